This design comes from an exercise in tuning for small area on the open sky130 flow, not from production work. Where RTL was checked, it was by simulation tests only, not by an equivalence proof against the original. Runs are listed by start time; runs that overlapped did not see each other's results, and the first one shown may already differ from the original design. Some runs may be left out. An edit can pass the tests and still lose a function that they never use. No functional check of the RTL was part of runs 7 to 9, 11, 15 and 21 to 23. The flow treats the clock pin as an ideal source, which a real chip does not have. Power and IR drop assume default switching activity.

==> flow/design.v <==
module alarm_dueby #(
    parameter W = 16
) (
    input  wire [W-1:0] c,        
    input  wire [W-1:0] sched,    
    input  wire [W-1:0] extra,    
    output wire         due
);
    wire [W-1:0] target = sched + extra;
    wire [W-1:0] diff   = c - target;
    assign due = ~diff[W-1];
endmodule
module alarm_timer #(
    parameter TW = 32,
    parameter W  = 24,
    parameter S  = 8
) (
    input  wire          clk,
    input  wire          rst,
    input  wire [TW-1:0] now,
    input  wire [2:0]    t_op,
    input  wire [W-1:0]  t_arg,
    output wire          t_due
);
    localparam [2:0] OP_NOP    = 3'd0;
    localparam [2:0] OP_SET    = 3'd1;
    localparam [2:0] OP_RESET  = 3'd2;
    localparam [2:0] OP_DUEBY  = 3'd3;
    localparam [2:0] OP_WAIT   = 3'd4;
    localparam [2:0] OP_REPEAT = 3'd5;
    reg  [W-1:0] sched;
    wire [W-1:0] c = now[S +: W];
    wire due;
    alarm_dueby #(.W(W)) u_cmp (
        .c     (c),
        .sched (sched),
        .extra (t_arg),
        .due   (due)
    );
    reg due_op;
    always @(*) begin
        case (t_op)
            OP_DUEBY, OP_WAIT, OP_REPEAT: due_op = due;
            default:                      due_op = 1'b0;
        endcase
    end
    assign t_due = due_op & ~rst;
    always @(posedge clk) begin
        if (rst) begin
            sched <= {W{1'b0}};
        end else begin
            case (t_op)
                OP_SET:    sched <= c + t_arg;
                OP_RESET:  sched <= c;
                OP_WAIT:   if (due) sched <= c;
                OP_REPEAT: if (due) sched <= sched + t_arg;
                default:   sched <= sched;
            endcase
        end
    end
endmodule
module dmx_frame_decoder #(
    parameter TW           = 32,
    parameter ALARM_W      = 16,
    parameter ALARM_S      = 0,
    parameter [7:0] CHAR_BASE    = 8'h00,
    parameter [7:0] START_DELIM  = 8'h7E,
    parameter [7:0] SEND_COMMAND = 8'h06,
    parameter [7:0] FINISH_DELIM = 8'hE7,
    parameter [ALARM_W-1:0] IDLE_TIMEOUT = 200,
    parameter MAX_CEILING  = 512
) (
    input  wire          clk,
    input  wire          rst,
    input  wire          init,
    input  wire          in_valid,
    output wire          in_ready,
    input  wire [7:0]    in_data,
    input  wire [TW-1:0] now,
    output reg           sink_cfg_valid,
    output reg  [9:0]    sink_cfg_count,
    output reg           sink_wr_valid,
    output reg  [8:0]    sink_wr_index,
    output reg  [7:0]    sink_wr_data,
    output reg           ok_pulse,
    output reg           err_pulse,
    output reg  [7:0]    err_tag,
    output reg           ok_indicator
);
    localparam [2:0] ST_START  = 3'd0;
    localparam [2:0] ST_CMD    = 3'd1;
    localparam [2:0] ST_LOW    = 3'd2;
    localparam [2:0] ST_HIGH   = 3'd3;
    localparam [2:0] ST_DATA   = 3'd4;
    localparam [2:0] ST_FINISH = 3'd5;
    localparam [7:0] TAG_M    = 8'h4D;
    localparam [7:0] TAG_R    = 8'h52;
    localparam [7:0] TAG_ZERO = 8'h30;
    localparam [7:0] TAG_C    = 8'h43;
    reg [2:0]         state;
    reg [7:0]         pending_byte;
    reg [15:0]        declared_count;
    reg [9:0]         active_count;
    reg [9:0]         write_index;
    reg [ALARM_W-1:0] sched;
    assign in_ready = ~(rst | init);
    wire accept = in_valid & ~rst & ~init;
    wire       ignored = (in_data < CHAR_BASE);
    wire [7:0] ch      = in_data - CHAR_BASE;
    wire [ALARM_W-1:0] c = now[ALARM_S +: ALARM_W];
    wire idle_due;
    alarm_dueby #(.W(ALARM_W)) u_idle (
        .c     (c),
        .sched (sched),
        .extra (IDLE_TIMEOUT),
        .due   (idle_due)
    );
    wire in_start = (state == ST_START) || (state > ST_FINISH);
    wire resync   = ~in_start && (ch == START_DELIM) && idle_due;
    wire [15:0] d_new = declared_count + {ch, 8'h00};
    reg [2:0]  n_state;
    reg [15:0] n_declared;
    reg [9:0]  n_active;
    reg [9:0]  n_windex;
    reg        n_ok_ind;
    reg        ev_cfg;
    reg [9:0]  ev_cfg_count;
    reg        ev_wr;
    reg [8:0]  ev_wr_index;
    reg        ev_ok;
    reg        ev_err;
    reg [7:0]  ev_tag;
    reg        full_reset;
    reg [2:0]  st;
    reg        do_finish;
    always @(*) begin
        n_state      = state;
        n_declared   = declared_count;
        n_active     = active_count;
        n_windex     = write_index;
        n_ok_ind     = ok_indicator;
        ev_cfg       = 1'b0;
        ev_cfg_count = 10'd0;
        ev_wr        = 1'b0;
        ev_wr_index  = 9'd0;
        ev_ok        = 1'b0;
        ev_err       = 1'b0;
        ev_tag       = 8'h00;
        full_reset   = 1'b0;
        do_finish    = 1'b0;
        st = in_start ? ST_START : state;
        if (resync) begin
            ev_err       = 1'b1;
            ev_tag       = TAG_R;
            n_active     = 10'd0;
            n_windex     = 10'd0;
            n_ok_ind     = 1'b0;
            ev_cfg       = 1'b1;
            ev_cfg_count = 10'd0;
            st           = ST_START;
        end
        case (st)
            ST_START: begin
                if (ch == START_DELIM) begin
                    n_state = ST_CMD;
                end else begin
                    ev_err     = 1'b1;
                    ev_tag     = TAG_M;
                    full_reset = 1'b1;
                    n_state    = ST_START;
                end
            end
            ST_CMD: begin
                if (ch == SEND_COMMAND) begin
                    n_state = ST_LOW;
                end else begin
                    ev_err     = 1'b1;
                    ev_tag     = TAG_M;
                    full_reset = 1'b1;
                    n_state    = ST_START;
                end
            end
            ST_LOW: begin
                n_declared = {8'h00, ch};
                n_state    = ST_HIGH;
            end
            ST_HIGH: begin
                n_declared = d_new;
                if (d_new == 16'd0) begin
                    ev_err     = 1'b1;
                    ev_tag     = TAG_ZERO;
                    full_reset = 1'b1;
                end else if (d_new > MAX_CEILING) begin
                    ev_err     = 1'b1;
                    ev_tag     = TAG_C;
                    full_reset = 1'b1;
                end else begin
                    if (d_new != {6'd0, active_count}) begin
                        n_active     = d_new[9:0];
                        ev_cfg       = 1'b1;
                        ev_cfg_count = d_new[9:0];
                    end
                    n_windex = 10'd0;
                    n_state  = ST_DATA;
                end
            end
            ST_DATA: begin
                if (write_index < active_count) begin
                    ev_wr       = 1'b1;
                    ev_wr_index = write_index[8:0];
                    n_windex    = write_index + 10'd1;
                    n_state     = ST_DATA;
                end else begin
                    do_finish = 1'b1;
                end
            end
            default: begin
                do_finish = 1'b1;
            end
        endcase
        if (do_finish) begin
            if (ch == FINISH_DELIM) begin
                ev_ok    = 1'b1;
                n_ok_ind = 1'b1;
                n_state  = ST_START;
            end else begin
                ev_err     = 1'b1;
                ev_tag     = TAG_M;
                full_reset = 1'b1;
                n_state    = ST_START;
            end
        end
        if (full_reset) begin
            n_state      = ST_START;
            n_active     = 10'd0;
            n_windex     = 10'd0;
            n_ok_ind     = 1'b0;
            ev_cfg       = 1'b1;
            ev_cfg_count = 10'd0;
        end
    end
    always @(posedge clk) begin
        if (rst || init) begin
            state          <= ST_START;
            active_count   <= 10'd0;
            write_index    <= 10'd0;
            ok_indicator   <= 1'b0;
            sched          <= c;
            if (rst) begin
                pending_byte   <= 8'd0;
                declared_count <= 16'd0;
            end
            sink_cfg_valid <= 1'b1;
            sink_cfg_count <= 10'd0;
            sink_wr_valid  <= 1'b0;
            sink_wr_index  <= 9'd0;
            sink_wr_data   <= 8'd0;
            ok_pulse       <= 1'b0;
            err_pulse      <= 1'b0;
            err_tag        <= 8'h00;
        end else if (accept && !ignored) begin
            state          <= n_state;
            pending_byte   <= ch;
            declared_count <= n_declared;
            active_count   <= n_active;
            write_index    <= n_windex;
            ok_indicator   <= n_ok_ind;
            sched          <= c;           
            sink_cfg_valid <= ev_cfg;
            sink_cfg_count <= ev_cfg_count;
            sink_wr_valid  <= ev_wr;
            sink_wr_index  <= ev_wr_index;
            sink_wr_data   <= ch;
            ok_pulse       <= ev_ok;
            err_pulse      <= ev_err;
            err_tag        <= ev_tag;
        end else begin
            sink_cfg_valid <= 1'b0;
            sink_wr_valid  <= 1'b0;
            ok_pulse       <= 1'b0;
            err_pulse      <= 1'b0;
        end
    end
endmodule
module dmx_core (
    input  wire        clk,
    input  wire        rst,
    input  wire [31:0] now,
    input  wire        init,
    input  wire        in_valid,
    output wire        in_ready,
    input  wire [7:0]  in_data,
    output wire        sink_cfg_valid,
    output wire [9:0]  sink_cfg_count,
    output wire        sink_wr_valid,
    output wire [8:0]  sink_wr_index,
    output wire [7:0]  sink_wr_data,
    output wire        ok_pulse,
    output wire        err_pulse,
    output wire [7:0]  err_tag,
    output wire        ok_indicator,
    input  wire [2:0]  t_op,
    input  wire [23:0] t_arg,
    output wire        t_due
);
    dmx_frame_decoder #(
        .TW      (32),
        .ALARM_W (16),
        .ALARM_S (0)
    ) u_dec (
        .clk            (clk),
        .rst            (rst),
        .init           (init),
        .in_valid       (in_valid),
        .in_ready       (in_ready),
        .in_data        (in_data),
        .now            (now),
        .sink_cfg_valid (sink_cfg_valid),
        .sink_cfg_count (sink_cfg_count),
        .sink_wr_valid  (sink_wr_valid),
        .sink_wr_index  (sink_wr_index),
        .sink_wr_data   (sink_wr_data),
        .ok_pulse       (ok_pulse),
        .err_pulse      (err_pulse),
        .err_tag        (err_tag),
        .ok_indicator   (ok_indicator)
    );
    alarm_timer #(
        .TW (32),
        .W  (24),
        .S  (8)
    ) u_timer (
        .clk   (clk),
        .rst   (rst),
        .now   (now),
        .t_op  (t_op),
        .t_arg (t_arg),
        .t_due (t_due)
    );
endmodule
==> flow/run.sh <==
#!/bin/bash
# synth_recipe.tcl (not shown) runs the flow's synth.tcl, then flattens the netlist and writes it again
# the make line also repeats each setting of config.mk as NAME=value (left out here)
make -C /OpenROAD-flow-scripts/flow DESIGN_CONFIG=/design/flow/config.mk WORK_HOME=/design/flow/orfs CLKGATE_MAP_FILE= SYNTH_SCRIPT=/design/flow/synth_recipe.tcl finish
==> flow/config.mk <==
export PLATFORM = sky130hd
export DESIGN_NAME = dmx_core
export DESIGN_NICKNAME = dmx_core
export VERILOG_FILES = /design/flow/design.v
export SDC_FILE = /design/flow/constraint.sdc
export NUM_CORES = 4
export LEC_CHECK = 0
export CAP_MARGIN = 20
export CORE_MARGIN = 2
export CORE_UTILIZATION = 40
export SLEW_MARGIN = 20
==> flow/constraint.sdc <==
create_clock -name core_clock -period 8.0 [get_ports {clk}]
set_input_delay 1.6000 -clock core_clock [delete_from_list [all_inputs] [get_ports {clk}]]
set_output_delay 1.6000 -clock core_clock [all_outputs]
set_load 0.01 [all_outputs]
==> reports/results.ini, run 1 <==
[grt]
grt_pass1_wl_microns = 45500
grt_usage_pct = 23.7
grt_max_degree = 35
grt_pass1_vias = 8571
antenna_found_initial = 0
grt_remaining_overflow = 0

[routing]
avgViaCountPerCell = 5.75
drtAntennaViolNets = 0
drt_iter0_drc = 723
drc = 0
drt_wl_total_microns = 28400
routedWlPerCell_microns = 18.1
first_pass_iters = 5
vias = 9030

[die]
core.rowCount = 55
start_util_pct = 41.0
core_sq_mm = 0.0228
die_height_microns = 157
die_area_sq_mm = 0.0246
io_pins = 113
die_w_microns = 157

[power]
total_power_mw = 2.34
powerDensity_mw_per_mm2 = 198
peakVddDrop_v = 0.0000901
total_leakage_power_nw = 5.02

[clock_tree]
cts_tree = done
cts_max_level = 4
root_buffer = clkbuf_16
cts.clk_slew.worst_paths_ns = 0.06
numCtsBuffers = 17
cts_max_path_buffers = 2
cts.sinks = 117
cts.hold.buffers_added = 0
clk_latency_ns = 0.43

[logic_synthesis]
syn_inst = 1101
yosysTopAreaCellShare_pct = 18.2
synth_cell_types = 79
synth_flop_cell = dfxtp_1
synth.net_count = 1287
synthXorXnorAreaFrac_pct = 5.34
synth.area.mux_share_pct = 2.18
ys_warn_count = 2
yosys.area_share.adder_pct = 15.6
ys_top_cells_by_area = dfxtp_1 18%, ha_1 15%, edfxtp_1 10%
synth_compound_area_share_pct = 26.8
synthArstFlopShare_pct = 0
ys_seq_area_share_pct = 28.5
synth_edf_count = 32
synth-simple-area-share_pct = 16.7
syn_area_per_cell_sq_um = 8.49
yosysTopAreaCell = dfxtp_1
synth_seq_cells = 117
synth_comb_area_leader = compound AO/OA/AOI/OAI gates
syn-cell-area_sq_mm = 0.00935

[setup_path]
worstPathArrival_ns = 6.07
cp-start-kind = input port
crit_fanout = 3
worst-setup-path-type = in -> out
required_ns = 6.40
cp-end-kind = output pin

[sta]
finalHoldViolCount = 0
max_clock_freq_ghz = 0.130
hold_slack_ns = 0.439
relSlewSlack_pct = 30.8
fin_worst_skew_ns = 0.0122
worst_pin_slew_ns = 1.03
final.setup.tns_ns = 0
rsz0062_at_grt = false
maxSlewViolCount = 0
setup_viol_count_final = 0
finalCritPeriodShare_pct = 95.9
fin_crit_ns = 7.67

[final_layout]
syn2layout_area_growth_pct = 25.9
drive_gt1_share_pct = 9.15
stdcell_area_sq_mm = 0.0118
instances_no_fill = 1570
antenna_cells = 0
finalNetCount = 1430

[place]
place.port_buffers = 111
post-place-cells = 1537
placed_area_sq_mm = 0.0111
gp_congestion = 0.907
place_hpwl_microns = 21500

[job]
max_cap_violations = 0

[outcome]
status = complete, no violations

[min_path]
hold_path_class = reg -> reg

-- path summary, 6_finish.rpt --
| kind | start | end | slack (ns) | depth (start not counted) |
|---|---|---|---|---|
| max | t_arg[0] | t_due | 0.33 | 20 |
| min | u_dec.err_tag[5]$_SDFFE_PN0P_ | u_dec.err_tag[5]$_SDFFE_PN0P_ | 0.44 | 2 |
| max reg2reg | u_timer.sched[0]$_SDFFE_PP0P_ | u_timer.sched[19]$_SDFFE_PP0P_ | 2.91 | 21 |
| min reg2reg | u_dec.err_tag[5]$_SDFFE_PN0P_ | u_dec.err_tag[5]$_SDFFE_PN0P_ | 0.44 | 2 |
-- repair_timing --
action,CTS,global route
setup buffers,0,1
gates resized for setup,5,8
pin swaps,1,3
setup endpoints to repair,1,1
-- flip-flops by register name (all words and copies together) (netlist names), 3 cells and up --
name and count:
u_dec.active_count 10, u_dec.declared_count 16, u_dec.err_tag 6, u_dec.sched 16, u_dec.sink_cfg_count 10, u_dec.sink_wr_data 8
u_dec.sink_wr_index 9, u_dec.state 3, u_dec.write_index 10, u_timer.sched 24
-- cell usage in the layout, fill, tap and decap left out, drive strengths merged, types with 6 or more instances in the layout --
| master | synthesis | final |
|---|---|---|
| and3 | 9 | 9 |
| dfxtp | 85 | 85 |
| o2bb2ai | 12 | 12 |
| a21oi | 82 | 82 |
| o21a | 13 | 13 |
| edfxtp | 32 | 32 |
| nor3 | 37 | 37 |
| xor2 | 24 | 24 |
| a21boi | 6 | 6 |
| buf | 3 | 53 |
| nor4 | 9 | 9 |
| clkbuf | 37 | 20 |
| o22ai | 6 | 6 |
| nor2 | 77 | 77 |
| inv | 76 | 83 |
| a22oi | 10 | 10 |
| mux2i | 17 | 17 |
| o211ai | 15 | 15 |
| a31oi | 11 | 11 |
| xnor2 | 33 | 33 |
| a21o | 36 | 36 |
| ha | 112 | 112 |
| clkdlybuf4s50 | 0 | 110 |
| nand2 | 84 | 84 |
| o21ai | 53 | 53 |
| nand2b | 10 | 10 |
| nand3 | 30 | 30 |
| or3 | 7 | 7 |
| a211o | 7 | 7 |
| o31ai | 11 | 11 |
| nand4 | 9 | 9 |
| a211oi | 20 | 20 |
| a221oi | 13 | 13 |
| a22o | 23 | 23 |
-- through the flow --
step | utilization, % | setup WS (ns)
finish | 51.7 | 0.328
global route | 51.7 | 0.0826
CTS | 51.6 | 0.0722
detailed placement | 48.7 | -0.496
global placement | 48.7 | -0.388
floorplan | - | 0.911
-- cell usage after synthesis (all sizes together), types with 4 or more instances --
cell     count
ha         112
dfxtp       85
nand2       84
a21oi       82
nor2        77
inv         76
o21ai       53
clkbuf      37
nor3        37
a21o        36
xnor2       33
edfxtp      32
nand3       30
xor2        24
a22o        23
a211oi      20
mux2i       17
o211ai      15
a221oi      13
o21a        13
o2bb2ai     12
a31oi       11
o31ai       11
a22oi       10
nand2b      10
and3         9
nand4        9
nor4         9
a211o        7
or3          7
a21boi       6
o22ai        6
and2         5
nor2b        5
or2          5
a31o         4
nor3b        4
or3b         4
-- critical path, cell delays in order --
cell and delay, ns:
clkdlybuf4s50_1 0.45, ha_1 0.25, fa_1 0.41, a21o_1 0.20, a31o_2 0.28, buf_4 0.15, a31oi_2 0.16, o21ai_1 0.12
a31oi_1 0.21, xor2_1 0.21, ha_1 0.28, a211oi_1 0.18, o21ai_0 0.12, a22o_1 0.24, a2111oi_4 0.34, and3b_1 0.22
nor2_1 0.07, xor2_1 0.18, nor3_2 0.22, clkbuf_2 0.17
-- layout make-up --
| cell class | instances | area (sq um) |
|---|---|---|
| Clock inverter | 13 | 155 |
| Timing Repair Buffer | 164 | 1500 |
| Tap cell | 313 | 392 |
| Fill cell | 2215 | 11000 |
| Sequential cell | 117 | 2660 |
| Multi-Input combinational cell | 867 | 6290 |
| Clock buffer | 19 | 475 |
| Inverter | 77 | 289 |
-- power by group --
part | internal, mW | total [mW] | switching (mW)
clock network | 0.505 | 0.822 | 0.317
registers | 0.647 | 0.669 | 0.0227
logic | 0.388 | 0.844 | 0.456
-- cell families after synthesis --
group,Yosys count
flip-flops,117
AO/OA/AOI/OAI,361
AND/OR/NAND/NOR,313
XOR/XNOR,57
buffers and inverters,117
adder cells (fa/ha/maj),115
multiplexers,20
other,1
-- metal layers --
metal  vias to the layer above  GRT usage (%)  part of all wire, %
met5                         -              0                    0
met4                         0           6.68                  1.6
met3                        37           4.10                  6.1
met2                       300           36.0                   43
met1                      4272           34.3                   49
li1                       4421              -                    -
==> run 2: changes to the inputs <==
==> flow/design.v (replaced) <==
module alarm_dueby #(
    parameter W = 16
) (
    input  wire [W-1:0] c,
    input  wire [W-1:0] target,
    output wire         due
);
    wire [W-1:0] diff = c - target;
    assign due = ~diff[W-1];
endmodule
module alarm_timer (
    input  wire        clk,
    input  wire        rst,
    input  wire [23:0] tc,
    input  wire [2:0]  t_op,
    input  wire [23:0] t_arg,
    output wire        t_due
);
    reg  [23:0] tsched;
    wire op_set = (t_op == 3'd1);
    wire [23:0] base = op_set ? tc : tsched;
    wire [23:0] sum  = base + t_arg;
    wire due;
    alarm_dueby #(.W(24)) u_cmp (.c(tc), .target(sum), .due(due));
    wire due_op = (t_op == 3'd3) | (t_op == 3'd4) | (t_op == 3'd5);
    assign t_due = due_op & due & ~rst;
    always @(posedge clk) begin
        if (rst)
            tsched <= 24'd0;
        else if (op_set || (t_op == 3'd5 && due))
            tsched <= sum;
        else if (t_op == 3'd2 || (t_op == 3'd4 && due))
            tsched <= tc;
    end
endmodule
module dmx_frame_decoder (
    input  wire        clk,
    input  wire        rst,
    input  wire        init,
    input  wire        in_valid,
    output wire        in_ready,
    input  wire [7:0]  in_data,
    input  wire [15:0] c,
    output reg         sink_cfg_valid,
    output wire [9:0]  sink_cfg_count,
    output reg         sink_wr_valid,
    output wire [8:0]  sink_wr_index,
    output wire [7:0]  sink_wr_data,
    output reg         ok_pulse,
    output reg         err_pulse,
    output wire [7:0]  err_tag,
    output reg         ok_indicator
);
    localparam [2:0] ST_START = 3'd0;
    localparam [2:0] ST_CMD   = 3'd1;
    localparam [2:0] ST_LOW   = 3'd2;
    localparam [2:0] ST_HIGH  = 3'd3;
    localparam [2:0] ST_DATA  = 3'd4;
    reg [2:0]  state;
    reg [7:0]  last_byte;
    reg [9:0]  active;
    reg [9:0]  idx;
    reg [15:0] sched;
    reg        tag4, tag1;    
    wire rst_any = rst | init;
    assign in_ready = ~rst_any;
    wire accept = in_valid & ~rst_any;
    wire [7:0] ch = in_data;
    assign sink_cfg_count = active;
    assign sink_wr_index  = idx[8:0];
    assign sink_wr_data   = last_byte;
    wire tag_m = ~tag4 & ~tag1;
    assign err_tag = {1'b0, ~(tag4 & ~tag1), tag4 & ~tag1, tag4,
                      tag_m, tag_m, tag1, ~tag4};
    wire idle_due;
    alarm_dueby #(.W(16)) u_idle (.c(c), .target(sched + 16'd200), .due(idle_due));
    wire is_start = (state == ST_START);
    wire m_start  = (ch == 8'h7E);
    wire resync   = ~is_start & m_start & idle_due;
    wire d_zero = (ch == 8'd0) & (last_byte == 8'd0);
    wire d_over = (ch[7:2] != 6'd0) | (ch[1] & (ch[0] | (last_byte != 8'd0)));
    wire [9:0] d = {ch[1:0], last_byte};
    wire [9:0] windex = idx + 10'd1;
    wire more = (windex != active);
    reg [2:0] n_state;
    reg       err, e4, e1, ok, wr, cfg, set_active, start_data;
    always @(*) begin
        n_state    = state;
        err        = 1'b0;
        e4         = 1'b0;
        e1         = 1'b0;
        ok         = 1'b0;
        wr         = 1'b0;
        cfg        = 1'b0;
        set_active = 1'b0;
        start_data = 1'b0;
        if (is_start | resync) begin
            if (m_start) begin
                n_state = ST_CMD;
                if (resync) begin
                    err = 1'b1; e4 = 1'b1; e1 = 1'b1;
                end
            end else begin
                err = 1'b1;
            end
        end else begin
            case (state)
                ST_CMD: begin
                    if (ch == 8'h06) n_state = ST_LOW;
                    else             err = 1'b1;
                end
                ST_LOW: n_state = ST_HIGH;
                ST_HIGH: begin
                    if (d_zero) begin
                        err = 1'b1; e4 = 1'b1;
                    end else if (d_over) begin
                        err = 1'b1; e1 = 1'b1;
                    end else begin
                        n_state    = ST_DATA;
                        start_data = 1'b1;
                        if (d != active) begin
                            set_active = 1'b1;
                            cfg        = 1'b1;
                        end
                    end
                end
                default: begin
                    if (more) begin
                        wr = 1'b1;
                    end else if (ch == 8'hE7) begin
                        ok      = 1'b1;
                        n_state = ST_START;
                    end else begin
                        err = 1'b1;
                    end
                end
            endcase
        end
    end
    always @(posedge clk) begin
        if (accept) begin
            last_byte <= ch;
            tag4      <= e4;
            tag1      <= e1;
        end
        if (accept & start_data)
            idx <= 10'h3FF;
        else if (accept & wr)
            idx <= windex;
        if (rst_any | accept)
            sched <= c;
    end
    always @(posedge clk) begin
        if (rst_any) begin
            state          <= ST_START;
            active         <= 10'd0;
            ok_indicator   <= 1'b0;
            sink_cfg_valid <= 1'b1;
            sink_wr_valid  <= 1'b0;
            ok_pulse       <= 1'b0;
            err_pulse      <= 1'b0;
        end else if (accept) begin
            state          <= err & ~resync ? ST_START : n_state;
            if (err)
                active <= 10'd0;
            else if (set_active)
                active <= d;
            if (err)
                ok_indicator <= 1'b0;
            else if (ok)
                ok_indicator <= 1'b1;
            sink_cfg_valid <= err | cfg;
            sink_wr_valid  <= wr;
            ok_pulse       <= ok;
            err_pulse      <= err;
        end else begin
            sink_cfg_valid <= 1'b0;
            sink_wr_valid  <= 1'b0;
            ok_pulse       <= 1'b0;
            err_pulse      <= 1'b0;
        end
    end
endmodule
module dmx_core (
    input  wire        clk,
    input  wire        rst,
    input  wire [31:0] now,
    input  wire        init,
    input  wire        in_valid,
    output wire        in_ready,
    input  wire [7:0]  in_data,
    output wire        sink_cfg_valid,
    output wire [9:0]  sink_cfg_count,
    output wire        sink_wr_valid,
    output wire [8:0]  sink_wr_index,
    output wire [7:0]  sink_wr_data,
    output wire        ok_pulse,
    output wire        err_pulse,
    output wire [7:0]  err_tag,
    output wire        ok_indicator,
    input  wire [2:0]  t_op,
    input  wire [23:0] t_arg,
    output wire        t_due
);
    dmx_frame_decoder u_dec (
        .clk            (clk),
        .rst            (rst),
        .init           (init),
        .in_valid       (in_valid),
        .in_ready       (in_ready),
        .in_data        (in_data),
        .c              (now[15:0]),
        .sink_cfg_valid (sink_cfg_valid),
        .sink_cfg_count (sink_cfg_count),
        .sink_wr_valid  (sink_wr_valid),
        .sink_wr_index  (sink_wr_index),
        .sink_wr_data   (sink_wr_data),
        .ok_pulse       (ok_pulse),
        .err_pulse      (err_pulse),
        .err_tag        (err_tag),
        .ok_indicator   (ok_indicator)
    );
    alarm_timer u_timer (
        .clk   (clk),
        .rst   (rst),
        .tc    (now[31:8]),
        .t_op  (t_op),
        .t_arg (t_arg),
        .t_due (t_due)
    );
endmodule
==> run 2 against run 1 <==
Against the previous run:
- worst setup slack got worse by 0.13 ns
- die area fell by 33%
- via count fell by 36%
- area after synthesis fell by 34%
- clock skew fell by 0.0012 ns
- cell count fell by 33%
- critical path depth rose by 6
- sequential share of layout area fell by 1.7 points
- largest power group unchanged
- register-to-register slack improved by 0.03 ns
- fmax fell by 1.6%
==> reports/results.ini, run 2 <==
[place]
dp_slack_ns = -0.834  ; was -0.496 ns
gp_congestion = 0.893  ; was 0.907
place_hpwl_microns = 13200  ; was 21500 microns
placed_area_sq_mm = 0.00801  ; was 0.0111 sq mm
place.port_buffers = 111  ; unchanged

[sta]
max_clock_freq_ghz = 0.128  ; was 0.130 GHz
fin_crit_ns = 7.80  ; was 7.67 ns
finalHoldViolCount = 0  ; unchanged
fin_worst_skew_ns = 0.0110  ; was 0.0122 ns
relSlewSlack_pct = 35.5  ; was 30.8%
finalCritPeriodShare_pct = 97.5  ; was 95.9%
setup_viol_count_final = 0  ; unchanged
fin_ws_ns = 0.200  ; was 0.328 ns
maxSlewViolCount = 0  ; unchanged
rsz0062_at_grt = true  ; was false
worst_pin_slew_ns = 0.967  ; was 1.03 ns

[routing]
drt_wl_total_microns = 17600  ; was 28400 microns
routedWlPerCell_microns = 16.7  ; was 18.1 microns
drt_iter0_drc = 341  ; was 723
drc = 0  ; unchanged
vias = 5819  ; was 9030
avgViaCountPerCell = 5.53  ; was 5.75
drtAntennaViolNets = 0  ; unchanged
first_pass_iters = 4  ; was 5

[logic_synthesis]
synth_comb_area_leader = compound AO/OA/AOI/OAI gates  ; unchanged
ys_warn_count = 2  ; unchanged
synth_flop_cell = dfxtp_1  ; unchanged
synth_compound_area_share_pct = 23.4  ; was 26.8%
synth_seq_cells = 78  ; was 117
ys_top_cells_by_area = dfxtp_1 17%, ha_1 15%, edfxtp_1 13%  ; was dfxtp_1 18%, ha_1 15%, edfxtp_1 10%
yosysTopAreaCell = dfxtp_1  ; unchanged
synthArstFlopShare_pct = 0  ; unchanged
yosysMostFrequentCell = ha_1  ; unchanged
syn_area_per_cell_sq_um = 9.21  ; was 8.49 sq um
synth.area.mux_share_pct = 5.02  ; was 2.18%
syn_inst = 669  ; was 1101
synth_common_cells = 74 x ha_1, 52 x dfxtp_1, 49 x a21oi_1  ; was 112 x ha_1, 85 x dfxtp_1, 84 x nand2_1
syn-cell-area_sq_mm = 0.00616  ; was 0.00935 sq mm
ys_seq_area_share_pct = 29.6  ; was 28.5%
synth_cell_types = 70  ; was 79
synth_edf_count = 26  ; was 32
yosys.area_share.adder_pct = 15.4  ; was 15.6%
synth-simple-area-share_pct = 13.0  ; was 16.7%
synth.net_count = 815  ; was 1287
synthXorXnorAreaFrac_pct = 7.39  ; was 5.34%
yosysTopAreaCellShare_pct = 16.9  ; was 18.2%

[clock_tree]
cts_tree = done  ; unchanged
cts.clk_slew.worst_paths_ns = 0.06  ; about the same
cts_max_path_buffers = 2  ; unchanged
cts.sinks = 78  ; was 117
cts.hold.buffers_added = 0  ; unchanged
cts_max_level = 3  ; was 4
root_buffer = clkbuf_16  ; unchanged
numCtsBuffers = 9  ; was 17
clk_latency_ns = 0.35  ; was 0.43 ns

[min_path]
hold_path_class = reg -> reg  ; unchanged
worstHoldPathCells = 2  ; unchanged

[die]
die_height_microns = 128  ; was 157 microns
core.rowCount = 45  ; was 55
io_pins = 113  ; unchanged
die_area_sq_mm = 0.0164  ; was 0.0246 sq mm
start_util_pct = 40.7  ; was 41.0%
core_sq_mm = 0.0151  ; was 0.0228 sq mm
die_w_microns = 128  ; was 157 microns

[grt]
grt_remaining_overflow = 0  ; unchanged
grt_max_degree = 24  ; was 35
antenna_found_initial = 0  ; unchanged
grt_usage_pct = 21.7  ; was 23.7%
grt_pass1_wl_microns = 28500  ; was 45500 microns
grt_pass1_vias = 5778  ; was 8571

[setup_path]
reg2reg_depth = 25  ; was 21
cp-end-kind = output pin  ; unchanged
worstPathArrival_ns = 6.20  ; was 6.07 ns
worst-setup-path-type = in -> out  ; unchanged
required_ns = 6.40  ; about the same
cp-start-kind = input port  ; unchanged
crit_fanout = 6  ; was 3

[final_layout]
reg_top3 = u_timer.tsched (24), u_dec.sched (16)  ; was u_timer.sched (24), u_dec.declared_count (16), u_dec.sched (16)
final_common_cell = clkdlybuf4s50_1  ; was ha_1
largest_register = u_timer.tsched  ; was u_timer.sched
fill_cells = 1311  ; was 2215
final_util_pct = 57.5  ; was 51.7%
drive_gt1_share_pct = 24.7  ; was 9.15%
layout_common_cells = 107 x clkdlybuf4s50_1, 102 x buf_4, 66 x ha_1, 52 x dfxtp_1, 46 x nand2_1  ; was 112 x ha_1, 110 x clkdlybuf4s50_1, 85 x dfxtp_1, 84 x nand2_1, 81 x a21oi_1
finalNetCount = 1006  ; was 1430
antenna_cells = 0  ; unchanged
stdcell_area_sq_mm = 0.00871  ; was 0.0118 sq mm
largest_reg_flops = 24  ; unchanged
syn2layout_area_growth_pct = 41.4  ; was 25.9%

[outcome]
status = complete, no violations  ; unchanged

[job]
max_cap_violations = 0  ; unchanged

[power]
peakVddDrop_v = 0.000118  ; was 0.0000901 V
powerDensity_mw_per_mm2 = 218  ; was 198 mW/mm^2
total_leakage_power_nw = 3.81  ; was 5.02 nW

[run 2: cell types whose count changed after synthesis, sizes merged, moves of 22 or more]
cell | before | now
nand2 | 84 | 46
a21oi | 82 | 50
nor2 | 77 | 23
inv | 76 | 46
nor3 | 37 | 15
clkbuf | 37 | 13
dfxtp | 85 | 52
ha | 112 | 74
a21o | 36 | 13
[run 2: report_power, final]
group | internal [mW] | total, mW | switching, mW
logic | 0.531 | 1.01 | 0.480
registers | 0.452 | 0.477 | 0.0243
clock network | 0.217 | 0.407 | 0.189
[run 2: worst paths after layout]
check,endpoint,slack [ns],startpoint
setup / recovery,t_due,0.20,t_op[2]
hold / removal,u_dec.idx[9]$_SDFFE_PP1P_,0.52,u_dec.idx[9]$_SDFFE_PP1P_
setup reg to reg,u_timer.tsched[1]$_SDFFE_PP0P_,2.94,u_timer.tsched[0]$_SDFFE_PP0P_
hold reg to reg,u_dec.idx[9]$_SDFFE_PP1P_,0.52,u_dec.idx[9]$_SDFFE_PP1P_
[run 2: cell families after synthesis]
group                      after synthesis
AOI/OAI and AO/OA                      199
xor gates and xnor gates                52
adders and majority gates               75
buffers and inverters                   83
DFF                                     78
muxes                                   28
other                                    1
and+or+nand+nor                        153
[run 2: critical path, stage by stage]
cell and delay (ns):
buf_6 0.10, nor3b_4 0.22, buf_12 0.16, buf_8 0.14, buf_6 0.10, mux2_4 0.32, ha_4 0.30, and3_4 0.18
buf_4 0.10, buf_4 0.09, o2111ai_2 0.13, a31oi_2 0.29, a31oi_2 0.13, o21ai_1 0.17, xnor2_1 0.18, ha_1 0.30
nand4_1 0.14, nor4_2 0.07, buf_4 0.14, a221oi_2 0.24, o21ai_2 0.10, o21a_1 0.21, a211o_1 0.28, and2_4 0.15
a211oi_2 0.18, buf_2 0.16
[run 2: layer usage]
metal / global-route usage [%] / vias to the layer above / share of wire [%]
li1: - / 2868 / -
met1: 28.1 / 2770 / 46
met2: 37.6 / 156 / 48
met3: 2.84 / 25 / 3.7
met4: 6.92 / 0 / 2.1
met5: 0 / - / 0
[run 2: what timing repair did]
action | 4_1_cts | 5_1_grt
setup buffers | 14 | 3
setup endpoints to repair | 1 | 1
resized for setup | 37 | 33
pin swaps | 24 | 27
[run 2: final cells by class]
class | instances | area [sq um] | area share, %
Clock buffer | 9 | 225 | 2.59
Tap cell | 188 | 235 | 2.70
Sequential cell | 78 | 1820 | 20.9
Timing Repair Buffer | 217 | 1940 | 22.2
Clock inverter | 7 | 63.8 | 0.733
Multi-Input combinational cell | 508 | 4260 | 48.9
Inverter | 46 | 173 | 1.98
[run 2: stage by stage]
stage	hold slack, ns	std cells	setup TNS [ns]	power, mW
6_report	0.523	1053	0	1.90
5_1_grt	0.545	1053	-0.131	2.02
4_1_cts	0.530	1050	0	1.85
3_5_place_dp	0.513	1020	-0.834	1.35
3_3_place_gp	0.501	1020	-0.688	1.33
2_1_floorplan	0.479	669	0	1.01
==> run 3: changes to the inputs <==
--- a/flow/design.v
+++ b/flow/design.v
@@ -5,8 +5,15 @@
     input  wire [W-1:0] target,
     output wire         due
 );
-    wire [W-1:0] diff = c - target;
-    assign due = ~diff[W-1];
+    wire [W-1:0] cy;
+    assign cy[0] = 1'b1;
+    genvar i;
+    generate
+        for (i = 0; i < W - 1; i = i + 1) begin : g_chain
+            assign cy[i+1] = (c[i] & ~target[i]) | (cy[i] & (c[i] | ~target[i]));
+        end
+    endgenerate
+    assign due = ~(c[W-1] ^ ~target[W-1] ^ cy[W-1]);
 endmodule
 module alarm_timer (
     input  wire        clk,
@@ -19,7 +26,20 @@
     reg  [23:0] tsched;
     wire op_set = (t_op == 3'd1);
     wire [23:0] base = op_set ? tc : tsched;
-    wire [23:0] sum  = base + t_arg;
+    wire [23:0] g = base & t_arg;
+    wire [23:0] p = base ^ t_arg;
+    wire [23:0] sum;
+    wire [24:0] cy;
+    assign cy[0] = 1'b0;
+    genvar i;
+    generate
+        for (i = 0; i < 24; i = i + 2) begin : g_add
+            assign cy[i+1] = g[i] | (p[i] & cy[i]);
+            assign cy[i+2] = (g[i+1] | (p[i+1] & g[i])) | (p[i+1] & p[i] & cy[i]);
+            assign sum[i]   = p[i] ^ cy[i];
+            assign sum[i+1] = p[i+1] ^ cy[i+1];
+        end
+    endgenerate
     wire due;
     alarm_dueby #(.W(24)) u_cmp (.c(tc), .target(sum), .due(due));
     wire due_op = (t_op == 3'd3) | (t_op == 3'd4) | (t_op == 3'd5);
@@ -60,7 +80,7 @@
     reg [7:0]  last_byte;
     reg [9:0]  active;
     reg [9:0]  idx;
-    reg [15:0] sched;
+    reg [15:0] deadline;   
     reg        tag4, tag1;    
     wire rst_any = rst | init;
     assign in_ready = ~rst_any;
@@ -73,14 +93,38 @@
     assign err_tag = {1'b0, ~(tag4 & ~tag1), tag4 & ~tag1, tag4,
                       tag_m, tag_m, tag1, ~tag4};
     wire idle_due;
-    alarm_dueby #(.W(16)) u_idle (.c(c), .target(sched + 16'd200), .due(idle_due));
+    alarm_dueby #(.W(16)) u_idle (.c(c), .target(deadline), .due(idle_due));
+    wire [15:0] c_dl;
+    wire [16:3] ic;
+    assign c_dl[2:0] = c[2:0];
+    assign ic[3] = 1'b0;
+    genvar k;
+    generate
+        for (k = 3; k < 16; k = k + 1) begin : g_dl
+            if (k == 3 || k == 6 || k == 7) begin : g_one
+                assign c_dl[k] = ~(c[k] ^ ic[k]);
+                assign ic[k+1] = c[k] | ic[k];
+            end else begin : g_zero
+                assign c_dl[k] = c[k] ^ ic[k];
+                assign ic[k+1] = c[k] & ic[k];
+            end
+        end
+    endgenerate
     wire is_start = (state == ST_START);
     wire m_start  = (ch == 8'h7E);
     wire resync   = ~is_start & m_start & idle_due;
     wire d_zero = (ch == 8'd0) & (last_byte == 8'd0);
     wire d_over = (ch[7:2] != 6'd0) | (ch[1] & (ch[0] | (last_byte != 8'd0)));
     wire [9:0] d = {ch[1:0], last_byte};
-    wire [9:0] windex = idx + 10'd1;
+    wire [9:0] windex;
+    wire [10:0] wc;
+    assign wc[0] = 1'b1;
+    generate
+        for (k = 0; k < 10; k = k + 1) begin : g_inc
+            assign windex[k] = idx[k] ^ wc[k];
+            assign wc[k+1]   = idx[k] & wc[k];
+        end
+    endgenerate
     wire more = (windex != active);
     reg [2:0] n_state;
     reg       err, e4, e1, ok, wr, cfg, set_active, start_data;
@@ -148,7 +192,7 @@
         else if (accept & wr)
             idx <= windex;
         if (rst_any | accept)
-            sched <= c;
+            deadline <= c_dl;
     end
     always @(posedge clk) begin
         if (rst_any) begin
--- a/flow/config.mk
+++ b/flow/config.mk
@@ -5,7 +5,9 @@
 export SDC_FILE = /design/flow/constraint.sdc
 export NUM_CORES = 4
 export LEC_CHECK = 0
+export ABC_AREA = 1
 export CAP_MARGIN = 20
 export CORE_MARGIN = 2
 export CORE_UTILIZATION = 40
+export GPL_TIMING_DRIVEN = 0
 export SLEW_MARGIN = 20
==> run 3 against run 2 <==
Against the previous run:
- still clean on timing, DRC and antenna
- total power fell by 21%
- die area fell by 7.3%
- register-to-register slack improved by 0.06 ns
- sequential cell count did not move
- synthesized cell count rose by 19%
- critical endpoint unchanged
==> reports/results.ini, run 3 <==
[setup_path]
path_common_cell = nand2_1  ; was buf_4
worst-setup-path-type = in -> out  ; unchanged
cpPeakStageDelay_ns = 0.43  ; was 0.32 ns
crit_fanout = 6  ; unchanged
cp-end-kind = output pin  ; unchanged
required_ns = 6.40  ; about the same
worstPathArrival_ns = 6.09  ; was 6.20 ns
slowest_stage = fa_1  ; was mux2_4
cp-start-kind = input port  ; unchanged

[logic_synthesis]
synth_edf_count = 26  ; unchanged
syn_area_per_cell_sq_um = 7.13  ; was 9.21 sq um
yosysTopAreaCellShare_pct = 18.3  ; was 16.9%
synth.net_count = 922  ; was 815
synthArstFlopShare_pct = 0  ; unchanged
ys_top_cells_by_area = dfxtp_1 18%, edfxtp_1 14%, nand2_1 14%  ; was dfxtp_1 17%, ha_1 15%, edfxtp_1 13%
synth_flop_cell = dfxtp_1  ; unchanged
ys_seq_area_share_pct = 32.0  ; was 29.6%
syn_inst = 799  ; was 669
ys_warn_count = 2  ; unchanged
synth_seq_cells = 78  ; unchanged
syn-cell-area_sq_mm = 0.00570  ; was 0.00616 sq mm
synth_cell_types = 40  ; was 70
synth_common_cells = 206 x nand2_1, 127 x inv_1, 73 x nand3_1  ; was 74 x ha_1, 52 x dfxtp_1, 49 x a21oi_1
yosysMostFrequentCell = nand2_1  ; was ha_1
yosysTopAreaCell = dfxtp_1  ; unchanged

[grt]
grt_max_degree = 17  ; was 24
grt_usage_pct = 20.9  ; was 21.7%
antenna_found_initial = 0  ; unchanged
grt_pass1_vias = 5387  ; was 5778
grt_pass1_wl_microns = 25100  ; was 28500 microns
grt_remaining_overflow = 0  ; unchanged

[sta]
maxSlewViolCount = 0  ; unchanged
max_clock_freq_ghz = 0.130  ; was 0.128 GHz
finalCritPeriodShare_pct = 96.2  ; was 97.5%
setup_viol_count_final = 0  ; unchanged
hold_slack_ns = 0.442  ; was 0.523 ns
finalHoldViolCount = 0  ; unchanged
relSlewSlack_pct = 51.7  ; was 35.5%
fin_worst_skew_ns = 0.00391  ; was 0.0110 ns
worst_pin_slew_ns = 0.722  ; was 0.967 ns
fin_crit_ns = 7.69  ; was 7.80 ns

[die]
die_height_microns = 123  ; was 128 microns
die_w_microns = 123  ; was 128 microns
die_area_sq_mm = 0.0152  ; was 0.0164 sq mm
start_util_pct = 41.0  ; was 40.7%
core_sq_mm = 0.0139  ; was 0.0151 sq mm
core.rowCount = 43  ; was 45
io_pins = 113  ; unchanged

[clock_tree]
cts.clk_slew.worst_paths_ns = 0.06  ; about the same
cts_tree = done  ; unchanged
cts.hold.buffers_added = 0  ; unchanged
numCtsBuffers = 9  ; unchanged
clk_latency_ns = 0.34  ; was 0.35 ns
cts.sinks = 78  ; unchanged
cts_max_path_buffers = 2  ; unchanged
root_buffer = clkbuf_16  ; unchanged
cts_max_level = 3  ; unchanged

[final_layout]
stdcell_area_sq_mm = 0.00762  ; was 0.00871 sq mm
final_common_cell = nand2_1  ; was clkdlybuf4s50_1
antenna_cells = 0  ; unchanged
syn2layout_area_growth_pct = 33.7  ; was 41.4%
finalNetCount = 1063  ; was 1006
largest_register = u_timer.tsched  ; unchanged
reg_top3 = u_timer.tsched (24), u_dec.deadline (16)  ; was u_timer.tsched (24), u_dec.sched (16)
instances_no_fill = 1125  ; was 1053
largest_reg_flops = 24  ; unchanged
drive_gt1_share_pct = 10.4  ; was 24.7%
layout_common_cells = 199 x nand2_1, 123 x inv_1, 102 x clkdlybuf4s50_1, 73 x nand3_1, 63 x nor2_1  ; was 107 x clkdlybuf4s50_1, 102 x buf_4, 66 x ha_1, 52 x dfxtp_1, 46 x nand2_1

[power]
total_leakage_power_nw = 3.80  ; was 3.81 nW
peakVddDrop_v = 0.000120  ; was 0.000118 V
powerDensity_mw_per_mm2 = 195  ; was 218 mW/mm^2

[routing]
drc = 0  ; unchanged
drtAntennaViolNets = 0  ; unchanged
first_pass_iters = 5  ; was 4
vias = 5602  ; was 5819
drt_iter0_drc = 339  ; was 341
avgViaCountPerCell = 4.98  ; was 5.53
routedWlPerCell_microns = 13.8  ; was 16.7 microns
drt_wl_total_microns = 15500  ; was 17600 microns

[min_path]
hold_path_class = reg -> reg  ; unchanged

[outcome]
status = complete, no violations  ; unchanged

[place]
place_hpwl_microns = 11800  ; was 13200 microns
post-place-cells = 1089  ; was 1020
gp_congestion = 0.850  ; was 0.893
placed_area_sq_mm = 0.00702  ; was 0.00801 sq mm
place.port_buffers = 110  ; was 111

[job]
max_cap_violations = 0  ; unchanged

[run 3: kinds of logic after synthesis]
family                     Yosys count  share of synthesized area (%)
and+or+nand+nor                    375                           28.1
buffers and inverters              165                           12.5
AOI/OAI and AO/OA                   96                           9.38
DFF                                 78                           32.0
adders and majority gates           52                           13.0
xor gates and xnor gates            30                           4.61
muxes                                2                          0.373
other                                1                         0.0658
[run 3: area by class of cell]
cell class              count  area (sq um)
multi-input cells         556          3270
inverters                 132           500
clock buffers              12           236
fillers                  1310          6260
flip-flops and latches     78          1820
well taps                 180           225
plain buffers              33           270
repair buffers            130          1250
clock inverters             4          48.8
[run 3: worst max-delay path, delay by kind of cell]
family          cells  cell delay, ns
buf+inv            14            1.31
compound gates      3            0.38
fa+ha+maj           3            0.98
simple gates       27            1.78
[run 3: what timing repair did]
action                     CTS  global route
setup buffers               16             5
pin swaps                    9            31
gates cloned                 0             0
resized for setup           41            26
setup endpoints to repair    1             1
[run 3: final timing paths]
kind                            slack [ns]  depth (start not counted)                           start                              end
worst min register to register        0.44                          2  u_timer.tsched[6]$_SDFFE_PP0P_   u_timer.tsched[6]$_SDFFE_PP0P_
worst max-delay path                  0.31                         47                         t_op[1]                            t_due
worst max register to register        3.00                         47  u_timer.tsched[0]$_SDFFE_PP0P_  u_timer.tsched[19]$_SDFFE_PP0P_
worst min-delay path                  0.44                          2  u_timer.tsched[6]$_SDFFE_PP0P_   u_timer.tsched[6]$_SDFFE_PP0P_
[run 3: power by group]
part	total (mW)	internal (mW)	leakage (nW)	switching, mW
sequential	0.475	0.451	0.685	0.0243
combinational	0.608	0.265	2.97	0.343
clock	0.405	0.242	0.141	0.163
total	1.49	0.958	3.80	0.530
[run 3: routing by layer]
layer | GRT usage (%) | wire [microns]
met3 | 4.89 | 885
met1 | 26.6 | 7080
met4 | 5.61 | 229
met2 | 35.4 | 7290
met5 | 0 | 0
[run 3: stage by stage]
stage	setup TNS, ns	setup WS, ns	util, %	power [mW]
6_report	0	0.308	54.9	1.49
5_1_grt	-0.0136	-0.0136	54.9	1.60
4_1_cts	0	0.101	54.3	1.48
3_5_place_dp	-1.43	-1.43	50.6	1.04
3_3_place_gp	-1.42	-1.42	50.6	1.03
2_1_floorplan	0	0.439	-	0.874
==> run 4: changes to the inputs <==
==> flow/flow/run.sh (new file) <==
#!/bin/bash
# The standard layout, with two changes:
#  - synthesis maps with ABC's area-oriented script flow/area.abc (the rest of
#    the standard flow's synthesis script is unchanged, so the registers are the same);
#  - port buffers are sky130_fd_sc_hd__buf_1 cells.
set -euo pipefail
HERE=$PWD
{
  echo "proc abc {args} {"
  echo "  set i [lsearch -exact \$args -script]"
  echo "  if {\$i >= 0} { lset args [expr {\$i + 1}] $HERE/flow/area.abc }"
  echo "  yosys abc {*}\$args"
  echo "}"
  cat synth_recipe.tcl
} > my_synth.tcl
sed "s#SYNTH_SCRIPT=[^ ]*#SYNTH_SCRIPT=$HERE/my_synth.tcl#" standard.sh > my_standard.sh
export BUFFER_PORTS_ARGS="-buffer_cell sky130_fd_sc_hd__buf_1"
if [[ -f flow/cts_args.txt ]]; then export CTS_ARGS="$(cat flow/cts_args.txt)"; fi
bash my_standard.sh > flow.log 2>&1
==> flow/flow/area.abc (new file) <==
strash
&get -n
&st
&dch -f
&nf -a
&put
topo
stime -c
==> flow/standard.sh (new file) <==
#!/bin/bash
# synth_recipe.tcl (not shown) runs the flow's synth.tcl, then flattens the netlist and writes it again
# the make line also repeats each setting of config.mk as NAME=value (left out here)
make -C /OpenROAD-flow-scripts/flow DESIGN_CONFIG=/design/flow/config.mk WORK_HOME=/design/flow/orfs CLKGATE_MAP_FILE= SYNTH_SCRIPT=/design/flow/synth_recipe.tcl "${@:-finish}"
--- a/flow/config.mk
+++ b/flow/config.mk
@@ -5,7 +5,6 @@
 export SDC_FILE = /design/flow/constraint.sdc
 export NUM_CORES = 4
 export LEC_CHECK = 0
-export ABC_AREA = 1
 export CAP_MARGIN = 20
 export CORE_MARGIN = 2
 export CORE_UTILIZATION = 40
removed: flow/run.sh
==> run 4 against run 3 <==
Against the previous run:
- clock power up 8.6%
- global-route usage shrank 2.1 points
- largest power group unchanged
- highest routed layer unchanged
- still clean on timing, DRC and antenna
- fmax increased by 0.99%
- non-clock buffer count is 28 lower
- combinational power increased by 3.5%
- worst setup slack gained 0.075 ns
- critical path depth fell by 17
- utilization down 5.0 points
- register-to-register slack worse by 0.59 ns
- routed wire length is 17% lower
- total power up 4.8%
- largest cell class unchanged
==> reports/results.ini, run 4 <==
[outcome]
status = complete, no violations  ; unchanged

[setup_path]
worstPathArrival_ns = 6.02  ; was 6.09 ns
rr_endpoint = u_timer.tsched[22]$_SDFFE_PP0P_  ; was u_timer.tsched[19]$_SDFFE_PP0P_
path_common_cell = nand3_1  ; was nand2_1
r2r_slack_ns = 2.41  ; was 3.00 ns
crit_fanout = 12  ; was 6
reg2reg_depth = 30  ; was 47
required_ns = 6.40  ; about the same
cpPeakStageDelay_ns = 0.39  ; was 0.43 ns
slowest_stage = fa_1  ; unchanged
cp-end-kind = output pin  ; unchanged
crit-reg2reg-launch = u_timer.tsched[0]$_SDFFE_PP0P_  ; unchanged
worst-setup-path-type = in -> out  ; unchanged
cp-start-kind = input port  ; unchanged

[place]
place.port_buffers = 111  ; was 110
gp_congestion = 0.830  ; was 0.850
place_hpwl_microns = 9300  ; was 11800 microns

[logic_synthesis]
synth_flop_cell = dfxtp_1  ; unchanged
syn_inst = 573  ; was 799
synth_seq_cells = 78  ; unchanged
synth.area.mux_share_pct = 3.01  ; was 0.373%
yosys.area_share.adder_pct = 14.8  ; was 13.0%
synth_comb_area_leader = simple AND/OR/NAND/NOR gates  ; unchanged
synth_compound_area_share_pct = 17.6  ; was 9.38%
ys_warn_count = 2  ; unchanged
ys_top_cells_by_area = dfxtp_1 20%, edfxtp_1 15%, ha_1 9.7%  ; was dfxtp_1 18%, edfxtp_1 14%, nand2_1 14%
synth.net_count = 696  ; was 922
yosysTopAreaCell = dfxtp_1  ; unchanged
syn-cell-area_sq_mm = 0.00515  ; was 0.00570 sq mm
yosysTopAreaCellShare_pct = 20.2  ; was 18.3%
synthXorXnorAreaFrac_pct = 6.63  ; was 4.61%
yosysMostFrequentCell = nand2_1  ; unchanged
synth_cell_types = 50  ; was 40
synth_edf_count = 26  ; unchanged
synthArstFlopShare_pct = 0  ; unchanged
synth-simple-area-share_pct = 17.6  ; was 28.1%
synth_common_cells = 79 x nand2_1, 52 x dfxtp_1, 43 x a21oi_1  ; was 206 x nand2_1, 127 x inv_1, 73 x nand3_1
ys_seq_area_share_pct = 35.4  ; was 32.0%
syn_area_per_cell_sq_um = 8.99  ; was 7.13 sq um

[grt]
grt_pass1_wl_microns = 20900  ; was 25100 microns
use_met2_pct = 31.5  ; was 35.4%
grt_remaining_overflow = 0  ; unchanged
grt_usage_pct = 18.8  ; was 20.9%
top_usage_layer = met2  ; unchanged
met3_usage_pct = 5.72  ; was 4.89%
grt_pass1_vias = 4385  ; was 5387
grt_max_degree = 28  ; was 17
use_met1_pct = 23.0  ; was 26.6%
antenna_found_initial = 0  ; unchanged

[sta]
fin_crit_ns = 7.62  ; was 7.69 ns
fin_worst_skew_ns = 0.00518  ; was 0.00391 ns
max_clock_freq_ghz = 0.131  ; was 0.130 GHz
relSlewSlack_pct = 33.7  ; was 51.7%
finalHoldViolCount = 0  ; unchanged
finalCritPeriodShare_pct = 95.2  ; was 96.2%
setup_viol_count_final = 0  ; unchanged
worst_pin_slew_ns = 0.994  ; was 0.722 ns
final.setup.tns_ns = 0  ; unchanged
maxSlewViolCount = 0  ; unchanged

[final_layout]
largest_register = u_timer.tsched  ; unchanged
antenna_cells = 0  ; unchanged
reg_top3 = u_timer.tsched (24), u_dec.deadline (16)  ; unchanged
layout_common_cells = 106 x buf_1, 77 x nand2_1, 52 x dfxtp_1, 41 x clkinv_1, 41 x nor2_1  ; was 199 x nand2_1, 123 x inv_1, 102 x clkdlybuf4s50_1, 73 x nand3_1, 63 x nor2_1
final_common_cell = buf_1  ; was nand2_1
drive_gt1_share_pct = 8.86  ; was 10.4%
largest_reg_flops = 24  ; unchanged
final_util_pct = 49.9  ; was 54.9%
finalNetCount = 829  ; was 1063
syn2layout_area_growth_pct = 22.2  ; was 33.7%

[power]
total_leakage_power_nw = 2.46  ; was 3.80 nW
powerDensity_mw_per_mm2 = 248  ; was 195 mW/mm^2
peakVddDrop_v = 0.000176  ; was 0.000120 V

[clock_tree]
clk_latency_ns = 0.34  ; about the same
cts_tree = done  ; unchanged
cts_max_level = 3  ; unchanged
cts.sinks = 78  ; unchanged
numCtsBuffers = 9  ; unchanged
cts.clk_slew.worst_paths_ns = 0.06  ; about the same
root_buffer = clkbuf_16  ; unchanged
cts_max_path_buffers = 2  ; unchanged

[routing]
drc = 0  ; unchanged
vias = 4651  ; was 5602
routedWlPerCell_microns = 14.6  ; was 13.8 microns
drt_iter0_drc = 216  ; was 339
drtAntennaViolNets = 0  ; unchanged
first_pass_iters = 4  ; was 5
avgViaCountPerCell = 5.27  ; was 4.98
drt_wl_total_microns = 12900  ; was 15500 microns

[die]
start_util_pct = 40.8  ; was 41.0%
io_pins = 113  ; unchanged
core_sq_mm = 0.0126  ; was 0.0139 sq mm
die_w_microns = 117  ; was 123 microns
die_area_sq_mm = 0.0138  ; was 0.0152 sq mm
die_height_microns = 117  ; was 123 microns
core.rowCount = 41  ; was 43

[min_path]
hold_end = u_timer.tsched[7]$_SDFFE_PP0P_  ; was u_timer.tsched[6]$_SDFFE_PP0P_
hold_path_class = reg -> reg  ; unchanged
worstHoldPathCells = 2  ; unchanged
min_from = u_timer.tsched[7]$_SDFFE_PP0P_  ; was u_timer.tsched[6]$_SDFFE_PP0P_

[job]
max_cap_violations = 0  ; unchanged

## run 4: cell type report
class | count | area [sq um]
buffer | 14 | 105
clock buffer | 10 | 229
clock inverter | 6 | 86.3
fill | 1292 | 6320
inverter | 41 | 154
multi-input combinational | 441 | 3180
sequential | 78 | 1820
tap | 172 | 215
timing repair buffer | 121 | 508
## run 4: repair_timing
item,in CTS,in global routing
cloned,1,0
setup endpoints to repair,25,1
hold buffers,0,0
pin swaps,3,5
setup buffers,3,6
resized for setup,10,15
endpoints found under the hold margin,0,0
## run 4: worst max path at each step
stage	from	endpoint	slack [ns]	depth (start not counted)
after global placement	t_op[1]	u_timer.tsched[11]$_SDFFE_PP0P_	-1.20	33
after global routing	t_op[1]	t_due	-0.007	31
after floorplan	t_op[1]	t_due	0.05	30
after detailed placement	t_op[1]	t_due	-1.45	32
after CTS	t_op[0]	t_due	0.01	30
final	t_op[1]	t_due	0.38	30
## run 4: cell families (layout without fill, tap and decap cells)
logic type	after synthesis	in the layout
AO/OA/AOI/OAI	137	137
XOR/XNOR	39	39
adder cells (fa/ha/maj)	54	54
buffers and inverters	55	192
flip-flops	78	78
multiplexers	14	14
other	1	1
AND/OR/NAND/NOR	195	196
## run 4: power breakdown
group	internal, mW	total [mW]	leakage, nW	switching [mW]
logic	0.266	0.629	1.63	0.363
registers	0.462	0.490	0.685	0.0276
clock network	0.273	0.440	0.152	0.167
## run 4: worst max-delay path: cells and delay by family
family                   cells  cell delay, ns
AO/OA/AOI/OAI                5            0.68
buffers and inverters        4            0.57
multiplexers                 1            0.37
AND/OR/NAND/NOR             14            1.43
adder cells (fa/ha/maj)      2            0.63
XOR/XNOR                     4            0.73
## run 4: routing by layer
metal	up-vias	part of all wire, %
met2	126	48
li1	2340	-
met3	18	6.1
met5	-	0
met4	0	1.7
met1	2167	44
## run 4: stage by stage
stage	total power, mW	hold slack (ns)	cell area [sq um]	setup WS [ns]	cells
floorplan	0.923	0.422	5160	0.0484	573
global placement	1.04	0.435	5790	-1.20	856
detailed placement	1.07	0.441	5820	-1.45	857
CTS	1.55	0.447	6200	0.0136	877
global route	1.67	0.478	6300	-0.00676	883
finish	1.56	0.444	6300	0.383	883
==> run 5: changes to the inputs <==
==> flow/flow/cts_args.txt (new file) <==
-sink_clustering_enable -repair_clock_nets -buf_list {sky130_fd_sc_hd__clkbuf_4 sky130_fd_sc_hd__clkbuf_8} -dont_use_dummy_load
==> run 5 against run 4 <==
Against the previous run:
- utilization shrank 1.5 points
- sequential share of layout area grew 0.87 points
- fmax is essentially flat
- critical path type unchanged
- sequential cell count is the same
==> reports/results.ini, run 5 <==
[logic_synthesis]
syn_inst = 573  ; unchanged
synthArstFlopShare_pct = 0  ; unchanged
synth_seq_cells = 78  ; unchanged
syn_area_per_cell_sq_um = 8.99  ; unchanged
synth_edf_count = 26  ; unchanged
synth_cell_types = 50  ; unchanged
syn-cell-area_sq_mm = 0.00515  ; unchanged
synth.net_count = 696  ; unchanged
yosysTopAreaCellShare_pct = 20.2  ; unchanged
ys_warn_count = 2  ; unchanged
ys_seq_area_share_pct = 35.4  ; unchanged
ys_top_cells_by_area = dfxtp_1 20%, edfxtp_1 15%, ha_1 9.7%  ; unchanged
yosysTopAreaCell = dfxtp_1  ; unchanged
synth_flop_cell = dfxtp_1  ; unchanged
synth_common_cells = 79 x nand2_1, 52 x dfxtp_1, 43 x a21oi_1  ; unchanged
yosysMostFrequentCell = nand2_1  ; unchanged

[die]
die_height_microns = 117  ; unchanged
io_pins = 113  ; unchanged
core.rowCount = 41  ; unchanged
start_util_pct = 40.8  ; unchanged
core_sq_mm = 0.0126  ; unchanged
die_w_microns = 117  ; unchanged
die_area_sq_mm = 0.0138  ; unchanged

[power]
switching_share_pct = 38.5  ; was 35.8%
seqPwrFrac_pct = 35.9  ; was 31.4%
total_leakage_power_nw = 2.38  ; was 2.46 nW
clkPwrFrac_pct = 17.1  ; was 28.2%
peakVddDrop_v = 0.000136  ; was 0.000176 V
p_sw_mw = 0.524  ; was 0.557 mW
internal_power_mw = 0.838  ; was 1.00 mW
pwr-share-comb_pct = 46.9  ; was 40.3%
powerDensity_mw_per_mm2 = 223  ; was 248 mW/mm^2

[sta]
maxSlewViolCount = 0  ; unchanged
relSlewSlack_pct = 33.0  ; was 33.7%
worst_pin_slew_ns = 1.01  ; was 0.994 ns
hold_slack_ns = 0.447  ; was 0.444 ns
fin_crit_ns = 7.62  ; about the same
max_clock_freq_ghz = 0.131  ; about the same
setup_viol_count_final = 0  ; unchanged
finalCritPeriodShare_pct = 95.2  ; about the same
final.setup.tns_ns = 0  ; unchanged
finalHoldViolCount = 0  ; unchanged
fin_worst_skew_ns = 0.0182  ; was 0.00518 ns

[min_path]
hold_end = u_timer.tsched[7]$_SDFFE_PP0P_  ; unchanged
hold_path_class = reg -> reg  ; unchanged
worstHoldPathCells = 2  ; unchanged
min_from = u_timer.tsched[7]$_SDFFE_PP0P_  ; unchanged

[place]
place.port_buffers = 111  ; unchanged
gp_congestion = 0.830  ; unchanged
place_hpwl_microns = 9300  ; unchanged
post-place-cells = 857  ; unchanged

[final_layout]
antenna_cells = 0  ; unchanged
instances_no_fill = 877  ; was 883
largest_register = u_timer.tsched  ; unchanged
final_util_pct = 48.4  ; was 49.9%
multiInputGateArea_sq_mm = 0.00318  ; unchanged
syn2layout_area_growth_pct = 18.6  ; was 22.2%
finalNetCount = 830  ; was 829
drive_gt1_share_pct = 8.37  ; was 8.86%
fill_cells = 1315  ; was 1292
regArea_sq_mm = 0.00182  ; unchanged
largest_reg_flops = 24  ; unchanged
layout_common_cells = 106 x buf_1, 77 x nand2_1, 52 x dfxtp_1, 41 x clkinv_1, 41 x nor2_1  ; unchanged
final_common_cell = buf_1  ; unchanged
reg_top3 = u_timer.tsched (24), u_dec.deadline (16)  ; unchanged

[setup_path]
cpPeakStageDelay_ns = 0.39  ; about the same
crit_family = simple AND/OR/NAND/NOR gates  ; unchanged
cp-end-kind = output pin  ; unchanged
worst-setup-path-type = in -> out  ; unchanged
cp_num_buf_inv = 4  ; unchanged
cp.depth = 30  ; unchanged
cp-start-kind = input port  ; unchanged
crit-reg2reg-launch = u_timer.tsched[0]$_SDFFE_PP0P_  ; unchanged
r2r_slack_ns = 2.35  ; was 2.41 ns
required_ns = 6.40  ; about the same
rr_endpoint = u_timer.tsched[21]$_SDFFE_PP0P_  ; was u_timer.tsched[22]$_SDFFE_PP0P_
worstPathArrival_ns = 6.02  ; about the same
reg2reg_depth = 31  ; was 30
path_common_cell = nand3_1  ; unchanged
crit_fanout = 12  ; unchanged
slowest_stage = fa_1  ; unchanged

[outcome]
status = complete, no violations  ; unchanged

[clock_tree]
clk_latency_ns = 0.37  ; was 0.34 ns
cts_max_level = 3  ; unchanged
cts.sinks = 78  ; unchanged
root_buffer = clkbuf_8  ; was clkbuf_16
cts.hold.buffers_added = 0  ; unchanged
cts_max_path_buffers = 2  ; unchanged
numCtsBuffers = 9  ; unchanged
cts.clk_slew.worst_paths_ns = 0.07  ; was 0.06 ns
cts_tree = done  ; unchanged

[job]
max_cap_violations = 0  ; unchanged

[grt]
grt_max_degree = 28  ; unchanged
grt_remaining_overflow = 0  ; unchanged
grt_pass1_wl_microns = 20700  ; was 20900 microns
grt_usage_pct = 18.6  ; was 18.8%
grt_pass1_vias = 4338  ; was 4385
antenna_found_initial = 0  ; unchanged

[routing]
routed-wl-met3_microns = 737  ; was 787 microns
drt_iter0_drc = 215  ; was 216
drtAntennaViolNets = 0  ; unchanged
drt_wl_total_microns = 12700  ; was 12900 microns
dr_wl_met2_microns = 6130  ; was 6170 microns
vias = 4613  ; was 4651
avgViaCountPerCell = 5.26  ; was 5.27
routedWlPerCell_microns = 14.5  ; was 14.6 microns
first_pass_iters = 4  ; unchanged
wirelength_met1_microns = 5620  ; was 5700 microns
highest_layer = met4  ; unchanged
drc = 0  ; unchanged

[run 5: cell counts after synthesis]
Identical to the previous run, type by type.
[run 5: logic make-up after synthesis]
group / synth area share (%)
AOI/OAI and AO/OA: 17.6
xor gates and xnor gates: 6.63
adders and majority gates: 14.8
buffers and inverters: 5.03
DFF: 35.4
muxes: 3.01
other: 0.0728
and+or+nand+nor: 17.6
[run 5: area by class of cell]
class | instances | share of cell area (%)
Buffer | 14 | 1.72
Clock buffer | 9 | 2.03
Inverter | 41 | 2.52
Multi-Input combinational cell | 441 | 52.0
Sequential cell | 78 | 29.8
Tap cell | 172 | 3.52
Timing Repair Buffer | 122 | 8.43
[run 5: worst max path at each step]
stage / slack [ns] / to / startpoint
detailed placement: -1.45 / t_due / t_op[1]
finish: 0.38 / t_due / t_op[1]
floorplan: 0.05 / t_due / t_op[1]
global route: -0.001 / t_due / t_op[1]
CTS: 0.01 / t_due / t_op[0]
global placement: -1.20 / u_timer.tsched[11]$_SDFFE_PP0P_ / t_op[1]
[run 5: power groups by stage]
| stage | sequential [mW] | clock, mW | combinational (mW) |
|---|---|---|---|
| floorplan | 0.491 | 0 | 0.432 |
| global placement | 0.495 | 0 | 0.549 |
| detailed placement | 0.497 | 0 | 0.577 |
| CTS | 0.489 | 0.246 | 0.607 |
| global route | 0.495 | 0.260 | 0.723 |
| finish | 0.489 | 0.233 | 0.640 |
[run 5: layer usage]
metal | global-route usage (%) | up-vias
met5 | 0 | -
met4 | 6.33 | 0
met2 | 31.3 | 120
met1 | 22.7 | 2143
li1 | - | 2336
met3 | 5.62 | 14
[run 5: worst register-to-register path, delay by kind of cell (launching register included)]
kind            cells  cell delay (ns)
simple gates       14             1.33
buf+inv             2             0.31
flops               1             0.32
compound gates      8             1.84
xor+xnor            4             0.83
fa+ha+maj           3             0.94
[run 5: metrics by stage]
step / instance area [sq um] / setup WS, ns / total power [mW]
2_1_floorplan: 5160 / 0.0484 / 0.923
3_3_place_gp: 5790 / -1.20 / 1.04
3_5_place_dp: 5820 / -1.45 / 1.07
4_1_cts: 6010 / 0.0136 / 1.34
5_1_grt: 6110 / -0.00110 / 1.48
6_report: 6110 / 0.384 / 1.36
[run 5: repair_timing]
action	4_1_cts	5_1_grt
pin swaps	3	5
setup buffers	3	7
gates resized for setup	10	16
cloned	1	0
endpoints found under the setup margin	25	1
==> run 6: changes to the inputs <==
--- a/flow/flow/run.sh
+++ b/flow/flow/run.sh
@@ -16,4 +16,5 @@
 sed "s#SYNTH_SCRIPT=[^ ]*#SYNTH_SCRIPT=$HERE/my_synth.tcl#" standard.sh > my_standard.sh
 export BUFFER_PORTS_ARGS="-buffer_cell sky130_fd_sc_hd__buf_1"
 if [[ -f flow/cts_args.txt ]]; then export CTS_ARGS="$(cat flow/cts_args.txt)"; fi
+if [[ -f flow/no_fa ]]; then export ADDER_MAP_FILE=; fi
 bash my_standard.sh > flow.log 2>&1
==> flow/flow/no_fa (new file) <==
==> run 6 against run 5 <==
Against the previous run:
- the layout now fails its checks (setup timing)
- total power increased by 15%
- critical path type unchanged
- area after synthesis is 0.75% higher
- fmax down 18%
- global-route usage is 0.65 points lower
- sequential share of layout area is 2.2 points lower
- via count rose by 1.9%
- sequential power increased by 3%
==> reports/results.ini, run 6 <==
[sta]
finalHoldViolCount = 0  ; unchanged
maxSlewViolCount = 0  ; unchanged
fin_worst_skew_ns = 0.0191  ; was 0.0182 ns
final.setup.tns_ns = -1.50  ; was 0 ns
max_clock_freq_ghz = 0.108  ; was 0.131 GHz
hold_slack_ns = 0.493  ; was 0.447 ns
fin_ws_ns = -1.25  ; was 0.384 ns
finalCritPeriodShare_pct = 116  ; was 95.2%
worst_pin_slew_ns = 0.716  ; was 1.01 ns
fin_crit_ns = 9.25  ; was 7.62 ns
setup_viol_count_final = 9  ; was 0
relSlewSlack_pct = 52.3  ; was 33.0%
rsz0062_at_grt = true

[setup_path]
slowest_stage = or4b_4  ; was fa_1
crit_fanout = 6  ; was 12
cp_num_buf_inv = 2  ; was 4
crit_family = adder cells  ; was simple AND/OR/NAND/NOR gates
worst-setup-path-type = in -> out  ; unchanged
worstPathArrival_ns = 7.65  ; was 6.02 ns
cpPeakStageDelay_ns = 0.53  ; was 0.39 ns
cp-start-kind = input port  ; unchanged
path_common_cell = maj3_2  ; was nand3_1
cp-end-kind = output pin  ; unchanged
required_ns = 6.40  ; about the same

[final_layout]
drive_gt1_share_pct = 15.1  ; was 8.37%
syn2layout_area_growth_pct = 27.2  ; was 18.6%
reg_top3 = u_timer.tsched (24), u_dec.deadline (16)  ; unchanged
fill_cells = 1241  ; was 1315
finalNetCount = 816  ; was 830
final_common_cell = buf_1  ; unchanged
largest_reg_flops = 24  ; unchanged
antenna_cells = 0  ; unchanged
regArea_sq_mm = 0.00182  ; unchanged
layout_common_cells = 105 x buf_1, 64 x xnor2_1, 52 x dfxtp_1, 44 x nand2_1, 42 x buf_4  ; was 106 x buf_1, 77 x nand2_1, 52 x dfxtp_1, 41 x clkinv_1, 41 x nor2_1
largest_register = u_timer.tsched  ; unchanged
stdcell_area_sq_mm = 0.00660  ; was 0.00611 sq mm
multiInputGateArea_sq_mm = 0.00330  ; was 0.00318 sq mm

[clock_tree]
cts_tree = done  ; unchanged
clk_latency_ns = 0.37  ; about the same
cts_max_level = 3  ; unchanged
cts.clk_slew.worst_paths_ns = 0.07  ; about the same
root_buffer = clkbuf_8  ; unchanged
numCtsBuffers = 9  ; unchanged
cts_max_path_buffers = 2  ; unchanged
cts.sinks = 78  ; unchanged

[routing]
vias = 4699  ; was 4613
drt_wl_total_microns = 12700  ; about the same
routedWlPerCell_microns = 13.9  ; was 14.5 microns
avgViaCountPerCell = 5.14  ; was 5.26
drtAntennaViolNets = 0  ; unchanged
drt_iter0_drc = 200  ; was 215
drc = 0  ; unchanged
first_pass_iters = 5  ; was 4

[logic_synthesis]
synth_cell_types = 49  ; was 50
synth_flop_cell = dfxtp_1  ; unchanged
synth_edf_count = 26  ; unchanged
yosysTopAreaCellShare_pct = 20.1  ; was 20.2%
yosysMostFrequentCell = xnor2_1  ; was nand2_1
synth_seq_cells = 78  ; unchanged
synth_common_cells = 64 x xnor2_1, 52 x dfxtp_1, 45 x nand2_1  ; was 79 x nand2_1, 52 x dfxtp_1, 43 x a21oi_1
ys_top_cells_by_area = dfxtp_1 20%, edfxtp_1 15%, xnor2_1 11%  ; was dfxtp_1 20%, edfxtp_1 15%, ha_1 9.7%
synthArstFlopShare_pct = 0  ; unchanged
syn_area_per_cell_sq_um = 8.93  ; was 8.99 sq um
synth.net_count = 652  ; was 696
ys_seq_area_share_pct = 35.1  ; was 35.4%
syn-cell-area_sq_mm = 0.00519  ; was 0.00515 sq mm
yosysTopAreaCell = dfxtp_1  ; unchanged
syn_inst = 581  ; was 573
ys_warn_count = 2  ; unchanged

[power]
total_leakage_power_nw = 2.35  ; was 2.38 nW
clkPwrFrac_pct = 15.0  ; was 17.1%
p_sw_mw = 0.596  ; was 0.524 mW
pwr-share-comb_pct = 52.7  ; was 46.9%
seqPwrFrac_pct = 32.2  ; was 35.9%
internal_power_mw = 0.967  ; was 0.838 mW
peakVddDrop_v = 0.000147  ; was 0.000136 V
powerDensity_mw_per_mm2 = 237  ; was 223 mW/mm^2
switching_share_pct = 38.1  ; was 38.5%

[place]
placed_area_sq_mm = 0.00600  ; was 0.00582 sq mm
gp_congestion = 0.827  ; was 0.830
place_hpwl_microns = 9220  ; was 9300 microns
place.port_buffers = 111  ; unchanged

[job]
max_cap_violations = 0  ; unchanged

[die]
io_pins = 113  ; unchanged
start_util_pct = 41.0  ; was 40.8%
core_sq_mm = 0.0127  ; was 0.0126 sq mm
die_w_microns = 118  ; was 117 microns
core.rowCount = 41  ; unchanged
die_area_sq_mm = 0.0139  ; was 0.0138 sq mm
die_height_microns = 118  ; was 117 microns

[outcome]
violatedChecks = setup timing
status = failed layout checks  ; was complete, no violations

[grt]
grt_remaining_overflow = 0  ; unchanged
grt_pass1_vias = 4517  ; was 4338
grt_usage_pct = 17.9  ; was 18.6%
grt_max_degree = 28  ; unchanged
grt_pass1_wl_microns = 20700  ; about the same
antenna_found_initial = 0  ; unchanged

[min_path]
hold_path_class = reg -> reg  ; unchanged

-- run 6: changes by cell type after synthesis, moves of 12 or more --
cell and delta:
mux2_1 -12, xnor2_1 +42, a311oi_1 -13, a21oi_1 -26
nand2_1 -34, fa_1 -12, a211oi_1 +21, mux2i_1 +32
ha_1 -40, maj3_1 +28, nand3_1 -12
-- run 6: cell families (layout without fill, tap and decap cells) --
logic type	Yosys count	count (layout)	share of synthesized area, %
AO/OA/AOI/OAI	116	116	15.1
XOR/XNOR	86	86	14.8
adder cells (fa/ha/maj)	30	30	5.78
buffers and inverters	55	217	4.99
flip-flops	78	78	35.1
multiplexers	34	34	6.56
other	1	1	0.0722
AND/OR/NAND/NOR	181	181	17.7
-- run 6: cell type report --
| cell class | count | area share (%) |
|---|---|---|
| Buffer | 14 | 1.59 |
| Clock buffer | 9 | 1.88 |
| Inverter | 41 | 2.33 |
| Multi-Input combinational cell | 448 | 50.0 |
| Sequential cell | 78 | 27.6 |
| Tap cell | 172 | 3.26 |
| Timing Repair Buffer | 153 | 13.3 |
-- run 6: stage by stage --
step	instances	utilization (%)	power (mW)	setup WS [ns]
2_1_floorplan	581	-	1.03	-1.80
3_3_place_gp	864	46.4	1.15	-4.06
3_5_place_dp	873	47.3	1.20	-1.84
4_1_cts	904	50.5	1.50	-1.15
5_1_grt	915	52.1	1.68	-1.42
6_report	915	52.1	1.56	-1.25
-- run 6: path summary, 6_finish.rpt --
path / start / cells past startpoint / slack, ns / end
worst min register to register: u_timer.tsched[5]$_SDFFE_PP0P_ / 2 / 0.49 / u_timer.tsched[5]$_SDFFE_PP0P_
worst max-delay path: t_op[1] / 25 / -1.25 / t_due
worst min-delay path: u_timer.tsched[5]$_SDFFE_PP0P_ / 2 / 0.49 / u_timer.tsched[5]$_SDFFE_PP0P_
worst max register to register: u_dec.deadline[0]$_DFFE_PP_ / 24 / 1.15 / u_dec.active[9]$_SDFFE_PN0P_
-- run 6: per-layer routing --
| metal | GRT usage (%) | up-vias | share of wire [%] |
|---|---|---|---|
| li1 | - | 2384 | - |
| met1 | 20.9 | 2162 | 43 |
| met2 | 31.6 | 134 | 49 |
| met3 | 4.55 | 19 | 5.8 |
| met4 | 6.63 | 0 | 1.7 |
| met5 | 0 | - | 0 |
-- run 6: power groups by stage --
stage	logic (mW)	clock network, mW	registers (mW)
final	0.824	0.235	0.504
after CTS	0.758	0.244	0.503
after floorplan	0.529	0	0.503
after detailed placement	0.685	0	0.511
after global placement	0.645	0	0.507
after global routing	0.909	0.257	0.510
-- run 6: what timing repair did --
action                                  CTS  global route
hold buffers                              0             0
endpoints found under the setup margin   46            49
setup buffers                            23             9
pin swaps                                26            17
gates resized for setup                  25            29
cloned                                    0             2
-- run 6: worst register-to-register path, stage by stage (launching register included) --
cell and delay [ns]:
edfxtp_1 0.38, nor2b_1 0.14, maj3_1 0.35, maj3_1 0.36, maj3_1 0.36, maj3_1 0.36
maj3_1 0.37, maj3_2 0.32, maj3_1 0.36, maj3_2 0.32, maj3_2 0.31, maj3_1 0.36
maj3_1 0.37, maj3_1 0.36, maj3_1 0.36, maj3_2 0.32, o211ai_1 0.17, a21o_1 0.16
buf_4 0.13, nor2b_4 0.18, nand3_4 0.10, nor2_4 0.18, nor3_4 0.08, clkbuf_16 0.17
a22o_1 0.17
==> run 7: changes to the inputs <==
--- a/flow/design.v
+++ b/flow/design.v
@@ -64,8 +64,8 @@
     output reg         sink_cfg_valid,
     output wire [9:0]  sink_cfg_count,
     output reg         sink_wr_valid,
-    output wire [8:0]  sink_wr_index,
-    output wire [7:0]  sink_wr_data,
+    output reg  [8:0]  sink_wr_index,
+    output reg  [7:0]  sink_wr_data,
     output reg         ok_pulse,
     output reg         err_pulse,
     output wire [7:0]  err_tag,
@@ -77,9 +77,10 @@
     localparam [2:0] ST_HIGH  = 3'd3;
     localparam [2:0] ST_DATA  = 3'd4;
     reg [2:0]  state;
-    reg [7:0]  last_byte;
     reg [9:0]  active;
-    reg [9:0]  idx;
+    reg        wfirst;
+    wire [9:0] idx = {wfirst, sink_wr_index};
+    wire [7:0] last_byte = sink_wr_data;
     reg [15:0] deadline;   
     reg        tag4, tag1;    
     wire rst_any = rst | init;
@@ -87,11 +88,8 @@
     wire accept = in_valid & ~rst_any;
     wire [7:0] ch = in_data;
     assign sink_cfg_count = active;
-    assign sink_wr_index  = idx[8:0];
-    assign sink_wr_data   = last_byte;
-    wire tag_m = ~tag4 & ~tag1;
-    assign err_tag = {1'b0, ~(tag4 & ~tag1), tag4 & ~tag1, tag4,
-                      tag_m, tag_m, tag1, ~tag4};
+    assign err_tag = {~err_pulse, ~tag4 | tag1, tag4 & ~tag1, tag4,
+                      ~(tag4 | tag1), ~(tag4 | tag1 | ~err_pulse), tag1, ~tag4};
     wire idle_due;
     alarm_dueby #(.W(16)) u_idle (.c(c), .target(deadline), .due(idle_due));
     wire [15:0] c_dl;
@@ -183,14 +181,14 @@
     end
     always @(posedge clk) begin
         if (accept) begin
-            last_byte <= ch;
+            sink_wr_data <= ch;
             tag4      <= e4;
             tag1      <= e1;
         end
         if (accept & start_data)
-            idx <= 10'h3FF;
+            {wfirst, sink_wr_index} <= 10'h3FF;
         else if (accept & wr)
-            idx <= windex;
+            {wfirst, sink_wr_index} <= windex;
         if (rst_any | accept)
             deadline <= c_dl;
     end
--- a/flow/flow/run.sh
+++ b/flow/flow/run.sh
@@ -16,5 +16,4 @@
 sed "s#SYNTH_SCRIPT=[^ ]*#SYNTH_SCRIPT=$HERE/my_synth.tcl#" standard.sh > my_standard.sh
 export BUFFER_PORTS_ARGS="-buffer_cell sky130_fd_sc_hd__buf_1"
 if [[ -f flow/cts_args.txt ]]; then export CTS_ARGS="$(cat flow/cts_args.txt)"; fi
-if [[ -f flow/no_fa ]]; then export ADDER_MAP_FILE=; fi
 bash my_standard.sh > flow.log 2>&1
removed: flow/flow/no_fa
==> run 7 against run 6 <==
Against the previous run:
- cell area down 5.1%
- via count up 1.8%
- critical endpoint unchanged
- the run now finishes clean
- synthesized cell count down 1.9%
- worst hold slack worse by 0.0050 ns
- sequential cell count unchanged
- clock-buffer cell count unchanged
- fmax up 19%
- die area down 0.84%
- combinational power down 31%
- non-clock buffer count down 37
- sequential share of layout area up 1.5 points
- clock skew down 0.0017 ns
==> reports/results.ini, run 7 <==
[routing]
drtAntennaViolNets = 0  ; unchanged
vias = 4785  ; was 4699
highest_layer = met4  ; unchanged
wirelength_met1_microns = 6140  ; was 5470 microns
avgViaCountPerCell = 5.43  ; was 5.14
routedWlPerCell_microns = 15.3  ; was 13.9 microns
dr_wl_met2_microns = 6520  ; was 6270 microns
routed-wl-met3_microns = 552  ; was 735 microns
drt_wl_total_microns = 13500  ; was 12700 microns
drt_iter0_drc = 208  ; was 200
drc = 0  ; unchanged
first_pass_iters = 4  ; was 5

[power]
total_power_mw = 1.28  ; was 1.56 mW
peakVddDrop_v = 0.0000792  ; was 0.000147 V
switching_share_pct = 37.1  ; was 38.1%
internal_power_mw = 0.803  ; was 0.967 mW
total_leakage_power_nw = 2.41  ; was 2.35 nW
clkPwrFrac_pct = 18.0  ; was 15.0%
seqPwrFrac_pct = 37.4  ; was 32.2%
p_sw_mw = 0.473  ; was 0.596 mW
powerDensity_mw_per_mm2 = 204  ; was 237 mW/mm^2
pwr-share-comb_pct = 44.5  ; was 52.7%

[logic_synthesis]
synth_compound_area_share_pct = 18.4  ; was 15.1%
synthArstFlopShare_pct = 0  ; unchanged
syn-cell-area_sq_mm = 0.00515  ; was 0.00519 sq mm
yosysMostFrequentCell = nand2_1  ; was xnor2_1
ys_seq_area_share_pct = 35.4  ; was 35.1%
syn_inst = 570  ; was 581
synth.net_count = 693  ; was 652
synth_common_cells = 56 x nand2_1, 52 x clkinv_1, 52 x dfxtp_1  ; was 64 x xnor2_1, 52 x dfxtp_1, 45 x nand2_1
synth-simple-area-share_pct = 17.2  ; was 17.7%
synth.area.mux_share_pct = 3.84  ; was 6.56%
synth_comb_area_leader = compound AO/OA/AOI/OAI gates  ; was simple AND/OR/NAND/NOR gates
ys_warn_count = 2  ; unchanged
yosysTopAreaCell = dfxtp_1  ; unchanged
synth_cell_types = 49  ; unchanged
synth_edf_count = 26  ; unchanged
synthXorXnorAreaFrac_pct = 6.64  ; was 14.8%
synth_seq_cells = 78  ; unchanged
yosys.area_share.adder_pct = 14.4  ; was 5.78%
syn_area_per_cell_sq_um = 9.03  ; was 8.93 sq um
yosysTopAreaCellShare_pct = 20.2  ; was 20.1%
synth_flop_cell = dfxtp_1  ; unchanged
ys_top_cells_by_area = dfxtp_1 20%, edfxtp_1 15%, ha_1 9.7%  ; was dfxtp_1 20%, edfxtp_1 15%, xnor2_1 11%

[setup_path]
slowest_stage = fa_1  ; was or4b_4
worstPathArrival_ns = 6.18  ; was 7.65 ns
crit_fanout = 5  ; was 6
required_ns = 6.40  ; about the same
crit-reg2reg-launch = u_timer.tsched[0]$_SDFFE_PP0P_  ; was u_dec.deadline[0]$_DFFE_PP_
cp-end-kind = output pin  ; unchanged
r2r_slack_ns = 1.99  ; was 1.15 ns
worst-setup-path-type = in -> out  ; unchanged
cp-start-kind = input port  ; unchanged
reg2reg_depth = 27  ; was 24
rr_endpoint = u_timer.tsched[0]$_SDFFE_PP0P_  ; was u_dec.active[9]$_SDFFE_PN0P_
path_common_cell = buf_4  ; was maj3_2
cpPeakStageDelay_ns = 0.44  ; was 0.53 ns

[die]
die_w_microns = 117  ; was 118 microns
core.rowCount = 41  ; unchanged
die_height_microns = 117  ; was 118 microns
die_area_sq_mm = 0.0138  ; was 0.0139 sq mm
core_sq_mm = 0.0126  ; was 0.0127 sq mm
start_util_pct = 40.9  ; was 41.0%
io_pins = 113  ; unchanged

[sta]
fin_crit_ns = 7.78  ; was 9.25 ns
max_clock_freq_ghz = 0.129  ; was 0.108 GHz
relSlewSlack_pct = 42.0  ; was 52.3%
fin_worst_skew_ns = 0.0174  ; was 0.0191 ns
fin_ws_ns = 0.221  ; was -1.25 ns
finalHoldViolCount = 0  ; unchanged
maxSlewViolCount = 0  ; unchanged
setup_viol_count_final = 0  ; was 9
finalCritPeriodShare_pct = 97.2  ; was 116%
worst_pin_slew_ns = 0.869  ; was 0.716 ns

[final_layout]
finalNetCount = 834  ; was 816
drive_gt1_share_pct = 10.4  ; was 15.1%
instances_no_fill = 881  ; was 915
layout_common_cells = 107 x buf_1, 52 x dfxtp_1, 51 x nand2_1, 50 x clkinv_1, 43 x nor2_1  ; was 105 x buf_1, 64 x xnor2_1, 52 x dfxtp_1, 44 x nand2_1, 42 x buf_4
reg_top3 = u_timer.tsched (24), u_dec.deadline (16), u_dec.active (10)  ; was u_timer.tsched (24), u_dec.deadline (16)
antenna_cells = 0  ; unchanged
largest_register = u_timer.tsched  ; unchanged
syn2layout_area_growth_pct = 21.7  ; was 27.2%
largest_reg_flops = 24  ; unchanged
final_common_cell = buf_1  ; unchanged

[min_path]
min_from = u_timer.tsched[7]$_SDFFE_PP0P_  ; was u_timer.tsched[5]$_SDFFE_PP0P_
hold_path_class = reg -> reg  ; unchanged
worstHoldPathCells = 2  ; unchanged
hold_end = u_timer.tsched[7]$_SDFFE_PP0P_  ; was u_timer.tsched[5]$_SDFFE_PP0P_

[clock_tree]
numCtsBuffers = 9  ; unchanged
cts_max_path_buffers = 2  ; unchanged
cts.clk_slew.worst_paths_ns = 0.06  ; was 0.07 ns
root_buffer = clkbuf_8  ; unchanged
cts_tree = done  ; unchanged
clk_latency_ns = 0.35  ; was 0.37 ns
cts.sinks = 78  ; unchanged
cts_max_level = 3  ; unchanged

[place]
post-place-cells = 858  ; was 873
place.port_buffers = 112  ; was 111
dp_slack_ns = -1.20  ; was -1.84 ns
gp_congestion = 0.833  ; was 0.827
place_hpwl_microns = 9800  ; was 9220 microns

[grt]
grt_remaining_overflow = 0  ; unchanged
grt_usage_pct = 19.7  ; was 17.9%
grt_pass1_vias = 4678  ; was 4517
grt_max_degree = 37  ; was 28
antenna_found_initial = 0  ; unchanged
grt_pass1_wl_microns = 22300  ; was 20700 microns

[outcome]
status = complete, no violations  ; was failed layout checks

[job]
max_cap_violations = 0  ; unchanged

## run 7: cell count changes after synthesis, moves of 10 or more
cell,change
nor2b_1,-10
clkinv_1,+11
mux2i_1,-21
a31oi_1,+13
nand2_1,+11
buf_4,-12
maj3_1,-30
ha_1,+40
nand3_1,+13
fa_1,+12
a21oi_1,+14
a211oi_1,-23
xnor2_1,-40
## run 7: timing repair
item / in CTS / in global routing
endpoints found under the setup margin: 25 / 10
gates cloned: 2 / 0
resized for setup: 18 / 24
hold endpoints to repair: 0 / 0
pin swaps: 8 / 12
hold buffers: 0 / 0
setup buffers: 11 / 1
## run 7: area by class of cell
type | count | area (sq um)
fill | 1264 | 6310
tap | 172 | 215
buffer | 2 | 15.0
sequential | 78 | 1820
timing repair buffer | 128 | 568
multi-input combinational | 440 | 3320
clock buffer | 9 | 124
inverter | 52 | 196
## run 7: power groups by stage
stage	combinational (mW)	sequential [mW]	clock (mW)
6_report	0.568	0.477	0.230
5_1_grt	0.632	0.483	0.254
4_1_cts	0.533	0.477	0.241
3_5_place_dp	0.493	0.486	0
3_3_place_gp	0.468	0.484	0
2_1_floorplan	0.355	0.484	0
## run 7: worst max-delay path: cells and delay by family
kind	cells	cell delay, ns
muxes	1	0.31
and+or+nand+nor	5	0.60
adders and majority gates	3	0.96
AOI/OAI and AO/OA	13	1.94
buffers and inverters	7	0.75
## run 7: logic make-up (layout without fill, tap and decap cells)
| group | Yosys count | after routing |
|---|---|---|
| buf+inv | 54 | 191 |
| compound gates | 139 | 139 |
| xor+xnor | 39 | 39 |
| mux | 19 | 19 |
| fa+ha+maj | 52 | 52 |
| flops | 78 | 78 |
| simple gates | 189 | 191 |
## run 7: metal layers
metal	up-vias	track usage, %
met5	-	0
li1	2351	-
met1	2294	25.6
met3	21	2.77
met2	119	33.4
met4	0	7.38
## run 7: how the worst max path moves through the flow
stage                        from                         endpoint  slack [ns]  depth (start not counted)
after CTS                 t_op[1]                            t_due       0.006                         31
after global placement    t_op[1]  u_timer.tsched[22]$_SDFFE_PP0P_       -1.77                         30
after detailed placement  t_op[1]                            t_due       -1.20                         31
after global routing      t_op[1]                            t_due       -0.05                         31
final                     t_op[1]                            t_due        0.22                         29
after floorplan           t_op[1]                            t_due       0.003                         28
## run 7: metrics by stage
stage / instance area [sq um] / TNS, ns / hold WS [ns] / util [%]
detailed placement: 5880 / -20.85 / 0.480 / 46.8
global placement: 5800 / -38.01 / 0.467 / 46.1
finish: 6260 / 0 / 0.488 / 49.8
floorplan: 5160 / 0 / 0.451 / -
CTS: 6150 / 0 / 0.494 / 49.0
global route: 6260 / -0.0453 / 0.513 / 49.8
==> run 8: changes to the inputs <==
==> flow/flow/area.abc (replaced) <==
strash
dch -f
map -a
topo
stime -c
==> run 8 against run 7 <==
Against the previous run:
- now fails the layout checks on setup timing
- area after synthesis decreased by 2.2%
- sequential power increased by 1%
- clock-buffer cell count stayed put
- critical path type unchanged
- critical endpoint unchanged
- largest power group unchanged
==> reports/results.ini, run 8 <==
[place]
gp_congestion = 0.805  ; was 0.833
post-place-cells = 907  ; was 858
placed_area_sq_mm = 0.00576  ; was 0.00588 sq mm
dp_slack_ns = -1.35  ; was -1.20 ns
place.port_buffers = 112  ; unchanged
place_hpwl_microns = 9760  ; was 9800 microns

[setup_path]
cp-end-kind = output pin  ; unchanged
crit_fanout = 6  ; was 5
required_ns = 6.40  ; about the same
worstPathArrival_ns = 6.45  ; was 6.18 ns
slowest_stage = fa_1  ; unchanged
cp-start-kind = input port  ; unchanged
worst-setup-path-type = in -> out  ; unchanged
r2r_slack_ns = 1.64  ; was 1.99 ns
reg2reg_depth = 34  ; was 27
crit_start = t_op[0]  ; was t_op[1]
crit-reg2reg-launch = u_timer.tsched[0]$_SDFFE_PP0P_  ; unchanged
cpPeakStageDelay_ns = 0.38  ; was 0.44 ns
rr_endpoint = u_timer.tsched[18]$_SDFFE_PP0P_  ; was u_timer.tsched[0]$_SDFFE_PP0P_

[final_layout]
reg_top3 = u_timer.tsched (24), u_dec.deadline (16), u_dec.active (10)  ; unchanged
final_util_pct = 50.5  ; was 49.8%
drive_gt1_share_pct = 8.17  ; was 10.4%
largest_reg_flops = 24  ; unchanged
layout_common_cells = 108 x buf_1, 92 x clkinv_1, 72 x a21oi_1, 72 x nor2_1, 61 x nand2_1  ; was 107 x buf_1, 52 x dfxtp_1, 51 x nand2_1, 50 x clkinv_1, 43 x nor2_1
largest_register = u_timer.tsched  ; unchanged
finalNetCount = 884  ; was 834
stdcell_area_sq_mm = 0.00614  ; was 0.00626 sq mm
final_common_cell = buf_1  ; unchanged
syn2layout_area_growth_pct = 22.0  ; was 21.7%
antenna_cells = 0  ; unchanged
instances_no_fill = 927  ; was 881

[logic_synthesis]
synth_seq_cells = 78  ; unchanged
synth_common_cells = 97 x clkinv_1, 76 x a21oi_1, 74 x nor2_1  ; was 56 x nand2_1, 52 x clkinv_1, 52 x dfxtp_1
syn_area_per_cell_sq_um = 8.05  ; was 9.03 sq um
syn_inst = 625  ; was 570
synth_edf_count = 26  ; unchanged
synth_flop_cell = dfxtp_1  ; unchanged
yosysTopAreaCell = dfxtp_1  ; unchanged
ys_warn_count = 2  ; unchanged
synthArstFlopShare_pct = 0  ; unchanged
yosysMostFrequentCell = clkinv_1  ; was nand2_1
ys_top_cells_by_area = dfxtp_1 21%, edfxtp_1 16%, ha_1 9.9%  ; was dfxtp_1 20%, edfxtp_1 15%, ha_1 9.7%
synth.net_count = 748  ; was 693
yosysTopAreaCellShare_pct = 20.7  ; was 20.2%
ys_seq_area_share_pct = 36.2  ; was 35.4%
synth_cell_types = 32  ; was 49
syn-cell-area_sq_mm = 0.00503  ; was 0.00515 sq mm

[routing]
first_pass_iters = 5  ; was 4
vias = 4805  ; was 4785
drt_iter0_drc = 276  ; was 208
routedWlPerCell_microns = 14.0  ; was 15.3 microns
drtAntennaViolNets = 0  ; unchanged
drc = 0  ; unchanged
avgViaCountPerCell = 5.18  ; was 5.43
drt_wl_total_microns = 12900  ; was 13500 microns

[clock_tree]
cts_max_path_buffers = 2  ; unchanged
cts.sinks = 78  ; unchanged
clk_latency_ns = 0.35  ; about the same
cts_max_level = 3  ; unchanged
numCtsBuffers = 9  ; unchanged
cts.clk_slew.worst_paths_ns = 0.06  ; about the same
cts_tree = done  ; unchanged
root_buffer = clkbuf_8  ; unchanged

[outcome]
violatedChecks = setup timing
status = failed layout checks  ; was complete, no violations

[die]
die_w_microns = 116  ; was 117 microns
die_area_sq_mm = 0.0135  ; was 0.0138 sq mm
io_pins = 113  ; unchanged
die_height_microns = 116  ; was 117 microns
core_sq_mm = 0.0122  ; was 0.0126 sq mm
start_util_pct = 41.4  ; was 40.9%
core.rowCount = 40  ; was 41

[sta]
max_clock_freq_ghz = 0.124  ; was 0.129 GHz
final.setup.tns_ns = -0.0465  ; was 0 ns
finalHoldViolCount = 0  ; unchanged
relSlewSlack_pct = 26.3  ; was 42.0%
finalCritPeriodShare_pct = 101  ; was 97.2%
fin_crit_ns = 8.05  ; was 7.78 ns
worst_pin_slew_ns = 1.10  ; was 0.869 ns
setup_viol_count_final = 1  ; was 0
fin_worst_skew_ns = 0.0201  ; was 0.0174 ns
maxSlewViolCount = 0  ; unchanged
fin_ws_ns = -0.0465  ; was 0.221 ns
rsz0062_at_grt = true

[power]
peakVddDrop_v = 0.0000931  ; was 0.0000792 V
total_leakage_power_nw = 2.37  ; was 2.41 nW
powerDensity_mw_per_mm2 = 209  ; was 204 mW/mm^2

[grt]
grt_usage_pct = 19.7  ; about the same
grt_pass1_vias = 4528  ; was 4678
grt_remaining_overflow = 0  ; unchanged
grt_pass1_wl_microns = 21100  ; was 22300 microns
grt_max_degree = 38  ; was 37
antenna_found_initial = 0  ; unchanged

[job]
max_cap_violations = 0  ; unchanged

[min_path]
hold_path_class = reg -> reg  ; unchanged
hold_end = u_dec.sink_wr_index[8]$_SDFFE_PP1P_  ; was u_timer.tsched[7]$_SDFFE_PP0P_
worstHoldPathCells = 2  ; unchanged
min_from = u_dec.sink_wr_index[8]$_SDFFE_PP1P_  ; was u_timer.tsched[7]$_SDFFE_PP0P_

==> run 8: cell count changes after synthesis, sizes merged, moves of 9 or more <==
cell	delta
mux2i	-12
nor3	-10
o21ai	+27
nor2	+28
a22oi	+10
o31a	-9
clkinv	+45
a31oi	-10
xnor2	-12
nand2b	-19
a22o	-10
a21oi	+45
==> run 8: final cells by class <==
cell class	instances	area (sq um)
fill	1196	6020
multi-input combinational	448	2950
sequential	78	1820
timing repair buffer	125	613
inverter	97	405
tap	168	210
clock buffer	9	124
buffer	2	15.0
==> run 8: worst max path at each step <==
| stage | end |
|---|---|
| 2_1_floorplan | t_due |
| 5_1_grt | t_due |
| 6_report | t_due |
| 3_5_place_dp | u_timer.tsched[20]$_SDFFE_PP0P_ |
| 4_1_cts | t_due |
| 3_3_place_gp | u_timer.tsched[20]$_SDFFE_PP0P_ |
==> run 8: logic make-up (layout without fill, tap and decap cells) <==
family	count (synthesis)	after routing	synth area share, %
buf+inv	99	233	7.53
simple gates	183	183	15.4
xor+xnor	28	28	4.87
compound gates	183	183	20.9
flops	78	78	36.2
fa+ha+maj	53	53	14.9
mux	1	1	0.199
==> run 8: metrics by stage <==
stage / total power [mW] / hold slack, ns
global route: 1.39 / 0.503
floorplan: 0.869 / 0.460
finish: 1.28 / 0.483
detailed placement: 0.994 / 0.466
CTS: 1.26 / 0.478
global placement: 0.975 / 0.465
==> run 8: critical path, delay by kind of cell <==
kind	cells	cell delay, ns
simple gates	6	0.66
fa+ha+maj	3	0.90
xor+xnor	2	0.44
compound gates	13	1.99
buf+inv	8	0.85
==> run 8: timing repair <==
action,CTS,global route
endpoints found under the setup margin,25,25
pin swaps,3,8
gates cloned,2,0
setup buffers,8,2
hold buffers,0,0
gates resized for setup,19,20
==> run 8: power breakdown <==
group | internal, mW | leakage [nW] | switching [mW]
Sequential | 0.457 | 0.683 | 0.0259
Clock | 0.101 | 0.0647 | 0.127
Combinational | 0.246 | 1.62 | 0.324
==> run 8: layer usage <==
metal,routed length [microns],global-route usage [%],vias to the layer above
li1,-,-,2450
met1,5740,25.7,2225
met2,6400,33.3,114
met3,583,3.74,16
met4,215,6.27,0
met5,0,0,-
==> run 9: changes to the inputs <==
==> flow/flow/area.abc (replaced) <==
strash
dch -f
map -a
strash
dch -f
map -a
strash
dch -f
map -a
strash
dch -f
map -a
topo
stime -c
==> flow/flow/cts_args.txt (replaced) <==
-sink_clustering_enable -repair_clock_nets -buf_list {sky130_fd_sc_hd__clkbuf_16} -sink_clustering_size 100 -sink_clustering_max_diameter 500 -dont_use_dummy_load
==> run 9 against run 8 <==
Against the previous run:
- the run now finishes clean
- sequential cell count unchanged
- total power increased by 23%
- routed wire length decreased by 0.29%
- critical path depth decreased by 5
==> reports/results.ini, run 9 <==
[min_path]
worstHoldPathCells = 2  ; unchanged
min_from = u_timer.tsched[7]$_SDFFE_PP0P_  ; was u_dec.sink_wr_index[8]$_SDFFE_PP1P_
hold_end = u_timer.tsched[7]$_SDFFE_PP0P_  ; was u_dec.sink_wr_index[8]$_SDFFE_PP1P_
hold_path_class = reg -> reg  ; unchanged

[sta]
finalHoldViolCount = 0  ; unchanged
maxSlewViolCount = 0  ; unchanged
finalCritPeriodShare_pct = 98.4  ; was 101%
max_clock_freq_ghz = 0.127  ; was 0.124 GHz
fin_worst_skew_ns = 0.0103  ; was 0.0201 ns
worst_pin_slew_ns = 0.990  ; was 1.10 ns
fin_ws_ns = 0.124  ; was -0.0465 ns
setup_viol_count_final = 0  ; was 1
relSlewSlack_pct = 33.8  ; was 26.3%
rsz0062_at_grt = true  ; unchanged
fin_crit_ns = 7.88  ; was 8.05 ns

[routing]
drt_iter0_drc = 332  ; was 276
drtAntennaViolNets = 0  ; unchanged
avgViaCountPerCell = 5.59  ; was 5.18
drc = 0  ; unchanged
first_pass_iters = 5  ; unchanged
drt_wl_total_microns = 12900  ; about the same
routedWlPerCell_microns = 15.5  ; was 14.0 microns
vias = 4645  ; was 4805

[place]
place_hpwl_microns = 9370  ; was 9760 microns
dp_slack_ns = -2.04  ; was -1.35 ns
placed_area_sq_mm = 0.00547  ; was 0.00576 sq mm
gp_congestion = 0.896  ; was 0.805
place.port_buffers = 112  ; unchanged

[setup_path]
reg2reg_depth = 30  ; was 34
r2r_slack_ns = 2.20  ; was 1.64 ns
crit-reg2reg-launch = u_timer.tsched[0]$_SDFFE_PP0P_  ; unchanged
required_ns = 6.40  ; about the same
crit_family = compound AO/OA/AOI/OAI gates  ; unchanged
worst-setup-path-type = in -> out  ; unchanged
cp-start-kind = input port  ; unchanged
slowest_stage = fa_2  ; was fa_1
rr_endpoint = u_timer.tsched[8]$_SDFFE_PP0P_  ; was u_timer.tsched[18]$_SDFFE_PP0P_
cp-end-kind = output pin  ; unchanged
worstPathArrival_ns = 6.28  ; was 6.45 ns
cpPeakStageDelay_ns = 0.47  ; was 0.38 ns
cp_num_buf_inv = 2  ; was 8
crit_fanout = 5  ; was 6
path_common_cell = o221ai_2

[clock_tree]
clk_latency_ns = 0.34  ; was 0.35 ns
cts.sinks = 78  ; unchanged
cts_tree = done  ; unchanged
cts.clk_slew.worst_paths_ns = 0.05  ; was 0.06 ns
numCtsBuffers = 9  ; unchanged
cts_max_path_buffers = 2  ; unchanged
cts.hold.buffers_added = 0  ; unchanged
root_buffer = clkbuf_16  ; was clkbuf_8
cts_max_level = 3  ; unchanged

[job]
max_cap_violations = 0  ; unchanged

[logic_synthesis]
synth_cell_types = 32  ; unchanged
yosysTopAreaCell = dfxtp_1  ; unchanged
synth_flop_cell = dfxtp_1  ; unchanged
ys_warn_count = 2  ; unchanged
yosysTopAreaCellShare_pct = 21.4  ; was 20.7%
synth_edf_count = 26  ; unchanged
synth.net_count = 675  ; was 748
syn-cell-area_sq_mm = 0.00485  ; was 0.00503 sq mm
ys_top_cells_by_area = dfxtp_1 21%, edfxtp_1 16%, ha_1 10%  ; was dfxtp_1 21%, edfxtp_1 16%, ha_1 9.9%
syn_inst = 552  ; was 625
synth_seq_cells = 78  ; unchanged
synth_common_cells = 78 x clkinv_1, 52 x dfxtp_1, 52 x nor2_1  ; was 97 x clkinv_1, 76 x a21oi_1, 74 x nor2_1
ys_seq_area_share_pct = 37.5  ; was 36.2%
yosysMostFrequentCell = clkinv_1  ; unchanged
syn_area_per_cell_sq_um = 8.79  ; was 8.05 sq um
synthArstFlopShare_pct = 0  ; unchanged

[final_layout]
antenna_cells = 0  ; unchanged
drive_gt1_share_pct = 12.1  ; was 8.17%
final_common_cell = buf_1  ; unchanged
reg_top3 = u_timer.tsched (24), u_dec.deadline (16), u_dec.active (10)  ; unchanged
stdcell_area_sq_mm = 0.00601  ; was 0.00614 sq mm
layout_common_cells = 108 x buf_1, 71 x clkinv_1, 52 x dfxtp_1, 50 x nor2_1, 49 x nand2_1  ; was 108 x buf_1, 92 x clkinv_1, 72 x a21oi_1, 72 x nor2_1, 61 x nand2_1
syn2layout_area_growth_pct = 23.8  ; was 22.0%
largest_register = u_timer.tsched  ; unchanged
finalNetCount = 809  ; was 884
largest_reg_flops = 24  ; unchanged

[power]
peakVddDrop_v = 0.000129  ; was 0.0000931 V
total_power_mw = 1.57  ; was 1.28 mW
powerDensity_mw_per_mm2 = 261  ; was 209 mW/mm^2
total_leakage_power_nw = 2.28  ; was 2.37 nW

[grt]
grt_pass1_vias = 4550  ; was 4528
grt_usage_pct = 20.1  ; was 19.7%
antenna_found_initial = 0  ; unchanged
grt_pass1_wl_microns = 20800  ; was 21100 microns
grt_max_degree = 27  ; was 38
grt_remaining_overflow = 0  ; unchanged

[die]
die_w_microns = 114  ; was 116 microns
core.rowCount = 40  ; unchanged
start_util_pct = 40.8  ; was 41.4%
die_height_microns = 114  ; was 116 microns
core_sq_mm = 0.0119  ; was 0.0122 sq mm
io_pins = 113  ; unchanged
die_area_sq_mm = 0.0130  ; was 0.0135 sq mm

[outcome]
status = complete, no violations  ; was failed layout checks

[run 9: metrics by stage]
step | hold WS (ns) | TNS [ns] | instances | util, %
global route | 0.495 | -0.0922 | 831 | 50.5
detailed placement | 0.455 | -44.32 | 811 | 46.0
global placement | 0.445 | -43.46 | 811 | 45.9
floorplan | 0.432 | 0 | 552 | -
finish | 0.464 | 0 | 831 | 50.5
CTS | 0.463 | 0 | 828 | 48.9
[run 9: tightest hold or removal path, cell delays in order (launching register included)]
cell,delay [ns]
dfxtp_1,0.30
nand2_1,0.06
a21oi_1,0.05
[run 9: worst max path at each step]
stage	start	endpoint	cells after the start	slack, ns
detailed placement	t_op[1]	u_timer.tsched[3]$_SDFFE_PP0P_	33	-2.04
floorplan	t_op[2]	t_due	25	0.1
global route	t_op[2]	t_due	29	-0.09
CTS	t_op[1]	t_due	27	0.03
finish	t_op[2]	t_due	27	0.12
global placement	t_op[1]	u_timer.tsched[3]$_SDFFE_PP0P_	32	-2.01
[run 9: repair_timing]
action / 4_1_cts / 5_1_grt
setup buffers: 7 / 3
cloned: 1 / 0
pin swaps: 6 / 12
endpoints found under the setup margin: 25 / 25
gates resized for setup: 22 / 43
[run 9: layout make-up]
class	instances	area (sq um)
Fill cell	1181	5900
Multi-Input combinational cell	395	2940
Sequential cell	78	1820
Timing Repair Buffer	122	524
Inverter	78	300
Clock buffer	9	225
Tap cell	147	184
Buffer	2	15.0
[run 9: routing by layer]
| metal | global-route usage [%] | vias to the layer above | part of all wire [%] |
|---|---|---|---|
| li1 | - | 2265 | - |
| met1 | 23.1 | 2183 | 41 |
| met2 | 36.4 | 182 | 52 |
| met3 | 5.98 | 15 | 6.3 |
| met4 | 5.61 | 0 | 1.1 |
| met5 | 0 | - | 0 |
[run 9: kinds of logic after synthesis]
family | Yosys count | synth area share (%)
flip-flops | 78 | 37.5
multiplexers | 10 | 2.29
adder cells (fa/ha/maj) | 52 | 15.3
AO/OA/AOI/OAI | 169 | 22.1
AND/OR/NAND/NOR | 137 | 11.8
XOR/XNOR | 26 | 4.69
buffers and inverters | 80 | 6.34
[run 9: power breakdown]
group          switching [mW]  internal [mW]  leakage (nW)
Clock                   0.143          0.197         0.111
Sequential             0.0306          0.467         0.685
Combinational           0.411          0.322          1.48
Total                   0.585          0.986          2.28
==> run 10: changes to the inputs <==
--- a/flow/design.v
+++ b/flow/design.v
@@ -71,25 +71,28 @@
     output wire [7:0]  err_tag,
     output reg         ok_indicator
 );
-    localparam [2:0] ST_START = 3'd0;
-    localparam [2:0] ST_CMD   = 3'd1;
-    localparam [2:0] ST_LOW   = 3'd2;
-    localparam [2:0] ST_HIGH  = 3'd3;
-    localparam [2:0] ST_DATA  = 3'd4;
+    localparam [2:0] ST_START_M = 3'b100;
+    localparam [2:0] ST_START_C = 3'b101;
+    localparam [2:0] ST_START_0 = 3'b110;
+    localparam [2:0] ST_CMD     = 3'b111;
+    localparam [2:0] ST_LOW     = 3'b000;
+    localparam [2:0] ST_HIGH    = 3'b001;
+    localparam [2:0] ST_DATA    = 3'b010;
     reg [2:0]  state;
     reg [9:0]  active;
     reg        wfirst;
     wire [9:0] idx = {wfirst, sink_wr_index};
     wire [7:0] last_byte = sink_wr_data;
     reg [15:0] deadline;   
-    reg        tag4, tag1;    
     wire rst_any = rst | init;
     assign in_ready = ~rst_any;
     wire accept = in_valid & ~rst_any;
     wire [7:0] ch = in_data;
     assign sink_cfg_count = active;
-    assign err_tag = {~err_pulse, ~tag4 | tag1, tag4 & ~tag1, tag4,
-                      ~(tag4 | tag1), ~(tag4 | tag1 | ~err_pulse), tag1, ~tag4};
+    assign err_tag = {~err_pulse, ~state[1] | state[0], state[1] & ~state[0],
+                      state[1] & err_pulse, ~(state[1] | state[0]),
+                      ~(state[1] | state[0] | ~err_pulse), state[0] & err_pulse,
+                      ~state[1]};
     wire idle_due;
     alarm_dueby #(.W(16)) u_idle (.c(c), .target(deadline), .due(idle_due));
     wire [15:0] c_dl;
@@ -108,7 +111,7 @@
             end
         end
     endgenerate
-    wire is_start = (state == ST_START);
+    wire is_start = state[2] & ~(state[1] & state[0]);
     wire m_start  = (ch == 8'h7E);
     wire resync   = ~is_start & m_start & idle_due;
     wire d_zero = (ch == 8'd0) & (last_byte == 8'd0);
@@ -125,12 +128,10 @@
     endgenerate
     wire more = (windex != active);
     reg [2:0] n_state;
-    reg       err, e4, e1, ok, wr, cfg, set_active, start_data;
+    reg       err, ok, wr, cfg, set_active, start_data;
     always @(*) begin
         n_state    = state;
         err        = 1'b0;
-        e4         = 1'b0;
-        e1         = 1'b0;
         ok         = 1'b0;
         wr         = 1'b0;
         cfg        = 1'b0;
@@ -139,24 +140,29 @@
         if (is_start | resync) begin
             if (m_start) begin
                 n_state = ST_CMD;
-                if (resync) begin
-                    err = 1'b1; e4 = 1'b1; e1 = 1'b1;
-                end
+                err     = resync;
             end else begin
-                err = 1'b1;
+                err     = 1'b1;
+                n_state = ST_START_M;
             end
         end else begin
             case (state)
                 ST_CMD: begin
-                    if (ch == 8'h06) n_state = ST_LOW;
-                    else             err = 1'b1;
+                    if (ch == 8'h06) begin
+                        n_state = ST_LOW;
+                    end else begin
+                        err     = 1'b1;
+                        n_state = ST_START_M;
+                    end
                 end
                 ST_LOW: n_state = ST_HIGH;
                 ST_HIGH: begin
                     if (d_zero) begin
-                        err = 1'b1; e4 = 1'b1;
+                        err     = 1'b1;
+                        n_state = ST_START_0;
                     end else if (d_over) begin
-                        err = 1'b1; e1 = 1'b1;
+                        err     = 1'b1;
+                        n_state = ST_START_C;
                     end else begin
                         n_state    = ST_DATA;
                         start_data = 1'b1;
@@ -171,20 +177,18 @@
                         wr = 1'b1;
                     end else if (ch == 8'hE7) begin
                         ok      = 1'b1;
-                        n_state = ST_START;
+                        n_state = ST_START_M;
                     end else begin
-                        err = 1'b1;
+                        err     = 1'b1;
+                        n_state = ST_START_M;
                     end
                 end
             endcase
         end
     end
     always @(posedge clk) begin
-        if (accept) begin
+        if (accept)
             sink_wr_data <= ch;
-            tag4      <= e4;
-            tag1      <= e1;
-        end
         if (accept & start_data)
             {wfirst, sink_wr_index} <= 10'h3FF;
         else if (accept & wr)
@@ -194,7 +198,7 @@
     end
     always @(posedge clk) begin
         if (rst_any) begin
-            state          <= ST_START;
+            state          <= ST_START_M;
             active         <= 10'd0;
             ok_indicator   <= 1'b0;
             sink_cfg_valid <= 1'b1;
@@ -202,7 +206,7 @@
             ok_pulse       <= 1'b0;
             err_pulse      <= 1'b0;
         end else if (accept) begin
-            state          <= err & ~resync ? ST_START : n_state;
+            state          <= n_state;
             if (err)
                 active <= 10'd0;
             else if (set_active)
==> flow/flow/cts_args.txt (replaced) <==
-sink_clustering_enable -repair_clock_nets -buf_list {sky130_fd_sc_hd__clkbuf_8} -sink_clustering_size 40 -sink_clustering_max_diameter 300 -dont_use_dummy_load
==> run 10 against run 9 <==
Against the previous run:
- the layout now fails its checks (setup timing)
- sequential power shrank 4.4%
- largest power group unchanged
- die area shrank 0.52%
- highest routed layer unchanged
- cell count grew 2.2%
- critical endpoint unchanged
- non-clock buffer count grew 3
- clock power shrank 32%
- worst hold slack lost 0.0048 ns
==> reports/results.ini, run 10 <==
[routing]
highest_layer = met4  ; unchanged
drt_iter0_drc = 238  ; was 332
vias = 4540  ; was 4645
first_pass_iters = 5  ; unchanged
avgViaCountPerCell = 5.35  ; was 5.59
dr_wl_met2_microns = 5970  ; was 6660 microns
drc = 0  ; unchanged
routed-wl-met3_microns = 747  ; was 809 microns
routedWlPerCell_microns = 14.8  ; was 15.5 microns
wirelength_met1_microns = 5620  ; was 5290 microns
drtAntennaViolNets = 0  ; unchanged
drt_wl_total_microns = 12600  ; was 12900 microns

[sta]
max_clock_freq_ghz = 0.123  ; was 0.127 GHz
fin_worst_skew_ns = 0.0164  ; was 0.0103 ns
worst_pin_slew_ns = 0.985  ; was 0.990 ns
relSlewSlack_pct = 34.1  ; was 33.8%
fin_ws_ns = -0.162  ; was 0.124 ns
rsz0062_at_grt = true  ; unchanged
fin_crit_ns = 8.16  ; was 7.88 ns
finalHoldViolCount = 0  ; unchanged
finalCritPeriodShare_pct = 102  ; was 98.4%
maxSlewViolCount = 0  ; unchanged
final.setup.tns_ns = -0.162  ; was 0 ns
setup_viol_count_final = 1  ; was 0

[clock_tree]
root_buffer = clkbuf_8  ; was clkbuf_16
numCtsBuffers = 9  ; unchanged
cts.sinks = 76  ; was 78
cts_max_path_buffers = 2  ; unchanged
clk_latency_ns = 0.37  ; was 0.34 ns
cts.clk_slew.worst_paths_ns = 0.06  ; was 0.05 ns
cts_max_level = 3  ; unchanged
cts_tree = done  ; unchanged

[final_layout]
final_util_pct = 49.7  ; was 50.5%
largest_reg_flops = 24  ; unchanged
drive_gt1_share_pct = 12.0  ; was 12.1%
finalNetCount = 827  ; was 809
fill_cells = 1181  ; unchanged
layout_common_cells = 108 x buf_1, 91 x clkinv_1, 60 x nand2_1, 52 x dfxtp_1, 41 x nor2_1  ; was 108 x buf_1, 71 x clkinv_1, 52 x dfxtp_1, 50 x nor2_1, 49 x nand2_1
final_common_cell = buf_1  ; unchanged
antenna_cells = 0  ; unchanged
syn2layout_area_growth_pct = 22.5  ; was 23.8%
largest_register = u_timer.tsched  ; unchanged
reg_top3 = u_timer.tsched (24), u_dec.deadline (16), u_dec.active (10)  ; unchanged

[setup_path]
slowest_stage = fa_2  ; unchanged
cpPeakStageDelay_ns = 0.57  ; was 0.47 ns
worst-setup-path-type = in -> out  ; unchanged
crit_fanout = 5  ; unchanged
cp-start-kind = input port  ; unchanged
crit-reg2reg-launch = u_timer.tsched[0]$_SDFFE_PP0P_  ; unchanged
required_ns = 6.40  ; about the same
reg2reg_depth = 33  ; was 30
worstPathArrival_ns = 6.56  ; was 6.28 ns
crit_start = t_op[2]  ; unchanged
cp-end-kind = output pin  ; unchanged

[min_path]
hold_path_class = reg -> reg  ; unchanged
min_from = u_timer.tsched[23]$_SDFFE_PP0P_  ; was u_timer.tsched[7]$_SDFFE_PP0P_
worstHoldPathCells = 2  ; unchanged

[power]
powerDensity_mw_per_mm2 = 230  ; was 261 mW/mm^2
seqPwrFrac_pct = 35.0  ; was 31.7%
clkPwrFrac_pct = 17.0  ; was 21.7%
peakVddDrop_v = 0.000118  ; was 0.000129 V
total_leakage_power_nw = 2.22  ; was 2.28 nW
pwr-share-comb_pct = 48.1  ; was 46.6%
internal_power_mw = 0.843  ; was 0.986 mW
p_sw_mw = 0.519  ; was 0.585 mW
switching_share_pct = 38.1  ; was 37.2%

[logic_synthesis]
syn-cell-area_sq_mm = 0.00483  ; was 0.00485 sq mm
yosysTopAreaCell = dfxtp_1  ; unchanged
synth_common_cells = 98 x clkinv_1, 60 x nand2_1, 52 x dfxtp_1  ; was 78 x clkinv_1, 52 x dfxtp_1, 52 x nor2_1
yosysMostFrequentCell = clkinv_1  ; unchanged
ys_warn_count = 2  ; unchanged
synthArstFlopShare_pct = 0  ; unchanged
synth_flop_cell = dfxtp_1  ; unchanged
yosysTopAreaCellShare_pct = 21.6  ; was 21.4%
synth_edf_count = 24  ; was 26
synth_seq_cells = 76  ; was 78
ys_top_cells_by_area = dfxtp_1 22%, edfxtp_1 15%, ha_1 10%  ; was dfxtp_1 21%, edfxtp_1 16%, ha_1 10%
ys_seq_area_share_pct = 36.5  ; was 37.5%
syn_inst = 564  ; was 552
synth.net_count = 687  ; was 675
syn_area_per_cell_sq_um = 8.56  ; was 8.79 sq um
synth_cell_types = 33  ; was 32

[die]
io_pins = 113  ; unchanged
die_height_microns = 114  ; about the same
core_sq_mm = 0.0119  ; unchanged
die_area_sq_mm = 0.0130  ; about the same
core.rowCount = 40  ; unchanged
start_util_pct = 40.5  ; was 40.8%
die_w_microns = 114  ; about the same

[outcome]
status = failed layout checks  ; was complete, no violations
violatedChecks = setup timing

[grt]
grt_usage_pct = 19.9  ; was 20.1%
grt_remaining_overflow = 0  ; unchanged
grt_pass1_vias = 4284  ; was 4550
antenna_found_initial = 0  ; unchanged
grt_max_degree = 23  ; was 27
grt_pass1_wl_microns = 20400  ; was 20800 microns

[place]
place_hpwl_microns = 9380  ; was 9370 microns
place.port_buffers = 112  ; unchanged
gp_congestion = 0.882  ; was 0.896

[job]
max_cap_violations = 0  ; unchanged

==> run 10: worst paths after layout <==
check                                         end  slack [ns]
hold / removal    u_timer.tsched[23]$_SDFFE_PP0P_        0.46
setup / recovery                            t_due       -0.16
setup reg to reg  u_timer.tsched[21]$_SDFFE_PP0P_        1.79
hold reg to reg   u_timer.tsched[23]$_SDFFE_PP0P_        0.46
==> run 10: worst max-delay path, delay by kind of cell <==
kind,cells,cell delay [ns]
buf+inv,3,0.36
simple gates,2,0.44
compound gates,17,2.36
fa+ha+maj,5,1.64
xor+xnor,1,0.17
==> run 10: logic make-up after synthesis <==
| kind of cell | synth area share, % |
|---|---|
| compound gates | 21.8 |
| simple gates | 12.5 |
| buf+inv | 7.62 |
| flops | 36.5 |
| fa+ha+maj | 15.8 |
| xor+xnor | 4.35 |
| mux | 1.40 |
==> run 10: layer usage <==
metal | global-route usage [%] | vias up
met5 | 0 | -
met4 | 6.02 | 0
met3 | 5.95 | 21
met2 | 33.2 | 117
met1 | 25.1 | 2104
li1 | - | 2298
==> run 10: metrics by stage <==
step	power (mW)	instances	instance area, sq um	setup slack, ns	hold slack [ns]
global route	1.47	849	5920	-0.507	0.484
finish	1.36	849	5920	-0.162	0.459
detailed placement	1.01	823	5460	-1.99	0.454
CTS	1.31	842	5760	-0.327	0.464
floorplan	0.881	564	4850	-0.223	0.431
global placement	0.993	823	5460	-1.81	0.447
==> run 10: layout make-up <==
cell class                 count  area (sq um)  area share (%)
clock buffer                   9           124            2.09
inverter                      98           377            6.36
multi-input combinational    392          2910            49.2
sequential                    76          1760            29.8
tap                          147           184            3.11
timing repair buffer         127           558            9.43
==> run 10: timing repair <==
action,in CTS,in global routing
endpoints found under the setup margin,25,23
pin swaps,17,21
setup buffers,8,7
hold buffers,0,0
gates resized for setup,32,26
gates cloned,2,0
==> run 10: power groups by stage <==
stage          logic [mW]  clock network (mW)  registers, mW
5_1_grt             0.735               0.254          0.482
4_1_cts             0.586               0.245          0.475
3_5_place_dp        0.530                   0          0.483
6_report            0.654               0.231          0.476
2_1_floorplan       0.402                   0          0.479
3_3_place_gp        0.512                   0          0.482
==> run 11: changes to the inputs <==
--- a/flow/design.v
+++ b/flow/design.v
@@ -1,16 +1,29 @@
 module alarm_dueby #(
-    parameter W = 16
+    parameter W    = 16,
+    parameter FAST = 0
 ) (
     input  wire [W-1:0] c,
     input  wire [W-1:0] target,
     output wire         due
 );
+    wire [W-1:0] g = c & ~target;
+    wire [W-1:0] p = c | ~target;
     wire [W-1:0] cy;
     assign cy[0] = 1'b1;
     genvar i;
     generate
-        for (i = 0; i < W - 1; i = i + 1) begin : g_chain
-            assign cy[i+1] = (c[i] & ~target[i]) | (cy[i] & (c[i] | ~target[i]));
+        if (FAST) begin : g_fast
+            for (i = 0; i + 2 < W; i = i + 2) begin : g_chain
+                assign cy[i+1] = g[i] | (p[i] & cy[i]);
+                assign cy[i+2] = (g[i+1] | (p[i+1] & g[i])) | (p[i+1] & p[i] & cy[i]);
+            end
+            if (W % 2 == 0) begin : g_last
+                assign cy[W-1] = g[W-2] | (p[W-2] & cy[W-2]);
+            end
+        end else begin : g_ripple
+            for (i = 0; i < W - 1; i = i + 1) begin : g_chain
+                assign cy[i+1] = g[i] | (p[i] & cy[i]);
+            end
         end
     endgenerate
     assign due = ~(c[W-1] ^ ~target[W-1] ^ cy[W-1]);
@@ -41,7 +54,7 @@
         end
     endgenerate
     wire due;
-    alarm_dueby #(.W(24)) u_cmp (.c(tc), .target(sum), .due(due));
+    alarm_dueby #(.W(24), .FAST(1)) u_cmp (.c(tc), .target(sum), .due(due));
     wire due_op = (t_op == 3'd3) | (t_op == 3'd4) | (t_op == 3'd5);
     assign t_due = due_op & due & ~rst;
     always @(posedge clk) begin
==> run 11 against run 10 <==
Against the previous run:
- the layout still fails its checks (setup timing)
- largest cell class unchanged
- utilization rose by 1.6 points
- register-to-register slack gained 0.03 ns
- worst hold slack worse by 0.0026 ns
- cell area increased by 3.7%
==> reports/results.ini, run 11 <==
[logic_synthesis]
synth_cell_types = 33  ; unchanged
yosysTopAreaCell = dfxtp_1  ; unchanged
synth.net_count = 706  ; was 687
synth_edf_count = 24  ; unchanged
yosysMostFrequentCell = clkinv_1  ; unchanged
ys_warn_count = 2  ; unchanged
synth_common_cells = 117 x clkinv_1, 62 x nand2_1, 52 x dfxtp_1  ; was 98 x clkinv_1, 60 x nand2_1, 52 x dfxtp_1
syn_area_per_cell_sq_um = 8.37  ; was 8.56 sq um
synthArstFlopShare_pct = 0  ; unchanged
synth_seq_cells = 76  ; unchanged
ys_top_cells_by_area = dfxtp_1 21%, edfxtp_1 15%, ha_1 10%  ; was dfxtp_1 22%, edfxtp_1 15%, ha_1 10%
synth_flop_cell = dfxtp_1  ; unchanged
syn_inst = 583  ; was 564
ys_seq_area_share_pct = 36.1  ; was 36.5%
yosysTopAreaCellShare_pct = 21.3  ; was 21.6%
syn-cell-area_sq_mm = 0.00488  ; was 0.00483 sq mm

[setup_path]
required_ns = 6.40  ; about the same
cp-end-kind = output pin  ; unchanged
r2r_slack_ns = 1.82  ; was 1.79 ns
path_common_cell = buf_4
worst-setup-path-type = in -> out  ; unchanged
worstPathArrival_ns = 7.13  ; was 6.56 ns
crit_fanout = 4  ; was 5
cpPeakStageDelay_ns = 0.42  ; was 0.57 ns
slowest_stage = fa_1  ; was fa_2
cp-start-kind = input port  ; unchanged

[sta]
fin_worst_skew_ns = 0.0314  ; was 0.0164 ns
hold_slack_ns = 0.457  ; was 0.459 ns
max_clock_freq_ghz = 0.115  ; was 0.123 GHz
relSlewSlack_pct = 35.9  ; was 34.1%
setup_viol_count_final = 1  ; unchanged
worst_pin_slew_ns = 0.962  ; was 0.985 ns
rsz0062_at_grt = true  ; unchanged
finalHoldViolCount = 0  ; unchanged
fin_ws_ns = -0.733  ; was -0.162 ns
final.setup.tns_ns = -0.733  ; was -0.162 ns
finalCritPeriodShare_pct = 109  ; was 102%
maxSlewViolCount = 0  ; unchanged
fin_crit_ns = 8.73  ; was 8.16 ns

[power]
total_power_mw = 1.45  ; was 1.36 mW
peakVddDrop_v = 0.000101  ; was 0.000118 V
total_leakage_power_nw = 2.29  ; was 2.22 nW
powerDensity_mw_per_mm2 = 237  ; was 230 mW/mm^2

[routing]
vias = 4751  ; was 4540
drt_iter0_drc = 274  ; was 238
avgViaCountPerCell = 5.37  ; was 5.35
routedWlPerCell_microns = 15.0  ; was 14.8 microns
drc = 0  ; unchanged
drt_wl_total_microns = 13200  ; was 12600 microns
drtAntennaViolNets = 0  ; unchanged
first_pass_iters = 5  ; unchanged

[final_layout]
antenna_cells = 0  ; unchanged
final_common_cell = clkinv_1  ; was buf_1
layout_common_cells = 109 x clkinv_1, 108 x buf_1, 60 x nand2_1, 52 x dfxtp_1, 41 x a21oi_1  ; was 108 x buf_1, 91 x clkinv_1, 60 x nand2_1, 52 x dfxtp_1, 41 x nor2_1
drive_gt1_share_pct = 13.8  ; was 12.0%
largest_register = u_timer.tsched  ; unchanged
stdcell_area_sq_mm = 0.00614  ; was 0.00592 sq mm
regArea_sq_mm = 0.00176  ; unchanged
syn2layout_area_growth_pct = 25.8  ; was 22.5%
final_util_pct = 51.3  ; was 49.7%
largest_reg_flops = 24  ; unchanged
multiInputGateArea_sq_mm = 0.00291  ; about the same
reg_top3 = u_timer.tsched (24), u_dec.deadline (16), u_dec.active (10)  ; unchanged
fill_cells = 1197  ; was 1181
finalNetCount = 862  ; was 827

[grt]
antenna_found_initial = 0  ; unchanged
grt_max_degree = 23  ; unchanged
grt_remaining_overflow = 0  ; unchanged
grt_pass1_wl_microns = 21300  ; was 20400 microns
grt_usage_pct = 20.3  ; was 19.9%
grt_pass1_vias = 4608  ; was 4284

[clock_tree]
cts_max_path_buffers = 2  ; unchanged
root_buffer = clkbuf_8  ; unchanged
cts.sinks = 76  ; unchanged
cts.clk_slew.worst_paths_ns = 0.06  ; about the same
clk_latency_ns = 0.36  ; was 0.37 ns
cts_tree = done  ; unchanged
numCtsBuffers = 9  ; unchanged
cts_max_level = 3  ; unchanged

[job]
max_cap_violations = 0  ; unchanged

[min_path]
hold_path_class = reg -> reg  ; unchanged

[place]
placed_area_sq_mm = 0.00557  ; was 0.00546 sq mm
place.port_buffers = 112  ; unchanged
gp_congestion = 0.822  ; was 0.882
place_hpwl_microns = 9690  ; was 9380 microns

[die]
core.rowCount = 40  ; unchanged
die_w_microns = 114  ; about the same
die_area_sq_mm = 0.0131  ; was 0.0130 sq mm
start_util_pct = 40.8  ; was 40.5%
io_pins = 113  ; unchanged
core_sq_mm = 0.0120  ; was 0.0119 sq mm
die_height_microns = 114  ; about the same

[outcome]
status = failed layout checks  ; unchanged
violatedChecks = setup timing  ; unchanged

==> run 11: cells by family (layout without fill, tap and decap cells) <==
| group | after synthesis | in the layout | share of synthesized area, % |
|---|---|---|---|
| compound gates | 171 | 171 | 22.5 |
| xor+xnor | 24 | 24 | 4.31 |
| fa+ha+maj | 52 | 52 | 15.2 |
| buf+inv | 117 | 269 | 9.00 |
| flops | 76 | 76 | 36.1 |
| mux | 4 | 4 | 0.923 |
| simple gates | 139 | 141 | 12.0 |
==> run 11: routing by layer <==
| metal | part of all wire, % | global-route usage, % | wire length (microns) | up-vias |
|---|---|---|---|---|
| li1 | - | - | - | 2381 |
| met1 | 45 | 26.2 | 5900 | 2208 |
| met2 | 49 | 35.1 | 6490 | 150 |
| met3 | 5.5 | 3.07 | 724 | 12 |
| met4 | 1.0 | 6.02 | 135 | 0 |
| met5 | 0 | 0 | 0 | - |
==> run 11: worst max-delay path: cells and delay by family <==
kind                     cells  cell delay [ns]
AO/OA/AOI/OAI               15             2.68
buffers and inverters       11             1.18
adder cells (fa/ha/maj)      3             0.94
AND/OR/NAND/NOR              3             0.51
XOR/XNOR                     1             0.19
==> run 11: report_power, final <==
part	switching, mW	internal [mW]
logic	0.411	0.333
registers	0.0285	0.451
clock network	0.129	0.101
==> run 11: path summary, 6_finish.rpt <==
kind | from | end | depth (start not counted)
max | t_op[2] | t_due | 33
min | u_timer.tsched[18]$_SDFFE_PP0P_ | u_timer.tsched[18]$_SDFFE_PP0P_ | 2
max reg2reg | u_timer.tsched[0]$_SDFFE_PP0P_ | u_timer.tsched[5]$_SDFFE_PP0P_ | 36
min reg2reg | u_timer.tsched[18]$_SDFFE_PP0P_ | u_timer.tsched[18]$_SDFFE_PP0P_ | 2
==> run 11: area by class of cell <==
cell class                 count  share of cell area, %
tap                          147                   3.00
clock buffer                   9                   2.02
multi-input combinational    392                   47.4
inverter                     117                   7.58
sequential                    76                   28.7
timing repair buffer         143                   11.3
==> run 11: repair_timing <==
item / in CTS / in global routing
resized for setup: 30 / 24
pin swaps: 25 / 33
hold buffers: 0 / 0
endpoints found under the setup margin: 25 / 25
setup buffers: 20 / 11
cloned: 2 / 0
==> run 11: per-stage QoR <==
stage,instances,setup slack [ns]
6_report,884,-0.733
4_1_cts,874,-0.881
5_1_grt,884,-1.09
2_1_floorplan,583,-0.817
3_5_place_dp,843,-1.99
3_3_place_gp,842,-1.89
==> run 12: changes to the inputs <==
--- a/flow/design.v
+++ b/flow/design.v
@@ -1,29 +1,16 @@
 module alarm_dueby #(
-    parameter W    = 16,
-    parameter FAST = 0
+    parameter W = 16
 ) (
     input  wire [W-1:0] c,
     input  wire [W-1:0] target,
     output wire         due
 );
-    wire [W-1:0] g = c & ~target;
-    wire [W-1:0] p = c | ~target;
     wire [W-1:0] cy;
     assign cy[0] = 1'b1;
     genvar i;
     generate
-        if (FAST) begin : g_fast
-            for (i = 0; i + 2 < W; i = i + 2) begin : g_chain
-                assign cy[i+1] = g[i] | (p[i] & cy[i]);
-                assign cy[i+2] = (g[i+1] | (p[i+1] & g[i])) | (p[i+1] & p[i] & cy[i]);
-            end
-            if (W % 2 == 0) begin : g_last
-                assign cy[W-1] = g[W-2] | (p[W-2] & cy[W-2]);
-            end
-        end else begin : g_ripple
-            for (i = 0; i < W - 1; i = i + 1) begin : g_chain
-                assign cy[i+1] = g[i] | (p[i] & cy[i]);
-            end
+        for (i = 0; i < W - 1; i = i + 1) begin : g_chain
+            assign cy[i+1] = (c[i] & ~target[i]) | (cy[i] & (c[i] | ~target[i]));
         end
     endgenerate
     assign due = ~(c[W-1] ^ ~target[W-1] ^ cy[W-1]);
@@ -54,7 +41,7 @@
         end
     endgenerate
     wire due;
-    alarm_dueby #(.W(24), .FAST(1)) u_cmp (.c(tc), .target(sum), .due(due));
+    alarm_dueby #(.W(24)) u_cmp (.c(tc), .target(sum), .due(due));
     wire due_op = (t_op == 3'd3) | (t_op == 3'd4) | (t_op == 3'd5);
     assign t_due = due_op & due & ~rst;
     always @(posedge clk) begin
==> flow/flow/area.abc (replaced) <==
strash
&get -n
&st
&dch -f
&nf
&put
strash
&get -n
&st
&dch -f
&nf
&put
strash
&get -n
&st
&dch -f
&nf
&put
topo
stime -c
==> run 12 against run 11 <==
Against the previous run:
- largest power group unchanged
- the run now finishes clean
- routed wire length decreased by 8.5%
- die area decreased by 0.39%
- utilization decreased by 2.7 points
- register-to-register slack improved by 0.37 ns
- sequential share of layout area increased by 1.7 points
- fmax increased by 14%
- combinational power decreased by 13%
- synthesized cell count decreased by 15%
- cell count decreased by 13%
- sequential power about the same
==> reports/results.ini, run 12 <==
[outcome]
status = complete, no violations  ; was failed layout checks

[logic_synthesis]
yosysMostFrequentCell = dfxtp_1  ; was clkinv_1
ys_top_cells_by_area = dfxtp_1 21%, edfxtp_1 15%, ha_1 10%  ; unchanged
syn-cell-area_sq_mm = 0.00486  ; was 0.00488 sq mm
synth_flop_cell = dfxtp_1  ; unchanged
synth.net_count = 617  ; was 706
synthArstFlopShare_pct = 0  ; unchanged
ys_warn_count = 2  ; unchanged
yosysTopAreaCellShare_pct = 21.4  ; was 21.3%
ys_seq_area_share_pct = 36.3  ; was 36.1%
synth_edf_count = 24  ; unchanged
synth_common_cells = 52 x dfxtp_1, 42 x a21oi_1, 40 x ha_1  ; was 117 x clkinv_1, 62 x nand2_1, 52 x dfxtp_1
yosysTopAreaCell = dfxtp_1  ; unchanged
syn_inst = 494  ; was 583
synth_cell_types = 48  ; was 33
synth_seq_cells = 76  ; unchanged
syn_area_per_cell_sq_um = 9.83  ; was 8.37 sq um

[setup_path]
crit_fanout = 4  ; unchanged
slowest_stage = fa_1  ; unchanged
required_ns = 6.40  ; about the same
cp-start-kind = input port  ; unchanged
worst-setup-path-type = in -> out  ; unchanged
path_common_cell = nand3_1  ; was buf_4
worstPathArrival_ns = 6.09  ; was 7.13 ns
cpPeakStageDelay_ns = 0.51  ; was 0.42 ns
crit_family = compound AO/OA/AOI/OAI gates  ; unchanged
cp-end-kind = output pin  ; unchanged
r2r_slack_ns = 2.19  ; was 1.82 ns
cp_num_buf_inv = 4  ; was 11

[grt]
grt_remaining_overflow = 0  ; unchanged
grt_pass1_vias = 4129  ; was 4608
grt_usage_pct = 19.1  ; was 20.3%
grt_max_degree = 30  ; was 23
grt_pass1_wl_microns = 19600  ; was 21300 microns
antenna_found_initial = 0  ; unchanged

[final_layout]
reg_top3 = u_timer.tsched (24), u_dec.deadline (16), u_dec.active (10)  ; unchanged
final_common_cell = buf_1  ; was clkinv_1
largest_register = u_timer.tsched  ; unchanged
largest_reg_flops = 24  ; unchanged
fill_cells = 1214  ; was 1197
stdcell_area_sq_mm = 0.00580  ; was 0.00614 sq mm
finalNetCount = 750  ; was 862
antenna_cells = 0  ; unchanged
layout_common_cells = 107 x buf_1, 52 x dfxtp_1, 39 x ha_1, 38 x a21oi_1, 37 x clkinv_1  ; was 109 x clkinv_1, 108 x buf_1, 60 x nand2_1, 52 x dfxtp_1, 41 x a21oi_1
final_util_pct = 48.7  ; was 51.3%
drive_gt1_share_pct = 6.88  ; was 13.8%
regArea_sq_mm = 0.00176  ; unchanged
multiInputGateArea_sq_mm = 0.00309  ; was 0.00291 sq mm
syn2layout_area_growth_pct = 19.3  ; was 25.8%

[routing]
vias = 4261  ; was 4751
drc = 0  ; unchanged
first_pass_iters = 4  ; was 5
drtAntennaViolNets = 0  ; unchanged
avgViaCountPerCell = 5.52  ; was 5.37
routedWlPerCell_microns = 15.7  ; was 15.0 microns
drt_iter0_drc = 218  ; was 274
drt_wl_total_microns = 12100  ; was 13200 microns

[sta]
relSlewSlack_pct = 35.5  ; was 35.9%
maxSlewViolCount = 0  ; unchanged
finalHoldViolCount = 0  ; unchanged
finalCritPeriodShare_pct = 96.1  ; was 109%
worst_pin_slew_ns = 0.963  ; was 0.962 ns
fin_ws_ns = 0.311  ; was -0.733 ns
setup_viol_count_final = 0  ; was 1
max_clock_freq_ghz = 0.130  ; was 0.115 GHz
final.setup.tns_ns = 0  ; was -0.733 ns
fin_worst_skew_ns = 0.0198  ; was 0.0314 ns
fin_crit_ns = 7.69  ; was 8.73 ns
rsz0062_at_grt = false  ; was true

[place]
place.port_buffers = 112  ; unchanged
gp_congestion = 0.824  ; was 0.822
placed_area_sq_mm = 0.00552  ; was 0.00557 sq mm
dp_slack_ns = -1.38  ; was -1.99 ns
place_hpwl_microns = 8880  ; was 9690 microns

[min_path]
hold_path_class = reg -> reg  ; unchanged

[clock_tree]
cts_max_path_buffers = 2  ; unchanged
numCtsBuffers = 9  ; unchanged
clk_latency_ns = 0.37  ; was 0.36 ns
cts.clk_slew.worst_paths_ns = 0.06  ; about the same
root_buffer = clkbuf_8  ; unchanged
cts.hold.buffers_added = 0  ; unchanged
cts_tree = done  ; unchanged
cts.sinks = 76  ; unchanged
cts_max_level = 3  ; unchanged

[power]
switching_share_pct = 38.1  ; was 39.1%
peakVddDrop_v = 0.000186  ; was 0.000101 V
internal_power_mw = 0.842  ; was 0.885 mW
total_leakage_power_nw = 2.30  ; was 2.29 nW
p_sw_mw = 0.518  ; was 0.568 mW
clkPwrFrac_pct = 17.1  ; was 15.8%
powerDensity_mw_per_mm2 = 235  ; was 237 mW/mm^2
seqPwrFrac_pct = 35.5  ; was 33.0%
pwr-share-comb_pct = 47.4  ; was 51.2%

[die]
die_area_sq_mm = 0.0130  ; was 0.0131 sq mm
core_sq_mm = 0.0119  ; was 0.0120 sq mm
core.rowCount = 40  ; unchanged
die_height_microns = 114  ; about the same
die_w_microns = 114  ; about the same
io_pins = 113  ; unchanged
start_util_pct = 40.8  ; about the same

[job]
max_cap_violations = 0  ; unchanged

==> run 12: changes by cell type in the layout (fill, tap and decap cells not counted), sizes merged, moves of 18 or more <==
cell    before  now
nor2        45   23
clkinv     113   37
xnor2       11   29
o22ai       34   13
nand2       62   33
buf        143  117
==> run 12: kinds of logic (layout without fill, tap and decap cells) <==
family	after synthesis	after routing	synth area share, %
xor gates and xnor gates	38	38	6.85
buffers and inverters	37	167	2.86
adders and majority gates	52	52	15.2
AOI/OAI and AO/OA	138	138	20.0
muxes	24	24	5.31
and+or+nand+nor	129	130	13.4
DFF	76	76	36.3
==> run 12: worst paths after layout <==
path                                                      start                              end  cells after the start
worst max-delay path                                    t_op[0]                            t_due                     30
worst min-delay path            u_timer.tsched[20]$_SDFFE_PP0P_  u_timer.tsched[20]$_SDFFE_PP0P_                      2
worst max register to register   u_timer.tsched[0]$_SDFFE_PP0P_  u_timer.tsched[21]$_SDFFE_PP0P_                     30
worst min register to register  u_timer.tsched[20]$_SDFFE_PP0P_  u_timer.tsched[20]$_SDFFE_PP0P_                      2
==> run 12: cell type report <==
cell class              count  area share (%)
well taps                 147            3.17
multi-input cells         382            53.3
repair buffers            121            8.57
inverters                  37            2.40
clock buffers               9            2.14
flip-flops and latches     76            30.4
==> run 12: stage by stage <==
step,cells,power (mW),hold slack [ns]
floorplan,494,0.929,0.417
global route,772,1.46,0.469
global placement,753,1.06,0.436
CTS,771,1.35,0.449
finish,772,1.36,0.445
detailed placement,755,1.08,0.440
==> run 12: what timing repair did <==
item	4_1_cts	5_1_grt
gates cloned	1	0
endpoints found under the setup margin	25	4
pin swaps	2	6
resized for setup	7	18
setup buffers	6	1
==> run 12: routing by layer <==
metal | GRT usage [%] | share of wire (%)
met1 | 25.1 | 45
met4 | 5.61 | 1.1
met3 | 4.98 | 6.0
met5 | 0 | 0
met2 | 31.0 | 48
==> run 12: worst register-to-register path, delay by kind of cell, from the launching register on <==
family	cells	cell delay [ns]
adders and majority gates	3	0.99
and+or+nand+nor	12	1.53
AOI/OAI and AO/OA	12	2.55
buffers and inverters	3	0.33
DFF	1	0.31
==> run 12: power by group through the flow <==
stage / logic (mW) / clock network, mW / registers [mW]
6_report: 0.645 / 0.233 / 0.483
5_1_grt: 0.715 / 0.256 / 0.491
4_1_cts: 0.623 / 0.244 / 0.483
3_5_place_dp: 0.593 / 0 / 0.491
3_3_place_gp: 0.566 / 0 / 0.490
2_1_floorplan: 0.443 / 0 / 0.486
==> run 13: changes to the inputs <==
--- a/flow/flow/run.sh
+++ b/flow/flow/run.sh
@@ -16,4 +16,5 @@
 sed "s#SYNTH_SCRIPT=[^ ]*#SYNTH_SCRIPT=$HERE/my_synth.tcl#" standard.sh > my_standard.sh
 export BUFFER_PORTS_ARGS="-buffer_cell sky130_fd_sc_hd__buf_1"
 if [[ -f flow/cts_args.txt ]]; then export CTS_ARGS="$(cat flow/cts_args.txt)"; fi
+if [[ -f flow/post_cts.tcl ]]; then export POST_CTS_TCL="$HERE/flow/post_cts.tcl"; fi
 bash my_standard.sh > flow.log 2>&1
==> flow/flow/cts_args.txt (replaced) <==
-sink_clustering_enable -repair_clock_nets -buf_list {sky130_fd_sc_hd__clkbuf_4} -dont_use_dummy_load
==> flow/flow/post_cts.tcl (new file) <==
set n_up 0
foreach inst [get_cells *] {
  if {[get_property $inst ref_name] ne "sky130_fd_sc_hd__clkbuf_4"} { continue }
  set out [get_pins -of_objects $inst -filter "direction == output"]
  set loads [get_pins -of_objects [get_nets -of_objects $out] -filter "direction == input"]
  if {[llength $loads] >= 11} {
    replace_cell $inst sky130_fd_sc_hd__clkbuf_8
    incr n_up
  }
}
puts "post_cts: upsized $n_up clock buffers"
if {$n_up > 0} {
  detailed_placement
  check_placement -verbose
}
==> run 13 against run 12 <==
Against the previous run:
- largest cell class unchanged
- sequential share of layout area rose by 0.23 points
- die area did not move
- utilization fell by 0.37 points
- critical path type unchanged
- largest power group unchanged
- register-to-register slack got worse by 0.02 ns
- clock power fell by 19%
- via count fell by 0.16%
- critical endpoint unchanged
- sequential power barely moved
- worst setup slack improved by 0.0085 ns
==> reports/results.ini, run 13 <==
[power]
powerDensity_mw_per_mm2 = 229  ; was 235 mW/mm^2
switching_share_pct = 39.1  ; was 38.1%
clkPwrFrac_pct = 14.4  ; was 17.1%
seqPwrFrac_pct = 36.6  ; was 35.5%
total_leakage_power_nw = 2.28  ; was 2.30 nW
total_power_mw = 1.32  ; was 1.36 mW
peakVddDrop_v = 0.000168  ; was 0.000186 V
internal_power_mw = 0.804  ; was 0.842 mW
pwr-share-comb_pct = 49.1  ; was 47.4%
p_sw_mw = 0.515  ; was 0.518 mW

[sta]
final.setup.tns_ns = 0  ; unchanged
worst_pin_slew_ns = 0.967  ; was 0.963 ns
finalHoldViolCount = 0  ; unchanged
rsz0062_at_grt = false  ; unchanged
fin_worst_skew_ns = 0.0412  ; was 0.0198 ns
maxSlewViolCount = 0  ; unchanged
fin_crit_ns = 7.68  ; was 7.69 ns
relSlewSlack_pct = 35.2  ; was 35.5%
finalCritPeriodShare_pct = 96.0  ; was 96.1%
setup_viol_count_final = 0  ; unchanged
max_clock_freq_ghz = 0.130  ; about the same

[final_layout]
syn2layout_area_growth_pct = 18.4  ; was 19.3%
final_util_pct = 48.3  ; was 48.7%
regArea_sq_mm = 0.00176  ; unchanged
final_common_cell = buf_1  ; unchanged
largest_register = u_timer.tsched  ; unchanged
multiInputGateArea_sq_mm = 0.00309  ; unchanged
fill_cells = 1223  ; was 1214
drive_gt1_share_pct = 6.88  ; unchanged
finalNetCount = 750  ; unchanged
layout_common_cells = 107 x buf_1, 52 x dfxtp_1, 39 x ha_1, 38 x a21oi_1, 37 x clkinv_1  ; unchanged
largest_reg_flops = 24  ; unchanged
reg_top3 = u_timer.tsched (24), u_dec.deadline (16), u_dec.active (10)  ; unchanged
antenna_cells = 0  ; unchanged

[setup_path]
required_ns = 6.40  ; about the same
cp.depth = 30  ; unchanged
cpPeakStageDelay_ns = 0.51  ; about the same
slowest_stage = fa_1  ; unchanged
worst-setup-path-type = in -> out  ; unchanged
cp-end-kind = output pin  ; unchanged
crit_fanout = 4  ; unchanged
worstPathArrival_ns = 6.08  ; was 6.09 ns
cp-start-kind = input port  ; unchanged
reg2reg_depth = 30  ; unchanged
path_common_cell = nand3_1  ; unchanged
crit_family = compound AO/OA/AOI/OAI gates  ; unchanged
cp_num_buf_inv = 4  ; unchanged

[logic_synthesis]
yosysTopAreaCellShare_pct = 21.4  ; unchanged
synthArstFlopShare_pct = 0  ; unchanged
synth.net_count = 617  ; unchanged
ys_top_cells_by_area = dfxtp_1 21%, edfxtp_1 15%, ha_1 10%  ; unchanged
synth_common_cells = 52 x dfxtp_1, 42 x a21oi_1, 40 x ha_1  ; unchanged
synth_seq_cells = 76  ; unchanged
synth_flop_cell = dfxtp_1  ; unchanged
syn-cell-area_sq_mm = 0.00486  ; unchanged
ys_seq_area_share_pct = 36.3  ; unchanged
yosysTopAreaCell = dfxtp_1  ; unchanged
synth_cell_types = 48  ; unchanged
syn_area_per_cell_sq_um = 9.83  ; unchanged
synth_edf_count = 24  ; unchanged
yosysMostFrequentCell = dfxtp_1  ; unchanged
ys_warn_count = 2  ; unchanged
syn_inst = 494  ; unchanged

[grt]
grt_remaining_overflow = 0  ; unchanged
grt_max_degree = 30  ; unchanged
grt_pass1_wl_microns = 19600  ; unchanged
grt_pass1_vias = 4113  ; was 4129
antenna_found_initial = 0  ; unchanged
grt_usage_pct = 19.1  ; about the same

[die]
core_sq_mm = 0.0119  ; unchanged
die_w_microns = 114  ; unchanged
start_util_pct = 40.8  ; unchanged
io_pins = 113  ; unchanged
die_area_sq_mm = 0.0130  ; unchanged
die_height_microns = 114  ; unchanged
core.rowCount = 40  ; unchanged

[clock_tree]
clk_latency_ns = 0.46  ; was 0.37 ns
cts.sinks = 76  ; unchanged
cts.clk_slew.worst_paths_ns = 0.09  ; was 0.06 ns
cts_tree = done  ; unchanged

[routing]
drt_wl_total_microns = 12200  ; was 12100 microns
drc = 0  ; unchanged
routedWlPerCell_microns = 15.8  ; was 15.7 microns
vias = 4254  ; was 4261
first_pass_iters = 4  ; unchanged
avgViaCountPerCell = 5.51  ; was 5.52
drtAntennaViolNets = 0  ; unchanged
drt_iter0_drc = 206  ; was 218

[min_path]
hold_path_class = reg -> reg  ; unchanged
worstHoldPathCells = 2  ; unchanged

[place]
place_hpwl_microns = 8880  ; unchanged
gp_congestion = 0.824  ; unchanged
place.port_buffers = 112  ; unchanged

[outcome]
status = complete, no violations  ; unchanged

[job]
max_cap_violations = 0  ; unchanged

-- run 13: final timing paths --
kind	startpoint	end	slack (ns)
worst min register to register	u_timer.tsched[20]$_SDFFE_PP0P_	u_timer.tsched[20]$_SDFFE_PP0P_	0.45
worst max-delay path	t_op[0]	t_due	0.32
worst max register to register	u_timer.tsched[0]$_SDFFE_PP0P_	u_timer.tsched[21]$_SDFFE_PP0P_	2.17
worst min-delay path	u_timer.tsched[20]$_SDFFE_PP0P_	u_timer.tsched[20]$_SDFFE_PP0P_	0.45
-- run 13: logic make-up after synthesis --
family,after synthesis,share of synthesized area [%]
buffers and inverters,37,2.86
adders and majority gates,52,15.2
DFF,76,36.3
muxes,24,5.31
xor gates and xnor gates,38,6.85
AOI/OAI and AO/OA,138,20.0
and+or+nand+nor,129,13.4
-- run 13: worst register-to-register path: cells and delay by family, from the launching register on --
kind	cells	cell delay [ns]
AOI/OAI and AO/OA	12	2.57
and+or+nand+nor	12	1.51
adders and majority gates	3	0.99
buffers and inverters	3	0.33
DFF	1	0.32
-- run 13: routing by layer --
layer | vias to the layer above | global-route usage (%) | wire, microns
li1 | 2133 | - | -
met1 | 2001 | 25.1 | 5560
met2 | 114 | 31.0 | 5880
met3 | 6 | 5.51 | 658
met4 | 0 | 4.63 | 76
met5 | - | 0 | 0
-- run 13: cell type report --
class	instances	share of cell area, %
Tap cell	147	3.20
Multi-Input combinational cell	382	53.7
Sequential cell	76	30.6
Timing Repair Buffer	121	8.64
Inverter	37	2.41
Clock buffer	9	1.39
-- run 13: power by group through the flow --
stage               logic (mW)  clock network [mW]  registers, mW
floorplan                0.443                   0          0.486
global placement         0.566                   0          0.490
detailed placement       0.593                   0          0.491
global route             0.715               0.214          0.490
finish                   0.648               0.189          0.483
-- run 13: stage by stage --
| stage | hold slack (ns) | setup WS [ns] | cell area [sq um] | instances |
|---|---|---|---|---|
| global placement | 0.436 | -2.05 | 5470 | 753 |
| floorplan | 0.417 | 0.0993 | 4870 | 494 |
| detailed placement | 0.440 | -1.38 | 5520 | 755 |
| finish | 0.452 | 0.320 | 5750 | 772 |
| global route | 0.474 | 0.00186 | 5750 | 772 |
==> run 14: changes to the inputs <==
--- a/flow/config.mk
+++ b/flow/config.mk
@@ -7,6 +7,7 @@
 export LEC_CHECK = 0
 export CAP_MARGIN = 20
 export CORE_MARGIN = 2
-export CORE_UTILIZATION = 40
+export CORE_UTILIZATION = 60
 export GPL_TIMING_DRIVEN = 0
+export PLACE_DENSITY = 0.7
 export SLEW_MARGIN = 20
==> run 14 against run 13 <==
Against the previous run:
- utilization is 26 points higher
- first-iteration DRC count is 6.8% lower
- largest cell class unchanged
- still clean on timing, DRC and antenna
- register-to-register slack worse by 0.14 ns
- clock power is 5% lower
- highest routed layer unchanged
- non-clock buffer count is 7 higher
- total power is 2.2% higher
- cell count is 4.9% lower
- worst setup slack worse by 0.094 ns
- combinational power is 5.9% higher
- critical path type unchanged
- clock skew is 0.020 ns lower
- largest power group unchanged
- critical path depth is 2 higher
- fmax is 1.2% lower
==> reports/results.ini, run 14 <==
[logic_synthesis]
syn_inst = 494  ; unchanged
yosysMostFrequentCell = dfxtp_1  ; unchanged
synthArstFlopShare_pct = 0  ; unchanged
yosysTopAreaCell = dfxtp_1  ; unchanged
syn_area_per_cell_sq_um = 9.83  ; unchanged
synth_cell_types = 48  ; unchanged
synth_flop_cell = dfxtp_1  ; unchanged
synthXorXnorAreaFrac_pct = 6.85  ; unchanged
synth_seq_cells = 76  ; unchanged
synth.area.mux_share_pct = 5.31  ; unchanged
ys_seq_area_share_pct = 36.3  ; unchanged
synth_comb_area_leader = compound AO/OA/AOI/OAI gates  ; unchanged
ys_warn_count = 2  ; unchanged
ys_top_cells_by_area = dfxtp_1 21%, edfxtp_1 15%, ha_1 10%  ; unchanged
syn-cell-area_sq_mm = 0.00486  ; unchanged
yosys.area_share.adder_pct = 15.2  ; unchanged
synth-simple-area-share_pct = 13.4  ; unchanged
yosysTopAreaCellShare_pct = 21.4  ; unchanged
synth_edf_count = 24  ; unchanged
synth_compound_area_share_pct = 20.0  ; unchanged
synth.net_count = 617  ; unchanged
synth_common_cells = 52 x dfxtp_1, 42 x a21oi_1, 40 x ha_1  ; unchanged

[final_layout]
instances_no_fill = 734  ; was 772
finalNetCount = 757  ; was 750
largest_reg_flops = 24  ; unchanged
layout_common_cells = 107 x buf_1, 52 x dfxtp_1, 40 x a21oi_1, 38 x ha_1, 35 x clkinv_1  ; was 107 x buf_1, 52 x dfxtp_1, 39 x ha_1, 38 x a21oi_1, 37 x clkinv_1
reg_top3 = u_timer.tsched (24), u_dec.deadline (16), u_dec.active (10)  ; unchanged
syn2layout_area_growth_pct = 18.6  ; was 18.4%
drive_gt1_share_pct = 8.86  ; was 6.88%
final_common_cell = buf_1  ; unchanged
largest_register = u_timer.tsched  ; unchanged
antenna_cells = 0  ; unchanged

[sta]
relSlewSlack_pct = 38.7  ; was 35.2%
max_clock_freq_ghz = 0.129  ; was 0.130 GHz
finalHoldViolCount = 0  ; unchanged
worst_pin_slew_ns = 0.915  ; was 0.967 ns
fin_ws_ns = 0.225  ; was 0.320 ns
hold_slack_ns = 0.455  ; was 0.452 ns
fin_crit_ns = 7.77  ; was 7.68 ns
fin_worst_skew_ns = 0.0211  ; was 0.0412 ns
setup_viol_count_final = 0  ; unchanged
final.setup.tns_ns = 0  ; unchanged
finalCritPeriodShare_pct = 97.2  ; was 96.0%
maxSlewViolCount = 0  ; unchanged

[clock_tree]
cts.sinks = 76  ; unchanged
cts_tree = done  ; unchanged
cts.clk_slew.worst_paths_ns = 0.09  ; about the same
clk_latency_ns = 0.41  ; was 0.46 ns

[power]
peakVddDrop_v = 0.000180  ; was 0.000168 V
total_power_mw = 1.35  ; was 1.32 mW
total_leakage_power_nw = 2.33  ; was 2.28 nW
powerDensity_mw_per_mm2 = 234  ; was 229 mW/mm^2

[grt]
grt_pass1_wl_microns = 19400  ; was 19600 microns
grt_max_degree = 30  ; unchanged
grt_usage_pct = 27.5  ; was 19.1%
grt_remaining_overflow = 0  ; unchanged
antenna_found_initial = 0  ; unchanged
grt_pass1_vias = 4187  ; was 4113

[place]
place_hpwl_microns = 8490  ; was 8880 microns
place.port_buffers = 112  ; unchanged
post-place-cells = 711  ; was 755
dp_slack_ns = -1.13  ; was -1.38 ns
gp_congestion = 0.858  ; was 0.824

[setup_path]
crit_family = compound AO/OA/AOI/OAI gates  ; unchanged
cp-start-kind = input port  ; unchanged
cpPeakStageDelay_ns = 0.57  ; was 0.51 ns
required_ns = 6.40  ; about the same
slowest_stage = fa_1  ; unchanged
cp-end-kind = output pin  ; unchanged
crit-reg2reg-launch = u_timer.tsched[0]$_SDFFE_PP0P_  ; unchanged
worst-setup-path-type = in -> out  ; unchanged
crit_fanout = 4  ; unchanged
crit_start = t_op[0]  ; unchanged
cp_num_buf_inv = 5  ; was 4
worstPathArrival_ns = 6.17  ; was 6.08 ns

[routing]
drt_iter0_drc = 192  ; was 206
drc = 0  ; unchanged
drt_wl_total_microns = 11700  ; was 12200 microns
routedWlPerCell_microns = 16.0  ; was 15.8 microns
drtAntennaViolNets = 0  ; unchanged
avgViaCountPerCell = 6.01  ; was 5.51
first_pass_iters = 6  ; was 4
vias = 4414  ; was 4254

[die]
core.rowCount = 32  ; was 40
start_util_pct = 62.5  ; was 40.8%
core_sq_mm = 0.00777  ; was 0.0119 sq mm
die_area_sq_mm = 0.00883  ; was 0.0130 sq mm
die_w_microns = 94.0  ; was 114 microns
io_pins = 113  ; unchanged
die_height_microns = 94.0  ; was 114 microns

[job]
max_cap_violations = 0  ; unchanged

[outcome]
status = complete, no violations  ; unchanged

[min_path]
hold_path_class = reg -> reg  ; unchanged
min_from = u_timer.tsched[10]$_SDFFE_PP0P_  ; was u_timer.tsched[20]$_SDFFE_PP0P_

-- run 14: cell counts after synthesis --
Identical to the previous run, type by type.
-- run 14: per-layer routing --
metal | share of wire, % | vias up | global-route usage, %
met5 | 0 | - | 0
met4 | 1.2 | 0 | 7.97
met3 | 5.5 | 12 | 4.09
met2 | 49 | 155 | 45.6
met1 | 45 | 2105 | 37.5
li1 | - | 2142 | -
-- run 14: cells by family (layout without fill, tap and decap cells) --
family | count (synthesis) | after routing
AO/OA/AOI/OAI | 138 | 138
multiplexers | 24 | 24
buffers and inverters | 37 | 174
adder cells (fa/ha/maj) | 52 | 52
flip-flops | 76 | 76
XOR/XNOR | 38 | 38
AND/OR/NAND/NOR | 129 | 130
-- run 14: per-stage QoR --
stage | util [%] | area (sq um)
3_5_place_dp | 70.4 | 5470
3_3_place_gp | 69.7 | 5410
5_1_grt | 74.2 | 5760
2_1_floorplan | - | 4870
6_report | 74.2 | 5760
-- run 14: power by group --
group / switching, mW / internal, mW / leakage [nW]
combinational: 0.373 / 0.313 / 1.62
clock: 0.116 / 0.0630 / 0.0466
sequential: 0.0299 / 0.454 / 0.665
-- run 14: worst paths after layout --
check	slack, ns	end	cells after the start
worst max-delay path	0.23	t_due	32
worst min-delay path	0.46	u_timer.tsched[10]$_SDFFE_PP0P_	2
worst max register to register	2.03	u_timer.tsched[13]$_SDFFE_PP0P_	31
worst min register to register	0.46	u_timer.tsched[10]$_SDFFE_PP0P_	2
-- run 14: worst reg2reg max path: cells and delay by family, from the launching register on --
| kind | cells | cell delay [ns] |
|---|---|---|
| AO/OA/AOI/OAI | 12 | 2.59 |
| AND/OR/NAND/NOR | 12 | 1.49 |
| adder cells (fa/ha/maj) | 3 | 1.04 |
| buffers and inverters | 4 | 0.43 |
| flip-flops | 1 | 0.32 |
-- run 14: final cells by class --
| cell class | instances | area, sq um |
|---|---|---|
| multi-input cells | 382 | 3110 |
| repair buffers | 128 | 549 |
| flip-flops and latches | 76 | 1760 |
| fillers | 606 | 2000 |
| inverters | 37 | 139 |
| well taps | 102 | 128 |
| clock buffers | 9 | 80.1 |
==> run 15: changes to the inputs <==
--- a/flow/design.v
+++ b/flow/design.v
@@ -77,11 +77,11 @@
     localparam [2:0] ST_CMD     = 3'b111;
     localparam [2:0] ST_LOW     = 3'b000;
     localparam [2:0] ST_HIGH    = 3'b001;
-    localparam [2:0] ST_DATA    = 3'b010;
+    localparam [2:0] ST_DATA0   = 3'b010;
+    localparam [2:0] ST_DATAN   = 3'b011;
     reg [2:0]  state;
     reg [9:0]  active;
-    reg        wfirst;
-    wire [9:0] idx = {wfirst, sink_wr_index};
+    wire [9:0] idx = {1'b0, sink_wr_index};
     wire [7:0] last_byte = sink_wr_data;
     reg [15:0] deadline;   
     wire rst_any = rst | init;
@@ -126,7 +126,7 @@
             assign wc[k+1]   = idx[k] & wc[k];
         end
     endgenerate
-    wire more = (windex != active);
+    wire more = ~state[0] | (windex != active);
     reg [2:0] n_state;
     reg       err, ok, wr, cfg, set_active, start_data;
     always @(*) begin
@@ -164,7 +164,7 @@
                         err     = 1'b1;
                         n_state = ST_START_C;
                     end else begin
-                        n_state    = ST_DATA;
+                        n_state    = ST_DATA0;
                         start_data = 1'b1;
                         if (d != active) begin
                             set_active = 1'b1;
@@ -174,7 +174,8 @@
                 end
                 default: begin
                     if (more) begin
-                        wr = 1'b1;
+                        wr      = 1'b1;
+                        n_state = ST_DATAN;
                     end else if (ch == 8'hE7) begin
                         ok      = 1'b1;
                         n_state = ST_START_M;
@@ -189,10 +190,8 @@
     always @(posedge clk) begin
         if (accept)
             sink_wr_data <= ch;
-        if (accept & start_data)
-            {wfirst, sink_wr_index} <= 10'h3FF;
-        else if (accept & wr)
-            {wfirst, sink_wr_index} <= windex;
+        if (accept & wr)
+            sink_wr_index <= state[0] ? windex[8:0] : 9'd0;
         if (rst_any | accept)
             deadline <= c_dl;
     end
==> flow/flow/post_cts.tcl (replaced) <==
estimate_parasitics -placement
set up {}
foreach inst [get_cells *] {
  if {[get_property $inst ref_name] ne "sky130_fd_sc_hd__clkbuf_4"} { continue }
  set out [get_pins -of_objects $inst -filter "direction == output"]
  set loads [get_pins -of_objects [get_nets -of_objects $out] -filter "direction == input"]
  set worst 0
  foreach l $loads {
    set s [get_property $l slew_max]
    if {$s > $worst} { set worst $s }
  }
  puts "post_cts: [get_full_name $inst] [llength $loads] loads, worst slew $worst"
  if {$worst > 0.110} { lappend up $inst }
}
foreach inst $up { replace_cell $inst sky130_fd_sc_hd__clkbuf_8 }
puts "post_cts: upsized [llength $up] clock buffers"
if {[llength $up] > 0} {
  detailed_placement
  check_placement -verbose
}
--- a/flow/config.mk
+++ b/flow/config.mk
@@ -7,7 +7,6 @@
 export LEC_CHECK = 0
 export CAP_MARGIN = 20
 export CORE_MARGIN = 2
-export CORE_UTILIZATION = 60
+export CORE_UTILIZATION = 40
 export GPL_TIMING_DRIVEN = 0
-export PLACE_DENSITY = 0.7
 export SLEW_MARGIN = 20
==> run 15 against run 14 <==
Against the previous run:
- sequential cell count down 1
- fmax up 0.12%
- total power down 2.2%
- sequential share of layout area up 0.73 points
- non-clock buffer count down 7
- global-route usage down 8.2 points
- worst hold slack worse by 0.017 ns
- register-to-register slack better by 0.05 ns
- cell area up 1.6%
- critical endpoint unchanged
- highest routed layer unchanged
==> reports/results.ini, run 15 <==
[logic_synthesis]
ys_warn_count = 2  ; unchanged
yosysTopAreaCell = edfxtp_1  ; was dfxtp_1
synthArstFlopShare_pct = 0  ; unchanged
synth_seq_cells = 75  ; was 76
synth_cell_types = 47  ; was 48
synth_edf_count = 33  ; was 24
ys_seq_area_share_pct = 37.6  ; was 36.3%
ys_top_cells_by_area = edfxtp_1 20%, dfxtp_1 17%, ha_1 10%  ; was dfxtp_1 21%, edfxtp_1 15%, ha_1 10%
synth_common_cells = 48 x clkinv_1, 47 x a21oi_1, 42 x dfxtp_1  ; was 52 x dfxtp_1, 42 x a21oi_1, 40 x ha_1
syn_inst = 495  ; was 494
yosysMostFrequentCell = clkinv_1  ; was dfxtp_1
syn_area_per_cell_sq_um = 9.85  ; was 9.83 sq um
synth.net_count = 618  ; was 617
yosysTopAreaCellShare_pct = 20.3  ; was 21.4%
synth_flop_cell = dfxtp_1  ; unchanged
syn-cell-area_sq_mm = 0.00487  ; was 0.00486 sq mm

[clock_tree]
cts_tree = done  ; unchanged
cts.sinks = 75  ; was 76
cts.clk_slew.worst_paths_ns = 0.09  ; about the same
clk_latency_ns = 0.37  ; was 0.41 ns

[grt]
grt_max_degree = 24  ; was 30
grt_pass1_vias = 4211  ; was 4187
grt_pass1_wl_microns = 19900  ; was 19400 microns
antenna_found_initial = 0  ; unchanged
grt_remaining_overflow = 0  ; unchanged
grt_usage_pct = 19.4  ; was 27.5%

[final_layout]
syn2layout_area_growth_pct = 20.1  ; was 18.6%
stdcell_area_sq_mm = 0.00585  ; was 0.00576 sq mm
layout_common_cells = 108 x buf_1, 46 x clkinv_1, 45 x a21oi_1, 42 x dfxtp_1, 39 x ha_1  ; was 107 x buf_1, 52 x dfxtp_1, 40 x a21oi_1, 38 x ha_1, 35 x clkinv_1
antenna_cells = 0  ; unchanged
largest_reg_flops = 24  ; unchanged
finalNetCount = 752  ; was 757
final_common_cell = buf_1  ; unchanged
reg_top3 = u_timer.tsched (24), u_dec.deadline (16), u_dec.active (10)  ; unchanged
drive_gt1_share_pct = 9.09  ; was 8.86%
multiInputGateArea_sq_mm = 0.00306  ; was 0.00311 sq mm
largest_register = u_timer.tsched  ; unchanged
regArea_sq_mm = 0.00183  ; was 0.00176 sq mm
fill_cells = 1178  ; was 606

[setup_path]
crit_fanout = 5  ; was 4
cp-start-kind = input port  ; unchanged
cpPeakStageDelay_ns = 0.48  ; was 0.57 ns
cp-end-kind = output pin  ; unchanged
required_ns = 6.40  ; about the same
worst-setup-path-type = in -> out  ; unchanged
path_common_cell = nand2_2
worstPathArrival_ns = 6.17  ; about the same
slowest_stage = fa_1  ; unchanged

[place]
place_hpwl_microns = 9020  ; was 8490 microns
dp_slack_ns = -1.34  ; was -1.13 ns
gp_congestion = 0.829  ; was 0.858
placed_area_sq_mm = 0.00555  ; was 0.00547 sq mm
place.port_buffers = 112  ; unchanged

[die]
die_w_microns = 114  ; was 94.0 microns
core.rowCount = 40  ; was 32
die_height_microns = 114  ; was 94.0 microns
io_pins = 113  ; unchanged
core_sq_mm = 0.0120  ; was 0.00777 sq mm
start_util_pct = 40.7  ; was 62.5%
die_area_sq_mm = 0.0131  ; was 0.00883 sq mm

[routing]
drt_wl_total_microns = 12200  ; was 11700 microns
vias = 4254  ; was 4414
drtAntennaViolNets = 0  ; unchanged
drt_iter0_drc = 196  ; was 192
first_pass_iters = 4  ; was 6
avgViaCountPerCell = 5.50  ; was 6.01
routedWlPerCell_microns = 15.8  ; was 16.0 microns
drc = 0  ; unchanged

[sta]
setup_viol_count_final = 0  ; unchanged
max_clock_freq_ghz = 0.129  ; about the same
finalHoldViolCount = 0  ; unchanged
fin_ws_ns = 0.235  ; was 0.225 ns
fin_crit_ns = 7.77  ; about the same
maxSlewViolCount = 0  ; unchanged
fin_worst_skew_ns = 0.0201  ; was 0.0211 ns
worst_pin_slew_ns = 1.06  ; was 0.915 ns
relSlewSlack_pct = 29.3  ; was 38.7%
finalCritPeriodShare_pct = 97.1  ; was 97.2%
hold_slack_ns = 0.438  ; was 0.455 ns

[outcome]
status = complete, no violations  ; unchanged

[power]
powerDensity_mw_per_mm2 = 225  ; was 234 mW/mm^2
peakVddDrop_v = 0.000126  ; was 0.000180 V
total_leakage_power_nw = 2.24  ; was 2.33 nW

[job]
max_cap_violations = 0  ; unchanged

[min_path]
hold_path_class = reg -> reg  ; unchanged

run 15: kinds of logic (layout without fill, tap and decap cells):
kind of cell    Yosys count  count (layout)  share of synthesized area, %
mux                      10              10                          2.29
compound gates          149             149                          21.7
fa+ha+maj                53              53                          15.4
simple gates            130             132                          13.9
buf+inv                  48             178                          3.70
xor+xnor                 30              30                          5.39
flops                    75              75                          37.6
run 15: layer usage:
layer | global-route usage (%) | vias up | routed length (microns)
met4 | 5.04 | 0 | 141
met3 | 5.72 | 15 | 656
met1 | 24.7 | 2024 | 5560
li1 | - | 2118 | -
met2 | 32.1 | 97 | 5840
met5 | 0 | - | 0
run 15: worst paths after layout:
| check | start | end | slack (ns) | cells after the start |
|---|---|---|---|---|
| worst min register to register | u_timer.tsched[14]$_SDFFE_PP0P_ | u_timer.tsched[14]$_SDFFE_PP0P_ | 0.44 | 2 |
| worst min-delay path | u_timer.tsched[14]$_SDFFE_PP0P_ | u_timer.tsched[14]$_SDFFE_PP0P_ | 0.44 | 2 |
| worst max-delay path | t_op[0] | t_due | 0.23 | 30 |
| worst max register to register | u_timer.tsched[0]$_SDFFE_PP0P_ | u_timer.tsched[21]$_SDFFE_PP0P_ | 2.08 | 24 |
run 15: critical path, delay by kind of cell:
kind,cells,cell delay [ns]
buffers and inverters,3,0.34
AND/OR/NAND/NOR,14,1.44
AO/OA/AOI/OAI,10,1.70
adder cells (fa/ha/maj),3,1.08
run 15: power by group:
group	total, mW	switching (mW)	internal [mW]
logic	0.638	0.349	0.289
clock network	0.205	0.125	0.0796
registers	0.476	0.0243	0.451
total	1.32	0.498	0.820
run 15: final cells by class:
cell class,instances,share of cell area [%]
multi-input cells,374,52.3
well taps,147,3.14
inverters,48,3.10
flip-flops and latches,75,31.3
clock buffers,9,1.69
repair buffers,121,8.51
run 15: per-stage QoR:
stage	setup TNS, ns	util (%)	total power, mW	std cells
final	0	48.9	1.32	774
after floorplan	0	-	0.896	495
after global placement	-42.41	45.9	1.01	754
after detailed placement	-20.87	46.4	1.04	756
after global routing	-0.0293	48.9	1.42	774
==> run 16: changes to the inputs <==
--- a/flow/design.v
+++ b/flow/design.v
@@ -77,11 +77,11 @@
     localparam [2:0] ST_CMD     = 3'b111;
     localparam [2:0] ST_LOW     = 3'b000;
     localparam [2:0] ST_HIGH    = 3'b001;
-    localparam [2:0] ST_DATA0   = 3'b010;
-    localparam [2:0] ST_DATAN   = 3'b011;
+    localparam [2:0] ST_DATA    = 3'b010;
     reg [2:0]  state;
     reg [9:0]  active;
-    wire [9:0] idx = {1'b0, sink_wr_index};
+    reg        wfirst;
+    wire [9:0] idx = {wfirst, sink_wr_index};
     wire [7:0] last_byte = sink_wr_data;
     reg [15:0] deadline;   
     wire rst_any = rst | init;
@@ -126,7 +126,7 @@
             assign wc[k+1]   = idx[k] & wc[k];
         end
     endgenerate
-    wire more = ~state[0] | (windex != active);
+    wire more = (windex != active);
     reg [2:0] n_state;
     reg       err, ok, wr, cfg, set_active, start_data;
     always @(*) begin
@@ -164,7 +164,7 @@
                         err     = 1'b1;
                         n_state = ST_START_C;
                     end else begin
-                        n_state    = ST_DATA0;
+                        n_state    = ST_DATA;
                         start_data = 1'b1;
                         if (d != active) begin
                             set_active = 1'b1;
@@ -174,8 +174,7 @@
                 end
                 default: begin
                     if (more) begin
-                        wr      = 1'b1;
-                        n_state = ST_DATAN;
+                        wr = 1'b1;
                     end else if (ch == 8'hE7) begin
                         ok      = 1'b1;
                         n_state = ST_START_M;
@@ -190,8 +189,10 @@
     always @(posedge clk) begin
         if (accept)
             sink_wr_data <= ch;
-        if (accept & wr)
-            sink_wr_index <= state[0] ? windex[8:0] : 9'd0;
+        if (accept & start_data)
+            {wfirst, sink_wr_index} <= 10'h3FF;
+        else if (accept & wr)
+            {wfirst, sink_wr_index} <= windex;
         if (rst_any | accept)
             deadline <= c_dl;
     end
==> flow/flow/post_cts.tcl (replaced) <==
set sizes {sky130_fd_sc_hd__clkbuf_2 sky130_fd_sc_hd__clkbuf_4 sky130_fd_sc_hd__clkbuf_8 sky130_fd_sc_hd__clkbuf_16}
set n_up 0
for {set iter 0} {$iter < 4} {incr iter} {
  estimate_parasitics -placement
  set up {}
  foreach inst [get_cells *] {
    set k [lsearch -exact $sizes [get_property $inst ref_name]]
    if {$k < 0 || $k == [llength $sizes] - 1} { continue }
    set out [get_pins -of_objects $inst -filter "direction == output"]
    set loads [get_pins -of_objects [get_nets -of_objects $out] -filter "direction == input"]
    set worst 0
    foreach l $loads {
      if {[get_property $l lib_pin_name] ne "CLK"} { continue }
      set s [get_property $l slew_max]
      if {$s > $worst} { set worst $s }
    }
    puts "post_cts: pass $iter [get_full_name $inst] [get_property $inst ref_name] [llength $loads] loads, worst slew $worst"
    if {$worst > 0.110} { lappend up [list $inst [lindex $sizes [expr {$k + 1}]]] }
  }
  if {[llength $up] == 0} { break }
  foreach u $up { replace_cell [lindex $u 0] [lindex $u 1]; incr n_up }
}
puts "post_cts: $n_up clock buffer resizes"
if {$n_up > 0} {
  detailed_placement
  check_placement -verbose
}
==> run 16 against run 15 <==
Against the previous run:
- total power up 0.95%
- worst setup slack better by 0.089 ns
- worst hold slack better by 0.011 ns
- sequential cell count up 1
- largest cell class unchanged
- highest routed layer unchanged
==> reports/results.ini, run 16 <==
[logic_synthesis]
syn_inst = 494  ; was 495
synth_cell_types = 48  ; was 47
yosysMostFrequentCell = dfxtp_1  ; was clkinv_1
ys_top_cells_by_area = dfxtp_1 21%, edfxtp_1 15%, ha_1 10%  ; was edfxtp_1 20%, dfxtp_1 17%, ha_1 10%
synth_flop_cell = dfxtp_1  ; unchanged
yosysTopAreaCell = dfxtp_1  ; was edfxtp_1
ys_seq_area_share_pct = 36.3  ; was 37.6%
synthArstFlopShare_pct = 0  ; unchanged
synth_edf_count = 24  ; was 33
synth.net_count = 617  ; was 618
yosysTopAreaCellShare_pct = 21.4  ; was 20.3%
syn_area_per_cell_sq_um = 9.83  ; was 9.85 sq um
synth_seq_cells = 76  ; was 75
ys_warn_count = 2  ; unchanged
syn-cell-area_sq_mm = 0.00486  ; was 0.00487 sq mm
synth_common_cells = 52 x dfxtp_1, 42 x a21oi_1, 40 x ha_1  ; was 48 x clkinv_1, 47 x a21oi_1, 42 x dfxtp_1

[routing]
drtAntennaViolNets = 0  ; unchanged
drt_wl_total_microns = 12200  ; about the same
routedWlPerCell_microns = 15.8  ; about the same
drc = 0  ; unchanged
first_pass_iters = 4  ; unchanged
vias = 4275  ; was 4254
drt_iter0_drc = 221  ; was 196
avgViaCountPerCell = 5.54  ; was 5.50

[power]
powerDensity_mw_per_mm2 = 231  ; was 225 mW/mm^2
total_power_mw = 1.33  ; was 1.32 mW
total_leakage_power_nw = 2.29  ; was 2.24 nW
peakVddDrop_v = 0.000168  ; was 0.000126 V

[setup_path]
worst-setup-path-type = in -> out  ; unchanged
crit_fanout = 4  ; was 5
rr_endpoint = u_timer.tsched[11]$_SDFFE_PP0P_  ; was u_timer.tsched[21]$_SDFFE_PP0P_
cpPeakStageDelay_ns = 0.51  ; was 0.48 ns
cp-start-kind = input port  ; unchanged
path_common_cell = nand3_1  ; was nand2_2
reg2reg_depth = 30  ; was 24
worstPathArrival_ns = 6.08  ; was 6.17 ns
cp-end-kind = output pin  ; unchanged
crit-reg2reg-launch = u_timer.tsched[0]$_SDFFE_PP0P_  ; unchanged
slowest_stage = fa_1  ; unchanged
required_ns = 6.40  ; about the same
r2r_slack_ns = 2.16  ; was 2.08 ns

[place]
placed_area_sq_mm = 0.00552  ; was 0.00555 sq mm
dp_slack_ns = -1.38  ; was -1.34 ns
place.port_buffers = 112  ; unchanged
gp_congestion = 0.824  ; was 0.829
place_hpwl_microns = 8880  ; was 9020 microns

[grt]
antenna_found_initial = 0  ; unchanged
grt_pass1_wl_microns = 19600  ; was 19900 microns
grt_max_degree = 30  ; was 24
grt_pass1_vias = 4129  ; was 4211
grt_remaining_overflow = 0  ; unchanged
grt_usage_pct = 19.1  ; was 19.4%

[die]
die_w_microns = 114  ; about the same
die_height_microns = 114  ; about the same
io_pins = 113  ; unchanged
start_util_pct = 40.8  ; was 40.7%
core.rowCount = 40  ; unchanged
die_area_sq_mm = 0.0130  ; was 0.0131 sq mm
core_sq_mm = 0.0119  ; was 0.0120 sq mm

[final_layout]
syn2layout_area_growth_pct = 18.6  ; was 20.1%
regArea_sq_mm = 0.00176  ; was 0.00183 sq mm
multiInputGateArea_sq_mm = 0.00309  ; was 0.00306 sq mm
reg_top3 = u_timer.tsched (24), u_dec.deadline (16), u_dec.active (10)  ; unchanged
finalNetCount = 750  ; was 752
largest_register = u_timer.tsched  ; unchanged
stdcell_area_sq_mm = 0.00576  ; was 0.00585 sq mm
drive_gt1_share_pct = 6.88  ; was 9.09%
largest_reg_flops = 24  ; unchanged
final_util_pct = 48.4  ; was 48.9%
final_common_cell = buf_1  ; unchanged
fill_cells = 1222  ; was 1178
antenna_cells = 0  ; unchanged
layout_common_cells = 107 x buf_1, 52 x dfxtp_1, 39 x ha_1, 38 x a21oi_1, 37 x clkinv_1  ; was 108 x buf_1, 46 x clkinv_1, 45 x a21oi_1, 42 x dfxtp_1, 39 x ha_1

[clock_tree]
cts.clk_slew.worst_paths_ns = 0.09  ; about the same
cts.sinks = 76  ; was 75
clk_latency_ns = 0.45  ; was 0.37 ns
cts_tree = done  ; unchanged

[sta]
setup_viol_count_final = 0  ; unchanged
fin_worst_skew_ns = 0.0272  ; was 0.0201 ns
finalCritPeriodShare_pct = 96.0  ; was 97.1%
finalHoldViolCount = 0  ; unchanged
fin_crit_ns = 7.68  ; was 7.77 ns
fin_ws_ns = 0.324  ; was 0.235 ns
maxSlewViolCount = 0  ; unchanged
relSlewSlack_pct = 35.3  ; was 29.3%
worst_pin_slew_ns = 0.966  ; was 1.06 ns
rsz0062_at_grt = false
max_clock_freq_ghz = 0.130  ; was 0.129 GHz

[min_path]
min_from = u_timer.tsched[20]$_SDFFE_PP0P_  ; was u_timer.tsched[14]$_SDFFE_PP0P_
hold_path_class = reg -> reg  ; unchanged
worstHoldPathCells = 2  ; unchanged
hold_end = u_timer.tsched[20]$_SDFFE_PP0P_  ; was u_timer.tsched[14]$_SDFFE_PP0P_

[outcome]
status = complete, no violations  ; unchanged

[job]
max_cap_violations = 0  ; unchanged

[run 16: routing by layer]
layer | up-vias | track usage [%] | part of all wire [%]
met2 | 106 | 31.0 | 49
met4 | 0 | 5.61 | 0.56
met5 | - | 0 | 0
li1 | 2133 | - | -
met1 | 2032 | 25.0 | 45
met3 | 4 | 4.98 | 5.3
[run 16: how the worst max path moves through the flow]
stage / slack, ns / startpoint / to / cells past startpoint
global route: 0.002 / t_op[0] / t_due / 30
finish: 0.32 / t_op[0] / t_due / 30
global placement: -2.05 / t_op[0] / u_timer.tsched[11]$_SDFFE_PP0P_ / 30
floorplan: 0.1 / t_op[0] / t_due / 27
detailed placement: -1.38 / t_op[0] / t_due / 29
[run 16: kinds of logic after synthesis]
group                    synth area share (%)
adder cells (fa/ha/maj)                  15.2
AO/OA/AOI/OAI                            20.0
multiplexers                             5.31
XOR/XNOR                                 6.85
AND/OR/NAND/NOR                          13.4
buffers and inverters                    2.86
flip-flops                               36.3
[run 16: critical path: cells and delay by family]
kind / cells / cell delay, ns
buffers and inverters: 4 / 0.42
and+or+nand+nor: 13 / 1.42
AOI/OAI and AO/OA: 10 / 1.59
adders and majority gates: 3 / 1.04
[run 16: power breakdown]
part	switching, mW	internal [mW]	total (mW)
sequential	0.0286	0.454	0.483
clock	0.128	0.0732	0.201
combinational	0.359	0.287	0.647
[run 16: area by class of cell]
type | count | area share (%)
timing repair buffer | 121 | 8.62
multi-input combinational | 382 | 53.6
inverter | 37 | 2.41
clock buffer | 9 | 1.61
tap | 147 | 3.19
sequential | 76 | 30.6
[run 16: stage by stage]
| stage | cells | hold WS (ns) | TNS [ns] |
|---|---|---|---|
| after floorplan | 494 | 0.417 | 0 |
| after global placement | 753 | 0.436 | -37.07 |
| after detailed placement | 755 | 0.440 | -19.89 |
| after global routing | 772 | 0.474 | 0 |
| final | 772 | 0.449 | 0 |
==> run 17: changes to the inputs <==
==> flow/flow/cts_args.txt (replaced) <==
-sink_clustering_enable -repair_clock_nets -buf_list {sky130_fd_sc_hd__clkbuf_2} -dont_use_dummy_load
==> run 17 against run 16 <==
Against the previous run:
- still clean
- sequential cell count did not move
- combinational power about the same
- fmax barely moved
- critical path type unchanged
- critical endpoint unchanged
- largest power group unchanged
- highest routed layer unchanged
==> reports/results.ini, run 17 <==
[logic_synthesis]
yosysMostFrequentCell = dfxtp_1  ; unchanged
synth_flop_cell = dfxtp_1  ; unchanged
synth_common_cells = 52 x dfxtp_1, 42 x a21oi_1, 40 x ha_1  ; unchanged
syn_area_per_cell_sq_um = 9.83  ; unchanged
ys_top_cells_by_area = dfxtp_1 21%, edfxtp_1 15%, ha_1 10%  ; unchanged
synth_seq_cells = 76  ; unchanged
syn_inst = 494  ; unchanged
syn-cell-area_sq_mm = 0.00486  ; unchanged
synth_cell_types = 48  ; unchanged
synthArstFlopShare_pct = 0  ; unchanged
yosysTopAreaCellShare_pct = 21.4  ; unchanged
synth_edf_count = 24  ; unchanged
ys_warn_count = 2  ; unchanged
ys_seq_area_share_pct = 36.3  ; unchanged
synth.net_count = 617  ; unchanged
yosysTopAreaCell = dfxtp_1  ; unchanged

[final_layout]
instances_no_fill = 772  ; unchanged
drive_gt1_share_pct = 6.88  ; unchanged
reg_top3 = u_timer.tsched (24), u_dec.deadline (16), u_dec.active (10)  ; unchanged
layout_common_cells = 107 x buf_1, 52 x dfxtp_1, 39 x ha_1, 38 x a21oi_1, 37 x clkinv_1  ; unchanged
stdcell_area_sq_mm = 0.00576  ; about the same
largest_register = u_timer.tsched  ; unchanged
largest_reg_flops = 24  ; unchanged
finalNetCount = 750  ; unchanged
final_common_cell = buf_1  ; unchanged
antenna_cells = 0  ; unchanged
syn2layout_area_growth_pct = 18.6  ; about the same

[place]
place.port_buffers = 112  ; unchanged
dp_slack_ns = -1.38  ; unchanged
post-place-cells = 755  ; unchanged
gp_congestion = 0.824  ; unchanged
place_hpwl_microns = 8880  ; unchanged
placed_area_sq_mm = 0.00552  ; unchanged

[setup_path]
crit-reg2reg-launch = u_timer.tsched[0]$_SDFFE_PP0P_  ; unchanged
crit_start = t_op[0]  ; unchanged
slowest_stage = fa_1  ; unchanged
rr_endpoint = u_timer.tsched[11]$_SDFFE_PP0P_  ; unchanged
required_ns = 6.40  ; about the same
worst-setup-path-type = in -> out  ; unchanged
r2r_slack_ns = 2.17  ; was 2.16 ns
cp-start-kind = input port  ; unchanged
path_common_cell = nand3_1  ; unchanged
cpPeakStageDelay_ns = 0.51  ; about the same
worstSetupEndpoint = t_due  ; unchanged
cp-end-kind = output pin  ; unchanged
crit_fanout = 4  ; unchanged
reg2reg_depth = 30  ; unchanged
worstPathArrival_ns = 6.08  ; about the same

[sta]
rsz0062_at_grt = false  ; unchanged
worst_pin_slew_ns = 0.962  ; was 0.966 ns
fin_ws_ns = 0.320  ; was 0.324 ns
fin_crit_ns = 7.68  ; about the same
hold_slack_ns = 0.452  ; was 0.449 ns
finalHoldViolCount = 0  ; unchanged
relSlewSlack_pct = 35.6  ; was 35.3%
setup_viol_count_final = 0  ; unchanged
maxSlewViolCount = 0  ; unchanged
finalCritPeriodShare_pct = 96.0  ; about the same
fin_worst_skew_ns = 0.0320  ; was 0.0272 ns
max_clock_freq_ghz = 0.130  ; about the same

[power]
total_leakage_power_nw = 2.29  ; about the same
powerDensity_mw_per_mm2 = 230  ; was 231 mW/mm^2
peakVddDrop_v = 0.000167  ; was 0.000168 V

[clock_tree]
cts.sinks = 76  ; unchanged
cts.clk_slew.worst_paths_ns = 0.09  ; about the same
clk_latency_ns = 0.56  ; was 0.45 ns
cts_tree = done  ; unchanged

[die]
die_w_microns = 114  ; unchanged
io_pins = 113  ; unchanged
die_height_microns = 114  ; unchanged
core.rowCount = 40  ; unchanged
start_util_pct = 40.8  ; unchanged
die_area_sq_mm = 0.0130  ; unchanged
core_sq_mm = 0.0119  ; unchanged

[grt]
grt_pass1_vias = 4131  ; was 4129
grt_remaining_overflow = 0  ; unchanged
grt_max_degree = 30  ; unchanged
grt_usage_pct = 19.1  ; about the same
grt_pass1_wl_microns = 19600  ; about the same
antenna_found_initial = 0  ; unchanged

[routing]
routedWlPerCell_microns = 15.6  ; was 15.8 microns
vias = 4268  ; was 4275
drtAntennaViolNets = 0  ; unchanged
first_pass_iters = 4  ; unchanged
drc = 0  ; unchanged
avgViaCountPerCell = 5.53  ; was 5.54
drt_iter0_drc = 192  ; was 221
drt_wl_total_microns = 12100  ; was 12200 microns

[min_path]
hold_path_class = reg -> reg  ; unchanged
min_from = u_timer.tsched[20]$_SDFFE_PP0P_  ; unchanged

[outcome]
status = complete, no violations  ; unchanged

[job]
max_cap_violations = 0  ; unchanged

-- run 17: cell count changes in the layout (fill, tap and decap cells not counted) --
cell / previous run / this run
clkbuf_4: 5 / 4
clkbuf_2: 4 / 5
-- run 17: metal layers --
metal / track usage, % / part of all wire [%] / up-vias / wire [microns]
li1: - / - / 2133 / -
met1: 25.0 / 45 / 2003 / 5440
met2: 31.0 / 48 / 124 / 5780
met3: 4.98 / 5.9 / 8 / 713
met4: 5.61 / 1.1 / 0 / 127
met5: 0 / 0 / - / 0
-- run 17: logic make-up after synthesis --
family	after synthesis	synth area share, %
AOI/OAI and AO/OA	138	20.0
xor gates and xnor gates	38	6.85
adders and majority gates	52	15.2
buffers and inverters	37	2.86
DFF	76	36.3
muxes	24	5.31
and+or+nand+nor	129	13.4
-- run 17: cell type report --
type | instances | area [sq um]
Fill cell | 1219 | 6150
Multi-Input combinational cell | 382 | 3090
Sequential cell | 76 | 1760
Timing Repair Buffer | 121 | 497
Tap cell | 147 | 184
Inverter | 37 | 139
Clock buffer | 9 | 90.1
-- run 17: how the worst min path moves through the flow --
| stage | cells after the start | end | slack, ns |
|---|---|---|---|
| final | 2 | u_timer.tsched[20]$_SDFFE_PP0P_ | 0.45 |
| after global routing | 2 | u_timer.tsched[20]$_SDFFE_PP0P_ | 0.47 |
| after detailed placement | 2 | u_timer.tsched[20]$_SDFFE_PP0P_ | 0.44 |
| after global placement | 2 | u_timer.tsched[10]$_SDFFE_PP0P_ | 0.44 |
| after floorplan | 2 | u_timer.tsched[10]$_SDFFE_PP0P_ | 0.42 |
-- run 17: metrics by stage --
step	TNS (ns)	utilization (%)	power [mW]
floorplan	0	-	0.929
finish	0	48.4	1.33
global placement	-37.07	45.9	1.06
global route	0	48.4	1.43
detailed placement	-19.89	46.4	1.08
-- run 17: critical path: cells and delay by family --
| family | cells | cell delay [ns] |
|---|---|---|
| buffers and inverters | 4 | 0.42 |
| and+or+nand+nor | 13 | 1.42 |
| AOI/OAI and AO/OA | 10 | 1.58 |
| adders and majority gates | 3 | 1.04 |
-- run 17: report_power, final --
part / total [mW] / internal (mW) / switching, mW
registers: 0.482 / 0.454 / 0.0284
logic: 0.646 / 0.287 / 0.359
clock network: 0.197 / 0.0698 / 0.128
total: 1.33 / 0.811 / 0.515
==> run 18: changes to the inputs <==
==> flow/flow/cts_args.txt (replaced) <==
-sink_clustering_enable -repair_clock_nets -buf_list {sky130_fd_sc_hd__clkbuf_4} -dont_use_dummy_load
--- a/flow/config.mk
+++ b/flow/config.mk
@@ -7,6 +7,6 @@
 export LEC_CHECK = 0
 export CAP_MARGIN = 20
 export CORE_MARGIN = 2
-export CORE_UTILIZATION = 40
+export CORE_UTILIZATION = 50
 export GPL_TIMING_DRIVEN = 0
 export SLEW_MARGIN = 20
==> run 18 against run 17 <==
Against the previous run:
- cell count fell by 2.2%
- utilization is 13 points higher
- routed wire length fell by 0.66%
- sequential power about the same
- clock-buffer cell count did not move
- combinational power grew 3.6%
- die area down 19%
- largest cell class unchanged
- critical endpoint unchanged
==> reports/results.ini, run 18 <==
[outcome]
status = complete, no violations  ; unchanged

[die]
die_height_microns = 103  ; was 114 microns
core_sq_mm = 0.00933  ; was 0.0119 sq mm
die_area_sq_mm = 0.0105  ; was 0.0130 sq mm
die_w_microns = 103  ; was 114 microns
core.rowCount = 35  ; was 40
io_pins = 113  ; unchanged
start_util_pct = 52.1  ; was 40.8%

[logic_synthesis]
synth_common_cells = 52 x dfxtp_1, 42 x a21oi_1, 40 x ha_1  ; unchanged
ys_seq_area_share_pct = 36.3  ; unchanged
yosysTopAreaCellShare_pct = 21.4  ; unchanged
synth_compound_area_share_pct = 20.0  ; unchanged
syn_area_per_cell_sq_um = 9.83  ; unchanged
synthXorXnorAreaFrac_pct = 6.85  ; unchanged
synth_cell_types = 48  ; unchanged
synth.net_count = 617  ; unchanged
synth_flop_cell = dfxtp_1  ; unchanged
ys_top_cells_by_area = dfxtp_1 21%, edfxtp_1 15%, ha_1 10%  ; unchanged
synth_seq_cells = 76  ; unchanged
synth_comb_area_leader = compound AO/OA/AOI/OAI gates  ; unchanged
syn_inst = 494  ; unchanged
synth_edf_count = 24  ; unchanged
ys_warn_count = 2  ; unchanged
yosysTopAreaCell = dfxtp_1  ; unchanged
syn-cell-area_sq_mm = 0.00486  ; unchanged
synth.area.mux_share_pct = 5.31  ; unchanged
yosysMostFrequentCell = dfxtp_1  ; unchanged
synth-simple-area-share_pct = 13.4  ; unchanged
yosys.area_share.adder_pct = 15.2  ; unchanged
synthArstFlopShare_pct = 0  ; unchanged

[routing]
vias = 4312  ; was 4268
first_pass_iters = 4  ; unchanged
avgViaCountPerCell = 5.71  ; was 5.53
drt_wl_total_microns = 12000  ; was 12100 microns
drc = 0  ; unchanged
routedWlPerCell_microns = 15.9  ; was 15.6 microns
drtAntennaViolNets = 0  ; unchanged
drt_iter0_drc = 208  ; was 192

[sta]
finalCritPeriodShare_pct = 96.1  ; was 96.0%
relSlewSlack_pct = 32.8  ; was 35.6%
fin_crit_ns = 7.69  ; was 7.68 ns
rsz0062_at_grt = false  ; unchanged
max_clock_freq_ghz = 0.130  ; about the same
finalHoldViolCount = 0  ; unchanged
setup_viol_count_final = 0  ; unchanged
fin_worst_skew_ns = 0.0333  ; was 0.0320 ns
hold_slack_ns = 0.453  ; was 0.452 ns
maxSlewViolCount = 0  ; unchanged
worst_pin_slew_ns = 1.00  ; was 0.962 ns

[grt]
grt_pass1_wl_microns = 19200  ; was 19600 microns
grt_max_degree = 30  ; unchanged
grt_remaining_overflow = 0  ; unchanged
antenna_found_initial = 0  ; unchanged
grt_usage_pct = 23.1  ; was 19.1%
grt_pass1_vias = 4116  ; was 4131

[final_layout]
layout_common_cells = 107 x buf_1, 52 x dfxtp_1, 40 x ha_1, 38 x a21oi_1, 35 x clkinv_1  ; was 107 x buf_1, 52 x dfxtp_1, 39 x ha_1, 38 x a21oi_1, 37 x clkinv_1
final_common_cell = buf_1  ; unchanged
largest_register = u_timer.tsched  ; unchanged
instances_no_fill = 755  ; was 772
largest_reg_flops = 24  ; unchanged
drive_gt1_share_pct = 8.31  ; was 6.88%
antenna_cells = 0  ; unchanged
reg_top3 = u_timer.tsched (24), u_dec.deadline (16), u_dec.active (10)  ; unchanged
syn2layout_area_growth_pct = 18.4  ; was 18.6%
finalNetCount = 751  ; was 750

[min_path]
worstHoldPathCells = 2  ; unchanged
min_from = u_timer.tsched[10]$_SDFFE_PP0P_  ; was u_timer.tsched[20]$_SDFFE_PP0P_
hold_path_class = reg -> reg  ; unchanged
hold_end = u_timer.tsched[10]$_SDFFE_PP0P_  ; was u_timer.tsched[20]$_SDFFE_PP0P_

[setup_path]
cp-end-kind = output pin  ; unchanged
crit-reg2reg-launch = u_timer.tsched[0]$_SDFFE_PP0P_  ; unchanged
cpPeakStageDelay_ns = 0.58  ; was 0.51 ns
worstPathArrival_ns = 6.09  ; was 6.08 ns
reg2reg_depth = 31  ; was 30
crit_fanout = 4  ; unchanged
rr_endpoint = u_timer.tsched[11]$_SDFFE_PP0P_  ; unchanged
worst-setup-path-type = in -> out  ; unchanged
required_ns = 6.40  ; about the same
r2r_slack_ns = 2.08  ; was 2.17 ns
slowest_stage = fa_1  ; unchanged
cp-start-kind = input port  ; unchanged

[job]
max_cap_violations = 0  ; unchanged

[place]
gp_congestion = 0.815  ; was 0.824
post-place-cells = 737  ; was 755
place.port_buffers = 112  ; unchanged
place_hpwl_microns = 8740  ; was 8880 microns

[power]
peakVddDrop_v = 0.000173  ; was 0.000167 V
total_leakage_power_nw = 2.31  ; was 2.29 nW
powerDensity_mw_per_mm2 = 231  ; was 230 mW/mm^2

[clock_tree]
cts_tree = done  ; unchanged
cts.clk_slew.worst_paths_ns = 0.08  ; was 0.09 ns
clk_latency_ns = 0.40  ; was 0.56 ns
cts.sinks = 76  ; unchanged

-- run 18: how the worst max path moves through the flow --
stage	start	endpoint	slack [ns]	cells past startpoint
floorplan	t_op[0]	t_due	0.1	27
global placement	t_op[0]	u_timer.tsched[11]$_SDFFE_PP0P_	-2.20	30
detailed placement	t_op[0]	t_due	-1.39	29
global route	t_op[0]	t_due	0.03	32
finish	t_op[0]	t_due	0.31	32
-- run 18: layout make-up --
type | count | area (sq um)
Multi-Input combinational cell | 382 | 3110
Timing Repair Buffer | 122 | 497
Clock buffer | 9 | 80.1
Sequential cell | 76 | 1760
Tap cell | 129 | 161
Inverter | 37 | 139
Fill cell | 854 | 3580
-- run 18: through the flow --
stage | setup slack (ns) | total power, mW | area [sq um] | setup TNS, ns | util [%]
final | 0.311 | 1.33 | 5750 | 0 | 61.6
after global routing | 0.0296 | 1.44 | 5750 | 0 | 61.6
after detailed placement | -1.39 | 1.09 | 5500 | -20.92 | 59.0
after global placement | -2.20 | 1.06 | 5450 | -39.59 | 58.4
after floorplan | 0.0993 | 0.929 | 4870 | 0 | -
-- run 18: kinds of logic (layout without fill, tap and decap cells) --
family | count (synthesis) | count (layout)
AOI/OAI and AO/OA | 138 | 138
xor gates and xnor gates | 38 | 38
muxes | 24 | 24
adders and majority gates | 52 | 52
and+or+nand+nor | 129 | 130
buffers and inverters | 37 | 168
DFF | 76 | 76
-- run 18: layer usage --
layer  part of all wire, %  global-route usage, %  up-vias  wire length [microns]
li1                      -                      -     2130                      -
met1                    46                   31.6     2050                   5540
met2                    47                   37.9      124                   5620
met3                   6.2                   3.66        8                    740
met4                  0.68                   6.77        0                     81
met5                     0                      0        -                      0
-- run 18: power breakdown --
group / internal [mW] / total, mW / switching [mW]
combinational: 0.299 / 0.669 / 0.370
clock: 0.0631 / 0.179 / 0.116
sequential: 0.454 / 0.483 / 0.0291
-- run 18: worst max-delay path, delay by kind of cell --
kind | cells | cell delay, ns
AO/OA/AOI/OAI | 10 | 1.53
buffers and inverters | 5 | 0.48
AND/OR/NAND/NOR | 14 | 1.33
adder cells (fa/ha/maj) | 3 | 1.12
==> run 19: changes to the inputs <==
--- a/flow/flow/run.sh
+++ b/flow/flow/run.sh
@@ -17,4 +17,5 @@
 export BUFFER_PORTS_ARGS="-buffer_cell sky130_fd_sc_hd__buf_1"
 if [[ -f flow/cts_args.txt ]]; then export CTS_ARGS="$(cat flow/cts_args.txt)"; fi
 if [[ -f flow/post_cts.tcl ]]; then export POST_CTS_TCL="$HERE/flow/post_cts.tcl"; fi
+export RECOVER_POWER=100
 bash my_standard.sh > flow.log 2>&1
--- a/flow/config.mk
+++ b/flow/config.mk
@@ -7,6 +7,6 @@
 export LEC_CHECK = 0
 export CAP_MARGIN = 20
 export CORE_MARGIN = 2
-export CORE_UTILIZATION = 50
+export CORE_UTILIZATION = 40
 export GPL_TIMING_DRIVEN = 0
 export SLEW_MARGIN = 20
==> run 19 against run 18 <==
Against the previous run:
- the layout now fails its checks (capacitance limit, slew limit)
- clock power up 12%
- critical path depth down 2
- via count fell by 0.60%
- routed wire length increased by 1.7%
- global-route usage shrank 4.0 points
- critical path type unchanged
- highest routed layer unchanged
==> reports/results.ini, run 19 <==
[routing]
drt_iter0_drc = 220  ; was 208
vias = 4286  ; was 4312
drc = 0  ; unchanged
first_pass_iters = 4  ; unchanged
avgViaCountPerCell = 5.55  ; was 5.71
drt_wl_total_microns = 12200  ; was 12000 microns
drtAntennaViolNets = 0  ; unchanged
routedWlPerCell_microns = 15.8  ; was 15.9 microns

[final_layout]
largest_register = u_timer.tsched  ; unchanged
reg_top3 = u_timer.tsched (24), u_dec.deadline (16), u_dec.active (10)  ; unchanged
syn2layout_area_growth_pct = 18.4  ; about the same
final_common_cell = buf_1  ; unchanged
largest_reg_flops = 24  ; unchanged
antenna_cells = 0  ; unchanged
layout_common_cells = 105 x buf_1, 52 x dfxtp_1, 39 x ha_1, 38 x a21oi_1, 37 x clkinv_1  ; was 107 x buf_1, 52 x dfxtp_1, 40 x ha_1, 38 x a21oi_1, 35 x clkinv_1
multiInputGateArea_sq_mm = 0.00308  ; was 0.00311 sq mm
fill_cells = 1224  ; was 854
finalNetCount = 750  ; was 751
regArea_sq_mm = 0.00176  ; unchanged
drive_gt1_share_pct = 6.24  ; was 8.31%

[logic_synthesis]
ys_seq_area_share_pct = 36.3  ; unchanged
synth_edf_count = 24  ; unchanged
ys_warn_count = 2  ; unchanged
synth_cell_types = 48  ; unchanged
syn-cell-area_sq_mm = 0.00486  ; unchanged
yosysTopAreaCell = dfxtp_1  ; unchanged
synth_flop_cell = dfxtp_1  ; unchanged
syn_inst = 494  ; unchanged
ys_top_cells_by_area = dfxtp_1 21%, edfxtp_1 15%, ha_1 10%  ; unchanged
syn_area_per_cell_sq_um = 9.83  ; unchanged
synth.net_count = 617  ; unchanged
synth_seq_cells = 76  ; unchanged
synth_common_cells = 52 x dfxtp_1, 42 x a21oi_1, 40 x ha_1  ; unchanged
yosysTopAreaCellShare_pct = 21.4  ; unchanged
synthArstFlopShare_pct = 0  ; unchanged
yosysMostFrequentCell = dfxtp_1  ; unchanged

[place]
place_hpwl_microns = 8880  ; was 8740 microns
place.port_buffers = 112  ; unchanged
gp_congestion = 0.824  ; was 0.815
dp_slack_ns = -1.38  ; was -1.39 ns

[sta]
worst_pin_slew_ns = 1.55  ; was 1.00 ns
finalCritPeriodShare_pct = 96.1  ; about the same
maxSlewViolCount = 30  ; was 0
fin_crit_ns = 7.69  ; about the same
rsz0062_at_grt = false  ; unchanged
final.setup.tns_ns = 0  ; unchanged
max_clock_freq_ghz = 0.130  ; about the same
setup_viol_count_final = 0  ; unchanged
relSlewSlack_pct = -3.30  ; was 32.8%
finalHoldViolCount = 0  ; unchanged
fin_ws_ns = 0.310  ; was 0.311 ns
fin_worst_skew_ns = 0.0285  ; was 0.0333 ns

[power]
peakVddDrop_v = 0.000169  ; was 0.000173 V
clkPwrFrac_pct = 15.2  ; was 13.4%
internal_power_mw = 0.811  ; was 0.817 mW
pwr-share-comb_pct = 48.5  ; was 50.3%
p_sw_mw = 0.517  ; was 0.514 mW
switching_share_pct = 38.9  ; was 38.6%
seqPwrFrac_pct = 36.3  ; about the same
total_leakage_power_nw = 2.28  ; was 2.31 nW
powerDensity_mw_per_mm2 = 231  ; about the same

[grt]
grt_max_degree = 30  ; unchanged
grt_pass1_vias = 4129  ; was 4116
grt_usage_pct = 19.1  ; was 23.1%
grt_remaining_overflow = 0  ; unchanged
antenna_found_initial = 0  ; unchanged
grt_pass1_wl_microns = 19600  ; was 19200 microns

[job]
max_cap_violations = 1  ; was 0

[clock_tree]
cts.clk_slew.worst_paths_ns = 0.09  ; was 0.08 ns
cts_tree = done  ; unchanged
cts.sinks = 76  ; unchanged
clk_latency_ns = 0.45  ; was 0.40 ns

[setup_path]
reg2reg_depth = 30  ; was 31
cpPeakStageDelay_ns = 0.51  ; was 0.58 ns
path_common_cell = nand3_1
worst-setup-path-type = in -> out  ; unchanged
crit_family = compound AO/OA/AOI/OAI gates  ; unchanged
slowest_stage = fa_1  ; unchanged
cp-start-kind = input port  ; unchanged
cp_num_buf_inv = 4  ; was 5
required_ns = 6.40  ; about the same
crit-reg2reg-launch = u_timer.tsched[0]$_SDFFE_PP0P_  ; unchanged
worstPathArrival_ns = 6.09  ; about the same
cp.depth = 30  ; was 32
crit_start = t_op[0]  ; unchanged
crit_fanout = 4  ; unchanged
cp-end-kind = output pin  ; unchanged

[min_path]
hold_path_class = reg -> reg  ; unchanged
min_from = u_timer.tsched[20]$_SDFFE_PP0P_  ; was u_timer.tsched[10]$_SDFFE_PP0P_
worstHoldPathCells = 2  ; unchanged

[die]
die_height_microns = 114  ; was 103 microns
start_util_pct = 40.8  ; was 52.1%
core.rowCount = 40  ; was 35
die_area_sq_mm = 0.0130  ; was 0.0105 sq mm
die_w_microns = 114  ; was 103 microns
io_pins = 113  ; unchanged
core_sq_mm = 0.0119  ; was 0.00933 sq mm

[outcome]
violatedChecks = capacitance limit, slew limit
status = failed layout checks  ; was complete, no violations

-- run 19: cell counts after synthesis --
No cell type changed its count.
-- run 19: worst paths after layout --
kind / endpoint / slack, ns
setup / recovery: t_due / 0.31
hold / removal: u_timer.tsched[20]$_SDFFE_PP0P_ / 0.45
setup reg to reg: u_timer.tsched[11]$_SDFFE_PP0P_ / 2.09
hold reg to reg: u_timer.tsched[20]$_SDFFE_PP0P_ / 0.45
-- run 19: kinds of logic (layout without fill, tap and decap cells) --
| kind of cell | count (synthesis) | count (layout) | synth area share, % |
|---|---|---|---|
| AO/OA/AOI/OAI | 138 | 138 | 20.0 |
| adder cells (fa/ha/maj) | 52 | 52 | 15.2 |
| XOR/XNOR | 38 | 38 | 6.85 |
| flip-flops | 76 | 76 | 36.3 |
| multiplexers | 24 | 24 | 5.31 |
| buffers and inverters | 37 | 167 | 2.86 |
| AND/OR/NAND/NOR | 129 | 130 | 13.4 |
-- run 19: power groups by stage --
| stage | clock network [mW] | registers, mW | logic [mW] |
|---|---|---|---|
| floorplan | 0 | 0.486 | 0.443 |
| global placement | 0 | 0.490 | 0.566 |
| detailed placement | 0 | 0.491 | 0.593 |
| global route | 0.225 | 0.491 | 0.711 |
| finish | 0.201 | 0.483 | 0.644 |
-- run 19: routing by layer --
layer | global-route usage [%] | part of all wire [%] | vias up
met2 | 31.0 | 49 | 113
met1 | 25.0 | 46 | 2036
li1 | - | - | 2133
met4 | 5.61 | 0.56 | 0
met5 | 0 | 0 | -
met3 | 4.98 | 4.8 | 4
-- run 19: cell type report --
| type | count | area share, % |
|---|---|---|
| clock buffer | 9 | 1.61 |
| timing repair buffer | 121 | 8.53 |
| sequential | 76 | 30.6 |
| tap | 147 | 3.20 |
| multi-input combinational | 382 | 53.6 |
| inverter | 37 | 2.41 |
-- run 19: metrics by stage --
stage	area, sq um	instances	hold slack, ns	total power [mW]	util [%]
after floorplan	4870	494	0.417	0.929	-
after global placement	5470	753	0.436	1.06	45.9
after detailed placement	5520	755	0.440	1.08	46.4
after global routing	5750	772	0.474	1.43	48.3
final	5750	772	0.450	1.33	48.3
-- run 19: worst register-to-register path, delay by kind of cell (launching register included) --
family / cells / cell delay (ns)
compound gates: 12 / 2.61
fa+ha+maj: 3 / 0.99
buf+inv: 3 / 0.35
flops: 1 / 0.32
simple gates: 12 / 1.51
==> run 20: changes to the inputs <==
--- a/flow/flow/run.sh
+++ b/flow/flow/run.sh
@@ -17,5 +17,4 @@
 export BUFFER_PORTS_ARGS="-buffer_cell sky130_fd_sc_hd__buf_1"
 if [[ -f flow/cts_args.txt ]]; then export CTS_ARGS="$(cat flow/cts_args.txt)"; fi
 if [[ -f flow/post_cts.tcl ]]; then export POST_CTS_TCL="$HERE/flow/post_cts.tcl"; fi
-export RECOVER_POWER=100
 bash my_standard.sh > flow.log 2>&1
--- a/flow/config.mk
+++ b/flow/config.mk
@@ -8,5 +8,5 @@
 export CAP_MARGIN = 20
 export CORE_MARGIN = 2
 export CORE_UTILIZATION = 40
-export GPL_TIMING_DRIVEN = 0
+export GPL_TIMING_DRIVEN = 1
 export SLEW_MARGIN = 20
==> run 20 against run 19 <==
Against the previous run:
- now clean on timing, DRC and antenna
- critical path depth shrank 1
- worst setup slack better by 0.045 ns
- sequential share of layout area decreased by 0.053 points
- first-iteration DRC count is 26% higher
- routed wire length down 0.53%
- cell count up 1.2%
- clock-buffer cell count unchanged
- worst hold slack gained 0.0087 ns
- clock skew decreased by 0.0012 ns
- fmax increased by 0.59%
- sequential power about the same
- combinational power about the same
- critical path type unchanged
- largest cell class unchanged
==> reports/results.ini, run 20 <==
[place]
place.port_buffers = 112  ; unchanged
place_hpwl_microns = 9360  ; was 8880 microns
dp_slack_ns = -0.0562  ; was -1.38 ns
gp_congestion = 0.880  ; was 0.824
placed_area_sq_mm = 0.00562  ; was 0.00552 sq mm

[logic_synthesis]
synth_common_cells = 52 x dfxtp_1, 42 x a21oi_1, 40 x ha_1  ; unchanged
syn-cell-area_sq_mm = 0.00486  ; unchanged
synth_cell_types = 48  ; unchanged
synth_flop_cell = dfxtp_1  ; unchanged
ys_seq_area_share_pct = 36.3  ; unchanged
synth_edf_count = 24  ; unchanged
syn_area_per_cell_sq_um = 9.83  ; unchanged
synth_seq_cells = 76  ; unchanged
yosysTopAreaCell = dfxtp_1  ; unchanged
synthArstFlopShare_pct = 0  ; unchanged
syn_inst = 494  ; unchanged
yosysTopAreaCellShare_pct = 21.4  ; unchanged
yosysMostFrequentCell = dfxtp_1  ; unchanged
ys_top_cells_by_area = dfxtp_1 21%, edfxtp_1 15%, ha_1 10%  ; unchanged
synth.net_count = 617  ; unchanged
ys_warn_count = 2  ; unchanged

[setup_path]
r2r_slack_ns = 2.50  ; was 2.09 ns
worst-setup-path-type = in -> out  ; unchanged
cp.depth = 29  ; was 30
slowest_stage = fa_1  ; unchanged
rr_endpoint = u_timer.tsched[17]$_SDFFE_PP0P_  ; was u_timer.tsched[11]$_SDFFE_PP0P_
crit_start = t_op[0]  ; unchanged
worstPathArrival_ns = 6.04  ; was 6.09 ns
worstSetupEndpoint = t_due  ; unchanged
required_ns = 6.40  ; about the same
crit-reg2reg-launch = u_timer.tsched[0]$_SDFFE_PP0P_  ; unchanged
crit_fanout = 6  ; was 4
cp_num_buf_inv = 4  ; unchanged
crit_family = compound AO/OA/AOI/OAI gates  ; unchanged
cp-start-kind = input port  ; unchanged
reg2reg_depth = 29  ; was 30
cpPeakStageDelay_ns = 0.51  ; about the same
cp-end-kind = output pin  ; unchanged

[sta]
rsz0062_at_grt = false  ; unchanged
finalCritPeriodShare_pct = 95.6  ; was 96.1%
fin_crit_ns = 7.64  ; was 7.69 ns
finalHoldViolCount = 0  ; unchanged
max_clock_freq_ghz = 0.131  ; was 0.130 GHz
fin_worst_skew_ns = 0.0273  ; was 0.0285 ns
fin_ws_ns = 0.355  ; was 0.310 ns
final.setup.tns_ns = 0  ; unchanged
maxSlewViolCount = 0  ; was 30
relSlewSlack_pct = 52.6  ; was -3.30%
setup_viol_count_final = 0  ; unchanged
worst_pin_slew_ns = 0.711  ; was 1.55 ns

[outcome]
status = complete, no violations  ; was failed layout checks

[die]
io_pins = 113  ; unchanged
start_util_pct = 40.8  ; unchanged
core.rowCount = 40  ; unchanged
die_height_microns = 114  ; unchanged
die_area_sq_mm = 0.0130  ; unchanged
die_w_microns = 114  ; unchanged
core_sq_mm = 0.0119  ; unchanged

[final_layout]
reg_top3 = u_timer.tsched (24), u_dec.deadline (16), u_dec.active (10)  ; unchanged
syn2layout_area_growth_pct = 18.6  ; was 18.4%
stdcell_area_sq_mm = 0.00576  ; was 0.00575 sq mm
drive_gt1_share_pct = 6.00  ; was 6.24%
fill_cells = 1172  ; was 1224
final_util_pct = 48.4  ; was 48.3%
largest_register = u_timer.tsched  ; unchanged
largest_reg_flops = 24  ; unchanged
multiInputGateArea_sq_mm = 0.00301  ; was 0.00308 sq mm
finalNetCount = 758  ; was 750
final_common_cell = buf_1  ; unchanged
layout_common_cells = 110 x buf_1, 52 x dfxtp_1, 41 x a21oi_1, 40 x ha_1, 37 x clkinv_1  ; was 105 x buf_1, 52 x dfxtp_1, 39 x ha_1, 38 x a21oi_1, 37 x clkinv_1
regArea_sq_mm = 0.00176  ; unchanged

[routing]
vias = 4335  ; was 4286
first_pass_iters = 5  ; was 4
routedWlPerCell_microns = 15.5  ; was 15.8 microns
drt_wl_total_microns = 12100  ; was 12200 microns
drt_iter0_drc = 277  ; was 220
avgViaCountPerCell = 5.55  ; about the same
drc = 0  ; unchanged
drtAntennaViolNets = 0  ; unchanged

[clock_tree]
clk_latency_ns = 0.44  ; was 0.45 ns
cts_tree = done  ; unchanged
cts.sinks = 76  ; unchanged
cts.clk_slew.worst_paths_ns = 0.07  ; was 0.09 ns

[power]
pwr-share-comb_pct = 48.2  ; was 48.5%
total_leakage_power_nw = 2.32  ; was 2.28 nW
internal_power_mw = 0.828  ; was 0.811 mW
clkPwrFrac_pct = 15.3  ; was 15.2%
seqPwrFrac_pct = 36.5  ; was 36.3%
powerDensity_mw_per_mm2 = 231  ; about the same
p_sw_mw = 0.501  ; was 0.517 mW
switching_share_pct = 37.7  ; was 38.9%
total_power_mw = 1.33  ; about the same
peakVddDrop_v = 0.000141  ; was 0.000169 V

[grt]
grt_pass1_vias = 4174  ; was 4129
grt_usage_pct = 19.3  ; was 19.1%
grt_pass1_wl_microns = 20000  ; was 19600 microns
grt_remaining_overflow = 0  ; unchanged
grt_max_degree = 30  ; unchanged
antenna_found_initial = 1  ; was 0

[job]
max_cap_violations = 0  ; was 1

[min_path]
worstHoldPathCells = 2  ; unchanged
hold_path_class = reg -> reg  ; unchanged

-- run 20: cell counts after synthesis --
No cell type changed its count.
-- run 20: metrics by stage --
step           instances  hold slack, ns
6_report             781           0.459
3_5_place_dp         771           0.453
3_3_place_gp         771           0.437
2_1_floorplan        494           0.417
5_1_grt              781           0.484
-- run 20: how the worst min path moves through the flow --
stage | to | start
global route | u_timer.tsched[1]$_SDFFE_PP0P_ | u_timer.tsched[1]$_SDFFE_PP0P_
detailed placement | u_timer.tsched[10]$_SDFFE_PP0P_ | u_timer.tsched[10]$_SDFFE_PP0P_
global placement | u_timer.tsched[20]$_SDFFE_PP0P_ | u_timer.tsched[20]$_SDFFE_PP0P_
finish | u_timer.tsched[10]$_SDFFE_PP0P_ | u_timer.tsched[10]$_SDFFE_PP0P_
floorplan | u_timer.tsched[10]$_SDFFE_PP0P_ | u_timer.tsched[10]$_SDFFE_PP0P_
-- run 20: logic make-up (layout without fill, tap and decap cells) --
family | count (synthesis) | count (layout) | share of synthesized area (%)
and+or+nand+nor | 129 | 129 | 13.4
other | 0 | 1 | 0
muxes | 24 | 24 | 5.31
AOI/OAI and AO/OA | 138 | 138 | 20.0
buffers and inverters | 37 | 176 | 2.86
adders and majority gates | 52 | 52 | 15.2
xor gates and xnor gates | 38 | 38 | 6.85
DFF | 76 | 76 | 36.3
-- run 20: layer usage --
metal / up-vias / part of all wire, % / GRT usage (%)
li1: 2139 / - / -
met1: 2045 / 47 / 26.5
met2: 133 / 47 / 30.4
met3: 18 / 4.9 / 3.49
met4: 0 / 1.7 / 7.24
met5: - / 0 / 0
-- run 20: area by class of cell --
type                    count  area share [%]
inverters                  37            2.41
diodes                      1          0.0434
well taps                 147            3.19
clock buffers               9            1.72
flip-flops and latches     76            30.6
repair buffers            130            9.75
multi-input cells         381            52.3
-- run 20: worst reg2reg max path: cells and delay by family, from the launching register on --
family | cells | cell delay (ns)
DFF | 1 | 0.32
buffers and inverters | 3 | 0.31
AOI/OAI and AO/OA | 11 | 2.59
and+or+nand+nor | 12 | 1.02
adders and majority gates | 3 | 1.10
-- run 20: power by group through the flow --
stage	clock [mW]	sequential [mW]	combinational (mW)
final	0.203	0.485	0.641
after global routing	0.232	0.491	0.720
after detailed placement	0	0.493	0.623
after global placement	0	0.492	0.604
after floorplan	0	0.486	0.443
==> run 21: changes to the inputs <==
--- a/flow/design.v
+++ b/flow/design.v
@@ -77,11 +77,11 @@
     localparam [2:0] ST_CMD     = 3'b111;
     localparam [2:0] ST_LOW     = 3'b000;
     localparam [2:0] ST_HIGH    = 3'b001;
-    localparam [2:0] ST_DATA    = 3'b010;
+    localparam [2:0] ST_DATA0   = 3'b010;
+    localparam [2:0] ST_DATAN   = 3'b011;
     reg [2:0]  state;
     reg [9:0]  active;
-    reg        wfirst;
-    wire [9:0] idx = {wfirst, sink_wr_index};
+    wire [9:0] idx = {1'b0, sink_wr_index};
     wire [7:0] last_byte = sink_wr_data;
     reg [15:0] deadline;   
     wire rst_any = rst | init;
@@ -126,7 +126,7 @@
             assign wc[k+1]   = idx[k] & wc[k];
         end
     endgenerate
-    wire more = (windex != active);
+    wire more = ~state[0] | (windex != active);
     reg [2:0] n_state;
     reg       err, ok, wr, cfg, set_active, start_data;
     always @(*) begin
@@ -164,7 +164,7 @@
                         err     = 1'b1;
                         n_state = ST_START_C;
                     end else begin
-                        n_state    = ST_DATA;
+                        n_state    = ST_DATA0;
                         start_data = 1'b1;
                         if (d != active) begin
                             set_active = 1'b1;
@@ -174,7 +174,8 @@
                 end
                 default: begin
                     if (more) begin
-                        wr = 1'b1;
+                        wr      = 1'b1;
+                        n_state = ST_DATAN;
                     end else if (ch == 8'hE7) begin
                         ok      = 1'b1;
                         n_state = ST_START_M;
@@ -189,10 +190,8 @@
     always @(posedge clk) begin
         if (accept)
             sink_wr_data <= ch;
-        if (accept & start_data)
-            {wfirst, sink_wr_index} <= 10'h3FF;
-        else if (accept & wr)
-            {wfirst, sink_wr_index} <= windex;
+        if (accept & wr)
+            sink_wr_index <= state[0] ? windex[8:0] : 9'd0;
         if (rst_any | accept)
             deadline <= c_dl;
     end
==> run 21 against run 20 <==
Against the previous run:
- still clean on timing, DRC and antenna
- die area increased by 0.30%
- area after synthesis rose by 0.31%
- non-clock buffer count is 12 higher
- routed wire length grew 3.8%
- highest routed layer unchanged
==> reports/results.ini, run 21 <==
[outcome]
status = complete, no violations  ; unchanged

[sta]
worst_pin_slew_ns = 0.603  ; was 0.711 ns
fin_worst_skew_ns = 0.0305  ; was 0.0273 ns
max_clock_freq_ghz = 0.129  ; was 0.131 GHz
finalCritPeriodShare_pct = 96.6  ; was 95.6%
fin_crit_ns = 7.73  ; was 7.64 ns
hold_slack_ns = 0.441  ; was 0.459 ns
finalHoldViolCount = 0  ; unchanged
rsz0062_at_grt = false  ; unchanged
setup_viol_count_final = 0  ; unchanged
maxSlewViolCount = 0  ; unchanged
relSlewSlack_pct = 59.8  ; was 52.6%

[logic_synthesis]
synth_flop_cell = dfxtp_1  ; unchanged
ys_seq_area_share_pct = 37.6  ; was 36.3%
ys_top_cells_by_area = edfxtp_1 20%, dfxtp_1 17%, ha_1 10%  ; was dfxtp_1 21%, edfxtp_1 15%, ha_1 10%
syn_area_per_cell_sq_um = 9.85  ; was 9.83 sq um
ys_warn_count = 2  ; unchanged
yosysTopAreaCellShare_pct = 20.3  ; was 21.4%
synth.net_count = 618  ; was 617
yosysMostFrequentCell = clkinv_1  ; was dfxtp_1
synthArstFlopShare_pct = 0  ; unchanged
syn_inst = 495  ; was 494
synth_cell_types = 47  ; was 48
synth_edf_count = 33  ; was 24
syn-cell-area_sq_mm = 0.00487  ; was 0.00486 sq mm
synth_seq_cells = 75  ; was 76
synth_common_cells = 48 x clkinv_1, 47 x a21oi_1, 42 x dfxtp_1  ; was 52 x dfxtp_1, 42 x a21oi_1, 40 x ha_1
yosysTopAreaCell = edfxtp_1  ; was dfxtp_1

[routing]
drc = 0  ; unchanged
avgViaCountPerCell = 5.53  ; was 5.55
drt_wl_total_microns = 12600  ; was 12100 microns
drtAntennaViolNets = 0  ; unchanged
drt_iter0_drc = 180  ; was 277
routedWlPerCell_microns = 15.8  ; was 15.5 microns
vias = 4388  ; was 4335
first_pass_iters = 4  ; was 5

[setup_path]
r2r_slack_ns = 2.66  ; was 2.50 ns
required_ns = 6.40  ; about the same
worst-setup-path-type = in -> out  ; unchanged
cp-start-kind = input port  ; unchanged
rr_endpoint = u_timer.tsched[19]$_SDFFE_PP0P_  ; was u_timer.tsched[17]$_SDFFE_PP0P_
crit-reg2reg-launch = u_timer.tsched[0]$_SDFFE_PP0P_  ; unchanged
reg2reg_depth = 24  ; was 29
worstPathArrival_ns = 6.13  ; was 6.04 ns
cp-end-kind = output pin  ; unchanged
crit_fanout = 5  ; was 6

[power]
powerDensity_mw_per_mm2 = 228  ; was 231 mW/mm^2
total_leakage_power_nw = 2.29  ; was 2.32 nW
peakVddDrop_v = 0.000117  ; was 0.000141 V

[final_layout]
regArea_sq_mm = 0.00183  ; was 0.00176 sq mm
syn2layout_area_growth_pct = 21.2  ; was 18.6%
reg_top3 = u_timer.tsched (24), u_dec.deadline (16), u_dec.active (10)  ; unchanged
largest_reg_flops = 24  ; unchanged
final_common_cell = buf_1  ; unchanged
drive_gt1_share_pct = 9.75  ; was 6.00%
layout_common_cells = 111 x buf_1, 47 x clkinv_1, 42 x a21oi_1, 42 x dfxtp_1, 39 x ha_1  ; was 110 x buf_1, 52 x dfxtp_1, 41 x a21oi_1, 40 x ha_1, 37 x clkinv_1
fill_cells = 1151  ; was 1172
multiInputGateArea_sq_mm = 0.00297  ; was 0.00301 sq mm
largest_register = u_timer.tsched  ; unchanged
finalNetCount = 771  ; was 758
stdcell_area_sq_mm = 0.00591  ; was 0.00576 sq mm

[grt]
grt_usage_pct = 19.8  ; was 19.3%
grt_pass1_vias = 4343  ; was 4174
antenna_found_initial = 1  ; unchanged
grt_pass1_wl_microns = 20200  ; was 20000 microns
grt_max_degree = 23  ; was 30
grt_remaining_overflow = 0  ; unchanged

[min_path]
hold_end = u_timer.tsched[16]$_SDFFE_PP0P_  ; was u_timer.tsched[10]$_SDFFE_PP0P_
worstHoldPathCells = 2  ; unchanged
hold_path_class = reg -> reg  ; unchanged
min_from = u_timer.tsched[16]$_SDFFE_PP0P_  ; was u_timer.tsched[10]$_SDFFE_PP0P_

[place]
gp_congestion = 0.889  ; was 0.880
placed_area_sq_mm = 0.00571  ; was 0.00562 sq mm
place.port_buffers = 112  ; unchanged
place_hpwl_microns = 9630  ; was 9360 microns

[job]
max_cap_violations = 0  ; unchanged

[clock_tree]
cts.sinks = 75  ; was 76
cts_tree = done  ; unchanged
clk_latency_ns = 0.44  ; about the same
cts.clk_slew.worst_paths_ns = 0.07  ; about the same

[die]
core_sq_mm = 0.0120  ; was 0.0119 sq mm
die_w_microns = 114  ; about the same
io_pins = 113  ; unchanged
die_area_sq_mm = 0.0131  ; was 0.0130 sq mm
start_util_pct = 40.7  ; was 40.8%
core.rowCount = 40  ; unchanged
die_height_microns = 114  ; about the same

[run 21: cell types whose count changed in the layout (fill, tap and decap cells not counted), sizes merged, moves of 7 or more]
| cell | previous run | this run |
|---|---|---|
| mux2i | 10 | 1 |
| clkinv | 37 | 47 |
| dfxtp | 52 | 42 |
| buf | 128 | 141 |
| o221ai | 6 | 13 |
| and2 | 4 | 12 |
| nand2 | 33 | 25 |
| edfxtp | 24 | 33 |
[run 21: logic make-up after synthesis]
family	synth area share (%)
buffers and inverters	3.70
xor gates and xnor gates	5.39
muxes	2.29
DFF	37.6
and+or+nand+nor	13.9
adders and majority gates	15.4
AOI/OAI and AO/OA	21.7
[run 21: worst max path at each step]
stage	startpoint	end	slack, ns
finish	t_op[0]	t_due	0.27
global route	t_op[0]	t_due	0.02
detailed placement	t_op[0]	t_due	-0.05
global placement	t_op[0]	t_due	0.14
floorplan	t_op[0]	t_due	0.09
[run 21: cell type report]
class | count | area share [%]
flip-flops and latches | 75 | 31.0
diodes | 1 | 0.0424
well taps | 147 | 3.11
repair buffers | 142 | 11.0
inverters | 48 | 3.05
multi-input cells | 372 | 50.3
clock buffers | 9 | 1.46
[run 21: through the flow]
step | cells | util (%) | setup slack, ns | TNS, ns | power (mW)
6_report | 794 | 49.4 | 0.270 | 0 | 1.34
5_1_grt | 794 | 49.4 | 0.0167 | 0 | 1.45
3_5_place_dp | 783 | 47.7 | -0.0463 | -0.0463 | 1.10
3_3_place_gp | 783 | 47.7 | 0.140 | 0 | 1.09
2_1_floorplan | 495 | - | 0.0930 | 0 | 0.896
[run 21: per-layer routing]
| layer | GRT usage, % | routed length [microns] | part of all wire [%] |
|---|---|---|---|
| met1 | 25.9 | 5920 | 47 |
| met2 | 31.7 | 5880 | 47 |
| met3 | 3.34 | 501 | 4.0 |
| met4 | 9.51 | 276 | 2.2 |
| met5 | 0 | 0 | 0 |
[run 21: worst max-delay path, cell delays in order]
cell	delay, ns
buf_1	0.10
nor2b_4	0.16
and2_4	0.20
mux2_2	0.36
ha_1	0.28
a21o_1	0.17
a21oi_2	0.17
o21ai_2	0.09
buf_4	0.14
fa_1	0.52
nand2_1	0.09
o221ai_1	0.11
a221o_1	0.38
a21oi_2	0.19
o221ai_2	0.12
a21oi_2	0.16
o221ai_2	0.12
a21oi_2	0.17
o221ai_2	0.11
a221o_1	0.36
a21o_1	0.19
and4_1	0.19
clkbuf_2	0.13
[run 21: power by group]
part / internal (mW) / switching (mW)
clock network: 0.0681 / 0.125
logic: 0.321 / 0.355
registers: 0.451 / 0.0240
==> run 22: changes to the inputs <==
--- a/flow/design.v
+++ b/flow/design.v
@@ -31,15 +31,17 @@
     wire [23:0] sum;
     wire [24:0] cy;
     assign cy[0] = 1'b0;
+    assign cy[1] = g[0];
     genvar i;
     generate
-        for (i = 0; i < 24; i = i + 2) begin : g_add
-            assign cy[i+1] = g[i] | (p[i] & cy[i]);
+        for (i = 0; i < 24; i = i + 2) begin : g_even
             assign cy[i+2] = (g[i+1] | (p[i+1] & g[i])) | (p[i+1] & p[i] & cy[i]);
-            assign sum[i]   = p[i] ^ cy[i];
-            assign sum[i+1] = p[i+1] ^ cy[i+1];
-        end
-    endgenerate
+        end
+        for (i = 1; i < 23; i = i + 2) begin : g_odd
+            assign cy[i+2] = (g[i+1] | (p[i+1] & g[i])) | (p[i+1] & p[i] & cy[i]);
+        end
+    endgenerate
+    assign sum = p ^ cy[23:0];
     wire due;
     alarm_dueby #(.W(24)) u_cmp (.c(tc), .target(sum), .due(due));
     wire due_op = (t_op == 3'd3) | (t_op == 3'd4) | (t_op == 3'd5);
@@ -77,11 +79,11 @@
     localparam [2:0] ST_CMD     = 3'b111;
     localparam [2:0] ST_LOW     = 3'b000;
     localparam [2:0] ST_HIGH    = 3'b001;
-    localparam [2:0] ST_DATA0   = 3'b010;
-    localparam [2:0] ST_DATAN   = 3'b011;
+    localparam [2:0] ST_DATA    = 3'b010;
     reg [2:0]  state;
     reg [9:0]  active;
-    wire [9:0] idx = {1'b0, sink_wr_index};
+    reg        wfirst;
+    wire [9:0] idx = {wfirst, sink_wr_index};
     wire [7:0] last_byte = sink_wr_data;
     reg [15:0] deadline;   
     wire rst_any = rst | init;
@@ -126,7 +128,7 @@
             assign wc[k+1]   = idx[k] & wc[k];
         end
     endgenerate
-    wire more = ~state[0] | (windex != active);
+    wire more = (windex != active);
     reg [2:0] n_state;
     reg       err, ok, wr, cfg, set_active, start_data;
     always @(*) begin
@@ -164,7 +166,7 @@
                         err     = 1'b1;
                         n_state = ST_START_C;
                     end else begin
-                        n_state    = ST_DATA0;
+                        n_state    = ST_DATA;
                         start_data = 1'b1;
                         if (d != active) begin
                             set_active = 1'b1;
@@ -174,8 +176,7 @@
                 end
                 default: begin
                     if (more) begin
-                        wr      = 1'b1;
-                        n_state = ST_DATAN;
+                        wr = 1'b1;
                     end else if (ch == 8'hE7) begin
                         ok      = 1'b1;
                         n_state = ST_START_M;
@@ -190,8 +191,10 @@
     always @(posedge clk) begin
         if (accept)
             sink_wr_data <= ch;
-        if (accept & wr)
-            sink_wr_index <= state[0] ? windex[8:0] : 9'd0;
+        if (accept & start_data)
+            {wfirst, sink_wr_index} <= 10'h3FF;
+        else if (accept & wr)
+            {wfirst, sink_wr_index} <= windex;
         if (rst_any | accept)
             deadline <= c_dl;
     end
==> run 22 against run 21 <==
Against the previous run:
- clock-buffer cell count is the same
- worst hold slack gained 0.028 ns
- cell count grew 5.3%
- clock skew shrank 0.00066 ns
- total power grew 12%
- sequential power grew 2%
- synthesized cell count grew 8.3%
- critical endpoint unchanged
- largest cell class unchanged
- highest routed layer unchanged
==> reports/results.ini, run 22 <==
[routing]
wirelength_met1_microns = 6090  ; was 5920 microns
routed-wl-met3_microns = 666  ; was 501 microns
vias = 4611  ; was 4388
highest_layer = met4  ; unchanged
avgViaCountPerCell = 5.52  ; was 5.53
drt_wl_total_microns = 12900  ; was 12600 microns
drtAntennaViolNets = 0  ; unchanged
drc = 0  ; unchanged
first_pass_iters = 5  ; was 4
routedWlPerCell_microns = 15.4  ; was 15.8 microns
dr_wl_met2_microns = 5980  ; was 5880 microns
drt_iter0_drc = 275  ; was 180

[logic_synthesis]
synth_seq_cells = 76  ; was 75
ys_seq_area_share_pct = 35.9  ; was 37.6%
syn_area_per_cell_sq_um = 9.15  ; was 9.85 sq um
synth.area.mux_share_pct = 2.73  ; was 2.28%
synth_edf_count = 24  ; was 33
synth_common_cells = 52 x dfxtp_1, 48 x clkinv_1, 42 x ha_1  ; was 48 x clkinv_1, 47 x a21oi_1, 42 x dfxtp_1
synth_compound_area_share_pct = 23.2  ; was 21.7%
yosysTopAreaCellShare_pct = 21.2  ; was 20.3%
synthArstFlopShare_pct = 0  ; unchanged
ys_warn_count = 2  ; unchanged
synth_comb_area_leader = compound AO/OA/AOI/OAI gates  ; unchanged
synth_flop_cell = dfxtp_1  ; unchanged
synth-simple-area-share_pct = 13.8  ; was 13.9%
synth.net_count = 650  ; was 618
syn_inst = 536  ; was 495
synth_cell_types = 49  ; was 47
syn-cell-area_sq_mm = 0.00490  ; was 0.00487 sq mm
synthXorXnorAreaFrac_pct = 8.93  ; was 5.39%
yosysTopAreaCell = dfxtp_1  ; was edfxtp_1
yosysMostFrequentCell = dfxtp_1  ; was clkinv_1
yosys.area_share.adder_pct = 11.7  ; was 15.4%
ys_top_cells_by_area = dfxtp_1 21%, edfxtp_1 15%, ha_1 11%  ; was edfxtp_1 20%, dfxtp_1 17%, ha_1 10%

[final_layout]
reg_top3 = u_timer.tsched (24), u_dec.deadline (16), u_dec.active (10)  ; unchanged
syn2layout_area_growth_pct = 23.3  ; was 21.2%
largest_register = u_timer.tsched  ; unchanged
finalNetCount = 805  ; was 771
largest_reg_flops = 24  ; unchanged
final_common_cell = buf_1  ; unchanged
regArea_sq_mm = 0.00176  ; was 0.00183 sq mm
drive_gt1_share_pct = 10.3  ; was 9.75%
antenna_cells = 0  ; was 1
multiInputGateArea_sq_mm = 0.00315  ; was 0.00297 sq mm
stdcell_area_sq_mm = 0.00604  ; was 0.00591 sq mm
fill_cells = 1166  ; was 1151
layout_common_cells = 109 x buf_1, 52 x dfxtp_1, 48 x clkinv_1, 40 x ha_1, 38 x nor2_1  ; was 111 x buf_1, 47 x clkinv_1, 42 x a21oi_1, 42 x dfxtp_1, 39 x ha_1

[setup_path]
worstPathArrival_ns = 6.07  ; was 6.13 ns
worst-setup-path-type = in -> out  ; unchanged
required_ns = 6.40  ; about the same
cp-start-kind = input port  ; unchanged
r2r_slack_ns = 2.50  ; was 2.66 ns
cp-end-kind = output pin  ; unchanged
crit_fanout = 5  ; unchanged

[sta]
maxSlewViolCount = 0  ; unchanged
fin_crit_ns = 7.67  ; was 7.73 ns
fin_worst_skew_ns = 0.0298  ; was 0.0305 ns
finalHoldViolCount = 0  ; unchanged
setup_viol_count_final = 0  ; unchanged
max_clock_freq_ghz = 0.130  ; was 0.129 GHz
relSlewSlack_pct = 30.1  ; was 59.8%
rsz0062_at_grt = false  ; unchanged
worst_pin_slew_ns = 1.05  ; was 0.603 ns
hold_slack_ns = 0.468  ; was 0.441 ns
fin_ws_ns = 0.331  ; was 0.270 ns
finalCritPeriodShare_pct = 95.9  ; was 96.6%

[die]
core_sq_mm = 0.0120  ; about the same
die_w_microns = 115  ; was 114 microns
die_height_microns = 115  ; was 114 microns
io_pins = 113  ; unchanged
core.rowCount = 40  ; unchanged
start_util_pct = 40.8  ; was 40.7%
die_area_sq_mm = 0.0132  ; was 0.0131 sq mm

[grt]
grt_usage_pct = 19.2  ; was 19.8%
antenna_found_initial = 0  ; was 1
grt_pass1_wl_microns = 20400  ; was 20200 microns
grt_pass1_vias = 4364  ; was 4343
grt_remaining_overflow = 0  ; unchanged
grt_max_degree = 31  ; was 23

[clock_tree]
cts_tree = done  ; unchanged
cts.sinks = 76  ; was 75
clk_latency_ns = 0.45  ; was 0.44 ns
cts.clk_slew.worst_paths_ns = 0.09  ; was 0.07 ns

[min_path]
hold_path_class = reg -> reg  ; unchanged

[job]
max_cap_violations = 0  ; unchanged

[place]
placed_area_sq_mm = 0.00569  ; was 0.00571 sq mm
place_hpwl_microns = 9340  ; was 9630 microns
place.port_buffers = 112  ; unchanged
dp_slack_ns = -0.0198  ; was -0.0463 ns
gp_congestion = 0.911  ; was 0.889

[outcome]
status = complete, no violations  ; unchanged

[power]
total_leakage_power_nw = 2.47  ; was 2.29 nW
powerDensity_mw_per_mm2 = 249  ; was 228 mW/mm^2
peakVddDrop_v = 0.000145  ; was 0.000117 V

## run 22: cell count changes in the layout (fill, tap and decap cells not counted), moves of 10 or more
| cell | delta |
|---|---|
| xor2_1 | +11 |
| dfxtp_1 | +10 |
| xnor2_1 | +12 |
| nand3_1 | -15 |
| fa_1 | -11 |
| o21a_1 | +12 |
| nor2_1 | +18 |
## run 22: routing by layer
metal | global-route usage [%] | up-vias
met5 | 0 | -
met4 | 5.78 | 0
met3 | 3.60 | 16
met2 | 30.4 | 121
met1 | 26.6 | 2153
li1 | - | 2321
## run 22: logic make-up (layout without fill, tap and decap cells)
family / Yosys count / in the layout
buf+inv: 48 / 201
mux: 13 / 13
simple gates: 140 / 140
fa+ha+maj: 46 / 46
compound gates: 163 / 163
flops: 76 / 76
xor+xnor: 50 / 50
## run 22: worst paths after layout
| check | start | end | cells after the start |
|---|---|---|---|
| setup / recovery | t_op[0] | t_due | 24 |
| hold / removal | u_timer.tsched[10]$_SDFFE_PP0P_ | u_timer.tsched[10]$_SDFFE_PP0P_ | 2 |
| setup reg to reg | u_timer.tsched[0]$_SDFFE_PP0P_ | u_timer.tsched[22]$_SDFFE_PP0P_ | 24 |
| hold reg to reg | u_timer.tsched[10]$_SDFFE_PP0P_ | u_timer.tsched[10]$_SDFFE_PP0P_ | 2 |
## run 22: layout make-up
| type | instances | share of cell area [%] |
|---|---|---|
| clock buffer | 9 | 1.64 |
| timing repair buffer | 144 | 11.1 |
| multi-input combinational | 412 | 52.1 |
| sequential | 76 | 29.1 |
| inverter | 48 | 2.98 |
| tap | 147 | 3.04 |
## run 22: power by group
| part | switching (mW) | leakage [nW] | internal, mW |
|---|---|---|---|
| sequential | 0.0298 | 0.665 | 0.456 |
| clock | 0.133 | 0.0544 | 0.0786 |
| combinational | 0.429 | 1.75 | 0.381 |
| total | 0.592 | 2.47 | 0.915 |
## run 22: critical path, cell delays in order
cell,delay [ns]
clkbuf_2,0.09
nor2b_4,0.13
nor2b_4,0.20
buf_4,0.14
a21oi_2,0.07
ha_1,0.33
a211oi_4,0.09
o31ai_4,0.28
a31oi_2,0.14
o31a_1,0.34
o31ai_4,0.30
a31oi_4,0.13
o31a_1,0.32
o31a_1,0.37
o31ai_4,0.30
a31oi_4,0.13
o21bai_1,0.15
a21oi_1,0.09
xnor2_1,0.22
xnor2_1,0.18
a21o_1,0.13
nand2_1,0.06
nor4_2,0.11
buf_2,0.16
## run 22: per-stage QoR
stage	power (mW)	instances	TNS (ns)	utilization, %
6_report	1.51	836	0	50.3
2_1_floorplan	1.00	536	0	-
5_1_grt	1.62	836	0	50.3
3_3_place_gp	1.18	818	0	47.4
3_5_place_dp	1.19	818	-0.0198	47.4
==> run 23: changes to the inputs <==
--- a/flow/design.v
+++ b/flow/design.v
@@ -25,23 +25,21 @@
 );
     reg  [23:0] tsched;
     wire op_set = (t_op == 3'd1);
-    wire [23:0] base = op_set ? tc : tsched;
+    wire [23:0] base = (t_op[2:1] == 2'b00) ? tc : tsched;
     wire [23:0] g = base & t_arg;
     wire [23:0] p = base ^ t_arg;
     wire [23:0] sum;
     wire [24:0] cy;
     assign cy[0] = 1'b0;
-    assign cy[1] = g[0];
     genvar i;
     generate
-        for (i = 0; i < 24; i = i + 2) begin : g_even
+        for (i = 0; i < 24; i = i + 2) begin : g_add
+            assign cy[i+1] = g[i] | (p[i] & cy[i]);
             assign cy[i+2] = (g[i+1] | (p[i+1] & g[i])) | (p[i+1] & p[i] & cy[i]);
-        end
-        for (i = 1; i < 23; i = i + 2) begin : g_odd
-            assign cy[i+2] = (g[i+1] | (p[i+1] & g[i])) | (p[i+1] & p[i] & cy[i]);
-        end
-    endgenerate
-    assign sum = p ^ cy[23:0];
+            assign sum[i]   = p[i] ^ cy[i];
+            assign sum[i+1] = p[i+1] ^ cy[i+1];
+        end
+    endgenerate
     wire due;
     alarm_dueby #(.W(24)) u_cmp (.c(tc), .target(sum), .due(due));
     wire due_op = (t_op == 3'd3) | (t_op == 3'd4) | (t_op == 3'd5);
==> run 23 against run 22 <==
Against the previous run:
- global-route usage about the same
- utilization decreased by 0.87 points
- cell area decreased by 1.3%
- worst setup slack got worse by 0.067 ns
- non-clock buffer count decreased by 1
- worst hold slack improved by 0.024 ns
- largest power group unchanged
==> reports/results.ini, run 23 <==
[final_layout]
largest_register = u_timer.tsched  ; unchanged
largest_reg_flops = 24  ; unchanged
layout_common_cells = 111 x buf_1, 54 x nand2_1, 52 x dfxtp_1, 39 x ha_1, 38 x nor2_1  ; was 109 x buf_1, 52 x dfxtp_1, 48 x clkinv_1, 40 x ha_1, 38 x nor2_1
reg_top3 = u_timer.tsched (24), u_dec.deadline (16), u_dec.active (10)  ; unchanged
finalNetCount = 792  ; was 805
drive_gt1_share_pct = 8.40  ; was 10.3%
syn2layout_area_growth_pct = 20.7  ; was 23.3%
final_common_cell = buf_1  ; unchanged
fill_cells = 1175  ; was 1166

[logic_synthesis]
syn_inst = 515  ; was 536
yosysTopAreaCellShare_pct = 21.1  ; was 21.2%
syn-cell-area_sq_mm = 0.00494  ; was 0.00490 sq mm
syn_area_per_cell_sq_um = 9.60  ; was 9.15 sq um
ys_top_cells_by_area = dfxtp_1 21%, edfxtp_1 15%, ha_1 10%  ; was dfxtp_1 21%, edfxtp_1 15%, ha_1 11%
synthArstFlopShare_pct = 0  ; unchanged
yosysMostFrequentCell = nand2_1  ; was dfxtp_1
synth_flop_cell = dfxtp_1  ; unchanged
yosysTopAreaCell = dfxtp_1  ; unchanged
synth_seq_cells = 76  ; unchanged
ys_warn_count = 2  ; unchanged
synth_cell_types = 42  ; was 49
ys_seq_area_share_pct = 35.6  ; was 35.9%
synth.net_count = 638  ; was 650
synth_common_cells = 54 x nand2_1, 52 x dfxtp_1, 40 x ha_1  ; was 52 x dfxtp_1, 48 x clkinv_1, 42 x ha_1
synth_edf_count = 24  ; unchanged

[die]
core_sq_mm = 0.0121  ; was 0.0120 sq mm
die_height_microns = 115  ; about the same
core.rowCount = 40  ; unchanged
die_area_sq_mm = 0.0133  ; was 0.0132 sq mm
io_pins = 113  ; unchanged
start_util_pct = 41.0  ; was 40.8%
die_w_microns = 115  ; about the same

[sta]
final.setup.tns_ns = 0  ; unchanged
max_clock_freq_ghz = 0.129  ; was 0.130 GHz
fin_crit_ns = 7.74  ; was 7.67 ns
hold_slack_ns = 0.492  ; was 0.468 ns
fin_worst_skew_ns = 0.0347  ; was 0.0298 ns
relSlewSlack_pct = 36.7  ; was 30.1%
fin_ws_ns = 0.263  ; was 0.331 ns
maxSlewViolCount = 0  ; unchanged
finalCritPeriodShare_pct = 96.7  ; was 95.9%
finalHoldViolCount = 0  ; unchanged
rsz0062_at_grt = false  ; unchanged
worst_pin_slew_ns = 0.946  ; was 1.05 ns
setup_viol_count_final = 0  ; unchanged

[place]
gp_congestion = 0.896  ; was 0.911
place.port_buffers = 112  ; unchanged
dp_slack_ns = -0.102  ; was -0.0198 ns
place_hpwl_microns = 9370  ; was 9340 microns

[clock_tree]
cts.clk_slew.worst_paths_ns = 0.07  ; was 0.09 ns
cts.sinks = 76  ; unchanged
cts_tree = done  ; unchanged
clk_latency_ns = 0.44  ; was 0.45 ns

[routing]
drt_iter0_drc = 175  ; was 275
first_pass_iters = 5  ; unchanged
drc = 0  ; unchanged
drt_wl_total_microns = 12300  ; was 12900 microns
vias = 4473  ; was 4611
avgViaCountPerCell = 5.35  ; was 5.52
drtAntennaViolNets = 0  ; unchanged
routedWlPerCell_microns = 14.7  ; was 15.4 microns

[setup_path]
slowest_stage = fa_1  ; was o31a_1
worstPathCellList = buf_1, nor2_4, mux2_4, ha_2, fa_2, a21o_1, a21oi_2, o21ai_2, buf_4, fa_1, a221oi_1, o221ai_1, a21oi_1, o221ai_1, a21oi_1, o221ai_1, a21oi_1, o221ai_1, a21o_1, a21o_1, and2_4, nor4b_2, buf_2  ; was clkbuf_2, nor2b_4, nor2b_4, buf_4, a21oi_2, ha_1, a211oi_4, o31ai_4, a31oi_2, o31a_1, o31ai_4, a31oi_4, o31a_1, o31a_1, o31ai_4, a31oi_4, o21bai_1, a21oi_1, xnor2_1, xnor2_1, a21o_1, nand2_1, nor4_2, buf_2
worstSetupEndpoint = t_due  ; unchanged
worst-setup-path-type = in -> out  ; unchanged
reg2reg_depth = 23  ; was 24
rr_endpoint = u_timer.tsched[1]$_SDFFE_PP0P_  ; was u_timer.tsched[22]$_SDFFE_PP0P_
cp-start-kind = input port  ; unchanged
crit-reg2reg-launch = u_timer.tsched[0]$_SDFFE_PP0P_  ; unchanged
r2r_slack_ns = 2.85  ; was 2.50 ns
worstPathArrival_ns = 6.14  ; was 6.07 ns
crit_fanout = 4  ; was 5
required_ns = 6.40  ; about the same
path_common_cell = o221ai_1
cpPeakStageDelay_ns = 0.47  ; was 0.37 ns
crit_start = t_op[1]  ; was t_op[0]
cp-end-kind = output pin  ; unchanged

[grt]
grt_pass1_vias = 4329  ; was 4364
grt_pass1_wl_microns = 20200  ; was 20400 microns
antenna_found_initial = 1  ; was 0
grt_remaining_overflow = 0  ; unchanged
grt_usage_pct = 19.1  ; was 19.2%
grt_max_degree = 40  ; was 31

[outcome]
status = complete, no violations  ; unchanged

[power]
peakVddDrop_v = 0.000114  ; was 0.000145 V
total_leakage_power_nw = 2.54  ; was 2.47 nW
powerDensity_mw_per_mm2 = 207  ; was 249 mW/mm^2

[min_path]
hold_path_class = reg -> reg  ; unchanged

[job]
max_cap_violations = 0  ; unchanged

## run 23: cell families (layout without fill, tap and decap cells)
kind of cell | Yosys count | in the layout | synth area share, %
and+or+nand+nor | 169 | 169 | 16.0
AOI/OAI and AO/OA | 113 | 113 | 17.0
DFF | 76 | 76 | 35.6
adders and majority gates | 55 | 55 | 15.6
xor gates and xnor gates | 39 | 39 | 6.91
buffers and inverters | 34 | 186 | 2.58
muxes | 29 | 29 | 6.33
other | 0 | 1 | 0
## run 23: layer usage
layer | global-route usage (%) | wire (microns)
met4 | 6.91 | 197
met3 | 2.90 | 522
met5 | 0 | 0
met2 | 32.2 | 5950
met1 | 25.0 | 5630
## run 23: critical path, delay by kind of cell
family / cells / cell delay (ns)
compound gates: 13 / 2.22
fa+ha+maj: 3 / 1.01
buf+inv: 3 / 0.42
mux: 1 / 0.31
simple gates: 3 / 0.57
## run 23: worst min-delay path by stage
stage                                         start                         endpoint  slack, ns  cells after the start
finish              u_timer.tsched[18]$_SDFFE_PP0P_  u_timer.tsched[18]$_SDFFE_PP0P_       0.49                      2
floorplan           u_timer.tsched[11]$_SDFFE_PP0P_  u_timer.tsched[11]$_SDFFE_PP0P_       0.46                      2
global route         u_timer.tsched[7]$_SDFFE_PP0P_   u_timer.tsched[7]$_SDFFE_PP0P_       0.51                      2
global placement    u_timer.tsched[22]$_SDFFE_PP0P_  u_timer.tsched[22]$_SDFFE_PP0P_       0.47                      2
detailed placement   u_timer.tsched[7]$_SDFFE_PP0P_   u_timer.tsched[7]$_SDFFE_PP0P_       0.48                      2
## run 23: where the power goes
part           switching, mW  internal, mW  total, mW
clock                  0.126        0.0681      0.194
sequential            0.0214         0.443      0.464
combinational          0.306         0.273      0.579
## run 23: area by class of cell
type | instances | area (sq um) | area share, %
multi-input cells | 405 | 3120 | 52.3
diodes | 1 | 2.50 | 0.0420
repair buffers | 143 | 654 | 11.0
inverters | 34 | 128 | 2.14
clock buffers | 9 | 86.3 | 1.45
flip-flops and latches | 76 | 1760 | 29.5
well taps | 168 | 210 | 3.52
## run 23: stage by stage
step / power (mW) / util (%) / cell area [sq um] / std cells
floorplan: 0.839 / - / 4960 / 515
global placement: 0.999 / 48.1 / 5800 / 821
detailed placement: 1.01 / 48.1 / 5800 / 821
global route: 1.33 / 49.5 / 5960 / 836
finish: 1.24 / 49.5 / 5960 / 836
==> run 24: changes to the inputs <==
--- a/flow/design.v
+++ b/flow/design.v
@@ -25,7 +25,7 @@
 );
     reg  [23:0] tsched;
     wire op_set = (t_op == 3'd1);
-    wire [23:0] base = (t_op[2:1] == 2'b00) ? tc : tsched;
+    wire [23:0] base = op_set ? tc : tsched;
     wire [23:0] g = base & t_arg;
     wire [23:0] p = base ^ t_arg;
     wire [23:0] sum;
--- a/flow/config.mk
+++ b/flow/config.mk
@@ -9,4 +9,5 @@
 export CORE_MARGIN = 2
 export CORE_UTILIZATION = 40
 export GPL_TIMING_DRIVEN = 1
+export PLACE_DENSITY = 0.5
 export SLEW_MARGIN = 20
==> run 24 against run 23 <==
Against the previous run:
- cell area is 3.1% lower
- register-to-register slack worse by 0.47 ns
- via count is 2.9% lower
- critical path depth rose by 1
- still clean
- sequential power increased by 4.5%
- clock skew down 0.0012 ns
- clock-buffer cell count did not move
==> reports/results.ini, run 24 <==
[logic_synthesis]
synth_edf_count = 24  ; unchanged
synth.area.mux_share_pct = 5.31  ; was 6.33%
ys_warn_count = 2  ; unchanged
yosysTopAreaCell = dfxtp_1  ; unchanged
synth_seq_cells = 76  ; unchanged
ys_seq_area_share_pct = 36.3  ; was 35.6%
yosysMostFrequentCell = dfxtp_1  ; was nand2_1
synth.net_count = 617  ; was 638
syn_area_per_cell_sq_um = 9.83  ; was 9.60 sq um
ys_top_cells_by_area = dfxtp_1 21%, edfxtp_1 15%, ha_1 10%  ; unchanged
synth-simple-area-share_pct = 13.4  ; was 16.0%
synth_compound_area_share_pct = 20.0  ; was 17.0%
synth_flop_cell = dfxtp_1  ; unchanged
synth_comb_area_leader = compound AO/OA/AOI/OAI gates  ; unchanged
yosys.area_share.adder_pct = 15.2  ; was 15.6%
synth_common_cells = 52 x dfxtp_1, 42 x a21oi_1, 40 x ha_1  ; was 54 x nand2_1, 52 x dfxtp_1, 40 x ha_1
syn-cell-area_sq_mm = 0.00486  ; was 0.00494 sq mm
syn_inst = 494  ; was 515
synthXorXnorAreaFrac_pct = 6.85  ; was 6.91%
synthArstFlopShare_pct = 0  ; unchanged
yosysTopAreaCellShare_pct = 21.4  ; was 21.1%
synth_cell_types = 48  ; was 42

[sta]
setup_viol_count_final = 0  ; unchanged
finalHoldViolCount = 0  ; unchanged
finalCritPeriodShare_pct = 96.6  ; was 96.7%
maxSlewViolCount = 0  ; unchanged
max_clock_freq_ghz = 0.129  ; about the same
fin_worst_skew_ns = 0.0336  ; was 0.0347 ns
hold_slack_ns = 0.453  ; was 0.492 ns
fin_crit_ns = 7.73  ; was 7.74 ns
relSlewSlack_pct = 48.2  ; was 36.7%
fin_ws_ns = 0.271  ; was 0.263 ns
worst_pin_slew_ns = 0.769  ; was 0.946 ns
final.setup.tns_ns = 0  ; unchanged

[final_layout]
layout_common_cells = 111 x buf_1, 52 x dfxtp_1, 40 x a21oi_1, 40 x ha_1, 36 x clkinv_1  ; was 111 x buf_1, 54 x nand2_1, 52 x dfxtp_1, 39 x ha_1, 38 x nor2_1
syn2layout_area_growth_pct = 19.0  ; was 20.7%
reg_top3 = u_timer.tsched (24), u_dec.deadline (16), u_dec.active (10)  ; unchanged
drive_gt1_share_pct = 6.45  ; was 8.40%
largest_register = u_timer.tsched  ; unchanged
finalNetCount = 761  ; was 792
final_util_pct = 48.5  ; was 49.5%
antenna_cells = 0  ; was 1
largest_reg_flops = 24  ; unchanged
instances_no_fill = 783  ; was 836
final_common_cell = buf_1  ; unchanged
stdcell_area_sq_mm = 0.00578  ; was 0.00596 sq mm

[grt]
grt_usage_pct = 19.4  ; was 19.1%
grt_pass1_wl_microns = 19700  ; was 20200 microns
grt_remaining_overflow = 0  ; unchanged
grt_max_degree = 30  ; was 40
antenna_found_initial = 0  ; was 1
grt_pass1_vias = 4056  ; was 4329

[setup_path]
required_ns = 6.40  ; about the same
crit_fanout = 6  ; was 4
worstPathArrival_ns = 6.13  ; was 6.14 ns
worst-setup-path-type = in -> out  ; unchanged
crit-reg2reg-launch = u_timer.tsched[0]$_SDFFE_PP0P_  ; unchanged
crit_start = t_op[1]  ; unchanged
cp-start-kind = input port  ; unchanged
reg2reg_depth = 24  ; was 23
cp-end-kind = output pin  ; unchanged

[place]
gp_congestion = 0.785  ; was 0.896
place.port_buffers = 112  ; unchanged
place_hpwl_microns = 9420  ; was 9370 microns
placed_area_sq_mm = 0.00562  ; was 0.00580 sq mm
dp_slack_ns = -0.0210  ; was -0.102 ns
post-place-cells = 771  ; was 821

[die]
start_util_pct = 40.8  ; was 41.0%
die_w_microns = 114  ; was 115 microns
core_sq_mm = 0.0119  ; was 0.0121 sq mm
die_height_microns = 114  ; was 115 microns
die_area_sq_mm = 0.0130  ; was 0.0133 sq mm
core.rowCount = 40  ; unchanged
io_pins = 113  ; unchanged

[clock_tree]
clk_latency_ns = 0.47  ; was 0.44 ns
cts.clk_slew.worst_paths_ns = 0.10  ; was 0.07 ns
cts.sinks = 76  ; unchanged
cts_tree = done  ; unchanged

[routing]
vias = 4343  ; was 4473
avgViaCountPerCell = 5.55  ; was 5.35
first_pass_iters = 6  ; was 5
drt_iter0_drc = 231  ; was 175
drtAntennaViolNets = 0  ; unchanged
drc = 0  ; unchanged
routedWlPerCell_microns = 16.0  ; was 14.7 microns
drt_wl_total_microns = 12500  ; was 12300 microns

[job]
max_cap_violations = 0  ; unchanged

[outcome]
status = complete, no violations  ; unchanged

[power]
switching_share_pct = 38.0  ; was 36.6%
internal_power_mw = 0.832  ; was 0.784 mW
clkPwrFrac_pct = 15.9  ; was 15.7%
powerDensity_mw_per_mm2 = 232  ; was 207 mW/mm^2
total_leakage_power_nw = 2.33  ; was 2.54 nW
pwr-share-comb_pct = 47.9  ; was 46.8%
p_sw_mw = 0.510  ; was 0.453 mW
total_power_mw = 1.34  ; was 1.24 mW
seqPwrFrac_pct = 36.1  ; was 37.6%
peakVddDrop_v = 0.000153  ; was 0.000114 V

[min_path]
hold_path_class = reg -> reg  ; unchanged
min_from = u_timer.tsched[20]$_SDFFE_PP0P_  ; was u_timer.tsched[18]$_SDFFE_PP0P_
worstHoldPathCells = 2  ; unchanged

## run 24: changes by cell type after synthesis, sizes merged, moves of 13 or more
cell / delta
nor2: -16
nor3: -15
a21oi: +19
o311a: -16
xor2: -13
nand2: -21
## run 24: power by group through the flow
stage | logic (mW) | registers [mW] | clock network [mW]
5_1_grt | 0.712 | 0.491 | 0.241
2_1_floorplan | 0.443 | 0.486 | 0
3_3_place_gp | 0.614 | 0.493 | 0
6_report | 0.643 | 0.485 | 0.214
3_5_place_dp | 0.616 | 0.492 | 0
## run 24: final timing paths
kind | end | slack [ns]
min reg2reg | u_timer.tsched[20]$_SDFFE_PP0P_ | 0.45
max | t_due | 0.27
min | u_timer.tsched[20]$_SDFFE_PP0P_ | 0.45
max reg2reg | u_timer.tsched[8]$_SDFFE_PP0P_ | 2.38
## run 24: final cells by class
| cell class | instances | area [sq um] |
|---|---|---|
| fill | 1222 | 6130 |
| multi-input combinational | 381 | 3010 |
| sequential | 76 | 1760 |
| timing repair buffer | 133 | 587 |
| tap | 147 | 184 |
| inverter | 37 | 139 |
| clock buffer | 9 | 105 |
## run 24: critical path, stage by stage
cell and delay (ns):
buf_1 0.13, nor2b_4 0.13, nor2b_4 0.21, a21oi_1 0.09
ha_1 0.20, fa_2 0.35, a21o_1 0.20, a21oi_2 0.15
o21ai_1 0.11, buf_4 0.15, fa_1 0.38, xnor2_1 0.24
a2bb2oi_1 0.11, a221oi_1 0.32, o221ai_1 0.17, a21oi_1 0.21
o221ai_1 0.16, a21oi_1 0.19, o221ai_1 0.17, a21oi_1 0.24
o221ai_2 0.15, a21o_1 0.18, and3_1 0.16, clkbuf_2 0.12
## run 24: logic make-up (layout without fill, tap and decap cells)
group | Yosys count | after routing
buf+inv | 37 | 179
simple gates | 129 | 129
compound gates | 138 | 138
fa+ha+maj | 52 | 52
mux | 24 | 24
xor+xnor | 38 | 38
flops | 76 | 76
## run 24: routing by layer
layer | wire, microns | share of wire [%] | up-vias | track usage (%)
met5 | 0 | 0 | - | 0
met4 | 156 | 1.2 | 0 | 5.04
met3 | 813 | 6.5 | 15 | 5.77
met2 | 5660 | 45 | 120 | 30.1
met1 | 5890 | 47 | 2066 | 26.4
li1 | - | - | 2142 | -
==> run 25: changes to the inputs <==
==> flow/flow/cts_args.txt (replaced) <==
-sink_clustering_enable -repair_clock_nets -buf_list {sky130_fd_sc_hd__clkbuf_2} -dont_use_dummy_load
--- a/flow/config.mk
+++ b/flow/config.mk
@@ -9,5 +9,4 @@
 export CORE_MARGIN = 2
 export CORE_UTILIZATION = 40
 export GPL_TIMING_DRIVEN = 1
-export PLACE_DENSITY = 0.5
 export SLEW_MARGIN = 20
==> run 25 against run 24 <==
Against the previous run:
- routed wire length shrank 2.5%
- clock skew shrank 0.0050 ns
- cell count shrank 0.38%
- area after synthesis is the same
- clock-buffer cell count is the same
- total power shrank 0.66%
- combinational power is essentially flat
- clock power shrank 4%
- global-route usage is essentially flat
- largest cell class unchanged
- non-clock buffer count shrank 3
- utilization shrank 0.21 points
==> reports/results.ini, run 25 <==
[routing]
vias = 4328  ; was 4343
first_pass_iters = 4  ; was 6
drc = 0  ; unchanged
avgViaCountPerCell = 5.55  ; about the same
routedWlPerCell_microns = 15.6  ; was 16.0 microns
drtAntennaViolNets = 0  ; unchanged
drt_wl_total_microns = 12200  ; was 12500 microns
drt_iter0_drc = 214  ; was 231

[setup_path]
crit_start = t_op[0]  ; was t_op[1]
cpPeakStageDelay_ns = 0.52  ; was 0.38 ns
worstPathArrival_ns = 6.07  ; was 6.13 ns
crit_fanout = 6  ; unchanged
worst-setup-path-type = in -> out  ; unchanged
slowest_stage = fa_1  ; unchanged
cp-end-kind = output pin  ; unchanged
crit-reg2reg-launch = u_timer.tsched[0]$_SDFFE_PP0P_  ; unchanged
cp-start-kind = input port  ; unchanged
required_ns = 6.40  ; about the same

[grt]
grt_pass1_vias = 4192  ; was 4056
grt_max_degree = 30  ; unchanged
grt_pass1_wl_microns = 20100  ; was 19700 microns
grt_usage_pct = 19.4  ; about the same
grt_remaining_overflow = 0  ; unchanged
antenna_found_initial = 0  ; unchanged

[die]
die_height_microns = 114  ; unchanged
io_pins = 113  ; unchanged
die_area_sq_mm = 0.0130  ; unchanged
core_sq_mm = 0.0119  ; unchanged
die_w_microns = 114  ; unchanged
core.rowCount = 40  ; unchanged
start_util_pct = 40.8  ; unchanged

[sta]
worst_pin_slew_ns = 0.735  ; was 0.769 ns
setup_viol_count_final = 0  ; unchanged
maxSlewViolCount = 0  ; unchanged
relSlewSlack_pct = 51.0  ; was 48.2%
finalHoldViolCount = 0  ; unchanged
max_clock_freq_ghz = 0.130  ; was 0.129 GHz
final.setup.tns_ns = 0  ; unchanged
fin_ws_ns = 0.332  ; was 0.271 ns
fin_worst_skew_ns = 0.0286  ; was 0.0336 ns
finalCritPeriodShare_pct = 95.9  ; was 96.6%
fin_crit_ns = 7.67  ; was 7.73 ns
hold_slack_ns = 0.460  ; was 0.453 ns

[final_layout]
largest_register = u_timer.tsched  ; unchanged
drive_gt1_share_pct = 6.00  ; was 6.45%
reg_top3 = u_timer.tsched (24), u_dec.deadline (16), u_dec.active (10)  ; unchanged
final_util_pct = 48.3  ; was 48.5%
final_common_cell = buf_1  ; unchanged
largest_reg_flops = 24  ; unchanged
antenna_cells = 0  ; unchanged
layout_common_cells = 110 x buf_1, 52 x dfxtp_1, 41 x a21oi_1, 40 x ha_1, 37 x clkinv_1  ; was 111 x buf_1, 52 x dfxtp_1, 40 x a21oi_1, 40 x ha_1, 36 x clkinv_1
syn2layout_area_growth_pct = 18.5  ; was 19.0%
finalNetCount = 758  ; was 761

[logic_synthesis]
synth_edf_count = 24  ; unchanged
ys_seq_area_share_pct = 36.3  ; unchanged
synth_cell_types = 48  ; unchanged
synth_flop_cell = dfxtp_1  ; unchanged
synthArstFlopShare_pct = 0  ; unchanged
ys_top_cells_by_area = dfxtp_1 21%, edfxtp_1 15%, ha_1 10%  ; unchanged
syn-cell-area_sq_mm = 0.00486  ; unchanged
syn_inst = 494  ; unchanged
synth_seq_cells = 76  ; unchanged
synth_common_cells = 52 x dfxtp_1, 42 x a21oi_1, 40 x ha_1  ; unchanged
ys_warn_count = 2  ; unchanged
yosysTopAreaCell = dfxtp_1  ; unchanged
yosysMostFrequentCell = dfxtp_1  ; unchanged
syn_area_per_cell_sq_um = 9.83  ; unchanged
yosysTopAreaCellShare_pct = 21.4  ; unchanged
synth.net_count = 617  ; unchanged

[place]
place_hpwl_microns = 9360  ; was 9420 microns
gp_congestion = 0.880  ; was 0.785
dp_slack_ns = -0.0562  ; was -0.0210 ns
place.port_buffers = 112  ; unchanged

[outcome]
status = complete, no violations  ; unchanged

[power]
switching_share_pct = 38.1  ; was 38.0%
p_sw_mw = 0.507  ; was 0.510 mW
internal_power_mw = 0.825  ; was 0.832 mW
seqPwrFrac_pct = 36.4  ; was 36.1%
peakVddDrop_v = 0.000142  ; was 0.000153 V
total_leakage_power_nw = 2.32  ; was 2.33 nW
powerDensity_mw_per_mm2 = 231  ; was 232 mW/mm^2
clkPwrFrac_pct = 15.4  ; was 15.9%
pwr-share-comb_pct = 48.3  ; was 47.9%

[clock_tree]
cts.clk_slew.worst_paths_ns = 0.08  ; was 0.10 ns
clk_latency_ns = 0.57  ; was 0.47 ns
cts_tree = done  ; unchanged
cts.sinks = 76  ; unchanged

[job]
max_cap_violations = 0  ; unchanged

[min_path]
min_from = u_timer.tsched[10]$_SDFFE_PP0P_  ; was u_timer.tsched[20]$_SDFFE_PP0P_
hold_path_class = reg -> reg  ; unchanged

run 25: cell counts after synthesis:
No cell type changed its count.
run 25: power by group through the flow:
stage	logic [mW]	clock network, mW	registers [mW]
global placement	0.604	0	0.492
global route	0.721	0.230	0.491
finish	0.643	0.205	0.485
floorplan	0.443	0	0.486
detailed placement	0.623	0	0.493
run 25: path summary, 6_finish.rpt:
kind	end	slack, ns	cells after the start
setup / recovery	t_due	0.33	29
hold / removal	u_timer.tsched[10]$_SDFFE_PP0P_	0.46	2
setup reg to reg	u_timer.tsched[17]$_SDFFE_PP0P_	2.47	29
hold reg to reg	u_timer.tsched[10]$_SDFFE_PP0P_	0.46	2
run 25: layer usage:
metal,wire [microns],track usage [%],share of wire (%),vias to the layer above
met3,538,3.23,4.4,12
met5,0,0,0,-
met2,5740,30.8,47,114
li1,-,-,-,2141
met1,5730,26.6,47,2061
met4,187,7.24,1.5,0
run 25: per-stage QoR:
stage | std cells | area, sq um | power (mW)
after global placement | 771 | 5620 | 1.10
after global routing | 780 | 5760 | 1.44
after floorplan | 494 | 4870 | 0.929
final | 780 | 5760 | 1.33
after detailed placement | 771 | 5620 | 1.12
run 25: cell type report:
| type | count | area, sq um |
|---|---|---|
| well taps | 147 | 184 |
| fillers | 1171 | 6150 |
| multi-input cells | 381 | 3010 |
| flip-flops and latches | 76 | 1760 |
| clock buffers | 9 | 96.3 |
| inverters | 37 | 139 |
| repair buffers | 130 | 562 |
run 25: cell families after synthesis:
logic type	Yosys count	synth area share (%)
compound gates	138	20.0
xor+xnor	38	6.85
fa+ha+maj	52	15.2
buf+inv	37	2.86
flops	76	36.3
mux	24	5.31
simple gates	129	13.4
run 25: worst max-delay path, delay by kind of cell:
family	cells	cell delay [ns]
compound gates	9	1.60
simple gates	13	1.34
buf+inv	4	0.41
fa+ha+maj	3	1.11
==> run 26: changes to the inputs <==
==> flow/flow/run.sh (replaced) <==
#!/bin/bash
# The standard layout (standard.sh), with these changes:
#  - synthesis: the standard flow's script unchanged except that ABC maps with
#    flow/area.abc (delay-oriented mapping with area recovery, three rounds)
#    instead of ORFS's speed script; ABC does not touch the registers, so
#    they are the standard synthesis's;
#  - port buffers are sky130_fd_sc_hd__buf_1 cells (still one per port);
set -euo pipefail
HERE=$PWD
{
  echo "proc abc {args} {"
  echo "  set i [lsearch -exact \$args -script]"
  echo "  if {\$i >= 0} { lset args [expr {\$i + 1}] $HERE/flow/area.abc }"
  echo "  yosys abc {*}\$args"
  echo "}"
  cat synth_recipe.tcl
} > my_synth.tcl
sed "s#SYNTH_SCRIPT=[^ ]*#SYNTH_SCRIPT=$HERE/my_synth.tcl#" standard.sh > my_standard.sh
export BUFFER_PORTS_ARGS="-buffer_cell sky130_fd_sc_hd__buf_1"
export CTS_ARGS="$(cat flow/cts_args.txt)"
export POST_CTS_TCL="$HERE/flow/post_cts.tcl"
bash my_standard.sh > flow.log 2>&1
==> run 26 against run 25 <==
Against the previous run:
- critical path depth unchanged
- critical path type unchanged
- non-clock buffer count unchanged
- register-to-register slack about the same
- largest power group unchanged
- highest routed layer unchanged
- clock-buffer cell count unchanged
- largest cell class unchanged
==> reports/results.ini, run 26 <==
[power]
peakVddDrop_v = 0.000142  ; unchanged
powerDensity_mw_per_mm2 = 231  ; unchanged
total_leakage_power_nw = 2.32  ; unchanged

[final_layout]
final_common_cell = buf_1  ; unchanged
layout_common_cells = 110 x buf_1, 52 x dfxtp_1, 41 x a21oi_1, 40 x ha_1, 37 x clkinv_1  ; unchanged
largest_register = u_timer.tsched  ; unchanged
largest_reg_flops = 24  ; unchanged
antenna_cells = 0  ; unchanged
drive_gt1_share_pct = 6.00  ; unchanged
fill_cells = 1171  ; unchanged
finalNetCount = 758  ; unchanged
reg_top3 = u_timer.tsched (24), u_dec.deadline (16), u_dec.active (10)  ; unchanged
stdcell_area_sq_mm = 0.00576  ; unchanged
syn2layout_area_growth_pct = 18.5  ; unchanged

[grt]
grt_remaining_overflow = 0  ; unchanged
grt_usage_pct = 19.4  ; unchanged
antenna_found_initial = 0  ; unchanged
grt_pass1_wl_microns = 20100  ; unchanged
grt_max_degree = 30  ; unchanged
grt_pass1_vias = 4192  ; unchanged

[place]
dp_slack_ns = -0.0562  ; unchanged
place_hpwl_microns = 9360  ; unchanged
gp_congestion = 0.880  ; unchanged
placed_area_sq_mm = 0.00562  ; unchanged
place.port_buffers = 112  ; unchanged

[sta]
fin_crit_ns = 7.67  ; unchanged
fin_ws_ns = 0.332  ; unchanged
maxSlewViolCount = 0  ; unchanged
finalHoldViolCount = 0  ; unchanged
hold_slack_ns = 0.460  ; unchanged
setup_viol_count_final = 0  ; unchanged
worst_pin_slew_ns = 0.735  ; unchanged
finalCritPeriodShare_pct = 95.9  ; unchanged
max_clock_freq_ghz = 0.130  ; unchanged
fin_worst_skew_ns = 0.0286  ; unchanged
relSlewSlack_pct = 51.0  ; unchanged

[clock_tree]
cts_tree = done  ; unchanged
clk_latency_ns = 0.57  ; about the same
cts.clk_slew.worst_paths_ns = 0.08  ; about the same
cts.sinks = 76  ; unchanged

[die]
core.rowCount = 40  ; unchanged
start_util_pct = 40.8  ; unchanged
die_area_sq_mm = 0.0130  ; unchanged
die_height_microns = 114  ; unchanged
die_w_microns = 114  ; unchanged
core_sq_mm = 0.0119  ; unchanged
io_pins = 113  ; unchanged

[setup_path]
cp.depth = 29  ; unchanged
slowest_stage = fa_1  ; unchanged
crit_family = compound AO/OA/AOI/OAI gates  ; unchanged
cpPeakStageDelay_ns = 0.52  ; about the same
crit_fanout = 6  ; unchanged
cp-start-kind = input port  ; unchanged
worstPathArrival_ns = 6.07  ; about the same
cp-end-kind = output pin  ; unchanged
required_ns = 6.40  ; about the same
worst-setup-path-type = in -> out  ; unchanged
reg2reg_depth = 29  ; unchanged
cp_num_buf_inv = 4  ; unchanged

[logic_synthesis]
yosysMostFrequentCell = dfxtp_1  ; unchanged
syn-cell-area_sq_mm = 0.00486  ; unchanged
syn_area_per_cell_sq_um = 9.83  ; unchanged
synth_flop_cell = dfxtp_1  ; unchanged
ys_top_cells_by_area = dfxtp_1 21%, edfxtp_1 15%, ha_1 10%  ; unchanged
synth_seq_cells = 76  ; unchanged
yosysTopAreaCellShare_pct = 21.4  ; unchanged
synth_edf_count = 24  ; unchanged
synthArstFlopShare_pct = 0  ; unchanged
synth_common_cells = 52 x dfxtp_1, 42 x a21oi_1, 40 x ha_1  ; unchanged
synth_cell_types = 48  ; unchanged
syn_inst = 494  ; unchanged
synth.net_count = 617  ; unchanged
yosysTopAreaCell = dfxtp_1  ; unchanged
ys_warn_count = 2  ; unchanged
ys_seq_area_share_pct = 36.3  ; unchanged

[routing]
vias = 4328  ; unchanged
drt_wl_total_microns = 12200  ; unchanged
first_pass_iters = 4  ; unchanged
avgViaCountPerCell = 5.55  ; unchanged
drt_iter0_drc = 214  ; unchanged
drtAntennaViolNets = 0  ; unchanged
drc = 0  ; unchanged
routedWlPerCell_microns = 15.6  ; unchanged

[outcome]
status = complete, no violations  ; unchanged

[min_path]
hold_path_class = reg -> reg  ; unchanged
worstHoldPathCells = 2  ; unchanged

[job]
max_cap_violations = 0  ; unchanged

## run 26: final timing paths
kind / slack [ns] / to / start
max: 0.33 / t_due / t_op[0]
max reg2reg: 2.47 / u_timer.tsched[17]$_SDFFE_PP0P_ / u_timer.tsched[0]$_SDFFE_PP0P_
min: 0.46 / u_timer.tsched[10]$_SDFFE_PP0P_ / u_timer.tsched[10]$_SDFFE_PP0P_
min reg2reg: 0.46 / u_timer.tsched[10]$_SDFFE_PP0P_ / u_timer.tsched[10]$_SDFFE_PP0P_
## run 26: worst register-to-register path: cells and delay by family, from the launching register on
family,cells,cell delay [ns]
compound gates,11,2.60
fa+ha+maj,3,1.11
buf+inv,3,0.31
flops,1,0.33
simple gates,12,1.03
## run 26: logic make-up after synthesis
kind of cell	synth area share (%)
xor gates and xnor gates	6.85
AOI/OAI and AO/OA	20.0
and+or+nand+nor	13.4
muxes	5.31
buffers and inverters	2.86
adders and majority gates	15.2
DFF	36.3
## run 26: cell type report
| type | count | area, sq um | area share [%] |
|---|---|---|---|
| multi-input combinational | 381 | 3010 | 52.4 |
| sequential | 76 | 1760 | 30.6 |
| timing repair buffer | 130 | 562 | 9.76 |
| tap | 147 | 184 | 3.19 |
| inverter | 37 | 139 | 2.41 |
| clock buffer | 9 | 96.3 | 1.67 |
## run 26: metal layers
| layer | wire [microns] | track usage [%] |
|---|---|---|
| met5 | 0 | 0 |
| met4 | 187 | 7.24 |
| met3 | 538 | 3.23 |
| met2 | 5740 | 30.8 |
| met1 | 5730 | 26.6 |
## run 26: power breakdown
part           internal (mW)  switching (mW)
Combinational          0.296           0.347
Sequential             0.454          0.0307
Clock                 0.0750           0.130
## run 26: stage by stage
step	instances	util, %	TNS, ns	power [mW]
5_1_grt	780	48.3	-0.0132	1.44
2_1_floorplan	494	-	0	0.929
3_5_place_dp	771	47.2	-0.0562	1.12
6_report	780	48.3	0	1.33
3_3_place_gp	771	47.2	0	1.10
==> run 27: changes to the inputs <==
==> flow/flow/run.sh (replaced) <==
#!/bin/bash
# The standard layout, with two changes:
#  - synthesis maps with ABC's area-oriented script flow/area.abc (the rest of
#    the standard flow's synthesis script is unchanged, so the registers are the same);
#  - port buffers are sky130_fd_sc_hd__buf_1 cells.
set -euo pipefail
HERE=$PWD
{
  echo "proc abc {args} {"
  echo "  set i [lsearch -exact \$args -script]"
  echo "  if {\$i >= 0} { lset args [expr {\$i + 1}] $HERE/flow/area.abc }"
  echo "  yosys abc {*}\$args"
  echo "}"
  cat synth_recipe.tcl
} > my_synth.tcl
sed "s#SYNTH_SCRIPT=[^ ]*#SYNTH_SCRIPT=$HERE/my_synth.tcl#" standard.sh > my_standard.sh
export BUFFER_PORTS_ARGS="-buffer_cell sky130_fd_sc_hd__buf_1"
if [[ -f flow/cts_args.txt ]]; then export CTS_ARGS="$(cat flow/cts_args.txt)"; fi
if [[ -f flow/post_cts.tcl ]]; then export POST_CTS_TCL="$HERE/flow/post_cts.tcl"; fi
bash my_standard.sh > flow.log 2>&1
==> flow/flow/cts_args.txt (replaced) <==
-sink_clustering_enable -repair_clock_nets -buf_list {sky130_fd_sc_hd__clkbuf_8} -sink_clustering_size 20 -sink_clustering_max_diameter 300 -sink_clustering_levels 1 -dont_use_dummy_load
==> run 27 against run 26 <==
Against the previous run:
- sequential power about the same
- clock-buffer cell count unchanged
- clock skew decreased by 0.010 ns
- non-clock buffer count unchanged
- utilization increased by 0.23 points
- cell count unchanged
- synthesized cell count unchanged
- register-to-register slack improved by 0.07 ns
==> reports/results.ini, run 27 <==
[outcome]
status = complete, no violations  ; unchanged

[logic_synthesis]
syn_area_per_cell_sq_um = 9.83  ; unchanged
ys_warn_count = 2  ; unchanged
synthArstFlopShare_pct = 0  ; unchanged
yosysMostFrequentCell = dfxtp_1  ; unchanged
synth_seq_cells = 76  ; unchanged
synth_cell_types = 48  ; unchanged
synth_flop_cell = dfxtp_1  ; unchanged
ys_seq_area_share_pct = 36.3  ; unchanged
syn_inst = 494  ; unchanged
synth.net_count = 617  ; unchanged
yosysTopAreaCell = dfxtp_1  ; unchanged
syn-cell-area_sq_mm = 0.00486  ; unchanged
yosysTopAreaCellShare_pct = 21.4  ; unchanged
synth_common_cells = 52 x dfxtp_1, 42 x a21oi_1, 40 x ha_1  ; unchanged
synth_edf_count = 24  ; unchanged
ys_top_cells_by_area = dfxtp_1 21%, edfxtp_1 15%, ha_1 10%  ; unchanged

[die]
die_area_sq_mm = 0.0130  ; unchanged
core.rowCount = 40  ; unchanged
core_sq_mm = 0.0119  ; unchanged
die_height_microns = 114  ; unchanged
start_util_pct = 40.8  ; unchanged
die_w_microns = 114  ; unchanged
io_pins = 113  ; unchanged

[power]
total_power_mw = 1.35  ; was 1.33 mW
powerDensity_mw_per_mm2 = 234  ; was 231 mW/mm^2
total_leakage_power_nw = 2.33  ; was 2.32 nW
peakVddDrop_v = 0.000141  ; was 0.000142 V

[sta]
setup_viol_count_final = 0  ; unchanged
finalHoldViolCount = 0  ; unchanged
fin_crit_ns = 7.65  ; was 7.67 ns
worst_pin_slew_ns = 0.710  ; was 0.735 ns
max_clock_freq_ghz = 0.131  ; was 0.130 GHz
rsz0062_at_grt = false
final.setup.tns_ns = 0  ; unchanged
relSlewSlack_pct = 52.6  ; was 51.0%
maxSlewViolCount = 0  ; unchanged
fin_ws_ns = 0.347  ; was 0.332 ns
fin_worst_skew_ns = 0.0183  ; was 0.0286 ns
finalCritPeriodShare_pct = 95.7  ; was 95.9%

[setup_path]
r2r_slack_ns = 2.54  ; was 2.47 ns
rr_endpoint = u_timer.tsched[17]$_SDFFE_PP0P_  ; unchanged
cp-start-kind = input port  ; unchanged
cp-end-kind = output pin  ; unchanged
cpPeakStageDelay_ns = 0.51  ; was 0.52 ns
required_ns = 6.40  ; about the same
slowest_stage = fa_1  ; unchanged
worstPathArrival_ns = 6.05  ; was 6.07 ns
crit-reg2reg-launch = u_timer.tsched[0]$_SDFFE_PP0P_  ; unchanged
reg2reg_depth = 29  ; unchanged
crit_fanout = 6  ; unchanged
worst-setup-path-type = in -> out  ; unchanged

[final_layout]
fill_cells = 1171  ; unchanged
final_util_pct = 48.6  ; was 48.3%
reg_top3 = u_timer.tsched (24), u_dec.deadline (16), u_dec.active (10)  ; unchanged
stdcell_area_sq_mm = 0.00578  ; was 0.00576 sq mm
final_common_cell = buf_1  ; unchanged
drive_gt1_share_pct = 6.00  ; unchanged
finalNetCount = 758  ; unchanged
largest_reg_flops = 24  ; unchanged
layout_common_cells = 110 x buf_1, 52 x dfxtp_1, 41 x a21oi_1, 40 x ha_1, 37 x clkinv_1  ; unchanged
antenna_cells = 0  ; unchanged
largest_register = u_timer.tsched  ; unchanged
syn2layout_area_growth_pct = 19.1  ; was 18.5%

[routing]
drt_iter0_drc = 254  ; was 214
drc = 0  ; unchanged
vias = 4326  ; was 4328
avgViaCountPerCell = 5.55  ; about the same
drt_wl_total_microns = 12100  ; was 12200 microns
drtAntennaViolNets = 0  ; unchanged
first_pass_iters = 5  ; was 4
routedWlPerCell_microns = 15.5  ; was 15.6 microns

[min_path]
min_from = u_timer.tsched[10]$_SDFFE_PP0P_  ; unchanged
hold_path_class = reg -> reg  ; unchanged
hold_end = u_timer.tsched[10]$_SDFFE_PP0P_  ; unchanged
worstHoldPathCells = 2  ; unchanged

[place]
placed_area_sq_mm = 0.00562  ; unchanged
place.port_buffers = 112  ; unchanged
gp_congestion = 0.880  ; unchanged
dp_slack_ns = -0.0562  ; unchanged
place_hpwl_microns = 9360  ; unchanged

[grt]
grt_pass1_wl_microns = 20000  ; was 20100 microns
antenna_found_initial = 0  ; unchanged
grt_remaining_overflow = 0  ; unchanged
grt_usage_pct = 19.3  ; was 19.4%
grt_pass1_vias = 4176  ; was 4192
grt_max_degree = 30  ; unchanged

[clock_tree]
cts.sinks = 76  ; unchanged
cts.clk_slew.worst_paths_ns = 0.07  ; was 0.08 ns
clk_latency_ns = 0.35  ; was 0.57 ns
cts_tree = done  ; unchanged

[job]
max_cap_violations = 0  ; unchanged

## run 27: cell types whose count changed in the layout (fill, tap and decap cells not counted)
cell,change
clkbuf_8,+4
clkbuf_2,-1
clkbuf_4,-3
## run 27: routing by layer
metal / up-vias / share of wire (%) / track usage, %
met4: 0 / 1.5 / 6.99
met5: - / 0 / 0
met3: 16 / 4.2 / 3.44
met1: 2061 / 47 / 26.5
li1: 2137 / - / -
met2: 112 / 47 / 30.6
## run 27: logic make-up (layout without fill, tap and decap cells)
| group | Yosys count | count (layout) | share of synthesized area (%) |
|---|---|---|---|
| simple gates | 129 | 129 | 13.4 |
| buf+inv | 37 | 176 | 2.86 |
| fa+ha+maj | 52 | 52 | 15.2 |
| flops | 76 | 76 | 36.3 |
| compound gates | 138 | 138 | 20.0 |
| mux | 24 | 24 | 5.31 |
| xor+xnor | 38 | 38 | 6.85 |
## run 27: metrics by stage
| stage | std cells | hold slack, ns |
|---|---|---|
| global placement | 771 | 0.437 |
| detailed placement | 771 | 0.453 |
| global route | 780 | 0.484 |
| floorplan | 494 | 0.417 |
| finish | 780 | 0.460 |
## run 27: power breakdown
group          internal [mW]  switching [mW]  leakage [nW]
registers              0.455          0.0303         0.665
clock network          0.101           0.126        0.0647
logic                  0.296           0.346          1.60
total                  0.851           0.502          2.33
## run 27: worst max-delay path by stage
stage,from,endpoint,slack [ns],cells past startpoint
after floorplan,t_op[0],t_due,0.1,27
after global placement,t_op[0],t_due,0.07,29
after detailed placement,t_op[0],t_due,-0.06,30
after global routing,t_op[0],t_due,0.01,29
final,t_op[0],t_due,0.35,29
## run 27: critical path, delay by kind of cell
family	cells	cell delay, ns
compound gates	9	1.59
buf+inv	4	0.41
fa+ha+maj	3	1.10
simple gates	13	1.33
## run 27: layout make-up
class | count | area (sq um) | share of cell area (%)
inverters | 37 | 139 | 2.40
flip-flops and latches | 76 | 1760 | 30.5
repair buffers | 130 | 562 | 9.71
multi-input cells | 381 | 3010 | 52.1
clock buffers | 9 | 124 | 2.14
well taps | 147 | 184 | 3.18
==> run 28: changes to the inputs <==
==> flow/flow/cts_args.txt (replaced) <==
-sink_clustering_enable -repair_clock_nets -buf_list {sky130_fd_sc_hd__clkbuf_2} -dont_use_dummy_load
--- a/flow/config.mk
+++ b/flow/config.mk
@@ -9,4 +9,5 @@
 export CORE_MARGIN = 2
 export CORE_UTILIZATION = 40
 export GPL_TIMING_DRIVEN = 1
+export SETUP_SLACK_MARGIN = -0.15
 export SLEW_MARGIN = 20
==> run 28 against run 27 <==
Against the previous run:
- cell area down 0.74%
- first-iteration DRC count down 0.79%
- total power down 2.0%
- sequential power about the same
- clock skew up 0.016 ns
- highest routed layer unchanged
- sequential cell count unchanged
- still clean
- register-to-register slack worse by 0.07 ns
- utilization down 0.36 points
- clock-buffer cell count unchanged
- critical path depth unchanged
- worst hold slack about the same
==> reports/results.ini, run 28 <==
[routing]
routedWlPerCell_microns = 15.6  ; was 15.5 microns
drt_wl_total_microns = 12200  ; was 12100 microns
first_pass_iters = 4  ; was 5
drt_iter0_drc = 252  ; was 254
drc = 0  ; unchanged
vias = 4344  ; was 4326
avgViaCountPerCell = 5.57  ; was 5.55
drtAntennaViolNets = 0  ; unchanged

[grt]
grt_pass1_vias = 4192  ; was 4176
antenna_found_initial = 0  ; unchanged
grt_pass1_wl_microns = 20100  ; was 20000 microns
grt_usage_pct = 19.4  ; was 19.3%
grt_remaining_overflow = 0  ; unchanged
grt_max_degree = 30  ; unchanged

[power]
total_leakage_power_nw = 2.31  ; was 2.33 nW
total_power_mw = 1.33  ; was 1.35 mW
clkPwrFrac_pct = 15.3  ; was 16.8%
powerDensity_mw_per_mm2 = 231  ; was 234 mW/mm^2
seqPwrFrac_pct = 36.6  ; was 35.8%
switching_share_pct = 38.0  ; was 37.1%
peakVddDrop_v = 0.000139  ; was 0.000141 V
pwr-share-comb_pct = 48.1  ; was 47.4%
p_sw_mw = 0.504  ; was 0.502 mW
internal_power_mw = 0.822  ; was 0.851 mW

[setup_path]
crit_family = compound AO/OA/AOI/OAI gates  ; unchanged
r2r_slack_ns = 2.47  ; was 2.54 ns
crit-reg2reg-launch = u_timer.tsched[0]$_SDFFE_PP0P_  ; unchanged
cp-start-kind = input port  ; unchanged
crit_fanout = 6  ; unchanged
required_ns = 6.40  ; about the same
cpPeakStageDelay_ns = 0.52  ; was 0.51 ns
slowest_stage = fa_1  ; unchanged
rr_endpoint = u_timer.tsched[17]$_SDFFE_PP0P_  ; unchanged
worstPathArrival_ns = 6.16  ; was 6.05 ns
worst-setup-path-type = in -> out  ; unchanged
cp_num_buf_inv = 4  ; unchanged
reg2reg_depth = 29  ; unchanged
cp-end-kind = output pin  ; unchanged

[final_layout]
largest_register = u_timer.tsched  ; unchanged
finalNetCount = 758  ; unchanged
layout_common_cells = 112 x buf_1, 52 x dfxtp_1, 41 x a21oi_1, 40 x ha_1, 37 x clkinv_1  ; was 110 x buf_1, 52 x dfxtp_1, 41 x a21oi_1, 40 x ha_1, 37 x clkinv_1
syn2layout_area_growth_pct = 18.2  ; was 19.1%
drive_gt1_share_pct = 5.53  ; was 6.00%
reg_top3 = u_timer.tsched (24), u_dec.deadline (16), u_dec.active (10)  ; unchanged
fill_cells = 1175  ; was 1171
final_util_pct = 48.2  ; was 48.6%
stdcell_area_sq_mm = 0.00574  ; was 0.00578 sq mm
antenna_cells = 0  ; unchanged
multiInputGateArea_sq_mm = 0.00300  ; was 0.00301 sq mm
regArea_sq_mm = 0.00176  ; unchanged
final_common_cell = buf_1  ; unchanged
largest_reg_flops = 24  ; unchanged

[sta]
worst_pin_slew_ns = 0.709  ; was 0.710 ns
finalHoldViolCount = 0  ; unchanged
finalCritPeriodShare_pct = 97.0  ; was 95.7%
max_clock_freq_ghz = 0.129  ; was 0.131 GHz
fin_crit_ns = 7.76  ; was 7.65 ns
setup_viol_count_final = 0  ; unchanged
relSlewSlack_pct = 52.7  ; was 52.6%
hold_slack_ns = 0.460  ; about the same
fin_worst_skew_ns = 0.0338  ; was 0.0183 ns
maxSlewViolCount = 0  ; unchanged

[logic_synthesis]
synth.net_count = 617  ; unchanged
syn_area_per_cell_sq_um = 9.83  ; unchanged
yosysTopAreaCell = dfxtp_1  ; unchanged
yosysTopAreaCellShare_pct = 21.4  ; unchanged
synth_common_cells = 52 x dfxtp_1, 42 x a21oi_1, 40 x ha_1  ; unchanged
syn-cell-area_sq_mm = 0.00486  ; unchanged
ys_warn_count = 2  ; unchanged
synth_flop_cell = dfxtp_1  ; unchanged
ys_seq_area_share_pct = 36.3  ; unchanged
syn_inst = 494  ; unchanged
yosysMostFrequentCell = dfxtp_1  ; unchanged
synth_seq_cells = 76  ; unchanged
synthArstFlopShare_pct = 0  ; unchanged
synth_edf_count = 24  ; unchanged
ys_top_cells_by_area = dfxtp_1 21%, edfxtp_1 15%, ha_1 10%  ; unchanged
synth_cell_types = 48  ; unchanged

[min_path]
hold_end = u_timer.tsched[10]$_SDFFE_PP0P_  ; unchanged
worstHoldPathCells = 2  ; unchanged
min_from = u_timer.tsched[10]$_SDFFE_PP0P_  ; unchanged
hold_path_class = reg -> reg  ; unchanged

[outcome]
status = complete, no violations  ; unchanged

[place]
place_hpwl_microns = 9360  ; unchanged
place.port_buffers = 112  ; unchanged
placed_area_sq_mm = 0.00562  ; unchanged
gp_congestion = 0.880  ; unchanged

[die]
core_sq_mm = 0.0119  ; unchanged
core.rowCount = 40  ; unchanged
die_height_microns = 114  ; unchanged
io_pins = 113  ; unchanged
start_util_pct = 40.8  ; unchanged
die_w_microns = 114  ; unchanged
die_area_sq_mm = 0.0130  ; unchanged

[clock_tree]
cts.sinks = 76  ; unchanged
cts.clk_slew.worst_paths_ns = 0.08  ; was 0.07 ns
cts_tree = done  ; unchanged
clk_latency_ns = 0.57  ; was 0.35 ns

[job]
max_cap_violations = 0  ; unchanged

## run 28: cell counts after synthesis
Identical to the previous run, type by type.
## run 28: worst max path at each step
stage | startpoint | end | slack [ns] | depth (start not counted)
after floorplan | t_op[0] | t_due | 0.1 | 27
after global placement | t_op[0] | t_due | 0.07 | 29
after detailed placement | t_op[0] | t_due | -0.06 | 30
after global routing | t_op[0] | t_due | -0.15 | 29
final | t_op[0] | t_due | 0.24 | 29
## run 28: cell type report
cell class,count,area share (%)
Inverter,37,2.42
Tap cell,147,3.20
Clock buffer,9,1.68
Timing Repair Buffer,130,9.74
Sequential cell,76,30.7
Multi-Input combinational cell,381,52.3
## run 28: tightest hold or removal path, stage by stage (launching register included)
cell	delay [ns]
dfxtp_1	0.30
clkinv_1	0.05
a211oi_1	0.06
## run 28: cells by family after synthesis
logic type               Yosys count  synth area share (%)
adder cells (fa/ha/maj)           52                  15.2
buffers and inverters             37                  2.86
flip-flops                        76                  36.3
multiplexers                      24                  5.31
AO/OA/AOI/OAI                    138                  20.0
XOR/XNOR                          38                  6.85
AND/OR/NAND/NOR                  129                  13.4
## run 28: layer usage
| metal | share of wire, % | vias up | global-route usage (%) |
|---|---|---|---|
| met4 | 1.6 | 0 | 7.24 |
| met5 | 0 | - | 0 |
| met2 | 47 | 119 | 30.8 |
| li1 | - | 2139 | - |
| met3 | 4.3 | 13 | 3.23 |
| met1 | 47 | 2073 | 26.6 |
## run 28: per-stage QoR
| stage | TNS, ns | std cells | worst slack, ns |
|---|---|---|---|
| 3_5_place_dp | -0.0562 | 771 | -0.0562 |
| 3_3_place_gp | 0 | 771 | 0.0667 |
| 6_report | 0 | 780 | 0.240 |
| 5_1_grt | -0.148 | 780 | -0.148 |
| 2_1_floorplan | 0 | 494 | 0.0993 |
## run 28: power by group through the flow
stage	logic (mW)	registers [mW]	clock network, mW
after floorplan	0.443	0.486	0
after global placement	0.604	0.492	0
after detailed placement	0.623	0.493	0
after global routing	0.718	0.491	0.230
final	0.638	0.485	0.203
==> run 29: changes to the inputs <==
--- a/flow/config.mk
+++ b/flow/config.mk
@@ -8,6 +8,6 @@
 export CAP_MARGIN = 20
 export CORE_MARGIN = 2
 export CORE_UTILIZATION = 40
-export GPL_TIMING_DRIVEN = 1
+export GPL_TIMING_DRIVEN = 0
 export SETUP_SLACK_MARGIN = -0.15
 export SLEW_MARGIN = 20
==> run 29 against run 28 <==
Against the previous run:
- still clean on timing, DRC and antenna
- sequential power hardly changed
- sequential cell count stayed put
- register-to-register slack worse by 0.38 ns
- critical path depth stayed put
- cell count is 1.2% lower
- worst hold slack worse by 0.0073 ns
- total power is 0.39% lower
- critical endpoint unchanged
- largest cell class unchanged
- largest power group unchanged
- highest routed layer unchanged
==> reports/results.ini, run 29 <==
[outcome]
status = complete, no violations  ; unchanged

[setup_path]
cp_num_buf_inv = 6  ; was 4
required_ns = 6.40  ; about the same
r2r_slack_ns = 2.09  ; was 2.47 ns
crit-reg2reg-launch = u_timer.tsched[0]$_SDFFE_PP0P_  ; unchanged
cp-end-kind = output pin  ; unchanged
crit_family = simple AND/OR/NAND/NOR gates  ; was compound AO/OA/AOI/OAI gates
worst-setup-path-type = in -> out  ; unchanged
cpPeakStageDelay_ns = 0.51  ; was 0.52 ns
rr_endpoint = u_timer.tsched[11]$_SDFFE_PP0P_  ; was u_timer.tsched[17]$_SDFFE_PP0P_
worstPathArrival_ns = 6.18  ; was 6.16 ns
reg2reg_depth = 29  ; unchanged
crit_fanout = 8  ; was 6
cp-start-kind = input port  ; unchanged
slowest_stage = fa_1  ; unchanged
worstSetupEndpoint = t_due  ; unchanged
crit_start = t_op[0]  ; unchanged
cp.depth = 29  ; unchanged

[sta]
fin_crit_ns = 7.78  ; was 7.76 ns
setup_viol_count_final = 0  ; unchanged
worst_pin_slew_ns = 0.970  ; was 0.709 ns
finalHoldViolCount = 0  ; unchanged
max_clock_freq_ghz = 0.128  ; was 0.129 GHz
maxSlewViolCount = 0  ; unchanged
finalCritPeriodShare_pct = 97.3  ; was 97.0%
fin_worst_skew_ns = 0.0304  ; was 0.0338 ns
relSlewSlack_pct = 35.1  ; was 52.7%
final.setup.tns_ns = 0  ; unchanged

[final_layout]
final_common_cell = buf_1  ; unchanged
layout_common_cells = 107 x buf_1, 52 x dfxtp_1, 40 x a21oi_1, 39 x ha_1, 37 x clkinv_1  ; was 112 x buf_1, 52 x dfxtp_1, 41 x a21oi_1, 40 x ha_1, 37 x clkinv_1
antenna_cells = 0  ; unchanged
drive_gt1_share_pct = 6.09  ; was 5.53%
syn2layout_area_growth_pct = 18.1  ; was 18.2%
fill_cells = 1217  ; was 1175
finalNetCount = 749  ; was 758
largest_register = u_timer.tsched  ; unchanged
largest_reg_flops = 24  ; unchanged
reg_top3 = u_timer.tsched (24), u_dec.deadline (16), u_dec.active (10)  ; unchanged

[die]
core_sq_mm = 0.0119  ; unchanged
die_w_microns = 114  ; unchanged
start_util_pct = 40.8  ; unchanged
die_height_microns = 114  ; unchanged
die_area_sq_mm = 0.0130  ; unchanged
io_pins = 113  ; unchanged
core.rowCount = 40  ; unchanged

[logic_synthesis]
synth.net_count = 617  ; unchanged
synth_flop_cell = dfxtp_1  ; unchanged
yosysMostFrequentCell = dfxtp_1  ; unchanged
synth_seq_cells = 76  ; unchanged
yosysTopAreaCellShare_pct = 21.4  ; unchanged
ys_warn_count = 2  ; unchanged
syn-cell-area_sq_mm = 0.00486  ; unchanged
ys_seq_area_share_pct = 36.3  ; unchanged
yosysTopAreaCell = dfxtp_1  ; unchanged
synth_common_cells = 52 x dfxtp_1, 42 x a21oi_1, 40 x ha_1  ; unchanged
synthArstFlopShare_pct = 0  ; unchanged
syn_area_per_cell_sq_um = 9.83  ; unchanged
ys_top_cells_by_area = dfxtp_1 21%, edfxtp_1 15%, ha_1 10%  ; unchanged
synth_cell_types = 48  ; unchanged
syn_inst = 494  ; unchanged
synth_edf_count = 24  ; unchanged

[place]
place.port_buffers = 112  ; unchanged
gp_congestion = 0.824  ; was 0.880
place_hpwl_microns = 8880  ; was 9360 microns

[job]
max_cap_violations = 0  ; unchanged

[routing]
avgViaCountPerCell = 5.54  ; was 5.57
drc = 0  ; unchanged
drtAntennaViolNets = 0  ; unchanged
drt_iter0_drc = 199  ; was 252
routed-wl-met3_microns = 680  ; was 520 microns
drt_wl_total_microns = 12100  ; was 12200 microns
dr_wl_met2_microns = 5760  ; was 5720 microns
routedWlPerCell_microns = 15.6  ; about the same
vias = 4274  ; was 4344
first_pass_iters = 5  ; was 4
highest_layer = met4  ; unchanged
wirelength_met1_microns = 5460  ; was 5740 microns

[min_path]
hold_path_class = reg -> reg  ; unchanged
min_from = u_timer.tsched[20]$_SDFFE_PP0P_  ; was u_timer.tsched[10]$_SDFFE_PP0P_

[clock_tree]
cts_tree = done  ; unchanged
cts.clk_slew.worst_paths_ns = 0.09  ; was 0.08 ns
clk_latency_ns = 0.56  ; was 0.57 ns
cts.sinks = 76  ; unchanged

[power]
peakVddDrop_v = 0.000168  ; was 0.000139 V
total_leakage_power_nw = 2.28  ; was 2.31 nW
powerDensity_mw_per_mm2 = 230  ; was 231 mW/mm^2
total_power_mw = 1.32  ; was 1.33 mW

[grt]
grt_pass1_wl_microns = 19600  ; was 20100 microns
grt_max_degree = 30  ; unchanged
grt_usage_pct = 19.0  ; was 19.4%
grt_pass1_vias = 4119  ; was 4192
antenna_found_initial = 0  ; unchanged
grt_remaining_overflow = 0  ; unchanged

-- run 29: cell counts after synthesis --
No cell type changed its count.
-- run 29: tightest hold or removal path, cell delays in order (launching register included) --
cell      delay (ns)
dfxtp_1         0.31
clkinv_1        0.05
a211oi_1        0.05
-- run 29: worst min-delay path by stage --
stage	cells past startpoint	slack, ns	to
after floorplan	2	0.42	u_timer.tsched[10]$_SDFFE_PP0P_
after global placement	2	0.44	u_timer.tsched[10]$_SDFFE_PP0P_
after detailed placement	2	0.44	u_timer.tsched[20]$_SDFFE_PP0P_
after global routing	2	0.47	u_timer.tsched[20]$_SDFFE_PP0P_
final	2	0.45	u_timer.tsched[20]$_SDFFE_PP0P_
-- run 29: metrics by stage --
step           instances  util, %  setup slack, ns  hold WS [ns]  area [sq um]
2_1_floorplan        494        -           0.0993         0.417          4870
3_3_place_gp         753     45.9            -2.05         0.436          5470
3_5_place_dp         755     46.4            -1.38         0.440          5520
5_1_grt              771     48.2           -0.157         0.474          5740
6_report             771     48.2            0.218         0.453          5740
-- run 29: report_power, final --
part	switching [mW]	internal, mW	leakage, nW
clock network	0.128	0.0698	0.0513
registers	0.0282	0.454	0.665
logic	0.357	0.284	1.57
total	0.513	0.807	2.28
-- run 29: cell type report --
cell class | count | area, sq um | area share, %
clock buffers | 9 | 90.1 | 1.57
inverters | 37 | 139 | 2.42
multi-input cells | 382 | 3080 | 53.7
flip-flops and latches | 76 | 1760 | 30.7
well taps | 147 | 184 | 3.21
repair buffers | 120 | 482 | 8.40
-- run 29: per-layer routing --
metal | track usage, % | up-vias
li1 | - | 2126
met1 | 24.9 | 2017
met2 | 30.9 | 121
met3 | 5.19 | 10
met4 | 5.61 | 0
met5 | 0 | -
-- run 29: kinds of logic after synthesis --
kind of cell             count (synthesis)  share of synthesized area [%]
AO/OA/AOI/OAI                          138                           20.0
AND/OR/NAND/NOR                        129                           13.4
flip-flops                              76                           36.3
adder cells (fa/ha/maj)                 52                           15.2
XOR/XNOR                                38                           6.85
buffers and inverters                   37                           2.86
multiplexers                            24                           5.31
==> run 30: changes to the inputs <==
--- a/flow/config.mk
+++ b/flow/config.mk
@@ -8,6 +8,6 @@
 export CAP_MARGIN = 20
 export CORE_MARGIN = 2
 export CORE_UTILIZATION = 40
-export GPL_TIMING_DRIVEN = 0
-export SETUP_SLACK_MARGIN = -0.15
+export GPL_TIMING_DRIVEN = 1
+export SETUP_SLACK_MARGIN = -0.3
 export SLEW_MARGIN = 20
==> run 30 against run 29 <==
Against the previous run:
- global-route usage rose by 0.60 points
- clock power up 5%
- routed wire length grew 0.47%
- sequential cell count is the same
- register-to-register slack improved by 0.20 ns
- utilization decreased by 0.16 points
- combinational power decreased by 3%
- worst setup slack lost 0.033 ns
==> reports/results.ini, run 30 <==
[clock_tree]
cts_tree = done  ; unchanged
cts.clk_slew.worst_paths_ns = 0.10  ; was 0.09 ns
clk_latency_ns = 0.58  ; was 0.56 ns
cts.sinks = 76  ; unchanged

[routing]
avgViaCountPerCell = 5.46  ; was 5.54
drt_wl_total_microns = 12100  ; about the same
drc = 0  ; unchanged
drt_iter0_drc = 252  ; was 199
vias = 4251  ; was 4274
first_pass_iters = 5  ; unchanged
drtAntennaViolNets = 0  ; unchanged
routedWlPerCell_microns = 15.6  ; about the same

[min_path]
hold_path_class = reg -> reg  ; unchanged

[logic_synthesis]
synth_seq_cells = 76  ; unchanged
synth_common_cells = 52 x dfxtp_1, 42 x a21oi_1, 40 x ha_1  ; unchanged
yosysMostFrequentCell = dfxtp_1  ; unchanged
synth_cell_types = 48  ; unchanged
synth_edf_count = 24  ; unchanged
synth_comb_area_leader = compound AO/OA/AOI/OAI gates  ; unchanged
yosys.area_share.adder_pct = 15.2  ; unchanged
ys_seq_area_share_pct = 36.3  ; unchanged
synthXorXnorAreaFrac_pct = 6.85  ; unchanged
ys_warn_count = 2  ; unchanged
synth.area.mux_share_pct = 5.31  ; unchanged
synthArstFlopShare_pct = 0  ; unchanged
yosysTopAreaCell = dfxtp_1  ; unchanged
syn-cell-area_sq_mm = 0.00486  ; unchanged
synth-simple-area-share_pct = 13.4  ; unchanged
syn_area_per_cell_sq_um = 9.83  ; unchanged
synth.net_count = 617  ; unchanged
yosysTopAreaCellShare_pct = 21.4  ; unchanged
synth_flop_cell = dfxtp_1  ; unchanged
synth_compound_area_share_pct = 20.0  ; unchanged
ys_top_cells_by_area = dfxtp_1 21%, edfxtp_1 15%, ha_1 10%  ; unchanged
syn_inst = 494  ; unchanged

[power]
seqPwrFrac_pct = 37.0  ; was 36.5%
powerDensity_mw_per_mm2 = 230  ; about the same
clkPwrFrac_pct = 15.8  ; was 15.0%
total_leakage_power_nw = 2.29  ; was 2.28 nW
peakVddDrop_v = 0.000146  ; was 0.000168 V
p_sw_mw = 0.497  ; was 0.513 mW
switching_share_pct = 37.8  ; was 38.9%
internal_power_mw = 0.817  ; was 0.807 mW
pwr-share-comb_pct = 47.2  ; was 48.5%

[sta]
relSlewSlack_pct = 52.0  ; was 35.1%
maxSlewViolCount = 0  ; unchanged
setup_viol_count_final = 0  ; unchanged
fin_worst_skew_ns = 0.0384  ; was 0.0304 ns
worst_pin_slew_ns = 0.714  ; was 0.970 ns
max_clock_freq_ghz = 0.128  ; about the same
hold_slack_ns = 0.459  ; was 0.453 ns
finalHoldViolCount = 0  ; unchanged
fin_crit_ns = 7.82  ; was 7.78 ns
final.setup.tns_ns = 0  ; unchanged
finalCritPeriodShare_pct = 97.7  ; was 97.3%

[grt]
grt_max_degree = 30  ; unchanged
grt_pass1_wl_microns = 20200  ; was 19600 microns
grt_remaining_overflow = 0  ; unchanged
use_met1_pct = 25.8  ; was 24.9%
use_met2_pct = 31.6  ; was 30.9%
top_usage_layer = met2  ; unchanged
antenna_found_initial = 0  ; unchanged
met3_usage_pct = 4.66  ; was 5.19%
grt_usage_pct = 19.6  ; was 19.0%
grt_pass1_vias = 4256  ; was 4119

[final_layout]
syn2layout_area_growth_pct = 17.7  ; was 18.1%
finalNetCount = 756  ; was 749
layout_common_cells = 112 x buf_1, 52 x dfxtp_1, 41 x a21oi_1, 40 x ha_1, 37 x clkinv_1  ; was 107 x buf_1, 52 x dfxtp_1, 40 x a21oi_1, 39 x ha_1, 37 x clkinv_1
reg_top3 = u_timer.tsched (24), u_dec.deadline (16), u_dec.active (10)  ; unchanged
drive_gt1_share_pct = 4.91  ; was 6.09%
fill_cells = 1185  ; was 1217
largest_register = u_timer.tsched  ; unchanged
antenna_cells = 0  ; unchanged
final_common_cell = buf_1  ; unchanged
largest_reg_flops = 24  ; unchanged

[setup_path]
slowest_stage = fa_1  ; unchanged
crit_fanout = 6  ; was 8
crit_family = compound AO/OA/AOI/OAI gates  ; was simple AND/OR/NAND/NOR gates
cp_num_buf_inv = 4  ; was 6
cp-start-kind = input port  ; unchanged
r2r_slack_ns = 2.29  ; was 2.09 ns
required_ns = 6.40  ; about the same
cp-end-kind = output pin  ; unchanged
cpPeakStageDelay_ns = 0.51  ; about the same
worst-setup-path-type = in -> out  ; unchanged
worstPathArrival_ns = 6.22  ; was 6.18 ns

[place]
place.port_buffers = 112  ; unchanged
place_hpwl_microns = 9350  ; was 8880 microns
gp_congestion = 0.866  ; was 0.824

[die]
core.rowCount = 40  ; unchanged
die_w_microns = 114  ; unchanged
io_pins = 113  ; unchanged
core_sq_mm = 0.0119  ; unchanged
start_util_pct = 40.8  ; unchanged
die_area_sq_mm = 0.0130  ; unchanged
die_height_microns = 114  ; unchanged

[job]
max_cap_violations = 0  ; unchanged

[outcome]
status = complete, no violations  ; unchanged

## run 30: cell counts after synthesis
No cell type changed its count.
## run 30: final cells by class
cell class / instances / area [sq um] / share of cell area (%)
inverters: 37 / 139 / 2.43
clock buffers: 9 / 103 / 1.79
repair buffers: 128 / 541 / 9.45
flip-flops and latches: 76 / 1760 / 30.8
well taps: 147 / 184 / 3.22
multi-input cells: 381 / 2990 / 52.3
## run 30: logic make-up (layout without fill, tap and decap cells)
kind of cell / Yosys count / after routing
compound gates: 138 / 138
simple gates: 129 / 129
flops: 76 / 76
fa+ha+maj: 52 / 52
xor+xnor: 38 / 38
buf+inv: 37 / 174
mux: 24 / 24
## run 30: power by group through the flow
stage	Sequential (mW)	Clock [mW]	Combinational [mW]
2_1_floorplan	0.486	0	0.442
3_3_place_gp	0.492	0	0.594
3_5_place_dp	0.492	0	0.614
5_1_grt	0.493	0.231	0.704
6_report	0.486	0.207	0.621
## run 30: layer usage
metal | routed length, microns | part of all wire [%]
met2 | 5690 | 47
met5 | 0 | 0
met1 | 5670 | 47
met3 | 569 | 4.7
met4 | 190 | 1.6
## run 30: worst paths after layout
check                                       start                         endpoint  cells after the start
setup / recovery                          t_op[0]                            t_due                     29
hold / removal    u_timer.tsched[10]$_SDFFE_PP0P_  u_timer.tsched[10]$_SDFFE_PP0P_                      2
setup reg to reg   u_timer.tsched[0]$_SDFFE_PP0P_   u_timer.tsched[9]$_SDFFE_PP0P_                     30
hold reg to reg   u_timer.tsched[10]$_SDFFE_PP0P_  u_timer.tsched[10]$_SDFFE_PP0P_                      2
## run 30: worst min-delay path: stages, from the launching register on
cell	delay, ns
dfxtp_1	0.32
clkinv_1	0.05
a211oi_1	0.05
## run 30: stage by stage
| stage | setup slack, ns | area, sq um | std cells | power (mW) | util, % |
|---|---|---|---|---|---|
| after floorplan | -0.233 | 4860 | 494 | 0.929 | - |
| after detailed placement | -0.116 | 5600 | 769 | 1.11 | 47.0 |
| after global placement | 0.0314 | 5600 | 769 | 1.09 | 47.0 |
| after global routing | -0.342 | 5720 | 778 | 1.43 | 48.0 |
| final | 0.184 | 5720 | 778 | 1.31 | 48.0 |
==> run 31: changes to the inputs <==
--- a/flow/config.mk
+++ b/flow/config.mk
@@ -9,5 +9,6 @@
 export CORE_MARGIN = 2
 export CORE_UTILIZATION = 40
 export GPL_TIMING_DRIVEN = 1
+export PLACE_DENSITY = 0.75
 export SETUP_SLACK_MARGIN = -0.3
 export SLEW_MARGIN = 20
==> run 31 against run 30 <==
Against the previous run:
- still clean on timing, DRC and antenna
- via count rose by 2.0%
- highest routed layer unchanged
- first-iteration DRC count fell by 0.79%
- utilization fell by 0.25 points
- critical path type unchanged
==> reports/results.ini, run 31 <==
[outcome]
status = complete, no violations  ; unchanged

[final_layout]
largest_reg_flops = 24  ; unchanged
layout_common_cells = 112 x buf_1, 52 x dfxtp_1, 42 x a21oi_1, 40 x ha_1, 37 x clkinv_1  ; was 112 x buf_1, 52 x dfxtp_1, 41 x a21oi_1, 40 x ha_1, 37 x clkinv_1
fill_cells = 1153  ; was 1185
drive_gt1_share_pct = 4.60  ; was 4.91%
reg_top3 = u_timer.tsched (24), u_dec.deadline (16), u_dec.active (10)  ; unchanged
antenna_cells = 0  ; unchanged
largest_register = u_timer.tsched  ; unchanged
final_common_cell = buf_1  ; unchanged
syn2layout_area_growth_pct = 17.1  ; was 17.7%
finalNetCount = 755  ; was 756
multiInputGateArea_sq_mm = 0.00299  ; about the same
regArea_sq_mm = 0.00176  ; unchanged

[sta]
max_clock_freq_ghz = 0.128  ; about the same
worst_pin_slew_ns = 0.786  ; was 0.714 ns
setup_viol_count_final = 0  ; unchanged
finalHoldViolCount = 0  ; unchanged
fin_ws_ns = 0.188  ; was 0.184 ns
hold_slack_ns = 0.452  ; was 0.459 ns
final.setup.tns_ns = 0  ; unchanged
relSlewSlack_pct = 47.6  ; was 52.0%
maxSlewViolCount = 0  ; unchanged
fin_worst_skew_ns = 0.0303  ; was 0.0384 ns
fin_crit_ns = 7.81  ; was 7.82 ns
finalCritPeriodShare_pct = 97.6  ; was 97.7%

[logic_synthesis]
synthArstFlopShare_pct = 0  ; unchanged
synth_cell_types = 48  ; unchanged
synth_seq_cells = 76  ; unchanged
syn_inst = 494  ; unchanged
synth_common_cells = 52 x dfxtp_1, 42 x a21oi_1, 40 x ha_1  ; unchanged
synth_edf_count = 24  ; unchanged
ys_seq_area_share_pct = 36.3  ; unchanged
synth.net_count = 617  ; unchanged
yosysTopAreaCell = dfxtp_1  ; unchanged
syn-cell-area_sq_mm = 0.00486  ; unchanged
yosysMostFrequentCell = dfxtp_1  ; unchanged
synth_flop_cell = dfxtp_1  ; unchanged
yosysTopAreaCellShare_pct = 21.4  ; unchanged
ys_warn_count = 2  ; unchanged
ys_top_cells_by_area = dfxtp_1 21%, edfxtp_1 15%, ha_1 10%  ; unchanged
syn_area_per_cell_sq_um = 9.83  ; unchanged

[place]
place.port_buffers = 112  ; unchanged
place_hpwl_microns = 9290  ; was 9350 microns
gp_congestion = 0.918  ; was 0.866
dp_slack_ns = 0.0166  ; was -0.116 ns

[power]
p_sw_mw = 0.497  ; about the same
total_power_mw = 1.30  ; was 1.31 mW
peakVddDrop_v = 0.000165  ; was 0.000146 V
pwr-share-comb_pct = 47.7  ; was 47.2%
switching_share_pct = 38.3  ; was 37.8%
total_leakage_power_nw = 2.28  ; was 2.29 nW
internal_power_mw = 0.801  ; was 0.817 mW
powerDensity_mw_per_mm2 = 228  ; was 230 mW/mm^2
clkPwrFrac_pct = 14.9  ; was 15.8%
seqPwrFrac_pct = 37.4  ; was 37.0%

[die]
die_area_sq_mm = 0.0130  ; unchanged
start_util_pct = 40.8  ; unchanged
core.rowCount = 40  ; unchanged
die_w_microns = 114  ; unchanged
die_height_microns = 114  ; unchanged
core_sq_mm = 0.0119  ; unchanged
io_pins = 113  ; unchanged

[setup_path]
crit_fanout = 6  ; unchanged
worstPathArrival_ns = 6.21  ; was 6.22 ns
slowest_stage = fa_1  ; unchanged
crit_family = compound AO/OA/AOI/OAI gates  ; unchanged
cp-start-kind = input port  ; unchanged
cpPeakStageDelay_ns = 0.51  ; about the same
required_ns = 6.40  ; about the same
cp-end-kind = output pin  ; unchanged
cp_num_buf_inv = 4  ; unchanged
worst-setup-path-type = in -> out  ; unchanged

[routing]
routedWlPerCell_microns = 15.6  ; about the same
drtAntennaViolNets = 0  ; unchanged
vias = 4334  ; was 4251
first_pass_iters = 4  ; was 5
drt_iter0_drc = 250  ; was 252
avgViaCountPerCell = 5.58  ; was 5.46
drt_wl_total_microns = 12100  ; about the same
drc = 0  ; unchanged

[job]
max_cap_violations = 0  ; unchanged

[grt]
grt_pass1_wl_microns = 19700  ; was 20200 microns
antenna_found_initial = 0  ; unchanged
grt_remaining_overflow = 0  ; unchanged
grt_pass1_vias = 4260  ; was 4256
grt_usage_pct = 18.8  ; was 19.6%
grt_max_degree = 30  ; unchanged

[min_path]
hold_path_class = reg -> reg  ; unchanged

[clock_tree]
cts.sinks = 76  ; unchanged
cts.clk_slew.worst_paths_ns = 0.10  ; about the same
clk_latency_ns = 0.55  ; was 0.58 ns
cts_tree = done  ; unchanged

-- run 31: cell counts after synthesis --
Identical to the previous run, type by type.
-- run 31: layout make-up --
cell class                      count  area share (%)
Clock buffer                        9            1.47
Inverter                           37            2.44
Multi-Input combinational cell    381            52.5
Sequential cell                    76            31.0
Tap cell                          147            3.23
Timing Repair Buffer              127            9.37
-- run 31: layer usage --
| layer | global-route usage, % | vias to the layer above | share of wire [%] |
|---|---|---|---|
| met5 | 0 | - | 0 |
| met4 | 7.56 | 0 | 2.2 |
| met3 | 4.82 | 25 | 5.9 |
| met2 | 31.0 | 139 | 48 |
| met1 | 23.7 | 2024 | 44 |
| li1 | - | 2146 | - |
-- run 31: per-stage QoR --
step,utilization [%],instances,area [sq um]
finish,47.8,777,5690
global route,47.8,777,5690
detailed placement,46.9,768,5590
global placement,46.9,768,5590
floorplan,-,494,4860
-- run 31: cells by family after synthesis --
family / Yosys count / share of synthesized area [%]
and+or+nand+nor: 129 / 13.4
adders and majority gates: 52 / 15.2
buffers and inverters: 37 / 2.86
DFF: 76 / 36.3
xor gates and xnor gates: 38 / 6.85
AOI/OAI and AO/OA: 138 / 20.0
muxes: 24 / 5.31
-- run 31: worst min-delay path: cells and delay by family, from the launching register on --
family,cells,cell delay [ns]
AO/OA/AOI/OAI,1,0.05
buffers and inverters,1,0.04
flip-flops,1,0.31
-- run 31: final timing paths --
check	from	to	slack [ns]	depth (start not counted)
max	t_op[1]	t_due	0.19	29
min	u_timer.tsched[10]$_SDFFE_PP0P_	u_timer.tsched[10]$_SDFFE_PP0P_	0.45	2
max reg2reg	u_timer.tsched[0]$_SDFFE_PP0P_	u_timer.tsched[15]$_SDFFE_PP0P_	2.28	29
min reg2reg	u_timer.tsched[10]$_SDFFE_PP0P_	u_timer.tsched[10]$_SDFFE_PP0P_	0.45	2
-- run 31: power by group through the flow --
| stage | Clock (mW) | Sequential [mW] | Combinational, mW |
|---|---|---|---|
| after floorplan | 0 | 0.486 | 0.442 |
| after detailed placement | 0 | 0.492 | 0.611 |
| final | 0.194 | 0.485 | 0.619 |
| after global placement | 0 | 0.490 | 0.586 |
| after global routing | 0.216 | 0.491 | 0.690 |
==> run 32: changes to the inputs <==
--- a/flow/config.mk
+++ b/flow/config.mk
@@ -9,6 +9,6 @@
 export CORE_MARGIN = 2
 export CORE_UTILIZATION = 40
 export GPL_TIMING_DRIVEN = 1
-export PLACE_DENSITY = 0.75
-export SETUP_SLACK_MARGIN = -0.3
+export PLACE_DENSITY = 0.9
+export SETUP_SLACK_MARGIN = -0.2
 export SLEW_MARGIN = 20
==> run 32 against run 31 <==
Against the previous run:
- still clean
- cell area up 1.1%
- worst setup slack improved by 0.015 ns
- total power up 1.1%
- utilization grew 0.51 points
- clock power increased by 4%
- largest cell class unchanged
- largest power group unchanged
- highest routed layer unchanged
==> reports/results.ini, run 32 <==
[outcome]
status = complete, no violations  ; unchanged

[final_layout]
fill_cells = 1085  ; was 1153
largest_reg_flops = 24  ; unchanged
layout_common_cells = 111 x buf_1, 52 x dfxtp_1, 41 x a21oi_1, 40 x ha_1, 37 x clkinv_1  ; was 112 x buf_1, 52 x dfxtp_1, 42 x a21oi_1, 40 x ha_1, 37 x clkinv_1
drive_gt1_share_pct = 5.40  ; was 4.60%
largest_register = u_timer.tsched  ; unchanged
reg_top3 = u_timer.tsched (24), u_dec.deadline (16), u_dec.active (10)  ; unchanged
syn2layout_area_growth_pct = 18.3  ; was 17.1%
finalNetCount = 755  ; unchanged
final_common_cell = buf_1  ; unchanged
antenna_cells = 0  ; unchanged

[routing]
drt_wl_total_microns = 11900  ; was 12100 microns
drtAntennaViolNets = 0  ; unchanged
avgViaCountPerCell = 5.60  ; was 5.58
drt_iter0_drc = 357  ; was 250
first_pass_iters = 5  ; was 4
vias = 4350  ; was 4334
routedWlPerCell_microns = 15.3  ; was 15.6 microns
drc = 0  ; unchanged

[setup_path]
cp-start-kind = input port  ; unchanged
required_ns = 6.40  ; about the same
crit_fanout = 6  ; unchanged
r2r_slack_ns = 2.45  ; was 2.28 ns
rr_endpoint = u_timer.tsched[9]$_SDFFE_PP0P_  ; was u_timer.tsched[15]$_SDFFE_PP0P_
worst-setup-path-type = in -> out  ; unchanged
worstPathArrival_ns = 6.20  ; was 6.21 ns
cpPeakStageDelay_ns = 0.51  ; about the same
slowest_stage = fa_1  ; unchanged
crit-reg2reg-launch = u_timer.tsched[0]$_SDFFE_PP0P_  ; unchanged
reg2reg_depth = 29  ; unchanged
cp-end-kind = output pin  ; unchanged

[sta]
fin_crit_ns = 7.80  ; was 7.81 ns
finalCritPeriodShare_pct = 97.5  ; was 97.6%
worst_pin_slew_ns = 0.773  ; was 0.786 ns
relSlewSlack_pct = 48.5  ; was 47.6%
hold_slack_ns = 0.450  ; was 0.452 ns
max_clock_freq_ghz = 0.128  ; about the same
maxSlewViolCount = 0  ; unchanged
finalHoldViolCount = 0  ; unchanged
fin_worst_skew_ns = 0.0231  ; was 0.0303 ns
setup_viol_count_final = 0  ; unchanged

[logic_synthesis]
yosysTopAreaCellShare_pct = 21.4  ; unchanged
synth-simple-area-share_pct = 13.4  ; unchanged
yosys.area_share.adder_pct = 15.2  ; unchanged
ys_top_cells_by_area = dfxtp_1 21%, edfxtp_1 15%, ha_1 10%  ; unchanged
yosysTopAreaCell = dfxtp_1  ; unchanged
synth_common_cells = 52 x dfxtp_1, 42 x a21oi_1, 40 x ha_1  ; unchanged
synthArstFlopShare_pct = 0  ; unchanged
synth_seq_cells = 76  ; unchanged
yosysMostFrequentCell = dfxtp_1  ; unchanged
synth.net_count = 617  ; unchanged
ys_seq_area_share_pct = 36.3  ; unchanged
synth_flop_cell = dfxtp_1  ; unchanged
ys_warn_count = 2  ; unchanged
synth_edf_count = 24  ; unchanged
synth_cell_types = 48  ; unchanged
syn-cell-area_sq_mm = 0.00486  ; unchanged
synth.area.mux_share_pct = 5.31  ; unchanged
syn_area_per_cell_sq_um = 9.83  ; unchanged
synth_comb_area_leader = compound AO/OA/AOI/OAI gates  ; unchanged
synth_compound_area_share_pct = 20.0  ; unchanged
synthXorXnorAreaFrac_pct = 6.85  ; unchanged
syn_inst = 494  ; unchanged

[die]
die_w_microns = 114  ; unchanged
core.rowCount = 40  ; unchanged
start_util_pct = 40.8  ; unchanged
die_area_sq_mm = 0.0130  ; unchanged
core_sq_mm = 0.0119  ; unchanged
io_pins = 113  ; unchanged
die_height_microns = 114  ; unchanged

[grt]
grt_pass1_vias = 4156  ; was 4260
grt_max_degree = 30  ; unchanged
grt_usage_pct = 18.4  ; was 18.8%
antenna_found_initial = 0  ; unchanged
grt_pass1_wl_microns = 19400  ; was 19700 microns
grt_remaining_overflow = 0  ; unchanged

[place]
gp_congestion = 0.897  ; was 0.918
place.port_buffers = 112  ; unchanged
place_hpwl_microns = 8870  ; was 9290 microns

[power]
total_power_mw = 1.31  ; was 1.30 mW
peakVddDrop_v = 0.000213  ; was 0.000165 V
powerDensity_mw_per_mm2 = 228  ; about the same
total_leakage_power_nw = 2.30  ; was 2.28 nW

[job]
max_cap_violations = 0  ; unchanged

[clock_tree]
clk_latency_ns = 0.54  ; was 0.55 ns
cts.sinks = 76  ; unchanged
cts.clk_slew.worst_paths_ns = 0.07  ; was 0.10 ns
cts_tree = done  ; unchanged

[min_path]
hold_end = u_timer.tsched[10]$_SDFFE_PP0P_  ; unchanged
worstHoldPathCells = 2  ; unchanged
min_from = u_timer.tsched[10]$_SDFFE_PP0P_  ; unchanged
hold_path_class = reg -> reg  ; unchanged

-- run 32: per-layer routing --
layer  routed length, microns  global-route usage [%]
met5                        0                       0
met2                     5550                    29.7
met4                      188                    6.02
met1                     5380                    24.0
met3                      749                    4.82
-- run 32: logic make-up (layout without fill, tap and decap cells) --
family	Yosys count	after routing
AO/OA/AOI/OAI	138	138
XOR/XNOR	38	38
adder cells (fa/ha/maj)	52	52
flip-flops	76	76
AND/OR/NAND/NOR	129	129
buffers and inverters	37	173
multiplexers	24	24
-- run 32: worst max path at each step --
stage	start	endpoint	slack (ns)	cells past startpoint
detailed placement	t_op[1]	t_due	-0.11	29
floorplan	t_op[0]	t_due	0.1	27
global placement	t_op[0]	t_due	0.03	29
finish	t_op[1]	t_due	0.20	29
global route	t_op[1]	t_due	-0.20	29
-- run 32: where the power goes --
part | total [mW] | switching (mW) | internal, mW
logic | 0.626 | 0.342 | 0.284
registers | 0.484 | 0.0303 | 0.454
clock network | 0.201 | 0.126 | 0.0750
-- run 32: layout make-up --
cell class / count / area, sq um / area share [%]
Multi-Input combinational cell: 381 / 3000 / 52.3
Sequential cell: 76 / 1760 / 30.6
Timing Repair Buffer: 127 / 564 / 9.82
Tap cell: 147 / 184 / 3.20
Inverter: 37 / 139 / 2.42
Clock buffer: 9 / 96.3 / 1.68
-- run 32: critical path, delay by kind of cell --
family,cells,cell delay (ns)
simple gates,13,1.45
buf+inv,4,0.42
compound gates,9,1.66
fa+ha+maj,3,1.06
-- run 32: through the flow --
stage / setup WS [ns] / util (%) / setup TNS, ns / cell area, sq um / instances
floorplan: 0.0993 / - / 0 / 4870 / 494
global placement: 0.0257 / 46.9 / 0 / 5590 / 765
detailed placement: -0.106 / 46.9 / -0.106 / 5590 / 765
global route: -0.202 / 48.3 / -0.202 / 5750 / 777
finish: 0.203 / 48.3 / 0 / 5750 / 777
==> run 33: changes to the inputs <==
--- a/flow/config.mk
+++ b/flow/config.mk
@@ -9,6 +9,6 @@
 export CORE_MARGIN = 2
 export CORE_UTILIZATION = 40
 export GPL_TIMING_DRIVEN = 1
-export PLACE_DENSITY = 0.9
-export SETUP_SLACK_MARGIN = -0.2
+export PLACE_DENSITY = 0.65
+export SETUP_SLACK_MARGIN = -0.3
 export SLEW_MARGIN = 20
==> run 33 against run 32 <==
Against the previous run:
- still clean
- utilization shrank 0.084 points
- register-to-register slack gained 0.06 ns
- combinational power is essentially flat
- clock power is essentially flat
- first-iteration DRC count shrank 27%
- fmax is essentially flat
- clock skew grew 0.0068 ns
- critical path depth is the same
- cell count grew 0.64%
- critical path type unchanged
- critical endpoint unchanged
==> reports/results.ini, run 33 <==
[die]
core_sq_mm = 0.0119  ; unchanged
start_util_pct = 40.8  ; unchanged
core.rowCount = 40  ; unchanged
die_area_sq_mm = 0.0130  ; unchanged
die_w_microns = 114  ; unchanged
io_pins = 113  ; unchanged
die_height_microns = 114  ; unchanged

[final_layout]
drive_gt1_share_pct = 5.36  ; was 5.40%
stdcell_area_sq_mm = 0.00574  ; was 0.00575 sq mm
regArea_sq_mm = 0.00176  ; unchanged
reg_top3 = u_timer.tsched (24), u_dec.deadline (16), u_dec.active (10)  ; unchanged
largest_register = u_timer.tsched  ; unchanged
multiInputGateArea_sq_mm = 0.00299  ; was 0.00300 sq mm
layout_common_cells = 112 x buf_1, 52 x dfxtp_1, 42 x a21oi_1, 40 x ha_1, 37 x clkinv_1  ; was 111 x buf_1, 52 x dfxtp_1, 41 x a21oi_1, 40 x ha_1, 37 x clkinv_1
fill_cells = 1163  ; was 1085
largest_reg_flops = 24  ; unchanged
finalNetCount = 759  ; was 755
final_common_cell = buf_1  ; unchanged
syn2layout_area_growth_pct = 18.1  ; was 18.3%

[logic_synthesis]
synth_edf_count = 24  ; unchanged
syn_inst = 494  ; unchanged
ys_warn_count = 2  ; unchanged
synthArstFlopShare_pct = 0  ; unchanged
synth_cell_types = 48  ; unchanged
syn_area_per_cell_sq_um = 9.83  ; unchanged
yosysTopAreaCellShare_pct = 21.4  ; unchanged
syn-cell-area_sq_mm = 0.00486  ; unchanged
ys_top_cells_by_area = dfxtp_1 21%, edfxtp_1 15%, ha_1 10%  ; unchanged
synth.net_count = 617  ; unchanged
synth_seq_cells = 76  ; unchanged
synth_flop_cell = dfxtp_1  ; unchanged
synth_common_cells = 52 x dfxtp_1, 42 x a21oi_1, 40 x ha_1  ; unchanged
yosysTopAreaCell = dfxtp_1  ; unchanged
yosysMostFrequentCell = dfxtp_1  ; unchanged
ys_seq_area_share_pct = 36.3  ; unchanged

[setup_path]
r2r_slack_ns = 2.51  ; was 2.45 ns
worstPathArrival_ns = 6.20  ; about the same
crit_fanout = 6  ; unchanged
worstSetupEndpoint = t_due  ; unchanged
cp-end-kind = output pin  ; unchanged
cpPeakStageDelay_ns = 0.50  ; was 0.51 ns
cp-start-kind = input port  ; unchanged
rr_endpoint = u_timer.tsched[9]$_SDFFE_PP0P_  ; unchanged
slowest_stage = fa_1  ; unchanged
required_ns = 6.40  ; about the same
crit-reg2reg-launch = u_timer.tsched[0]$_SDFFE_PP0P_  ; unchanged
worst-setup-path-type = in -> out  ; unchanged
crit_start = t_op[1]  ; unchanged
reg2reg_depth = 29  ; unchanged

[grt]
antenna_found_initial = 1  ; was 0
grt_max_degree = 30  ; unchanged
grt_pass1_vias = 4238  ; was 4156
grt_usage_pct = 19.1  ; was 18.4%
grt_pass1_wl_microns = 20000  ; was 19400 microns
grt_remaining_overflow = 0  ; unchanged

[routing]
drc = 0  ; unchanged
vias = 4354  ; was 4350
drt_wl_total_microns = 11900  ; about the same
avgViaCountPerCell = 5.57  ; was 5.60
first_pass_iters = 4  ; was 5
drtAntennaViolNets = 0  ; unchanged
drt_iter0_drc = 260  ; was 357
routedWlPerCell_microns = 15.3  ; about the same

[clock_tree]
cts.sinks = 76  ; unchanged
cts_tree = done  ; unchanged
clk_latency_ns = 0.55  ; was 0.54 ns
cts.clk_slew.worst_paths_ns = 0.09  ; was 0.07 ns

[sta]
fin_crit_ns = 7.80  ; about the same
maxSlewViolCount = 0  ; unchanged
finalHoldViolCount = 0  ; unchanged
fin_worst_skew_ns = 0.0299  ; was 0.0231 ns
finalCritPeriodShare_pct = 97.5  ; about the same
relSlewSlack_pct = 47.6  ; was 48.5%
setup_viol_count_final = 0  ; unchanged
final.setup.tns_ns = 0  ; unchanged
max_clock_freq_ghz = 0.128  ; about the same
worst_pin_slew_ns = 0.779  ; was 0.773 ns
hold_slack_ns = 0.456  ; was 0.450 ns

[power]
seqPwrFrac_pct = 36.9  ; about the same
switching_share_pct = 38.0  ; about the same
p_sw_mw = 0.499  ; was 0.498 mW
clkPwrFrac_pct = 15.4  ; was 15.3%
peakVddDrop_v = 0.000128  ; was 0.000213 V
internal_power_mw = 0.815  ; was 0.813 mW
pwr-share-comb_pct = 47.6  ; was 47.7%
powerDensity_mw_per_mm2 = 229  ; was 228 mW/mm^2
total_leakage_power_nw = 2.30  ; about the same

[place]
placed_area_sq_mm = 0.00561  ; was 0.00559 sq mm
place.port_buffers = 112  ; unchanged
gp_congestion = 0.917  ; was 0.897
place_hpwl_microns = 9260  ; was 8870 microns

[min_path]
hold_path_class = reg -> reg  ; unchanged

[outcome]
status = complete, no violations  ; unchanged

[job]
max_cap_violations = 0  ; unchanged

-- run 33: worst max-delay path, delay by kind of cell --
| kind | cells | cell delay, ns |
|---|---|---|
| AO/OA/AOI/OAI | 9 | 1.71 |
| adder cells (fa/ha/maj) | 3 | 1.09 |
| buffers and inverters | 4 | 0.43 |
| AND/OR/NAND/NOR | 13 | 1.36 |
-- run 33: metal layers --
metal | track usage, % | part of all wire [%] | up-vias
li1 | - | - | 2148
met1 | 25.2 | 47 | 2071
met2 | 31.3 | 47 | 118
met3 | 3.28 | 4.7 | 17
met4 | 7.64 | 2.0 | 0
met5 | 0 | 0 | -
-- run 33: layout make-up --
cell class,count,share of cell area [%]
antenna,1,0.0436
sequential,76,30.7
clock buffer,9,1.68
inverter,37,2.42
timing repair buffer,131,9.81
multi-input combinational,381,52.1
tap,147,3.20
-- run 33: metrics by stage --
| stage | cells | power [mW] | utilization (%) | setup slack, ns |
|---|---|---|---|---|
| floorplan | 494 | 0.929 | - | -0.233 |
| global placement | 771 | 1.08 | 47.1 | 0.0483 |
| detailed placement | 771 | 1.10 | 47.1 | -0.102 |
| global route | 782 | 1.43 | 48.2 | -0.260 |
| finish | 782 | 1.31 | 48.2 | 0.198 |
-- run 33: kinds of logic (layout without fill, tap and decap cells) --
| family | Yosys count | count (layout) | synth area share, % |
|---|---|---|---|
| XOR/XNOR | 38 | 38 | 6.85 |
| adder cells (fa/ha/maj) | 52 | 52 | 15.2 |
| AO/OA/AOI/OAI | 138 | 138 | 20.0 |
| AND/OR/NAND/NOR | 129 | 129 | 13.4 |
| other | 0 | 1 | 0 |
| multiplexers | 24 | 24 | 5.31 |
| buffers and inverters | 37 | 177 | 2.86 |
| flip-flops | 76 | 76 | 36.3 |
-- run 33: how the worst min path moves through the flow --
stage	start	endpoint	cells past startpoint
floorplan	u_timer.tsched[10]$_SDFFE_PP0P_	u_timer.tsched[10]$_SDFFE_PP0P_	2
global placement	u_timer.tsched[20]$_SDFFE_PP0P_	u_timer.tsched[20]$_SDFFE_PP0P_	2
detailed placement	u_timer.tsched[20]$_SDFFE_PP0P_	u_timer.tsched[20]$_SDFFE_PP0P_	2
global route	u_timer.tsched[23]$_SDFFE_PP0P_	u_timer.tsched[23]$_SDFFE_PP0P_	2
finish	u_timer.tsched[20]$_SDFFE_PP0P_	u_timer.tsched[20]$_SDFFE_PP0P_	2
-- run 33: power by group through the flow --
stage | Clock [mW] | Sequential [mW] | Combinational [mW]
after floorplan | 0 | 0.486 | 0.442
after global placement | 0 | 0.491 | 0.589
after detailed placement | 0 | 0.492 | 0.610
after global routing | 0.228 | 0.492 | 0.707
final | 0.203 | 0.485 | 0.626
==> run 34: changes to the inputs <==
--- a/flow/config.mk
+++ b/flow/config.mk
@@ -7,8 +7,8 @@
 export LEC_CHECK = 0
 export CAP_MARGIN = 20
 export CORE_MARGIN = 2
-export CORE_UTILIZATION = 40
+export CORE_UTILIZATION = 55
 export GPL_TIMING_DRIVEN = 1
-export PLACE_DENSITY = 0.65
+export PLACE_DENSITY = 0.75
 export SETUP_SLACK_MARGIN = -0.3
 export SLEW_MARGIN = 20
==> run 34 against run 33 <==
Against the previous run:
- sequential power hardly changed
- largest power group unchanged
- area after synthesis did not move
- fmax down 1.0%
- via count barely moved
- combinational power about the same
- highest routed layer unchanged
- routed wire length decreased by 1.5%
==> reports/results.ini, run 34 <==
[setup_path]
worst-setup-path-type = in -> out  ; unchanged
cp-end-kind = output pin  ; unchanged
slowest_stage = fa_1  ; unchanged
required_ns = 6.40  ; about the same
worstPathArrival_ns = 6.28  ; was 6.20 ns
cp-start-kind = input port  ; unchanged
crit_fanout = 6  ; unchanged
cpPeakStageDelay_ns = 0.51  ; was 0.50 ns

[power]
powerDensity_mw_per_mm2 = 229  ; about the same
peakVddDrop_v = 0.000177  ; was 0.000128 V
total_leakage_power_nw = 2.28  ; was 2.30 nW

[sta]
fin_ws_ns = 0.117  ; was 0.198 ns
fin_crit_ns = 7.88  ; was 7.80 ns
worst_pin_slew_ns = 0.762  ; was 0.779 ns
relSlewSlack_pct = 49.2  ; was 47.6%
max_clock_freq_ghz = 0.127  ; was 0.128 GHz
setup_viol_count_final = 0  ; unchanged
finalHoldViolCount = 0  ; unchanged
finalCritPeriodShare_pct = 98.5  ; was 97.5%
fin_worst_skew_ns = 0.0258  ; was 0.0299 ns
hold_slack_ns = 0.456  ; about the same
maxSlewViolCount = 0  ; unchanged

[routing]
routedWlPerCell_microns = 15.9  ; was 15.3 microns
avgViaCountPerCell = 5.90  ; was 5.57
drt_wl_total_microns = 11800  ; was 11900 microns
drt_iter0_drc = 227  ; was 260
first_pass_iters = 5  ; was 4
drtAntennaViolNets = 0  ; unchanged
drc = 0  ; unchanged
vias = 4358  ; was 4354

[die]
die_height_microns = 98.0  ; was 114 microns
start_util_pct = 56.3  ; was 40.8%
core.rowCount = 34  ; was 40
core_sq_mm = 0.00864  ; was 0.0119 sq mm
die_area_sq_mm = 0.00960  ; was 0.0130 sq mm
io_pins = 113  ; unchanged
die_w_microns = 98.0  ; was 114 microns

[grt]
grt_usage_pct = 24.7  ; was 19.1%
grt_pass1_vias = 4130  ; was 4238
grt_max_degree = 30  ; unchanged
top_usage_layer = met2  ; unchanged
use_met2_pct = 40.6  ; was 31.3%
grt_remaining_overflow = 0  ; unchanged
met3_usage_pct = 3.15  ; was 3.28%
use_met1_pct = 34.0  ; was 25.2%
grt_pass1_wl_microns = 19500  ; was 20000 microns
antenna_found_initial = 0  ; was 1

[final_layout]
layout_common_cells = 112 x buf_1, 52 x dfxtp_1, 42 x a21oi_1, 40 x ha_1, 37 x clkinv_1  ; unchanged
antenna_cells = 0  ; was 1
drive_gt1_share_pct = 4.60  ; was 5.36%
largest_reg_flops = 24  ; unchanged
reg_top3 = u_timer.tsched (24), u_dec.deadline (16), u_dec.active (10)  ; unchanged
final_common_cell = buf_1  ; unchanged
largest_register = u_timer.tsched  ; unchanged
syn2layout_area_growth_pct = 16.1  ; was 18.1%
finalNetCount = 756  ; was 759

[logic_synthesis]
syn_area_per_cell_sq_um = 9.83  ; unchanged
yosysTopAreaCellShare_pct = 21.4  ; unchanged
ys_warn_count = 2  ; unchanged
synth_edf_count = 24  ; unchanged
yosysTopAreaCell = dfxtp_1  ; unchanged
syn_inst = 494  ; unchanged
yosysMostFrequentCell = dfxtp_1  ; unchanged
synth.net_count = 617  ; unchanged
synthArstFlopShare_pct = 0  ; unchanged
ys_top_cells_by_area = dfxtp_1 21%, edfxtp_1 15%, ha_1 10%  ; unchanged
synth_common_cells = 52 x dfxtp_1, 42 x a21oi_1, 40 x ha_1  ; unchanged
syn-cell-area_sq_mm = 0.00486  ; unchanged
synth_seq_cells = 76  ; unchanged
ys_seq_area_share_pct = 36.3  ; unchanged
synth_cell_types = 48  ; unchanged
synth_flop_cell = dfxtp_1  ; unchanged

[place]
gp_congestion = 0.866  ; was 0.917
place_hpwl_microns = 8880  ; was 9260 microns
dp_slack_ns = -0.0697  ; was -0.102 ns
place.port_buffers = 112  ; unchanged

[min_path]
hold_path_class = reg -> reg  ; unchanged

[clock_tree]
cts_tree = done  ; unchanged
clk_latency_ns = 0.50  ; was 0.55 ns
cts.clk_slew.worst_paths_ns = 0.11  ; was 0.09 ns
cts.sinks = 76  ; unchanged

[outcome]
status = complete, no violations  ; unchanged

[job]
max_cap_violations = 0  ; unchanged

## run 34: worst paths after layout
path | from | endpoint | slack (ns) | depth (start not counted)
max | t_op[1] | t_due | 0.12 | 29
min | u_timer.tsched[10]$_SDFFE_PP0P_ | u_timer.tsched[10]$_SDFFE_PP0P_ | 0.46 | 2
max reg2reg | u_timer.tsched[0]$_SDFFE_PP0P_ | u_timer.tsched[21]$_SDFFE_PP0P_ | 2.23 | 29
min reg2reg | u_timer.tsched[10]$_SDFFE_PP0P_ | u_timer.tsched[10]$_SDFFE_PP0P_ | 0.46 | 2
## run 34: worst max-delay path, delay by kind of cell
kind / cells / cell delay [ns]
buf+inv: 4 / 0.45
simple gates: 13 / 1.38
fa+ha+maj: 3 / 1.11
compound gates: 9 / 1.75
## run 34: metal layers
metal	vias to the layer above	routed length, microns	share of wire (%)
li1	2135	-	-
met1	2074	5380	46
met3	18	574	4.9
met2	131	5590	48
met4	0	200	1.7
met5	-	0	0
## run 34: logic make-up after synthesis
group / Yosys count / synth area share, %
buffers and inverters: 37 / 2.86
multiplexers: 24 / 5.31
adder cells (fa/ha/maj): 52 / 15.2
XOR/XNOR: 38 / 6.85
AND/OR/NAND/NOR: 129 / 13.4
flip-flops: 76 / 36.3
AO/OA/AOI/OAI: 138 / 20.0
## run 34: per-stage QoR
step	setup TNS, ns	std cells	area, sq um	util [%]	power [mW]
2_1_floorplan	-1.78	494	4860	-	0.929
3_3_place_gp	0	730	5550	64.3	1.08
3_5_place_dp	-0.0697	730	5550	64.3	1.11
5_1_grt	-0.280	739	5640	65.3	1.38
6_report	0	739	5640	65.3	1.29
## run 34: final cells by class
cell class / instances / area [sq um]
repair buffers: 128 / 544
well taps: 108 / 135
multi-input cells: 381 / 2980
inverters: 37 / 139
fillers: 735 / 3000
flip-flops and latches: 76 / 1760
clock buffers: 9 / 77.6
## run 34: power by group
group / internal (mW) / total [mW] / switching [mW] / leakage, nW
Combinational: 0.283 / 0.623 / 0.341 / 1.57
Sequential: 0.454 / 0.485 / 0.0304 / 0.665
Clock: 0.0596 / 0.182 / 0.122 / 0.0461
Total: 0.796 / 1.29 / 0.493 / 2.28
==> run 35: changes to the inputs <==
==> flow/flow/run.sh (replaced) <==
#!/bin/bash
# The standard layout (standard.sh), with these changes:
#  - synthesis: the standard flow's script unchanged except that ABC maps with
#    flow/area.abc (three rounds of delay-oriented mapping with area recovery)
#    instead of ORFS's speed script; ABC does not touch the registers, so
#    they are the standard synthesis's;
#  - port buffers are sky130_fd_sc_hd__buf_1 cells (still one per port);
set -euo pipefail
HERE=$PWD
{
  echo "proc abc {args} {"
  echo "  set i [lsearch -exact \$args -script]"
  echo "  if {\$i >= 0} { lset args [expr {\$i + 1}] $HERE/flow/area.abc }"
  echo "  yosys abc {*}\$args"
  echo "}"
  cat synth_recipe.tcl
} > my_synth.tcl
sed "s#SYNTH_SCRIPT=[^ ]*#SYNTH_SCRIPT=$HERE/my_synth.tcl#" standard.sh > my_standard.sh
export BUFFER_PORTS_ARGS="-buffer_cell sky130_fd_sc_hd__buf_1"
export CTS_ARGS="$(cat flow/cts_args.txt)"
export POST_CTS_TCL="$HERE/flow/post_cts.tcl"
bash my_standard.sh > flow.log 2>&1
--- a/flow/config.mk
+++ b/flow/config.mk
@@ -7,7 +7,7 @@
 export LEC_CHECK = 0
 export CAP_MARGIN = 20
 export CORE_MARGIN = 2
-export CORE_UTILIZATION = 55
+export CORE_UTILIZATION = 40
 export GPL_TIMING_DRIVEN = 1
 export PLACE_DENSITY = 0.75
 export SETUP_SLACK_MARGIN = -0.3
==> run 35 against run 34 <==
Against the previous run:
- synthesized cell count unchanged
- sequential cell count stayed put
- worst hold slack worse by 0.0037 ns
- cell area is 0.87% higher
- area after synthesis did not move
- global-route usage shrank 5.8 points
- sequential share of layout area down 0.27 points
- critical path type unchanged
- largest power group unchanged
==> reports/results.ini, run 35 <==
[die]
core.rowCount = 40  ; was 34
die_height_microns = 114  ; was 98.0 microns
io_pins = 113  ; unchanged
die_area_sq_mm = 0.0130  ; was 0.00960 sq mm
core_sq_mm = 0.0119  ; was 0.00864 sq mm
start_util_pct = 40.8  ; was 56.3%
die_w_microns = 114  ; was 98.0 microns

[final_layout]
finalNetCount = 755  ; was 756
regArea_sq_mm = 0.00176  ; unchanged
stdcell_area_sq_mm = 0.00569  ; was 0.00564 sq mm
layout_common_cells = 112 x buf_1, 52 x dfxtp_1, 42 x a21oi_1, 40 x ha_1, 37 x clkinv_1  ; unchanged
syn2layout_area_growth_pct = 17.1  ; was 16.1%
largest_reg_flops = 24  ; unchanged
largest_register = u_timer.tsched  ; unchanged
fill_cells = 1153  ; was 735
drive_gt1_share_pct = 4.60  ; about the same
multiInputGateArea_sq_mm = 0.00299  ; was 0.00298 sq mm
instances_no_fill = 777  ; was 739
final_common_cell = buf_1  ; unchanged
reg_top3 = u_timer.tsched (24), u_dec.deadline (16), u_dec.active (10)  ; unchanged
antenna_cells = 0  ; unchanged

[power]
peakVddDrop_v = 0.000165  ; was 0.000177 V
powerDensity_mw_per_mm2 = 228  ; was 229 mW/mm^2
total_leakage_power_nw = 2.28  ; about the same

[logic_synthesis]
yosysTopAreaCellShare_pct = 21.4  ; unchanged
synth_flop_cell = dfxtp_1  ; unchanged
yosys.area_share.adder_pct = 15.2  ; unchanged
ys_warn_count = 2  ; unchanged
synth_comb_area_leader = compound AO/OA/AOI/OAI gates  ; unchanged
synth_edf_count = 24  ; unchanged
syn_inst = 494  ; unchanged
ys_seq_area_share_pct = 36.3  ; unchanged
synth-simple-area-share_pct = 13.4  ; unchanged
syn_area_per_cell_sq_um = 9.83  ; unchanged
synthXorXnorAreaFrac_pct = 6.85  ; unchanged
yosysTopAreaCell = dfxtp_1  ; unchanged
yosysMostFrequentCell = dfxtp_1  ; unchanged
synth_seq_cells = 76  ; unchanged
ys_top_cells_by_area = dfxtp_1 21%, edfxtp_1 15%, ha_1 10%  ; unchanged
synth.area.mux_share_pct = 5.31  ; unchanged
syn-cell-area_sq_mm = 0.00486  ; unchanged
synth.net_count = 617  ; unchanged
synthArstFlopShare_pct = 0  ; unchanged
synth_common_cells = 52 x dfxtp_1, 42 x a21oi_1, 40 x ha_1  ; unchanged
synth_cell_types = 48  ; unchanged
synth_compound_area_share_pct = 20.0  ; unchanged

[sta]
finalCritPeriodShare_pct = 97.6  ; was 98.5%
max_clock_freq_ghz = 0.128  ; was 0.127 GHz
relSlewSlack_pct = 47.6  ; was 49.2%
worst_pin_slew_ns = 0.786  ; was 0.762 ns
hold_slack_ns = 0.452  ; was 0.456 ns
fin_crit_ns = 7.81  ; was 7.88 ns
maxSlewViolCount = 0  ; unchanged
finalHoldViolCount = 0  ; unchanged
setup_viol_count_final = 0  ; unchanged
final.setup.tns_ns = 0  ; unchanged
fin_worst_skew_ns = 0.0303  ; was 0.0258 ns

[routing]
vias = 4334  ; was 4358
drt_wl_total_microns = 12100  ; was 11800 microns
routedWlPerCell_microns = 15.6  ; was 15.9 microns
first_pass_iters = 4  ; was 5
drt_iter0_drc = 250  ; was 227
drtAntennaViolNets = 0  ; unchanged
drc = 0  ; unchanged
avgViaCountPerCell = 5.58  ; was 5.90

[place]
place.port_buffers = 112  ; unchanged
placed_area_sq_mm = 0.00559  ; was 0.00555 sq mm
gp_congestion = 0.918  ; was 0.866
post-place-cells = 768  ; was 730
place_hpwl_microns = 9290  ; was 8880 microns

[grt]
grt_remaining_overflow = 0  ; unchanged
grt_pass1_vias = 4260  ; was 4130
grt_pass1_wl_microns = 19700  ; was 19500 microns
grt_max_degree = 30  ; unchanged
antenna_found_initial = 0  ; unchanged
grt_usage_pct = 18.8  ; was 24.7%

[setup_path]
crit-reg2reg-launch = u_timer.tsched[0]$_SDFFE_PP0P_  ; unchanged
crit_start = t_op[1]  ; unchanged
cpPeakStageDelay_ns = 0.51  ; about the same
reg2reg_depth = 29  ; unchanged
slowest_stage = fa_1  ; unchanged
worstPathArrival_ns = 6.21  ; was 6.28 ns
cp-start-kind = input port  ; unchanged
worst-setup-path-type = in -> out  ; unchanged
required_ns = 6.40  ; about the same
crit_fanout = 6  ; unchanged
cp-end-kind = output pin  ; unchanged

[clock_tree]
cts.clk_slew.worst_paths_ns = 0.10  ; was 0.11 ns
cts.sinks = 76  ; unchanged
cts_tree = done  ; unchanged
clk_latency_ns = 0.55  ; was 0.50 ns

[min_path]
hold_path_class = reg -> reg  ; unchanged
min_from = u_timer.tsched[10]$_SDFFE_PP0P_  ; unchanged
worstHoldPathCells = 2  ; unchanged

[job]
max_cap_violations = 0  ; unchanged

[outcome]
status = complete, no violations  ; unchanged

[run 35: cell counts after synthesis]
Identical to the previous run, type by type.
[run 35: final cells by class]
class / count / area share (%)
Multi-Input combinational cell: 381 / 52.5
Tap cell: 147 / 3.23
Sequential cell: 76 / 31.0
Timing Repair Buffer: 127 / 9.37
Inverter: 37 / 2.44
Clock buffer: 9 / 1.47
[run 35: final timing paths]
check / end / slack (ns)
setup / recovery: t_due / 0.19
hold / removal: u_timer.tsched[10]$_SDFFE_PP0P_ / 0.45
setup reg to reg: u_timer.tsched[15]$_SDFFE_PP0P_ / 2.28
hold reg to reg: u_timer.tsched[10]$_SDFFE_PP0P_ / 0.45
[run 35: critical path: cells and delay by family]
family / cells / cell delay (ns)
simple gates: 13 / 1.42
fa+ha+maj: 3 / 1.10
buf+inv: 4 / 0.45
compound gates: 9 / 1.62
[run 35: power breakdown]
part | switching, mW | internal, mW | total [mW]
Clock | 0.129 | 0.0646 | 0.194
Combinational | 0.337 | 0.282 | 0.619
Sequential | 0.0308 | 0.454 | 0.485
[run 35: cell families after synthesis]
| kind of cell | after synthesis |
|---|---|
| DFF | 76 |
| and+or+nand+nor | 129 |
| adders and majority gates | 52 |
| buffers and inverters | 37 |
| muxes | 24 |
| AOI/OAI and AO/OA | 138 |
| xor gates and xnor gates | 38 |
[run 35: metrics by stage]
stage                     setup WS, ns  util [%]  total power [mW]
after floorplan                 -0.233         -             0.929
final                            0.188      47.8              1.30
after detailed placement        0.0166      46.9              1.10
after global routing            -0.315      47.8              1.40
after global placement           0.123      46.9              1.08
[run 35: layer usage]
metal	vias up	GRT usage (%)	routed length (microns)
li1	2146	-	-
met1	2024	23.7	5370
met2	139	31.0	5780
met3	25	4.82	713
met4	0	7.56	270
met5	-	0	0
==> run 36: changes to the inputs <==
==> flow/flow/area.abc (replaced) <==
strash
&get -n
&st
&dch -f
&nf -p
&put
strash
&get -n
&st
&dch -f
&nf -p
&put
strash
&get -n
&st
&dch -f
&nf -p
&put
topo
stime -c
==> run 36 against run 35 <==
Against the previous run:
- still clean on timing, DRC and antenna
- cell area grew 0.57%
- worst setup slack gained 0.025 ns
- fmax grew 0.32%
- area after synthesis grew 0.13%
- critical path depth grew 1
- utilization grew 0.072 points
- register-to-register slack gained 0.22 ns
- total power grew 2.5%
- largest cell class unchanged
==> reports/results.ini, run 36 <==
[grt]
antenna_found_initial = 0  ; unchanged
grt_remaining_overflow = 0  ; unchanged
grt_pass1_wl_microns = 19500  ; was 19700 microns
top_usage_layer = met2  ; unchanged
use_met1_pct = 22.7  ; was 23.7%
grt_pass1_vias = 4295  ; was 4260
grt_max_degree = 25  ; was 30
met3_usage_pct = 4.02  ; was 4.82%
use_met2_pct = 31.5  ; was 31.0%
grt_usage_pct = 18.7  ; was 18.8%

[power]
total_leakage_power_nw = 2.35  ; was 2.28 nW
peakVddDrop_v = 0.000146  ; was 0.000165 V
total_power_mw = 1.33  ; was 1.30 mW
powerDensity_mw_per_mm2 = 232  ; was 228 mW/mm^2

[logic_synthesis]
synth.net_count = 616  ; was 617
ys_seq_area_share_pct = 36.2  ; was 36.3%
synth_cell_types = 47  ; was 48
ys_top_cells_by_area = dfxtp_1 21%, edfxtp_1 15%, ha_1 10%  ; unchanged
synth_seq_cells = 76  ; unchanged
yosysTopAreaCell = dfxtp_1  ; unchanged
ys_warn_count = 2  ; unchanged
synth_flop_cell = dfxtp_1  ; unchanged
syn_inst = 493  ; was 494
yosysMostFrequentCell = dfxtp_1  ; unchanged
synth_edf_count = 24  ; unchanged
yosysTopAreaCellShare_pct = 21.4  ; about the same
syn-cell-area_sq_mm = 0.00486  ; about the same
synth_common_cells = 52 x dfxtp_1, 40 x ha_1, 37 x a21oi_1  ; was 52 x dfxtp_1, 42 x a21oi_1, 40 x ha_1
syn_area_per_cell_sq_um = 9.87  ; was 9.83 sq um
synthArstFlopShare_pct = 0  ; unchanged

[place]
dp_slack_ns = -0.106  ; was 0.0166 ns
placed_area_sq_mm = 0.00561  ; was 0.00559 sq mm
place_hpwl_microns = 9400  ; was 9290 microns
gp_congestion = 0.924  ; was 0.918
place.port_buffers = 112  ; unchanged

[die]
die_area_sq_mm = 0.0131  ; was 0.0130 sq mm
start_util_pct = 40.7  ; was 40.8%
core_sq_mm = 0.0120  ; was 0.0119 sq mm
io_pins = 113  ; unchanged
die_w_microns = 114  ; about the same
core.rowCount = 40  ; unchanged
die_height_microns = 114  ; about the same

[routing]
avgViaCountPerCell = 5.60  ; was 5.58
vias = 4360  ; was 4334
drt_wl_total_microns = 12000  ; was 12100 microns
first_pass_iters = 4  ; unchanged
drt_iter0_drc = 250  ; unchanged
drtAntennaViolNets = 0  ; unchanged
routedWlPerCell_microns = 15.5  ; was 15.6 microns
drc = 0  ; unchanged

[setup_path]
required_ns = 6.40  ; about the same
path_common_cell = nand3_1
worst-setup-path-type = in -> out  ; unchanged
cp-start-kind = input port  ; unchanged
cp-end-kind = output pin  ; unchanged
crit_start = t_op[1]  ; unchanged
worstPathArrival_ns = 6.19  ; was 6.21 ns
slowest_stage = fa_1  ; unchanged
crit-reg2reg-launch = u_timer.tsched[0]$_SDFFE_PP0P_  ; unchanged
cpPeakStageDelay_ns = 0.52  ; was 0.51 ns
crit_fanout = 7  ; was 6

[clock_tree]
cts.sinks = 76  ; unchanged
clk_latency_ns = 0.54  ; was 0.55 ns
cts.clk_slew.worst_paths_ns = 0.07  ; was 0.10 ns
cts_tree = done  ; unchanged

[sta]
fin_worst_skew_ns = 0.0344  ; was 0.0303 ns
setup_viol_count_final = 0  ; unchanged
final.setup.tns_ns = 0  ; unchanged
relSlewSlack_pct = 34.0  ; was 47.6%
worst_pin_slew_ns = 0.991  ; was 0.786 ns
fin_crit_ns = 7.79  ; was 7.81 ns
finalCritPeriodShare_pct = 97.3  ; was 97.6%
fin_ws_ns = 0.213  ; was 0.188 ns
finalHoldViolCount = 0  ; unchanged
maxSlewViolCount = 0  ; unchanged
max_clock_freq_ghz = 0.128  ; about the same

[final_layout]
reg_top3 = u_timer.tsched (24), u_dec.deadline (16), u_dec.active (10)  ; unchanged
fill_cells = 1134  ; was 1153
drive_gt1_share_pct = 4.91  ; was 4.60%
stdcell_area_sq_mm = 0.00572  ; was 0.00569 sq mm
final_util_pct = 47.8  ; about the same
antenna_cells = 0  ; unchanged
syn2layout_area_growth_pct = 17.6  ; was 17.1%
largest_reg_flops = 24  ; unchanged
finalNetCount = 756  ; was 755
final_common_cell = buf_1  ; unchanged
largest_register = u_timer.tsched  ; unchanged
layout_common_cells = 112 x buf_1, 52 x dfxtp_1, 40 x ha_1, 36 x a21oi_1, 35 x clkinv_1  ; was 112 x buf_1, 52 x dfxtp_1, 42 x a21oi_1, 40 x ha_1, 37 x clkinv_1

[job]
max_cap_violations = 0  ; unchanged

[outcome]
status = complete, no violations  ; unchanged

[min_path]
min_from = u_timer.tsched[12]$_SDFFE_PP0P_  ; was u_timer.tsched[10]$_SDFFE_PP0P_
hold_path_class = reg -> reg  ; unchanged

-- run 36: logic make-up after synthesis --
logic type,after synthesis,synth area share [%]
DFF,76,36.2
AOI/OAI and AO/OA,127,18.1
adders and majority gates,52,15.2
and+or+nand+nor,134,14.0
xor gates and xnor gates,38,6.84
buffers and inverters,35,2.70
muxes,31,6.89
-- run 36: layout make-up --
cell class | instances | area (sq um) | area share, %
repair buffers | 129 | 548 | 9.58
well taps | 147 | 184 | 3.22
flip-flops and latches | 76 | 1760 | 30.8
multi-input cells | 382 | 3000 | 52.4
inverters | 35 | 131 | 2.30
clock buffers | 9 | 96.3 | 1.68
-- run 36: final timing paths --
kind | slack (ns) | depth (start not counted) | to
max | 0.21 | 30 | t_due
max reg2reg | 2.50 | 29 | u_timer.tsched[13]$_SDFFE_PP0P_
min reg2reg | 0.47 | 2 | u_timer.tsched[12]$_SDFFE_PP0P_
min | 0.47 | 2 | u_timer.tsched[12]$_SDFFE_PP0P_
-- run 36: stage by stage --
| step | hold slack (ns) | instances |
|---|---|---|
| finish | 0.470 | 778 |
| detailed placement | 0.461 | 769 |
| global placement | 0.450 | 769 |
| global route | 0.495 | 778 |
| floorplan | 0.433 | 493 |
-- run 36: per-layer routing --
metal  vias up  share of wire (%)  wire length [microns]
met3        39                5.6                    669
met4         0                2.9                    352
met1      2044                 44                   5300
met5         -                  0                      0
met2       144                 47                   5710
li1       2133                  -                      -
-- run 36: critical path: cells and delay by family --
family / cells / cell delay [ns]
AO/OA/AOI/OAI: 9 / 1.62
adder cells (fa/ha/maj): 3 / 1.10
AND/OR/NAND/NOR: 14 / 1.40
buffers and inverters: 4 / 0.47
-- run 36: power by group --
| part | internal (mW) | leakage (nW) | total, mW | switching (mW) |
|---|---|---|---|---|
| Clock | 0.0751 | 0.0539 | 0.202 | 0.127 |
| Combinational | 0.297 | 1.63 | 0.642 | 0.345 |
| Sequential | 0.454 | 0.665 | 0.486 | 0.0315 |
| Total | 0.827 | 2.35 | 1.33 | 0.503 |
==> run 37: changes to the inputs <==
==> flow/flow/area.abc (replaced) <==
strash
&get -n
&st
&dch -f
&nf
&put
strash
&get -n
&st
&dch -f
&nf
&put
strash
&get -n
&st
&dch -f
&nf
&put
strash
&get -n
&st
&dch -f
&nf
&put
topo
stime -c
==> run 37 against run 36 <==
Against the previous run:
- via count up 1.2%
- global-route usage up 0.71 points
- area after synthesis down 0.36%
- sequential power down 1%
- combinational power down 4.4%
- synthesized cell count up 1.8%
- worst setup slack worse by 0.076 ns
- routed wire length up 4.1%
- sequential cell count unchanged
- largest power group unchanged
- highest routed layer unchanged
==> reports/results.ini, run 37 <==
[setup_path]
cpPeakStageDelay_ns = 0.40  ; was 0.52 ns
cp-end-kind = output pin  ; unchanged
slowest_stage = fa_1  ; unchanged
required_ns = 6.40  ; about the same
worstPathCellList = buf_1, nor2b_2, nor2b_4, mux2_1, ha_1, fa_1, a21o_1, a21oi_2, o21ai_1, buf_4, fa_1, xnor2_1, a2bb2oi_1, a221oi_1, o221ai_1, a21oi_1, o221ai_1, a21oi_1, o221ai_1, a21oi_1, o221ai_2, a21o_1, and3_1, buf_1
cp-start-kind = input port  ; unchanged
worstPathArrival_ns = 6.26  ; was 6.19 ns
worst-setup-path-type = in -> out  ; unchanged
crit_fanout = 4  ; was 7

[die]
io_pins = 113  ; unchanged
core_sq_mm = 0.0119  ; was 0.0120 sq mm
die_height_microns = 114  ; about the same
die_w_microns = 114  ; about the same
start_util_pct = 40.7  ; about the same
die_area_sq_mm = 0.0130  ; was 0.0131 sq mm
core.rowCount = 40  ; unchanged

[routing]
first_pass_iters = 5  ; was 4
vias = 4411  ; was 4360
routedWlPerCell_microns = 15.9  ; was 15.5 microns
drt_wl_total_microns = 12500  ; was 12000 microns
drc = 0  ; unchanged
drtAntennaViolNets = 0  ; unchanged
drt_iter0_drc = 248  ; was 250
avgViaCountPerCell = 5.60  ; about the same

[logic_synthesis]
synth_flop_cell = dfxtp_1  ; unchanged
synth_edf_count = 24  ; unchanged
synthArstFlopShare_pct = 0  ; unchanged
yosysTopAreaCellShare_pct = 21.5  ; was 21.4%
yosysTopAreaCell = dfxtp_1  ; unchanged
synth.net_count = 625  ; was 616
synth_compound_area_share_pct = 18.7  ; was 18.1%
synth_common_cells = 52 x dfxtp_1, 43 x a21oi_1, 40 x ha_1  ; was 52 x dfxtp_1, 40 x ha_1, 37 x a21oi_1
ys_seq_area_share_pct = 36.3  ; was 36.2%
syn_inst = 502  ; was 493
ys_top_cells_by_area = dfxtp_1 21%, edfxtp_1 15%, ha_1 10%  ; unchanged
ys_warn_count = 2  ; unchanged
synth_comb_area_leader = compound AO/OA/AOI/OAI gates  ; unchanged
synthXorXnorAreaFrac_pct = 6.69  ; was 6.84%
syn_area_per_cell_sq_um = 9.66  ; was 9.87 sq um
synth_seq_cells = 76  ; unchanged
synth-simple-area-share_pct = 15.3  ; was 14.0%
synth_cell_types = 43  ; was 47
synth.area.mux_share_pct = 4.88  ; was 6.89%
yosys.area_share.adder_pct = 15.3  ; was 15.2%
syn-cell-area_sq_mm = 0.00485  ; was 0.00486 sq mm
yosysMostFrequentCell = dfxtp_1  ; unchanged

[place]
place.port_buffers = 112  ; unchanged
place_hpwl_microns = 9340  ; was 9400 microns
gp_congestion = 0.917  ; was 0.924

[outcome]
status = complete, no violations  ; unchanged

[sta]
max_clock_freq_ghz = 0.127  ; was 0.128 GHz
setup_viol_count_final = 0  ; unchanged
fin_worst_skew_ns = 0.0336  ; was 0.0344 ns
finalCritPeriodShare_pct = 98.3  ; was 97.3%
relSlewSlack_pct = 50.0  ; was 34.0%
final.setup.tns_ns = 0  ; unchanged
worst_pin_slew_ns = 0.747  ; was 0.991 ns
finalHoldViolCount = 0  ; unchanged
fin_crit_ns = 7.86  ; was 7.79 ns
maxSlewViolCount = 0  ; unchanged

[final_layout]
final_common_cell = buf_1  ; unchanged
largest_register = u_timer.tsched  ; unchanged
largest_reg_flops = 24  ; unchanged
finalNetCount = 765  ; was 756
reg_top3 = u_timer.tsched (24), u_dec.deadline (16), u_dec.active (10)  ; unchanged
syn2layout_area_growth_pct = 17.8  ; was 17.6%
layout_common_cells = 112 x buf_1, 52 x dfxtp_1, 42 x a21oi_1, 40 x ha_1, 38 x nand2_1  ; was 112 x buf_1, 52 x dfxtp_1, 40 x ha_1, 36 x a21oi_1, 35 x clkinv_1
antenna_cells = 0  ; unchanged
fill_cells = 1171  ; was 1134
multiInputGateArea_sq_mm = 0.00298  ; was 0.00300 sq mm
drive_gt1_share_pct = 5.16  ; was 4.91%
regArea_sq_mm = 0.00176  ; unchanged

[power]
powerDensity_mw_per_mm2 = 227  ; was 232 mW/mm^2
internal_power_mw = 0.805  ; was 0.827 mW
p_sw_mw = 0.491  ; was 0.503 mW
total_power_mw = 1.30  ; was 1.33 mW
clkPwrFrac_pct = 15.6  ; was 15.2%
pwr-share-comb_pct = 47.3  ; was 48.3%
peakVddDrop_v = 0.000156  ; was 0.000146 V
switching_share_pct = 37.9  ; was 37.8%
seqPwrFrac_pct = 37.0  ; was 36.5%
total_leakage_power_nw = 2.33  ; was 2.35 nW

[grt]
grt_max_degree = 28  ; was 25
antenna_found_initial = 0  ; unchanged
grt_usage_pct = 19.4  ; was 18.7%
grt_pass1_wl_microns = 20100  ; was 19500 microns
grt_pass1_vias = 4284  ; was 4295
grt_remaining_overflow = 0  ; unchanged

[clock_tree]
clk_latency_ns = 0.55  ; was 0.54 ns
cts.clk_slew.worst_paths_ns = 0.10  ; was 0.07 ns
cts.sinks = 76  ; unchanged
cts_tree = done  ; unchanged

[job]
max_cap_violations = 0  ; unchanged

[min_path]
hold_path_class = reg -> reg  ; unchanged

[run 37: cell count changes in the layout (fill, tap and decap cells not counted), moves of 4 or more]
| cell | delta |
|---|---|
| a21oi_1 | +6 |
| mux2_1 | -7 |
| nand2_1 | +7 |
| nand2b_1 | +4 |
| nor2_1 | +8 |
| nor3_1 | -9 |
| nor4_1 | +4 |
| o221a_1 | +4 |
| o22ai_1 | -4 |
[run 37: cell families after synthesis]
group / after synthesis
adders and majority gates: 52
xor gates and xnor gates: 37
and+or+nand+nor: 149
DFF: 76
AOI/OAI and AO/OA: 129
buffers and inverters: 37
muxes: 22
[run 37: power groups by stage]
stage	combinational (mW)	sequential, mW	clock (mW)
6_report	0.614	0.480	0.203
3_3_place_gp	0.573	0.485	0
2_1_floorplan	0.431	0.481	0
5_1_grt	0.680	0.485	0.224
3_5_place_dp	0.597	0.486	0
[run 37: critical path, delay by kind of cell]
kind	cells	cell delay [ns]
AO/OA/AOI/OAI	13	2.25
adder cells (fa/ha/maj)	3	0.97
AND/OR/NAND/NOR	3	0.46
buffers and inverters	3	0.37
multiplexers	1	0.32
XOR/XNOR	1	0.27
[run 37: layout make-up]
type	count	area share (%)
multi-input combinational	389	52.2
sequential	76	30.9
timing repair buffer	129	9.60
tap	147	3.22
inverter	37	2.43
clock buffer	9	1.69
[run 37: layer usage]
layer | up-vias | wire [microns] | GRT usage (%)
li1 | 2158 | - | -
met1 | 2052 | 5500 | 24.3
met2 | 177 | 5980 | 32.9
met3 | 24 | 727 | 3.18
met4 | 0 | 308 | 8.94
met5 | - | 0 | 0
[run 37: final timing paths]
| check | startpoint | end | slack, ns | cells after the start |
|---|---|---|---|---|
| setup / recovery | t_op[1] | t_due | 0.14 | 24 |
| hold / removal | u_timer.tsched[14]$_SDFFE_PP0P_ | u_timer.tsched[14]$_SDFFE_PP0P_ | 0.46 | 2 |
| setup reg to reg | u_timer.tsched[0]$_SDFFE_PP0P_ | u_timer.tsched[6]$_SDFFE_PP0P_ | 2.54 | 29 |
| hold reg to reg | u_timer.tsched[14]$_SDFFE_PP0P_ | u_timer.tsched[14]$_SDFFE_PP0P_ | 0.46 | 2 |
[run 37: per-stage QoR]
stage / util (%) / setup slack (ns) / hold WS [ns] / instance area (sq um) / std cells
finish: 47.9 / 0.137 / 0.456 / 5710 / 787
global route: 47.9 / -0.282 / 0.472 / 5710 / 787
floorplan: - / -0.121 / 0.417 / 4850 / 502
global placement: 47.0 / 0.0227 / 0.438 / 5590 / 778
detailed placement: 47.0 / -0.0759 / 0.443 / 5600 / 778

## separate check: timing with driven ports
How much do the figures lean on ideal ports? The routed layouts below were timed once more, with nothing changed but the port constraints.
Step 1 assumes that a clkbuf_16 drives the clock port and a buf_2 every other input.
Step 2, shift: input delay + t, output delay - t, t = (earliest + latest rising clock arrival at the registers) / 2. This alone moves slack from input paths to output paths.
Slacks: ideal / step 1 / step 2; pairs: ideal / step 1.
| run | t (ns) | slack for setup (ns) | worst setup path after step 2 | latest minus earliest clock arrival (ns) | slew at the worst register clock pin (ns) |
|---|---|---|---|---|---|
| run 1 | 0.471 | 0.328 / 0.302 / 0.302 | input to output | 0.013 / 0.013 | 0.07 / 0.07 |
| run 2 | 0.388 | 0.200 / 0.168 / 0.168 | input to output | 0.012 / 0.012 | 0.07 / 0.07 |
| run 3 | 0.375 | 0.308 / 0.275 / 0.275 | input to output | 0.004 / 0.004 | 0.06 / 0.06 |
| run 4 | 0.388 | 0.383 / 0.359 / 0.359 | input to output | 0.005 / 0.005 | 0.06 / 0.06 |
| run 5 | 0.396 | 0.384 / 0.360 / 0.360 | input to output | 0.020 / 0.020 | 0.08 / 0.08 |
| run 6 | 0.390 | -1.252 / -1.300 / -1.300 | input to output | 0.019 / 0.019 | 0.08 / 0.08 |
| run 7 | 0.379 | 0.221 / 0.196 / 0.196 | input to output | 0.018 / 0.018 | 0.08 / 0.08 |
| run 8 | 0.378 | -0.047 / -0.111 / -0.156 | input to register | 0.020 / 0.021 | 0.08 / 0.08 |
| run 9 | 0.373 | 0.124 / 0.092 / 0.092 | input to output | 0.016 / 0.016 | 0.06 / 0.06 |
| run 10 | 0.393 | -0.162 / -0.197 / -0.197 | input to output | 0.016 / 0.017 | 0.08 / 0.08 |
| run 11 | 0.377 | -0.733 / -0.766 / -0.766 | input to output | 0.031 / 0.032 | 0.10 / 0.10 |
| run 12 | 0.391 | 0.311 / 0.288 / 0.288 | input to output | 0.020 / 0.019 | 0.08 / 0.08 |
| run 13 | 0.473 | 0.320 / 0.296 / 0.296 | input to output | 0.041 / 0.041 | 0.12 / 0.12 |
| run 14 | 0.430 | 0.225 / 0.205 / 0.205 | input to output | 0.025 / 0.026 | 0.11 / 0.11 |
| run 15 | 0.390 | 0.235 / 0.210 / 0.210 | input to output | 0.020 / 0.020 | 0.09 / 0.09 |
| run 16 | 0.469 | 0.324 / 0.300 / 0.300 | input to output | 0.027 / 0.028 | 0.10 / 0.10 |
| run 17 | 0.573 | 0.320 / 0.297 / 0.297 | input to output | 0.032 / 0.032 | 0.10 / 0.10 |
| run 18 | 0.415 | 0.311 / 0.289 / 0.284 | input to register | 0.033 / 0.033 | 0.11 / 0.11 |
| run 19 | 0.469 | 0.310 / 0.287 / 0.287 | input to output | 0.028 / 0.028 | 0.10 / 0.10 |
| run 20 | 0.458 | 0.355 / 0.333 / 0.333 | input to output | 0.028 / 0.028 | 0.09 / 0.09 |
| run 21 | 0.459 | 0.270 / 0.245 / 0.245 | input to output | 0.030 / 0.030 | 0.10 / 0.10 |
| run 22 | 0.470 | 0.331 / 0.308 / 0.308 | input to output | 0.030 / 0.031 | 0.11 / 0.11 |
| run 23 | 0.459 | 0.263 / 0.240 / 0.240 | input to output | 0.035 / 0.035 | 0.11 / 0.11 |
| run 24 | 0.486 | 0.271 / 0.251 / 0.251 | input to output | 0.034 / 0.034 | 0.10 / 0.10 |
| run 25 | 0.593 | 0.332 / 0.309 / 0.309 | input to output | 0.028 / 0.029 | 0.10 / 0.10 |
| run 26 | 0.593 | 0.332 / 0.309 / 0.309 | input to output | 0.028 / 0.029 | 0.10 / 0.10 |
| run 27 | 0.381 | 0.347 / 0.324 / 0.324 | input to output | 0.019 / 0.019 | 0.08 / 0.08 |
| run 28 | 0.584 | 0.240 / 0.218 / 0.218 | input to output | 0.034 / 0.034 | 0.10 / 0.10 |
| run 29 | 0.575 | 0.218 / 0.195 / 0.195 | input to output | 0.031 / 0.030 | 0.10 / 0.10 |
| run 30 | 0.594 | 0.184 / 0.162 / 0.162 | input to output | 0.040 / 0.040 | 0.11 / 0.11 |
| run 31 | 0.567 | 0.188 / 0.169 / 0.169 | input to output | 0.031 / 0.030 | 0.10 / 0.10 |
| run 32 | 0.559 | 0.203 / 0.184 / 0.184 | input to output | 0.024 / 0.024 | 0.09 / 0.09 |
| run 33 | 0.564 | 0.198 / 0.178 / 0.178 | input to output | 0.035 / 0.035 | 0.10 / 0.10 |
| run 34 | 0.520 | 0.117 / 0.097 / 0.097 | input to output | 0.038 / 0.037 | 0.11 / 0.11 |
| run 35 | 0.567 | 0.188 / 0.169 / 0.169 | input to output | 0.031 / 0.030 | 0.10 / 0.10 |
| run 36 | 0.559 | 0.213 / 0.194 / 0.194 | input to output | 0.035 / 0.034 | 0.10 / 0.10 |
| run 37 | 0.566 | 0.137 / 0.117 / 0.117 | input to output | 0.035 / 0.034 | 0.10 / 0.10 |
For run 8, which loses most, drivers alone change the setup slack by -0.064 ns; drivers and shift together by -0.109 ns.
